This is an optimization exercise on Yosys and OpenROAD, whose aim is small area, a short achievable clock period and few clock cycles per item, not a production implementation. RTL that was checked went through simulation tests only; none was proved equivalent to the original. The runs stand in the order in which they began. Some may have run side by side, so a run need not build on the results above it, and the first need not be the original design. Not every run is shown, and edits may drop behaviour that the tests do not exercise. For runs 2 to 10, 12, 21, 22, 24 and 25, only the layout was checked, not whether the RTL still works. Power and IR drop assume default switching activity.

===== flow/constraint.sdc =====
create_clock -name core_clock -period 10.0 [get_ports {clk}]
set_input_delay 2.0000 -clock core_clock [delete_from_list [all_inputs] [get_ports {clk}]]
set_output_delay 2.0000 -clock core_clock [all_outputs]
set_load 0.01 [all_outputs]

===== flow/design.v =====
module dec32 (
    input  wire        clk,
    input  wire        rst,
    input  wire        in_valid,
    output wire        in_ready,
    input  wire [31:0] in_value,
    output wire        out_valid,
    input  wire        out_ready,
    output wire [3:0]  out_len,
    output wire [87:0] out_str
);
    localparam [1:0] S_IDLE = 2'd0,
                     S_CONV = 2'd1,
                     S_FMT  = 2'd2,
                     S_OUT  = 2'd3;
    reg [1:0]  state;
    reg [5:0]  count;
    reg        neg;
    reg [31:0] bin;       
    reg [39:0] bcd;       
    reg [3:0]  len_q;
    reg [87:0] str_q;
    integer     d;
    reg [39:0]  bcd_adj;
    always @(*) begin
        for (d = 0; d < 10; d = d + 1) begin
            if (bcd[4*d +: 4] >= 4'd5)
                bcd_adj[4*d +: 4] = bcd[4*d +: 4] + 4'd3;
            else
                bcd_adj[4*d +: 4] = bcd[4*d +: 4];
        end
    end
    integer     k, p;
    reg [3:0]   lead;
    reg [3:0]   nd;
    reg [3:0]   off;
    reg [3:0]   len_f;
    reg [87:0]  str_f;
    reg [3:0]   dig;
    reg [3:0]   idx;
    always @(*) begin
        lead = 4'd9;
        for (k = 1; k <= 9; k = k + 1)
            if (bcd[4*k +: 4] != 4'd0) lead = 4'd9 - k[3:0];
        nd    = 4'd10 - lead;
        off   = neg ? 4'd1 : 4'd0;
        len_f = nd + off;
        str_f = 88'd0;
        for (p = 0; p < 11; p = p + 1) begin
            idx = 4'd9 - (lead + p[3:0] - off);    
            dig = bcd[4*idx +: 4];
            if (p[3:0] < off)
                str_f[8*p +: 8] = 8'h2d;
            else if (p[3:0] < len_f)
                str_f[8*p +: 8] = {4'h3, dig};
        end
    end
    always @(posedge clk) begin
        if (rst) begin
            state <= S_IDLE;
        end else begin
            case (state)
                S_IDLE: if (in_valid) begin
                    neg   <= in_value[31];
                    bin   <= in_value[31] ? (~in_value + 32'd1) : in_value;
                    bcd   <= 40'd0;
                    count <= 6'd0;
                    state <= S_CONV;
                end
                S_CONV: begin
                    {bcd, bin} <= {bcd_adj[38:0], bin, 1'b0};
                    count      <= count + 6'd1;
                    if (count == 6'd31) state <= S_FMT;
                end
                S_FMT: begin
                    len_q <= len_f;
                    str_q <= str_f;
                    state <= S_OUT;
                end
                S_OUT: if (out_ready) state <= S_IDLE;
                default: state <= S_IDLE;
            endcase
        end
    end
    assign in_ready  = (state == S_IDLE);
    assign out_valid = (state == S_OUT);
    assign out_len   = len_q;
    assign out_str   = str_q;
endmodule

===== flow/config.mk =====
export PLATFORM = sky130hd
export DESIGN_NAME = dec32
export DESIGN_NICKNAME = dec32
export VERILOG_FILES = /design/flow/design.v
export SDC_FILE = /design/flow/constraint.sdc
export NUM_CORES = 4
export LEC_CHECK = 0
export CAP_MARGIN = 20
export CORE_MARGIN = 2
export CORE_UTILIZATION = 40
export SLEW_MARGIN = 20

===== flow/run.sh =====
#!/bin/bash
# synth_recipe.tcl (not shown) runs the flow's synth.tcl, then flattens the netlist and writes it again
# the make line also repeats each setting of config.mk as NAME=value (left out here)
make -C /OpenROAD-flow-scripts/flow DESIGN_CONFIG=/design/flow/config.mk WORK_HOME=/design/flow/orfs CLKGATE_MAP_FILE= SYNTH_SCRIPT=/design/flow/synth_recipe.tcl finish

==> results of run 1 <==
[flip-flops by register name, indices dropped and copies added (netlist names)]
signal and count:
bcd 40, bin 32, count 6, len_q 3, neg 1, state 2
str_q 56
[final cells by class]
type                    count  area share [%]
flip-flops and latches    140           37.57
inverters                  42           1.416
clock inverters            15           1.887
repair buffers            111           9.887
multi-input cells         630           41.91
well taps                 313           3.516
clock buffers              17           3.820
[critical path, delay by kind of cell, from the launching register on]
family / cells / cell delay (ns)
and+or+nand+nor: 2 / 0.52
DFF: 1 / 0.51
AOI/OAI and AO/OA: 7 / 1.12
adders and majority gates: 3 / 1.38
buffers and inverters: 1 / 0.10
muxes: 1 / 0.66
[cells by family (layout without fill, tap and decap cells)]
family                     after synthesis  count (layout)  synth area share [%]
xor gates and xnor gates                54              54                 5.075
and+or+nand+nor                        264             264                 15.33
other                                    1              22               0.04024
adders and majority gates               38              38                 5.102
muxes                                   67              67                 11.63
AOI/OAI and AO/OA                      185             185                 11.73
DFF                                    140             140                 44.90
buffers and inverters                  114             185                 6.190
[routing by layer]
metal  routed length (um)  track usage (%)
met2                 9675            27.98
met1                 9773            24.81
met3                 1436            3.683
met4                  586            7.558
met5                    0                0
[power by group through the flow]
stage	clock [W]	combinational, W	sequential, W
after floorplan	0	0.000657	0.000946
after global placement	0	0.000889	0.000972
after detailed placement	0	0.000898	0.000975
after CTS	0.000700	0.000901	0.000964
after global routing	0.000729	0.000999	0.000981
final	0.000692	0.000898	0.000964
[stage by stage]
| step | cells | area (sq um) | total power (W) |
|---|---|---|---|
| 2_1_floorplan | 884 | 9398 | 0.001603 |
| 3_3_place_gp | 1236 | 10490 | 0.001861 |
| 3_5_place_dp | 1236 | 10490 | 0.001873 |
| 4_1_cts | 1268 | 11120 | 0.002565 |
| 5_1_grt | 1268 | 11140 | 0.002709 |
| 6_report | 1268 | 11140 | 0.002554 |
[worst max-delay path by stage]
stage	startpoint	depth (start not counted)	end	slack [ns]
after detailed placement	bcd[8]	14	str_q[72]	5.16
after floorplan	in_valid	2	bcd[0]	4.16
after global routing	bcd[8]	15	str_q[73]	5.16
final	bcd[8]	14	str_q[0]	5.41
after global placement	bcd[8]	14	str_q[72]	5.23
after CTS	bcd[8]	14	str_q[72]	5.13
[placed cells by master, fill, tap and decap left out, types with 6 or more instances in the layout]
cell type        synthesis  routed
a211oi_1                 8       8
mux2_2                   7       7
xor2_1                  34      33
o22ai_1                  8       8
a21boi_0                16      16
xnor2_1                 20      20
mux2i_1                 28      28
nor3_1                  13      13
o31ai_1                  9       9
edfxtp_1               138     138
o21ai_0                 77      77
mux4_2                  31      31
nand2b_1                12      12
ha_1                    38      35
nor3b_1                 14      14
nand3_1                 14      14
nand2_1                 93      93
inv_6                    0       6
clkdlybuf4s50_1          0     107
conb_1                   1      22
and2_1                  27      27
inv_1                   40      40
a21oi_1                 44      44
clkbuf_16                0      17
nor2_1                  39      38
or3_1                    9       9
==> summary.txt, run 1 <==
P_sw=0.0008811 W; drt initial violations=539; Starting Density=40.91%; root buf cell=clkbuf_16; antenna fix cells=0; hold crit path type=reg2reg; GRT overflow=0; Setup crit end kind=register; postcts setup bufs=0; Async SR Flop Fraction=0%; critical path required time=10.15 ns; slowest cell on the critical path=ha_1; IR drop worst, VDD=199.7 uV; final wirelength=21.47 mm; Seq pwr share=37.7%; Post-synth EDFFs=138; crit-path cells=inv_1, ha_1, or3b_2, a21oi_1, o21ai_0, a21oi_1, nor2_1, o21ai_0, ha_1, ha_1, mux4_2, a21boi_0, o21ai_0, o21ai_0; clock share of power=27.1%; Seq/Total Area, Yosys=44.90%; Final WS setup=5.413 ns; IO Count=130; Multi-input gate area=4667 sq um; clock-pin slew on the worst setup and hold paths=0.07 ns; Comb pwr share=35.2%; Area Growth Syn to Fin=19.51%; pwr dens=229.3 nW/um^2; antenna-violating nets left=0; Setup Skew=0.01219 ns; largest net degree at the start of global routing=106; Die Footprint=24530 sq um; initial antenna violation count=0; setup TNS=0 ns; synthesized area=9319 sq um; CP startpoint kind=register; FMAX=218.0 MHz; dominant synthesized flop cell=edfxtp_1; Residual DRC=0; # H-tree levels=4; Die Y=156.6 um; Die X=156.6 um; Worst Hold Depth=2; R2R depth=14; critical path's largest stage delay=0.84 ns; TritonCTS sink count=140; Reg2Reg Launch Point=bcd[8]; DR vias/cell=5.440; RSZ-0062 raised after global routing=false; fraction of layout cells with a size suffix above 1=10.05%; Sw Ratio=34.50%; Final min period=4.587 ns; worst r2r dst=str_q[0]; flop2flop setup slack=5.41 ns; Post-Syn Area per Cell=10.80 sq um; placed wire-length estimate=15.62 mm; Final setup viols=0; Clk Latency, worst-skew pair=0.44 ns; clock buffer depth=2; post-synthesis cell count=863; # fillers=2043; synthesis-stage register bit count=140; Hold Fails Final Rpt=0; Slew Limit Fails=0; Leak=3.908 nW; CTS tree=built; synth cell count leaders=edfxtp_1 (138), nand2_1 (93), o21ai_0 (77), a21oi_1 (44), inv_1 (40); Fin Hold WS=0.5277 ns; critical-path maximum fanout=24; TritonCTS buffer count=17; top-count cell post-synth=edfxtp_1; dpl ws=5.164 ns; Avg WL per Cell=16.93 um; status=finished clean; Synth cell types=62; Tot GR Track Use=18.08%; IO buf count=107; Hold Crit Start=bin[29]; final period utilization=45.87%; cell taking the most area after synthesis=edfxtp_1; Hold Buf Count CTS=0; kind of critical path=reg2reg; Slew @ Worst Pin=1.041 ns; global-route wire length before repair=34.20 mm; Sequential Area=4184 sq um; Final Wtd Congestion=0.9292; MaxCap Viol Count=0; top cell type's share of synthesized area=44.47%; vias in the first global route=6389; CTS resizes=0; largest cells by area after synthesis=edfxtp_1 (44%), mux4_2 (7.5%), ha_1 (5.1%), o21ai_0 (4.1%), nand2_1 (3.7%); fin nets=1016; Via Count=6898; crit path DAT=4.74 ns; hold worst-path end=bin[30]; site row count=55; Pre-Repair DR Iteration Count=5; crit-path most repeated cell=o21ai_0; Rel. slew slack=30.39%; yosys warns=1; Core Util, Final=48.89%; Core Box Area=22780 sq um; internal power=0.001673 W
Testbench counts, summed over its fixed seeds: cycles 71,680, items 2,048.
--- run 2: outline of the changes from run 1 ---
flow/design.v: 89 -> 1282 lines; modules unchanged: 0
  dec32: edited, 89 -> 1282 lines, shown in part
==> module dec32, changes in run 2, first 54 of 1350 lines <==
@@ -10,80 +10,1273 @@
     output wire [87:0] out_str
 );
-    localparam [1:0] S_IDLE = 2'd0,
-                     S_CONV = 2'd1,
-                     S_FMT  = 2'd2,
-                     S_OUT  = 2'd3;
-    reg [1:0]  state;
-    reg [5:0]  count;
-    reg        neg;
-    reg [31:0] bin;       
-    reg [39:0] bcd;       
-    reg [3:0]  len_q;
-    reg [87:0] str_q;
-    integer     d;
-    reg [39:0]  bcd_adj;
-    always @(*) begin
-        for (d = 0; d < 10; d = d + 1) begin
-            if (bcd[4*d +: 4] >= 4'd5)
-                bcd_adj[4*d +: 4] = bcd[4*d +: 4] + 4'd3;
-            else
-                bcd_adj[4*d +: 4] = bcd[4*d +: 4];
-        end
-    end
-    integer     k, p;
-    reg [3:0]   lead;
-    reg [3:0]   nd;
-    reg [3:0]   off;
-    reg [3:0]   len_f;
-    reg [87:0]  str_f;
-    reg [3:0]   dig;
-    reg [3:0]   idx;
+    reg  sv;                
+    wire adv = ~sv;         
+    assign in_ready = adv;
+    reg  [31:0] r0_x;
+    reg         r0_v;
+    always @(posedge clk) if (adv) r0_x <= in_value;
+    always @(posedge clk) if (rst) r0_v <= 1'b0; else if (adv) r0_v <= in_valid;
+    wire        neg0 = r0_x[31];
+    wire [31:0] mag  = neg0 ? (~r0_x + 32'd1) : r0_x;
+    wire d1_0_0 = mag[31];
+    wire d2_0_0 = mag[30];
+    wire d2_0_1 = d1_0_0;
+    wire d3_0_0 = mag[29];
+    wire d3_0_1 = d2_0_0;
+    wire d3_0_2 = d2_0_1;
+    wire d4_0_0 = mag[28];
+    wire d4_0_1 = d3_0_0;
+    wire d4_0_2 = d3_0_1;
+    wire d4_0_3 = d3_0_2;
+    wire a5_0_0 = ((~d4_0_3 & ~d4_0_2 & d4_0_0) | (d4_0_2 & d4_0_1 & ~d4_0_0) | (d4_0_3 & ~d4_0_0));
+    wire a5_0_1 = ((~d4_0_2 & d4_0_1) | (d4_0_1 & d4_0_0) | (d4_0_3 & ~d4_0_0));
+    wire a5_0_2 = ((d4_0_3 & d4_0_0) | (d4_0_2 & ~d4_0_1 & ~d4_0_0));
==> summary.txt, run 2 <==
root buf cell=clkbuf_16 (unchanged); synthesized area=27260 sq um (was 9319 sq um); fraction of layout cells with a size suffix above 1=6.095% (was 10.05%); hold crit path type=reg2reg (unchanged); Slew @ Worst Pin=1.058 ns (was 1.041 ns); Seq/Total Area, Yosys=29.60% (was 44.90%); Residual DRC=0 (unchanged); antenna-violating nets left=0 (unchanged); # fillers=6848 (was 2043); # H-tree levels=2 (was 4); synthesis-stage register bit count=284 (was 140); IO buf count=106 (was 107); Via Count=25750 (was 6898); site row count=95 (was 55); most frequent cells in the layout=nor2_1 (403), nand2_1 (335), o21ai_0 (283) (was edfxtp_1 (138), clkdlybuf4s50_1 (107), nand2_1 (93)); Die Y=265.0 um (was 156.6 um); Core Box Area=67280 sq um (was 22780 sq um); CP startpoint kind=register (unchanged); CTS tree=built (unchanged); RSZ-0062 raised after global routing=false (unchanged); Tot GR Track Use=17.85% (was 18.08%); Synth cell types=123 (was 62); critical-path maximum fanout=23 (was 24); status=finished clean (unchanged); largest registers=o_nib: 44 flops, rl_d: 38 flops, sk_d: 38 flops (was str_q: 56 flops, bcd: 40 flops, bin: 32 flops); most common cell after layout, fill and taps aside=nor2_1 (was edfxtp_1); drt initial violations=1863 (was 539); Final setup viols=0 (unchanged); Biggest register=o_nib (was str_q); DR vias/cell=5.940 (was 5.440); Post-synth EDFFs=238 (was 138); antenna fix cells=0 (unchanged); MaxCap Viol Count=0 (unchanged); final period utilization=63.41% (was 45.87%); postcts setup bufs=0 (unchanged); Hold Fails Final Rpt=0 (unchanged); Clk Latency, worst-skew pair=0.54 ns (was 0.44 ns); TritonCTS buffer count=35 (was 17); clock-pin slew on the worst setup and hold paths=0.06 ns (was 0.07 ns); Starting Density=40.52% (was 40.91%); setup TNS=0 ns (unchanged); Final min period=6.341 ns (was 4.587 ns); dpl ws=3.807 ns (was 5.164 ns); Hold Buf Count CTS=0 (unchanged); Setup crit end kind=register (unchanged); dominant synthesized flop cell=edfxtp_1 (unchanged); final wirelength=64.79 mm (was 21.47 mm); Rel. slew slack=29.47% (was 30.39%); largest cells by area after synthesis=edfxtp_1 (26%), nor2_1 (5.5%), o21ai_0 (5.2%), a21oi_1 (4.9%), nand2_1 (4.6%) (was edfxtp_1 (44%), mux4_2 (7.5%), ha_1 (5.1%), o21ai_0 (4.1%), nand2_1 (3.7%)); Final Wtd Congestion=0.8867 (was 0.9292); Setup Skew=0.02676 ns (was 0.01219 ns); placed wire-length estimate=45.32 mm (was 15.62 mm); CTS resizes=0 (unchanged); kind of critical path=reg2reg (unchanged); FMAX=157.7 MHz (was 218.0 MHz); TritonCTS sink count=284 (was 140); GRT overflow=0 (unchanged); cell taking the most area after synthesis=edfxtp_1 (unchanged); fin nets=3491 (was 1016); largest net degree at the start of global routing=79 (was 106); critical path required time=10.25 ns (was 10.15 ns); top-count cell post-synth=nor2_1 (was edfxtp_1); IO Count=130 (unchanged); Slew Limit Fails=0 (unchanged); clock buffer depth=3 (was 2); post-synthesis cell count=3547 (was 863); Area Growth Syn to Fin=8.106% (was 19.51%); Avg WL per Cell=14.95 um (was 16.93 um); yosys warns=1 (unchanged); Largest register FFs=44 (was 56); initial antenna violation count=0 (unchanged); vias in the first global route=22530 (was 6389); synth cell count leaders=nor2_1 (403), nand2_1 (335), o21ai_0 (284), a21oi_1 (268), edfxtp_1 (238) (was edfxtp_1 (138), nand2_1 (93), o21ai_0 (77), a21oi_1 (44), inv_1 (40)); Post-Syn Area per Cell=7.685 sq um (was 10.80 sq um); Pre-Repair DR Iteration Count=5 (unchanged); global-route wire length before repair=110.3 mm (was 34.20 mm); Final WS setup=3.659 ns (was 5.413 ns); Die Footprint=70250 sq um (was 24530 sq um); Die X=265.0 um (was 156.6 um); top cell type's share of synthesized area=26.22% (was 44.47%); Async SR Flop Fraction=0% (unchanged); crit path DAT=6.59 ns (was 4.74 ns)
run 2: cell types whose count changed in the layout (fill, tap and decap cells not counted), sizes merged, moves of 59 or more:
cell / delta
a21oi: +229
nor3: +118
nand3: +84
o21ai: +240
nand2: +244
a211oi: +61
edfxtp: +100
nor2: +366
o22ai: +59
inv: +70
run 2: cell type report:
type                            instances  area, sq um  share of cell area [%]
Inverter                              116        442.9                   1.503
Clock inverter                         19        173.9                  0.5902
Clock buffer                           43        947.2                   3.214
Multi-Input combinational cell       2867        17480                   59.32
Tap cell                              873         1092                   3.707
Sequential cell                       284         8069                   27.38
Timing Repair Buffer                  133         1261                   4.280
run 2: path summary, 6_finish.rpt:
| kind | slack (ns) | to | startpoint | cells after the start |
|---|---|---|---|---|
| worst min register to register | 0.40 | r2_m[3] | r1_m[3] | 0 |
| worst min-delay path | 0.40 | r2_m[3] | r1_m[3] | 0 |
| worst max-delay path | 3.66 | r3_d[26] | r2_d[11] | 16 |
| worst max register to register | 3.66 | r3_d[26] | r2_d[11] | 16 |
run 2: cell families (layout without fill, tap and decap cells):
kind of cell	count (synthesis)	count (layout)	synth area share (%)
buffers and inverters	417	311	6.619
DFF	284	284	29.60
xor gates and xnor gates	68	68	2.185
and+or+nand+nor	1348	1348	23.93
muxes	82	82	3.153
adders and majority gates	36	36	1.492
AOI/OAI and AO/OA	1310	1310	33.00
other	2	23	0.02755
run 2: routing by layer:
layer / global-route usage [%] / part of all wire (%) / vias to the layer above
met5: 0 / 0 / -
met4: 4.993 / 2.3 / 0
met3: 1.972 / 4.0 / 74
met2: 29.81 / 47 / 569
met1: 24.44 / 47 / 11910
li1: - / - / 13200
run 2: critical path, cell delays in order (launching register included):
cell and delay [ns]:
edfxtp_1 0.87, inv_2 0.23, a311oi_2 0.45, nand2_2 0.20, mux2i_1 0.19, o221ai_1 0.21
or2_0 0.54, a22oi_1 0.85, nor2_1 0.15, a221oi_1 0.33, nand3_1 0.26, o21a_1 0.31
or3_1 0.39, o2111a_1 0.35, mux2i_1 0.21, a2111oi_0 0.42, a21oi_1 0.09
run 2: through the flow:
| step | util [%] | hold WS (ns) | cell area [sq um] | instances |
|---|---|---|---|---|
| after floorplan | - | 0.4003 | 27340 | 3568 |
| after global routing | 43.80 | 0.4090 | 29470 | 4335 |
| after CTS | 43.78 | 0.3970 | 29460 | 4334 |
| final | 43.80 | 0.3967 | 29470 | 4335 |
| after global placement | 42.12 | 0.4033 | 28330 | 4272 |
| after detailed placement | 42.12 | 0.4045 | 28330 | 4272 |
Power of run 2 is not shown: default switching activity piles up to over one toggle a cycle in this logic, so the estimate is an artifact.
==> run 3: changes to the inputs <==
--- a/flow/config.mk
+++ b/flow/config.mk
@@ -6,6 +6,8 @@
 export NUM_CORES = 4
 export LEC_CHECK = 0
+export ABC_CLOCK_PERIOD_IN_PS = 3000
 export CAP_MARGIN = 20
 export CORE_MARGIN = 2
 export CORE_UTILIZATION = 40
+export SETUP_SLACK_MARGIN = 5
 export SLEW_MARGIN = 20
==> summary.txt, run 3 <==
yosys warns=1 (unchanged); Final setup viols=0 (unchanged); most frequent cells in the layout=nor2_1 (392), nand2_1 (330), o21ai_0 (271) (was nor2_1 (403), nand2_1 (335), o21ai_0 (283)); Clk Latency, worst-skew pair=0.55 ns (was 0.54 ns); MaxCap Viol Count=0 (unchanged); Core Box Area=67280 sq um (unchanged); # fillers=6551 (was 6848); Async SR Flop Fraction=0% (unchanged); IO Count=130 (unchanged); Starting Density=40.52% (unchanged); critical path required time=10.29 ns (was 10.25 ns); adder-cell share of the synthesized area=1.492% (unchanged); Seq/Total Area, Yosys=29.60% (unchanged); Residual DRC=0 (unchanged); CP startpoint kind=register (unchanged); Final Wtd Congestion=0.8911 (was 0.8867); most common cell after layout, fill and taps aside=nor2_1 (unchanged); Rel. slew slack=24.18% (was 29.47%); fin nets=3671 (was 3491); clock buffer depth=3 (unchanged); synthesized area=27260 sq um (unchanged); drt initial violations=1955 (was 1863); # H-tree levels=2 (unchanged); top cell type's share of synthesized area=26.22% (unchanged); main combinational cell family by area after synthesis=compound AO/OA/AOI/OAI gates (unchanged); Avg WL per Cell=15.70 um (was 14.95 um); critical-path maximum fanout=10 (was 23); antenna fix cells=0 (unchanged); final period utilization=49.47% (was 63.41%); kind of critical path=reg2reg (unchanged); global-route wire length before repair=115.7 mm (was 110.3 mm); Slew @ Worst Pin=1.137 ns (was 1.058 ns); initial antenna violation count=0 (unchanged); post-synthesis xor/xnor area fraction=2.185% (unchanged); Setup crit end kind=register (unchanged); largest registers=o_nib: 44 flops, rl_d: 38 flops, sk_d: 38 flops (unchanged); top-count cell post-synth=nor2_1 (unchanged); Fin Hold WS=0.4136 ns (was 0.3967 ns); fin area=32050 sq um (was 29470 sq um); dpl ws=3.758 ns (was 3.807 ns); Biggest register=o_nib (unchanged); cell taking the most area after synthesis=edfxtp_1 (unchanged); root buf cell=clkbuf_16 (unchanged); DR vias/cell=5.979 (was 5.940); Pre-Repair DR Iteration Count=7 (was 5); synthesis-stage register bit count=284 (unchanged); Final min period=4.947 ns (was 6.341 ns); final wirelength=70.91 mm (was 64.79 mm); FMAX=202.2 MHz (was 157.7 MHz); Placed Area=28300 sq um (was 28330 sq um); status=finished clean (unchanged); RSZ-0062 raised after global routing=true (was false); GRT overflow=0 (unchanged); vias in the first global route=23760 (was 22530); R2R depth=17 (was 16); Hold Buf Count CTS=0 (unchanged); Setup Skew=0.01573 ns (was 0.02676 ns); largest net degree at the start of global routing=65 (was 79); compound-gate portion of the synthesized area=33.00% (unchanged); TritonCTS buffer count=36 (was 35); fraction of layout cells with a size suffix above 1=14.85% (was 6.095%); largest cells by area after synthesis=edfxtp_1 (26%), nor2_1 (5.5%), o21ai_0 (5.2%), a21oi_1 (4.9%), nand2_1 (4.6%) (unchanged); clock-pin slew on the worst setup and hold paths=0.06 ns (about the same); CTS tree=built (unchanged); Hold Fails Final Rpt=0 (unchanged); Slew Limit Fails=0 (unchanged); post-synthesis cell count=3547 (unchanged); crit path DAT=5.23 ns (was 6.59 ns); Final WS setup=5.053 ns (was 3.659 ns); IO buf count=106 (unchanged); Die X=265.0 um (unchanged); placed wire-length estimate=45.84 mm (was 45.32 mm); Via Count=27010 (was 25750); Simple-Gate Fraction of Synth Area=23.93% (unchanged); Largest register FFs=44 (unchanged); Post-Syn Area per Cell=7.685 sq um (unchanged); Area Growth Syn to Fin=17.60% (was 8.106%); TritonCTS sink count=284 (unchanged); synth cell count leaders=nor2_1 (403), nand2_1 (335), o21ai_0 (284), a21oi_1 (268), edfxtp_1 (238) (unchanged); dominant synthesized flop cell=edfxtp_1 (unchanged); antenna-violating nets left=0 (unchanged); Worst Hold Depth=0 (unchanged); Post-synth EDFFs=238 (unchanged); site row count=95 (unchanged); Die Footprint=70250 sq um (unchanged); Die Y=265.0 um (unchanged); Synth cell types=123 (unchanged); setup TNS=0 ns (unchanged); Tot GR Track Use=18.77% (was 17.85%); mux cell area share after synthesis=3.154% (unchanged); hold crit path type=reg2reg (unchanged)
==> run 3: cell counts after synthesis <==
No cell type changed its count.
==> run 3: cells by family (layout without fill, tap and decap cells) <==
group	count (synthesis)	count (layout)
flops	284	284
simple gates	1348	1348
compound gates	1310	1312
buf+inv	417	491
mux	82	82
other cells	2	23
fa+ha+maj	36	36
xor+xnor	68	68
==> run 3: final timing paths <==
path / startpoint / to / slack, ns
setup / recovery: r2_d[8] / r3_d[26] / 5.05
hold / removal: r2_m[3] / r3_m[3] / 0.41
setup reg to reg: r2_d[8] / r3_d[26] / 5.05
hold reg to reg: r2_m[3] / r3_m[3] / 0.41
==> run 3: per-layer routing <==
layer | vias to the layer above | wire [um] | GRT usage [%]
met1 | 12650 | 31870 | 24.90
met4 | 0 | 1619 | 5.192
met5 | - | 0 | 0
met2 | 682 | 34420 | 32.34
li1 | 13580 | - | -
met3 | 103 | 3004 | 2.055
==> run 3: timing repair <==
| item | CTS | global route |
|---|---|---|
| endpoints found under the setup margin | 100 | 90 |
| pin swaps | 18 | 68 |
| setup buffers | 78 | 101 |
| resized for setup | 83 | 168 |
| cloned | 1 | 4 |
==> run 3: cell type report <==
cell class                      instances  area, sq um  area share, %
Sequential cell                       284         8071          25.18
Clock buffer                           46         1011          3.154
Tap cell                              873         1092          3.408
Inverter                              116        444.2          1.386
Timing Repair inverter                  2        15.01        0.04684
Clock inverter                         19        196.4         0.6128
Multi-Input combinational cell       2869        18580          57.95
Timing Repair Buffer                  308         2649          8.263
==> run 3: stage by stage <==
stage / utilization, % / std cells
after global routing: 47.65 / 4517
after detailed placement: 42.07 / 4268
after CTS: 45.28 / 4412
after global placement: 42.07 / 4268
final: 47.65 / 4517
after floorplan: - / 3568
==> run 3: worst max-delay path, cell delays in order, from the launching register on <==
cell and delay [ns]:
edfxtp_1 0.35, buf_4 0.19, or2_1 0.24, a2111o_1 0.54
nand2_4 0.16, mux2i_2 0.24, o221ai_2 0.16, or2_4 0.33
a211o_1 0.30, or3b_2 0.48, o21ai_0 0.12, a31oi_1 0.13
o21a_4 0.21, or3_4 0.39, o2111a_2 0.25, mux2i_1 0.17
a2111oi_2 0.33, a21oi_1 0.08
Power of run 3 is left out for the same reason.
==> run 4: changes to the inputs <==
--- a/flow/design.v
+++ b/flow/design.v
@@ -113,26 +113,17 @@
     wire d10_2_1 = d9_2_0;
     wire d10_2_2 = d9_2_1;
-    reg [21:0] r1_m;
-    reg [10:0] r1_d;
-    reg r1_n, r1_v;
-    always @(posedge clk) if (adv) begin
-        r1_m <= mag[21:0];
-        r1_d <= {d10_2_2, d10_2_1, d10_2_0, d10_1_3, d10_1_2, d10_1_1, d10_1_0, d10_0_3, d10_0_2, d10_0_1, d10_0_0};
-        r1_n <= neg0;
-    end
-    always @(posedge clk) if (rst) r1_v <= 1'b0; else if (adv) r1_v <= r0_v;
-    wire a11_0_0 = ((~r1_d[3] & ~r1_d[2] & r1_d[0]) | (r1_d[2] & r1_d[1] & ~r1_d[0]) | (r1_d[3] & ~r1_d[0]));
-    wire a11_0_1 = ((~r1_d[2] & r1_d[1]) | (r1_d[1] & r1_d[0]) | (r1_d[3] & ~r1_d[0]));
-    wire a11_0_2 = ((r1_d[3] & r1_d[0]) | (r1_d[2] & ~r1_d[1] & ~r1_d[0]));
-    wire a11_0_3 = (r1_d[3] | (r1_d[2] & r1_d[0]) | (r1_d[2] & r1_d[1]));
-    wire a11_1_0 = ((~r1_d[7] & ~r1_d[6] & r1_d[4]) | (r1_d[6] & r1_d[5] & ~r1_d[4]) | (r1_d[7] & ~r1_d[4]));
-    wire a11_1_1 = ((~r1_d[6] & r1_d[5]) | (r1_d[5] & r1_d[4]) | (r1_d[7] & ~r1_d[4]));
-    wire a11_1_2 = ((r1_d[7] & r1_d[4]) | (r1_d[6] & ~r1_d[5] & ~r1_d[4]));
-    wire a11_1_3 = (r1_d[7] | (r1_d[6] & r1_d[4]) | (r1_d[6] & r1_d[5]));
-    wire a11_2_0 = ((~r1_d[10] & r1_d[8]) | (r1_d[10] & r1_d[9] & ~r1_d[8]));
-    wire a11_2_1 = ((~r1_d[10] & r1_d[9]) | (r1_d[9] & r1_d[8]));
-    wire a11_2_2 = ((r1_d[10] & ~r1_d[9] & ~r1_d[8]));
-    wire a11_2_3 = ((r1_d[10] & r1_d[8]) | (r1_d[10] & r1_d[9]));
-    wire d11_0_0 = r1_m[21];
+    wire a11_0_0 = ((~d10_0_3 & ~d10_0_2 & d10_0_0) | (d10_0_2 & d10_0_1 & ~d10_0_0) | (d10_0_3 & ~d10_0_0));
+    wire a11_0_1 = ((~d10_0_2 & d10_0_1) | (d10_0_1 & d10_0_0) | (d10_0_3 & ~d10_0_0));
+    wire a11_0_2 = ((d10_0_3 & d10_0_0) | (d10_0_2 & ~d10_0_1 & ~d10_0_0));
+    wire a11_0_3 = (d10_0_3 | (d10_0_2 & d10_0_0) | (d10_0_2 & d10_0_1));
+    wire a11_1_0 = ((~d10_1_3 & ~d10_1_2 & d10_1_0) | (d10_1_2 & d10_1_1 & ~d10_1_0) | (d10_1_3 & ~d10_1_0));
+    wire a11_1_1 = ((~d10_1_2 & d10_1_1) | (d10_1_1 & d10_1_0) | (d10_1_3 & ~d10_1_0));
+    wire a11_1_2 = ((d10_1_3 & d10_1_0) | (d10_1_2 & ~d10_1_1 & ~d10_1_0));
+    wire a11_1_3 = (d10_1_3 | (d10_1_2 & d10_1_0) | (d10_1_2 & d10_1_1));
+    wire a11_2_0 = ((~d10_2_2 & d10_2_0) | (d10_2_2 & d10_2_1 & ~d10_2_0));
+    wire a11_2_1 = ((~d10_2_2 & d10_2_1) | (d10_2_1 & d10_2_0));
+    wire a11_2_2 = ((d10_2_2 & ~d10_2_1 & ~d10_2_0));
+    wire a11_2_3 = ((d10_2_2 & d10_2_0) | (d10_2_2 & d10_2_1));
+    wire d11_0_0 = mag[21];
     wire d11_0_1 = a11_0_0;
     wire d11_0_2 = a11_0_1;
@@ -147,16 +138,25 @@
     wire d11_2_3 = a11_2_2;
     wire d11_3_0 = a11_2_3;
-    wire a12_0_0 = ((~d11_0_3 & ~d11_0_2 & d11_0_0) | (d11_0_2 & d11_0_1 & ~d11_0_0) | (d11_0_3 & ~d11_0_0));
-    wire a12_0_1 = ((~d11_0_2 & d11_0_1) | (d11_0_1 & d11_0_0) | (d11_0_3 & ~d11_0_0));
-    wire a12_0_2 = ((d11_0_3 & d11_0_0) | (d11_0_2 & ~d11_0_1 & ~d11_0_0));
-    wire a12_0_3 = (d11_0_3 | (d11_0_2 & d11_0_0) | (d11_0_2 & d11_0_1));
-    wire a12_1_0 = ((~d11_1_3 & ~d11_1_2 & d11_1_0) | (d11_1_2 & d11_1_1 & ~d11_1_0) | (d11_1_3 & ~d11_1_0));
-    wire a12_1_1 = ((~d11_1_2 & d11_1_1) | (d11_1_1 & d11_1_0) | (d11_1_3 & ~d11_1_0));
-    wire a12_1_2 = ((d11_1_3 & d11_1_0) | (d11_1_2 & ~d11_1_1 & ~d11_1_0));
-    wire a12_1_3 = (d11_1_3 | (d11_1_2 & d11_1_0) | (d11_1_2 & d11_1_1));
-    wire a12_2_0 = ((~d11_2_3 & ~d11_2_2 & d11_2_0) | (d11_2_2 & d11_2_1 & ~d11_2_0) | (d11_2_3 & ~d11_2_0));
-    wire a12_2_1 = ((~d11_2_2 & d11_2_1) | (d11_2_1 & d11_2_0) | (d11_2_3 & ~d11_2_0));
-    wire a12_2_2 = ((d11_2_3 & d11_2_0) | (d11_2_2 & ~d11_2_1 & ~d11_2_0));
-    wire a12_2_3 = (d11_2_3 | (d11_2_2 & d11_2_0) | (d11_2_2 & d11_2_1));
+    reg [20:0] r1_m;
+    reg [12:0] r1_d;
+    reg r1_n, r1_v;
+    always @(posedge clk) if (adv) begin
+        r1_m <= mag[20:0];
+        r1_d <= {d11_3_0, d11_2_3, d11_2_2, d11_2_1, d11_2_0, d11_1_3, d11_1_2, d11_1_1, d11_1_0, d11_0_3, d11_0_2, d11_0_1, d11_0_0};
+        r1_n <= neg0;
+    end
+    always @(posedge clk) if (rst) r1_v <= 1'b0; else if (adv) r1_v <= r0_v;
+    wire a12_0_0 = ((~r1_d[3] & ~r1_d[2] & r1_d[0]) | (r1_d[2] & r1_d[1] & ~r1_d[0]) | (r1_d[3] & ~r1_d[0]));
+    wire a12_0_1 = ((~r1_d[2] & r1_d[1]) | (r1_d[1] & r1_d[0]) | (r1_d[3] & ~r1_d[0]));
+    wire a12_0_2 = ((r1_d[3] & r1_d[0]) | (r1_d[2] & ~r1_d[1] & ~r1_d[0]));
+    wire a12_0_3 = (r1_d[3] | (r1_d[2] & r1_d[0]) | (r1_d[2] & r1_d[1]));
+    wire a12_1_0 = ((~r1_d[7] & ~r1_d[6] & r1_d[4]) | (r1_d[6] & r1_d[5] & ~r1_d[4]) | (r1_d[7] & ~r1_d[4]));
+    wire a12_1_1 = ((~r1_d[6] & r1_d[5]) | (r1_d[5] & r1_d[4]) | (r1_d[7] & ~r1_d[4]));
+    wire a12_1_2 = ((r1_d[7] & r1_d[4]) | (r1_d[6] & ~r1_d[5] & ~r1_d[4]));
+    wire a12_1_3 = (r1_d[7] | (r1_d[6] & r1_d[4]) | (r1_d[6] & r1_d[5]));
+    wire a12_2_0 = ((~r1_d[11] & ~r1_d[10] & r1_d[8]) | (r1_d[10] & r1_d[9] & ~r1_d[8]) | (r1_d[11] & ~r1_d[8]));
+    wire a12_2_1 = ((~r1_d[10] & r1_d[9]) | (r1_d[9] & r1_d[8]) | (r1_d[11] & ~r1_d[8]));
+    wire a12_2_2 = ((r1_d[11] & r1_d[8]) | (r1_d[10] & ~r1_d[9] & ~r1_d[8]));
+    wire a12_2_3 = (r1_d[11] | (r1_d[10] & r1_d[8]) | (r1_d[10] & r1_d[9]));
     wire d12_0_0 = r1_m[20];
     wire d12_0_1 = a12_0_0;
@@ -172,5 +172,5 @@
     wire d12_2_3 = a12_2_2;
     wire d12_3_0 = a12_2_3;
-    wire d12_3_1 = d11_3_0;
+    wire d12_3_1 = r1_d[12];
     wire a13_0_0 = ((~d12_0_3 & ~d12_0_2 & d12_0_0) | (d12_0_2 & d12_0_1 & ~d12_0_0) | (d12_0_3 & ~d12_0_0));
     wire a13_0_1 = ((~d12_0_2 & d12_0_1) | (d12_0_1 & d12_0_0) | (d12_0_3 & ~d12_0_0));
@@ -413,34 +413,25 @@
     wire d19_5_0 = a19_4_3;
     wire d19_5_1 = d18_5_0;
-    reg [12:0] r2_m;
-    reg [21:0] r2_d;
-    reg r2_n, r2_v;
-    always @(posedge clk) if (adv) begin
-        r2_m <= r1_m[12:0];
-        r2_d <= {d19_5_1, d19_5_0, d19_4_3, d19_4_2, d19_4_1, d19_4_0, d19_3_3, d19_3_2, d19_3_1, d19_3_0, d19_2_3, d19_2_2, d19_2_1, d19_2_0, d19_1_3, d19_1_2, d19_1_1, d19_1_0, d19_0_3, d19_0_2, d19_0_1, d19_0_0};
-        r2_n <= r1_n;
-    end
-    always @(posedge clk) if (rst) r2_v <= 1'b0; else if (adv) r2_v <= r1_v;
-    wire a20_0_0 = ((~r2_d[3] & ~r2_d[2] & r2_d[0]) | (r2_d[2] & r2_d[1] & ~r2_d[0]) | (r2_d[3] & ~r2_d[0]));
-    wire a20_0_1 = ((~r2_d[2] & r2_d[1]) | (r2_d[1] & r2_d[0]) | (r2_d[3] & ~r2_d[0]));
-    wire a20_0_2 = ((r2_d[3] & r2_d[0]) | (r2_d[2] & ~r2_d[1] & ~r2_d[0]));
-    wire a20_0_3 = (r2_d[3] | (r2_d[2] & r2_d[0]) | (r2_d[2] & r2_d[1]));
-    wire a20_1_0 = ((~r2_d[7] & ~r2_d[6] & r2_d[4]) | (r2_d[6] & r2_d[5] & ~r2_d[4]) | (r2_d[7] & ~r2_d[4]));
-    wire a20_1_1 = ((~r2_d[6] & r2_d[5]) | (r2_d[5] & r2_d[4]) | (r2_d[7] & ~r2_d[4]));
-    wire a20_1_2 = ((r2_d[7] & r2_d[4]) | (r2_d[6] & ~r2_d[5] & ~r2_d[4]));
-    wire a20_1_3 = (r2_d[7] | (r2_d[6] & r2_d[4]) | (r2_d[6] & r2_d[5]));
-    wire a20_2_0 = ((~r2_d[11] & ~r2_d[10] & r2_d[8]) | (r2_d[10] & r2_d[9] & ~r2_d[8]) | (r2_d[11] & ~r2_d[8]));
-    wire a20_2_1 = ((~r2_d[10] & r2_d[9]) | (r2_d[9] & r2_d[8]) | (r2_d[11] & ~r2_d[8]));
-    wire a20_2_2 = ((r2_d[11] & r2_d[8]) | (r2_d[10] & ~r2_d[9] & ~r2_d[8]));
-    wire a20_2_3 = (r2_d[11] | (r2_d[10] & r2_d[8]) | (r2_d[10] & r2_d[9]));
-    wire a20_3_0 = ((~r2_d[15] & ~r2_d[14] & r2_d[12]) | (r2_d[14] & r2_d[13] & ~r2_d[12]) | (r2_d[15] & ~r2_d[12]));
-    wire a20_3_1 = ((~r2_d[14] & r2_d[13]) | (r2_d[13] & r2_d[12]) | (r2_d[15] & ~r2_d[12]));
-    wire a20_3_2 = ((r2_d[15] & r2_d[12]) | (r2_d[14] & ~r2_d[13] & ~r2_d[12]));
-    wire a20_3_3 = (r2_d[15] | (r2_d[14] & r2_d[12]) | (r2_d[14] & r2_d[13]));
-    wire a20_4_0 = ((~r2_d[19] & ~r2_d[18] & r2_d[16]) | (r2_d[18] & r2_d[17] & ~r2_d[16]) | (r2_d[19] & ~r2_d[16]));
-    wire a20_4_1 = ((~r2_d[18] & r2_d[17]) | (r2_d[17] & r2_d[16]) | (r2_d[19] & ~r2_d[16]));
-    wire a20_4_2 = ((r2_d[19] & r2_d[16]) | (r2_d[18] & ~r2_d[17] & ~r2_d[16]));
-    wire a20_4_3 = (r2_d[19] | (r2_d[18] & r2_d[16]) | (r2_d[18] & r2_d[17]));
-    wire d20_0_0 = r2_m[12];
+    wire a20_0_0 = ((~d19_0_3 & ~d19_0_2 & d19_0_0) | (d19_0_2 & d19_0_1 & ~d19_0_0) | (d19_0_3 & ~d19_0_0));
+    wire a20_0_1 = ((~d19_0_2 & d19_0_1) | (d19_0_1 & d19_0_0) | (d19_0_3 & ~d19_0_0));
+    wire a20_0_2 = ((d19_0_3 & d19_0_0) | (d19_0_2 & ~d19_0_1 & ~d19_0_0));
+    wire a20_0_3 = (d19_0_3 | (d19_0_2 & d19_0_0) | (d19_0_2 & d19_0_1));
+    wire a20_1_0 = ((~d19_1_3 & ~d19_1_2 & d19_1_0) | (d19_1_2 & d19_1_1 & ~d19_1_0) | (d19_1_3 & ~d19_1_0));
+    wire a20_1_1 = ((~d19_1_2 & d19_1_1) | (d19_1_1 & d19_1_0) | (d19_1_3 & ~d19_1_0));
+    wire a20_1_2 = ((d19_1_3 & d19_1_0) | (d19_1_2 & ~d19_1_1 & ~d19_1_0));
+    wire a20_1_3 = (d19_1_3 | (d19_1_2 & d19_1_0) | (d19_1_2 & d19_1_1));
+    wire a20_2_0 = ((~d19_2_3 & ~d19_2_2 & d19_2_0) | (d19_2_2 & d19_2_1 & ~d19_2_0) | (d19_2_3 & ~d19_2_0));
+    wire a20_2_1 = ((~d19_2_2 & d19_2_1) | (d19_2_1 & d19_2_0) | (d19_2_3 & ~d19_2_0));
+    wire a20_2_2 = ((d19_2_3 & d19_2_0) | (d19_2_2 & ~d19_2_1 & ~d19_2_0));
+    wire a20_2_3 = (d19_2_3 | (d19_2_2 & d19_2_0) | (d19_2_2 & d19_2_1));
+    wire a20_3_0 = ((~d19_3_3 & ~d19_3_2 & d19_3_0) | (d19_3_2 & d19_3_1 & ~d19_3_0) | (d19_3_3 & ~d19_3_0));
+    wire a20_3_1 = ((~d19_3_2 & d19_3_1) | (d19_3_1 & d19_3_0) | (d19_3_3 & ~d19_3_0));
+    wire a20_3_2 = ((d19_3_3 & d19_3_0) | (d19_3_2 & ~d19_3_1 & ~d19_3_0));
+    wire a20_3_3 = (d19_3_3 | (d19_3_2 & d19_3_0) | (d19_3_2 & d19_3_1));
+    wire a20_4_0 = ((~d19_4_3 & ~d19_4_2 & d19_4_0) | (d19_4_2 & d19_4_1 & ~d19_4_0) | (d19_4_3 & ~d19_4_0));
+    wire a20_4_1 = ((~d19_4_2 & d19_4_1) | (d19_4_1 & d19_4_0) | (d19_4_3 & ~d19_4_0));
+    wire a20_4_2 = ((d19_4_3 & d19_4_0) | (d19_4_2 & ~d19_4_1 & ~d19_4_0));
+    wire a20_4_3 = (d19_4_3 | (d19_4_2 & d19_4_0) | (d19_4_2 & d19_4_1));
+    wire d20_0_0 = r1_m[12];
     wire d20_0_1 = a20_0_0;
     wire d20_0_2 = a20_0_1;
@@ -463,6 +454,6 @@
     wire d20_4_3 = a20_4_2;
     wire d20_5_0 = a20_4_3;
-    wire d20_5_1 = r2_d[20];
-    wire d20_5_2 = r2_d[21];
+    wire d20_5_1 = d19_5_0;
+    wire d20_5_2 = d19_5_1;
     wire a21_0_0 = ((~d20_0_3 & ~d20_0_2 & d20_0_0) | (d20_0_2 & d20_0_1 & ~d20_0_0) | (d20_0_3 & ~d20_0_0));
     wire a21_0_1 = ((~d20_0_2 & d20_0_1) | (d20_0_1 & d20_0_0) | (d20_0_3 & ~d20_0_0));
@@ -489,5 +480,5 @@
     wire a21_5_2 = ((d20_5_2 & ~d20_5_1 & ~d20_5_0));
     wire a21_5_3 = ((d20_5_2 & d20_5_0) | (d20_5_2 & d20_5_1));
-    wire d21_0_0 = r2_m[11];
+    wire d21_0_0 = r1_m[11];
     wire d21_0_1 = a21_0_0;
     wire d21_0_2 = a21_0_1;
@@ -538,5 +529,5 @@
     wire a22_5_2 = ((d21_5_3 & d21_5_0) | (d21_5_2 & ~d21_5_1 & ~d21_5_0));
     wire a22_5_3 = (d21_5_3 | (d21_5_2 & d21_5_0) | (d21_5_2 & d21_5_1));
-    wire d22_0_0 = r2_m[10];
+    wire d22_0_0 = r1_m[10];
     wire d22_0_1 = a22_0_0;
     wire d22_0_2 = a22_0_1;
@@ -564,28 +555,37 @@
     wire d22_6_0 = a22_5_3;
     wire d22_6_1 = d21_6_0;
-    wire a23_0_0 = ((~d22_0_3 & ~d22_0_2 & d22_0_0) | (d22_0_2 & d22_0_1 & ~d22_0_0) | (d22_0_3 & ~d22_0_0));
-    wire a23_0_1 = ((~d22_0_2 & d22_0_1) | (d22_0_1 & d22_0_0) | (d22_0_3 & ~d22_0_0));
-    wire a23_0_2 = ((d22_0_3 & d22_0_0) | (d22_0_2 & ~d22_0_1 & ~d22_0_0));
-    wire a23_0_3 = (d22_0_3 | (d22_0_2 & d22_0_0) | (d22_0_2 & d22_0_1));
-    wire a23_1_0 = ((~d22_1_3 & ~d22_1_2 & d22_1_0) | (d22_1_2 & d22_1_1 & ~d22_1_0) | (d22_1_3 & ~d22_1_0));
-    wire a23_1_1 = ((~d22_1_2 & d22_1_1) | (d22_1_1 & d22_1_0) | (d22_1_3 & ~d22_1_0));
-    wire a23_1_2 = ((d22_1_3 & d22_1_0) | (d22_1_2 & ~d22_1_1 & ~d22_1_0));
-    wire a23_1_3 = (d22_1_3 | (d22_1_2 & d22_1_0) | (d22_1_2 & d22_1_1));
-    wire a23_2_0 = ((~d22_2_3 & ~d22_2_2 & d22_2_0) | (d22_2_2 & d22_2_1 & ~d22_2_0) | (d22_2_3 & ~d22_2_0));
-    wire a23_2_1 = ((~d22_2_2 & d22_2_1) | (d22_2_1 & d22_2_0) | (d22_2_3 & ~d22_2_0));
-    wire a23_2_2 = ((d22_2_3 & d22_2_0) | (d22_2_2 & ~d22_2_1 & ~d22_2_0));
-    wire a23_2_3 = (d22_2_3 | (d22_2_2 & d22_2_0) | (d22_2_2 & d22_2_1));
-    wire a23_3_0 = ((~d22_3_3 & ~d22_3_2 & d22_3_0) | (d22_3_2 & d22_3_1 & ~d22_3_0) | (d22_3_3 & ~d22_3_0));
-    wire a23_3_1 = ((~d22_3_2 & d22_3_1) | (d22_3_1 & d22_3_0) | (d22_3_3 & ~d22_3_0));
-    wire a23_3_2 = ((d22_3_3 & d22_3_0) | (d22_3_2 & ~d22_3_1 & ~d22_3_0));
-    wire a23_3_3 = (d22_3_3 | (d22_3_2 & d22_3_0) | (d22_3_2 & d22_3_1));
-    wire a23_4_0 = ((~d22_4_3 & ~d22_4_2 & d22_4_0) | (d22_4_2 & d22_4_1 & ~d22_4_0) | (d22_4_3 & ~d22_4_0));
-    wire a23_4_1 = ((~d22_4_2 & d22_4_1) | (d22_4_1 & d22_4_0) | (d22_4_3 & ~d22_4_0));
-    wire a23_4_2 = ((d22_4_3 & d22_4_0) | (d22_4_2 & ~d22_4_1 & ~d22_4_0));
-    wire a23_4_3 = (d22_4_3 | (d22_4_2 & d22_4_0) | (d22_4_2 & d22_4_1));
-    wire a23_5_0 = ((~d22_5_3 & ~d22_5_2 & d22_5_0) | (d22_5_2 & d22_5_1 & ~d22_5_0) | (d22_5_3 & ~d22_5_0));
-    wire a23_5_1 = ((~d22_5_2 & d22_5_1) | (d22_5_1 & d22_5_0) | (d22_5_3 & ~d22_5_0));
-    wire a23_5_2 = ((d22_5_3 & d22_5_0) | (d22_5_2 & ~d22_5_1 & ~d22_5_0));
-    wire a23_5_3 = (d22_5_3 | (d22_5_2 & d22_5_0) | (d22_5_2 & d22_5_1));
+    reg [9:0] r2_m;
+    reg [25:0] r2_d;
+    reg r2_n, r2_v;
+    always @(posedge clk) if (adv) begin
+        r2_m <= r1_m[9:0];
+        r2_d <= {d22_6_1, d22_6_0, d22_5_3, d22_5_2, d22_5_1, d22_5_0, d22_4_3, d22_4_2, d22_4_1, d22_4_0, d22_3_3, d22_3_2, d22_3_1, d22_3_0, d22_2_3, d22_2_2, d22_2_1, d22_2_0, d22_1_3, d22_1_2, d22_1_1, d22_1_0, d22_0_3, d22_0_2, d22_0_1, d22_0_0};
+        r2_n <= r1_n;
+    end
+    always @(posedge clk) if (rst) r2_v <= 1'b0; else if (adv) r2_v <= r1_v;
+    wire a23_0_0 = ((~r2_d[3] & ~r2_d[2] & r2_d[0]) | (r2_d[2] & r2_d[1] & ~r2_d[0]) | (r2_d[3] & ~r2_d[0]));
+    wire a23_0_1 = ((~r2_d[2] & r2_d[1]) | (r2_d[1] & r2_d[0]) | (r2_d[3] & ~r2_d[0]));
+    wire a23_0_2 = ((r2_d[3] & r2_d[0]) | (r2_d[2] & ~r2_d[1] & ~r2_d[0]));
+    wire a23_0_3 = (r2_d[3] | (r2_d[2] & r2_d[0]) | (r2_d[2] & r2_d[1]));
+    wire a23_1_0 = ((~r2_d[7] & ~r2_d[6] & r2_d[4]) | (r2_d[6] & r2_d[5] & ~r2_d[4]) | (r2_d[7] & ~r2_d[4]));
+    wire a23_1_1 = ((~r2_d[6] & r2_d[5]) | (r2_d[5] & r2_d[4]) | (r2_d[7] & ~r2_d[4]));
+    wire a23_1_2 = ((r2_d[7] & r2_d[4]) | (r2_d[6] & ~r2_d[5] & ~r2_d[4]));
+    wire a23_1_3 = (r2_d[7] | (r2_d[6] & r2_d[4]) | (r2_d[6] & r2_d[5]));
+    wire a23_2_0 = ((~r2_d[11] & ~r2_d[10] & r2_d[8]) | (r2_d[10] & r2_d[9] & ~r2_d[8]) | (r2_d[11] & ~r2_d[8]));
+    wire a23_2_1 = ((~r2_d[10] & r2_d[9]) | (r2_d[9] & r2_d[8]) | (r2_d[11] & ~r2_d[8]));
+    wire a23_2_2 = ((r2_d[11] & r2_d[8]) | (r2_d[10] & ~r2_d[9] & ~r2_d[8]));
+    wire a23_2_3 = (r2_d[11] | (r2_d[10] & r2_d[8]) | (r2_d[10] & r2_d[9]));
+    wire a23_3_0 = ((~r2_d[15] & ~r2_d[14] & r2_d[12]) | (r2_d[14] & r2_d[13] & ~r2_d[12]) | (r2_d[15] & ~r2_d[12]));
+    wire a23_3_1 = ((~r2_d[14] & r2_d[13]) | (r2_d[13] & r2_d[12]) | (r2_d[15] & ~r2_d[12]));
+    wire a23_3_2 = ((r2_d[15] & r2_d[12]) | (r2_d[14] & ~r2_d[13] & ~r2_d[12]));
+    wire a23_3_3 = (r2_d[15] | (r2_d[14] & r2_d[12]) | (r2_d[14] & r2_d[13]));
+    wire a23_4_0 = ((~r2_d[19] & ~r2_d[18] & r2_d[16]) | (r2_d[18] & r2_d[17] & ~r2_d[16]) | (r2_d[19] & ~r2_d[16]));
+    wire a23_4_1 = ((~r2_d[18] & r2_d[17]) | (r2_d[17] & r2_d[16]) | (r2_d[19] & ~r2_d[16]));
+    wire a23_4_2 = ((r2_d[19] & r2_d[16]) | (r2_d[18] & ~r2_d[17] & ~r2_d[16]));
+    wire a23_4_3 = (r2_d[19] | (r2_d[18] & r2_d[16]) | (r2_d[18] & r2_d[17]));
+    wire a23_5_0 = ((~r2_d[23] & ~r2_d[22] & r2_d[20]) | (r2_d[22] & r2_d[21] & ~r2_d[20]) | (r2_d[23] & ~r2_d[20]));
+    wire a23_5_1 = ((~r2_d[22] & r2_d[21]) | (r2_d[21] & r2_d[20]) | (r2_d[23] & ~r2_d[20]));
+    wire a23_5_2 = ((r2_d[23] & r2_d[20]) | (r2_d[22] & ~r2_d[21] & ~r2_d[20]));
+    wire a23_5_3 = (r2_d[23] | (r2_d[22] & r2_d[20]) | (r2_d[22] & r2_d[21]));
     wire d23_0_0 = r2_m[9];
     wire d23_0_1 = a23_0_0;
@@ -613,6 +613,6 @@
     wire d23_5_3 = a23_5_2;
     wire d23_6_0 = a23_5_3;
-    wire d23_6_1 = d22_6_0;
-    wire d23_6_2 = d22_6_1;
+    wire d23_6_1 = r2_d[24];
+    wire d23_6_2 = r2_d[25];
     wire a24_0_0 = ((~d23_0_3 & ~d23_0_2 & d23_0_0) | (d23_0_2 & d23_0_1 & ~d23_0_0) | (d23_0_3 & ~d23_0_0));
     wire a24_0_1 = ((~d23_0_2 & d23_0_1) | (d23_0_1 & d23_0_0) | (d23_0_3 & ~d23_0_0));
@@ -906,46 +906,37 @@
     wire d28_7_3 = a28_7_2;
     wire d28_8_0 = a28_7_3;
-    reg [3:0] r3_m;
-    reg [32:0] r3_d;
-    reg r3_n, r3_v;
-    always @(posedge clk) if (adv) begin
-        r3_m <= r2_m[3:0];
-        r3_d <= {d28_8_0, d28_7_3, d28_7_2, d28_7_1, d28_7_0, d28_6_3, d28_6_2, d28_6_1, d28_6_0, d28_5_3, d28_5_2, d28_5_1, d28_5_0, d28_4_3, d28_4_2, d28_4_1, d28_4_0, d28_3_3, d28_3_2, d28_3_1, d28_3_0, d28_2_3, d28_2_2, d28_2_1, d28_2_0, d28_1_3, d28_1_2, d28_1_1, d28_1_0, d28_0_3, d28_0_2, d28_0_1, d28_0_0};
-        r3_n <= r2_n;
-    end
-    always @(posedge clk) if (rst) r3_v <= 1'b0; else if (adv) r3_v <= r2_v;
-    wire a29_0_0 = ((~r3_d[3] & ~r3_d[2] & r3_d[0]) | (r3_d[2] & r3_d[1] & ~r3_d[0]) | (r3_d[3] & ~r3_d[0]));
-    wire a29_0_1 = ((~r3_d[2] & r3_d[1]) | (r3_d[1] & r3_d[0]) | (r3_d[3] & ~r3_d[0]));
-    wire a29_0_2 = ((r3_d[3] & r3_d[0]) | (r3_d[2] & ~r3_d[1] & ~r3_d[0]));
-    wire a29_0_3 = (r3_d[3] | (r3_d[2] & r3_d[0]) | (r3_d[2] & r3_d[1]));
-    wire a29_1_0 = ((~r3_d[7] & ~r3_d[6] & r3_d[4]) | (r3_d[6] & r3_d[5] & ~r3_d[4]) | (r3_d[7] & ~r3_d[4]));
-    wire a29_1_1 = ((~r3_d[6] & r3_d[5]) | (r3_d[5] & r3_d[4]) | (r3_d[7] & ~r3_d[4]));
-    wire a29_1_2 = ((r3_d[7] & r3_d[4]) | (r3_d[6] & ~r3_d[5] & ~r3_d[4]));
-    wire a29_1_3 = (r3_d[7] | (r3_d[6] & r3_d[4]) | (r3_d[6] & r3_d[5]));
-    wire a29_2_0 = ((~r3_d[11] & ~r3_d[10] & r3_d[8]) | (r3_d[10] & r3_d[9] & ~r3_d[8]) | (r3_d[11] & ~r3_d[8]));
-    wire a29_2_1 = ((~r3_d[10] & r3_d[9]) | (r3_d[9] & r3_d[8]) | (r3_d[11] & ~r3_d[8]));
-    wire a29_2_2 = ((r3_d[11] & r3_d[8]) | (r3_d[10] & ~r3_d[9] & ~r3_d[8]));
-    wire a29_2_3 = (r3_d[11] | (r3_d[10] & r3_d[8]) | (r3_d[10] & r3_d[9]));
-    wire a29_3_0 = ((~r3_d[15] & ~r3_d[14] & r3_d[12]) | (r3_d[14] & r3_d[13] & ~r3_d[12]) | (r3_d[15] & ~r3_d[12]));
-    wire a29_3_1 = ((~r3_d[14] & r3_d[13]) | (r3_d[13] & r3_d[12]) | (r3_d[15] & ~r3_d[12]));
-    wire a29_3_2 = ((r3_d[15] & r3_d[12]) | (r3_d[14] & ~r3_d[13] & ~r3_d[12]));
-    wire a29_3_3 = (r3_d[15] | (r3_d[14] & r3_d[12]) | (r3_d[14] & r3_d[13]));
-    wire a29_4_0 = ((~r3_d[19] & ~r3_d[18] & r3_d[16]) | (r3_d[18] & r3_d[17] & ~r3_d[16]) | (r3_d[19] & ~r3_d[16]));
-    wire a29_4_1 = ((~r3_d[18] & r3_d[17]) | (r3_d[17] & r3_d[16]) | (r3_d[19] & ~r3_d[16]));
-    wire a29_4_2 = ((r3_d[19] & r3_d[16]) | (r3_d[18] & ~r3_d[17] & ~r3_d[16]));
-    wire a29_4_3 = (r3_d[19] | (r3_d[18] & r3_d[16]) | (r3_d[18] & r3_d[17]));
-    wire a29_5_0 = ((~r3_d[23] & ~r3_d[22] & r3_d[20]) | (r3_d[22] & r3_d[21] & ~r3_d[20]) | (r3_d[23] & ~r3_d[20]));
-    wire a29_5_1 = ((~r3_d[22] & r3_d[21]) | (r3_d[21] & r3_d[20]) | (r3_d[23] & ~r3_d[20]));
-    wire a29_5_2 = ((r3_d[23] & r3_d[20]) | (r3_d[22] & ~r3_d[21] & ~r3_d[20]));
-    wire a29_5_3 = (r3_d[23] | (r3_d[22] & r3_d[20]) | (r3_d[22] & r3_d[21]));
-    wire a29_6_0 = ((~r3_d[27] & ~r3_d[26] & r3_d[24]) | (r3_d[26] & r3_d[25] & ~r3_d[24]) | (r3_d[27] & ~r3_d[24]));
-    wire a29_6_1 = ((~r3_d[26] & r3_d[25]) | (r3_d[25] & r3_d[24]) | (r3_d[27] & ~r3_d[24]));
-    wire a29_6_2 = ((r3_d[27] & r3_d[24]) | (r3_d[26] & ~r3_d[25] & ~r3_d[24]));
-    wire a29_6_3 = (r3_d[27] | (r3_d[26] & r3_d[24]) | (r3_d[26] & r3_d[25]));
-    wire a29_7_0 = ((~r3_d[31] & ~r3_d[30] & r3_d[28]) | (r3_d[30] & r3_d[29] & ~r3_d[28]) | (r3_d[31] & ~r3_d[28]));
-    wire a29_7_1 = ((~r3_d[30] & r3_d[29]) | (r3_d[29] & r3_d[28]) | (r3_d[31] & ~r3_d[28]));
-    wire a29_7_2 = ((r3_d[31] & r3_d[28]) | (r3_d[30] & ~r3_d[29] & ~r3_d[28]));
-    wire a29_7_3 = (r3_d[31] | (r3_d[30] & r3_d[28]) | (r3_d[30] & r3_d[29]));
-    wire d29_0_0 = r3_m[3];
+    wire a29_0_0 = ((~d28_0_3 & ~d28_0_2 & d28_0_0) | (d28_0_2 & d28_0_1 & ~d28_0_0) | (d28_0_3 & ~d28_0_0));
+    wire a29_0_1 = ((~d28_0_2 & d28_0_1) | (d28_0_1 & d28_0_0) | (d28_0_3 & ~d28_0_0));
+    wire a29_0_2 = ((d28_0_3 & d28_0_0) | (d28_0_2 & ~d28_0_1 & ~d28_0_0));
+    wire a29_0_3 = (d28_0_3 | (d28_0_2 & d28_0_0) | (d28_0_2 & d28_0_1));
+    wire a29_1_0 = ((~d28_1_3 & ~d28_1_2 & d28_1_0) | (d28_1_2 & d28_1_1 & ~d28_1_0) | (d28_1_3 & ~d28_1_0));
+    wire a29_1_1 = ((~d28_1_2 & d28_1_1) | (d28_1_1 & d28_1_0) | (d28_1_3 & ~d28_1_0));
+    wire a29_1_2 = ((d28_1_3 & d28_1_0) | (d28_1_2 & ~d28_1_1 & ~d28_1_0));
+    wire a29_1_3 = (d28_1_3 | (d28_1_2 & d28_1_0) | (d28_1_2 & d28_1_1));
+    wire a29_2_0 = ((~d28_2_3 & ~d28_2_2 & d28_2_0) | (d28_2_2 & d28_2_1 & ~d28_2_0) | (d28_2_3 & ~d28_2_0));
+    wire a29_2_1 = ((~d28_2_2 & d28_2_1) | (d28_2_1 & d28_2_0) | (d28_2_3 & ~d28_2_0));
+    wire a29_2_2 = ((d28_2_3 & d28_2_0) | (d28_2_2 & ~d28_2_1 & ~d28_2_0));
+    wire a29_2_3 = (d28_2_3 | (d28_2_2 & d28_2_0) | (d28_2_2 & d28_2_1));
+    wire a29_3_0 = ((~d28_3_3 & ~d28_3_2 & d28_3_0) | (d28_3_2 & d28_3_1 & ~d28_3_0) | (d28_3_3 & ~d28_3_0));
+    wire a29_3_1 = ((~d28_3_2 & d28_3_1) | (d28_3_1 & d28_3_0) | (d28_3_3 & ~d28_3_0));
+    wire a29_3_2 = ((d28_3_3 & d28_3_0) | (d28_3_2 & ~d28_3_1 & ~d28_3_0));
+    wire a29_3_3 = (d28_3_3 | (d28_3_2 & d28_3_0) | (d28_3_2 & d28_3_1));
+    wire a29_4_0 = ((~d28_4_3 & ~d28_4_2 & d28_4_0) | (d28_4_2 & d28_4_1 & ~d28_4_0) | (d28_4_3 & ~d28_4_0));
+    wire a29_4_1 = ((~d28_4_2 & d28_4_1) | (d28_4_1 & d28_4_0) | (d28_4_3 & ~d28_4_0));
+    wire a29_4_2 = ((d28_4_3 & d28_4_0) | (d28_4_2 & ~d28_4_1 & ~d28_4_0));
+    wire a29_4_3 = (d28_4_3 | (d28_4_2 & d28_4_0) | (d28_4_2 & d28_4_1));
+    wire a29_5_0 = ((~d28_5_3 & ~d28_5_2 & d28_5_0) | (d28_5_2 & d28_5_1 & ~d28_5_0) | (d28_5_3 & ~d28_5_0));
+    wire a29_5_1 = ((~d28_5_2 & d28_5_1) | (d28_5_1 & d28_5_0) | (d28_5_3 & ~d28_5_0));
+    wire a29_5_2 = ((d28_5_3 & d28_5_0) | (d28_5_2 & ~d28_5_1 & ~d28_5_0));
+    wire a29_5_3 = (d28_5_3 | (d28_5_2 & d28_5_0) | (d28_5_2 & d28_5_1));
+    wire a29_6_0 = ((~d28_6_3 & ~d28_6_2 & d28_6_0) | (d28_6_2 & d28_6_1 & ~d28_6_0) | (d28_6_3 & ~d28_6_0));
+    wire a29_6_1 = ((~d28_6_2 & d28_6_1) | (d28_6_1 & d28_6_0) | (d28_6_3 & ~d28_6_0));
+    wire a29_6_2 = ((d28_6_3 & d28_6_0) | (d28_6_2 & ~d28_6_1 & ~d28_6_0));
+    wire a29_6_3 = (d28_6_3 | (d28_6_2 & d28_6_0) | (d28_6_2 & d28_6_1));
+    wire a29_7_0 = ((~d28_7_3 & ~d28_7_2 & d28_7_0) | (d28_7_2 & d28_7_1 & ~d28_7_0) | (d28_7_3 & ~d28_7_0));
+    wire a29_7_1 = ((~d28_7_2 & d28_7_1) | (d28_7_1 & d28_7_0) | (d28_7_3 & ~d28_7_0));
+    wire a29_7_2 = ((d28_7_3 & d28_7_0) | (d28_7_2 & ~d28_7_1 & ~d28_7_0));
+    wire a29_7_3 = (d28_7_3 | (d28_7_2 & d28_7_0) | (d28_7_2 & d28_7_1));
+    wire d29_0_0 = r2_m[3];
     wire d29_0_1 = a29_0_0;
     wire d29_0_2 = a29_0_1;
@@ -980,5 +971,5 @@
     wire d29_7_3 = a29_7_2;
     wire d29_8_0 = a29_7_3;
-    wire d29_8_1 = r3_d[32];
+    wire d29_8_1 = d28_8_0;
     wire a30_0_0 = ((~d29_0_3 & ~d29_0_2 & d29_0_0) | (d29_0_2 & d29_0_1 & ~d29_0_0) | (d29_0_3 & ~d29_0_0));
     wire a30_0_1 = ((~d29_0_2 & d29_0_1) | (d29_0_1 & d29_0_0) | (d29_0_3 & ~d29_0_0));
@@ -1013,5 +1004,5 @@
     wire a30_7_2 = ((d29_7_3 & d29_7_0) | (d29_7_2 & ~d29_7_1 & ~d29_7_0));
     wire a30_7_3 = (d29_7_3 | (d29_7_2 & d29_7_0) | (d29_7_2 & d29_7_1));
-    wire d30_0_0 = r3_m[2];
+    wire d30_0_0 = r2_m[2];
     wire d30_0_1 = a30_0_0;
     wire d30_0_2 = a30_0_1;
@@ -1084,5 +1075,5 @@
     wire a31_8_2 = ((d30_8_2 & ~d30_8_1 & ~d30_8_0));
     wire a31_8_3 = ((d30_8_2 & d30_8_0) | (d30_8_2 & d30_8_1));
-    wire d31_0_0 = r3_m[1];
+    wire d31_0_0 = r2_m[1];
     wire d31_0_1 = a31_0_0;
     wire d31_0_2 = a31_0_1;
@@ -1157,5 +1148,5 @@
     wire a32_8_2 = ((d31_8_3 & d31_8_0) | (d31_8_2 & ~d31_8_1 & ~d31_8_0));
     wire a32_8_3 = (d31_8_3 | (d31_8_2 & d31_8_0) | (d31_8_2 & d31_8_1));
-    wire d32_0_0 = r3_m[0];
+    wire d32_0_0 = r2_m[0];
     wire d32_0_1 = a32_0_0;
     wire d32_0_2 = a32_0_1;
@@ -1209,8 +1200,8 @@
     reg         rl_n, sk_n, rl_v;
     always @(posedge clk) if (adv) begin
-        rl_d <= fin_d; rl_n <= r3_n;
+        rl_d <= fin_d; rl_n <= r2_n;
         sk_d <= rl_d;  sk_n <= rl_n;
     end
-    always @(posedge clk) if (rst) rl_v <= 1'b0; else if (adv) rl_v <= r3_v;
+    always @(posedge clk) if (rst) rl_v <= 1'b0; else if (adv) rl_v <= r2_v;
     reg         ov;
     wire        o_free = ~ov | out_ready;
--- a/flow/config.mk
+++ b/flow/config.mk
@@ -6,5 +6,5 @@
 export NUM_CORES = 4
 export LEC_CHECK = 0
-export ABC_CLOCK_PERIOD_IN_PS = 3000
+export ABC_AREA = 1
 export CAP_MARGIN = 20
 export CORE_MARGIN = 2
==> summary.txt, run 4 <==
TritonCTS buffer count=29 (was 36); RSZ-0062 raised after global routing=false (was true); Synth cell types=50 (was 123); crit path DAT=4.83 ns (was 5.23 ns); Clk Latency, worst-skew pair=0.58 ns (was 0.55 ns); antenna-violating nets left=0 (unchanged); Largest register FFs=44 (unchanged); Rel. slew slack=46.00% (was 24.18%); Hold Fails Final Rpt=0 (unchanged); final wirelength=45.17 mm (was 70.91 mm); Avg WL per Cell=11.10 um (was 15.70 um); slowest cell on the critical path=dfxtp_2 (was a2111o_1); most common cell after layout, fill and taps aside=nand2_1 (was nor2_1); non-filler instance count after layout=4069 (was 4517); critical path required time=10.32 ns (was 10.29 ns); initial antenna violation count=0 (unchanged); largest net degree at the start of global routing=77 (was 65); clock buffer depth=3 (unchanged); yosys warns=1 (unchanged); critical path's largest stage delay=0.38 ns (was 0.54 ns); Die Footprint=53610 sq um (was 70250 sq um); total placed cells including tap cells=4011 (was 4268); Biggest register=o_nib (unchanged); # fillers=5343 (was 6551); Die Y=231.5 um (was 265.0 um); synth cell count leaders=nand2_1 (1225), nand3_1 (407), inv_1 (360), nor2_1 (280), edfxtp_1 (202) (was nor2_1 (403), nand2_1 (335), o21ai_0 (284), a21oi_1 (268), edfxtp_1 (238)); fraction of layout cells with a size suffix above 1=9.324% (was 14.85%); clock-pin slew on the worst setup and hold paths=0.06 ns (about the same); root buf cell=clkbuf_16 (unchanged); final period utilization=45.15% (was 49.47%); IO buf count=106 (unchanged); Multi-input gate area=11940 sq um (was 18580 sq um); MaxCap Viol Count=0 (unchanged); Tot GR Track Use=16.99% (was 18.77%); CP startpoint kind=register (unchanged); status=finished clean (unchanged); post-synthesis cell count=3263 (was 3547); placed wire-length estimate=34.84 mm (was 45.84 mm); setup TNS=0 ns (unchanged); global-route wire length before repair=78.60 mm (was 115.7 mm); IO Count=130 (unchanged); antenna fix cells=0 (unchanged); dpl ws=4.827 ns (was 3.758 ns); Final min period=4.515 ns (was 4.947 ns); synthesized area=20710 sq um (was 27260 sq um); crit-path cells=buf_12, inv_8, or2_2, o21ai_0, inv_1, nor2_1, nand3_1, inv_1, nand2_1, inv_1, nand3_1, nor2_1, a2111oi_0, ha_1, ha_1, or2_2, nand2_2, buf_12, clkinv_1, buf_4, ha_1, a21oi_1, xnor2_1, a22oi_1 (was buf_4, or2_1, a2111o_1, nand2_4, mux2i_2, o221ai_2, or2_4, a211o_1, or3b_2, o21ai_0, a31oi_1, o21a_4, or3_4, o2111a_2, mux2i_1, a2111oi_2, a21oi_1); drt initial violations=921 (was 1955); # H-tree levels=1 (was 2); Seq/Total Area, Yosys=33.64% (was 29.60%); largest registers=o_nib: 44 flops, rl_d: 38 flops, sk_d: 38 flops (unchanged); CTS tree=built (unchanged); Final WS setup=5.485 ns (was 5.053 ns); kind of critical path=reg2reg (unchanged); Post-Syn Area per Cell=6.347 sq um (was 7.685 sq um); DR vias/cell=4.822 (was 5.979); hold crit path type=reg2reg (unchanged); Async SR Flop Fraction=0% (unchanged); site row count=83 (was 95); dominant synthesized flop cell=edfxtp_1 (unchanged); Area Growth Syn to Fin=13.71% (was 17.60%); vias in the first global route=17940 (was 23760); Die X=231.5 um (was 265.0 um); Setup crit end kind=register (unchanged); top cell type's share of synthesized area=29.29% (was 26.22%); cell taking the most area after synthesis=edfxtp_1 (unchanged); Via Count=19620 (was 27010); largest cells by area after synthesis=edfxtp_1 (29%), nand2_1 (22%), nand3_1 (9.8%), inv_1 (6.5%), nor2_1 (5.1%) (was edfxtp_1 (26%), nor2_1 (5.5%), o21ai_0 (5.2%), a21oi_1 (4.9%), nand2_1 (4.6%)); Post-synth EDFFs=202 (was 238); Slew Limit Fails=0 (unchanged); TritonCTS sink count=247 (was 284); Sequential Area=6968 sq um (was 8071 sq um); FMAX=221.5 MHz (was 202.2 MHz); Final Wtd Congestion=0.8720 (was 0.8911); Final setup viols=0 (unchanged); Slew @ Worst Pin=0.8099 ns (was 1.137 ns); fin nets=3420 (was 3671); CP top delay family=simple AND/OR/NAND/NOR gates (was compound AO/OA/AOI/OAI gates); most frequent cells in the layout=nand2_1 (1223), nand3_1 (407), inv_1 (359) (was nor2_1 (392), nand2_1 (330), o21ai_0 (271)); Buf+Inv Stages, Crit Path=8 (was 1); Starting Density=40.37% (was 40.52%); Setup Skew=0.01832 ns (was 0.01573 ns); top-count cell post-synth=nand2_1 (was nor2_1); Core Box Area=51300 sq um (was 67280 sq um); Residual DRC=0 (unchanged); Pre-Repair DR Iteration Count=7 (unchanged); synthesis-stage register bit count=247 (was 284); critical-path maximum fanout=51 (was 10); GRT overflow=0 (unchanged)
## run 4: cell types whose count changed after synthesis, moves of 59 or more
| cell | previous run | this run |
|---|---|---|
| a21oi_1 | 268 | 69 |
| nor2_1 | 403 | 280 |
| mux2i_1 | 63 | 0 |
| nor3_1 | 130 | 7 |
| a211oi_1 | 62 | 3 |
| clkbuf_1 | 208 | 32 |
| o21ai_0 | 284 | 130 |
| nand2b_1 | 63 | 0 |
| inv_1 | 109 | 360 |
| nand3_1 | 97 | 407 |
| nand2_1 | 335 | 1225 |
| nand2_2 | 2 | 76 |
## run 4: cell families (layout without fill, tap and decap cells)
family,after synthesis,after routing,share of synthesized area [%]
compound gates,343,343,9.291
simple gates,2148,2148,45.38
other cells,2,23,0.03626
flops,247,247,33.64
fa+ha+maj,18,18,1.087
buf+inv,472,577,9.171
xor+xnor,33,33,1.396
## run 4: layer usage
layer | GRT usage (%) | wire length [um] | vias up
li1 | - | - | 10760
met1 | 19.97 | 20240 | 8540
met2 | 32.39 | 22270 | 247
met3 | 1.932 | 1449 | 69
met4 | 4.547 | 1212 | 0
met5 | 0 | 0 | -
## run 4: metrics by stage
step | hold slack, ns | util [%] | area [sq um]
after detailed placement | 0.4045 | 43.70 | 22420
after global placement | 0.4009 | 43.70 | 22420
final | 0.4049 | 45.91 | 23550
after CTS | 0.4140 | 45.68 | 23440
after global routing | 0.4257 | 45.91 | 23550
after floorplan | 0.4003 | - | 20790
## run 4: repair_timing
item                       4_1_cts  5_1_grt
setup buffers                    0        2
setup endpoints to repair       14       44
resized for setup                3       16
pin swaps                        0        0
gates cloned                     0        2
hold buffers                     0        0
## run 4: path summary, 6_finish.rpt
path	from	end	slack, ns	cells after the start
setup / recovery	sv	o_pres[3]	5.49	24
hold / removal	r1_m[0]	r2_m[0]	0.40	0
hold reg to reg	r1_m[0]	r2_m[0]	0.40	0
setup reg to reg	sv	o_pres[3]	5.49	24
## run 4: layout make-up
| type | instances | area share (%) |
|---|---|---|
| flip-flops and latches | 247 | 29.59 |
| repair buffers | 124 | 5.414 |
| clock inverters | 21 | 1.132 |
| inverters | 399 | 6.413 |
| well taps | 680 | 3.613 |
| multi-input cells | 2565 | 50.70 |
| clock buffers | 33 | 3.145 |
Power of run 4 is left out for the same reason.
==> run 5: changes to the inputs <==
--- a/flow/design.v
+++ b/flow/design.v
@@ -59,13 +59,22 @@
     wire d7_1_1 = d6_1_0;
     wire d7_1_2 = d6_1_1;
-    wire a8_0_0 = ((~d7_0_3 & ~d7_0_2 & d7_0_0) | (d7_0_2 & d7_0_1 & ~d7_0_0) | (d7_0_3 & ~d7_0_0));
-    wire a8_0_1 = ((~d7_0_2 & d7_0_1) | (d7_0_1 & d7_0_0) | (d7_0_3 & ~d7_0_0));
-    wire a8_0_2 = ((d7_0_3 & d7_0_0) | (d7_0_2 & ~d7_0_1 & ~d7_0_0));
-    wire a8_0_3 = (d7_0_3 | (d7_0_2 & d7_0_0) | (d7_0_2 & d7_0_1));
-    wire a8_1_0 = ((~d7_1_2 & d7_1_0) | (d7_1_2 & d7_1_1 & ~d7_1_0));
-    wire a8_1_1 = ((~d7_1_2 & d7_1_1) | (d7_1_1 & d7_1_0));
-    wire a8_1_2 = ((d7_1_2 & ~d7_1_1 & ~d7_1_0));
-    wire a8_1_3 = ((d7_1_2 & d7_1_0) | (d7_1_2 & d7_1_1));
-    wire d8_0_0 = mag[24];
+    reg [24:0] r1_m;
+    reg [6:0] r1_d;
+    reg r1_n, r1_v;
+    always @(posedge clk) if (adv) begin
+        r1_m <= mag[24:0];
+        r1_d <= {d7_1_2, d7_1_1, d7_1_0, d7_0_3, d7_0_2, d7_0_1, d7_0_0};
+        r1_n <= neg0;
+    end
+    always @(posedge clk) if (rst) r1_v <= 1'b0; else if (adv) r1_v <= r0_v;
+    wire a8_0_0 = ((~r1_d[3] & ~r1_d[2] & r1_d[0]) | (r1_d[2] & r1_d[1] & ~r1_d[0]) | (r1_d[3] & ~r1_d[0]));
+    wire a8_0_1 = ((~r1_d[2] & r1_d[1]) | (r1_d[1] & r1_d[0]) | (r1_d[3] & ~r1_d[0]));
+    wire a8_0_2 = ((r1_d[3] & r1_d[0]) | (r1_d[2] & ~r1_d[1] & ~r1_d[0]));
+    wire a8_0_3 = (r1_d[3] | (r1_d[2] & r1_d[0]) | (r1_d[2] & r1_d[1]));
+    wire a8_1_0 = ((~r1_d[6] & r1_d[4]) | (r1_d[6] & r1_d[5] & ~r1_d[4]));
+    wire a8_1_1 = ((~r1_d[6] & r1_d[5]) | (r1_d[5] & r1_d[4]));
+    wire a8_1_2 = ((r1_d[6] & ~r1_d[5] & ~r1_d[4]));
+    wire a8_1_3 = ((r1_d[6] & r1_d[4]) | (r1_d[6] & r1_d[5]));
+    wire d8_0_0 = r1_m[24];
     wire d8_0_1 = a8_0_0;
     wire d8_0_2 = a8_0_1;
@@ -84,5 +93,5 @@
     wire a9_1_2 = ((d8_1_3 & d8_1_0) | (d8_1_2 & ~d8_1_1 & ~d8_1_0));
     wire a9_1_3 = (d8_1_3 | (d8_1_2 & d8_1_0) | (d8_1_2 & d8_1_1));
-    wire d9_0_0 = mag[23];
+    wire d9_0_0 = r1_m[23];
     wire d9_0_1 = a9_0_0;
     wire d9_0_2 = a9_0_1;
@@ -102,5 +111,5 @@
     wire a10_1_2 = ((d9_1_3 & d9_1_0) | (d9_1_2 & ~d9_1_1 & ~d9_1_0));
     wire a10_1_3 = (d9_1_3 | (d9_1_2 & d9_1_0) | (d9_1_2 & d9_1_1));
-    wire d10_0_0 = mag[22];
+    wire d10_0_0 = r1_m[22];
     wire d10_0_1 = a10_0_0;
     wire d10_0_2 = a10_0_1;
@@ -125,5 +134,5 @@
     wire a11_2_2 = ((d10_2_2 & ~d10_2_1 & ~d10_2_0));
     wire a11_2_3 = ((d10_2_2 & d10_2_0) | (d10_2_2 & d10_2_1));
-    wire d11_0_0 = mag[21];
+    wire d11_0_0 = r1_m[21];
     wire d11_0_1 = a11_0_0;
     wire d11_0_2 = a11_0_1;
@@ -138,25 +147,16 @@
     wire d11_2_3 = a11_2_2;
     wire d11_3_0 = a11_2_3;
-    reg [20:0] r1_m;
-    reg [12:0] r1_d;
-    reg r1_n, r1_v;
-    always @(posedge clk) if (adv) begin
-        r1_m <= mag[20:0];
-        r1_d <= {d11_3_0, d11_2_3, d11_2_2, d11_2_1, d11_2_0, d11_1_3, d11_1_2, d11_1_1, d11_1_0, d11_0_3, d11_0_2, d11_0_1, d11_0_0};
-        r1_n <= neg0;
-    end
-    always @(posedge clk) if (rst) r1_v <= 1'b0; else if (adv) r1_v <= r0_v;
-    wire a12_0_0 = ((~r1_d[3] & ~r1_d[2] & r1_d[0]) | (r1_d[2] & r1_d[1] & ~r1_d[0]) | (r1_d[3] & ~r1_d[0]));
-    wire a12_0_1 = ((~r1_d[2] & r1_d[1]) | (r1_d[1] & r1_d[0]) | (r1_d[3] & ~r1_d[0]));
-    wire a12_0_2 = ((r1_d[3] & r1_d[0]) | (r1_d[2] & ~r1_d[1] & ~r1_d[0]));
-    wire a12_0_3 = (r1_d[3] | (r1_d[2] & r1_d[0]) | (r1_d[2] & r1_d[1]));
-    wire a12_1_0 = ((~r1_d[7] & ~r1_d[6] & r1_d[4]) | (r1_d[6] & r1_d[5] & ~r1_d[4]) | (r1_d[7] & ~r1_d[4]));
-    wire a12_1_1 = ((~r1_d[6] & r1_d[5]) | (r1_d[5] & r1_d[4]) | (r1_d[7] & ~r1_d[4]));
-    wire a12_1_2 = ((r1_d[7] & r1_d[4]) | (r1_d[6] & ~r1_d[5] & ~r1_d[4]));
-    wire a12_1_3 = (r1_d[7] | (r1_d[6] & r1_d[4]) | (r1_d[6] & r1_d[5]));
-    wire a12_2_0 = ((~r1_d[11] & ~r1_d[10] & r1_d[8]) | (r1_d[10] & r1_d[9] & ~r1_d[8]) | (r1_d[11] & ~r1_d[8]));
-    wire a12_2_1 = ((~r1_d[10] & r1_d[9]) | (r1_d[9] & r1_d[8]) | (r1_d[11] & ~r1_d[8]));
-    wire a12_2_2 = ((r1_d[11] & r1_d[8]) | (r1_d[10] & ~r1_d[9] & ~r1_d[8]));
-    wire a12_2_3 = (r1_d[11] | (r1_d[10] & r1_d[8]) | (r1_d[10] & r1_d[9]));
+    wire a12_0_0 = ((~d11_0_3 & ~d11_0_2 & d11_0_0) | (d11_0_2 & d11_0_1 & ~d11_0_0) | (d11_0_3 & ~d11_0_0));
+    wire a12_0_1 = ((~d11_0_2 & d11_0_1) | (d11_0_1 & d11_0_0) | (d11_0_3 & ~d11_0_0));
+    wire a12_0_2 = ((d11_0_3 & d11_0_0) | (d11_0_2 & ~d11_0_1 & ~d11_0_0));
+    wire a12_0_3 = (d11_0_3 | (d11_0_2 & d11_0_0) | (d11_0_2 & d11_0_1));
+    wire a12_1_0 = ((~d11_1_3 & ~d11_1_2 & d11_1_0) | (d11_1_2 & d11_1_1 & ~d11_1_0) | (d11_1_3 & ~d11_1_0));
+    wire a12_1_1 = ((~d11_1_2 & d11_1_1) | (d11_1_1 & d11_1_0) | (d11_1_3 & ~d11_1_0));
+    wire a12_1_2 = ((d11_1_3 & d11_1_0) | (d11_1_2 & ~d11_1_1 & ~d11_1_0));
+    wire a12_1_3 = (d11_1_3 | (d11_1_2 & d11_1_0) | (d11_1_2 & d11_1_1));
+    wire a12_2_0 = ((~d11_2_3 & ~d11_2_2 & d11_2_0) | (d11_2_2 & d11_2_1 & ~d11_2_0) | (d11_2_3 & ~d11_2_0));
+    wire a12_2_1 = ((~d11_2_2 & d11_2_1) | (d11_2_1 & d11_2_0) | (d11_2_3 & ~d11_2_0));
+    wire a12_2_2 = ((d11_2_3 & d11_2_0) | (d11_2_2 & ~d11_2_1 & ~d11_2_0));
+    wire a12_2_3 = (d11_2_3 | (d11_2_2 & d11_2_0) | (d11_2_2 & d11_2_1));
     wire d12_0_0 = r1_m[20];
     wire d12_0_1 = a12_0_0;
@@ -172,5 +172,5 @@
     wire d12_2_3 = a12_2_2;
     wire d12_3_0 = a12_2_3;
-    wire d12_3_1 = r1_d[12];
+    wire d12_3_1 = d11_3_0;
     wire a13_0_0 = ((~d12_0_3 & ~d12_0_2 & d12_0_0) | (d12_0_2 & d12_0_1 & ~d12_0_0) | (d12_0_3 & ~d12_0_0));
     wire a13_0_1 = ((~d12_0_2 & d12_0_1) | (d12_0_1 & d12_0_0) | (d12_0_3 & ~d12_0_0));
@@ -200,17 +200,26 @@
     wire d13_3_1 = d12_3_0;
     wire d13_3_2 = d12_3_1;
-    wire a14_0_0 = ((~d13_0_3 & ~d13_0_2 & d13_0_0) | (d13_0_2 & d13_0_1 & ~d13_0_0) | (d13_0_3 & ~d13_0_0));
-    wire a14_0_1 = ((~d13_0_2 & d13_0_1) | (d13_0_1 & d13_0_0) | (d13_0_3 & ~d13_0_0));
-    wire a14_0_2 = ((d13_0_3 & d13_0_0) | (d13_0_2 & ~d13_0_1 & ~d13_0_0));
-    wire a14_0_3 = (d13_0_3 | (d13_0_2 & d13_0_0) | (d13_0_2 & d13_0_1));
-    wire a14_1_0 = ((~d13_1_3 & ~d13_1_2 & d13_1_0) | (d13_1_2 & d13_1_1 & ~d13_1_0) | (d13_1_3 & ~d13_1_0));
-    wire a14_1_1 = ((~d13_1_2 & d13_1_1) | (d13_1_1 & d13_1_0) | (d13_1_3 & ~d13_1_0));
-    wire a14_1_2 = ((d13_1_3 & d13_1_0) | (d13_1_2 & ~d13_1_1 & ~d13_1_0));
-    wire a14_1_3 = (d13_1_3 | (d13_1_2 & d13_1_0) | (d13_1_2 & d13_1_1));
-    wire a14_2_0 = ((~d13_2_3 & ~d13_2_2 & d13_2_0) | (d13_2_2 & d13_2_1 & ~d13_2_0) | (d13_2_3 & ~d13_2_0));
-    wire a14_2_1 = ((~d13_2_2 & d13_2_1) | (d13_2_1 & d13_2_0) | (d13_2_3 & ~d13_2_0));
-    wire a14_2_2 = ((d13_2_3 & d13_2_0) | (d13_2_2 & ~d13_2_1 & ~d13_2_0));
-    wire a14_2_3 = (d13_2_3 | (d13_2_2 & d13_2_0) | (d13_2_2 & d13_2_1));
-    wire d14_0_0 = r1_m[18];
+    reg [18:0] r2_m;
+    reg [14:0] r2_d;
+    reg r2_n, r2_v;
+    always @(posedge clk) if (adv) begin
+        r2_m <= r1_m[18:0];
+        r2_d <= {d13_3_2, d13_3_1, d13_3_0, d13_2_3, d13_2_2, d13_2_1, d13_2_0, d13_1_3, d13_1_2, d13_1_1, d13_1_0, d13_0_3, d13_0_2, d13_0_1, d13_0_0};
+        r2_n <= r1_n;
+    end
+    always @(posedge clk) if (rst) r2_v <= 1'b0; else if (adv) r2_v <= r1_v;
+    wire a14_0_0 = ((~r2_d[3] & ~r2_d[2] & r2_d[0]) | (r2_d[2] & r2_d[1] & ~r2_d[0]) | (r2_d[3] & ~r2_d[0]));
+    wire a14_0_1 = ((~r2_d[2] & r2_d[1]) | (r2_d[1] & r2_d[0]) | (r2_d[3] & ~r2_d[0]));
+    wire a14_0_2 = ((r2_d[3] & r2_d[0]) | (r2_d[2] & ~r2_d[1] & ~r2_d[0]));
+    wire a14_0_3 = (r2_d[3] | (r2_d[2] & r2_d[0]) | (r2_d[2] & r2_d[1]));
+    wire a14_1_0 = ((~r2_d[7] & ~r2_d[6] & r2_d[4]) | (r2_d[6] & r2_d[5] & ~r2_d[4]) | (r2_d[7] & ~r2_d[4]));
+    wire a14_1_1 = ((~r2_d[6] & r2_d[5]) | (r2_d[5] & r2_d[4]) | (r2_d[7] & ~r2_d[4]));
+    wire a14_1_2 = ((r2_d[7] & r2_d[4]) | (r2_d[6] & ~r2_d[5] & ~r2_d[4]));
+    wire a14_1_3 = (r2_d[7] | (r2_d[6] & r2_d[4]) | (r2_d[6] & r2_d[5]));
+    wire a14_2_0 = ((~r2_d[11] & ~r2_d[10] & r2_d[8]) | (r2_d[10] & r2_d[9] & ~r2_d[8]) | (r2_d[11] & ~r2_d[8]));
+    wire a14_2_1 = ((~r2_d[10] & r2_d[9]) | (r2_d[9] & r2_d[8]) | (r2_d[11] & ~r2_d[8]));
+    wire a14_2_2 = ((r2_d[11] & r2_d[8]) | (r2_d[10] & ~r2_d[9] & ~r2_d[8]));
+    wire a14_2_3 = (r2_d[11] | (r2_d[10] & r2_d[8]) | (r2_d[10] & r2_d[9]));
+    wire d14_0_0 = r2_m[18];
     wire d14_0_1 = a14_0_0;
     wire d14_0_2 = a14_0_1;
@@ -225,7 +234,7 @@
     wire d14_2_3 = a14_2_2;
     wire d14_3_0 = a14_2_3;
-    wire d14_3_1 = d13_3_0;
-    wire d14_3_2 = d13_3_1;
-    wire d14_3_3 = d13_3_2;
+    wire d14_3_1 = r2_d[12];
+    wire d14_3_2 = r2_d[13];
+    wire d14_3_3 = r2_d[14];
     wire a15_0_0 = ((~d14_0_3 & ~d14_0_2 & d14_0_0) | (d14_0_2 & d14_0_1 & ~d14_0_0) | (d14_0_3 & ~d14_0_0));
     wire a15_0_1 = ((~d14_0_2 & d14_0_1) | (d14_0_1 & d14_0_0) | (d14_0_3 & ~d14_0_0));
@@ -244,5 +253,5 @@
     wire a15_3_2 = ((d14_3_3 & d14_3_0) | (d14_3_2 & ~d14_3_1 & ~d14_3_0));
     wire a15_3_3 = (d14_3_3 | (d14_3_2 & d14_3_0) | (d14_3_2 & d14_3_1));
-    wire d15_0_0 = r1_m[17];
+    wire d15_0_0 = r2_m[17];
     wire d15_0_1 = a15_0_0;
     wire d15_0_2 = a15_0_1;
@@ -277,5 +286,5 @@
     wire a16_3_2 = ((d15_3_3 & d15_3_0) | (d15_3_2 & ~d15_3_1 & ~d15_3_0));
     wire a16_3_3 = (d15_3_3 | (d15_3_2 & d15_3_0) | (d15_3_2 & d15_3_1));
-    wire d16_0_0 = r1_m[16];
+    wire d16_0_0 = r2_m[16];
     wire d16_0_1 = a16_0_0;
     wire d16_0_2 = a16_0_1;
@@ -311,5 +320,5 @@
     wire a17_3_2 = ((d16_3_3 & d16_3_0) | (d16_3_2 & ~d16_3_1 & ~d16_3_0));
     wire a17_3_3 = (d16_3_3 | (d16_3_2 & d16_3_0) | (d16_3_2 & d16_3_1));
-    wire d17_0_0 = r1_m[15];
+    wire d17_0_0 = r2_m[15];
     wire d17_0_1 = a17_0_0;
     wire d17_0_2 = a17_0_1;
@@ -350,5 +359,5 @@
     wire a18_4_2 = ((d17_4_2 & ~d17_4_1 & ~d17_4_0));
     wire a18_4_3 = ((d17_4_2 & d17_4_0) | (d17_4_2 & d17_4_1));
-    wire d18_0_0 = r1_m[14];
+    wire d18_0_0 = r2_m[14];
     wire d18_0_1 = a18_0_0;
     wire d18_0_2 = a18_0_1;
@@ -391,5 +400,5 @@
     wire a19_4_2 = ((d18_4_3 & d18_4_0) | (d18_4_2 & ~d18_4_1 & ~d18_4_0));
     wire a19_4_3 = (d18_4_3 | (d18_4_2 & d18_4_0) | (d18_4_2 & d18_4_1));
-    wire d19_0_0 = r1_m[13];
+    wire d19_0_0 = r2_m[13];
     wire d19_0_1 = a19_0_0;
     wire d19_0_2 = a19_0_1;
@@ -433,5 +442,5 @@
     wire a20_4_2 = ((d19_4_3 & d19_4_0) | (d19_4_2 & ~d19_4_1 & ~d19_4_0));
     wire a20_4_3 = (d19_4_3 | (d19_4_2 & d19_4_0) | (d19_4_2 & d19_4_1));
-    wire d20_0_0 = r1_m[12];
+    wire d20_0_0 = r2_m[12];
     wire d20_0_1 = a20_0_0;
     wire d20_0_2 = a20_0_1;
@@ -456,29 +465,38 @@
     wire d20_5_1 = d19_5_0;
     wire d20_5_2 = d19_5_1;
-    wire a21_0_0 = ((~d20_0_3 & ~d20_0_2 & d20_0_0) | (d20_0_2 & d20_0_1 & ~d20_0_0) | (d20_0_3 & ~d20_0_0));
-    wire a21_0_1 = ((~d20_0_2 & d20_0_1) | (d20_0_1 & d20_0_0) | (d20_0_3 & ~d20_0_0));
-    wire a21_0_2 = ((d20_0_3 & d20_0_0) | (d20_0_2 & ~d20_0_1 & ~d20_0_0));
-    wire a21_0_3 = (d20_0_3 | (d20_0_2 & d20_0_0) | (d20_0_2 & d20_0_1));
-    wire a21_1_0 = ((~d20_1_3 & ~d20_1_2 & d20_1_0) | (d20_1_2 & d20_1_1 & ~d20_1_0) | (d20_1_3 & ~d20_1_0));
-    wire a21_1_1 = ((~d20_1_2 & d20_1_1) | (d20_1_1 & d20_1_0) | (d20_1_3 & ~d20_1_0));
-    wire a21_1_2 = ((d20_1_3 & d20_1_0) | (d20_1_2 & ~d20_1_1 & ~d20_1_0));
-    wire a21_1_3 = (d20_1_3 | (d20_1_2 & d20_1_0) | (d20_1_2 & d20_1_1));
-    wire a21_2_0 = ((~d20_2_3 & ~d20_2_2 & d20_2_0) | (d20_2_2 & d20_2_1 & ~d20_2_0) | (d20_2_3 & ~d20_2_0));
-    wire a21_2_1 = ((~d20_2_2 & d20_2_1) | (d20_2_1 & d20_2_0) | (d20_2_3 & ~d20_2_0));
-    wire a21_2_2 = ((d20_2_3 & d20_2_0) | (d20_2_2 & ~d20_2_1 & ~d20_2_0));
-    wire a21_2_3 = (d20_2_3 | (d20_2_2 & d20_2_0) | (d20_2_2 & d20_2_1));
-    wire a21_3_0 = ((~d20_3_3 & ~d20_3_2 & d20_3_0) | (d20_3_2 & d20_3_1 & ~d20_3_0) | (d20_3_3 & ~d20_3_0));
-    wire a21_3_1 = ((~d20_3_2 & d20_3_1) | (d20_3_1 & d20_3_0) | (d20_3_3 & ~d20_3_0));
-    wire a21_3_2 = ((d20_3_3 & d20_3_0) | (d20_3_2 & ~d20_3_1 & ~d20_3_0));
-    wire a21_3_3 = (d20_3_3 | (d20_3_2 & d20_3_0) | (d20_3_2 & d20_3_1));
-    wire a21_4_0 = ((~d20_4_3 & ~d20_4_2 & d20_4_0) | (d20_4_2 & d20_4_1 & ~d20_4_0) | (d20_4_3 & ~d20_4_0));
-    wire a21_4_1 = ((~d20_4_2 & d20_4_1) | (d20_4_1 & d20_4_0) | (d20_4_3 & ~d20_4_0));
-    wire a21_4_2 = ((d20_4_3 & d20_4_0) | (d20_4_2 & ~d20_4_1 & ~d20_4_0));
-    wire a21_4_3 = (d20_4_3 | (d20_4_2 & d20_4_0) | (d20_4_2 & d20_4_1));
-    wire a21_5_0 = ((~d20_5_2 & d20_5_0) | (d20_5_2 & d20_5_1 & ~d20_5_0));
-    wire a21_5_1 = ((~d20_5_2 & d20_5_1) | (d20_5_1 & d20_5_0));
-    wire a21_5_2 = ((d20_5_2 & ~d20_5_1 & ~d20_5_0));
-    wire a21_5_3 = ((d20_5_2 & d20_5_0) | (d20_5_2 & d20_5_1));
-    wire d21_0_0 = r1_m[11];
+    reg [11:0] r3_m;
+    reg [22:0] r3_d;
+    reg r3_n, r3_v;
+    always @(posedge clk) if (adv) begin
+        r3_m <= r2_m[11:0];
+        r3_d <= {d20_5_2, d20_5_1, d20_5_0, d20_4_3, d20_4_2, d20_4_1, d20_4_0, d20_3_3, d20_3_2, d20_3_1, d20_3_0, d20_2_3, d20_2_2, d20_2_1, d20_2_0, d20_1_3, d20_1_2, d20_1_1, d20_1_0, d20_0_3, d20_0_2, d20_0_1, d20_0_0};
+        r3_n <= r2_n;
+    end
+    always @(posedge clk) if (rst) r3_v <= 1'b0; else if (adv) r3_v <= r2_v;
+    wire a21_0_0 = ((~r3_d[3] & ~r3_d[2] & r3_d[0]) | (r3_d[2] & r3_d[1] & ~r3_d[0]) | (r3_d[3] & ~r3_d[0]));
+    wire a21_0_1 = ((~r3_d[2] & r3_d[1]) | (r3_d[1] & r3_d[0]) | (r3_d[3] & ~r3_d[0]));
+    wire a21_0_2 = ((r3_d[3] & r3_d[0]) | (r3_d[2] & ~r3_d[1] & ~r3_d[0]));
+    wire a21_0_3 = (r3_d[3] | (r3_d[2] & r3_d[0]) | (r3_d[2] & r3_d[1]));
+    wire a21_1_0 = ((~r3_d[7] & ~r3_d[6] & r3_d[4]) | (r3_d[6] & r3_d[5] & ~r3_d[4]) | (r3_d[7] & ~r3_d[4]));
+    wire a21_1_1 = ((~r3_d[6] & r3_d[5]) | (r3_d[5] & r3_d[4]) | (r3_d[7] & ~r3_d[4]));
+    wire a21_1_2 = ((r3_d[7] & r3_d[4]) | (r3_d[6] & ~r3_d[5] & ~r3_d[4]));
+    wire a21_1_3 = (r3_d[7] | (r3_d[6] & r3_d[4]) | (r3_d[6] & r3_d[5]));
+    wire a21_2_0 = ((~r3_d[11] & ~r3_d[10] & r3_d[8]) | (r3_d[10] & r3_d[9] & ~r3_d[8]) | (r3_d[11] & ~r3_d[8]));
+    wire a21_2_1 = ((~r3_d[10] & r3_d[9]) | (r3_d[9] & r3_d[8]) | (r3_d[11] & ~r3_d[8]));
+    wire a21_2_2 = ((r3_d[11] & r3_d[8]) | (r3_d[10] & ~r3_d[9] & ~r3_d[8]));
+    wire a21_2_3 = (r3_d[11] | (r3_d[10] & r3_d[8]) | (r3_d[10] & r3_d[9]));
+    wire a21_3_0 = ((~r3_d[15] & ~r3_d[14] & r3_d[12]) | (r3_d[14] & r3_d[13] & ~r3_d[12]) | (r3_d[15] & ~r3_d[12]));
+    wire a21_3_1 = ((~r3_d[14] & r3_d[13]) | (r3_d[13] & r3_d[12]) | (r3_d[15] & ~r3_d[12]));
+    wire a21_3_2 = ((r3_d[15] & r3_d[12]) | (r3_d[14] & ~r3_d[13] & ~r3_d[12]));
+    wire a21_3_3 = (r3_d[15] | (r3_d[14] & r3_d[12]) | (r3_d[14] & r3_d[13]));
+    wire a21_4_0 = ((~r3_d[19] & ~r3_d[18] & r3_d[16]) | (r3_d[18] & r3_d[17] & ~r3_d[16]) | (r3_d[19] & ~r3_d[16]));
+    wire a21_4_1 = ((~r3_d[18] & r3_d[17]) | (r3_d[17] & r3_d[16]) | (r3_d[19] & ~r3_d[16]));
+    wire a21_4_2 = ((r3_d[19] & r3_d[16]) | (r3_d[18] & ~r3_d[17] & ~r3_d[16]));
+    wire a21_4_3 = (r3_d[19] | (r3_d[18] & r3_d[16]) | (r3_d[18] & r3_d[17]));
+    wire a21_5_0 = ((~r3_d[22] & r3_d[20]) | (r3_d[22] & r3_d[21] & ~r3_d[20]));
+    wire a21_5_1 = ((~r3_d[22] & r3_d[21]) | (r3_d[21] & r3_d[20]));
+    wire a21_5_2 = ((r3_d[22] & ~r3_d[21] & ~r3_d[20]));
+    wire a21_5_3 = ((r3_d[22] & r3_d[20]) | (r3_d[22] & r3_d[21]));
+    wire d21_0_0 = r3_m[11];
     wire d21_0_1 = a21_0_0;
     wire d21_0_2 = a21_0_1;
@@ -529,5 +547,5 @@
     wire a22_5_2 = ((d21_5_3 & d21_5_0) | (d21_5_2 & ~d21_5_1 & ~d21_5_0));
     wire a22_5_3 = (d21_5_3 | (d21_5_2 & d21_5_0) | (d21_5_2 & d21_5_1));
-    wire d22_0_0 = r1_m[10];
+    wire d22_0_0 = r3_m[10];
     wire d22_0_1 = a22_0_0;
     wire d22_0_2 = a22_0_1;
@@ -555,38 +573,29 @@
     wire d22_6_0 = a22_5_3;
     wire d22_6_1 = d21_6_0;
-    reg [9:0] r2_m;
-    reg [25:0] r2_d;
-    reg r2_n, r2_v;
-    always @(posedge clk) if (adv) begin
-        r2_m <= r1_m[9:0];
-        r2_d <= {d22_6_1, d22_6_0, d22_5_3, d22_5_2, d22_5_1, d22_5_0, d22_4_3, d22_4_2, d22_4_1, d22_4_0, d22_3_3, d22_3_2, d22_3_1, d22_3_0, d22_2_3, d22_2_2, d22_2_1, d22_2_0, d22_1_3, d22_1_2, d22_1_1, d22_1_0, d22_0_3, d22_0_2, d22_0_1, d22_0_0};
-        r2_n <= r1_n;
-    end
-    always @(posedge clk) if (rst) r2_v <= 1'b0; else if (adv) r2_v <= r1_v;
-    wire a23_0_0 = ((~r2_d[3] & ~r2_d[2] & r2_d[0]) | (r2_d[2] & r2_d[1] & ~r2_d[0]) | (r2_d[3] & ~r2_d[0]));
-    wire a23_0_1 = ((~r2_d[2] & r2_d[1]) | (r2_d[1] & r2_d[0]) | (r2_d[3] & ~r2_d[0]));
-    wire a23_0_2 = ((r2_d[3] & r2_d[0]) | (r2_d[2] & ~r2_d[1] & ~r2_d[0]));
-    wire a23_0_3 = (r2_d[3] | (r2_d[2] & r2_d[0]) | (r2_d[2] & r2_d[1]));
-    wire a23_1_0 = ((~r2_d[7] & ~r2_d[6] & r2_d[4]) | (r2_d[6] & r2_d[5] & ~r2_d[4]) | (r2_d[7] & ~r2_d[4]));
-    wire a23_1_1 = ((~r2_d[6] & r2_d[5]) | (r2_d[5] & r2_d[4]) | (r2_d[7] & ~r2_d[4]));
-    wire a23_1_2 = ((r2_d[7] & r2_d[4]) | (r2_d[6] & ~r2_d[5] & ~r2_d[4]));
-    wire a23_1_3 = (r2_d[7] | (r2_d[6] & r2_d[4]) | (r2_d[6] & r2_d[5]));
-    wire a23_2_0 = ((~r2_d[11] & ~r2_d[10] & r2_d[8]) | (r2_d[10] & r2_d[9] & ~r2_d[8]) | (r2_d[11] & ~r2_d[8]));
-    wire a23_2_1 = ((~r2_d[10] & r2_d[9]) | (r2_d[9] & r2_d[8]) | (r2_d[11] & ~r2_d[8]));
-    wire a23_2_2 = ((r2_d[11] & r2_d[8]) | (r2_d[10] & ~r2_d[9] & ~r2_d[8]));
-    wire a23_2_3 = (r2_d[11] | (r2_d[10] & r2_d[8]) | (r2_d[10] & r2_d[9]));
-    wire a23_3_0 = ((~r2_d[15] & ~r2_d[14] & r2_d[12]) | (r2_d[14] & r2_d[13] & ~r2_d[12]) | (r2_d[15] & ~r2_d[12]));
-    wire a23_3_1 = ((~r2_d[14] & r2_d[13]) | (r2_d[13] & r2_d[12]) | (r2_d[15] & ~r2_d[12]));
-    wire a23_3_2 = ((r2_d[15] & r2_d[12]) | (r2_d[14] & ~r2_d[13] & ~r2_d[12]));
-    wire a23_3_3 = (r2_d[15] | (r2_d[14] & r2_d[12]) | (r2_d[14] & r2_d[13]));
-    wire a23_4_0 = ((~r2_d[19] & ~r2_d[18] & r2_d[16]) | (r2_d[18] & r2_d[17] & ~r2_d[16]) | (r2_d[19] & ~r2_d[16]));
-    wire a23_4_1 = ((~r2_d[18] & r2_d[17]) | (r2_d[17] & r2_d[16]) | (r2_d[19] & ~r2_d[16]));
-    wire a23_4_2 = ((r2_d[19] & r2_d[16]) | (r2_d[18] & ~r2_d[17] & ~r2_d[16]));
-    wire a23_4_3 = (r2_d[19] | (r2_d[18] & r2_d[16]) | (r2_d[18] & r2_d[17]));
-    wire a23_5_0 = ((~r2_d[23] & ~r2_d[22] & r2_d[20]) | (r2_d[22] & r2_d[21] & ~r2_d[20]) | (r2_d[23] & ~r2_d[20]));
-    wire a23_5_1 = ((~r2_d[22] & r2_d[21]) | (r2_d[21] & r2_d[20]) | (r2_d[23] & ~r2_d[20]));
-    wire a23_5_2 = ((r2_d[23] & r2_d[20]) | (r2_d[22] & ~r2_d[21] & ~r2_d[20]));
-    wire a23_5_3 = (r2_d[23] | (r2_d[22] & r2_d[20]) | (r2_d[22] & r2_d[21]));
-    wire d23_0_0 = r2_m[9];
+    wire a23_0_0 = ((~d22_0_3 & ~d22_0_2 & d22_0_0) | (d22_0_2 & d22_0_1 & ~d22_0_0) | (d22_0_3 & ~d22_0_0));
+    wire a23_0_1 = ((~d22_0_2 & d22_0_1) | (d22_0_1 & d22_0_0) | (d22_0_3 & ~d22_0_0));
+    wire a23_0_2 = ((d22_0_3 & d22_0_0) | (d22_0_2 & ~d22_0_1 & ~d22_0_0));
+    wire a23_0_3 = (d22_0_3 | (d22_0_2 & d22_0_0) | (d22_0_2 & d22_0_1));
+    wire a23_1_0 = ((~d22_1_3 & ~d22_1_2 & d22_1_0) | (d22_1_2 & d22_1_1 & ~d22_1_0) | (d22_1_3 & ~d22_1_0));
+    wire a23_1_1 = ((~d22_1_2 & d22_1_1) | (d22_1_1 & d22_1_0) | (d22_1_3 & ~d22_1_0));
+    wire a23_1_2 = ((d22_1_3 & d22_1_0) | (d22_1_2 & ~d22_1_1 & ~d22_1_0));
+    wire a23_1_3 = (d22_1_3 | (d22_1_2 & d22_1_0) | (d22_1_2 & d22_1_1));
+    wire a23_2_0 = ((~d22_2_3 & ~d22_2_2 & d22_2_0) | (d22_2_2 & d22_2_1 & ~d22_2_0) | (d22_2_3 & ~d22_2_0));
+    wire a23_2_1 = ((~d22_2_2 & d22_2_1) | (d22_2_1 & d22_2_0) | (d22_2_3 & ~d22_2_0));
+    wire a23_2_2 = ((d22_2_3 & d22_2_0) | (d22_2_2 & ~d22_2_1 & ~d22_2_0));
+    wire a23_2_3 = (d22_2_3 | (d22_2_2 & d22_2_0) | (d22_2_2 & d22_2_1));
+    wire a23_3_0 = ((~d22_3_3 & ~d22_3_2 & d22_3_0) | (d22_3_2 & d22_3_1 & ~d22_3_0) | (d22_3_3 & ~d22_3_0));
+    wire a23_3_1 = ((~d22_3_2 & d22_3_1) | (d22_3_1 & d22_3_0) | (d22_3_3 & ~d22_3_0));
+    wire a23_3_2 = ((d22_3_3 & d22_3_0) | (d22_3_2 & ~d22_3_1 & ~d22_3_0));
+    wire a23_3_3 = (d22_3_3 | (d22_3_2 & d22_3_0) | (d22_3_2 & d22_3_1));
+    wire a23_4_0 = ((~d22_4_3 & ~d22_4_2 & d22_4_0) | (d22_4_2 & d22_4_1 & ~d22_4_0) | (d22_4_3 & ~d22_4_0));
+    wire a23_4_1 = ((~d22_4_2 & d22_4_1) | (d22_4_1 & d22_4_0) | (d22_4_3 & ~d22_4_0));
+    wire a23_4_2 = ((d22_4_3 & d22_4_0) | (d22_4_2 & ~d22_4_1 & ~d22_4_0));
+    wire a23_4_3 = (d22_4_3 | (d22_4_2 & d22_4_0) | (d22_4_2 & d22_4_1));
+    wire a23_5_0 = ((~d22_5_3 & ~d22_5_2 & d22_5_0) | (d22_5_2 & d22_5_1 & ~d22_5_0) | (d22_5_3 & ~d22_5_0));
+    wire a23_5_1 = ((~d22_5_2 & d22_5_1) | (d22_5_1 & d22_5_0) | (d22_5_3 & ~d22_5_0));
+    wire a23_5_2 = ((d22_5_3 & d22_5_0) | (d22_5_2 & ~d22_5_1 & ~d22_5_0));
+    wire a23_5_3 = (d22_5_3 | (d22_5_2 & d22_5_0) | (d22_5_2 & d22_5_1));
+    wire d23_0_0 = r3_m[9];
     wire d23_0_1 = a23_0_0;
     wire d23_0_2 = a23_0_1;
@@ -613,6 +622,6 @@
     wire d23_5_3 = a23_5_2;
     wire d23_6_0 = a23_5_3;
-    wire d23_6_1 = r2_d[24];
-    wire d23_6_2 = r2_d[25];
+    wire d23_6_1 = d22_6_0;
+    wire d23_6_2 = d22_6_1;
     wire a24_0_0 = ((~d23_0_3 & ~d23_0_2 & d23_0_0) | (d23_0_2 & d23_0_1 & ~d23_0_0) | (d23_0_3 & ~d23_0_0));
     wire a24_0_1 = ((~d23_0_2 & d23_0_1) | (d23_0_1 & d23_0_0) | (d23_0_3 & ~d23_0_0));
@@ -639,5 +648,5 @@
     wire a24_5_2 = ((d23_5_3 & d23_5_0) | (d23_5_2 & ~d23_5_1 & ~d23_5_0));
     wire a24_5_3 = (d23_5_3 | (d23_5_2 & d23_5_0) | (d23_5_2 & d23_5_1));
-    wire d24_0_0 = r2_m[8];
+    wire d24_0_0 = r3_m[8];
     wire d24_0_1 = a24_0_0;
     wire d24_0_2 = a24_0_1;
@@ -695,5 +704,5 @@
     wire a25_6_2 = ((d24_6_3 & d24_6_0) | (d24_6_2 & ~d24_6_1 & ~d24_6_0));
     wire a25_6_3 = (d24_6_3 | (d24_6_2 & d24_6_0) | (d24_6_2 & d24_6_1));
-    wire d25_0_0 = r2_m[7];
+    wire d25_0_0 = r3_m[7];
     wire d25_0_1 = a25_0_0;
     wire d25_0_2 = a25_0_1;
@@ -752,5 +761,5 @@
     wire a26_6_2 = ((d25_6_3 & d25_6_0) | (d25_6_2 & ~d25_6_1 & ~d25_6_0));
     wire a26_6_3 = (d25_6_3 | (d25_6_2 & d25_6_0) | (d25_6_2 & d25_6_1));
-    wire d26_0_0 = r2_m[6];
+    wire d26_0_0 = r3_m[6];
     wire d26_0_1 = a26_0_0;
     wire d26_0_2 = a26_0_1;
@@ -782,33 +791,42 @@
     wire d26_7_0 = a26_6_3;
     wire d26_7_1 = d25_7_0;
-    wire a27_0_0 = ((~d26_0_3 & ~d26_0_2 & d26_0_0) | (d26_0_2 & d26_0_1 & ~d26_0_0) | (d26_0_3 & ~d26_0_0));
-    wire a27_0_1 = ((~d26_0_2 & d26_0_1) | (d26_0_1 & d26_0_0) | (d26_0_3 & ~d26_0_0));
-    wire a27_0_2 = ((d26_0_3 & d26_0_0) | (d26_0_2 & ~d26_0_1 & ~d26_0_0));
-    wire a27_0_3 = (d26_0_3 | (d26_0_2 & d26_0_0) | (d26_0_2 & d26_0_1));
-    wire a27_1_0 = ((~d26_1_3 & ~d26_1_2 & d26_1_0) | (d26_1_2 & d26_1_1 & ~d26_1_0) | (d26_1_3 & ~d26_1_0));
-    wire a27_1_1 = ((~d26_1_2 & d26_1_1) | (d26_1_1 & d26_1_0) | (d26_1_3 & ~d26_1_0));
-    wire a27_1_2 = ((d26_1_3 & d26_1_0) | (d26_1_2 & ~d26_1_1 & ~d26_1_0));
-    wire a27_1_3 = (d26_1_3 | (d26_1_2 & d26_1_0) | (d26_1_2 & d26_1_1));
-    wire a27_2_0 = ((~d26_2_3 & ~d26_2_2 & d26_2_0) | (d26_2_2 & d26_2_1 & ~d26_2_0) | (d26_2_3 & ~d26_2_0));
-    wire a27_2_1 = ((~d26_2_2 & d26_2_1) | (d26_2_1 & d26_2_0) | (d26_2_3 & ~d26_2_0));
-    wire a27_2_2 = ((d26_2_3 & d26_2_0) | (d26_2_2 & ~d26_2_1 & ~d26_2_0));
-    wire a27_2_3 = (d26_2_3 | (d26_2_2 & d26_2_0) | (d26_2_2 & d26_2_1));
-    wire a27_3_0 = ((~d26_3_3 & ~d26_3_2 & d26_3_0) | (d26_3_2 & d26_3_1 & ~d26_3_0) | (d26_3_3 & ~d26_3_0));
-    wire a27_3_1 = ((~d26_3_2 & d26_3_1) | (d26_3_1 & d26_3_0) | (d26_3_3 & ~d26_3_0));
-    wire a27_3_2 = ((d26_3_3 & d26_3_0) | (d26_3_2 & ~d26_3_1 & ~d26_3_0));
-    wire a27_3_3 = (d26_3_3 | (d26_3_2 & d26_3_0) | (d26_3_2 & d26_3_1));
-    wire a27_4_0 = ((~d26_4_3 & ~d26_4_2 & d26_4_0) | (d26_4_2 & d26_4_1 & ~d26_4_0) | (d26_4_3 & ~d26_4_0));
-    wire a27_4_1 = ((~d26_4_2 & d26_4_1) | (d26_4_1 & d26_4_0) | (d26_4_3 & ~d26_4_0));
-    wire a27_4_2 = ((d26_4_3 & d26_4_0) | (d26_4_2 & ~d26_4_1 & ~d26_4_0));
-    wire a27_4_3 = (d26_4_3 | (d26_4_2 & d26_4_0) | (d26_4_2 & d26_4_1));
-    wire a27_5_0 = ((~d26_5_3 & ~d26_5_2 & d26_5_0) | (d26_5_2 & d26_5_1 & ~d26_5_0) | (d26_5_3 & ~d26_5_0));
-    wire a27_5_1 = ((~d26_5_2 & d26_5_1) | (d26_5_1 & d26_5_0) | (d26_5_3 & ~d26_5_0));
-    wire a27_5_2 = ((d26_5_3 & d26_5_0) | (d26_5_2 & ~d26_5_1 & ~d26_5_0));
-    wire a27_5_3 = (d26_5_3 | (d26_5_2 & d26_5_0) | (d26_5_2 & d26_5_1));
-    wire a27_6_0 = ((~d26_6_3 & ~d26_6_2 & d26_6_0) | (d26_6_2 & d26_6_1 & ~d26_6_0) | (d26_6_3 & ~d26_6_0));
-    wire a27_6_1 = ((~d26_6_2 & d26_6_1) | (d26_6_1 & d26_6_0) | (d26_6_3 & ~d26_6_0));
-    wire a27_6_2 = ((d26_6_3 & d26_6_0) | (d26_6_2 & ~d26_6_1 & ~d26_6_0));
-    wire a27_6_3 = (d26_6_3 | (d26_6_2 & d26_6_0) | (d26_6_2 & d26_6_1));
-    wire d27_0_0 = r2_m[5];
+    reg [5:0] r4_m;
+    reg [29:0] r4_d;
+    reg r4_n, r4_v;
+    always @(posedge clk) if (adv) begin
+        r4_m <= r3_m[5:0];
+        r4_d <= {d26_7_1, d26_7_0, d26_6_3, d26_6_2, d26_6_1, d26_6_0, d26_5_3, d26_5_2, d26_5_1, d26_5_0, d26_4_3, d26_4_2, d26_4_1, d26_4_0, d26_3_3, d26_3_2, d26_3_1, d26_3_0, d26_2_3, d26_2_2, d26_2_1, d26_2_0, d26_1_3, d26_1_2, d26_1_1, d26_1_0, d26_0_3, d26_0_2, d26_0_1, d26_0_0};
+        r4_n <= r3_n;
+    end
+    always @(posedge clk) if (rst) r4_v <= 1'b0; else if (adv) r4_v <= r3_v;
+    wire a27_0_0 = ((~r4_d[3] & ~r4_d[2] & r4_d[0]) | (r4_d[2] & r4_d[1] & ~r4_d[0]) | (r4_d[3] & ~r4_d[0]));
+    wire a27_0_1 = ((~r4_d[2] & r4_d[1]) | (r4_d[1] & r4_d[0]) | (r4_d[3] & ~r4_d[0]));
+    wire a27_0_2 = ((r4_d[3] & r4_d[0]) | (r4_d[2] & ~r4_d[1] & ~r4_d[0]));
+    wire a27_0_3 = (r4_d[3] | (r4_d[2] & r4_d[0]) | (r4_d[2] & r4_d[1]));
+    wire a27_1_0 = ((~r4_d[7] & ~r4_d[6] & r4_d[4]) | (r4_d[6] & r4_d[5] & ~r4_d[4]) | (r4_d[7] & ~r4_d[4]));
+    wire a27_1_1 = ((~r4_d[6] & r4_d[5]) | (r4_d[5] & r4_d[4]) | (r4_d[7] & ~r4_d[4]));
+    wire a27_1_2 = ((r4_d[7] & r4_d[4]) | (r4_d[6] & ~r4_d[5] & ~r4_d[4]));
+    wire a27_1_3 = (r4_d[7] | (r4_d[6] & r4_d[4]) | (r4_d[6] & r4_d[5]));
+    wire a27_2_0 = ((~r4_d[11] & ~r4_d[10] & r4_d[8]) | (r4_d[10] & r4_d[9] & ~r4_d[8]) | (r4_d[11] & ~r4_d[8]));
+    wire a27_2_1 = ((~r4_d[10] & r4_d[9]) | (r4_d[9] & r4_d[8]) | (r4_d[11] & ~r4_d[8]));
+    wire a27_2_2 = ((r4_d[11] & r4_d[8]) | (r4_d[10] & ~r4_d[9] & ~r4_d[8]));
+    wire a27_2_3 = (r4_d[11] | (r4_d[10] & r4_d[8]) | (r4_d[10] & r4_d[9]));
+    wire a27_3_0 = ((~r4_d[15] & ~r4_d[14] & r4_d[12]) | (r4_d[14] & r4_d[13] & ~r4_d[12]) | (r4_d[15] & ~r4_d[12]));
+    wire a27_3_1 = ((~r4_d[14] & r4_d[13]) | (r4_d[13] & r4_d[12]) | (r4_d[15] & ~r4_d[12]));
+    wire a27_3_2 = ((r4_d[15] & r4_d[12]) | (r4_d[14] & ~r4_d[13] & ~r4_d[12]));
+    wire a27_3_3 = (r4_d[15] | (r4_d[14] & r4_d[12]) | (r4_d[14] & r4_d[13]));
+    wire a27_4_0 = ((~r4_d[19] & ~r4_d[18] & r4_d[16]) | (r4_d[18] & r4_d[17] & ~r4_d[16]) | (r4_d[19] & ~r4_d[16]));
+    wire a27_4_1 = ((~r4_d[18] & r4_d[17]) | (r4_d[17] & r4_d[16]) | (r4_d[19] & ~r4_d[16]));
+    wire a27_4_2 = ((r4_d[19] & r4_d[16]) | (r4_d[18] & ~r4_d[17] & ~r4_d[16]));
+    wire a27_4_3 = (r4_d[19] | (r4_d[18] & r4_d[16]) | (r4_d[18] & r4_d[17]));
+    wire a27_5_0 = ((~r4_d[23] & ~r4_d[22] & r4_d[20]) | (r4_d[22] & r4_d[21] & ~r4_d[20]) | (r4_d[23] & ~r4_d[20]));
+    wire a27_5_1 = ((~r4_d[22] & r4_d[21]) | (r4_d[21] & r4_d[20]) | (r4_d[23] & ~r4_d[20]));
+    wire a27_5_2 = ((r4_d[23] & r4_d[20]) | (r4_d[22] & ~r4_d[21] & ~r4_d[20]));
+    wire a27_5_3 = (r4_d[23] | (r4_d[22] & r4_d[20]) | (r4_d[22] & r4_d[21]));
+    wire a27_6_0 = ((~r4_d[27] & ~r4_d[26] & r4_d[24]) | (r4_d[26] & r4_d[25] & ~r4_d[24]) | (r4_d[27] & ~r4_d[24]));
+    wire a27_6_1 = ((~r4_d[26] & r4_d[25]) | (r4_d[25] & r4_d[24]) | (r4_d[27] & ~r4_d[24]));
+    wire a27_6_2 = ((r4_d[27] & r4_d[24]) | (r4_d[26] & ~r4_d[25] & ~r4_d[24]));
+    wire a27_6_3 = (r4_d[27] | (r4_d[26] & r4_d[24]) | (r4_d[26] & r4_d[25]));
+    wire d27_0_0 = r4_m[5];
     wire d27_0_1 = a27_0_0;
     wire d27_0_2 = a27_0_1;
@@ -839,6 +857,6 @@
     wire d27_6_3 = a27_6_2;
     wire d27_7_0 = a27_6_3;
-    wire d27_7_1 = d26_7_0;
-    wire d27_7_2 = d26_7_1;
+    wire d27_7_1 = r4_d[28];
+    wire d27_7_2 = r4_d[29];
     wire a28_0_0 = ((~d27_0_3 & ~d27_0_2 & d27_0_0) | (d27_0_2 & d27_0_1 & ~d27_0_0) | (d27_0_3 & ~d27_0_0));
     wire a28_0_1 = ((~d27_0_2 & d27_0_1) | (d27_0_1 & d27_0_0) | (d27_0_3 & ~d27_0_0));
@@ -873,5 +891,5 @@
     wire a28_7_2 = ((d27_7_2 & ~d27_7_1 & ~d27_7_0));
     wire a28_7_3 = ((d27_7_2 & d27_7_0) | (d27_7_2 & d27_7_1));
-    wire d28_0_0 = r2_m[4];
+    wire d28_0_0 = r4_m[4];
     wire d28_0_1 = a28_0_0;
     wire d28_0_2 = a28_0_1;
@@ -938,5 +956,5 @@
     wire a29_7_2 = ((d28_7_3 & d28_7_0) | (d28_7_2 & ~d28_7_1 & ~d28_7_0));
     wire a29_7_3 = (d28_7_3 | (d28_7_2 & d28_7_0) | (d28_7_2 & d28_7_1));
-    wire d29_0_0 = r2_m[3];
+    wire d29_0_0 = r4_m[3];
     wire d29_0_1 = a29_0_0;
     wire d29_0_2 = a29_0_1;
@@ -1004,5 +1022,5 @@
     wire a30_7_2 = ((d29_7_3 & d29_7_0) | (d29_7_2 & ~d29_7_1 & ~d29_7_0));
     wire a30_7_3 = (d29_7_3 | (d29_7_2 & d29_7_0) | (d29_7_2 & d29_7_1));
-    wire d30_0_0 = r2_m[2];
+    wire d30_0_0 = r4_m[2];
     wire d30_0_1 = a30_0_0;
     wire d30_0_2 = a30_0_1;
@@ -1075,5 +1093,5 @@
     wire a31_8_2 = ((d30_8_2 & ~d30_8_1 & ~d30_8_0));
     wire a31_8_3 = ((d30_8_2 & d30_8_0) | (d30_8_2 & d30_8_1));
-    wire d31_0_0 = r2_m[1];
+    wire d31_0_0 = r4_m[1];
     wire d31_0_1 = a31_0_0;
     wire d31_0_2 = a31_0_1;
@@ -1148,5 +1166,5 @@
     wire a32_8_2 = ((d31_8_3 & d31_8_0) | (d31_8_2 & ~d31_8_1 & ~d31_8_0));
     wire a32_8_3 = (d31_8_3 | (d31_8_2 & d31_8_0) | (d31_8_2 & d31_8_1));
-    wire d32_0_0 = r2_m[0];
+    wire d32_0_0 = r4_m[0];
     wire d32_0_1 = a32_0_0;
     wire d32_0_2 = a32_0_1;
@@ -1200,8 +1218,8 @@
     reg         rl_n, sk_n, rl_v;
     always @(posedge clk) if (adv) begin
-        rl_d <= fin_d; rl_n <= r2_n;
+        rl_d <= fin_d; rl_n <= r4_n;
         sk_d <= rl_d;  sk_n <= rl_n;
     end
-    always @(posedge clk) if (rst) rl_v <= 1'b0; else if (adv) rl_v <= r2_v;
+    always @(posedge clk) if (rst) rl_v <= 1'b0; else if (adv) rl_v <= r4_v;
     reg         ov;
     wire        o_free = ~ov | out_ready;
==> flow/flow/run.sh (new file) <==
#!/bin/bash
# The standard layout (standard.sh, standard synthesis included), with
# ORFS's timing repair aimed at a setup slack of 6.3 ns instead of 0 so that it
# works toward a shorter achieved period. The clock period and the SDC are
# unchanged. standard.sh's full output goes to standard.log.
export SETUP_SLACK_MARGIN=6.3
bash standard.sh > standard.log 2>&1
==> flow/standard.sh (new file) <==
#!/bin/bash
# synth_recipe.tcl (not shown) runs the flow's synth.tcl, then flattens the netlist and writes it again
# the make line also repeats each setting of config.mk as NAME=value (left out here)
make -C /OpenROAD-flow-scripts/flow DESIGN_CONFIG=/design/flow/config.mk WORK_HOME=/design/flow/orfs CLKGATE_MAP_FILE= SYNTH_SCRIPT=/design/flow/synth_recipe.tcl "${@:-finish}"
--- a/flow/config.mk
+++ b/flow/config.mk
@@ -9,5 +9,4 @@
 export CAP_MARGIN = 20
 export CORE_MARGIN = 2
-export CORE_UTILIZATION = 40
-export SETUP_SLACK_MARGIN = 5
+export CORE_UTILIZATION = 50
 export SLEW_MARGIN = 20
removed: flow/run.sh
==> summary.txt, run 5 <==
final period utilization=37.17% (was 45.15%); Core Box Area=42980 sq um (was 51300 sq um); Hold Crit Start=r1_m[13] (was r1_m[0]); TritonCTS buffer count=36 (was 29); crit path DAT=1.72 ns (was 4.83 ns); post-synthesis cell count=3173 (was 3263); largest registers=o_nib: 44 flops, rl_d: 38 flops, sk_d: 38 flops (unchanged); Worst Hold Depth=0 (unchanged); Tot GR Track Use=22.60% (was 16.99%); clock-pin slew on the worst setup and hold paths=0.05 ns (was 0.06 ns); most frequent cells in the layout=nand2_1 (1161), inv_1 (404), nand3_1 (354) (was nand2_1 (1223), nand3_1 (407), inv_1 (359)); Multi-input gate area=10980 sq um (was 11940 sq um); IO Count=130 (unchanged); final wirelength=52.26 mm (was 45.17 mm); yosys warns=1 (unchanged); fin nets=3377 (was 3420); cell taking the most area after synthesis=edfxtp_1 (unchanged); site row count=76 (was 83); critical path required time=8.00 ns (was 10.32 ns); initial antenna violation count=0 (unchanged); crit-path cells=buf_12, buf_4, inv_8, dlygate4sd2_1 (was buf_12, inv_8, or2_2, o21ai_0, inv_1, nor2_1, nand3_1, inv_1, nand2_1, inv_1, nand3_1, nor2_1, a2111oi_0, ha_1, ha_1, or2_2, nand2_2, buf_12, clkinv_1, buf_4, ha_1, a21oi_1, xnor2_1, a22oi_1); Residual DRC=0 (unchanged); Avg WL per Cell=13.28 um (was 11.10 um); Die Footprint=45100 sq um (was 53610 sq um); Sequential Area=9082 sq um (was 6968 sq um); Die Y=212.4 um (was 231.5 um); Hold Buf Count CTS=0 (unchanged); Slew @ Worst Pin=0.9700 ns (was 0.8099 ns); flop2flop setup slack=6.35 ns (was 5.49 ns); largest cells by area after synthesis=edfxtp_1 (37%), nand2_1 (21%), nand3_1 (8.2%), inv_1 (7.2%), nor2_1 (4.7%) (was edfxtp_1 (29%), nand2_1 (22%), nand3_1 (9.8%), inv_1 (6.5%), nor2_1 (5.1%)); clock buffer depth=3 (unchanged); slowest cell on the critical path=dfxtp_4 (was dfxtp_2); most common cell after layout, fill and taps aside=nand2_1 (unchanged); setup TNS=0 ns (unchanged); Rel. slew slack=35.34% (was 46.00%); Die X=212.4 um (was 231.5 um); # H-tree levels=2 (was 1); Async SR Flop Fraction=0% (unchanged); # fillers=3925 (was 5343); RSZ-0062 raised after global routing=true (was false); DR vias/cell=5.154 (was 4.822); fraction of layout cells with a size suffix above 1=7.614% (was 9.324%); drt initial violations=1181 (was 921); GRT overflow=0 (unchanged); top-count cell post-synth=nand2_1 (unchanged); antenna fix cells=0 (unchanged); Biggest register=o_nib (unchanged); Setup crit end kind=primary output (was register); Starting Density=50.50% (was 40.37%); synthesis-stage register bit count=318 (was 247); TritonCTS sink count=318 (was 247); IO buf count=106 (unchanged); Final setup viols=0 (unchanged); Slew Limit Fails=0 (unchanged); Setup Skew=0.01898 ns (was 0.01832 ns); top cell type's share of synthesized area=37.49% (was 29.29%); FMAX=269.0 MHz (was 221.5 MHz); synth cell count leaders=nand2_1 (1196), inv_1 (416), nand3_1 (355), nor2_1 (272), edfxtp_1 (271) (was nand2_1 (1225), nand3_1 (407), inv_1 (360), nor2_1 (280), edfxtp_1 (202)); Final min period=3.717 ns (was 4.515 ns); Pre-Repair DR Iteration Count=5 (was 7); Final Wtd Congestion=0.8943 (was 0.8720); Area Growth Syn to Fin=18.12% (was 13.71%); global-route wire length before repair=83.29 mm (was 78.60 mm); Synth cell types=54 (was 50); Via Count=20280 (was 19620); synthesized area=21710 sq um (was 20710 sq um); Largest register FFs=44 (unchanged); status=finished clean (unchanged); Post-Syn Area per Cell=6.841 sq um (was 6.347 sq um); Post-synth EDFFs=271 (was 202); root buf cell=clkbuf_16 (unchanged); CP top delay family=buffers and inverters (was simple AND/OR/NAND/NOR gates); critical-path maximum fanout=16 (was 51); placed wire-length estimate=36.74 mm (was 34.84 mm); largest net degree at the start of global routing=81 (was 77); R2R depth=22 (was 24); vias in the first global route=18580 (was 17940); kind of critical path=reg2out (was reg2reg); CTS tree=built (unchanged); hold worst-path end=r2_m[13] (was r2_m[0]); worst r2r dst=o_pres[6] (was o_pres[3]); antenna-violating nets left=0 (unchanged); Buf+Inv Stages, Crit Path=4 (was 8); Hold Fails Final Rpt=0 (unchanged); MaxCap Viol Count=0 (unchanged); Reg2Reg Launch Point=sv (unchanged); Seq/Total Area, Yosys=41.82% (was 33.64%); dominant synthesized flop cell=edfxtp_1 (unchanged); hold crit path type=reg2reg (unchanged); critical path's largest stage delay=0.37 ns (was 0.38 ns); Clk Latency, worst-skew pair=0.56 ns (was 0.58 ns); CP startpoint kind=register (unchanged)
-- run 5: through the flow --
stage                     utilization, %  cell area, sq um  setup WS (ns)  hold slack [ns]  std cells
after floorplan                        -             21820          6.312           0.4003       3194
after global placement             53.99             23200          4.587           0.4014       3820
after detailed placement           53.99             23200          4.516           0.4045       3820
after CTS                          58.40             25100          6.287           0.4174       3910
after global routing               59.65             25640          6.164           0.4244       3934
final                              59.65             25640          6.283           0.4153       3934
-- run 5: final cells by class --
cell class,instances,share of cell area (%)
clock buffers,50,4.416
clock inverters,15,0.8979
inverters,425,6.402
multi-input cells,2377,42.84
flip-flops and latches,318,35.42
well taps,585,2.855
repair buffers,159,6.983
repair inverters,5,0.1854
-- run 5: cell families after synthesis --
kind of cell    after synthesis  share of synthesized area, %
compound gates              367                         9.165
xor+xnor                     30                         1.297
fa+ha+maj                    19                         1.095
buf+inv                     499                         9.453
flops                       318                         41.82
mux                           1                       0.04611
other cells                   2                       0.03460
simple gates               1937                         37.09
-- run 5: what timing repair did --
action	in CTS	in global routing
endpoints found under the setup margin	59	52
gates resized for setup	49	105
setup buffers	15	19
pin swaps	10	34
cloned	10	5
-- run 5: worst max path at each step --
stage | start | endpoint | slack, ns | depth (start not counted)
finish | sv | in_ready | 6.28 | 4
detailed placement | sv | o_nib[11] | 4.52 | 20
CTS | sv | o_nib[11] | 6.29 | 24
floorplan | sv | o_pres[5] | 6.31 | 16
global route | sv | o_nib[1] | 6.16 | 26
global placement | sv | o_nib[11] | 4.59 | 20
-- run 5: layer usage --
layer | global-route usage, % | part of all wire [%] | vias up
li1 | - | - | 10590
met1 | 24.18 | 40 | 9200
met3 | 2.836 | 3.4 | 112
met4 | 9.935 | 4.4 | 0
met2 | 44.03 | 52 | 370
met5 | 0 | 0 | -
Power of run 5 is left out for the same reason.
==> run 6: changes to the inputs <==
==> flow/flow/run.sh (replaced) <==
#!/bin/bash
# The standard layout (standard.sh, standard synthesis included), with
# ORFS's timing repair aimed at a setup slack of 6.8 ns instead of 0 so that it
# works toward a shorter achieved period. The clock period and the SDC are
# unchanged. standard.sh's full output goes to standard.log.
export SETUP_SLACK_MARGIN=6.8
bash standard.sh > standard.log 2>&1
==> summary.txt, run 6 <==
Post-Syn Area per Cell=6.841 sq um (unchanged); antenna-violating nets left=0 (unchanged); critical-path maximum fanout=8 (was 16); post-synthesis cell count=3173 (unchanged); Placed Area=23290 sq um (was 23200 sq um); drt initial violations=1275 (was 1181); top-count cell post-synth=nand2_1 (unchanged); root buf cell=clkbuf_16 (unchanged); yosys warns=1 (unchanged); fin nets=3538 (was 3377); clock buffer depth=3 (unchanged); Via Count=21810 (was 20280); # fillers=3520 (was 3925); Residual DRC=0 (unchanged); Synth cell types=54 (unchanged); Simple-Gate Fraction of Synth Area=37.09% (unchanged); Area Growth Syn to Fin=28.87% (was 18.12%); Avg WL per Cell=15.45 um (was 13.28 um); crit path DAT=4.13 ns (was 1.72 ns); adder-cell share of the synthesized area=1.095% (unchanged); status=finished clean (unchanged); critical path required time=10.41 ns (was 8.00 ns); synthesis-stage register bit count=318 (unchanged); Final min period=3.719 ns (was 3.717 ns); # H-tree levels=2 (unchanged); post-synthesis xor/xnor area fraction=1.297% (unchanged); TritonCTS buffer count=38 (was 36); Setup Skew=0.01974 ns (was 0.01898 ns); fin area=27970 sq um (was 25640 sq um); site row count=76 (unchanged); largest cells by area after synthesis=edfxtp_1 (37%), nand2_1 (21%), nand3_1 (8.2%), inv_1 (7.2%), nor2_1 (4.7%) (unchanged); compound-gate portion of the synthesized area=9.165% (unchanged); Rel. slew slack=35.31% (was 35.34%); Die Y=212.4 um (unchanged); Pre-Repair DR Iteration Count=6 (was 5); largest registers=o_nib: 44 flops, rl_d: 38 flops, sk_d: 38 flops (unchanged); CTS tree=built (unchanged); DR vias/cell=5.326 (was 5.154); Setup crit end kind=register (was primary output); hold crit path type=reg2reg (unchanged); Async SR Flop Fraction=0% (unchanged); initial antenna violation count=1 (was 0); final wirelength=63.28 mm (was 52.26 mm); antenna fix cells=0 (unchanged); most common cell after layout, fill and taps aside=nand2_1 (unchanged); placed wire-length estimate=36.50 mm (was 36.74 mm); global-route wire length before repair=94.92 mm (was 83.29 mm); Final Wtd Congestion=0.8875 (was 0.8943); Starting Density=50.50% (unchanged); Post-synth EDFFs=271 (unchanged); Tot GR Track Use=26.13% (was 22.60%); Die X=212.4 um (unchanged); critical path's largest stage delay=0.40 ns (was 0.37 ns); mux cell area share after synthesis=0.04611% (unchanged); Slew Limit Fails=0 (unchanged); vias in the first global route=20260 (was 18580); clock-pin slew on the worst setup and hold paths=0.06 ns (was 0.05 ns); GRT overflow=0 (unchanged); Core Util, Final=65.08% (was 59.65%); setup TNS=0 ns (unchanged); IO buf count=106 (unchanged); Final setup viols=0 (unchanged); Largest register FFs=44 (unchanged); final period utilization=37.19% (was 37.17%); fraction of layout cells with a size suffix above 1=17.49% (was 7.614%); FMAX=268.9 MHz (was 269.0 MHz); synth cell count leaders=nand2_1 (1196), inv_1 (416), nand3_1 (355), nor2_1 (272), edfxtp_1 (271) (unchanged); Hold Fails Final Rpt=0 (unchanged); MaxCap Viol Count=0 (unchanged); kind of critical path=reg2reg (was reg2out); Die Footprint=45100 sq um (unchanged); Core Box Area=42980 sq um (unchanged); largest net degree at the start of global routing=78 (was 81); Seq/Total Area, Yosys=41.82% (unchanged); cell taking the most area after synthesis=edfxtp_1 (unchanged); slowest cell on the critical path=dfxtp_4 (unchanged); dominant synthesized flop cell=edfxtp_1 (unchanged); CP startpoint kind=register (unchanged); top cell type's share of synthesized area=37.49% (unchanged); most frequent cells in the layout=nand2_1 (1132), inv_1 (395), nand3_1 (351) (was nand2_1 (1161), inv_1 (404), nand3_1 (354)); IO Count=130 (unchanged); crit-path most repeated cell=nand2_2; synthesized area=21710 sq um (unchanged); Clk Latency, worst-skew pair=0.55 ns (was 0.56 ns); Biggest register=o_nib (unchanged); TritonCTS sink count=318 (unchanged); Slew @ Worst Pin=0.9703 ns (was 0.9700 ns); RSZ-0062 raised after global routing=true (unchanged); main combinational cell family by area after synthesis=simple AND/OR/NAND/NOR gates (unchanged)
## run 6: cell count changes in the layout (fill, tap and decap cells not counted), sizes merged, moves of 3 or more
cell           before  now
buf                44  232
clkdlybuf4s50     105   35
clkdlybuf4s15       0   22
clkbuf             53   64
inv               426  432
clkinv              9   13
clkinvlp            5    9
bufinv              5    2
## run 6: worst paths after layout
| check | from | endpoint | slack [ns] | depth (start not counted) |
|---|---|---|---|---|
| hold reg to reg | r1_m[15] | r2_m[15] | 0.40 | 0 |
| hold / removal | r1_m[15] | r2_m[15] | 0.40 | 0 |
| setup / recovery | sv | o_nib[1] | 6.28 | 25 |
| setup reg to reg | sv | o_nib[1] | 6.28 | 25 |
## run 6: cells by family after synthesis
logic type	Yosys count
adder cells (fa/ha/maj)	19
AND/OR/NAND/NOR	1937
flip-flops	318
XOR/XNOR	30
AO/OA/AOI/OAI	367
other	2
multiplexers	1
buffers and inverters	499
## run 6: what timing repair did
| item | 4_1_cts | 5_1_grt |
|---|---|---|
| gates cloned | 20 | 5 |
| pin swaps | 60 | 57 |
| hold buffers | 0 | 0 |
| setup buffers | 155 | 29 |
| hold endpoints to repair | 0 | 0 |
| endpoints found under the setup margin | 190 | 135 |
| gates resized for setup | 456 | 272 |
## run 6: area by class of cell
cell class              instances  area (sq um)  area share, %
repair buffers                314          3271          11.69
multi-input cells            2377         11890          42.50
repair inverters                9         97.59         0.3489
well taps                     585         732.0          2.617
clock inverters                22         183.9         0.6575
clock buffers                  45          1030          3.681
inverters                     425          1688          6.034
flip-flops and latches        318          9082          32.47
## run 6: layer usage
| layer | vias up | part of all wire [%] | GRT usage (%) |
|---|---|---|---|
| met5 | - | 0.028 | 0 |
| met4 | 2 | 7.2 | 16.28 |
| met3 | 263 | 6.6 | 6.204 |
| met2 | 633 | 51 | 49.65 |
| met1 | 9994 | 35 | 25.22 |
| li1 | 10920 | - | - |
## run 6: through the flow
step                      setup slack, ns  hold slack (ns)  instances
final                               6.281           0.4021       4095
after global routing                6.153           0.4137       4095
after CTS                           6.564           0.4015       4061
after detailed placement            4.061           0.4045       3819
after global placement              3.990           0.4007       3819
after floorplan                     6.681           0.4003       3194
## run 6: critical path: cells and delay by family, from the launching register on
kind,cells,cell delay [ns]
buffers and inverters,7,0.77
AOI/OAI and AO/OA,4,0.64
adders and majority gates,2,0.47
and+or+nand+nor,12,1.26
DFF,1,0.40
Power of run 6 is left out for the same reason.
==> run 7: changes to the inputs <==
--- a/flow/design.v
+++ b/flow/design.v
@@ -48,32 +48,32 @@
     wire d6_1_0 = a6_0_3;
     wire d6_1_1 = d5_1_0;
-    wire a7_0_0 = ((~d6_0_3 & ~d6_0_2 & d6_0_0) | (d6_0_2 & d6_0_1 & ~d6_0_0) | (d6_0_3 & ~d6_0_0));
-    wire a7_0_1 = ((~d6_0_2 & d6_0_1) | (d6_0_1 & d6_0_0) | (d6_0_3 & ~d6_0_0));
-    wire a7_0_2 = ((d6_0_3 & d6_0_0) | (d6_0_2 & ~d6_0_1 & ~d6_0_0));
-    wire a7_0_3 = (d6_0_3 | (d6_0_2 & d6_0_0) | (d6_0_2 & d6_0_1));
-    wire d7_0_0 = mag[25];
-    wire d7_0_1 = a7_0_0;
-    wire d7_0_2 = a7_0_1;
-    wire d7_0_3 = a7_0_2;
-    wire d7_1_0 = a7_0_3;
-    wire d7_1_1 = d6_1_0;
-    wire d7_1_2 = d6_1_1;
-    reg [24:0] r1_m;
-    reg [6:0] r1_d;
+    reg [25:0] r1_m;
+    reg [5:0] r1_d;
     reg r1_n, r1_v;
     always @(posedge clk) if (adv) begin
-        r1_m <= mag[24:0];
-        r1_d <= {d7_1_2, d7_1_1, d7_1_0, d7_0_3, d7_0_2, d7_0_1, d7_0_0};
+        r1_m <= mag[25:0];
+        r1_d <= {d6_1_1, d6_1_0, d6_0_3, d6_0_2, d6_0_1, d6_0_0};
         r1_n <= neg0;
     end
     always @(posedge clk) if (rst) r1_v <= 1'b0; else if (adv) r1_v <= r0_v;
-    wire a8_0_0 = ((~r1_d[3] & ~r1_d[2] & r1_d[0]) | (r1_d[2] & r1_d[1] & ~r1_d[0]) | (r1_d[3] & ~r1_d[0]));
-    wire a8_0_1 = ((~r1_d[2] & r1_d[1]) | (r1_d[1] & r1_d[0]) | (r1_d[3] & ~r1_d[0]));
-    wire a8_0_2 = ((r1_d[3] & r1_d[0]) | (r1_d[2] & ~r1_d[1] & ~r1_d[0]));
-    wire a8_0_3 = (r1_d[3] | (r1_d[2] & r1_d[0]) | (r1_d[2] & r1_d[1]));
-    wire a8_1_0 = ((~r1_d[6] & r1_d[4]) | (r1_d[6] & r1_d[5] & ~r1_d[4]));
-    wire a8_1_1 = ((~r1_d[6] & r1_d[5]) | (r1_d[5] & r1_d[4]));
-    wire a8_1_2 = ((r1_d[6] & ~r1_d[5] & ~r1_d[4]));
-    wire a8_1_3 = ((r1_d[6] & r1_d[4]) | (r1_d[6] & r1_d[5]));
+    wire a7_0_0 = ((~r1_d[3] & ~r1_d[2] & r1_d[0]) | (r1_d[2] & r1_d[1] & ~r1_d[0]) | (r1_d[3] & ~r1_d[0]));
+    wire a7_0_1 = ((~r1_d[2] & r1_d[1]) | (r1_d[1] & r1_d[0]) | (r1_d[3] & ~r1_d[0]));
+    wire a7_0_2 = ((r1_d[3] & r1_d[0]) | (r1_d[2] & ~r1_d[1] & ~r1_d[0]));
+    wire a7_0_3 = (r1_d[3] | (r1_d[2] & r1_d[0]) | (r1_d[2] & r1_d[1]));
+    wire d7_0_0 = r1_m[25];
+    wire d7_0_1 = a7_0_0;
+    wire d7_0_2 = a7_0_1;
+    wire d7_0_3 = a7_0_2;
+    wire d7_1_0 = a7_0_3;
+    wire d7_1_1 = r1_d[4];
+    wire d7_1_2 = r1_d[5];
+    wire a8_0_0 = ((~d7_0_3 & ~d7_0_2 & d7_0_0) | (d7_0_2 & d7_0_1 & ~d7_0_0) | (d7_0_3 & ~d7_0_0));
+    wire a8_0_1 = ((~d7_0_2 & d7_0_1) | (d7_0_1 & d7_0_0) | (d7_0_3 & ~d7_0_0));
+    wire a8_0_2 = ((d7_0_3 & d7_0_0) | (d7_0_2 & ~d7_0_1 & ~d7_0_0));
+    wire a8_0_3 = (d7_0_3 | (d7_0_2 & d7_0_0) | (d7_0_2 & d7_0_1));
+    wire a8_1_0 = ((~d7_1_2 & d7_1_0) | (d7_1_2 & d7_1_1 & ~d7_1_0));
+    wire a8_1_1 = ((~d7_1_2 & d7_1_1) | (d7_1_1 & d7_1_0));
+    wire a8_1_2 = ((d7_1_2 & ~d7_1_1 & ~d7_1_0));
+    wire a8_1_3 = ((d7_1_2 & d7_1_0) | (d7_1_2 & d7_1_1));
     wire d8_0_0 = r1_m[24];
     wire d8_0_1 = a8_0_0;
@@ -147,17 +147,26 @@
     wire d11_2_3 = a11_2_2;
     wire d11_3_0 = a11_2_3;
-    wire a12_0_0 = ((~d11_0_3 & ~d11_0_2 & d11_0_0) | (d11_0_2 & d11_0_1 & ~d11_0_0) | (d11_0_3 & ~d11_0_0));
-    wire a12_0_1 = ((~d11_0_2 & d11_0_1) | (d11_0_1 & d11_0_0) | (d11_0_3 & ~d11_0_0));
-    wire a12_0_2 = ((d11_0_3 & d11_0_0) | (d11_0_2 & ~d11_0_1 & ~d11_0_0));
-    wire a12_0_3 = (d11_0_3 | (d11_0_2 & d11_0_0) | (d11_0_2 & d11_0_1));
-    wire a12_1_0 = ((~d11_1_3 & ~d11_1_2 & d11_1_0) | (d11_1_2 & d11_1_1 & ~d11_1_0) | (d11_1_3 & ~d11_1_0));
-    wire a12_1_1 = ((~d11_1_2 & d11_1_1) | (d11_1_1 & d11_1_0) | (d11_1_3 & ~d11_1_0));
-    wire a12_1_2 = ((d11_1_3 & d11_1_0) | (d11_1_2 & ~d11_1_1 & ~d11_1_0));
-    wire a12_1_3 = (d11_1_3 | (d11_1_2 & d11_1_0) | (d11_1_2 & d11_1_1));
-    wire a12_2_0 = ((~d11_2_3 & ~d11_2_2 & d11_2_0) | (d11_2_2 & d11_2_1 & ~d11_2_0) | (d11_2_3 & ~d11_2_0));
-    wire a12_2_1 = ((~d11_2_2 & d11_2_1) | (d11_2_1 & d11_2_0) | (d11_2_3 & ~d11_2_0));
-    wire a12_2_2 = ((d11_2_3 & d11_2_0) | (d11_2_2 & ~d11_2_1 & ~d11_2_0));
-    wire a12_2_3 = (d11_2_3 | (d11_2_2 & d11_2_0) | (d11_2_2 & d11_2_1));
-    wire d12_0_0 = r1_m[20];
+    reg [20:0] r2_m;
+    reg [12:0] r2_d;
+    reg r2_n, r2_v;
+    always @(posedge clk) if (adv) begin
+        r2_m <= r1_m[20:0];
+        r2_d <= {d11_3_0, d11_2_3, d11_2_2, d11_2_1, d11_2_0, d11_1_3, d11_1_2, d11_1_1, d11_1_0, d11_0_3, d11_0_2, d11_0_1, d11_0_0};
+        r2_n <= r1_n;
+    end
+    always @(posedge clk) if (rst) r2_v <= 1'b0; else if (adv) r2_v <= r1_v;
+    wire a12_0_0 = ((~r2_d[3] & ~r2_d[2] & r2_d[0]) | (r2_d[2] & r2_d[1] & ~r2_d[0]) | (r2_d[3] & ~r2_d[0]));
+    wire a12_0_1 = ((~r2_d[2] & r2_d[1]) | (r2_d[1] & r2_d[0]) | (r2_d[3] & ~r2_d[0]));
+    wire a12_0_2 = ((r2_d[3] & r2_d[0]) | (r2_d[2] & ~r2_d[1] & ~r2_d[0]));
+    wire a12_0_3 = (r2_d[3] | (r2_d[2] & r2_d[0]) | (r2_d[2] & r2_d[1]));
+    wire a12_1_0 = ((~r2_d[7] & ~r2_d[6] & r2_d[4]) | (r2_d[6] & r2_d[5] & ~r2_d[4]) | (r2_d[7] & ~r2_d[4]));
+    wire a12_1_1 = ((~r2_d[6] & r2_d[5]) | (r2_d[5] & r2_d[4]) | (r2_d[7] & ~r2_d[4]));
+    wire a12_1_2 = ((r2_d[7] & r2_d[4]) | (r2_d[6] & ~r2_d[5] & ~r2_d[4]));
+    wire a12_1_3 = (r2_d[7] | (r2_d[6] & r2_d[4]) | (r2_d[6] & r2_d[5]));
+    wire a12_2_0 = ((~r2_d[11] & ~r2_d[10] & r2_d[8]) | (r2_d[10] & r2_d[9] & ~r2_d[8]) | (r2_d[11] & ~r2_d[8]));
+    wire a12_2_1 = ((~r2_d[10] & r2_d[9]) | (r2_d[9] & r2_d[8]) | (r2_d[11] & ~r2_d[8]));
+    wire a12_2_2 = ((r2_d[11] & r2_d[8]) | (r2_d[10] & ~r2_d[9] & ~r2_d[8]));
+    wire a12_2_3 = (r2_d[11] | (r2_d[10] & r2_d[8]) | (r2_d[10] & r2_d[9]));
+    wire d12_0_0 = r2_m[20];
     wire d12_0_1 = a12_0_0;
     wire d12_0_2 = a12_0_1;
@@ -172,5 +181,5 @@
     wire d12_2_3 = a12_2_2;
     wire d12_3_0 = a12_2_3;
-    wire d12_3_1 = d11_3_0;
+    wire d12_3_1 = r2_d[12];
     wire a13_0_0 = ((~d12_0_3 & ~d12_0_2 & d12_0_0) | (d12_0_2 & d12_0_1 & ~d12_0_0) | (d12_0_3 & ~d12_0_0));
     wire a13_0_1 = ((~d12_0_2 & d12_0_1) | (d12_0_1 & d12_0_0) | (d12_0_3 & ~d12_0_0));
@@ -185,5 +194,5 @@
     wire a13_2_2 = ((d12_2_3 & d12_2_0) | (d12_2_2 & ~d12_2_1 & ~d12_2_0));
     wire a13_2_3 = (d12_2_3 | (d12_2_2 & d12_2_0) | (d12_2_2 & d12_2_1));
-    wire d13_0_0 = r1_m[19];
+    wire d13_0_0 = r2_m[19];
     wire d13_0_1 = a13_0_0;
     wire d13_0_2 = a13_0_1;
@@ -200,25 +209,16 @@
     wire d13_3_1 = d12_3_0;
     wire d13_3_2 = d12_3_1;
-    reg [18:0] r2_m;
-    reg [14:0] r2_d;
-    reg r2_n, r2_v;
-    always @(posedge clk) if (adv) begin
-        r2_m <= r1_m[18:0];
-        r2_d <= {d13_3_2, d13_3_1, d13_3_0, d13_2_3, d13_2_2, d13_2_1, d13_2_0, d13_1_3, d13_1_2, d13_1_1, d13_1_0, d13_0_3, d13_0_2, d13_0_1, d13_0_0};
-        r2_n <= r1_n;
-    end
-    always @(posedge clk) if (rst) r2_v <= 1'b0; else if (adv) r2_v <= r1_v;
-    wire a14_0_0 = ((~r2_d[3] & ~r2_d[2] & r2_d[0]) | (r2_d[2] & r2_d[1] & ~r2_d[0]) | (r2_d[3] & ~r2_d[0]));
-    wire a14_0_1 = ((~r2_d[2] & r2_d[1]) | (r2_d[1] & r2_d[0]) | (r2_d[3] & ~r2_d[0]));
-    wire a14_0_2 = ((r2_d[3] & r2_d[0]) | (r2_d[2] & ~r2_d[1] & ~r2_d[0]));
-    wire a14_0_3 = (r2_d[3] | (r2_d[2] & r2_d[0]) | (r2_d[2] & r2_d[1]));
-    wire a14_1_0 = ((~r2_d[7] & ~r2_d[6] & r2_d[4]) | (r2_d[6] & r2_d[5] & ~r2_d[4]) | (r2_d[7] & ~r2_d[4]));
-    wire a14_1_1 = ((~r2_d[6] & r2_d[5]) | (r2_d[5] & r2_d[4]) | (r2_d[7] & ~r2_d[4]));
-    wire a14_1_2 = ((r2_d[7] & r2_d[4]) | (r2_d[6] & ~r2_d[5] & ~r2_d[4]));
-    wire a14_1_3 = (r2_d[7] | (r2_d[6] & r2_d[4]) | (r2_d[6] & r2_d[5]));
-    wire a14_2_0 = ((~r2_d[11] & ~r2_d[10] & r2_d[8]) | (r2_d[10] & r2_d[9] & ~r2_d[8]) | (r2_d[11] & ~r2_d[8]));
-    wire a14_2_1 = ((~r2_d[10] & r2_d[9]) | (r2_d[9] & r2_d[8]) | (r2_d[11] & ~r2_d[8]));
-    wire a14_2_2 = ((r2_d[11] & r2_d[8]) | (r2_d[10] & ~r2_d[9] & ~r2_d[8]));
-    wire a14_2_3 = (r2_d[11] | (r2_d[10] & r2_d[8]) | (r2_d[10] & r2_d[9]));
+    wire a14_0_0 = ((~d13_0_3 & ~d13_0_2 & d13_0_0) | (d13_0_2 & d13_0_1 & ~d13_0_0) | (d13_0_3 & ~d13_0_0));
+    wire a14_0_1 = ((~d13_0_2 & d13_0_1) | (d13_0_1 & d13_0_0) | (d13_0_3 & ~d13_0_0));
+    wire a14_0_2 = ((d13_0_3 & d13_0_0) | (d13_0_2 & ~d13_0_1 & ~d13_0_0));
+    wire a14_0_3 = (d13_0_3 | (d13_0_2 & d13_0_0) | (d13_0_2 & d13_0_1));
+    wire a14_1_0 = ((~d13_1_3 & ~d13_1_2 & d13_1_0) | (d13_1_2 & d13_1_1 & ~d13_1_0) | (d13_1_3 & ~d13_1_0));
+    wire a14_1_1 = ((~d13_1_2 & d13_1_1) | (d13_1_1 & d13_1_0) | (d13_1_3 & ~d13_1_0));
+    wire a14_1_2 = ((d13_1_3 & d13_1_0) | (d13_1_2 & ~d13_1_1 & ~d13_1_0));
+    wire a14_1_3 = (d13_1_3 | (d13_1_2 & d13_1_0) | (d13_1_2 & d13_1_1));
+    wire a14_2_0 = ((~d13_2_3 & ~d13_2_2 & d13_2_0) | (d13_2_2 & d13_2_1 & ~d13_2_0) | (d13_2_3 & ~d13_2_0));
+    wire a14_2_1 = ((~d13_2_2 & d13_2_1) | (d13_2_1 & d13_2_0) | (d13_2_3 & ~d13_2_0));
+    wire a14_2_2 = ((d13_2_3 & d13_2_0) | (d13_2_2 & ~d13_2_1 & ~d13_2_0));
+    wire a14_2_3 = (d13_2_3 | (d13_2_2 & d13_2_0) | (d13_2_2 & d13_2_1));
     wire d14_0_0 = r2_m[18];
     wire d14_0_1 = a14_0_0;
@@ -234,7 +234,7 @@
     wire d14_2_3 = a14_2_2;
     wire d14_3_0 = a14_2_3;
-    wire d14_3_1 = r2_d[12];
-    wire d14_3_2 = r2_d[13];
-    wire d14_3_3 = r2_d[14];
+    wire d14_3_1 = d13_3_0;
+    wire d14_3_2 = d13_3_1;
+    wire d14_3_3 = d13_3_2;
     wire a15_0_0 = ((~d14_0_3 & ~d14_0_2 & d14_0_0) | (d14_0_2 & d14_0_1 & ~d14_0_0) | (d14_0_3 & ~d14_0_0));
     wire a15_0_1 = ((~d14_0_2 & d14_0_1) | (d14_0_1 & d14_0_0) | (d14_0_3 & ~d14_0_0));
@@ -304,21 +304,30 @@
     wire d16_4_0 = a16_3_3;
     wire d16_4_1 = d15_4_0;
-    wire a17_0_0 = ((~d16_0_3 & ~d16_0_2 & d16_0_0) | (d16_0_2 & d16_0_1 & ~d16_0_0) | (d16_0_3 & ~d16_0_0));
-    wire a17_0_1 = ((~d16_0_2 & d16_0_1) | (d16_0_1 & d16_0_0) | (d16_0_3 & ~d16_0_0));
-    wire a17_0_2 = ((d16_0_3 & d16_0_0) | (d16_0_2 & ~d16_0_1 & ~d16_0_0));
-    wire a17_0_3 = (d16_0_3 | (d16_0_2 & d16_0_0) | (d16_0_2 & d16_0_1));
-    wire a17_1_0 = ((~d16_1_3 & ~d16_1_2 & d16_1_0) | (d16_1_2 & d16_1_1 & ~d16_1_0) | (d16_1_3 & ~d16_1_0));
-    wire a17_1_1 = ((~d16_1_2 & d16_1_1) | (d16_1_1 & d16_1_0) | (d16_1_3 & ~d16_1_0));
-    wire a17_1_2 = ((d16_1_3 & d16_1_0) | (d16_1_2 & ~d16_1_1 & ~d16_1_0));
-    wire a17_1_3 = (d16_1_3 | (d16_1_2 & d16_1_0) | (d16_1_2 & d16_1_1));
-    wire a17_2_0 = ((~d16_2_3 & ~d16_2_2 & d16_2_0) | (d16_2_2 & d16_2_1 & ~d16_2_0) | (d16_2_3 & ~d16_2_0));
-    wire a17_2_1 = ((~d16_2_2 & d16_2_1) | (d16_2_1 & d16_2_0) | (d16_2_3 & ~d16_2_0));
-    wire a17_2_2 = ((d16_2_3 & d16_2_0) | (d16_2_2 & ~d16_2_1 & ~d16_2_0));
-    wire a17_2_3 = (d16_2_3 | (d16_2_2 & d16_2_0) | (d16_2_2 & d16_2_1));
-    wire a17_3_0 = ((~d16_3_3 & ~d16_3_2 & d16_3_0) | (d16_3_2 & d16_3_1 & ~d16_3_0) | (d16_3_3 & ~d16_3_0));
-    wire a17_3_1 = ((~d16_3_2 & d16_3_1) | (d16_3_1 & d16_3_0) | (d16_3_3 & ~d16_3_0));
-    wire a17_3_2 = ((d16_3_3 & d16_3_0) | (d16_3_2 & ~d16_3_1 & ~d16_3_0));
-    wire a17_3_3 = (d16_3_3 | (d16_3_2 & d16_3_0) | (d16_3_2 & d16_3_1));
-    wire d17_0_0 = r2_m[15];
+    reg [15:0] r3_m;
+    reg [17:0] r3_d;
+    reg r3_n, r3_v;
+    always @(posedge clk) if (adv) begin
+        r3_m <= r2_m[15:0];
+        r3_d <= {d16_4_1, d16_4_0, d16_3_3, d16_3_2, d16_3_1, d16_3_0, d16_2_3, d16_2_2, d16_2_1, d16_2_0, d16_1_3, d16_1_2, d16_1_1, d16_1_0, d16_0_3, d16_0_2, d16_0_1, d16_0_0};
+        r3_n <= r2_n;
+    end
+    always @(posedge clk) if (rst) r3_v <= 1'b0; else if (adv) r3_v <= r2_v;
+    wire a17_0_0 = ((~r3_d[3] & ~r3_d[2] & r3_d[0]) | (r3_d[2] & r3_d[1] & ~r3_d[0]) | (r3_d[3] & ~r3_d[0]));
+    wire a17_0_1 = ((~r3_d[2] & r3_d[1]) | (r3_d[1] & r3_d[0]) | (r3_d[3] & ~r3_d[0]));
+    wire a17_0_2 = ((r3_d[3] & r3_d[0]) | (r3_d[2] & ~r3_d[1] & ~r3_d[0]));
+    wire a17_0_3 = (r3_d[3] | (r3_d[2] & r3_d[0]) | (r3_d[2] & r3_d[1]));
+    wire a17_1_0 = ((~r3_d[7] & ~r3_d[6] & r3_d[4]) | (r3_d[6] & r3_d[5] & ~r3_d[4]) | (r3_d[7] & ~r3_d[4]));
+    wire a17_1_1 = ((~r3_d[6] & r3_d[5]) | (r3_d[5] & r3_d[4]) | (r3_d[7] & ~r3_d[4]));
+    wire a17_1_2 = ((r3_d[7] & r3_d[4]) | (r3_d[6] & ~r3_d[5] & ~r3_d[4]));
+    wire a17_1_3 = (r3_d[7] | (r3_d[6] & r3_d[4]) | (r3_d[6] & r3_d[5]));
+    wire a17_2_0 = ((~r3_d[11] & ~r3_d[10] & r3_d[8]) | (r3_d[10] & r3_d[9] & ~r3_d[8]) | (r3_d[11] & ~r3_d[8]));
+    wire a17_2_1 = ((~r3_d[10] & r3_d[9]) | (r3_d[9] & r3_d[8]) | (r3_d[11] & ~r3_d[8]));
+    wire a17_2_2 = ((r3_d[11] & r3_d[8]) | (r3_d[10] & ~r3_d[9] & ~r3_d[8]));
+    wire a17_2_3 = (r3_d[11] | (r3_d[10] & r3_d[8]) | (r3_d[10] & r3_d[9]));
+    wire a17_3_0 = ((~r3_d[15] & ~r3_d[14] & r3_d[12]) | (r3_d[14] & r3_d[13] & ~r3_d[12]) | (r3_d[15] & ~r3_d[12]));
+    wire a17_3_1 = ((~r3_d[14] & r3_d[13]) | (r3_d[13] & r3_d[12]) | (r3_d[15] & ~r3_d[12]));
+    wire a17_3_2 = ((r3_d[15] & r3_d[12]) | (r3_d[14] & ~r3_d[13] & ~r3_d[12]));
+    wire a17_3_3 = (r3_d[15] | (r3_d[14] & r3_d[12]) | (r3_d[14] & r3_d[13]));
+    wire d17_0_0 = r3_m[15];
     wire d17_0_1 = a17_0_0;
     wire d17_0_2 = a17_0_1;
@@ -337,6 +346,6 @@
     wire d17_3_3 = a17_3_2;
     wire d17_4_0 = a17_3_3;
-    wire d17_4_1 = d16_4_0;
-    wire d17_4_2 = d16_4_1;
+    wire d17_4_1 = r3_d[16];
+    wire d17_4_2 = r3_d[17];
     wire a18_0_0 = ((~d17_0_3 & ~d17_0_2 & d17_0_0) | (d17_0_2 & d17_0_1 & ~d17_0_0) | (d17_0_3 & ~d17_0_0));
     wire a18_0_1 = ((~d17_0_2 & d17_0_1) | (d17_0_1 & d17_0_0) | (d17_0_3 & ~d17_0_0));
@@ -359,5 +368,5 @@
     wire a18_4_2 = ((d17_4_2 & ~d17_4_1 & ~d17_4_0));
     wire a18_4_3 = ((d17_4_2 & d17_4_0) | (d17_4_2 & d17_4_1));
-    wire d18_0_0 = r2_m[14];
+    wire d18_0_0 = r3_m[14];
     wire d18_0_1 = a18_0_0;
     wire d18_0_2 = a18_0_1;
@@ -400,5 +409,5 @@
     wire a19_4_2 = ((d18_4_3 & d18_4_0) | (d18_4_2 & ~d18_4_1 & ~d18_4_0));
     wire a19_4_3 = (d18_4_3 | (d18_4_2 & d18_4_0) | (d18_4_2 & d18_4_1));
-    wire d19_0_0 = r2_m[13];
+    wire d19_0_0 = r3_m[13];
     wire d19_0_1 = a19_0_0;
     wire d19_0_2 = a19_0_1;
@@ -442,5 +451,5 @@
     wire a20_4_2 = ((d19_4_3 & d19_4_0) | (d19_4_2 & ~d19_4_1 & ~d19_4_0));
     wire a20_4_3 = (d19_4_3 | (d19_4_2 & d19_4_0) | (d19_4_2 & d19_4_1));
-    wire d20_0_0 = r2_m[12];
+    wire d20_0_0 = r3_m[12];
     wire d20_0_1 = a20_0_0;
     wire d20_0_2 = a20_0_1;
@@ -465,37 +474,28 @@
     wire d20_5_1 = d19_5_0;
     wire d20_5_2 = d19_5_1;
-    reg [11:0] r3_m;
-    reg [22:0] r3_d;
-    reg r3_n, r3_v;
-    always @(posedge clk) if (adv) begin
-        r3_m <= r2_m[11:0];
-        r3_d <= {d20_5_2, d20_5_1, d20_5_0, d20_4_3, d20_4_2, d20_4_1, d20_4_0, d20_3_3, d20_3_2, d20_3_1, d20_3_0, d20_2_3, d20_2_2, d20_2_1, d20_2_0, d20_1_3, d20_1_2, d20_1_1, d20_1_0, d20_0_3, d20_0_2, d20_0_1, d20_0_0};
-        r3_n <= r2_n;
-    end
-    always @(posedge clk) if (rst) r3_v <= 1'b0; else if (adv) r3_v <= r2_v;
-    wire a21_0_0 = ((~r3_d[3] & ~r3_d[2] & r3_d[0]) | (r3_d[2] & r3_d[1] & ~r3_d[0]) | (r3_d[3] & ~r3_d[0]));
-    wire a21_0_1 = ((~r3_d[2] & r3_d[1]) | (r3_d[1] & r3_d[0]) | (r3_d[3] & ~r3_d[0]));
-    wire a21_0_2 = ((r3_d[3] & r3_d[0]) | (r3_d[2] & ~r3_d[1] & ~r3_d[0]));
-    wire a21_0_3 = (r3_d[3] | (r3_d[2] & r3_d[0]) | (r3_d[2] & r3_d[1]));
-    wire a21_1_0 = ((~r3_d[7] & ~r3_d[6] & r3_d[4]) | (r3_d[6] & r3_d[5] & ~r3_d[4]) | (r3_d[7] & ~r3_d[4]));
-    wire a21_1_1 = ((~r3_d[6] & r3_d[5]) | (r3_d[5] & r3_d[4]) | (r3_d[7] & ~r3_d[4]));
-    wire a21_1_2 = ((r3_d[7] & r3_d[4]) | (r3_d[6] & ~r3_d[5] & ~r3_d[4]));
-    wire a21_1_3 = (r3_d[7] | (r3_d[6] & r3_d[4]) | (r3_d[6] & r3_d[5]));
-    wire a21_2_0 = ((~r3_d[11] & ~r3_d[10] & r3_d[8]) | (r3_d[10] & r3_d[9] & ~r3_d[8]) | (r3_d[11] & ~r3_d[8]));
-    wire a21_2_1 = ((~r3_d[10] & r3_d[9]) | (r3_d[9] & r3_d[8]) | (r3_d[11] & ~r3_d[8]));
-    wire a21_2_2 = ((r3_d[11] & r3_d[8]) | (r3_d[10] & ~r3_d[9] & ~r3_d[8]));
-    wire a21_2_3 = (r3_d[11] | (r3_d[10] & r3_d[8]) | (r3_d[10] & r3_d[9]));
-    wire a21_3_0 = ((~r3_d[15] & ~r3_d[14] & r3_d[12]) | (r3_d[14] & r3_d[13] & ~r3_d[12]) | (r3_d[15] & ~r3_d[12]));
-    wire a21_3_1 = ((~r3_d[14] & r3_d[13]) | (r3_d[13] & r3_d[12]) | (r3_d[15] & ~r3_d[12]));
-    wire a21_3_2 = ((r3_d[15] & r3_d[12]) | (r3_d[14] & ~r3_d[13] & ~r3_d[12]));
-    wire a21_3_3 = (r3_d[15] | (r3_d[14] & r3_d[12]) | (r3_d[14] & r3_d[13]));
-    wire a21_4_0 = ((~r3_d[19] & ~r3_d[18] & r3_d[16]) | (r3_d[18] & r3_d[17] & ~r3_d[16]) | (r3_d[19] & ~r3_d[16]));
-    wire a21_4_1 = ((~r3_d[18] & r3_d[17]) | (r3_d[17] & r3_d[16]) | (r3_d[19] & ~r3_d[16]));
-    wire a21_4_2 = ((r3_d[19] & r3_d[16]) | (r3_d[18] & ~r3_d[17] & ~r3_d[16]));
-    wire a21_4_3 = (r3_d[19] | (r3_d[18] & r3_d[16]) | (r3_d[18] & r3_d[17]));
-    wire a21_5_0 = ((~r3_d[22] & r3_d[20]) | (r3_d[22] & r3_d[21] & ~r3_d[20]));
-    wire a21_5_1 = ((~r3_d[22] & r3_d[21]) | (r3_d[21] & r3_d[20]));
-    wire a21_5_2 = ((r3_d[22] & ~r3_d[21] & ~r3_d[20]));
-    wire a21_5_3 = ((r3_d[22] & r3_d[20]) | (r3_d[22] & r3_d[21]));
+    wire a21_0_0 = ((~d20_0_3 & ~d20_0_2 & d20_0_0) | (d20_0_2 & d20_0_1 & ~d20_0_0) | (d20_0_3 & ~d20_0_0));
+    wire a21_0_1 = ((~d20_0_2 & d20_0_1) | (d20_0_1 & d20_0_0) | (d20_0_3 & ~d20_0_0));
+    wire a21_0_2 = ((d20_0_3 & d20_0_0) | (d20_0_2 & ~d20_0_1 & ~d20_0_0));
+    wire a21_0_3 = (d20_0_3 | (d20_0_2 & d20_0_0) | (d20_0_2 & d20_0_1));
+    wire a21_1_0 = ((~d20_1_3 & ~d20_1_2 & d20_1_0) | (d20_1_2 & d20_1_1 & ~d20_1_0) | (d20_1_3 & ~d20_1_0));
+    wire a21_1_1 = ((~d20_1_2 & d20_1_1) | (d20_1_1 & d20_1_0) | (d20_1_3 & ~d20_1_0));
+    wire a21_1_2 = ((d20_1_3 & d20_1_0) | (d20_1_2 & ~d20_1_1 & ~d20_1_0));
+    wire a21_1_3 = (d20_1_3 | (d20_1_2 & d20_1_0) | (d20_1_2 & d20_1_1));
+    wire a21_2_0 = ((~d20_2_3 & ~d20_2_2 & d20_2_0) | (d20_2_2 & d20_2_1 & ~d20_2_0) | (d20_2_3 & ~d20_2_0));
+    wire a21_2_1 = ((~d20_2_2 & d20_2_1) | (d20_2_1 & d20_2_0) | (d20_2_3 & ~d20_2_0));
+    wire a21_2_2 = ((d20_2_3 & d20_2_0) | (d20_2_2 & ~d20_2_1 & ~d20_2_0));
+    wire a21_2_3 = (d20_2_3 | (d20_2_2 & d20_2_0) | (d20_2_2 & d20_2_1));
+    wire a21_3_0 = ((~d20_3_3 & ~d20_3_2 & d20_3_0) | (d20_3_2 & d20_3_1 & ~d20_3_0) | (d20_3_3 & ~d20_3_0));
+    wire a21_3_1 = ((~d20_3_2 & d20_3_1) | (d20_3_1 & d20_3_0) | (d20_3_3 & ~d20_3_0));
+    wire a21_3_2 = ((d20_3_3 & d20_3_0) | (d20_3_2 & ~d20_3_1 & ~d20_3_0));
+    wire a21_3_3 = (d20_3_3 | (d20_3_2 & d20_3_0) | (d20_3_2 & d20_3_1));
+    wire a21_4_0 = ((~d20_4_3 & ~d20_4_2 & d20_4_0) | (d20_4_2 & d20_4_1 & ~d20_4_0) | (d20_4_3 & ~d20_4_0));
+    wire a21_4_1 = ((~d20_4_2 & d20_4_1) | (d20_4_1 & d20_4_0) | (d20_4_3 & ~d20_4_0));
+    wire a21_4_2 = ((d20_4_3 & d20_4_0) | (d20_4_2 & ~d20_4_1 & ~d20_4_0));
+    wire a21_4_3 = (d20_4_3 | (d20_4_2 & d20_4_0) | (d20_4_2 & d20_4_1));
+    wire a21_5_0 = ((~d20_5_2 & d20_5_0) | (d20_5_2 & d20_5_1 & ~d20_5_0));
+    wire a21_5_1 = ((~d20_5_2 & d20_5_1) | (d20_5_1 & d20_5_0));
+    wire a21_5_2 = ((d20_5_2 & ~d20_5_1 & ~d20_5_0));
+    wire a21_5_3 = ((d20_5_2 & d20_5_0) | (d20_5_2 & d20_5_1));
     wire d21_0_0 = r3_m[11];
     wire d21_0_1 = a21_0_0;
@@ -573,29 +573,38 @@
     wire d22_6_0 = a22_5_3;
     wire d22_6_1 = d21_6_0;
-    wire a23_0_0 = ((~d22_0_3 & ~d22_0_2 & d22_0_0) | (d22_0_2 & d22_0_1 & ~d22_0_0) | (d22_0_3 & ~d22_0_0));
-    wire a23_0_1 = ((~d22_0_2 & d22_0_1) | (d22_0_1 & d22_0_0) | (d22_0_3 & ~d22_0_0));
-    wire a23_0_2 = ((d22_0_3 & d22_0_0) | (d22_0_2 & ~d22_0_1 & ~d22_0_0));
-    wire a23_0_3 = (d22_0_3 | (d22_0_2 & d22_0_0) | (d22_0_2 & d22_0_1));
-    wire a23_1_0 = ((~d22_1_3 & ~d22_1_2 & d22_1_0) | (d22_1_2 & d22_1_1 & ~d22_1_0) | (d22_1_3 & ~d22_1_0));
-    wire a23_1_1 = ((~d22_1_2 & d22_1_1) | (d22_1_1 & d22_1_0) | (d22_1_3 & ~d22_1_0));
-    wire a23_1_2 = ((d22_1_3 & d22_1_0) | (d22_1_2 & ~d22_1_1 & ~d22_1_0));
-    wire a23_1_3 = (d22_1_3 | (d22_1_2 & d22_1_0) | (d22_1_2 & d22_1_1));
-    wire a23_2_0 = ((~d22_2_3 & ~d22_2_2 & d22_2_0) | (d22_2_2 & d22_2_1 & ~d22_2_0) | (d22_2_3 & ~d22_2_0));
-    wire a23_2_1 = ((~d22_2_2 & d22_2_1) | (d22_2_1 & d22_2_0) | (d22_2_3 & ~d22_2_0));
-    wire a23_2_2 = ((d22_2_3 & d22_2_0) | (d22_2_2 & ~d22_2_1 & ~d22_2_0));
-    wire a23_2_3 = (d22_2_3 | (d22_2_2 & d22_2_0) | (d22_2_2 & d22_2_1));
-    wire a23_3_0 = ((~d22_3_3 & ~d22_3_2 & d22_3_0) | (d22_3_2 & d22_3_1 & ~d22_3_0) | (d22_3_3 & ~d22_3_0));
-    wire a23_3_1 = ((~d22_3_2 & d22_3_1) | (d22_3_1 & d22_3_0) | (d22_3_3 & ~d22_3_0));
-    wire a23_3_2 = ((d22_3_3 & d22_3_0) | (d22_3_2 & ~d22_3_1 & ~d22_3_0));
-    wire a23_3_3 = (d22_3_3 | (d22_3_2 & d22_3_0) | (d22_3_2 & d22_3_1));
-    wire a23_4_0 = ((~d22_4_3 & ~d22_4_2 & d22_4_0) | (d22_4_2 & d22_4_1 & ~d22_4_0) | (d22_4_3 & ~d22_4_0));
-    wire a23_4_1 = ((~d22_4_2 & d22_4_1) | (d22_4_1 & d22_4_0) | (d22_4_3 & ~d22_4_0));
-    wire a23_4_2 = ((d22_4_3 & d22_4_0) | (d22_4_2 & ~d22_4_1 & ~d22_4_0));
-    wire a23_4_3 = (d22_4_3 | (d22_4_2 & d22_4_0) | (d22_4_2 & d22_4_1));
-    wire a23_5_0 = ((~d22_5_3 & ~d22_5_2 & d22_5_0) | (d22_5_2 & d22_5_1 & ~d22_5_0) | (d22_5_3 & ~d22_5_0));
-    wire a23_5_1 = ((~d22_5_2 & d22_5_1) | (d22_5_1 & d22_5_0) | (d22_5_3 & ~d22_5_0));
-    wire a23_5_2 = ((d22_5_3 & d22_5_0) | (d22_5_2 & ~d22_5_1 & ~d22_5_0));
-    wire a23_5_3 = (d22_5_3 | (d22_5_2 & d22_5_0) | (d22_5_2 & d22_5_1));
-    wire d23_0_0 = r3_m[9];
+    reg [9:0] r4_m;
+    reg [25:0] r4_d;
+    reg r4_n, r4_v;
+    always @(posedge clk) if (adv) begin
+        r4_m <= r3_m[9:0];
+        r4_d <= {d22_6_1, d22_6_0, d22_5_3, d22_5_2, d22_5_1, d22_5_0, d22_4_3, d22_4_2, d22_4_1, d22_4_0, d22_3_3, d22_3_2, d22_3_1, d22_3_0, d22_2_3, d22_2_2, d22_2_1, d22_2_0, d22_1_3, d22_1_2, d22_1_1, d22_1_0, d22_0_3, d22_0_2, d22_0_1, d22_0_0};
+        r4_n <= r3_n;
+    end
+    always @(posedge clk) if (rst) r4_v <= 1'b0; else if (adv) r4_v <= r3_v;
+    wire a23_0_0 = ((~r4_d[3] & ~r4_d[2] & r4_d[0]) | (r4_d[2] & r4_d[1] & ~r4_d[0]) | (r4_d[3] & ~r4_d[0]));
+    wire a23_0_1 = ((~r4_d[2] & r4_d[1]) | (r4_d[1] & r4_d[0]) | (r4_d[3] & ~r4_d[0]));
+    wire a23_0_2 = ((r4_d[3] & r4_d[0]) | (r4_d[2] & ~r4_d[1] & ~r4_d[0]));
+    wire a23_0_3 = (r4_d[3] | (r4_d[2] & r4_d[0]) | (r4_d[2] & r4_d[1]));
+    wire a23_1_0 = ((~r4_d[7] & ~r4_d[6] & r4_d[4]) | (r4_d[6] & r4_d[5] & ~r4_d[4]) | (r4_d[7] & ~r4_d[4]));
+    wire a23_1_1 = ((~r4_d[6] & r4_d[5]) | (r4_d[5] & r4_d[4]) | (r4_d[7] & ~r4_d[4]));
+    wire a23_1_2 = ((r4_d[7] & r4_d[4]) | (r4_d[6] & ~r4_d[5] & ~r4_d[4]));
+    wire a23_1_3 = (r4_d[7] | (r4_d[6] & r4_d[4]) | (r4_d[6] & r4_d[5]));
+    wire a23_2_0 = ((~r4_d[11] & ~r4_d[10] & r4_d[8]) | (r4_d[10] & r4_d[9] & ~r4_d[8]) | (r4_d[11] & ~r4_d[8]));
+    wire a23_2_1 = ((~r4_d[10] & r4_d[9]) | (r4_d[9] & r4_d[8]) | (r4_d[11] & ~r4_d[8]));
+    wire a23_2_2 = ((r4_d[11] & r4_d[8]) | (r4_d[10] & ~r4_d[9] & ~r4_d[8]));
+    wire a23_2_3 = (r4_d[11] | (r4_d[10] & r4_d[8]) | (r4_d[10] & r4_d[9]));
+    wire a23_3_0 = ((~r4_d[15] & ~r4_d[14] & r4_d[12]) | (r4_d[14] & r4_d[13] & ~r4_d[12]) | (r4_d[15] & ~r4_d[12]));
+    wire a23_3_1 = ((~r4_d[14] & r4_d[13]) | (r4_d[13] & r4_d[12]) | (r4_d[15] & ~r4_d[12]));
+    wire a23_3_2 = ((r4_d[15] & r4_d[12]) | (r4_d[14] & ~r4_d[13] & ~r4_d[12]));
+    wire a23_3_3 = (r4_d[15] | (r4_d[14] & r4_d[12]) | (r4_d[14] & r4_d[13]));
+    wire a23_4_0 = ((~r4_d[19] & ~r4_d[18] & r4_d[16]) | (r4_d[18] & r4_d[17] & ~r4_d[16]) | (r4_d[19] & ~r4_d[16]));
+    wire a23_4_1 = ((~r4_d[18] & r4_d[17]) | (r4_d[17] & r4_d[16]) | (r4_d[19] & ~r4_d[16]));
+    wire a23_4_2 = ((r4_d[19] & r4_d[16]) | (r4_d[18] & ~r4_d[17] & ~r4_d[16]));
+    wire a23_4_3 = (r4_d[19] | (r4_d[18] & r4_d[16]) | (r4_d[18] & r4_d[17]));
+    wire a23_5_0 = ((~r4_d[23] & ~r4_d[22] & r4_d[20]) | (r4_d[22] & r4_d[21] & ~r4_d[20]) | (r4_d[23] & ~r4_d[20]));
+    wire a23_5_1 = ((~r4_d[22] & r4_d[21]) | (r4_d[21] & r4_d[20]) | (r4_d[23] & ~r4_d[20]));
+    wire a23_5_2 = ((r4_d[23] & r4_d[20]) | (r4_d[22] & ~r4_d[21] & ~r4_d[20]));
+    wire a23_5_3 = (r4_d[23] | (r4_d[22] & r4_d[20]) | (r4_d[22] & r4_d[21]));
+    wire d23_0_0 = r4_m[9];
     wire d23_0_1 = a23_0_0;
     wire d23_0_2 = a23_0_1;
@@ -622,6 +631,6 @@
     wire d23_5_3 = a23_5_2;
     wire d23_6_0 = a23_5_3;
-    wire d23_6_1 = d22_6_0;
-    wire d23_6_2 = d22_6_1;
+    wire d23_6_1 = r4_d[24];
+    wire d23_6_2 = r4_d[25];
     wire a24_0_0 = ((~d23_0_3 & ~d23_0_2 & d23_0_0) | (d23_0_2 & d23_0_1 & ~d23_0_0) | (d23_0_3 & ~d23_0_0));
     wire a24_0_1 = ((~d23_0_2 & d23_0_1) | (d23_0_1 & d23_0_0) | (d23_0_3 & ~d23_0_0));
@@ -648,5 +657,5 @@
     wire a24_5_2 = ((d23_5_3 & d23_5_0) | (d23_5_2 & ~d23_5_1 & ~d23_5_0));
     wire a24_5_3 = (d23_5_3 | (d23_5_2 & d23_5_0) | (d23_5_2 & d23_5_1));
-    wire d24_0_0 = r3_m[8];
+    wire d24_0_0 = r4_m[8];
     wire d24_0_1 = a24_0_0;
     wire d24_0_2 = a24_0_1;
@@ -704,5 +713,5 @@
     wire a25_6_2 = ((d24_6_3 & d24_6_0) | (d24_6_2 & ~d24_6_1 & ~d24_6_0));
     wire a25_6_3 = (d24_6_3 | (d24_6_2 & d24_6_0) | (d24_6_2 & d24_6_1));
-    wire d25_0_0 = r3_m[7];
+    wire d25_0_0 = r4_m[7];
     wire d25_0_1 = a25_0_0;
     wire d25_0_2 = a25_0_1;
@@ -761,5 +770,5 @@
     wire a26_6_2 = ((d25_6_3 & d25_6_0) | (d25_6_2 & ~d25_6_1 & ~d25_6_0));
     wire a26_6_3 = (d25_6_3 | (d25_6_2 & d25_6_0) | (d25_6_2 & d25_6_1));
-    wire d26_0_0 = r3_m[6];
+    wire d26_0_0 = r4_m[6];
     wire d26_0_1 = a26_0_0;
     wire d26_0_2 = a26_0_1;
@@ -791,41 +800,32 @@
     wire d26_7_0 = a26_6_3;
     wire d26_7_1 = d25_7_0;
-    reg [5:0] r4_m;
-    reg [29:0] r4_d;
-    reg r4_n, r4_v;
-    always @(posedge clk) if (adv) begin
-        r4_m <= r3_m[5:0];
-        r4_d <= {d26_7_1, d26_7_0, d26_6_3, d26_6_2, d26_6_1, d26_6_0, d26_5_3, d26_5_2, d26_5_1, d26_5_0, d26_4_3, d26_4_2, d26_4_1, d26_4_0, d26_3_3, d26_3_2, d26_3_1, d26_3_0, d26_2_3, d26_2_2, d26_2_1, d26_2_0, d26_1_3, d26_1_2, d26_1_1, d26_1_0, d26_0_3, d26_0_2, d26_0_1, d26_0_0};
-        r4_n <= r3_n;
-    end
-    always @(posedge clk) if (rst) r4_v <= 1'b0; else if (adv) r4_v <= r3_v;
-    wire a27_0_0 = ((~r4_d[3] & ~r4_d[2] & r4_d[0]) | (r4_d[2] & r4_d[1] & ~r4_d[0]) | (r4_d[3] & ~r4_d[0]));
-    wire a27_0_1 = ((~r4_d[2] & r4_d[1]) | (r4_d[1] & r4_d[0]) | (r4_d[3] & ~r4_d[0]));
-    wire a27_0_2 = ((r4_d[3] & r4_d[0]) | (r4_d[2] & ~r4_d[1] & ~r4_d[0]));
-    wire a27_0_3 = (r4_d[3] | (r4_d[2] & r4_d[0]) | (r4_d[2] & r4_d[1]));
-    wire a27_1_0 = ((~r4_d[7] & ~r4_d[6] & r4_d[4]) | (r4_d[6] & r4_d[5] & ~r4_d[4]) | (r4_d[7] & ~r4_d[4]));
-    wire a27_1_1 = ((~r4_d[6] & r4_d[5]) | (r4_d[5] & r4_d[4]) | (r4_d[7] & ~r4_d[4]));
-    wire a27_1_2 = ((r4_d[7] & r4_d[4]) | (r4_d[6] & ~r4_d[5] & ~r4_d[4]));
-    wire a27_1_3 = (r4_d[7] | (r4_d[6] & r4_d[4]) | (r4_d[6] & r4_d[5]));
-    wire a27_2_0 = ((~r4_d[11] & ~r4_d[10] & r4_d[8]) | (r4_d[10] & r4_d[9] & ~r4_d[8]) | (r4_d[11] & ~r4_d[8]));
-    wire a27_2_1 = ((~r4_d[10] & r4_d[9]) | (r4_d[9] & r4_d[8]) | (r4_d[11] & ~r4_d[8]));
-    wire a27_2_2 = ((r4_d[11] & r4_d[8]) | (r4_d[10] & ~r4_d[9] & ~r4_d[8]));
-    wire a27_2_3 = (r4_d[11] | (r4_d[10] & r4_d[8]) | (r4_d[10] & r4_d[9]));
-    wire a27_3_0 = ((~r4_d[15] & ~r4_d[14] & r4_d[12]) | (r4_d[14] & r4_d[13] & ~r4_d[12]) | (r4_d[15] & ~r4_d[12]));
-    wire a27_3_1 = ((~r4_d[14] & r4_d[13]) | (r4_d[13] & r4_d[12]) | (r4_d[15] & ~r4_d[12]));
-    wire a27_3_2 = ((r4_d[15] & r4_d[12]) | (r4_d[14] & ~r4_d[13] & ~r4_d[12]));
-    wire a27_3_3 = (r4_d[15] | (r4_d[14] & r4_d[12]) | (r4_d[14] & r4_d[13]));
-    wire a27_4_0 = ((~r4_d[19] & ~r4_d[18] & r4_d[16]) | (r4_d[18] & r4_d[17] & ~r4_d[16]) | (r4_d[19] & ~r4_d[16]));
-    wire a27_4_1 = ((~r4_d[18] & r4_d[17]) | (r4_d[17] & r4_d[16]) | (r4_d[19] & ~r4_d[16]));
-    wire a27_4_2 = ((r4_d[19] & r4_d[16]) | (r4_d[18] & ~r4_d[17] & ~r4_d[16]));
-    wire a27_4_3 = (r4_d[19] | (r4_d[18] & r4_d[16]) | (r4_d[18] & r4_d[17]));
-    wire a27_5_0 = ((~r4_d[23] & ~r4_d[22] & r4_d[20]) | (r4_d[22] & r4_d[21] & ~r4_d[20]) | (r4_d[23] & ~r4_d[20]));
-    wire a27_5_1 = ((~r4_d[22] & r4_d[21]) | (r4_d[21] & r4_d[20]) | (r4_d[23] & ~r4_d[20]));
-    wire a27_5_2 = ((r4_d[23] & r4_d[20]) | (r4_d[22] & ~r4_d[21] & ~r4_d[20]));
-    wire a27_5_3 = (r4_d[23] | (r4_d[22] & r4_d[20]) | (r4_d[22] & r4_d[21]));
-    wire a27_6_0 = ((~r4_d[27] & ~r4_d[26] & r4_d[24]) | (r4_d[26] & r4_d[25] & ~r4_d[24]) | (r4_d[27] & ~r4_d[24]));
-    wire a27_6_1 = ((~r4_d[26] & r4_d[25]) | (r4_d[25] & r4_d[24]) | (r4_d[27] & ~r4_d[24]));
-    wire a27_6_2 = ((r4_d[27] & r4_d[24]) | (r4_d[26] & ~r4_d[25] & ~r4_d[24]));
-    wire a27_6_3 = (r4_d[27] | (r4_d[26] & r4_d[24]) | (r4_d[26] & r4_d[25]));
+    wire a27_0_0 = ((~d26_0_3 & ~d26_0_2 & d26_0_0) | (d26_0_2 & d26_0_1 & ~d26_0_0) | (d26_0_3 & ~d26_0_0));
+    wire a27_0_1 = ((~d26_0_2 & d26_0_1) | (d26_0_1 & d26_0_0) | (d26_0_3 & ~d26_0_0));
+    wire a27_0_2 = ((d26_0_3 & d26_0_0) | (d26_0_2 & ~d26_0_1 & ~d26_0_0));
+    wire a27_0_3 = (d26_0_3 | (d26_0_2 & d26_0_0) | (d26_0_2 & d26_0_1));
+    wire a27_1_0 = ((~d26_1_3 & ~d26_1_2 & d26_1_0) | (d26_1_2 & d26_1_1 & ~d26_1_0) | (d26_1_3 & ~d26_1_0));
+    wire a27_1_1 = ((~d26_1_2 & d26_1_1) | (d26_1_1 & d26_1_0) | (d26_1_3 & ~d26_1_0));
+    wire a27_1_2 = ((d26_1_3 & d26_1_0) | (d26_1_2 & ~d26_1_1 & ~d26_1_0));
+    wire a27_1_3 = (d26_1_3 | (d26_1_2 & d26_1_0) | (d26_1_2 & d26_1_1));
+    wire a27_2_0 = ((~d26_2_3 & ~d26_2_2 & d26_2_0) | (d26_2_2 & d26_2_1 & ~d26_2_0) | (d26_2_3 & ~d26_2_0));
+    wire a27_2_1 = ((~d26_2_2 & d26_2_1) | (d26_2_1 & d26_2_0) | (d26_2_3 & ~d26_2_0));
+    wire a27_2_2 = ((d26_2_3 & d26_2_0) | (d26_2_2 & ~d26_2_1 & ~d26_2_0));
+    wire a27_2_3 = (d26_2_3 | (d26_2_2 & d26_2_0) | (d26_2_2 & d26_2_1));
+    wire a27_3_0 = ((~d26_3_3 & ~d26_3_2 & d26_3_0) | (d26_3_2 & d26_3_1 & ~d26_3_0) | (d26_3_3 & ~d26_3_0));
+    wire a27_3_1 = ((~d26_3_2 & d26_3_1) | (d26_3_1 & d26_3_0) | (d26_3_3 & ~d26_3_0));
+    wire a27_3_2 = ((d26_3_3 & d26_3_0) | (d26_3_2 & ~d26_3_1 & ~d26_3_0));
+    wire a27_3_3 = (d26_3_3 | (d26_3_2 & d26_3_0) | (d26_3_2 & d26_3_1));
+    wire a27_4_0 = ((~d26_4_3 & ~d26_4_2 & d26_4_0) | (d26_4_2 & d26_4_1 & ~d26_4_0) | (d26_4_3 & ~d26_4_0));
+    wire a27_4_1 = ((~d26_4_2 & d26_4_1) | (d26_4_1 & d26_4_0) | (d26_4_3 & ~d26_4_0));
+    wire a27_4_2 = ((d26_4_3 & d26_4_0) | (d26_4_2 & ~d26_4_1 & ~d26_4_0));
+    wire a27_4_3 = (d26_4_3 | (d26_4_2 & d26_4_0) | (d26_4_2 & d26_4_1));
+    wire a27_5_0 = ((~d26_5_3 & ~d26_5_2 & d26_5_0) | (d26_5_2 & d26_5_1 & ~d26_5_0) | (d26_5_3 & ~d26_5_0));
+    wire a27_5_1 = ((~d26_5_2 & d26_5_1) | (d26_5_1 & d26_5_0) | (d26_5_3 & ~d26_5_0));
+    wire a27_5_2 = ((d26_5_3 & d26_5_0) | (d26_5_2 & ~d26_5_1 & ~d26_5_0));
+    wire a27_5_3 = (d26_5_3 | (d26_5_2 & d26_5_0) | (d26_5_2 & d26_5_1));
+    wire a27_6_0 = ((~d26_6_3 & ~d26_6_2 & d26_6_0) | (d26_6_2 & d26_6_1 & ~d26_6_0) | (d26_6_3 & ~d26_6_0));
+    wire a27_6_1 = ((~d26_6_2 & d26_6_1) | (d26_6_1 & d26_6_0) | (d26_6_3 & ~d26_6_0));
+    wire a27_6_2 = ((d26_6_3 & d26_6_0) | (d26_6_2 & ~d26_6_1 & ~d26_6_0));
+    wire a27_6_3 = (d26_6_3 | (d26_6_2 & d26_6_0) | (d26_6_2 & d26_6_1));
     wire d27_0_0 = r4_m[5];
     wire d27_0_1 = a27_0_0;
@@ -857,39 +857,48 @@
     wire d27_6_3 = a27_6_2;
     wire d27_7_0 = a27_6_3;
-    wire d27_7_1 = r4_d[28];
-    wire d27_7_2 = r4_d[29];
-    wire a28_0_0 = ((~d27_0_3 & ~d27_0_2 & d27_0_0) | (d27_0_2 & d27_0_1 & ~d27_0_0) | (d27_0_3 & ~d27_0_0));
-    wire a28_0_1 = ((~d27_0_2 & d27_0_1) | (d27_0_1 & d27_0_0) | (d27_0_3 & ~d27_0_0));
-    wire a28_0_2 = ((d27_0_3 & d27_0_0) | (d27_0_2 & ~d27_0_1 & ~d27_0_0));
-    wire a28_0_3 = (d27_0_3 | (d27_0_2 & d27_0_0) | (d27_0_2 & d27_0_1));
-    wire a28_1_0 = ((~d27_1_3 & ~d27_1_2 & d27_1_0) | (d27_1_2 & d27_1_1 & ~d27_1_0) | (d27_1_3 & ~d27_1_0));
-    wire a28_1_1 = ((~d27_1_2 & d27_1_1) | (d27_1_1 & d27_1_0) | (d27_1_3 & ~d27_1_0));
-    wire a28_1_2 = ((d27_1_3 & d27_1_0) | (d27_1_2 & ~d27_1_1 & ~d27_1_0));
-    wire a28_1_3 = (d27_1_3 | (d27_1_2 & d27_1_0) | (d27_1_2 & d27_1_1));
-    wire a28_2_0 = ((~d27_2_3 & ~d27_2_2 & d27_2_0) | (d27_2_2 & d27_2_1 & ~d27_2_0) | (d27_2_3 & ~d27_2_0));
-    wire a28_2_1 = ((~d27_2_2 & d27_2_1) | (d27_2_1 & d27_2_0) | (d27_2_3 & ~d27_2_0));
-    wire a28_2_2 = ((d27_2_3 & d27_2_0) | (d27_2_2 & ~d27_2_1 & ~d27_2_0));
-    wire a28_2_3 = (d27_2_3 | (d27_2_2 & d27_2_0) | (d27_2_2 & d27_2_1));
-    wire a28_3_0 = ((~d27_3_3 & ~d27_3_2 & d27_3_0) | (d27_3_2 & d27_3_1 & ~d27_3_0) | (d27_3_3 & ~d27_3_0));
-    wire a28_3_1 = ((~d27_3_2 & d27_3_1) | (d27_3_1 & d27_3_0) | (d27_3_3 & ~d27_3_0));
-    wire a28_3_2 = ((d27_3_3 & d27_3_0) | (d27_3_2 & ~d27_3_1 & ~d27_3_0));
-    wire a28_3_3 = (d27_3_3 | (d27_3_2 & d27_3_0) | (d27_3_2 & d27_3_1));
-    wire a28_4_0 = ((~d27_4_3 & ~d27_4_2 & d27_4_0) | (d27_4_2 & d27_4_1 & ~d27_4_0) | (d27_4_3 & ~d27_4_0));
-    wire a28_4_1 = ((~d27_4_2 & d27_4_1) | (d27_4_1 & d27_4_0) | (d27_4_3 & ~d27_4_0));
-    wire a28_4_2 = ((d27_4_3 & d27_4_0) | (d27_4_2 & ~d27_4_1 & ~d27_4_0));
-    wire a28_4_3 = (d27_4_3 | (d27_4_2 & d27_4_0) | (d27_4_2 & d27_4_1));
-    wire a28_5_0 = ((~d27_5_3 & ~d27_5_2 & d27_5_0) | (d27_5_2 & d27_5_1 & ~d27_5_0) | (d27_5_3 & ~d27_5_0));
-    wire a28_5_1 = ((~d27_5_2 & d27_5_1) | (d27_5_1 & d27_5_0) | (d27_5_3 & ~d27_5_0));
-    wire a28_5_2 = ((d27_5_3 & d27_5_0) | (d27_5_2 & ~d27_5_1 & ~d27_5_0));
-    wire a28_5_3 = (d27_5_3 | (d27_5_2 & d27_5_0) | (d27_5_2 & d27_5_1));
-    wire a28_6_0 = ((~d27_6_3 & ~d27_6_2 & d27_6_0) | (d27_6_2 & d27_6_1 & ~d27_6_0) | (d27_6_3 & ~d27_6_0));
-    wire a28_6_1 = ((~d27_6_2 & d27_6_1) | (d27_6_1 & d27_6_0) | (d27_6_3 & ~d27_6_0));
-    wire a28_6_2 = ((d27_6_3 & d27_6_0) | (d27_6_2 & ~d27_6_1 & ~d27_6_0));
-    wire a28_6_3 = (d27_6_3 | (d27_6_2 & d27_6_0) | (d27_6_2 & d27_6_1));
-    wire a28_7_0 = ((~d27_7_2 & d27_7_0) | (d27_7_2 & d27_7_1 & ~d27_7_0));
-    wire a28_7_1 = ((~d27_7_2 & d27_7_1) | (d27_7_1 & d27_7_0));
-    wire a28_7_2 = ((d27_7_2 & ~d27_7_1 & ~d27_7_0));
-    wire a28_7_3 = ((d27_7_2 & d27_7_0) | (d27_7_2 & d27_7_1));
-    wire d28_0_0 = r4_m[4];
+    wire d27_7_1 = d26_7_0;
+    wire d27_7_2 = d26_7_1;
+    reg [4:0] r5_m;
+    reg [30:0] r5_d;
+    reg r5_n, r5_v;
+    always @(posedge clk) if (adv) begin
+        r5_m <= r4_m[4:0];
+        r5_d <= {d27_7_2, d27_7_1, d27_7_0, d27_6_3, d27_6_2, d27_6_1, d27_6_0, d27_5_3, d27_5_2, d27_5_1, d27_5_0, d27_4_3, d27_4_2, d27_4_1, d27_4_0, d27_3_3, d27_3_2, d27_3_1, d27_3_0, d27_2_3, d27_2_2, d27_2_1, d27_2_0, d27_1_3, d27_1_2, d27_1_1, d27_1_0, d27_0_3, d27_0_2, d27_0_1, d27_0_0};
+        r5_n <= r4_n;
+    end
+    always @(posedge clk) if (rst) r5_v <= 1'b0; else if (adv) r5_v <= r4_v;
+    wire a28_0_0 = ((~r5_d[3] & ~r5_d[2] & r5_d[0]) | (r5_d[2] & r5_d[1] & ~r5_d[0]) | (r5_d[3] & ~r5_d[0]));
+    wire a28_0_1 = ((~r5_d[2] & r5_d[1]) | (r5_d[1] & r5_d[0]) | (r5_d[3] & ~r5_d[0]));
+    wire a28_0_2 = ((r5_d[3] & r5_d[0]) | (r5_d[2] & ~r5_d[1] & ~r5_d[0]));
+    wire a28_0_3 = (r5_d[3] | (r5_d[2] & r5_d[0]) | (r5_d[2] & r5_d[1]));
+    wire a28_1_0 = ((~r5_d[7] & ~r5_d[6] & r5_d[4]) | (r5_d[6] & r5_d[5] & ~r5_d[4]) | (r5_d[7] & ~r5_d[4]));
+    wire a28_1_1 = ((~r5_d[6] & r5_d[5]) | (r5_d[5] & r5_d[4]) | (r5_d[7] & ~r5_d[4]));
+    wire a28_1_2 = ((r5_d[7] & r5_d[4]) | (r5_d[6] & ~r5_d[5] & ~r5_d[4]));
+    wire a28_1_3 = (r5_d[7] | (r5_d[6] & r5_d[4]) | (r5_d[6] & r5_d[5]));
+    wire a28_2_0 = ((~r5_d[11] & ~r5_d[10] & r5_d[8]) | (r5_d[10] & r5_d[9] & ~r5_d[8]) | (r5_d[11] & ~r5_d[8]));
+    wire a28_2_1 = ((~r5_d[10] & r5_d[9]) | (r5_d[9] & r5_d[8]) | (r5_d[11] & ~r5_d[8]));
+    wire a28_2_2 = ((r5_d[11] & r5_d[8]) | (r5_d[10] & ~r5_d[9] & ~r5_d[8]));
+    wire a28_2_3 = (r5_d[11] | (r5_d[10] & r5_d[8]) | (r5_d[10] & r5_d[9]));
+    wire a28_3_0 = ((~r5_d[15] & ~r5_d[14] & r5_d[12]) | (r5_d[14] & r5_d[13] & ~r5_d[12]) | (r5_d[15] & ~r5_d[12]));
+    wire a28_3_1 = ((~r5_d[14] & r5_d[13]) | (r5_d[13] & r5_d[12]) | (r5_d[15] & ~r5_d[12]));
+    wire a28_3_2 = ((r5_d[15] & r5_d[12]) | (r5_d[14] & ~r5_d[13] & ~r5_d[12]));
+    wire a28_3_3 = (r5_d[15] | (r5_d[14] & r5_d[12]) | (r5_d[14] & r5_d[13]));
+    wire a28_4_0 = ((~r5_d[19] & ~r5_d[18] & r5_d[16]) | (r5_d[18] & r5_d[17] & ~r5_d[16]) | (r5_d[19] & ~r5_d[16]));
+    wire a28_4_1 = ((~r5_d[18] & r5_d[17]) | (r5_d[17] & r5_d[16]) | (r5_d[19] & ~r5_d[16]));
+    wire a28_4_2 = ((r5_d[19] & r5_d[16]) | (r5_d[18] & ~r5_d[17] & ~r5_d[16]));
+    wire a28_4_3 = (r5_d[19] | (r5_d[18] & r5_d[16]) | (r5_d[18] & r5_d[17]));
+    wire a28_5_0 = ((~r5_d[23] & ~r5_d[22] & r5_d[20]) | (r5_d[22] & r5_d[21] & ~r5_d[20]) | (r5_d[23] & ~r5_d[20]));
+    wire a28_5_1 = ((~r5_d[22] & r5_d[21]) | (r5_d[21] & r5_d[20]) | (r5_d[23] & ~r5_d[20]));
+    wire a28_5_2 = ((r5_d[23] & r5_d[20]) | (r5_d[22] & ~r5_d[21] & ~r5_d[20]));
+    wire a28_5_3 = (r5_d[23] | (r5_d[22] & r5_d[20]) | (r5_d[22] & r5_d[21]));
+    wire a28_6_0 = ((~r5_d[27] & ~r5_d[26] & r5_d[24]) | (r5_d[26] & r5_d[25] & ~r5_d[24]) | (r5_d[27] & ~r5_d[24]));
+    wire a28_6_1 = ((~r5_d[26] & r5_d[25]) | (r5_d[25] & r5_d[24]) | (r5_d[27] & ~r5_d[24]));
+    wire a28_6_2 = ((r5_d[27] & r5_d[24]) | (r5_d[26] & ~r5_d[25] & ~r5_d[24]));
+    wire a28_6_3 = (r5_d[27] | (r5_d[26] & r5_d[24]) | (r5_d[26] & r5_d[25]));
+    wire a28_7_0 = ((~r5_d[30] & r5_d[28]) | (r5_d[30] & r5_d[29] & ~r5_d[28]));
+    wire a28_7_1 = ((~r5_d[30] & r5_d[29]) | (r5_d[29] & r5_d[28]));
+    wire a28_7_2 = ((r5_d[30] & ~r5_d[29] & ~r5_d[28]));
+    wire a28_7_3 = ((r5_d[30] & r5_d[28]) | (r5_d[30] & r5_d[29]));
+    wire d28_0_0 = r5_m[4];
     wire d28_0_1 = a28_0_0;
     wire d28_0_2 = a28_0_1;
@@ -956,5 +965,5 @@
     wire a29_7_2 = ((d28_7_3 & d28_7_0) | (d28_7_2 & ~d28_7_1 & ~d28_7_0));
     wire a29_7_3 = (d28_7_3 | (d28_7_2 & d28_7_0) | (d28_7_2 & d28_7_1));
-    wire d29_0_0 = r4_m[3];
+    wire d29_0_0 = r5_m[3];
     wire d29_0_1 = a29_0_0;
     wire d29_0_2 = a29_0_1;
@@ -1022,5 +1031,5 @@
     wire a30_7_2 = ((d29_7_3 & d29_7_0) | (d29_7_2 & ~d29_7_1 & ~d29_7_0));
     wire a30_7_3 = (d29_7_3 | (d29_7_2 & d29_7_0) | (d29_7_2 & d29_7_1));
-    wire d30_0_0 = r4_m[2];
+    wire d30_0_0 = r5_m[2];
     wire d30_0_1 = a30_0_0;
     wire d30_0_2 = a30_0_1;
@@ -1093,5 +1102,5 @@
     wire a31_8_2 = ((d30_8_2 & ~d30_8_1 & ~d30_8_0));
     wire a31_8_3 = ((d30_8_2 & d30_8_0) | (d30_8_2 & d30_8_1));
-    wire d31_0_0 = r4_m[1];
+    wire d31_0_0 = r5_m[1];
     wire d31_0_1 = a31_0_0;
     wire d31_0_2 = a31_0_1;
@@ -1166,5 +1175,5 @@
     wire a32_8_2 = ((d31_8_3 & d31_8_0) | (d31_8_2 & ~d31_8_1 & ~d31_8_0));
     wire a32_8_3 = (d31_8_3 | (d31_8_2 & d31_8_0) | (d31_8_2 & d31_8_1));
-    wire d32_0_0 = r4_m[0];
+    wire d32_0_0 = r5_m[0];
     wire d32_0_1 = a32_0_0;
     wire d32_0_2 = a32_0_1;
@@ -1218,8 +1227,8 @@
     reg         rl_n, sk_n, rl_v;
     always @(posedge clk) if (adv) begin
-        rl_d <= fin_d; rl_n <= r4_n;
+        rl_d <= fin_d; rl_n <= r5_n;
         sk_d <= rl_d;  sk_n <= rl_n;
     end
-    always @(posedge clk) if (rst) rl_v <= 1'b0; else if (adv) rl_v <= r4_v;
+    always @(posedge clk) if (rst) rl_v <= 1'b0; else if (adv) rl_v <= r5_v;
     reg         ov;
     wire        o_free = ~ov | out_ready;
==> summary.txt, run 7 <==
root buf cell=clkbuf_16 (unchanged); Largest register FFs=44 (unchanged); largest cells by area after synthesis=edfxtp_1 (41%), nand2_1 (19%), nand3_1 (7.7%), inv_1 (7.1%), o21ai_0 (4.6%) (was edfxtp_1 (37%), nand2_1 (21%), nand3_1 (8.2%), inv_1 (7.2%), nor2_1 (4.7%)); MaxCap Viol Count=0 (unchanged); Setup Skew=0.01260 ns (was 0.01974 ns); initial antenna violation count=0 (was 1); Async SR Flop Fraction=0% (unchanged); Core Box Area=44410 sq um (was 42980 sq um); fraction of layout cells with a size suffix above 1=13.79% (was 17.49%); critical-path maximum fanout=8 (unchanged); yosys warns=1 (unchanged); RSZ-0062 raised after global routing=true (unchanged); Post-Syn Area per Cell=7.147 sq um (was 6.841 sq um); placed wire-length estimate=35.23 mm (was 36.50 mm); largest net degree at the start of global routing=75 (was 78); Biggest register=o_nib (unchanged); Post-synth EDFFs=307 (was 271); Area Growth Syn to Fin=23.33% (was 28.87%); crit path DAT=4.02 ns (was 4.13 ns); Via Count=20990 (was 21810); Rel. slew slack=40.26% (was 35.31%); Die X=216.4 um (was 212.4 um); Slew Limit Fails=0 (unchanged); dominant synthesized flop cell=edfxtp_1 (unchanged); Final WS setup=6.286 ns (was 6.281 ns); Synth cell types=52 (was 54); Final min period=3.714 ns (was 3.719 ns); # H-tree levels=2 (unchanged); Hold Fails Final Rpt=0 (unchanged); Clk Latency, worst-skew pair=0.57 ns (was 0.55 ns); site row count=77 (was 76); cell taking the most area after synthesis=edfxtp_1 (unchanged); fin nets=3449 (was 3538); final period utilization=37.14% (was 37.19%); dpl ws=4.529 ns (was 4.061 ns); CTS tree=built (unchanged); IO buf count=106 (unchanged); Avg WL per Cell=13.93 um (was 15.45 um); kind of critical path=reg2reg (unchanged); most common cell after layout, fill and taps aside=nand2_1 (unchanged); synth cell count leaders=nand2_1 (1154), inv_1 (425), nand3_1 (345), edfxtp_1 (307), nor2_1 (254) (was nand2_1 (1196), inv_1 (416), nand3_1 (355), nor2_1 (272), edfxtp_1 (271)); clock-pin slew on the worst setup and hold paths=0.06 ns (about the same); FMAX=269.3 MHz (was 268.9 MHz); hold crit path type=reg2reg (unchanged); critical path required time=10.30 ns (was 10.41 ns); DR vias/cell=5.219 (was 5.326); Starting Density=50.80% (was 50.50%); Hold Buf Count CTS=0 (unchanged); clock buffer depth=3 (unchanged); IO Count=130 (unchanged); synthesized area=22560 sq um (was 21710 sq um); GRT overflow=0 (unchanged); top-count cell post-synth=nand2_1 (unchanged); Residual DRC=0 (unchanged); Seq/Total Area, Yosys=45.12% (was 41.82%); Slew @ Worst Pin=0.8961 ns (was 0.9703 ns); antenna-violating nets left=0 (unchanged); status=finished clean (unchanged); largest registers=o_nib: 44 flops, rl_d: 38 flops, sk_d: 38 flops (unchanged); Final Wtd Congestion=0.8806 (was 0.8875); vias in the first global route=19970 (was 20260); top cell type's share of synthesized area=40.86% (was 37.49%); Die Y=216.4 um (was 212.4 um); setup TNS=0 ns (unchanged); Die Footprint=46840 sq um (was 45100 sq um); TritonCTS sink count=355 (was 318); drt initial violations=1272 (was 1275); Setup crit end kind=register (unchanged); Fin Hold WS=0.4159 ns (was 0.4021 ns); Pre-Repair DR Iteration Count=6 (unchanged); Final setup viols=0 (unchanged); most frequent cells in the layout=nand2_1 (1090), inv_1 (399), nand3_1 (337) (was nand2_1 (1132), inv_1 (395), nand3_1 (351)); global-route wire length before repair=92.00 mm (was 94.92 mm); final wirelength=56.01 mm (was 63.28 mm); post-synthesis cell count=3157 (was 3173); antenna fix cells=0 (unchanged); # fillers=3752 (was 3520); Tot GR Track Use=23.55% (was 26.13%); TritonCTS buffer count=41 (was 38); CP startpoint kind=register (unchanged); synthesis-stage register bit count=355 (was 318)
## run 7: changes by cell type in the layout (fill, tap and decap cells not counted), moves of 10 or more
cell,before,now
nor2_4,23,3
buf_12,19,6
nor2_2,30,16
edfxtp_1,271,307
a21oi_1,53,89
nand3_1,351,337
nand2_1,1132,1090
o21ai_1,60,36
o21ai_0,113,149
o21ai_2,35,13
nand2_2,61,51
buf_4,107,62
## run 7: cells by family (layout without fill, tap and decap cells)
logic type	after synthesis	count (layout)	synth area share, %
AOI/OAI and AO/OA	409	410	9.948
xor gates and xnor gates	31	31	1.237
adders and majority gates	14	14	0.7764
buffers and inverters	505	754	9.139
DFF	355	355	45.12
muxes	4	4	0.1775
other	2	23	0.03328
and+or+nand+nor	1837	1838	33.57
## run 7: path summary, 6_finish.rpt
check	endpoint	cells past startpoint	slack (ns)	from
min	r4_m[8]	0	0.42	r3_m[8]
max	o_nib[7]	26	6.29	sv
max reg2reg	o_nib[7]	26	6.29	sv
min reg2reg	r4_m[8]	0	0.42	r3_m[8]
## run 7: final cells by class
cell class | instances | area (sq um) | share of cell area, %
inverters | 432 | 1683 | 6.047
multi-input cells | 2320 | 11370 | 40.87
well taps | 592 | 740.7 | 2.662
flip-flops and latches | 355 | 10180 | 36.59
repair inverters | 7 | 58.81 | 0.2113
clock inverters | 22 | 292.8 | 1.052
repair buffers | 242 | 2412 | 8.669
clock buffers | 51 | 1085 | 3.898
## run 7: through the flow
step | instances | area, sq um | util [%]
detailed placement | 3811 | 24120 | 54.31
global placement | 3811 | 24120 | 54.31
finish | 4021 | 27830 | 62.66
CTS | 3999 | 27360 | 61.59
global route | 4021 | 27830 | 62.66
floorplan | 3178 | 22770 | -
## run 7: per-layer routing
metal	up-vias	share of wire (%)	global-route usage, %
met4	0	4.0	9.566
li1	10800	-	-
met3	157	4.4	3.425
met1	9541	40	26.87
met2	487	51	43.94
met5	-	0	0
## run 7: worst max-delay path, cell delays in order, from the launching register on
cell        delay, ns
dfxtp_4          0.36
buf_12           0.13
inv_16           0.05
buf_16           0.14
nand2_1          0.08
nand2_2          0.09
nor2_2           0.09
inv_1            0.08
nor2_2           0.17
nand2_2          0.10
inv_2            0.09
nand3_4          0.09
inv_4            0.10
nand2_4          0.06
a21oi_4          0.13
a211oi_2         0.06
buf_4            0.16
ha_4             0.31
clkinvlp_4       0.13
buf_6            0.16
buf_12           0.15
o21ai_4          0.25
mux2i_2          0.12
nand2_1          0.10
nand2_2          0.06
a21oi_2          0.13
a21oi_1          0.05
## run 7: timing repair
item / 4_1_cts / 5_1_grt
pin swaps: 78 / 42
endpoints found under the setup margin: 129 / 86
setup buffers: 94 / 22
gates resized for setup: 462 / 138
gates cloned: 21 / 0
Power of run 7 is left out for the same reason.
## Run 8: large edit since run 7, in outline
flow/design.v: 1300 -> 3311 lines; modules unchanged: 0
  dec32: edited, 1300 -> 3311 lines, shown in part
==> module dec32, changes in run 8, first 48 of 4446 lines <==
@@ -12,5 +12,4 @@
     reg  sv;                
     wire adv = ~sv;         
-    assign in_ready = adv;
     reg  [31:0] r0_x;
     reg         r0_v;
@@ -29,1187 +28,3203 @@
     wire d4_0_2 = d3_0_1;
     wire d4_0_3 = d3_0_2;
-    wire a5_0_0 = ((~d4_0_3 & ~d4_0_2 & d4_0_0) | (d4_0_2 & d4_0_1 & ~d4_0_0) | (d4_0_3 & ~d4_0_0));
-    wire a5_0_1 = ((~d4_0_2 & d4_0_1) | (d4_0_1 & d4_0_0) | (d4_0_3 & ~d4_0_0));
-    wire a5_0_2 = ((d4_0_3 & d4_0_0) | (d4_0_2 & ~d4_0_1 & ~d4_0_0));
-    wire a5_0_3 = (d4_0_3 | (d4_0_2 & d4_0_0) | (d4_0_2 & d4_0_1));
+    reg [3:0] a5_0;
+    always @(*) case ({d4_0_3, d4_0_2, d4_0_1, d4_0_0})
+        4'd0: a5_0 = 4'd0;
+        4'd1: a5_0 = 4'd1;
+        4'd2: a5_0 = 4'd2;
+        4'd3: a5_0 = 4'd3;
+        4'd4: a5_0 = 4'd4;
+        4'd5: a5_0 = 4'd8;
+        4'd6: a5_0 = 4'd9;
+        4'd7: a5_0 = 4'd10;
+        4'd8: a5_0 = 4'd11;
+        4'd9: a5_0 = 4'd12;
+        4'd10: a5_0 = 4'd11;
+        4'd11: a5_0 = 4'd12;
+        4'd12: a5_0 = 4'd11;
+        4'd13: a5_0 = 4'd12;
+        4'd14: a5_0 = 4'd11;
+        4'd15: a5_0 = 4'd12;
+    endcase
     wire d5_0_0 = mag[27];
-    wire d5_0_1 = a5_0_0;
-    wire d5_0_2 = a5_0_1;
-    wire d5_0_3 = a5_0_2;
-    wire d5_1_0 = a5_0_3;
-    wire a6_0_0 = ((~d5_0_3 & ~d5_0_2 & d5_0_0) | (d5_0_2 & d5_0_1 & ~d5_0_0) | (d5_0_3 & ~d5_0_0));
-    wire a6_0_1 = ((~d5_0_2 & d5_0_1) | (d5_0_1 & d5_0_0) | (d5_0_3 & ~d5_0_0));
-    wire a6_0_2 = ((d5_0_3 & d5_0_0) | (d5_0_2 & ~d5_0_1 & ~d5_0_0));
-    wire a6_0_3 = (d5_0_3 | (d5_0_2 & d5_0_0) | (d5_0_2 & d5_0_1));
+    wire d5_0_1 = a5_0[0];
+    wire d5_0_2 = a5_0[1];
+    wire d5_0_3 = a5_0[2];
+    wire d5_1_0 = a5_0[3];
+    reg [3:0] a6_0;
+    always @(*) case ({d5_0_3, d5_0_2, d5_0_1, d5_0_0})
+        4'd0: a6_0 = 4'd0;
==> summary.txt, run 8 <==
Die X=217.2 um (was 216.4 um); # H-tree levels=2 (unchanged); CP startpoint=r4_d[28] (was sv); crit path DAT=3.68 ns (was 4.02 ns); largest registers=o_nib: 44 flops, rl_d: 38 flops, sk_d: 38 flops (unchanged); TritonCTS buffer count=40 (was 41); Die Y=217.2 um (was 216.4 um); slowest cell on the critical path=edfxtp_1 (was dfxtp_4); dominant synthesized flop cell=edfxtp_1 (unchanged); yosys warns=1 (unchanged); root buf cell=clkbuf_16 (unchanged); # fillers=4150 (was 3752); Reg2Reg Launch Point=r4_d[28] (was sv); synth cell count leaders=nand2_1 (1107), inv_1 (441), edfxtp_1 (321), nor2_1 (300), nand3_1 (256) (was nand2_1 (1154), inv_1 (425), nand3_1 (345), edfxtp_1 (307), nor2_1 (254)); Post-synth EDFFs=321 (was 307); Placed Area=24380 sq um (was 24120 sq um); total placed cells including tap cells=3865 (was 3811); Pre-Repair DR Iteration Count=8 (was 6); Slew @ Worst Pin=1.011 ns (was 0.8961 ns); Largest register FFs=44 (unchanged); vias in the first global route=18980 (was 19970); fraction of layout cells with a size suffix above 1=14.28% (was 13.79%); clock-pin slew on the worst setup and hold paths=0.06 ns (about the same); setup TNS=0 ns (unchanged); final wirelength=51.53 mm (was 56.01 mm); Hold Fails Final Rpt=0 (unchanged); Clk Latency, worst-skew pair=0.56 ns (was 0.57 ns); CP top delay family=simple AND/OR/NAND/NOR gates (was buffers and inverters); cell taking the most area after synthesis=edfxtp_1 (unchanged); IO Count=130 (unchanged); DR vias/cell=5.106 (was 5.219); critical-path maximum fanout=4 (was 8); Hold Buf Count CTS=0 (unchanged); kind of critical path=reg2reg (unchanged); drt initial violations=1038 (was 1272); crit-path most repeated cell=nand2_1 (was nand2_2); Setup Skew=0.01328 ns (was 0.01260 ns); RSZ-0062 raised after global routing=true (unchanged); critical path's largest stage delay=0.44 ns (was 0.36 ns); status=finished clean (unchanged); Tot GR Track Use=21.32% (was 23.55%); fin nets=3409 (was 3449); CP startpoint kind=register (unchanged); Core Box Area=45090 sq um (was 44410 sq um); largest cells by area after synthesis=edfxtp_1 (42%), nand2_1 (18%), inv_1 (7.3%), nand3_1 (5.6%), nor2_1 (5.0%) (was edfxtp_1 (41%), nand2_1 (19%), nand3_1 (7.7%), inv_1 (7.1%), o21ai_0 (4.6%)); hold crit path type=reg2reg (unchanged); Synth cell types=58 (was 52); Die Footprint=47160 sq um (was 46840 sq um); Slew Limit Fails=0 (unchanged); Area Growth Syn to Fin=15.83% (was 23.33%); FMAX=297.6 MHz (was 269.3 MHz); top cell type's share of synthesized area=42.43% (was 40.86%); Final min period=3.360 ns (was 3.714 ns); Seq/Total Area, Yosys=43.31% (was 45.12%); clock buffer depth=3 (unchanged); synthesis-stage register bit count=331 (was 355); Avg WL per Cell=12.94 um (was 13.93 um); Post-Syn Area per Cell=7.118 sq um (was 7.147 sq um); largest net degree at the start of global routing=84 (was 75); crit-path cells=nor2_2, buf_4, nand2_1, nand2_1, nand2_2, o21ai_4, inv_1, nand3_1, nand3_2, nor2_4, o21ai_2, nor2_2, nand3_2, nor2_4, nand2_2, nor2_4, o21ai_1, nand2_1, nand2_2, ha_4, ha_4, nand2_1, nand2_1; antenna-violating nets left=0 (unchanged); Fin Hold WS=0.4128 ns (was 0.4159 ns); post-synthesis cell count=3192 (was 3157); fin area=26320 sq um (was 27830 sq um); Residual DRC=0 (unchanged); most frequent cells in the layout=nand2_1 (1067), inv_1 (425), edfxtp_1 (321) (was nand2_1 (1090), inv_1 (399), nand3_1 (337)); Async SR Flop Fraction=0% (unchanged); Setup crit end kind=register (unchanged); Buf+Inv Stages, Crit Path=2 (was 10); Starting Density=50.39% (was 50.80%); non-filler instance count after layout=3982 (was 4021); Via Count=20330 (was 20990); antenna fix cells=0 (unchanged); synthesized area=22720 sq um (was 22560 sq um); Rel. slew slack=32.58% (was 40.26%); most common cell after layout, fill and taps aside=nand2_1 (unchanged); Final Wtd Congestion=0.8424 (was 0.8806); global-route wire length before repair=84.19 mm (was 92.00 mm); site row count=78 (was 77); critical path required time=10.32 ns (was 10.30 ns); placed wire-length estimate=37.44 mm (was 35.23 mm); TritonCTS sink count=331 (was 355); CTS tree=built (unchanged); Final setup viols=0 (unchanged); initial antenna violation count=0 (unchanged); MaxCap Viol Count=0 (unchanged); GRT overflow=0 (unchanged); IO buf count=106 (unchanged); final period utilization=33.60% (was 37.14%); Biggest register=o_nib (unchanged); Hold Crit Start=r2_m[7] (was r3_m[8]); top-count cell post-synth=nand2_1 (unchanged)
==> run 8: final cells by class <==
| type | instances | area, sq um | share of cell area [%] |
|---|---|---|---|
| clock buffers | 51 | 1064 | 4.041 |
| repair buffers | 168 | 1241 | 4.716 |
| clock inverters | 19 | 135.1 | 0.5135 |
| multi-input cells | 2342 | 11490 | 43.67 |
| inverters | 471 | 1789 | 6.799 |
| well taps | 600 | 750.7 | 2.853 |
| flip-flops and latches | 331 | 9844 | 37.41 |
==> run 8: per-layer routing <==
layer	track usage [%]	vias up	part of all wire, %
met1	24.28	9270	42
met2	40.65	322	52
li1	-	10650	-
met4	6.849	0	2.8
met3	3.103	92	3.3
met5	0	-	0
==> run 8: kinds of logic (layout without fill, tap and decap cells) <==
family / after synthesis / in the layout / share of synthesized area, %
xor+xnor: 29 / 29 / 1.118
fa+ha+maj: 19 / 19 / 1.046
mux: 24 / 24 / 1.063
other cells: 2 / 23 / 0.03305
simple gates: 1790 / 1790 / 32.61
compound gates: 457 / 457 / 11.35
buf+inv: 540 / 709 / 9.477
flops: 331 / 331 / 43.31
==> run 8: final timing paths <==
path                                 to  slack (ns)  cells past startpoint
worst max-delay path            rl_s[2]        6.64                     23
worst min-delay path            r3_m[7]        0.41                      0
worst max register to register  rl_s[2]        6.64                     23
worst min register to register  r3_m[7]        0.41                      0
==> run 8: per-stage QoR <==
stage	setup slack, ns	util (%)
6_report	6.640	58.37
3_3_place_gp	6.391	54.07
5_1_grt	6.403	58.37
4_1_cts	6.700	56.98
3_5_place_dp	6.394	54.07
2_1_floorplan	5.274	-
==> run 8: timing repair <==
action / CTS / global route
setup buffers: 15 / 32
resized for setup: 259 / 202
endpoints found under the setup margin: 100 / 178
pin swaps: 14 / 60
Power of run 8 is left out for the same reason.
==> run 9: changes to the inputs <==
--- a/flow/design.v
+++ b/flow/design.v
@@ -542,15 +542,6 @@
     wire d14_3_2 = d13_3_1;
     wire d14_3_3 = d13_3_2;
-    reg [17:0] r2_m;
-    reg [15:0] r2_d;
-    reg r2_n, r2_v;
-    always @(posedge clk) if (adv) begin
-        r2_m <= r1_m[17:0];
-        r2_d <= {d14_3_3, d14_3_2, d14_3_1, d14_3_0, d14_2_3, d14_2_2, d14_2_1, d14_2_0, d14_1_3, d14_1_2, d14_1_1, d14_1_0, d14_0_3, d14_0_2, d14_0_1, d14_0_0};
-        r2_n <= r1_n;
-    end
-    always @(posedge clk) if (rst) r2_v <= 1'b0; else if (adv) r2_v <= r1_v;
     reg [3:0] a15_0;
-    always @(*) case ({r2_d[3], r2_d[2], r2_d[1], r2_d[0]})
+    always @(*) case ({d14_0_3, d14_0_2, d14_0_1, d14_0_0})
         4'd0: a15_0 = 4'd0;
         4'd1: a15_0 = 4'd1;
@@ -571,5 +562,5 @@
     endcase
     reg [3:0] a15_1;
-    always @(*) case ({r2_d[7], r2_d[6], r2_d[5], r2_d[4]})
+    always @(*) case ({d14_1_3, d14_1_2, d14_1_1, d14_1_0})
         4'd0: a15_1 = 4'd0;
         4'd1: a15_1 = 4'd1;
@@ -590,5 +581,5 @@
     endcase
     reg [3:0] a15_2;
-    always @(*) case ({r2_d[11], r2_d[10], r2_d[9], r2_d[8]})
+    always @(*) case ({d14_2_3, d14_2_2, d14_2_1, d14_2_0})
         4'd0: a15_2 = 4'd0;
         4'd1: a15_2 = 4'd1;
@@ -609,5 +600,5 @@
     endcase
     reg [3:0] a15_3;
-    always @(*) case ({r2_d[15], r2_d[14], r2_d[13], r2_d[12]})
+    always @(*) case ({d14_3_3, d14_3_2, d14_3_1, d14_3_0})
         4'd0: a15_3 = 4'd0;
         4'd1: a15_3 = 4'd1;
@@ -627,5 +618,5 @@
         4'd15: a15_3 = 4'd12;
     endcase
-    wire d15_0_0 = r2_m[17];
+    wire d15_0_0 = r1_m[17];
     wire d15_0_1 = a15_0[0];
     wire d15_0_2 = a15_0[1];
@@ -644,6 +635,15 @@
     wire d15_3_3 = a15_3[2];
     wire d15_4_0 = a15_3[3];
+    reg [16:0] r2_m;
+    reg [16:0] r2_d;
+    reg r2_n, r2_v;
+    always @(posedge clk) if (adv) begin
+        r2_m <= r1_m[16:0];
+        r2_d <= {d15_4_0, d15_3_3, d15_3_2, d15_3_1, d15_3_0, d15_2_3, d15_2_2, d15_2_1, d15_2_0, d15_1_3, d15_1_2, d15_1_1, d15_1_0, d15_0_3, d15_0_2, d15_0_1, d15_0_0};
+        r2_n <= r1_n;
+    end
+    always @(posedge clk) if (rst) r2_v <= 1'b0; else if (adv) r2_v <= r1_v;
     reg [3:0] a16_0;
-    always @(*) case ({d15_0_3, d15_0_2, d15_0_1, d15_0_0})
+    always @(*) case ({r2_d[3], r2_d[2], r2_d[1], r2_d[0]})
         4'd0: a16_0 = 4'd0;
         4'd1: a16_0 = 4'd1;
@@ -664,5 +664,5 @@
     endcase
     reg [3:0] a16_1;
-    always @(*) case ({d15_1_3, d15_1_2, d15_1_1, d15_1_0})
+    always @(*) case ({r2_d[7], r2_d[6], r2_d[5], r2_d[4]})
         4'd0: a16_1 = 4'd0;
         4'd1: a16_1 = 4'd1;
@@ -683,5 +683,5 @@
     endcase
     reg [3:0] a16_2;
-    always @(*) case ({d15_2_3, d15_2_2, d15_2_1, d15_2_0})
+    always @(*) case ({r2_d[11], r2_d[10], r2_d[9], r2_d[8]})
         4'd0: a16_2 = 4'd0;
         4'd1: a16_2 = 4'd1;
@@ -702,5 +702,5 @@
     endcase
     reg [3:0] a16_3;
-    always @(*) case ({d15_3_3, d15_3_2, d15_3_1, d15_3_0})
+    always @(*) case ({r2_d[15], r2_d[14], r2_d[13], r2_d[12]})
         4'd0: a16_3 = 4'd0;
         4'd1: a16_3 = 4'd1;
@@ -737,5 +737,5 @@
     wire d16_3_3 = a16_3[2];
     wire d16_4_0 = a16_3[3];
-    wire d16_4_1 = d15_4_0;
+    wire d16_4_1 = r2_d[16];
     reg [3:0] a17_0;
     always @(*) case ({d16_0_3, d16_0_2, d16_0_1, d16_0_0})
@@ -1323,15 +1323,6 @@
     wire d21_5_3 = a21_5[2];
     wire d21_6_0 = a21_5[3];
-    reg [10:0] r3_m;
-    reg [24:0] r3_d;
-    reg r3_n, r3_v;
-    always @(posedge clk) if (adv) begin
-        r3_m <= r2_m[10:0];
-        r3_d <= {d21_6_0, d21_5_3, d21_5_2, d21_5_1, d21_5_0, d21_4_3, d21_4_2, d21_4_1, d21_4_0, d21_3_3, d21_3_2, d21_3_1, d21_3_0, d21_2_3, d21_2_2, d21_2_1, d21_2_0, d21_1_3, d21_1_2, d21_1_1, d21_1_0, d21_0_3, d21_0_2, d21_0_1, d21_0_0};
-        r3_n <= r2_n;
-    end
-    always @(posedge clk) if (rst) r3_v <= 1'b0; else if (adv) r3_v <= r2_v;
     reg [3:0] a22_0;
-    always @(*) case ({r3_d[3], r3_d[2], r3_d[1], r3_d[0]})
+    always @(*) case ({d21_0_3, d21_0_2, d21_0_1, d21_0_0})
         4'd0: a22_0 = 4'd0;
         4'd1: a22_0 = 4'd1;
@@ -1352,5 +1343,5 @@
     endcase
     reg [3:0] a22_1;
-    always @(*) case ({r3_d[7], r3_d[6], r3_d[5], r3_d[4]})
+    always @(*) case ({d21_1_3, d21_1_2, d21_1_1, d21_1_0})
         4'd0: a22_1 = 4'd0;
         4'd1: a22_1 = 4'd1;
@@ -1371,5 +1362,5 @@
     endcase
     reg [3:0] a22_2;
-    always @(*) case ({r3_d[11], r3_d[10], r3_d[9], r3_d[8]})
+    always @(*) case ({d21_2_3, d21_2_2, d21_2_1, d21_2_0})
         4'd0: a22_2 = 4'd0;
         4'd1: a22_2 = 4'd1;
@@ -1390,5 +1381,5 @@
     endcase
     reg [3:0] a22_3;
-    always @(*) case ({r3_d[15], r3_d[14], r3_d[13], r3_d[12]})
+    always @(*) case ({d21_3_3, d21_3_2, d21_3_1, d21_3_0})
         4'd0: a22_3 = 4'd0;
         4'd1: a22_3 = 4'd1;
@@ -1409,5 +1400,5 @@
     endcase
     reg [3:0] a22_4;
-    always @(*) case ({r3_d[19], r3_d[18], r3_d[17], r3_d[16]})
+    always @(*) case ({d21_4_3, d21_4_2, d21_4_1, d21_4_0})
         4'd0: a22_4 = 4'd0;
         4'd1: a22_4 = 4'd1;
@@ -1428,5 +1419,5 @@
     endcase
     reg [3:0] a22_5;
-    always @(*) case ({r3_d[23], r3_d[22], r3_d[21], r3_d[20]})
+    always @(*) case ({d21_5_3, d21_5_2, d21_5_1, d21_5_0})
         4'd0: a22_5 = 4'd0;
         4'd1: a22_5 = 4'd1;
@@ -1446,5 +1437,5 @@
         4'd15: a22_5 = 4'd12;
     endcase
-    wire d22_0_0 = r3_m[10];
+    wire d22_0_0 = r2_m[10];
     wire d22_0_1 = a22_0[0];
     wire d22_0_2 = a22_0[1];
@@ -1471,7 +1462,16 @@
     wire d22_5_3 = a22_5[2];
     wire d22_6_0 = a22_5[3];
-    wire d22_6_1 = r3_d[24];
+    wire d22_6_1 = d21_6_0;
+    reg [9:0] r3_m;
+    reg [25:0] r3_d;
+    reg r3_n, r3_v;
+    always @(posedge clk) if (adv) begin
+        r3_m <= r2_m[9:0];
+        r3_d <= {d22_6_1, d22_6_0, d22_5_3, d22_5_2, d22_5_1, d22_5_0, d22_4_3, d22_4_2, d22_4_1, d22_4_0, d22_3_3, d22_3_2, d22_3_1, d22_3_0, d22_2_3, d22_2_2, d22_2_1, d22_2_0, d22_1_3, d22_1_2, d22_1_1, d22_1_0, d22_0_3, d22_0_2, d22_0_1, d22_0_0};
+        r3_n <= r2_n;
+    end
+    always @(posedge clk) if (rst) r3_v <= 1'b0; else if (adv) r3_v <= r2_v;
     reg [3:0] a23_0;
-    always @(*) case ({d22_0_3, d22_0_2, d22_0_1, d22_0_0})
+    always @(*) case ({r3_d[3], r3_d[2], r3_d[1], r3_d[0]})
         4'd0: a23_0 = 4'd0;
         4'd1: a23_0 = 4'd1;
@@ -1492,5 +1492,5 @@
     endcase
     reg [3:0] a23_1;
-    always @(*) case ({d22_1_3, d22_1_2, d22_1_1, d22_1_0})
+    always @(*) case ({r3_d[7], r3_d[6], r3_d[5], r3_d[4]})
         4'd0: a23_1 = 4'd0;
         4'd1: a23_1 = 4'd1;
@@ -1511,5 +1511,5 @@
     endcase
     reg [3:0] a23_2;
-    always @(*) case ({d22_2_3, d22_2_2, d22_2_1, d22_2_0})
+    always @(*) case ({r3_d[11], r3_d[10], r3_d[9], r3_d[8]})
         4'd0: a23_2 = 4'd0;
         4'd1: a23_2 = 4'd1;
@@ -1530,5 +1530,5 @@
     endcase
     reg [3:0] a23_3;
-    always @(*) case ({d22_3_3, d22_3_2, d22_3_1, d22_3_0})
+    always @(*) case ({r3_d[15], r3_d[14], r3_d[13], r3_d[12]})
         4'd0: a23_3 = 4'd0;
         4'd1: a23_3 = 4'd1;
@@ -1549,5 +1549,5 @@
     endcase
     reg [3:0] a23_4;
-    always @(*) case ({d22_4_3, d22_4_2, d22_4_1, d22_4_0})
+    always @(*) case ({r3_d[19], r3_d[18], r3_d[17], r3_d[16]})
         4'd0: a23_4 = 4'd0;
         4'd1: a23_4 = 4'd1;
@@ -1568,5 +1568,5 @@
     endcase
     reg [3:0] a23_5;
-    always @(*) case ({d22_5_3, d22_5_2, d22_5_1, d22_5_0})
+    always @(*) case ({r3_d[23], r3_d[22], r3_d[21], r3_d[20]})
         4'd0: a23_5 = 4'd0;
         4'd1: a23_5 = 4'd1;
@@ -1611,6 +1611,6 @@
     wire d23_5_3 = a23_5[2];
     wire d23_6_0 = a23_5[3];
-    wire d23_6_1 = d22_6_0;
-    wire d23_6_2 = d22_6_1;
+    wire d23_6_1 = r3_d[24];
+    wire d23_6_2 = r3_d[25];
     reg [3:0] a24_0;
     always @(*) case ({d23_0_3, d23_0_2, d23_0_1, d23_0_0})
@@ -2429,15 +2429,6 @@
     wire d28_7_3 = a28_7[2];
     wire d28_8_0 = a28_7[3];
-    reg [3:0] r4_m;
-    reg [32:0] r4_d;
-    reg r4_n, r4_v;
-    always @(posedge clk) if (adv) begin
-        r4_m <= r3_m[3:0];
-        r4_d <= {d28_8_0, d28_7_3, d28_7_2, d28_7_1, d28_7_0, d28_6_3, d28_6_2, d28_6_1, d28_6_0, d28_5_3, d28_5_2, d28_5_1, d28_5_0, d28_4_3, d28_4_2, d28_4_1, d28_4_0, d28_3_3, d28_3_2, d28_3_1, d28_3_0, d28_2_3, d28_2_2, d28_2_1, d28_2_0, d28_1_3, d28_1_2, d28_1_1, d28_1_0, d28_0_3, d28_0_2, d28_0_1, d28_0_0};
-        r4_n <= r3_n;
-    end
-    always @(posedge clk) if (rst) r4_v <= 1'b0; else if (adv) r4_v <= r3_v;
     reg [3:0] a29_0;
-    always @(*) case ({r4_d[3], r4_d[2], r4_d[1], r4_d[0]})
+    always @(*) case ({d28_0_3, d28_0_2, d28_0_1, d28_0_0})
         4'd0: a29_0 = 4'd0;
         4'd1: a29_0 = 4'd1;
@@ -2458,5 +2449,5 @@
     endcase
     reg [3:0] a29_1;
-    always @(*) case ({r4_d[7], r4_d[6], r4_d[5], r4_d[4]})
+    always @(*) case ({d28_1_3, d28_1_2, d28_1_1, d28_1_0})
         4'd0: a29_1 = 4'd0;
         4'd1: a29_1 = 4'd1;
@@ -2477,5 +2468,5 @@
     endcase
     reg [3:0] a29_2;
-    always @(*) case ({r4_d[11], r4_d[10], r4_d[9], r4_d[8]})
+    always @(*) case ({d28_2_3, d28_2_2, d28_2_1, d28_2_0})
         4'd0: a29_2 = 4'd0;
         4'd1: a29_2 = 4'd1;
@@ -2496,5 +2487,5 @@
     endcase
     reg [3:0] a29_3;
-    always @(*) case ({r4_d[15], r4_d[14], r4_d[13], r4_d[12]})
+    always @(*) case ({d28_3_3, d28_3_2, d28_3_1, d28_3_0})
         4'd0: a29_3 = 4'd0;
         4'd1: a29_3 = 4'd1;
@@ -2515,5 +2506,5 @@
     endcase
     reg [3:0] a29_4;
-    always @(*) case ({r4_d[19], r4_d[18], r4_d[17], r4_d[16]})
+    always @(*) case ({d28_4_3, d28_4_2, d28_4_1, d28_4_0})
         4'd0: a29_4 = 4'd0;
         4'd1: a29_4 = 4'd1;
@@ -2534,5 +2525,5 @@
     endcase
     reg [3:0] a29_5;
-    always @(*) case ({r4_d[23], r4_d[22], r4_d[21], r4_d[20]})
+    always @(*) case ({d28_5_3, d28_5_2, d28_5_1, d28_5_0})
         4'd0: a29_5 = 4'd0;
         4'd1: a29_5 = 4'd1;
@@ -2553,5 +2544,5 @@
     endcase
     reg [3:0] a29_6;
-    always @(*) case ({r4_d[27], r4_d[26], r4_d[25], r4_d[24]})
+    always @(*) case ({d28_6_3, d28_6_2, d28_6_1, d28_6_0})
         4'd0: a29_6 = 4'd0;
         4'd1: a29_6 = 4'd1;
@@ -2572,5 +2563,5 @@
     endcase
     reg [3:0] a29_7;
-    always @(*) case ({r4_d[31], r4_d[30], r4_d[29], r4_d[28]})
+    always @(*) case ({d28_7_3, d28_7_2, d28_7_1, d28_7_0})
         4'd0: a29_7 = 4'd0;
         4'd1: a29_7 = 4'd1;
@@ -2590,5 +2581,5 @@
         4'd15: a29_7 = 4'd12;
     endcase
-    wire d29_0_0 = r4_m[3];
+    wire d29_0_0 = r3_m[3];
     wire d29_0_1 = a29_0[0];
     wire d29_0_2 = a29_0[1];
@@ -2623,7 +2614,16 @@
     wire d29_7_3 = a29_7[2];
     wire d29_8_0 = a29_7[3];
-    wire d29_8_1 = r4_d[32];
+    wire d29_8_1 = d28_8_0;
+    reg [2:0] r4_m;
+    reg [33:0] r4_d;
+    reg r4_n, r4_v;
+    always @(posedge clk) if (adv) begin
+        r4_m <= r3_m[2:0];
+        r4_d <= {d29_8_1, d29_8_0, d29_7_3, d29_7_2, d29_7_1, d29_7_0, d29_6_3, d29_6_2, d29_6_1, d29_6_0, d29_5_3, d29_5_2, d29_5_1, d29_5_0, d29_4_3, d29_4_2, d29_4_1, d29_4_0, d29_3_3, d29_3_2, d29_3_1, d29_3_0, d29_2_3, d29_2_2, d29_2_1, d29_2_0, d29_1_3, d29_1_2, d29_1_1, d29_1_0, d29_0_3, d29_0_2, d29_0_1, d29_0_0};
+        r4_n <= r3_n;
+    end
+    always @(posedge clk) if (rst) r4_v <= 1'b0; else if (adv) r4_v <= r3_v;
     reg [3:0] a30_0;
-    always @(*) case ({d29_0_3, d29_0_2, d29_0_1, d29_0_0})
+    always @(*) case ({r4_d[3], r4_d[2], r4_d[1], r4_d[0]})
         4'd0: a30_0 = 4'd0;
         4'd1: a30_0 = 4'd1;
@@ -2644,5 +2644,5 @@
     endcase
     reg [3:0] a30_1;
-    always @(*) case ({d29_1_3, d29_1_2, d29_1_1, d29_1_0})
+    always @(*) case ({r4_d[7], r4_d[6], r4_d[5], r4_d[4]})
         4'd0: a30_1 = 4'd0;
         4'd1: a30_1 = 4'd1;
@@ -2663,5 +2663,5 @@
     endcase
     reg [3:0] a30_2;
-    always @(*) case ({d29_2_3, d29_2_2, d29_2_1, d29_2_0})
+    always @(*) case ({r4_d[11], r4_d[10], r4_d[9], r4_d[8]})
         4'd0: a30_2 = 4'd0;
         4'd1: a30_2 = 4'd1;
@@ -2682,5 +2682,5 @@
     endcase
     reg [3:0] a30_3;
-    always @(*) case ({d29_3_3, d29_3_2, d29_3_1, d29_3_0})
+    always @(*) case ({r4_d[15], r4_d[14], r4_d[13], r4_d[12]})
         4'd0: a30_3 = 4'd0;
         4'd1: a30_3 = 4'd1;
@@ -2701,5 +2701,5 @@
     endcase
     reg [3:0] a30_4;
-    always @(*) case ({d29_4_3, d29_4_2, d29_4_1, d29_4_0})
+    always @(*) case ({r4_d[19], r4_d[18], r4_d[17], r4_d[16]})
         4'd0: a30_4 = 4'd0;
         4'd1: a30_4 = 4'd1;
@@ -2720,5 +2720,5 @@
     endcase
     reg [3:0] a30_5;
-    always @(*) case ({d29_5_3, d29_5_2, d29_5_1, d29_5_0})
+    always @(*) case ({r4_d[23], r4_d[22], r4_d[21], r4_d[20]})
         4'd0: a30_5 = 4'd0;
         4'd1: a30_5 = 4'd1;
@@ -2739,5 +2739,5 @@
     endcase
     reg [3:0] a30_6;
-    always @(*) case ({d29_6_3, d29_6_2, d29_6_1, d29_6_0})
+    always @(*) case ({r4_d[27], r4_d[26], r4_d[25], r4_d[24]})
         4'd0: a30_6 = 4'd0;
         4'd1: a30_6 = 4'd1;
@@ -2758,5 +2758,5 @@
     endcase
     reg [3:0] a30_7;
-    always @(*) case ({d29_7_3, d29_7_2, d29_7_1, d29_7_0})
+    always @(*) case ({r4_d[31], r4_d[30], r4_d[29], r4_d[28]})
         4'd0: a30_7 = 4'd0;
         4'd1: a30_7 = 4'd1;
@@ -2809,6 +2809,6 @@
     wire d30_7_3 = a30_7[2];
     wire d30_8_0 = a30_7[3];
-    wire d30_8_1 = d29_8_0;
-    wire d30_8_2 = d29_8_1;
+    wire d30_8_1 = r4_d[32];
+    wire d30_8_2 = r4_d[33];
     reg [3:0] a31_0;
     always @(*) case ({d30_0_3, d30_0_2, d30_0_1, d30_0_0})
==> flow/flow/run.sh (replaced) <==
#!/bin/bash
# The standard layout (standard.sh, standard synthesis included), with
# ORFS's timing repair aimed at a setup slack of 6.85 ns instead of 0 so that
# it works toward a shorter achieved period. The clock period and the SDC are
# unchanged. Every port still gets its own buffer (a buf_2 rather than the
# default pick). standard.sh's full output goes to standard.log.
export SETUP_SLACK_MARGIN=6.85
export BUFFER_PORTS_ARGS="-buffer_cell sky130_fd_sc_hd__buf_2"
bash standard.sh > standard.log 2>&1
--- a/flow/config.mk
+++ b/flow/config.mk
@@ -9,4 +9,4 @@
 export CAP_MARGIN = 20
 export CORE_MARGIN = 2
-export CORE_UTILIZATION = 50
+export CORE_UTILIZATION = 60
 export SLEW_MARGIN = 20
==> summary.txt, run 9 <==
DR vias/cell=5.434 (was 5.106); Largest register FFs=44 (unchanged); Die X=197.5 um (was 217.2 um); Pre-Repair DR Iteration Count=8 (unchanged); GRT overflow=0 (unchanged); Post-Syn Area per Cell=7.272 sq um (was 7.118 sq um); Setup crit end kind=register (unchanged); Hold Buf Count CTS=0 (unchanged); Final setup viols=0 (unchanged); Synth cell types=56 (was 58); fraction of layout cells with a size suffix above 1=21.76% (was 14.28%); kind of critical path=reg2reg (unchanged); global-route wire length before repair=83.17 mm (was 84.19 mm); Rel. slew slack=30.72% (was 32.58%); Avg WL per Cell=14.09 um (was 12.94 um); site row count=70 (was 78); # fillers=2805 (was 4150); Post-synth EDFFs=321 (unchanged); synth cell count leaders=nand2_1 (942), inv_1 (455), nor2_1 (347), edfxtp_1 (321), o21ai_0 (202) (was nand2_1 (1107), inv_1 (441), edfxtp_1 (321), nor2_1 (300), nand3_1 (256)); fin nets=3324 (was 3409); IO buf count=106 (unchanged); top-count cell post-synth=nand2_1 (unchanged); Final min period=3.359 ns (was 3.360 ns); Via Count=20450 (was 20330); largest cells by area after synthesis=edfxtp_1 (43%), nand2_1 (16%), inv_1 (7.6%), nor2_1 (5.8%), o21ai_0 (4.5%) (was edfxtp_1 (42%), nand2_1 (18%), inv_1 (7.3%), nand3_1 (5.6%), nor2_1 (5.0%)); TritonCTS sink count=331 (unchanged); Tot GR Track Use=25.74% (was 21.32%); final wirelength=53.01 mm (was 51.53 mm); Sequential Area=9844 sq um (unchanged); root buf cell=clkbuf_16 (unchanged); cell taking the most area after synthesis=edfxtp_1 (unchanged); Slew Limit Fails=0 (unchanged); Seq/Total Area, Yosys=43.82% (was 43.31%); R2R depth=23 (unchanged); clock-pin slew on the worst setup and hold paths=0.06 ns (about the same); Area Growth Syn to Fin=17.86% (was 15.83%); post-synthesis cell count=3088 (was 3192); most frequent cells in the layout=nand2_1 (838), inv_1 (434), edfxtp_1 (321) (was nand2_1 (1067), inv_1 (425), edfxtp_1 (321)); setup TNS=0 ns (unchanged); FMAX=297.7 MHz (was 297.6 MHz); hold crit path type=reg2reg (unchanged); initial antenna violation count=0 (unchanged); Core Box Area=36700 sq um (was 45090 sq um); flop2flop setup slack=6.64 ns (about the same); IO Count=130 (unchanged); CTS tree=built (unchanged); synthesized area=22460 sq um (was 22720 sq um); Hold Fails Final Rpt=0 (unchanged); total placed cells including tap cells=3627 (was 3865); Async SR Flop Fraction=0% (unchanged); Final Wtd Congestion=0.8434 (was 0.8424); Die Footprint=38990 sq um (was 47160 sq um); yosys warns=1 (unchanged); non-filler instance count after layout=3763 (was 3982); status=finished clean (unchanged); Starting Density=61.19% (was 50.39%); Slew @ Worst Pin=1.039 ns (was 1.011 ns); Residual DRC=0 (unchanged); CP startpoint kind=register (unchanged); antenna-violating nets left=0 (unchanged); antenna fix cells=0 (unchanged); TritonCTS buffer count=39 (was 40); final period utilization=33.59% (was 33.60%); RSZ-0062 raised after global routing=true (unchanged); Biggest register=o_nib (unchanged); critical path required time=10.31 ns (was 10.32 ns); Multi-input gate area=11780 sq um (was 11490 sq um); dominant synthesized flop cell=edfxtp_1 (unchanged); Clk Latency, worst-skew pair=0.56 ns (about the same); drt initial violations=1125 (was 1038); MaxCap Viol Count=0 (unchanged); Worst Hold Depth=0 (unchanged); synthesis-stage register bit count=331 (unchanged); top cell type's share of synthesized area=42.92% (was 42.43%); most common cell after layout, fill and taps aside=nand2_1 (unchanged); Die Y=197.5 um (was 217.2 um); crit path DAT=3.66 ns (was 3.68 ns); placed wire-length estimate=36.97 mm (was 37.44 mm); # H-tree levels=2 (unchanged); critical-path maximum fanout=4 (unchanged); largest net degree at the start of global routing=86 (was 84); clock buffer depth=3 (unchanged); Setup Skew=0.02004 ns (was 0.01328 ns); vias in the first global route=19020 (was 18980); largest registers=o_nib: 44 flops, rl_d: 38 flops, sk_d: 38 flops (unchanged)
-- run 9: final timing paths --
| check | startpoint | endpoint |
|---|---|---|
| min | r2_m[6] | r3_m[6] |
| max reg2reg | r4_d[20] | rl_s[2] |
| max | r4_d[20] | rl_s[2] |
| min reg2reg | r2_m[6] | r3_m[6] |
-- run 9: what timing repair did --
| action | CTS | global route |
|---|---|---|
| resized for setup | 29 | 359 |
| pin swaps | 9 | 106 |
| setup endpoints to repair | 84 | 105 |
| setup buffers | 13 | 55 |
-- run 9: critical path, cell delays in order (launching register included) --
cell,delay [ns]
edfxtp_1,0.44
nor2_4,0.16
nand2_2,0.07
and2_4,0.15
o21ai_4,0.07
inv_2,0.07
nor2_4,0.16
nor2_4,0.06
inv_2,0.07
nand2_4,0.08
a21oi_4,0.14
o21ai_2,0.07
or2_0,0.23
nor3b_2,0.22
nand2_1,0.11
inv_2,0.10
nand2_4,0.06
nor2_4,0.13
nand2_2,0.07
nor2_1,0.08
nor2_1,0.05
ha_2,0.19
ha_4,0.17
xor2_1,0.15
-- run 9: through the flow --
stage | hold WS (ns) | cell area, sq um | utilization, % | setup slack, ns
final | 0.4142 | 26470 | 72.12 | 6.641
after global routing | 0.4195 | 26470 | 72.12 | 6.439
after CTS | 0.4137 | 24830 | 67.66 | 6.762
after detailed placement | 0.4052 | 23410 | 63.79 | 6.494
after global placement | 0.4004 | 23410 | 63.79 | 6.681
after floorplan | 0.4003 | 22550 | - | 5.274
-- run 9: final cells by class --
class | count | area share [%]
clock inverters | 18 | 0.6240
multi-input cells | 2219 | 44.49
well taps | 468 | 2.212
repair buffers | 188 | 4.463
clock buffers | 49 | 4.028
flip-flops and latches | 331 | 37.20
inverters | 490 | 6.987
-- run 9: kinds of logic (layout without fill, tap and decap cells) --
family / after synthesis / after routing / share of synthesized area (%)
xor gates and xnor gates: 32 / 32 / 1.248
adders and majority gates: 19 / 19 / 1.059
and+or+nand+nor: 1594 / 1594 / 29.21
muxes: 25 / 25 / 1.137
other: 2 / 23 / 0.03344
buffers and inverters: 559 / 745 / 9.895
AOI/OAI and AO/OA: 526 / 526 / 13.60
DFF: 331 / 331 / 43.82
-- run 9: metal layers --
| metal | track usage [%] | vias up | routed length [um] |
|---|---|---|---|
| li1 | - | 10390 | - |
| met1 | 28.22 | 9516 | 21160 |
| met2 | 50.70 | 421 | 28560 |
| met3 | 3.449 | 116 | 1761 |
| met4 | 8.243 | 0 | 1528 |
| met5 | 0 | - | 0 |
Power of run 9 is left out for the same reason.
==> run 10: changes to the inputs <==
--- a/flow/config.mk
+++ b/flow/config.mk
@@ -10,3 +10,4 @@
 export CORE_MARGIN = 2
 export CORE_UTILIZATION = 60
+export CTS_BUF_LIST = sky130_fd_sc_hd__clkbuf_4 sky130_fd_sc_hd__clkbuf_8
 export SLEW_MARGIN = 20
==> summary.txt, run 10 <==
top cell type's share of synthesized area=42.92% (unchanged); dominant synthesized flop cell=edfxtp_1 (unchanged); fraction of layout cells with a size suffix above 1=24.98% (was 21.76%); kind of critical path=reg2reg (unchanged); # H-tree levels=2 (unchanged); IO Count=130 (unchanged); Final min period=3.490 ns (was 3.359 ns); Slew @ Worst Pin=1.064 ns (was 1.039 ns); yosys warns=1 (unchanged); crit path DAT=3.88 ns (was 3.66 ns); flop2flop setup slack=6.51 ns (was 6.64 ns); setup TNS=0 ns (unchanged); IO buf count=106 (unchanged); final period utilization=34.90% (was 33.59%); Setup Skew=0.02238 ns (was 0.02004 ns); Core Box Area=36700 sq um (unchanged); DR vias/cell=5.443 (was 5.434); GRT overflow=0 (unchanged); FMAX=286.6 MHz (was 297.7 MHz); Biggest register=o_nib (unchanged); synthesis-stage register bit count=331 (unchanged); top-count cell post-synth=nand2_1 (unchanged); antenna fix cells=0 (unchanged); site row count=70 (unchanged); Synth cell types=56 (unchanged); fin nets=3372 (was 3324); synthesized area=22460 sq um (unchanged); Reg2Reg Launch Point=r4_d[31] (was r4_d[20]); most common cell after layout, fill and taps aside=nand2_1 (unchanged); CP startpoint=r4_d[31] (was r4_d[20]); most frequent cells in the layout=nand2_1 (816), inv_1 (428), edfxtp_1 (321) (was nand2_1 (838), inv_1 (434), edfxtp_1 (321)); Final setup viols=0 (unchanged); Area Growth Syn to Fin=19.65% (was 17.86%); CP startpoint kind=register (unchanged); hold crit path type=reg2reg (unchanged); RSZ-0062 raised after global routing=true (unchanged); root buf cell=clkbuf_8 (was clkbuf_16); clock buffer depth=3 (unchanged); TritonCTS buffer count=56 (was 39); Clk Latency, worst-skew pair=0.66 ns (was 0.56 ns); CP top delay family=simple AND/OR/NAND/NOR gates (unchanged); Die X=197.5 um (unchanged); Setup crit end kind=register (unchanged); CTS tree=built (unchanged); Final Wtd Congestion=0.8434 (unchanged); Largest register FFs=44 (unchanged); Avg WL per Cell=14.46 um (was 14.09 um); critical path's largest stage delay=0.43 ns (was 0.44 ns); Die Footprint=38990 sq um (unchanged); worst r2r dst=rl_s[2] (unchanged); Async SR Flop Fraction=0% (unchanged); largest cells by area after synthesis=edfxtp_1 (43%), nand2_1 (16%), inv_1 (7.6%), nor2_1 (5.8%), o21ai_0 (4.5%) (unchanged); largest net degree at the start of global routing=86 (unchanged); Pre-Repair DR Iteration Count=5 (was 8); MaxCap Viol Count=0 (unchanged); drt initial violations=1181 (was 1125); initial antenna violation count=0 (unchanged); slowest cell on the critical path=edfxtp_1 (unchanged); R2R depth=22 (was 23); Post-synth EDFFs=321 (unchanged); CP endpoint=rl_s[2] (unchanged); Tot GR Track Use=26.00% (was 25.74%); Die Y=197.5 um (unchanged); critical path required time=10.39 ns (was 10.31 ns); antenna-violating nets left=0 (unchanged); Via Count=20850 (was 20450); synth cell count leaders=nand2_1 (942), inv_1 (455), nor2_1 (347), edfxtp_1 (321), o21ai_0 (202) (unchanged); global-route wire length before repair=84.18 mm (was 83.17 mm); placed wire-length estimate=36.97 mm (unchanged); Slew Limit Fails=0 (unchanged); status=finished clean (unchanged); Rel. slew slack=29.08% (was 30.72%); final wirelength=55.38 mm (was 53.01 mm); post-synthesis cell count=3088 (unchanged); cell taking the most area after synthesis=edfxtp_1 (unchanged); Post-Syn Area per Cell=7.272 sq um (unchanged); critical-path maximum fanout=4 (unchanged); Residual DRC=0 (unchanged); Seq/Total Area, Yosys=43.82% (unchanged); Levels on crit path=22 (was 23); TritonCTS sink count=331 (unchanged); largest registers=o_nib: 44 flops, rl_d: 38 flops, sk_d: 38 flops (unchanged); Starting Density=61.19% (unchanged); crit-path cells=buf_4, nand2_1, o211ai_1, inv_1, nor2_1, o21ai_1, nand2_1, nor2_2, o21ai_0, inv_1, nand4_1, nor3_2, nand2_1, inv_2, nand2_4, nor2_4, nand2_2, nor2_1, nor2_1, ha_2, ha_4, xor2_1 (was nor2_4, nand2_2, and2_4, o21ai_4, inv_2, nor2_4, nor2_4, inv_2, nand2_4, a21oi_4, o21ai_2, or2_0, nor3b_2, nand2_1, inv_2, nand2_4, nor2_4, nand2_2, nor2_1, nor2_1, ha_2, ha_4, xor2_1); vias in the first global route=19300 (was 19020); Hold Buf Count CTS=0 (unchanged); Hold Fails Final Rpt=0 (unchanged); clock-pin slew on the worst setup and hold paths=0.06 ns (about the same); Buf+Inv Stages, Crit Path=4 (was 3)
-- run 10: changes by cell type in the layout (fill, tap and decap cells not counted), sizes merged --
| cell | change |
|---|---|
| buf | +30 |
| bufinv | +3 |
| clkbuf | +26 |
| clkinv | +8 |
| clkinvlp | +1 |
-- run 10: worst register-to-register path, cell delays in order (launching register included) --
cell,delay (ns)
edfxtp_1,0.43
buf_4,0.17
nand2_1,0.10
o211ai_1,0.18
inv_1,0.13
nor2_1,0.06
o21ai_1,0.15
nand2_1,0.11
nor2_2,0.12
o21ai_0,0.11
inv_1,0.12
nand4_1,0.20
nor3_2,0.22
nand2_1,0.12
inv_2,0.10
nand2_4,0.07
nor2_4,0.12
nand2_2,0.07
nor2_1,0.10
nor2_1,0.07
ha_2,0.19
ha_4,0.16
xor2_1,0.15
-- run 10: timing repair --
action	in CTS	in global routing
pin swaps	14	143
resized for setup	28	442
setup buffers	28	71
endpoints found under the hold margin	0	0
endpoints found under the setup margin	96	167
-- run 10: area by class of cell --
cell class / instances / area [sq um]
fill: 2738 / 9828
clock inverter: 30 / 269.0
inverter: 490 / 1849
timing repair buffer: 219 / 1443
tap: 468 / 585.6
multi-input combinational: 2219 / 11960
clock buffer: 74 / 912.1
sequential: 331 / 9847
-- run 10: logic make-up after synthesis --
group | Yosys count | share of synthesized area, %
AOI/OAI and AO/OA | 526 | 13.60
DFF | 331 | 43.82
buffers and inverters | 559 | 9.895
other | 2 | 0.03344
adders and majority gates | 19 | 1.059
and+or+nand+nor | 1594 | 29.21
muxes | 25 | 1.137
xor gates and xnor gates | 32 | 1.248
-- run 10: worst min path at each step --
stage	start	endpoint	slack, ns	cells after the start
detailed placement	r3_m[3]	r4_d[0]	0.41	0
global route	r1_m[5]	r2_m[5]	0.42	0
finish	r2_m[6]	r3_m[6]	0.41	0
CTS	r3_m[1]	r4_m[1]	0.41	0
floorplan	r1_m[17]	r2_d[0]	0.40	0
global placement	r1_m[4]	r2_m[4]	0.40	0
-- run 10: through the flow --
stage               cells  utilization, %  worst slack [ns]  hold slack [ns]  instance area, sq um
floorplan            3109               -             5.274           0.4003                 22550
global placement     3627           63.79             6.681           0.4004                 23410
detailed placement   3627           63.79             6.494           0.4052                 23410
CTS                  3759           67.83             6.715           0.4137                 24890
global route         3831           73.22             6.226           0.4165                 26870
finish               3831           73.22             6.510           0.4132                 26870
-- run 10: layer usage --
layer	vias up	global-route usage, %	share of wire, %
li1	10490	-	-
met1	9702	28.47	39
met2	510	50.56	54
met3	150	3.824	3.7
met4	0	9.245	3.2
met5	-	0	0
Power of run 10 is left out for the same reason.
==> run 11: changes to the inputs <==
--- a/flow/design.v
+++ b/flow/design.v
@@ -12,10 +12,12 @@
     reg  sv;                
     wire adv = ~sv;         
-    reg  [31:0] r0_x;
-    reg         r0_v;
-    always @(posedge clk) if (adv) r0_x <= in_value;
+    wire        in_neg = in_value[31];
+    wire [31:0] in_mag = in_neg ? (~in_value + 32'd1) : in_value;
+    reg  [31:0] r0_m;
+    reg         r0_n, r0_v;
+    always @(posedge clk) if (adv) begin r0_m <= in_mag; r0_n <= in_neg; end
     always @(posedge clk) if (rst) r0_v <= 1'b0; else if (adv) r0_v <= in_valid;
-    wire        neg0 = r0_x[31];
-    wire [31:0] mag  = neg0 ? (~r0_x + 32'd1) : r0_x;
+    wire [31:0] mag = r0_m;
+    wire        neg0 = r0_n;
     wire d1_0_0 = mag[31];
     wire d2_0_0 = mag[30];
@@ -150,15 +152,6 @@
     wire d8_1_3 = a8_1[2];
     wire d8_2_0 = a8_1[3];
-    reg [23:0] r1_m;
-    reg [8:0] r1_d;
-    reg r1_n, r1_v;
-    always @(posedge clk) if (adv) begin
-        r1_m <= mag[23:0];
-        r1_d <= {d8_2_0, d8_1_3, d8_1_2, d8_1_1, d8_1_0, d8_0_3, d8_0_2, d8_0_1, d8_0_0};
-        r1_n <= neg0;
-    end
-    always @(posedge clk) if (rst) r1_v <= 1'b0; else if (adv) r1_v <= r0_v;
     reg [3:0] a9_0;
-    always @(*) case ({r1_d[3], r1_d[2], r1_d[1], r1_d[0]})
+    always @(*) case ({d8_0_3, d8_0_2, d8_0_1, d8_0_0})
         4'd0: a9_0 = 4'd0;
         4'd1: a9_0 = 4'd1;
@@ -179,5 +172,5 @@
     endcase
     reg [3:0] a9_1;
-    always @(*) case ({r1_d[7], r1_d[6], r1_d[5], r1_d[4]})
+    always @(*) case ({d8_1_3, d8_1_2, d8_1_1, d8_1_0})
         4'd0: a9_1 = 4'd0;
         4'd1: a9_1 = 4'd1;
@@ -197,5 +190,5 @@
         4'd15: a9_1 = 4'd12;
     endcase
-    wire d9_0_0 = r1_m[23];
+    wire d9_0_0 = mag[23];
     wire d9_0_1 = a9_0[0];
     wire d9_0_2 = a9_0[1];
@@ -206,5 +199,5 @@
     wire d9_1_3 = a9_1[2];
     wire d9_2_0 = a9_1[3];
-    wire d9_2_1 = r1_d[8];
+    wire d9_2_1 = d8_2_0;
     reg [3:0] a10_0;
     always @(*) case ({d9_0_3, d9_0_2, d9_0_1, d9_0_0})
@@ -245,5 +238,5 @@
         4'd15: a10_1 = 4'd12;
     endcase
-    wire d10_0_0 = r1_m[22];
+    wire d10_0_0 = mag[22];
     wire d10_0_1 = a10_0[0];
     wire d10_0_2 = a10_0[1];
@@ -256,6 +249,15 @@
     wire d10_2_1 = d9_2_0;
     wire d10_2_2 = d9_2_1;
+    reg [21:0] r1_m;
+    reg [10:0] r1_d;
+    reg r1_n, r1_v;
+    always @(posedge clk) if (adv) begin
+        r1_m <= mag[21:0];
+        r1_d <= {d10_2_2, d10_2_1, d10_2_0, d10_1_3, d10_1_2, d10_1_1, d10_1_0, d10_0_3, d10_0_2, d10_0_1, d10_0_0};
+        r1_n <= neg0;
+    end
+    always @(posedge clk) if (rst) r1_v <= 1'b0; else if (adv) r1_v <= r0_v;
     reg [3:0] a11_0;
-    always @(*) case ({d10_0_3, d10_0_2, d10_0_1, d10_0_0})
+    always @(*) case ({r1_d[3], r1_d[2], r1_d[1], r1_d[0]})
         4'd0: a11_0 = 4'd0;
         4'd1: a11_0 = 4'd1;
@@ -276,5 +278,5 @@
     endcase
     reg [3:0] a11_1;
-    always @(*) case ({d10_1_3, d10_1_2, d10_1_1, d10_1_0})
+    always @(*) case ({r1_d[7], r1_d[6], r1_d[5], r1_d[4]})
         4'd0: a11_1 = 4'd0;
         4'd1: a11_1 = 4'd1;
@@ -295,5 +297,5 @@
     endcase
     reg [3:0] a11_2;
-    always @(*) case ({1'b0, d10_2_2, d10_2_1, d10_2_0})
+    always @(*) case ({1'b0, r1_d[10], r1_d[9], r1_d[8]})
         4'd0: a11_2 = 4'd0;
         4'd1: a11_2 = 4'd1;
@@ -635,15 +637,6 @@
     wire d15_3_3 = a15_3[2];
     wire d15_4_0 = a15_3[3];
-    reg [16:0] r2_m;
-    reg [16:0] r2_d;
-    reg r2_n, r2_v;
-    always @(posedge clk) if (adv) begin
-        r2_m <= r1_m[16:0];
-        r2_d <= {d15_4_0, d15_3_3, d15_3_2, d15_3_1, d15_3_0, d15_2_3, d15_2_2, d15_2_1, d15_2_0, d15_1_3, d15_1_2, d15_1_1, d15_1_0, d15_0_3, d15_0_2, d15_0_1, d15_0_0};
-        r2_n <= r1_n;
-    end
-    always @(posedge clk) if (rst) r2_v <= 1'b0; else if (adv) r2_v <= r1_v;
     reg [3:0] a16_0;
-    always @(*) case ({r2_d[3], r2_d[2], r2_d[1], r2_d[0]})
+    always @(*) case ({d15_0_3, d15_0_2, d15_0_1, d15_0_0})
         4'd0: a16_0 = 4'd0;
         4'd1: a16_0 = 4'd1;
@@ -664,5 +657,5 @@
     endcase
     reg [3:0] a16_1;
-    always @(*) case ({r2_d[7], r2_d[6], r2_d[5], r2_d[4]})
+    always @(*) case ({d15_1_3, d15_1_2, d15_1_1, d15_1_0})
         4'd0: a16_1 = 4'd0;
         4'd1: a16_1 = 4'd1;
@@ -683,5 +676,5 @@
     endcase
     reg [3:0] a16_2;
-    always @(*) case ({r2_d[11], r2_d[10], r2_d[9], r2_d[8]})
+    always @(*) case ({d15_2_3, d15_2_2, d15_2_1, d15_2_0})
         4'd0: a16_2 = 4'd0;
         4'd1: a16_2 = 4'd1;
@@ -702,5 +695,5 @@
     endcase
     reg [3:0] a16_3;
-    always @(*) case ({r2_d[15], r2_d[14], r2_d[13], r2_d[12]})
+    always @(*) case ({d15_3_3, d15_3_2, d15_3_1, d15_3_0})
         4'd0: a16_3 = 4'd0;
         4'd1: a16_3 = 4'd1;
@@ -720,5 +713,5 @@
         4'd15: a16_3 = 4'd12;
     endcase
-    wire d16_0_0 = r2_m[16];
+    wire d16_0_0 = r1_m[16];
     wire d16_0_1 = a16_0[0];
     wire d16_0_2 = a16_0[1];
@@ -737,7 +730,16 @@
     wire d16_3_3 = a16_3[2];
     wire d16_4_0 = a16_3[3];
-    wire d16_4_1 = r2_d[16];
+    wire d16_4_1 = d15_4_0;
+    reg [15:0] r2_m;
+    reg [17:0] r2_d;
+    reg r2_n, r2_v;
+    always @(posedge clk) if (adv) begin
+        r2_m <= r1_m[15:0];
+        r2_d <= {d16_4_1, d16_4_0, d16_3_3, d16_3_2, d16_3_1, d16_3_0, d16_2_3, d16_2_2, d16_2_1, d16_2_0, d16_1_3, d16_1_2, d16_1_1, d16_1_0, d16_0_3, d16_0_2, d16_0_1, d16_0_0};
+        r2_n <= r1_n;
+    end
+    always @(posedge clk) if (rst) r2_v <= 1'b0; else if (adv) r2_v <= r1_v;
     reg [3:0] a17_0;
-    always @(*) case ({d16_0_3, d16_0_2, d16_0_1, d16_0_0})
+    always @(*) case ({r2_d[3], r2_d[2], r2_d[1], r2_d[0]})
         4'd0: a17_0 = 4'd0;
         4'd1: a17_0 = 4'd1;
@@ -758,5 +760,5 @@
     endcase
     reg [3:0] a17_1;
-    always @(*) case ({d16_1_3, d16_1_2, d16_1_1, d16_1_0})
+    always @(*) case ({r2_d[7], r2_d[6], r2_d[5], r2_d[4]})
         4'd0: a17_1 = 4'd0;
         4'd1: a17_1 = 4'd1;
@@ -777,5 +779,5 @@
     endcase
     reg [3:0] a17_2;
-    always @(*) case ({d16_2_3, d16_2_2, d16_2_1, d16_2_0})
+    always @(*) case ({r2_d[11], r2_d[10], r2_d[9], r2_d[8]})
         4'd0: a17_2 = 4'd0;
         4'd1: a17_2 = 4'd1;
@@ -796,5 +798,5 @@
     endcase
     reg [3:0] a17_3;
-    always @(*) case ({d16_3_3, d16_3_2, d16_3_1, d16_3_0})
+    always @(*) case ({r2_d[15], r2_d[14], r2_d[13], r2_d[12]})
         4'd0: a17_3 = 4'd0;
         4'd1: a17_3 = 4'd1;
@@ -831,6 +833,6 @@
     wire d17_3_3 = a17_3[2];
     wire d17_4_0 = a17_3[3];
-    wire d17_4_1 = d16_4_0;
-    wire d17_4_2 = d16_4_1;
+    wire d17_4_1 = r2_d[16];
+    wire d17_4_2 = r2_d[17];
     reg [3:0] a18_0;
     always @(*) case ({d17_0_3, d17_0_2, d17_0_1, d17_0_0})
@@ -2429,6 +2431,15 @@
     wire d28_7_3 = a28_7[2];
     wire d28_8_0 = a28_7[3];
+    reg [3:0] r4_m;
+    reg [32:0] r4_d;
+    reg r4_n, r4_v;
+    always @(posedge clk) if (adv) begin
+        r4_m <= r3_m[3:0];
+        r4_d <= {d28_8_0, d28_7_3, d28_7_2, d28_7_1, d28_7_0, d28_6_3, d28_6_2, d28_6_1, d28_6_0, d28_5_3, d28_5_2, d28_5_1, d28_5_0, d28_4_3, d28_4_2, d28_4_1, d28_4_0, d28_3_3, d28_3_2, d28_3_1, d28_3_0, d28_2_3, d28_2_2, d28_2_1, d28_2_0, d28_1_3, d28_1_2, d28_1_1, d28_1_0, d28_0_3, d28_0_2, d28_0_1, d28_0_0};
+        r4_n <= r3_n;
+    end
+    always @(posedge clk) if (rst) r4_v <= 1'b0; else if (adv) r4_v <= r3_v;
     reg [3:0] a29_0;
-    always @(*) case ({d28_0_3, d28_0_2, d28_0_1, d28_0_0})
+    always @(*) case ({r4_d[3], r4_d[2], r4_d[1], r4_d[0]})
         4'd0: a29_0 = 4'd0;
         4'd1: a29_0 = 4'd1;
@@ -2449,5 +2460,5 @@
     endcase
     reg [3:0] a29_1;
-    always @(*) case ({d28_1_3, d28_1_2, d28_1_1, d28_1_0})
+    always @(*) case ({r4_d[7], r4_d[6], r4_d[5], r4_d[4]})
         4'd0: a29_1 = 4'd0;
         4'd1: a29_1 = 4'd1;
@@ -2468,5 +2479,5 @@
     endcase
     reg [3:0] a29_2;
-    always @(*) case ({d28_2_3, d28_2_2, d28_2_1, d28_2_0})
+    always @(*) case ({r4_d[11], r4_d[10], r4_d[9], r4_d[8]})
         4'd0: a29_2 = 4'd0;
         4'd1: a29_2 = 4'd1;
@@ -2487,5 +2498,5 @@
     endcase
     reg [3:0] a29_3;
-    always @(*) case ({d28_3_3, d28_3_2, d28_3_1, d28_3_0})
+    always @(*) case ({r4_d[15], r4_d[14], r4_d[13], r4_d[12]})
         4'd0: a29_3 = 4'd0;
         4'd1: a29_3 = 4'd1;
@@ -2506,5 +2517,5 @@
     endcase
     reg [3:0] a29_4;
-    always @(*) case ({d28_4_3, d28_4_2, d28_4_1, d28_4_0})
+    always @(*) case ({r4_d[19], r4_d[18], r4_d[17], r4_d[16]})
         4'd0: a29_4 = 4'd0;
         4'd1: a29_4 = 4'd1;
@@ -2525,5 +2536,5 @@
     endcase
     reg [3:0] a29_5;
-    always @(*) case ({d28_5_3, d28_5_2, d28_5_1, d28_5_0})
+    always @(*) case ({r4_d[23], r4_d[22], r4_d[21], r4_d[20]})
         4'd0: a29_5 = 4'd0;
         4'd1: a29_5 = 4'd1;
@@ -2544,5 +2555,5 @@
     endcase
     reg [3:0] a29_6;
-    always @(*) case ({d28_6_3, d28_6_2, d28_6_1, d28_6_0})
+    always @(*) case ({r4_d[27], r4_d[26], r4_d[25], r4_d[24]})
         4'd0: a29_6 = 4'd0;
         4'd1: a29_6 = 4'd1;
@@ -2563,5 +2574,5 @@
     endcase
     reg [3:0] a29_7;
-    always @(*) case ({d28_7_3, d28_7_2, d28_7_1, d28_7_0})
+    always @(*) case ({r4_d[31], r4_d[30], r4_d[29], r4_d[28]})
         4'd0: a29_7 = 4'd0;
         4'd1: a29_7 = 4'd1;
@@ -2581,5 +2592,5 @@
         4'd15: a29_7 = 4'd12;
     endcase
-    wire d29_0_0 = r3_m[3];
+    wire d29_0_0 = r4_m[3];
     wire d29_0_1 = a29_0[0];
     wire d29_0_2 = a29_0[1];
@@ -2614,16 +2625,7 @@
     wire d29_7_3 = a29_7[2];
     wire d29_8_0 = a29_7[3];
-    wire d29_8_1 = d28_8_0;
-    reg [2:0] r4_m;
-    reg [33:0] r4_d;
-    reg r4_n, r4_v;
-    always @(posedge clk) if (adv) begin
-        r4_m <= r3_m[2:0];
-        r4_d <= {d29_8_1, d29_8_0, d29_7_3, d29_7_2, d29_7_1, d29_7_0, d29_6_3, d29_6_2, d29_6_1, d29_6_0, d29_5_3, d29_5_2, d29_5_1, d29_5_0, d29_4_3, d29_4_2, d29_4_1, d29_4_0, d29_3_3, d29_3_2, d29_3_1, d29_3_0, d29_2_3, d29_2_2, d29_2_1, d29_2_0, d29_1_3, d29_1_2, d29_1_1, d29_1_0, d29_0_3, d29_0_2, d29_0_1, d29_0_0};
-        r4_n <= r3_n;
-    end
-    always @(posedge clk) if (rst) r4_v <= 1'b0; else if (adv) r4_v <= r3_v;
+    wire d29_8_1 = r4_d[32];
     reg [3:0] a30_0;
-    always @(*) case ({r4_d[3], r4_d[2], r4_d[1], r4_d[0]})
+    always @(*) case ({d29_0_3, d29_0_2, d29_0_1, d29_0_0})
         4'd0: a30_0 = 4'd0;
         4'd1: a30_0 = 4'd1;
@@ -2644,5 +2646,5 @@
     endcase
     reg [3:0] a30_1;
-    always @(*) case ({r4_d[7], r4_d[6], r4_d[5], r4_d[4]})
+    always @(*) case ({d29_1_3, d29_1_2, d29_1_1, d29_1_0})
         4'd0: a30_1 = 4'd0;
         4'd1: a30_1 = 4'd1;
@@ -2663,5 +2665,5 @@
     endcase
     reg [3:0] a30_2;
-    always @(*) case ({r4_d[11], r4_d[10], r4_d[9], r4_d[8]})
+    always @(*) case ({d29_2_3, d29_2_2, d29_2_1, d29_2_0})
         4'd0: a30_2 = 4'd0;
         4'd1: a30_2 = 4'd1;
@@ -2682,5 +2684,5 @@
     endcase
     reg [3:0] a30_3;
-    always @(*) case ({r4_d[15], r4_d[14], r4_d[13], r4_d[12]})
+    always @(*) case ({d29_3_3, d29_3_2, d29_3_1, d29_3_0})
         4'd0: a30_3 = 4'd0;
         4'd1: a30_3 = 4'd1;
@@ -2701,5 +2703,5 @@
     endcase
     reg [3:0] a30_4;
-    always @(*) case ({r4_d[19], r4_d[18], r4_d[17], r4_d[16]})
+    always @(*) case ({d29_4_3, d29_4_2, d29_4_1, d29_4_0})
         4'd0: a30_4 = 4'd0;
         4'd1: a30_4 = 4'd1;
@@ -2720,5 +2722,5 @@
     endcase
     reg [3:0] a30_5;
-    always @(*) case ({r4_d[23], r4_d[22], r4_d[21], r4_d[20]})
+    always @(*) case ({d29_5_3, d29_5_2, d29_5_1, d29_5_0})
         4'd0: a30_5 = 4'd0;
         4'd1: a30_5 = 4'd1;
@@ -2739,5 +2741,5 @@
     endcase
     reg [3:0] a30_6;
-    always @(*) case ({r4_d[27], r4_d[26], r4_d[25], r4_d[24]})
+    always @(*) case ({d29_6_3, d29_6_2, d29_6_1, d29_6_0})
         4'd0: a30_6 = 4'd0;
         4'd1: a30_6 = 4'd1;
@@ -2758,5 +2760,5 @@
     endcase
     reg [3:0] a30_7;
-    always @(*) case ({r4_d[31], r4_d[30], r4_d[29], r4_d[28]})
+    always @(*) case ({d29_7_3, d29_7_2, d29_7_1, d29_7_0})
         4'd0: a30_7 = 4'd0;
         4'd1: a30_7 = 4'd1;
@@ -2809,6 +2811,6 @@
     wire d30_7_3 = a30_7[2];
     wire d30_8_0 = a30_7[3];
-    wire d30_8_1 = r4_d[32];
-    wire d30_8_2 = r4_d[33];
+    wire d30_8_1 = d29_8_0;
+    wire d30_8_2 = d29_8_1;
     reg [3:0] a31_0;
     always @(*) case ({d30_0_3, d30_0_2, d30_0_1, d30_0_0})
==> flow/flow/run.sh (replaced) <==
#!/bin/bash
# The standard layout (standard.sh, standard synthesis included), with
# ORFS's timing repair aimed at a setup slack of 6.8 ns instead of 0 so that it
# works toward a shorter achieved period. The clock period and the SDC are
# unchanged. standard.sh's full output goes to standard.log.
export SETUP_SLACK_MARGIN=6.8
# every port still gets its own buffer, a buf_2 rather than the default pick
export BUFFER_PORTS_ARGS="-buffer_cell sky130_fd_sc_hd__buf_2"
bash standard.sh > standard.log 2>&1
--- a/flow/config.mk
+++ b/flow/config.mk
@@ -9,5 +9,4 @@
 export CAP_MARGIN = 20
 export CORE_MARGIN = 2
-export CORE_UTILIZATION = 60
-export CTS_BUF_LIST = sky130_fd_sc_hd__clkbuf_4 sky130_fd_sc_hd__clkbuf_8
+export CORE_UTILIZATION = 50
 export SLEW_MARGIN = 20
==> summary.txt, run 11 <==
vias in the first global route=18530 (was 19300); CP startpoint kind=input port (was register); most common cell after layout, fill and taps aside=nand2_1 (unchanged); dominant synthesized flop cell=edfxtp_1 (unchanged); Starting Density=50.77% (was 61.19%); Die X=216.4 um (was 197.5 um); Rel. slew slack=34.18% (was 29.08%); clock buffer depth=3 (unchanged); # H-tree levels=2 (unchanged); flop2flop setup slack=6.84 ns (was 6.51 ns); setup TNS=0 ns (unchanged); placed wire-length estimate=36.28 mm (was 36.97 mm); MaxCap Viol Count=0 (unchanged); antenna fix cells=0 (unchanged); Die Y=216.4 um (was 197.5 um); Pre-Repair DR Iteration Count=5 (unchanged); Avg WL per Cell=12.59 um (was 14.46 um); IO buf count=106 (unchanged); antenna-violating nets left=0 (unchanged); Slew @ Worst Pin=0.9874 ns (was 1.064 ns); status=finished clean (unchanged); Post-synth EDFFs=322 (was 321); total placed cells including tap cells=3798 (was 3627); Post-Syn Area per Cell=7.182 sq um (was 7.272 sq um); most frequent cells in the layout=nand2_1 (1034), inv_1 (421), edfxtp_1 (322) (was nand2_1 (816), inv_1 (428), edfxtp_1 (321)); clock-pin slew on the worst setup and hold paths=0.06 ns (about the same); critical path required time=10.39 ns (about the same); Worst Hold Depth=0 (unchanged); largest registers=o_nib: 44 flops, rl_d: 38 flops, sk_d: 38 flops (unchanged); global-route wire length before repair=82.02 mm (was 84.18 mm); Async SR Flop Fraction=0% (unchanged); Biggest register=o_nib (unchanged); TritonCTS buffer count=38 (was 56); top-count cell post-synth=nand2_1 (unchanged); kind of critical path=in2reg (was reg2reg); largest cells by area after synthesis=edfxtp_1 (43%), nand2_1 (18%), inv_1 (7.1%), nor2_1 (5.0%), nand3_1 (4.7%) (was edfxtp_1 (43%), nand2_1 (16%), inv_1 (7.6%), nor2_1 (5.8%), o21ai_0 (4.5%)); critical-path maximum fanout=3 (was 4); Tot GR Track Use=20.79% (was 26.00%); site row count=77 (was 70); worst r2r dst=rl_s[2] (unchanged); Seq/Total Area, Yosys=43.77% (was 43.82%); Setup Skew=0.01207 ns (was 0.02238 ns); final period utilization=34.69% (was 34.90%); Final Wtd Congestion=0.8744 (was 0.8434); Area Growth Syn to Fin=13.59% (was 19.65%); dpl ws=5.691 ns (was 6.494 ns); final wirelength=49.12 mm (was 55.38 mm); hold worst-path end=r1_n (was r3_m[6]); cell taking the most area after synthesis=edfxtp_1 (unchanged); drt initial violations=896 (was 1181); fraction of layout cells with a size suffix above 1=15.10% (was 24.98%); Hold Crit Start=r0_n (was r2_m[6]); initial antenna violation count=0 (unchanged); synth cell count leaders=nand2_1 (1073), inv_1 (427), edfxtp_1 (322), nor2_1 (301), nand3_1 (214) (was nand2_1 (942), inv_1 (455), nor2_1 (347), edfxtp_1 (321), o21ai_0 (202)); Residual DRC=0 (unchanged); hold crit path type=reg2reg (unchanged); crit path DAT=3.86 ns (was 3.88 ns); Final min period=3.469 ns (was 3.490 ns); Largest register FFs=44 (unchanged); FMAX=288.3 MHz (was 286.6 MHz); Final setup viols=0 (unchanged); yosys warns=1 (unchanged); RSZ-0062 raised after global routing=true (unchanged); DR vias/cell=5.031 (was 5.443); synthesis-stage register bit count=332 (was 331); IO Count=130 (unchanged); Die Footprint=46820 sq um (was 38990 sq um); Via Count=19640 (was 20850); Slew Limit Fails=0 (unchanged); fin nets=3337 (was 3372); TritonCTS sink count=332 (was 331); synthesized area=22550 sq um (was 22460 sq um); post-synthesis cell count=3140 (was 3088); largest net degree at the start of global routing=161 (was 86); Core Box Area=44410 sq um (was 36700 sq um); Reg2Reg Launch Point=r4_d[12] (was r4_d[31]); R2R depth=23 (was 22); Clk Latency, worst-skew pair=0.56 ns (was 0.66 ns); GRT overflow=0 (unchanged); Hold Fails Final Rpt=0 (unchanged); Setup crit end kind=register (unchanged); CTS tree=built (unchanged); non-filler instance count after layout=3903 (was 3831); root buf cell=clkbuf_16 (was clkbuf_8); Hold Buf Count CTS=0 (unchanged); Final WS setup=6.531 ns (was 6.510 ns); top cell type's share of synthesized area=42.88% (was 42.92%); Synth cell types=60 (was 56)
-- run 11: cell type report --
| type | count | area, sq um |
|---|---|---|
| fill | 4069 | 18800 |
| multi-input combinational | 2262 | 11000 |
| tap | 592 | 740.7 |
| clock inverter | 23 | 176.4 |
| timing repair buffer | 151 | 923.4 |
| inverter | 497 | 1901 |
| sequential | 332 | 9877 |
| clock buffer | 46 | 1002 |
-- run 11: cells by family after synthesis --
| group | count (synthesis) | synth area share (%) |
|---|---|---|
| AOI/OAI and AO/OA | 450 | 11.58 |
| xor gates and xnor gates | 34 | 1.321 |
| adders and majority gates | 19 | 1.054 |
| buffers and inverters | 567 | 10.01 |
| DFF | 332 | 43.77 |
| muxes | 21 | 0.9432 |
| other | 2 | 0.03330 |
| and+or+nand+nor | 1715 | 31.29 |
-- run 11: critical path, stage by stage --
cell	delay [ns]
buf_8	0.11
nor3_4	0.18
nand4_1	0.15
nor2_2	0.16
nand2_2	0.07
nor3_2	0.13
nand2_1	0.09
or3_4	0.35
nor3_4	0.18
nand2_2	0.11
o21ai_2	0.14
xor2_1	0.19
-- run 11: timing repair --
item | CTS | global route
endpoints found under the setup margin | 68 | 30
pin swaps | 11 | 49
setup buffers | 12 | 24
gates resized for setup | 40 | 104
-- run 11: per-layer routing --
| layer | up-vias | wire length (um) | track usage (%) |
|---|---|---|---|
| met4 | 0 | 1209 | 6.210 |
| met5 | - | 0 | 0 |
| met3 | 88 | 1332 | 2.933 |
| li1 | 10410 | - | - |
| met1 | 8913 | 21140 | 23.70 |
| met2 | 226 | 25440 | 39.94 |
-- run 11: worst max path at each step --
stage | from | end | slack, ns | cells past startpoint
2_1_floorplan | sv | r0_m[0] | 5.26 | 1
4_1_cts | in_value[1] | r0_m[29] | 6.50 | 12
6_report | in_value[1] | r0_m[29] | 6.53 | 12
5_1_grt | in_value[0] | r0_m[30] | 6.38 | 13
3_5_place_dp | in_value[0] | r0_m[30] | 5.69 | 13
3_3_place_gp | in_value[0] | r0_m[30] | 5.73 | 13
-- run 11: stage by stage --
stage          hold WS (ns)  utilization [%]  area, sq um
2_1_floorplan        0.4003                -        22690
3_3_place_gp         0.4005            53.30        23670
3_5_place_dp         0.4045            53.30        23670
4_1_cts              0.4157            56.48        25080
5_1_grt              0.4207            57.68        25620
6_report             0.4077            57.68        25620
Testbench counts for the RTL of run 11, summed over its fixed seeds: cycles 2,104, items 2,048.
Power of run 11 is left out for the same reason.
==> run 12: changes to the inputs <==
--- a/flow/design.v
+++ b/flow/design.v
@@ -10,14 +10,23 @@
     output wire [87:0] out_str
 );
-    reg  sv;                
-    wire adv = ~sv;         
-    wire        in_neg = in_value[31];
-    wire [31:0] in_mag = in_neg ? (~in_value + 32'd1) : in_value;
-    reg  [31:0] r0_m;
-    reg         r0_n, r0_v;
-    always @(posedge clk) if (adv) begin r0_m <= in_mag; r0_n <= in_neg; end
-    always @(posedge clk) if (rst) r0_v <= 1'b0; else if (adv) r0_v <= in_valid;
-    wire [31:0] mag = r0_m;
-    wire        neg0 = r0_n;
+    reg  ov;                
+    wire adv = ~ov | out_ready;
+    reg  [31:0] isk_x;      
+    reg         isk_v;      
+    reg         isk_r;      
+    always @(posedge clk) if (~isk_v) isk_x <= in_value;
+    always @(posedge clk)
+        if (rst) isk_v <= 1'b0; else isk_v <= ~adv & (isk_v | in_valid);
+    always @(posedge clk)
+        if (rst) isk_r <= 1'b0; else isk_r <= ~adv & (isk_r | in_valid);
+    assign in_ready = ~isk_r;
+    wire [31:0] in_x = isk_v ? isk_x : in_value;
+    wire        in_v = isk_v | in_valid;
+    reg  [31:0] r0_x;
+    reg         r0_v;
+    always @(posedge clk) if (adv) r0_x <= in_x;
+    always @(posedge clk) if (rst) r0_v <= 1'b0; else if (adv) r0_v <= in_v;
+    wire        neg0 = r0_x[31];
+    wire [31:0] mag  = neg0 ? (~r0_x + 32'd1) : r0_x;
     wire d1_0_0 = mag[31];
     wire d2_0_0 = mag[30];
@@ -152,6 +161,15 @@
     wire d8_1_3 = a8_1[2];
     wire d8_2_0 = a8_1[3];
+    reg [23:0] r1_m;
+    reg [8:0] r1_d;
+    reg r1_n, r1_v;
+    always @(posedge clk) if (adv) begin
+        r1_m <= mag[23:0];
+        r1_d <= {d8_2_0, d8_1_3, d8_1_2, d8_1_1, d8_1_0, d8_0_3, d8_0_2, d8_0_1, d8_0_0};
+        r1_n <= neg0;
+    end
+    always @(posedge clk) if (rst) r1_v <= 1'b0; else if (adv) r1_v <= r0_v;
     reg [3:0] a9_0;
-    always @(*) case ({d8_0_3, d8_0_2, d8_0_1, d8_0_0})
+    always @(*) case ({r1_d[3], r1_d[2], r1_d[1], r1_d[0]})
         4'd0: a9_0 = 4'd0;
         4'd1: a9_0 = 4'd1;
@@ -172,5 +190,5 @@
     endcase
     reg [3:0] a9_1;
-    always @(*) case ({d8_1_3, d8_1_2, d8_1_1, d8_1_0})
+    always @(*) case ({r1_d[7], r1_d[6], r1_d[5], r1_d[4]})
         4'd0: a9_1 = 4'd0;
         4'd1: a9_1 = 4'd1;
@@ -190,5 +208,5 @@
         4'd15: a9_1 = 4'd12;
     endcase
-    wire d9_0_0 = mag[23];
+    wire d9_0_0 = r1_m[23];
     wire d9_0_1 = a9_0[0];
     wire d9_0_2 = a9_0[1];
@@ -199,5 +217,5 @@
     wire d9_1_3 = a9_1[2];
     wire d9_2_0 = a9_1[3];
-    wire d9_2_1 = d8_2_0;
+    wire d9_2_1 = r1_d[8];
     reg [3:0] a10_0;
     always @(*) case ({d9_0_3, d9_0_2, d9_0_1, d9_0_0})
@@ -238,5 +256,5 @@
         4'd15: a10_1 = 4'd12;
     endcase
-    wire d10_0_0 = mag[22];
+    wire d10_0_0 = r1_m[22];
     wire d10_0_1 = a10_0[0];
     wire d10_0_2 = a10_0[1];
@@ -249,15 +267,6 @@
     wire d10_2_1 = d9_2_0;
     wire d10_2_2 = d9_2_1;
-    reg [21:0] r1_m;
-    reg [10:0] r1_d;
-    reg r1_n, r1_v;
-    always @(posedge clk) if (adv) begin
-        r1_m <= mag[21:0];
-        r1_d <= {d10_2_2, d10_2_1, d10_2_0, d10_1_3, d10_1_2, d10_1_1, d10_1_0, d10_0_3, d10_0_2, d10_0_1, d10_0_0};
-        r1_n <= neg0;
-    end
-    always @(posedge clk) if (rst) r1_v <= 1'b0; else if (adv) r1_v <= r0_v;
     reg [3:0] a11_0;
-    always @(*) case ({r1_d[3], r1_d[2], r1_d[1], r1_d[0]})
+    always @(*) case ({d10_0_3, d10_0_2, d10_0_1, d10_0_0})
         4'd0: a11_0 = 4'd0;
         4'd1: a11_0 = 4'd1;
@@ -278,5 +287,5 @@
     endcase
     reg [3:0] a11_1;
-    always @(*) case ({r1_d[7], r1_d[6], r1_d[5], r1_d[4]})
+    always @(*) case ({d10_1_3, d10_1_2, d10_1_1, d10_1_0})
         4'd0: a11_1 = 4'd0;
         4'd1: a11_1 = 4'd1;
@@ -297,5 +306,5 @@
     endcase
     reg [3:0] a11_2;
-    always @(*) case ({1'b0, r1_d[10], r1_d[9], r1_d[8]})
+    always @(*) case ({1'b0, d10_2_2, d10_2_1, d10_2_0})
         4'd0: a11_2 = 4'd0;
         4'd1: a11_2 = 4'd1;
@@ -544,6 +553,15 @@
     wire d14_3_2 = d13_3_1;
     wire d14_3_3 = d13_3_2;
+    reg [17:0] r2_m;
+    reg [15:0] r2_d;
+    reg r2_n, r2_v;
+    always @(posedge clk) if (adv) begin
+        r2_m <= r1_m[17:0];
+        r2_d <= {d14_3_3, d14_3_2, d14_3_1, d14_3_0, d14_2_3, d14_2_2, d14_2_1, d14_2_0, d14_1_3, d14_1_2, d14_1_1, d14_1_0, d14_0_3, d14_0_2, d14_0_1, d14_0_0};
+        r2_n <= r1_n;
+    end
+    always @(posedge clk) if (rst) r2_v <= 1'b0; else if (adv) r2_v <= r1_v;
     reg [3:0] a15_0;
-    always @(*) case ({d14_0_3, d14_0_2, d14_0_1, d14_0_0})
+    always @(*) case ({r2_d[3], r2_d[2], r2_d[1], r2_d[0]})
         4'd0: a15_0 = 4'd0;
         4'd1: a15_0 = 4'd1;
@@ -564,5 +582,5 @@
     endcase
     reg [3:0] a15_1;
-    always @(*) case ({d14_1_3, d14_1_2, d14_1_1, d14_1_0})
+    always @(*) case ({r2_d[7], r2_d[6], r2_d[5], r2_d[4]})
         4'd0: a15_1 = 4'd0;
         4'd1: a15_1 = 4'd1;
@@ -583,5 +601,5 @@
     endcase
     reg [3:0] a15_2;
-    always @(*) case ({d14_2_3, d14_2_2, d14_2_1, d14_2_0})
+    always @(*) case ({r2_d[11], r2_d[10], r2_d[9], r2_d[8]})
         4'd0: a15_2 = 4'd0;
         4'd1: a15_2 = 4'd1;
@@ -602,5 +620,5 @@
     endcase
     reg [3:0] a15_3;
-    always @(*) case ({d14_3_3, d14_3_2, d14_3_1, d14_3_0})
+    always @(*) case ({r2_d[15], r2_d[14], r2_d[13], r2_d[12]})
         4'd0: a15_3 = 4'd0;
         4'd1: a15_3 = 4'd1;
@@ -620,5 +638,5 @@
         4'd15: a15_3 = 4'd12;
     endcase
-    wire d15_0_0 = r1_m[17];
+    wire d15_0_0 = r2_m[17];
     wire d15_0_1 = a15_0[0];
     wire d15_0_2 = a15_0[1];
@@ -713,5 +731,5 @@
         4'd15: a16_3 = 4'd12;
     endcase
-    wire d16_0_0 = r1_m[16];
+    wire d16_0_0 = r2_m[16];
     wire d16_0_1 = a16_0[0];
     wire d16_0_2 = a16_0[1];
@@ -731,15 +749,6 @@
     wire d16_4_0 = a16_3[3];
     wire d16_4_1 = d15_4_0;
-    reg [15:0] r2_m;
-    reg [17:0] r2_d;
-    reg r2_n, r2_v;
-    always @(posedge clk) if (adv) begin
-        r2_m <= r1_m[15:0];
-        r2_d <= {d16_4_1, d16_4_0, d16_3_3, d16_3_2, d16_3_1, d16_3_0, d16_2_3, d16_2_2, d16_2_1, d16_2_0, d16_1_3, d16_1_2, d16_1_1, d16_1_0, d16_0_3, d16_0_2, d16_0_1, d16_0_0};
-        r2_n <= r1_n;
-    end
-    always @(posedge clk) if (rst) r2_v <= 1'b0; else if (adv) r2_v <= r1_v;
     reg [3:0] a17_0;
-    always @(*) case ({r2_d[3], r2_d[2], r2_d[1], r2_d[0]})
+    always @(*) case ({d16_0_3, d16_0_2, d16_0_1, d16_0_0})
         4'd0: a17_0 = 4'd0;
         4'd1: a17_0 = 4'd1;
@@ -760,5 +769,5 @@
     endcase
     reg [3:0] a17_1;
-    always @(*) case ({r2_d[7], r2_d[6], r2_d[5], r2_d[4]})
+    always @(*) case ({d16_1_3, d16_1_2, d16_1_1, d16_1_0})
         4'd0: a17_1 = 4'd0;
         4'd1: a17_1 = 4'd1;
@@ -779,5 +788,5 @@
     endcase
     reg [3:0] a17_2;
-    always @(*) case ({r2_d[11], r2_d[10], r2_d[9], r2_d[8]})
+    always @(*) case ({d16_2_3, d16_2_2, d16_2_1, d16_2_0})
         4'd0: a17_2 = 4'd0;
         4'd1: a17_2 = 4'd1;
@@ -798,5 +807,5 @@
     endcase
     reg [3:0] a17_3;
-    always @(*) case ({r2_d[15], r2_d[14], r2_d[13], r2_d[12]})
+    always @(*) case ({d16_3_3, d16_3_2, d16_3_1, d16_3_0})
         4'd0: a17_3 = 4'd0;
         4'd1: a17_3 = 4'd1;
@@ -833,6 +842,6 @@
     wire d17_3_3 = a17_3[2];
     wire d17_4_0 = a17_3[3];
-    wire d17_4_1 = r2_d[16];
-    wire d17_4_2 = r2_d[17];
+    wire d17_4_1 = d16_4_0;
+    wire d17_4_2 = d16_4_1;
     reg [3:0] a18_0;
     always @(*) case ({d17_0_3, d17_0_2, d17_0_1, d17_0_0})
@@ -1325,6 +1334,15 @@
     wire d21_5_3 = a21_5[2];
     wire d21_6_0 = a21_5[3];
+    reg [10:0] r3_m;
+    reg [24:0] r3_d;
+    reg r3_n, r3_v;
+    always @(posedge clk) if (adv) begin
+        r3_m <= r2_m[10:0];
+        r3_d <= {d21_6_0, d21_5_3, d21_5_2, d21_5_1, d21_5_0, d21_4_3, d21_4_2, d21_4_1, d21_4_0, d21_3_3, d21_3_2, d21_3_1, d21_3_0, d21_2_3, d21_2_2, d21_2_1, d21_2_0, d21_1_3, d21_1_2, d21_1_1, d21_1_0, d21_0_3, d21_0_2, d21_0_1, d21_0_0};
+        r3_n <= r2_n;
+    end
+    always @(posedge clk) if (rst) r3_v <= 1'b0; else if (adv) r3_v <= r2_v;
     reg [3:0] a22_0;
-    always @(*) case ({d21_0_3, d21_0_2, d21_0_1, d21_0_0})
+    always @(*) case ({r3_d[3], r3_d[2], r3_d[1], r3_d[0]})
         4'd0: a22_0 = 4'd0;
         4'd1: a22_0 = 4'd1;
@@ -1345,5 +1363,5 @@
     endcase
     reg [3:0] a22_1;
-    always @(*) case ({d21_1_3, d21_1_2, d21_1_1, d21_1_0})
+    always @(*) case ({r3_d[7], r3_d[6], r3_d[5], r3_d[4]})
         4'd0: a22_1 = 4'd0;
         4'd1: a22_1 = 4'd1;
@@ -1364,5 +1382,5 @@
     endcase
     reg [3:0] a22_2;
-    always @(*) case ({d21_2_3, d21_2_2, d21_2_1, d21_2_0})
+    always @(*) case ({r3_d[11], r3_d[10], r3_d[9], r3_d[8]})
         4'd0: a22_2 = 4'd0;
         4'd1: a22_2 = 4'd1;
@@ -1383,5 +1401,5 @@
     endcase
     reg [3:0] a22_3;
-    always @(*) case ({d21_3_3, d21_3_2, d21_3_1, d21_3_0})
+    always @(*) case ({r3_d[15], r3_d[14], r3_d[13], r3_d[12]})
         4'd0: a22_3 = 4'd0;
         4'd1: a22_3 = 4'd1;
@@ -1402,5 +1420,5 @@
     endcase
     reg [3:0] a22_4;
-    always @(*) case ({d21_4_3, d21_4_2, d21_4_1, d21_4_0})
+    always @(*) case ({r3_d[19], r3_d[18], r3_d[17], r3_d[16]})
         4'd0: a22_4 = 4'd0;
         4'd1: a22_4 = 4'd1;
@@ -1421,5 +1439,5 @@
     endcase
     reg [3:0] a22_5;
-    always @(*) case ({d21_5_3, d21_5_2, d21_5_1, d21_5_0})
+    always @(*) case ({r3_d[23], r3_d[22], r3_d[21], r3_d[20]})
         4'd0: a22_5 = 4'd0;
         4'd1: a22_5 = 4'd1;
@@ -1439,5 +1457,5 @@
         4'd15: a22_5 = 4'd12;
     endcase
-    wire d22_0_0 = r2_m[10];
+    wire d22_0_0 = r3_m[10];
     wire d22_0_1 = a22_0[0];
     wire d22_0_2 = a22_0[1];
@@ -1464,16 +1482,7 @@
     wire d22_5_3 = a22_5[2];
     wire d22_6_0 = a22_5[3];
-    wire d22_6_1 = d21_6_0;
-    reg [9:0] r3_m;
-    reg [25:0] r3_d;
-    reg r3_n, r3_v;
-    always @(posedge clk) if (adv) begin
-        r3_m <= r2_m[9:0];
-        r3_d <= {d22_6_1, d22_6_0, d22_5_3, d22_5_2, d22_5_1, d22_5_0, d22_4_3, d22_4_2, d22_4_1, d22_4_0, d22_3_3, d22_3_2, d22_3_1, d22_3_0, d22_2_3, d22_2_2, d22_2_1, d22_2_0, d22_1_3, d22_1_2, d22_1_1, d22_1_0, d22_0_3, d22_0_2, d22_0_1, d22_0_0};
-        r3_n <= r2_n;
-    end
-    always @(posedge clk) if (rst) r3_v <= 1'b0; else if (adv) r3_v <= r2_v;
+    wire d22_6_1 = r3_d[24];
     reg [3:0] a23_0;
-    always @(*) case ({r3_d[3], r3_d[2], r3_d[1], r3_d[0]})
+    always @(*) case ({d22_0_3, d22_0_2, d22_0_1, d22_0_0})
         4'd0: a23_0 = 4'd0;
         4'd1: a23_0 = 4'd1;
@@ -1494,5 +1503,5 @@
     endcase
     reg [3:0] a23_1;
-    always @(*) case ({r3_d[7], r3_d[6], r3_d[5], r3_d[4]})
+    always @(*) case ({d22_1_3, d22_1_2, d22_1_1, d22_1_0})
         4'd0: a23_1 = 4'd0;
         4'd1: a23_1 = 4'd1;
@@ -1513,5 +1522,5 @@
     endcase
     reg [3:0] a23_2;
-    always @(*) case ({r3_d[11], r3_d[10], r3_d[9], r3_d[8]})
+    always @(*) case ({d22_2_3, d22_2_2, d22_2_1, d22_2_0})
         4'd0: a23_2 = 4'd0;
         4'd1: a23_2 = 4'd1;
@@ -1532,5 +1541,5 @@
     endcase
     reg [3:0] a23_3;
-    always @(*) case ({r3_d[15], r3_d[14], r3_d[13], r3_d[12]})
+    always @(*) case ({d22_3_3, d22_3_2, d22_3_1, d22_3_0})
         4'd0: a23_3 = 4'd0;
         4'd1: a23_3 = 4'd1;
@@ -1551,5 +1560,5 @@
     endcase
     reg [3:0] a23_4;
-    always @(*) case ({r3_d[19], r3_d[18], r3_d[17], r3_d[16]})
+    always @(*) case ({d22_4_3, d22_4_2, d22_4_1, d22_4_0})
         4'd0: a23_4 = 4'd0;
         4'd1: a23_4 = 4'd1;
@@ -1570,5 +1579,5 @@
     endcase
     reg [3:0] a23_5;
-    always @(*) case ({r3_d[23], r3_d[22], r3_d[21], r3_d[20]})
+    always @(*) case ({d22_5_3, d22_5_2, d22_5_1, d22_5_0})
         4'd0: a23_5 = 4'd0;
         4'd1: a23_5 = 4'd1;
@@ -1613,6 +1622,6 @@
     wire d23_5_3 = a23_5[2];
     wire d23_6_0 = a23_5[3];
-    wire d23_6_1 = r3_d[24];
-    wire d23_6_2 = r3_d[25];
+    wire d23_6_1 = d22_6_0;
+    wire d23_6_2 = d22_6_1;
     reg [3:0] a24_0;
     always @(*) case ({d23_0_3, d23_0_2, d23_0_1, d23_0_0})
@@ -3241,47 +3250,51 @@
     wire [3:0] fd9 = {1'b0, 1'b0, d32_9_1, d32_9_0};
     wire [37:0] fin_d = {fd9[1:0], fd8, fd7, fd6, fd5, fd4, fd3, fd2, fd1, fd0};
-    wire [9:0] e_z;
+    wire [9:1] e_zd;
+    assign e_zd[1] = (fin_d[7:4] == 4'd0);
+    assign e_zd[2] = (fin_d[11:8] == 4'd0);
+    assign e_zd[3] = (fin_d[15:12] == 4'd0);
+    assign e_zd[4] = (fin_d[19:16] == 4'd0);
+    assign e_zd[5] = (fin_d[23:20] == 4'd0);
+    assign e_zd[6] = (fin_d[27:24] == 4'd0);
+    assign e_zd[7] = (fin_d[31:28] == 4'd0);
+    assign e_zd[8] = (fin_d[35:32] == 4'd0);
+    assign e_zd[9] = (fin_d[37:36] == 2'd0);
+    wire [10:0] e_z;
     assign e_z[0] = 1'b1;
-    assign e_z[1] = e_z[0] & (fin_d[37:36] == 2'd0);
-    assign e_z[2] = e_z[1] & (fin_d[35:32] == 4'd0);
-    assign e_z[3] = e_z[2] & (fin_d[31:28] == 4'd0);
-    assign e_z[4] = e_z[3] & (fin_d[27:24] == 4'd0);
-    assign e_z[5] = e_z[4] & (fin_d[23:20] == 4'd0);
-    assign e_z[6] = e_z[5] & (fin_d[19:16] == 4'd0);
-    assign e_z[7] = e_z[6] & (fin_d[15:12] == 4'd0);
-    assign e_z[8] = e_z[7] & (fin_d[11:8] == 4'd0);
-    assign e_z[9] = e_z[8] & (fin_d[7:4] == 4'd0);
-    reg [3:0] e_lz;
-    integer e_j;
-    always @(*) begin
-        e_lz = 4'd0;
-        for (e_j = 1; e_j <= 9; e_j = e_j + 1)
-            if (e_z[e_j]) e_lz = e_j[3:0];
-    end
-    wire [3:0] e_sh = e_lz + {3'd0, ~r4_n};
-    reg  [37:0] rl_d, sk_d;
-    reg         rl_n, sk_n, rl_v;
-    reg  [3:0]  rl_s, sk_s;
+    assign e_z[10] = 1'b0;
+    assign e_z[1] = &e_zd[9:9];
+    assign e_z[2] = &e_zd[9:8];
+    assign e_z[3] = &e_zd[9:7];
+    assign e_z[4] = &e_zd[9:6];
+    assign e_z[5] = &e_zd[9:5];
+    assign e_z[6] = &e_zd[9:4];
+    assign e_z[7] = &e_zd[9:3];
+    assign e_z[8] = &e_zd[9:2];
+    assign e_z[9] = &e_zd[9:1];
+    wire e_lz_0 = (e_z[1] & ~e_z[2]) | (e_z[3] & ~e_z[4]) | (e_z[5] & ~e_z[6]) | (e_z[7] & ~e_z[8]) | e_z[9];
+    wire e_lz_1 = (e_z[2] & ~e_z[4]) | (e_z[6] & ~e_z[8]);
+    wire e_lz_2 = (e_z[4] & ~e_z[8]);
+    wire e_lz_3 = e_z[8];
+    wire e_lz1_0 = (e_z[0] & ~e_z[1]) | (e_z[2] & ~e_z[3]) | (e_z[4] & ~e_z[5]) | (e_z[6] & ~e_z[7]) | (e_z[8] & ~e_z[9]);
+    wire e_lz1_1 = (e_z[1] & ~e_z[3]) | (e_z[5] & ~e_z[7]) | e_z[9];
+    wire e_lz1_2 = (e_z[3] & ~e_z[7]);
+    wire e_lz1_3 = e_z[7];
+    wire [3:0] e_sh = r4_n ? {e_lz_3, e_lz_2, e_lz_1, e_lz_0}
+                        : {e_lz1_3, e_lz1_2, e_lz1_1, e_lz1_0};
+    reg  [37:0] rl_d;
+    reg         rl_n, rl_v;
+    reg  [3:0]  rl_s;
     always @(posedge clk) if (adv) begin
         rl_d <= fin_d; rl_n <= r4_n;
-        sk_d <= rl_d;  sk_n <= rl_n;
-        rl_s <= e_sh;  sk_s <= rl_s;
+        rl_s <= e_sh;
     end
     always @(posedge clk) if (rst) rl_v <= 1'b0; else if (adv) rl_v <= r4_v;
-    reg         ov, svm, svr;
-    wire        o_free = ~ov | out_ready;
-    always @(posedge clk)
-        if (rst) sv <= 1'b0; else sv <= ~o_free & (sv | rl_v);
-    always @(posedge clk)
-        if (rst) svm <= 1'b0; else svm <= ~o_free & (svm | rl_v);
-    always @(posedge clk)
-        if (rst) svr <= 1'b0; else svr <= ~o_free & (svr | rl_v);
-    assign in_ready = ~svr;
+    wire o_free = adv;
     always @(posedge clk)
         if (rst) ov <= 1'b0;
-        else if (o_free) ov <= svm | rl_v;
-    wire [37:0] f_d = svm ? sk_d : rl_d;
-    wire        f_n = svm ? sk_n : rl_n;
-    wire [3:0]  sh  = svm ? sk_s : rl_s;
+        else if (adv) ov <= rl_v;
+    wire [37:0] f_d = rl_d;
+    wire        f_n = rl_n;
+    wire [3:0]  sh  = rl_s;
     wire [43:0] t = {f_d[3:0], f_d[7:4], f_d[11:8], f_d[15:12], f_d[19:16],
                      f_d[23:20], f_d[27:24], f_d[31:28], f_d[35:32], 2'b00, f_d[37:36], 4'd0};
==> flow/flow/run.sh (replaced) <==
#!/bin/bash
# The standard layout (standard.sh, standard synthesis included), with
# ORFS's timing repair aimed at a setup slack of 6.85 ns instead of 0 so that
# it works toward a shorter achieved period. The clock period and the SDC are
# unchanged. Every port still gets its own buffer (a buf_2 rather than the
# default pick). standard.sh's full output goes to standard.log.
export SETUP_SLACK_MARGIN=6.85
export BUFFER_PORTS_ARGS="-buffer_cell sky130_fd_sc_hd__buf_2"
bash standard.sh > standard.log 2>&1
==> summary.txt, run 12 <==
Placed Area=23330 sq um (was 23670 sq um); R2R depth=19 (was 23); Post-synth EDFFs=278 (was 322); final wirelength=50.39 mm (was 49.12 mm); top cell type's share of synthesized area=37.49% (was 42.88%); synth cell count leaders=nand2_1 (1083), inv_1 (388), nor2_1 (326), edfxtp_1 (278), nand3_1 (200) (was nand2_1 (1073), inv_1 (427), edfxtp_1 (322), nor2_1 (301), nand3_1 (214)); crit-path cells=buf_2 (was buf_8, nor3_4, nand4_1, nor2_2, nand2_2, nor3_2, nand2_1, or3_4, nor3_4, nand2_2, o21ai_2, xor2_1); vias in the first global route=18570 (was 18530); Biggest register=o_nib (unchanged); CP startpoint=o_nib[24] (was in_value[1]); Post-Syn Area per Cell=7.042 sq um (was 7.182 sq um); Clk Latency, worst-skew pair=0.55 ns (was 0.56 ns); largest net degree at the start of global routing=104 (was 161); yosys warns=1 (unchanged); Reg2Reg Launch Point=r0_x[0] (was r4_d[12]); clock-pin slew on the worst setup and hold paths=0.07 ns (was 0.06 ns); root buf cell=clkbuf_16 (unchanged); post-synthesis cell count=3162 (was 3140); Via Count=19950 (was 19640); Die Footprint=46240 sq um (was 46820 sq um); Core Box Area=44120 sq um (was 44410 sq um); Hold Crit Start=r2_m[9] (was r0_n); GRT overflow=0 (unchanged); RSZ-0062 raised after global routing=true (unchanged); Setup crit end kind=primary output (was register); cell taking the most area after synthesis=edfxtp_1 (unchanged); placed wire-length estimate=36.94 mm (was 36.28 mm); Die Y=215.0 um (was 216.4 um); dominant synthesized flop cell=edfxtp_1 (unchanged); Residual DRC=0 (unchanged); TritonCTS buffer count=37 (was 38); Worst Hold Depth=0 (unchanged); largest cells by area after synthesis=edfxtp_1 (37%), nand2_1 (18%), inv_1 (6.5%), nor2_1 (5.5%), nand3_1 (4.5%) (was edfxtp_1 (43%), nand2_1 (18%), inv_1 (7.1%), nor2_1 (5.0%), nand3_1 (4.7%)); Hold Fails Final Rpt=0 (unchanged); antenna fix cells=0 (unchanged); Pre-Repair DR Iteration Count=5 (unchanged); final period utilization=31.45% (was 34.69%); global-route wire length before repair=82.23 mm (was 82.02 mm); IO buf count=106 (unchanged); Tot GR Track Use=21.06% (was 20.79%); IO Count=130 (unchanged); Hold Buf Count CTS=0 (unchanged); critical path's largest stage delay=0.42 ns (was 0.35 ns); TritonCTS sink count=319 (was 332); critical-path maximum fanout=1 (was 3); MaxCap Viol Count=0 (unchanged); most frequent cells in the layout=nand2_1 (1041), inv_1 (382), nor2_1 (288) (was nand2_1 (1034), inv_1 (421), edfxtp_1 (322)); Setup Skew=0.01386 ns (was 0.01207 ns); Starting Density=50.46% (was 50.77%); Buf+Inv Stages, Crit Path=1 (unchanged); Rel. slew slack=38.64% (was 34.18%); Async SR Flop Fraction=0% (unchanged); largest registers=o_nib: 44 flops, rl_d: 38 flops, r4_d: 33 flops (was o_nib: 44 flops, rl_d: 38 flops, sk_d: 38 flops); CTS tree=built (unchanged); synthesized area=22270 sq um (was 22550 sq um); drt initial violations=1105 (was 896); clock buffer depth=3 (unchanged); Final setup viols=0 (unchanged); Area Growth Syn to Fin=14.15% (was 13.59%); critical path required time=8.00 ns (was 10.39 ns); Final Wtd Congestion=0.8607 (was 0.8744); flop2flop setup slack=6.91 ns (was 6.84 ns); # fillers=4151 (was 4069); Final min period=3.145 ns (was 3.469 ns); hold crit path type=reg2reg (unchanged); Seq/Total Area, Yosys=41.18% (was 43.77%); site row count=77 (unchanged); Synth cell types=65 (was 60); Core Util, Final=57.61% (was 57.68%); synthesis-stage register bit count=319 (was 332); Slew @ Worst Pin=0.9193 ns (was 0.9874 ns); crit path DAT=1.15 ns (was 3.86 ns); setup TNS=0 ns (unchanged); top-count cell post-synth=nand2_1 (unchanged); CP startpoint kind=register (was input port); Die X=215.0 um (was 216.4 um); slowest cell on the critical path=edfxtp_1 (was or3_4); fin area=25420 sq um (was 25620 sq um); fin nets=3349 (was 3337); worst r2r dst=r1_d[1] (was rl_s[2]); fraction of layout cells with a size suffix above 1=17.59% (was 15.10%); Largest register FFs=44 (unchanged); DR vias/cell=5.093 (was 5.031); # H-tree levels=2 (unchanged); FMAX=318.0 MHz (was 288.3 MHz); initial antenna violation count=0 (unchanged); status=finished clean (unchanged); kind of critical path=reg2out (was in2reg); CP top delay family=flip-flops (was simple AND/OR/NAND/NOR gates); antenna-violating nets left=0 (unchanged); Avg WL per Cell=12.86 um (was 12.59 um); Slew Limit Fails=0 (unchanged); hold worst-path end=r3_m[9] (was r1_n); most common cell after layout, fill and taps aside=nand2_1 (unchanged)
[run 12: worst max-delay path by stage]
stage	slack, ns	cells after the start	to
global route	6.72	18	rl_s[0]
floorplan	6.72	4	r0_v
detailed placement	5.95	4	r3_d[24]
finish	6.85	1	out_str[48]
CTS	6.83	1	out_str[48]
global placement	5.99	4	r3_d[21]
[run 12: timing repair]
action	in CTS	in global routing
setup buffers	1	28
setup endpoints to repair	88	128
gates cloned	1	0
resized for setup	4	172
pin swaps	0	45
[run 12: layout make-up]
class	instances	area (sq um)	share of cell area [%]
Clock buffer	45	998.5	3.928
Clock inverter	23	232.7	0.9156
Inverter	451	1722	6.773
Multi-Input combinational cell	2344	11680	45.97
Sequential cell	319	9169	36.07
Tap cell	592	740.7	2.914
Timing Repair Buffer	143	855.8	3.367
Timing Repair inverter	1	16.27	0.06399
[run 12: cells by family after synthesis]
logic type | share of synthesized area [%]
AO/OA/AOI/OAI | 13.06
flip-flops | 41.18
other | 0.03373
buffers and inverters | 9.334
adder cells (fa/ha/maj) | 0.8991
XOR/XNOR | 1.101
AND/OR/NAND/NOR | 33.99
multiplexers | 0.4046
[run 12: through the flow]
stage | hold WS, ns | setup slack (ns) | instances
4_1_cts | 0.4187 | 6.829 | 3890
6_report | 0.4171 | 6.855 | 3918
5_1_grt | 0.4239 | 6.720 | 3918
3_5_place_dp | 0.4045 | 5.955 | 3820
2_1_floorplan | 0.4003 | 6.720 | 3183
3_3_place_gp | 0.4025 | 5.987 | 3820
[run 12: layer usage]
layer  vias up  global-route usage (%)  share of wire (%)
li1      10470                       -                  -
met1      9104                   25.14                 44
met2       291                   39.22                 51
met3        87                   2.689                3.3
met4         0                   6.598                2.5
met5         -                       0                  0
Power of run 12 is left out for the same reason.
==> run 13: changes to the inputs <==
--- a/flow/design.v
+++ b/flow/design.v
@@ -114,6 +114,15 @@
     wire d7_1_1 = d6_1_0;
     wire d7_1_2 = d6_1_1;
+    reg [24:0] r1_m;
+    reg [6:0] r1_d;
+    reg r1_n, r1_v;
+    always @(posedge clk) if (adv) begin
+        r1_m <= mag[24:0];
+        r1_d <= {d7_1_2, d7_1_1, d7_1_0, d7_0_3, d7_0_2, d7_0_1, d7_0_0};
+        r1_n <= neg0;
+    end
+    always @(posedge clk) if (rst) r1_v <= 1'b0; else if (adv) r1_v <= r0_v;
     reg [3:0] a8_0;
-    always @(*) case ({d7_0_3, d7_0_2, d7_0_1, d7_0_0})
+    always @(*) case ({r1_d[3], r1_d[2], r1_d[1], r1_d[0]})
         4'd0: a8_0 = 4'd0;
         4'd1: a8_0 = 4'd1;
@@ -134,5 +143,5 @@
     endcase
     reg [3:0] a8_1;
-    always @(*) case ({1'b0, d7_1_2, d7_1_1, d7_1_0})
+    always @(*) case ({1'b0, r1_d[6], r1_d[5], r1_d[4]})
         4'd0: a8_1 = 4'd0;
         4'd1: a8_1 = 4'd1;
@@ -152,5 +161,5 @@
         4'd15: a8_1 = 4'd12;
     endcase
-    wire d8_0_0 = mag[24];
+    wire d8_0_0 = r1_m[24];
     wire d8_0_1 = a8_0[0];
     wire d8_0_2 = a8_0[1];
@@ -161,15 +170,6 @@
     wire d8_1_3 = a8_1[2];
     wire d8_2_0 = a8_1[3];
-    reg [23:0] r1_m;
-    reg [8:0] r1_d;
-    reg r1_n, r1_v;
-    always @(posedge clk) if (adv) begin
-        r1_m <= mag[23:0];
-        r1_d <= {d8_2_0, d8_1_3, d8_1_2, d8_1_1, d8_1_0, d8_0_3, d8_0_2, d8_0_1, d8_0_0};
-        r1_n <= neg0;
-    end
-    always @(posedge clk) if (rst) r1_v <= 1'b0; else if (adv) r1_v <= r0_v;
     reg [3:0] a9_0;
-    always @(*) case ({r1_d[3], r1_d[2], r1_d[1], r1_d[0]})
+    always @(*) case ({d8_0_3, d8_0_2, d8_0_1, d8_0_0})
         4'd0: a9_0 = 4'd0;
         4'd1: a9_0 = 4'd1;
@@ -190,5 +190,5 @@
     endcase
     reg [3:0] a9_1;
-    always @(*) case ({r1_d[7], r1_d[6], r1_d[5], r1_d[4]})
+    always @(*) case ({d8_1_3, d8_1_2, d8_1_1, d8_1_0})
         4'd0: a9_1 = 4'd0;
         4'd1: a9_1 = 4'd1;
@@ -217,5 +217,5 @@
     wire d9_1_3 = a9_1[2];
     wire d9_2_0 = a9_1[3];
-    wire d9_2_1 = r1_d[8];
+    wire d9_2_1 = d8_2_0;
     reg [3:0] a10_0;
     always @(*) case ({d9_0_3, d9_0_2, d9_0_1, d9_0_0})
@@ -480,6 +480,15 @@
     wire d13_3_1 = d12_3_0;
     wire d13_3_2 = d12_3_1;
+    reg [18:0] r2_m;
+    reg [14:0] r2_d;
+    reg r2_n, r2_v;
+    always @(posedge clk) if (adv) begin
+        r2_m <= r1_m[18:0];
+        r2_d <= {d13_3_2, d13_3_1, d13_3_0, d13_2_3, d13_2_2, d13_2_1, d13_2_0, d13_1_3, d13_1_2, d13_1_1, d13_1_0, d13_0_3, d13_0_2, d13_0_1, d13_0_0};
+        r2_n <= r1_n;
+    end
+    always @(posedge clk) if (rst) r2_v <= 1'b0; else if (adv) r2_v <= r1_v;
     reg [3:0] a14_0;
-    always @(*) case ({d13_0_3, d13_0_2, d13_0_1, d13_0_0})
+    always @(*) case ({r2_d[3], r2_d[2], r2_d[1], r2_d[0]})
         4'd0: a14_0 = 4'd0;
         4'd1: a14_0 = 4'd1;
@@ -500,5 +509,5 @@
     endcase
     reg [3:0] a14_1;
-    always @(*) case ({d13_1_3, d13_1_2, d13_1_1, d13_1_0})
+    always @(*) case ({r2_d[7], r2_d[6], r2_d[5], r2_d[4]})
         4'd0: a14_1 = 4'd0;
         4'd1: a14_1 = 4'd1;
@@ -519,5 +528,5 @@
     endcase
     reg [3:0] a14_2;
-    always @(*) case ({d13_2_3, d13_2_2, d13_2_1, d13_2_0})
+    always @(*) case ({r2_d[11], r2_d[10], r2_d[9], r2_d[8]})
         4'd0: a14_2 = 4'd0;
         4'd1: a14_2 = 4'd1;
@@ -537,5 +546,5 @@
         4'd15: a14_2 = 4'd12;
     endcase
-    wire d14_0_0 = r1_m[18];
+    wire d14_0_0 = r2_m[18];
     wire d14_0_1 = a14_0[0];
     wire d14_0_2 = a14_0[1];
@@ -550,18 +559,9 @@
     wire d14_2_3 = a14_2[2];
     wire d14_3_0 = a14_2[3];
-    wire d14_3_1 = d13_3_0;
-    wire d14_3_2 = d13_3_1;
-    wire d14_3_3 = d13_3_2;
-    reg [17:0] r2_m;
-    reg [15:0] r2_d;
-    reg r2_n, r2_v;
-    always @(posedge clk) if (adv) begin
-        r2_m <= r1_m[17:0];
-        r2_d <= {d14_3_3, d14_3_2, d14_3_1, d14_3_0, d14_2_3, d14_2_2, d14_2_1, d14_2_0, d14_1_3, d14_1_2, d14_1_1, d14_1_0, d14_0_3, d14_0_2, d14_0_1, d14_0_0};
-        r2_n <= r1_n;
-    end
-    always @(posedge clk) if (rst) r2_v <= 1'b0; else if (adv) r2_v <= r1_v;
+    wire d14_3_1 = r2_d[12];
+    wire d14_3_2 = r2_d[13];
+    wire d14_3_3 = r2_d[14];
     reg [3:0] a15_0;
-    always @(*) case ({r2_d[3], r2_d[2], r2_d[1], r2_d[0]})
+    always @(*) case ({d14_0_3, d14_0_2, d14_0_1, d14_0_0})
         4'd0: a15_0 = 4'd0;
         4'd1: a15_0 = 4'd1;
@@ -582,5 +582,5 @@
     endcase
     reg [3:0] a15_1;
-    always @(*) case ({r2_d[7], r2_d[6], r2_d[5], r2_d[4]})
+    always @(*) case ({d14_1_3, d14_1_2, d14_1_1, d14_1_0})
         4'd0: a15_1 = 4'd0;
         4'd1: a15_1 = 4'd1;
@@ -601,5 +601,5 @@
     endcase
     reg [3:0] a15_2;
-    always @(*) case ({r2_d[11], r2_d[10], r2_d[9], r2_d[8]})
+    always @(*) case ({d14_2_3, d14_2_2, d14_2_1, d14_2_0})
         4'd0: a15_2 = 4'd0;
         4'd1: a15_2 = 4'd1;
@@ -620,5 +620,5 @@
     endcase
     reg [3:0] a15_3;
-    always @(*) case ({r2_d[15], r2_d[14], r2_d[13], r2_d[12]})
+    always @(*) case ({d14_3_3, d14_3_2, d14_3_1, d14_3_0})
         4'd0: a15_3 = 4'd0;
         4'd1: a15_3 = 4'd1;
@@ -1195,6 +1195,15 @@
     wire d20_5_1 = d19_5_0;
     wire d20_5_2 = d19_5_1;
+    reg [11:0] r3_m;
+    reg [22:0] r3_d;
+    reg r3_n, r3_v;
+    always @(posedge clk) if (adv) begin
+        r3_m <= r2_m[11:0];
+        r3_d <= {d20_5_2, d20_5_1, d20_5_0, d20_4_3, d20_4_2, d20_4_1, d20_4_0, d20_3_3, d20_3_2, d20_3_1, d20_3_0, d20_2_3, d20_2_2, d20_2_1, d20_2_0, d20_1_3, d20_1_2, d20_1_1, d20_1_0, d20_0_3, d20_0_2, d20_0_1, d20_0_0};
+        r3_n <= r2_n;
+    end
+    always @(posedge clk) if (rst) r3_v <= 1'b0; else if (adv) r3_v <= r2_v;
     reg [3:0] a21_0;
-    always @(*) case ({d20_0_3, d20_0_2, d20_0_1, d20_0_0})
+    always @(*) case ({r3_d[3], r3_d[2], r3_d[1], r3_d[0]})
         4'd0: a21_0 = 4'd0;
         4'd1: a21_0 = 4'd1;
@@ -1215,5 +1224,5 @@
     endcase
     reg [3:0] a21_1;
-    always @(*) case ({d20_1_3, d20_1_2, d20_1_1, d20_1_0})
+    always @(*) case ({r3_d[7], r3_d[6], r3_d[5], r3_d[4]})
         4'd0: a21_1 = 4'd0;
         4'd1: a21_1 = 4'd1;
@@ -1234,5 +1243,5 @@
     endcase
     reg [3:0] a21_2;
-    always @(*) case ({d20_2_3, d20_2_2, d20_2_1, d20_2_0})
+    always @(*) case ({r3_d[11], r3_d[10], r3_d[9], r3_d[8]})
         4'd0: a21_2 = 4'd0;
         4'd1: a21_2 = 4'd1;
@@ -1253,5 +1262,5 @@
     endcase
     reg [3:0] a21_3;
-    always @(*) case ({d20_3_3, d20_3_2, d20_3_1, d20_3_0})
+    always @(*) case ({r3_d[15], r3_d[14], r3_d[13], r3_d[12]})
         4'd0: a21_3 = 4'd0;
         4'd1: a21_3 = 4'd1;
@@ -1272,5 +1281,5 @@
     endcase
     reg [3:0] a21_4;
-    always @(*) case ({d20_4_3, d20_4_2, d20_4_1, d20_4_0})
+    always @(*) case ({r3_d[19], r3_d[18], r3_d[17], r3_d[16]})
         4'd0: a21_4 = 4'd0;
         4'd1: a21_4 = 4'd1;
@@ -1291,5 +1300,5 @@
     endcase
     reg [3:0] a21_5;
-    always @(*) case ({1'b0, d20_5_2, d20_5_1, d20_5_0})
+    always @(*) case ({1'b0, r3_d[22], r3_d[21], r3_d[20]})
         4'd0: a21_5 = 4'd0;
         4'd1: a21_5 = 4'd1;
@@ -1309,5 +1318,5 @@
         4'd15: a21_5 = 4'd12;
     endcase
-    wire d21_0_0 = r2_m[11];
+    wire d21_0_0 = r3_m[11];
     wire d21_0_1 = a21_0[0];
     wire d21_0_2 = a21_0[1];
@@ -1334,15 +1343,6 @@
     wire d21_5_3 = a21_5[2];
     wire d21_6_0 = a21_5[3];
-    reg [10:0] r3_m;
-    reg [24:0] r3_d;
-    reg r3_n, r3_v;
-    always @(posedge clk) if (adv) begin
-        r3_m <= r2_m[10:0];
-        r3_d <= {d21_6_0, d21_5_3, d21_5_2, d21_5_1, d21_5_0, d21_4_3, d21_4_2, d21_4_1, d21_4_0, d21_3_3, d21_3_2, d21_3_1, d21_3_0, d21_2_3, d21_2_2, d21_2_1, d21_2_0, d21_1_3, d21_1_2, d21_1_1, d21_1_0, d21_0_3, d21_0_2, d21_0_1, d21_0_0};
-        r3_n <= r2_n;
-    end
-    always @(posedge clk) if (rst) r3_v <= 1'b0; else if (adv) r3_v <= r2_v;
     reg [3:0] a22_0;
-    always @(*) case ({r3_d[3], r3_d[2], r3_d[1], r3_d[0]})
+    always @(*) case ({d21_0_3, d21_0_2, d21_0_1, d21_0_0})
         4'd0: a22_0 = 4'd0;
         4'd1: a22_0 = 4'd1;
@@ -1363,5 +1363,5 @@
     endcase
     reg [3:0] a22_1;
-    always @(*) case ({r3_d[7], r3_d[6], r3_d[5], r3_d[4]})
+    always @(*) case ({d21_1_3, d21_1_2, d21_1_1, d21_1_0})
         4'd0: a22_1 = 4'd0;
         4'd1: a22_1 = 4'd1;
@@ -1382,5 +1382,5 @@
     endcase
     reg [3:0] a22_2;
-    always @(*) case ({r3_d[11], r3_d[10], r3_d[9], r3_d[8]})
+    always @(*) case ({d21_2_3, d21_2_2, d21_2_1, d21_2_0})
         4'd0: a22_2 = 4'd0;
         4'd1: a22_2 = 4'd1;
@@ -1401,5 +1401,5 @@
     endcase
     reg [3:0] a22_3;
-    always @(*) case ({r3_d[15], r3_d[14], r3_d[13], r3_d[12]})
+    always @(*) case ({d21_3_3, d21_3_2, d21_3_1, d21_3_0})
         4'd0: a22_3 = 4'd0;
         4'd1: a22_3 = 4'd1;
@@ -1420,5 +1420,5 @@
     endcase
     reg [3:0] a22_4;
-    always @(*) case ({r3_d[19], r3_d[18], r3_d[17], r3_d[16]})
+    always @(*) case ({d21_4_3, d21_4_2, d21_4_1, d21_4_0})
         4'd0: a22_4 = 4'd0;
         4'd1: a22_4 = 4'd1;
@@ -1439,5 +1439,5 @@
     endcase
     reg [3:0] a22_5;
-    always @(*) case ({r3_d[23], r3_d[22], r3_d[21], r3_d[20]})
+    always @(*) case ({d21_5_3, d21_5_2, d21_5_1, d21_5_0})
         4'd0: a22_5 = 4'd0;
         4'd1: a22_5 = 4'd1;
@@ -1482,5 +1482,5 @@
     wire d22_5_3 = a22_5[2];
     wire d22_6_0 = a22_5[3];
-    wire d22_6_1 = r3_d[24];
+    wire d22_6_1 = d21_6_0;
     reg [3:0] a23_0;
     always @(*) case ({d22_0_3, d22_0_2, d22_0_1, d22_0_0})
@@ -2091,6 +2091,15 @@
     wire d26_7_0 = a26_6[3];
     wire d26_7_1 = d25_7_0;
+    reg [5:0] r4_m;
+    reg [29:0] r4_d;
+    reg r4_n, r4_v;
+    always @(posedge clk) if (adv) begin
+        r4_m <= r3_m[5:0];
+        r4_d <= {d26_7_1, d26_7_0, d26_6_3, d26_6_2, d26_6_1, d26_6_0, d26_5_3, d26_5_2, d26_5_1, d26_5_0, d26_4_3, d26_4_2, d26_4_1, d26_4_0, d26_3_3, d26_3_2, d26_3_1, d26_3_0, d26_2_3, d26_2_2, d26_2_1, d26_2_0, d26_1_3, d26_1_2, d26_1_1, d26_1_0, d26_0_3, d26_0_2, d26_0_1, d26_0_0};
+        r4_n <= r3_n;
+    end
+    always @(posedge clk) if (rst) r4_v <= 1'b0; else if (adv) r4_v <= r3_v;
     reg [3:0] a27_0;
-    always @(*) case ({d26_0_3, d26_0_2, d26_0_1, d26_0_0})
+    always @(*) case ({r4_d[3], r4_d[2], r4_d[1], r4_d[0]})
         4'd0: a27_0 = 4'd0;
         4'd1: a27_0 = 4'd1;
@@ -2111,5 +2120,5 @@
     endcase
     reg [3:0] a27_1;
-    always @(*) case ({d26_1_3, d26_1_2, d26_1_1, d26_1_0})
+    always @(*) case ({r4_d[7], r4_d[6], r4_d[5], r4_d[4]})
         4'd0: a27_1 = 4'd0;
         4'd1: a27_1 = 4'd1;
@@ -2130,5 +2139,5 @@
     endcase
     reg [3:0] a27_2;
-    always @(*) case ({d26_2_3, d26_2_2, d26_2_1, d26_2_0})
+    always @(*) case ({r4_d[11], r4_d[10], r4_d[9], r4_d[8]})
         4'd0: a27_2 = 4'd0;
         4'd1: a27_2 = 4'd1;
@@ -2149,5 +2158,5 @@
     endcase
     reg [3:0] a27_3;
-    always @(*) case ({d26_3_3, d26_3_2, d26_3_1, d26_3_0})
+    always @(*) case ({r4_d[15], r4_d[14], r4_d[13], r4_d[12]})
         4'd0: a27_3 = 4'd0;
         4'd1: a27_3 = 4'd1;
@@ -2168,5 +2177,5 @@
     endcase
     reg [3:0] a27_4;
-    always @(*) case ({d26_4_3, d26_4_2, d26_4_1, d26_4_0})
+    always @(*) case ({r4_d[19], r4_d[18], r4_d[17], r4_d[16]})
         4'd0: a27_4 = 4'd0;
         4'd1: a27_4 = 4'd1;
@@ -2187,5 +2196,5 @@
     endcase
     reg [3:0] a27_5;
-    always @(*) case ({d26_5_3, d26_5_2, d26_5_1, d26_5_0})
+    always @(*) case ({r4_d[23], r4_d[22], r4_d[21], r4_d[20]})
         4'd0: a27_5 = 4'd0;
         4'd1: a27_5 = 4'd1;
@@ -2206,5 +2215,5 @@
     endcase
     reg [3:0] a27_6;
-    always @(*) case ({d26_6_3, d26_6_2, d26_6_1, d26_6_0})
+    always @(*) case ({r4_d[27], r4_d[26], r4_d[25], r4_d[24]})
         4'd0: a27_6 = 4'd0;
         4'd1: a27_6 = 4'd1;
@@ -2224,5 +2233,5 @@
         4'd15: a27_6 = 4'd12;
     endcase
-    wire d27_0_0 = r3_m[5];
+    wire d27_0_0 = r4_m[5];
     wire d27_0_1 = a27_0[0];
     wire d27_0_2 = a27_0[1];
@@ -2253,6 +2262,6 @@
     wire d27_6_3 = a27_6[2];
     wire d27_7_0 = a27_6[3];
-    wire d27_7_1 = d26_7_0;
-    wire d27_7_2 = d26_7_1;
+    wire d27_7_1 = r4_d[28];
+    wire d27_7_2 = r4_d[29];
     reg [3:0] a28_0;
     always @(*) case ({d27_0_3, d27_0_2, d27_0_1, d27_0_0})
@@ -2407,5 +2416,5 @@
         4'd15: a28_7 = 4'd12;
     endcase
-    wire d28_0_0 = r3_m[4];
+    wire d28_0_0 = r4_m[4];
     wire d28_0_1 = a28_0[0];
     wire d28_0_2 = a28_0[1];
@@ -2440,15 +2449,6 @@
     wire d28_7_3 = a28_7[2];
     wire d28_8_0 = a28_7[3];
-    reg [3:0] r4_m;
-    reg [32:0] r4_d;
-    reg r4_n, r4_v;
-    always @(posedge clk) if (adv) begin
-        r4_m <= r3_m[3:0];
-        r4_d <= {d28_8_0, d28_7_3, d28_7_2, d28_7_1, d28_7_0, d28_6_3, d28_6_2, d28_6_1, d28_6_0, d28_5_3, d28_5_2, d28_5_1, d28_5_0, d28_4_3, d28_4_2, d28_4_1, d28_4_0, d28_3_3, d28_3_2, d28_3_1, d28_3_0, d28_2_3, d28_2_2, d28_2_1, d28_2_0, d28_1_3, d28_1_2, d28_1_1, d28_1_0, d28_0_3, d28_0_2, d28_0_1, d28_0_0};
-        r4_n <= r3_n;
-    end
-    always @(posedge clk) if (rst) r4_v <= 1'b0; else if (adv) r4_v <= r3_v;
     reg [3:0] a29_0;
-    always @(*) case ({r4_d[3], r4_d[2], r4_d[1], r4_d[0]})
+    always @(*) case ({d28_0_3, d28_0_2, d28_0_1, d28_0_0})
         4'd0: a29_0 = 4'd0;
         4'd1: a29_0 = 4'd1;
@@ -2469,5 +2469,5 @@
     endcase
     reg [3:0] a29_1;
-    always @(*) case ({r4_d[7], r4_d[6], r4_d[5], r4_d[4]})
+    always @(*) case ({d28_1_3, d28_1_2, d28_1_1, d28_1_0})
         4'd0: a29_1 = 4'd0;
         4'd1: a29_1 = 4'd1;
@@ -2488,5 +2488,5 @@
     endcase
     reg [3:0] a29_2;
-    always @(*) case ({r4_d[11], r4_d[10], r4_d[9], r4_d[8]})
+    always @(*) case ({d28_2_3, d28_2_2, d28_2_1, d28_2_0})
         4'd0: a29_2 = 4'd0;
         4'd1: a29_2 = 4'd1;
@@ -2507,5 +2507,5 @@
     endcase
     reg [3:0] a29_3;
-    always @(*) case ({r4_d[15], r4_d[14], r4_d[13], r4_d[12]})
+    always @(*) case ({d28_3_3, d28_3_2, d28_3_1, d28_3_0})
         4'd0: a29_3 = 4'd0;
         4'd1: a29_3 = 4'd1;
@@ -2526,5 +2526,5 @@
     endcase
     reg [3:0] a29_4;
-    always @(*) case ({r4_d[19], r4_d[18], r4_d[17], r4_d[16]})
+    always @(*) case ({d28_4_3, d28_4_2, d28_4_1, d28_4_0})
         4'd0: a29_4 = 4'd0;
         4'd1: a29_4 = 4'd1;
@@ -2545,5 +2545,5 @@
     endcase
     reg [3:0] a29_5;
-    always @(*) case ({r4_d[23], r4_d[22], r4_d[21], r4_d[20]})
+    always @(*) case ({d28_5_3, d28_5_2, d28_5_1, d28_5_0})
         4'd0: a29_5 = 4'd0;
         4'd1: a29_5 = 4'd1;
@@ -2564,5 +2564,5 @@
     endcase
     reg [3:0] a29_6;
-    always @(*) case ({r4_d[27], r4_d[26], r4_d[25], r4_d[24]})
+    always @(*) case ({d28_6_3, d28_6_2, d28_6_1, d28_6_0})
         4'd0: a29_6 = 4'd0;
         4'd1: a29_6 = 4'd1;
@@ -2583,5 +2583,5 @@
     endcase
     reg [3:0] a29_7;
-    always @(*) case ({r4_d[31], r4_d[30], r4_d[29], r4_d[28]})
+    always @(*) case ({d28_7_3, d28_7_2, d28_7_1, d28_7_0})
         4'd0: a29_7 = 4'd0;
         4'd1: a29_7 = 4'd1;
@@ -2634,5 +2634,5 @@
     wire d29_7_3 = a29_7[2];
     wire d29_8_0 = a29_7[3];
-    wire d29_8_1 = r4_d[32];
+    wire d29_8_1 = d28_8_0;
     reg [3:0] a30_0;
     always @(*) case ({d29_0_3, d29_0_2, d29_0_1, d29_0_0})
@@ -3250,42 +3250,8 @@
     wire [3:0] fd9 = {1'b0, 1'b0, d32_9_1, d32_9_0};
     wire [37:0] fin_d = {fd9[1:0], fd8, fd7, fd6, fd5, fd4, fd3, fd2, fd1, fd0};
-    wire [9:1] e_zd;
-    assign e_zd[1] = (fin_d[7:4] == 4'd0);
-    assign e_zd[2] = (fin_d[11:8] == 4'd0);
-    assign e_zd[3] = (fin_d[15:12] == 4'd0);
-    assign e_zd[4] = (fin_d[19:16] == 4'd0);
-    assign e_zd[5] = (fin_d[23:20] == 4'd0);
-    assign e_zd[6] = (fin_d[27:24] == 4'd0);
-    assign e_zd[7] = (fin_d[31:28] == 4'd0);
-    assign e_zd[8] = (fin_d[35:32] == 4'd0);
-    assign e_zd[9] = (fin_d[37:36] == 2'd0);
-    wire [10:0] e_z;
-    assign e_z[0] = 1'b1;
-    assign e_z[10] = 1'b0;
-    assign e_z[1] = &e_zd[9:9];
-    assign e_z[2] = &e_zd[9:8];
-    assign e_z[3] = &e_zd[9:7];
-    assign e_z[4] = &e_zd[9:6];
-    assign e_z[5] = &e_zd[9:5];
-    assign e_z[6] = &e_zd[9:4];
-    assign e_z[7] = &e_zd[9:3];
-    assign e_z[8] = &e_zd[9:2];
-    assign e_z[9] = &e_zd[9:1];
-    wire e_lz_0 = (e_z[1] & ~e_z[2]) | (e_z[3] & ~e_z[4]) | (e_z[5] & ~e_z[6]) | (e_z[7] & ~e_z[8]) | e_z[9];
-    wire e_lz_1 = (e_z[2] & ~e_z[4]) | (e_z[6] & ~e_z[8]);
-    wire e_lz_2 = (e_z[4] & ~e_z[8]);
-    wire e_lz_3 = e_z[8];
-    wire e_lz1_0 = (e_z[0] & ~e_z[1]) | (e_z[2] & ~e_z[3]) | (e_z[4] & ~e_z[5]) | (e_z[6] & ~e_z[7]) | (e_z[8] & ~e_z[9]);
-    wire e_lz1_1 = (e_z[1] & ~e_z[3]) | (e_z[5] & ~e_z[7]) | e_z[9];
-    wire e_lz1_2 = (e_z[3] & ~e_z[7]);
-    wire e_lz1_3 = e_z[7];
-    wire [3:0] e_sh = r4_n ? {e_lz_3, e_lz_2, e_lz_1, e_lz_0}
-                        : {e_lz1_3, e_lz1_2, e_lz1_1, e_lz1_0};
     reg  [37:0] rl_d;
     reg         rl_n, rl_v;
-    reg  [3:0]  rl_s;
     always @(posedge clk) if (adv) begin
         rl_d <= fin_d; rl_n <= r4_n;
-        rl_s <= e_sh;
     end
     always @(posedge clk) if (rst) rl_v <= 1'b0; else if (adv) rl_v <= r4_v;
@@ -3296,5 +3262,37 @@
     wire [37:0] f_d = rl_d;
     wire        f_n = rl_n;
-    wire [3:0]  sh  = rl_s;
+    wire [9:1] f_zd;
+    assign f_zd[1] = (f_d[7:4] == 4'd0);
+    assign f_zd[2] = (f_d[11:8] == 4'd0);
+    assign f_zd[3] = (f_d[15:12] == 4'd0);
+    assign f_zd[4] = (f_d[19:16] == 4'd0);
+    assign f_zd[5] = (f_d[23:20] == 4'd0);
+    assign f_zd[6] = (f_d[27:24] == 4'd0);
+    assign f_zd[7] = (f_d[31:28] == 4'd0);
+    assign f_zd[8] = (f_d[35:32] == 4'd0);
+    assign f_zd[9] = (f_d[37:36] == 2'd0);
+    wire [10:0] f_z;
+    assign f_z[0] = 1'b1;
+    assign f_z[10] = 1'b0;
+    assign f_z[1] = &f_zd[9:9];
+    assign f_z[2] = &f_zd[9:8];
+    assign f_z[3] = &f_zd[9:7];
+    assign f_z[4] = &f_zd[9:6];
+    assign f_z[5] = &f_zd[9:5];
+    assign f_z[6] = &f_zd[9:4];
+    assign f_z[7] = &f_zd[9:3];
+    assign f_z[8] = &f_zd[9:2];
+    assign f_z[9] = &f_zd[9:1];
+    wire f_lz_0 = (f_z[1] & ~f_z[2]) | (f_z[3] & ~f_z[4]) | (f_z[5] & ~f_z[6]) | (f_z[7] & ~f_z[8]) | f_z[9];
+    wire f_lz_1 = (f_z[2] & ~f_z[4]) | (f_z[6] & ~f_z[8]);
+    wire f_lz_2 = (f_z[4] & ~f_z[8]);
+    wire f_lz_3 = f_z[8];
+    wire f_lz1_0 = (f_z[0] & ~f_z[1]) | (f_z[2] & ~f_z[3]) | (f_z[4] & ~f_z[5]) | (f_z[6] & ~f_z[7]) | (f_z[8] & ~f_z[9]);
+    wire f_lz1_1 = (f_z[1] & ~f_z[3]) | (f_z[5] & ~f_z[7]) | f_z[9];
+    wire f_lz1_2 = (f_z[3] & ~f_z[7]);
+    wire f_lz1_3 = f_z[7];
+    wire [3:0] f_sh = f_n ? {f_lz_3, f_lz_2, f_lz_1, f_lz_0}
+                        : {f_lz1_3, f_lz1_2, f_lz1_1, f_lz1_0};
+    wire [3:0]  sh  = f_sh;
     wire [43:0] t = {f_d[3:0], f_d[7:4], f_d[11:8], f_d[15:12], f_d[19:16],
                      f_d[23:20], f_d[27:24], f_d[31:28], f_d[35:32], 2'b00, f_d[37:36], 4'd0};
==> summary.txt, run 13 <==
worst r2r dst=o_pres[9] (was r1_d[1]); # fillers=3852 (was 4151); flop2flop setup slack=6.91 ns (about the same); Levels on crit path=1 (unchanged); critical path required time=8.00 ns (about the same); Core Box Area=42040 sq um (was 44120 sq um); Biggest register=o_nib (unchanged); Slew Limit Fails=0 (unchanged); GRT overflow=0 (unchanged); Die Footprint=44300 sq um (was 46240 sq um); site row count=75 (was 77); synth cell count leaders=nand2_1 (1000), inv_1 (381), nor2_1 (307), edfxtp_1 (271), nand3_1 (202) (was nand2_1 (1083), inv_1 (388), nor2_1 (326), edfxtp_1 (278), nand3_1 (200)); Tot GR Track Use=22.78% (was 21.06%); Slew @ Worst Pin=0.9188 ns (was 0.9193 ns); Final Wtd Congestion=0.9072 (was 0.8607); Post-Syn Area per Cell=7.091 sq um (was 7.042 sq um); initial antenna violation count=0 (unchanged); dominant synthesized flop cell=edfxtp_1 (unchanged); Hold Fails Final Rpt=0 (unchanged); Rel. slew slack=38.68% (was 38.64%); Avg WL per Cell=13.99 um (was 12.86 um); Reg2Reg Launch Point=rl_d[16] (was r0_x[0]); CP top delay family=flip-flops (unchanged); Final setup viols=0 (unchanged); root buf cell=clkbuf_16 (unchanged); fraction of layout cells with a size suffix above 1=17.54% (was 17.59%); largest net degree at the start of global routing=82 (was 104); clock-pin slew on the worst setup and hold paths=0.06 ns (was 0.07 ns); most common cell after layout, fill and taps aside=nand2_1 (unchanged); largest cells by area after synthesis=edfxtp_1 (38%), nand2_1 (18%), inv_1 (6.7%), nor2_1 (5.4%), nand3_1 (4.7%) (was edfxtp_1 (37%), nand2_1 (18%), inv_1 (6.5%), nor2_1 (5.5%), nand3_1 (4.5%)); largest registers=o_nib: 44 flops, rl_d: 38 flops (was o_nib: 44 flops, rl_d: 38 flops, r4_d: 33 flops); synthesis-stage register bit count=312 (was 319); # H-tree levels=2 (unchanged); Core Util, Final=58.82% (was 57.61%); critical path's largest stage delay=0.44 ns (was 0.42 ns); hold crit path type=reg2reg (unchanged); fin area=24730 sq um (was 25420 sq um); Clk Latency, worst-skew pair=0.55 ns (about the same); Largest register FFs=44 (unchanged); crit-path cells=buf_6 (was buf_2); IO Count=130 (unchanged); post-synthesis cell count=3006 (was 3162); CP startpoint kind=register (unchanged); top cell type's share of synthesized area=38.18% (was 37.49%); critical-path maximum fanout=1 (unchanged); synthesized area=21310 sq um (was 22270 sq um); vias in the first global route=17650 (was 18570); Synth cell types=66 (was 65); Die X=210.5 um (was 215.0 um); placed wire-length estimate=38.05 mm (was 36.94 mm); final period utilization=31.37% (was 31.45%); fin nets=3214 (was 3349); Setup crit end kind=primary output (unchanged); CP endpoint=out_str[2] (was out_str[48]); Die Y=210.5 um (was 215.0 um); kind of critical path=reg2out (unchanged); antenna-violating nets left=0 (unchanged); Starting Density=50.70% (was 50.46%); FMAX=318.8 MHz (was 318.0 MHz); RSZ-0062 raised after global routing=true (unchanged); Post-synth EDFFs=271 (was 278); most frequent cells in the layout=nand2_1 (976), inv_1 (377), nor2_1 (277) (was nand2_1 (1041), inv_1 (382), nor2_1 (288)); cell taking the most area after synthesis=edfxtp_1 (unchanged); Buf+Inv Stages, Crit Path=1 (unchanged); R2R depth=16 (was 19); top-count cell post-synth=nand2_1 (unchanged); Pre-Repair DR Iteration Count=6 (was 5); CTS tree=built (unchanged); Hold Buf Count CTS=0 (unchanged); yosys warns=1 (unchanged); Via Count=19490 (was 19950); drt initial violations=1332 (was 1105); slowest cell on the critical path=edfxtp_1 (unchanged); status=finished clean (unchanged); MaxCap Viol Count=0 (unchanged); DR vias/cell=5.224 (was 5.093); global-route wire length before repair=82.60 mm (was 82.23 mm); Final min period=3.137 ns (was 3.145 ns); setup TNS=0 ns (unchanged); Placed Area=22320 sq um (was 23330 sq um); Residual DRC=0 (unchanged); TritonCTS buffer count=37 (unchanged); crit path DAT=1.14 ns (was 1.15 ns); TritonCTS sink count=312 (was 319); clock buffer depth=3 (unchanged); Seq/Total Area, Yosys=42.03% (was 41.18%); Area Growth Syn to Fin=16.02% (was 14.15%); CP startpoint=o_nib[2] (was o_nib[24]); Setup Skew=0.02643 ns (was 0.01386 ns); antenna fix cells=0 (unchanged); IO buf count=106 (unchanged); final wirelength=52.20 mm (was 50.39 mm); Async SR Flop Fraction=0% (unchanged)
==> run 13: cell count changes after synthesis, sizes merged, moves of 9 or more <==
| cell | previous run | this run |
|---|---|---|
| nand2 | 1130 | 1024 |
| o211ai | 9 | 22 |
| clkbuf | 33 | 21 |
| nor2 | 373 | 334 |
| o21ai | 248 | 257 |
| nand3 | 217 | 207 |
==> run 13: worst min path at each step <==
stage                  start  endpoint  cells past startpoint
floorplan           r1_m[19]   r2_d[0]                      0
CTS                  r2_m[7]   r3_m[7]                      0
global placement        r3_n      r4_n                      0
finish               r2_m[7]   r3_m[7]                      0
detailed placement  r1_m[13]  r2_m[13]                      0
global route         r1_m[1]   r2_m[1]                      0
==> run 13: layer usage <==
metal  GRT usage, %  wire length [um]  vias up
met5              0                 0        -
li1               -                 -    10060
met2          41.05             25850      423
met4          5.925              1037        0
met1          29.19             23130     8944
met3          2.443              2175       63
==> run 13: timing repair <==
item                                    in CTS  in global routing
gates cloned                                 2                  4
setup buffers                                5                 39
pin swaps                                    4                 42
gates resized for setup                     24                183
endpoints found under the setup margin     169                137
==> run 13: area by class of cell <==
class	count	area (sq um)	share of cell area, %
Timing Repair inverter	1	16.27	0.06578
Multi-Input combinational cell	2198	11070	44.78
Clock buffer	48	1062	4.296
Clock inverter	17	127.6	0.5161
Inverter	454	1743	7.048
Timing Repair Buffer	162	1074	4.341
Sequential cell	312	8959	36.23
Tap cell	539	674.4	2.727
==> run 13: cells by family (layout without fill, tap and decap cells) <==
family,count (synthesis),count (layout),synth area share (%)
flip-flops,312,312,42.03
multiplexers,3,3,0.1409
other,2,23,0.03523
buffers and inverters,519,682,9.880
adder cells (fa/ha/maj),12,12,0.7044
AO/OA/AOI/OAI,486,486,14.04
AND/OR/NAND/NOR,1641,1643,31.90
XOR/XNOR,31,31,1.274
==> run 13: through the flow <==
stage | cells | worst slack, ns | hold WS, ns
after floorplan | 3027 | 6.735 | 0.4003
after global placement | 3616 | 6.137 | 0.4017
after detailed placement | 3616 | 6.112 | 0.4045
after CTS | 3688 | 6.800 | 0.4178
after global routing | 3731 | 6.741 | 0.4226
final | 3731 | 6.863 | 0.4161
Testbench counts for the RTL of run 13, summed over its fixed seeds: cycles 2,104, items 2,048.
Power of run 13 is left out for the same reason.
==> run 14: changes to the inputs <==
--- a/flow/config.mk
+++ b/flow/config.mk
@@ -10,3 +10,5 @@
 export CORE_MARGIN = 2
 export CORE_UTILIZATION = 50
+export CTS_CLUSTER_DIAMETER = 60
+export CTS_CLUSTER_SIZE = 20
 export SLEW_MARGIN = 20
==> summary.txt, run 14 <==
synth cell count leaders=nand2_1 (1000), inv_1 (381), nor2_1 (307), edfxtp_1 (271), nand3_1 (202) (unchanged); Synth cell types=66 (unchanged); Die Footprint=44300 sq um (unchanged); Setup crit end kind=primary output (unchanged); non-filler instance count after layout=3713 (was 3731); dpl ws=6.112 ns (unchanged); # fillers=3896 (was 3852); post-synthesis cell count=3006 (unchanged); setup TNS=0 ns (unchanged); final period utilization=31.62% (was 31.37%); TritonCTS buffer count=28 (was 37); Rel. slew slack=37.65% (was 38.68%); Setup Skew=0.02065 ns (was 0.02643 ns); largest registers=o_nib: 44 flops, rl_d: 38 flops (unchanged); critical path's largest stage delay=0.44 ns (about the same); largest net degree at the start of global routing=82 (unchanged); Die X=210.5 um (unchanged); most frequent cells in the layout=nand2_1 (977), inv_1 (379), nor2_1 (275) (was nand2_1 (976), inv_1 (377), nor2_1 (277)); Largest register FFs=44 (unchanged); synthesized area=21310 sq um (unchanged); Final WS setup=6.838 ns (was 6.863 ns); dominant synthesized flop cell=edfxtp_1 (unchanged); vias in the first global route=17560 (was 17650); Starting Density=50.70% (unchanged); DR vias/cell=5.209 (was 5.224); MaxCap Viol Count=0 (unchanged); drt initial violations=1259 (was 1332); Async SR Flop Fraction=0% (unchanged); Area Growth Syn to Fin=14.93% (was 16.02%); most common cell after layout, fill and taps aside=nand2_1 (unchanged); Residual DRC=0 (unchanged); FMAX=316.3 MHz (was 318.8 MHz); Pre-Repair DR Iteration Count=5 (was 6); top cell type's share of synthesized area=38.18% (unchanged); critical path required time=8.00 ns (about the same); cell taking the most area after synthesis=edfxtp_1 (unchanged); yosys warns=1 (unchanged); fin nets=3201 (was 3214); IO Count=130 (unchanged); TritonCTS sink count=312 (unchanged); largest cells by area after synthesis=edfxtp_1 (38%), nand2_1 (18%), inv_1 (6.7%), nor2_1 (5.4%), nand3_1 (4.7%) (unchanged); Core Util, Final=58.27% (was 58.82%); GRT overflow=0 (unchanged); slowest cell on the critical path=edfxtp_1 (unchanged); clock buffer depth=3 (unchanged); final wirelength=51.68 mm (was 52.20 mm); CP startpoint kind=register (unchanged); Final Wtd Congestion=0.9072 (unchanged); Slew @ Worst Pin=0.9342 ns (was 0.9188 ns); Seq/Total Area, Yosys=42.03% (unchanged); Hold Fails Final Rpt=0 (unchanged); critical-path maximum fanout=1 (unchanged); antenna-violating nets left=0 (unchanged); Via Count=19340 (was 19490); global-route wire length before repair=82.18 mm (was 82.60 mm); Final min period=3.162 ns (was 3.137 ns); Slew Limit Fails=0 (unchanged); Biggest register=o_nib (unchanged); root buf cell=clkbuf_16 (unchanged); RSZ-0062 raised after global routing=true (unchanged); Clk Latency, worst-skew pair=0.58 ns (was 0.55 ns); site row count=75 (unchanged); antenna fix cells=0 (unchanged); Avg WL per Cell=13.92 um (was 13.99 um); Die Y=210.5 um (unchanged); Final setup viols=0 (unchanged); total placed cells including tap cells=3616 (unchanged); top-count cell post-synth=nand2_1 (unchanged); Post-synth EDFFs=271 (unchanged); Tot GR Track Use=22.38% (was 22.78%); synthesis-stage register bit count=312 (unchanged); hold crit path type=reg2reg (unchanged); CTS tree=built (unchanged); clock-pin slew on the worst setup and hold paths=0.08 ns (was 0.06 ns); # H-tree levels=1 (was 2); Post-Syn Area per Cell=7.091 sq um (unchanged); placed wire-length estimate=38.05 mm (unchanged); initial antenna violation count=0 (unchanged); IO buf count=106 (unchanged); kind of critical path=reg2out (unchanged); crit-path cells=buf_6 (unchanged); fraction of layout cells with a size suffix above 1=17.23% (was 17.54%); Hold Buf Count CTS=0 (unchanged); CP top delay family=flip-flops (unchanged); crit path DAT=1.16 ns (was 1.14 ns); Core Box Area=42040 sq um (unchanged); status=finished clean (unchanged); Buf+Inv Stages, Crit Path=1 (unchanged)
run 14: cell counts after synthesis:
No cell type changed its count.
run 14: logic make-up after synthesis:
logic type | count (synthesis) | share of synthesized area [%]
compound gates | 486 | 14.04
xor+xnor | 31 | 1.274
fa+ha+maj | 12 | 0.7044
buf+inv | 519 | 9.880
flops | 312 | 42.03
mux | 3 | 0.1409
other cells | 2 | 0.03523
simple gates | 1641 | 31.90
run 14: area by class of cell:
class / instances / area [sq um] / area share, %
Multi-Input combinational cell: 2198 / 11080 / 45.23
Sequential cell: 312 / 8959 / 36.57
Inverter: 454 / 1743 / 7.115
Timing Repair Buffer: 157 / 1020 / 4.163
Clock buffer: 34 / 775.7 / 3.167
Tap cell: 539 / 674.4 / 2.753
Clock inverter: 17 / 220.2 / 0.8989
Timing Repair inverter: 2 / 25.02 / 0.1022
run 14: layer usage:
metal | global-route usage [%] | part of all wire (%) | up-vias
li1 | - | - | 10030
met1 | 29.08 | 45 | 8906
met2 | 41.00 | 50 | 344
met3 | 2.071 | 3.4 | 62
met4 | 3.958 | 1.8 | 0
met5 | 0 | 0 | -
run 14: per-stage QoR:
step                      hold slack [ns]  area, sq um
after floorplan                    0.4003        21430
after global placement             0.4017        22320
after detailed placement           0.4045        22320
after CTS                          0.4159        23430
after global routing               0.4162        24500
final                              0.4150        24500
run 14: repair_timing:
item	in CTS	in global routing
setup buffers	3	36
endpoints found under the setup margin	178	154
pin swaps	2	36
resized for setup	20	184
gates cloned	2	5
run 14: path summary, 6_finish.rpt:
check	from	slack (ns)	depth (start not counted)	end
min	r1_m[11]	0.41	0	r2_m[11]
min reg2reg	r1_m[11]	0.41	0	r2_m[11]
max	o_nib[2]	6.84	1	out_str[2]
max reg2reg	rl_d[19]	6.90	15	o_pres[1]
Power of run 14 is left out for the same reason.
==> run 15: changes to the inputs <==
--- a/flow/config.mk
+++ b/flow/config.mk
@@ -10,5 +10,5 @@
 export CORE_MARGIN = 2
 export CORE_UTILIZATION = 50
-export CTS_CLUSTER_DIAMETER = 60
-export CTS_CLUSTER_SIZE = 20
+export CTS_CLUSTER_DIAMETER = 100
+export CTS_CLUSTER_SIZE = 30
 export SLEW_MARGIN = 20
==> summary.txt, run 15 <==
drt initial violations=1223 (was 1259); Synth cell types=66 (unchanged); clock buffer depth=3 (unchanged); Clk Latency, worst-skew pair=0.55 ns (was 0.58 ns); crit-path cells=buf_2 (was buf_6); most frequent cells in the layout=nand2_1 (975), inv_1 (379), nor2_1 (275) (was nand2_1 (977), inv_1 (379), nor2_1 (275)); Avg WL per Cell=14.00 um (was 13.92 um); hold worst-path end=rl_d[0] (was r2_m[11]); TritonCTS sink count=312 (unchanged); site row count=75 (unchanged); Multi-input gate area=11030 sq um (was 11080 sq um); antenna fix cells=0 (unchanged); vias in the first global route=17520 (was 17560); largest cells by area after synthesis=edfxtp_1 (38%), nand2_1 (18%), inv_1 (6.7%), nor2_1 (5.4%), nand3_1 (4.7%) (unchanged); top cell type's share of synthesized area=38.18% (unchanged); CP top delay family=flip-flops (unchanged); Setup Skew=0.03983 ns (was 0.02065 ns); synthesized area=21310 sq um (unchanged); Post-Syn Area per Cell=7.091 sq um (unchanged); Tot GR Track Use=22.38% (about the same); kind of critical path=reg2out (unchanged); Final Wtd Congestion=0.9072 (unchanged); Die Footprint=44300 sq um (unchanged); Die Y=210.5 um (unchanged); GRT overflow=0 (unchanged); FMAX=316.1 MHz (was 316.3 MHz); largest net degree at the start of global routing=82 (unchanged); Pre-Repair DR Iteration Count=6 (was 5); most common cell after layout, fill and taps aside=nand2_1 (unchanged); Biggest register=o_nib (unchanged); flop2flop setup slack=6.91 ns (was 6.90 ns); critical path's largest stage delay=0.44 ns (about the same); synth cell count leaders=nand2_1 (1000), inv_1 (381), nor2_1 (307), edfxtp_1 (271), nand3_1 (202) (unchanged); final wirelength=51.63 mm (was 51.68 mm); slowest cell on the critical path=edfxtp_1 (unchanged); # fillers=3943 (was 3896); Die X=210.5 um (unchanged); Area Growth Syn to Fin=12.47% (was 14.93%); critical path required time=8.00 ns (about the same); clock-pin slew on the worst setup and hold paths=0.12 ns (was 0.08 ns); Buf+Inv Stages, Crit Path=1 (unchanged); final period utilization=31.63% (was 31.62%); root buf cell=clkbuf_16 (unchanged); Largest register FFs=44 (unchanged); Reg2Reg Launch Point=rl_d[16] (was rl_d[19]); Slew @ Worst Pin=0.9223 ns (was 0.9342 ns); MaxCap Viol Count=0 (unchanged); Rel. slew slack=38.45% (was 37.65%); R2R depth=15 (unchanged); Final setup viols=0 (unchanged); TritonCTS buffer count=16 (was 28); CP startpoint kind=register (unchanged); cell taking the most area after synthesis=edfxtp_1 (unchanged); Starting Density=50.70% (unchanged); antenna-violating nets left=0 (unchanged); Hold Fails Final Rpt=0 (unchanged); # H-tree levels=1 (unchanged); setup TNS=0 ns (unchanged); fraction of layout cells with a size suffix above 1=16.67% (was 17.23%); Slew Limit Fails=0 (unchanged); Hold Buf Count CTS=0 (unchanged); Sequential Area=8959 sq um (unchanged); largest registers=o_nib: 44 flops, rl_d: 38 flops (unchanged); synthesis-stage register bit count=312 (unchanged); crit path DAT=1.16 ns (about the same); RSZ-0062 raised after global routing=true (unchanged); Async SR Flop Fraction=0% (unchanged); worst r2r dst=o_pres[9] (was o_pres[1]); initial antenna violation count=0 (unchanged); Residual DRC=0 (unchanged); Hold Crit Start=r4_m[0] (was r1_m[11]); IO Count=130 (unchanged); Via Count=19290 (was 19340); dominant synthesized flop cell=edfxtp_1 (unchanged); top-count cell post-synth=nand2_1 (unchanged); Setup crit end kind=primary output (unchanged); post-synthesis cell count=3006 (unchanged); Post-synth EDFFs=271 (unchanged); Worst Hold Depth=0 (unchanged); Seq/Total Area, Yosys=42.03% (unchanged); hold crit path type=reg2reg (unchanged); IO buf count=106 (unchanged); DR vias/cell=5.229 (was 5.209); critical-path maximum fanout=1 (unchanged); Core Box Area=42040 sq um (unchanged); fin nets=3189 (was 3201); CTS tree=built (unchanged); placed wire-length estimate=38.05 mm (unchanged); Final min period=3.163 ns (was 3.162 ns); global-route wire length before repair=81.74 mm (was 82.18 mm); status=finished clean (unchanged); yosys warns=1 (unchanged)
## run 15: cell count changes in the layout (fill, tap and decap cells not counted), sizes merged
cell    delta
clkbuf    -13
clkinv     -5
bufinv     -2
inv        -5
buf        +1
## run 15: repair_timing
action	CTS	global route
setup buffers	6	34
endpoints found under the hold margin	0	0
resized for setup	20	177
cloned	3	3
pin swaps	4	39
endpoints found under the setup margin	171	146
## run 15: layout make-up
| type | instances | share of cell area [%] |
|---|---|---|
| Multi-Input combinational cell | 2198 | 46.03 |
| Sequential cell | 312 | 37.37 |
| Inverter | 454 | 7.270 |
| Timing Repair Buffer | 157 | 4.134 |
| Tap cell | 539 | 2.813 |
| Clock buffer | 22 | 1.868 |
| Clock inverter | 5 | 0.4123 |
| Timing Repair inverter | 2 | 0.1044 |
## run 15: kinds of logic after synthesis
kind of cell	count (synthesis)	share of synthesized area, %
buffers and inverters	519	9.880
adders and majority gates	12	0.7044
xor gates and xnor gates	31	1.274
and+or+nand+nor	1641	31.90
other	2	0.03523
AOI/OAI and AO/OA	486	14.04
muxes	3	0.1409
DFF	312	42.03
## run 15: worst register-to-register path, delay by kind of cell, from the launching register on
| family | cells | cell delay, ns |
|---|---|---|
| adder cells (fa/ha/maj) | 1 | 0.31 |
| flip-flops | 1 | 0.47 |
| AND/OR/NAND/NOR | 9 | 1.32 |
| AO/OA/AOI/OAI | 3 | 0.48 |
| buffers and inverters | 2 | 0.23 |
## run 15: worst max-delay path by stage
stage,from,cells after the start,slack (ns),endpoint
after global routing,r2_d[0],20,6.75,r3_d[9]
after detailed placement,out_ready,4,6.11,rl_d[7]
after floorplan,out_ready,4,6.73,r0_v
after global placement,out_ready,4,6.14,rl_d[7]
final,o_nib[7],1,6.84,out_str[11]
after CTS,rl_d[30],17,6.76,o_pres[9]
## run 15: stage by stage
step	util (%)	instance area, sq um	hold slack [ns]	setup WS [ns]	std cells
CTS	54.75	23020	0.4299	6.761	3652
floorplan	-	21430	0.4003	6.735	3027
global route	57.02	23970	0.4388	6.746	3689
finish	57.02	23970	0.4271	6.837	3689
detailed placement	53.08	22320	0.4045	6.112	3616
global placement	53.08	22320	0.4017	6.137	3616
## run 15: metal layers
metal	vias to the layer above	share of wire (%)	wire length [um]	track usage, %
met4	0	1.8	925	4.371
met5	-	0	0	0
met3	50	3.7	1915	2.145
met2	372	49	25470	40.73
met1	8875	45	23320	29.09
li1	9994	-	-	-
Power of run 15 is left out for the same reason.
==> run 16: changes to the inputs <==
--- a/flow/config.mk
+++ b/flow/config.mk
@@ -10,5 +10,5 @@
 export CORE_MARGIN = 2
 export CORE_UTILIZATION = 50
-export CTS_CLUSTER_DIAMETER = 100
-export CTS_CLUSTER_SIZE = 30
+export CTS_CLUSTER_DIAMETER = 80
+export CTS_CLUSTER_SIZE = 25
 export SLEW_MARGIN = 20
==> summary.txt, run 16 <==
status=finished clean (unchanged); clock-pin slew on the worst setup and hold paths=0.10 ns (was 0.12 ns); top cell type's share of synthesized area=38.18% (unchanged); Final min period=3.197 ns (was 3.163 ns); Final setup viols=0 (unchanged); largest cells by area after synthesis=edfxtp_1 (38%), nand2_1 (18%), inv_1 (6.7%), nor2_1 (5.4%), nand3_1 (4.7%) (unchanged); antenna fix cells=0 (unchanged); root buf cell=clkbuf_16 (unchanged); IO Count=130 (unchanged); placed wire-length estimate=38.05 mm (unchanged); slowest cell on the critical path=edfxtp_1 (unchanged); setup TNS=0 ns (unchanged); largest registers=o_nib: 44 flops, rl_d: 38 flops (unchanged); total placed cells including tap cells=3616 (unchanged); post-synthesis cell count=3006 (unchanged); # fillers=3887 (was 3943); Buf+Inv Stages, Crit Path=1 (unchanged); crit path DAT=1.20 ns (was 1.16 ns); Post-Syn Area per Cell=7.091 sq um (unchanged); Area Growth Syn to Fin=14.54% (was 12.47%); CTS tree=built (unchanged); synth cell count leaders=nand2_1 (1000), inv_1 (381), nor2_1 (307), edfxtp_1 (271), nand3_1 (202) (unchanged); TritonCTS sink count=312 (unchanged); Avg WL per Cell=13.93 um (was 14.00 um); synthesis-stage register bit count=312 (unchanged); MaxCap Viol Count=0 (unchanged); Starting Density=50.70% (unchanged); hold crit path type=reg2reg (unchanged); synthesized area=21310 sq um (unchanged); Biggest register=o_nib (unchanged); Setup Skew=0.02360 ns (was 0.03983 ns); Rel. slew slack=39.25% (was 38.45%); kind of critical path=reg2out (unchanged); Post-synth EDFFs=271 (unchanged); critical-path maximum fanout=1 (unchanged); antenna-violating nets left=0 (unchanged); non-filler instance count after layout=3701 (was 3689); dominant synthesized flop cell=edfxtp_1 (unchanged); Synth cell types=66 (unchanged); Async SR Flop Fraction=0% (unchanged); IO buf count=106 (unchanged); FMAX=312.8 MHz (was 316.1 MHz); Slew @ Worst Pin=0.9102 ns (was 0.9223 ns); Core Util, Final=58.07% (was 57.02%); GRT overflow=0 (unchanged); Seq/Total Area, Yosys=42.03% (unchanged); Die Y=210.5 um (unchanged); critical path's largest stage delay=0.48 ns (was 0.44 ns); site row count=75 (unchanged); CP top delay family=flip-flops (unchanged); Setup crit end kind=primary output (unchanged); Die X=210.5 um (unchanged); Final Wtd Congestion=0.9072 (unchanged); Multi-input gate area=11130 sq um (was 11030 sq um); Die Footprint=44300 sq um (unchanged); fraction of layout cells with a size suffix above 1=17.39% (was 16.67%); final wirelength=51.56 mm (was 51.63 mm); crit-path cells=buf_6 (was buf_2); vias in the first global route=17450 (was 17520); fin nets=3194 (was 3189); TritonCTS buffer count=23 (was 16); global-route wire length before repair=81.62 mm (was 81.74 mm); DR vias/cell=5.219 (was 5.229); Core Box Area=42040 sq um (unchanged); RSZ-0062 raised after global routing=true (unchanged); Largest register FFs=44 (unchanged); Sequential Area=8959 sq um (unchanged); cell taking the most area after synthesis=edfxtp_1 (unchanged); clock buffer depth=3 (unchanged); # H-tree levels=1 (unchanged); yosys warns=1 (unchanged); most common cell after layout, fill and taps aside=nand2_1 (unchanged); top-count cell post-synth=nand2_1 (unchanged); CP startpoint kind=register (unchanged); Tot GR Track Use=22.34% (was 22.38%); most frequent cells in the layout=nand2_1 (975), inv_1 (379), nor2_1 (272) (was nand2_1 (975), inv_1 (379), nor2_1 (275)); Via Count=19310 (was 19290); drt initial violations=1227 (was 1223); Slew Limit Fails=0 (unchanged); final period utilization=31.97% (was 31.63%); critical path required time=8.00 ns (about the same); largest net degree at the start of global routing=82 (unchanged); Clk Latency, worst-skew pair=0.55 ns (about the same); Pre-Repair DR Iteration Count=5 (was 6); Hold Buf Count CTS=0 (unchanged); initial antenna violation count=0 (unchanged); Hold Fails Final Rpt=0 (unchanged); Residual DRC=0 (unchanged)
[run 16: repair_timing]
action / in CTS / in global routing
setup endpoints to repair: 173 / 144
pin swaps: 4 / 40
cloned: 2 / 4
gates resized for setup: 23 / 200
setup buffers: 5 / 33
[run 16: worst paths after layout]
| check | slack, ns | endpoint | cells past startpoint | from |
|---|---|---|---|---|
| setup / recovery | 6.80 | out_str[2] | 1 | o_nib[2] |
| setup reg to reg | 6.94 | o_pres[9] | 17 | rl_d[16] |
| hold / removal | 0.42 | r3_m[5] | 0 | r2_m[5] |
| hold reg to reg | 0.42 | r3_m[5] | 0 | r2_m[5] |
[run 16: layout make-up]
cell class,count,share of cell area [%]
Clock inverter,14,0.9840
Timing Repair Buffer,155,4.095
Clock buffer,27,2.634
Timing Repair inverter,2,0.1025
Tap cell,539,2.762
Inverter,454,7.139
Sequential cell,312,36.70
Multi-Input combinational cell,2198,45.59
[run 16: layer usage]
layer | GRT usage, % | share of wire [%] | up-vias
li1 | - | - | 10020
met1 | 29.02 | 45 | 8899
met2 | 40.43 | 49 | 332
met3 | 2.190 | 3.4 | 64
met4 | 4.808 | 2.0 | 0
met5 | 0 | 0 | -
[run 16: stage by stage]
stage / cell area (sq um) / hold WS, ns / setup WS [ns]
global placement: 22320 / 0.4017 / 6.137
CTS: 23340 / 0.4233 / 6.770
floorplan: 21430 / 0.4003 / 6.735
detailed placement: 22320 / 0.4045 / 6.112
finish: 24410 / 0.4221 / 6.803
global route: 24410 / 0.4310 / 6.759
[run 16: cell families after synthesis]
| family | count (synthesis) | share of synthesized area [%] |
|---|---|---|
| AO/OA/AOI/OAI | 486 | 14.04 |
| XOR/XNOR | 31 | 1.274 |
| adder cells (fa/ha/maj) | 12 | 0.7044 |
| buffers and inverters | 519 | 9.880 |
| flip-flops | 312 | 42.03 |
| multiplexers | 3 | 0.1409 |
| other | 2 | 0.03523 |
| AND/OR/NAND/NOR | 1641 | 31.90 |
Power of run 16 is left out for the same reason.
==> run 17: changes to the inputs <==
--- a/flow/config.mk
+++ b/flow/config.mk
@@ -10,5 +10,5 @@
 export CORE_MARGIN = 2
 export CORE_UTILIZATION = 50
-export CTS_CLUSTER_DIAMETER = 80
-export CTS_CLUSTER_SIZE = 25
+export CTS_CLUSTER_DIAMETER = 60
+export CTS_CLUSTER_SIZE = 30
 export SLEW_MARGIN = 20
==> summary.txt, run 17 <==
most common cell after layout, fill and taps aside=nand2_1 (unchanged); Synth cell types=66 (unchanged); antenna fix cells=0 (unchanged); crit path DAT=1.16 ns (was 1.20 ns); critical-path maximum fanout=1 (unchanged); Pre-Repair DR Iteration Count=6 (was 5); global routing usage on met1=28.99% (was 29.02%); setup TNS=0 ns (unchanged); Die X=210.5 um (unchanged); post-synthesis cell count=3006 (unchanged); top cell type's share of synthesized area=38.18% (unchanged); largest registers=o_nib: 44 flops, rl_d: 38 flops (unchanged); Multi-input gate area=11130 sq um (about the same); Starting Density=50.70% (unchanged); synthesis-stage register bit count=312 (unchanged); drt initial violations=1192 (was 1227); status=finished clean (unchanged); clock buffer depth=3 (unchanged); Biggest register=o_nib (unchanged); synthesized area=21310 sq um (unchanged); DR vias/cell=5.212 (was 5.219); slowest cell on the critical path=edfxtp_1 (unchanged); hold crit path type=reg2reg (unchanged); Buf+Inv Stages, Crit Path=1 (unchanged); # H-tree levels=1 (unchanged); fin area=24680 sq um (was 24410 sq um); antenna-violating nets left=0 (unchanged); Hold Buf Count CTS=0 (unchanged); Setup Skew=0.01741 ns (was 0.02360 ns); Rel. slew slack=38.91% (was 39.25%); Final WS setup=6.839 ns (was 6.803 ns); Final Wtd Congestion=0.9072 (unchanged); GRT overflow=0 (unchanged); Die Y=210.5 um (unchanged); final wirelength=51.76 mm (was 51.56 mm); Slew @ Worst Pin=0.9153 ns (was 0.9102 ns); Fin Hold WS=0.4137 ns (was 0.4221 ns); fraction of layout cells with a size suffix above 1=17.91% (was 17.39%); Post-Syn Area per Cell=7.091 sq um (unchanged); site row count=75 (unchanged); Clk Latency, worst-skew pair=0.57 ns (was 0.55 ns); met2 Usage GRT=41.08% (was 40.43%); initial antenna violation count=0 (unchanged); Residual DRC=0 (unchanged); Tot GR Track Use=22.36% (was 22.34%); most frequent cells in the layout=nand2_1 (975), inv_1 (379), nor2_1 (271), edfxtp_1 (271), nand3_1 (191) (was nand2_1 (975), inv_1 (379), nor2_1 (272)); Sequential Area=8959 sq um (unchanged); CP startpoint kind=register (unchanged); dpl ws=6.112 ns (unchanged); final period utilization=31.61% (was 31.97%); root buf cell=clkbuf_16 (unchanged); IO buf count=106 (unchanged); Placed Area=22320 sq um (unchanged); Hold Fails Final Rpt=0 (unchanged); cell taking the most area after synthesis=edfxtp_1 (unchanged); clock-pin slew on the worst setup and hold paths=0.09 ns (was 0.10 ns); largest cells by area after synthesis=edfxtp_1 (38%), nand2_1 (18%), inv_1 (6.7%), nor2_1 (5.4%), nand3_1 (4.7%) (unchanged); kind of critical path=reg2out (unchanged); Avg WL per Cell=13.91 um (was 13.93 um); Largest register FFs=44 (unchanged); global-route wire length before repair=82.12 mm (was 81.62 mm); CTS tree=built (unchanged); Final min period=3.161 ns (was 3.197 ns); # fillers=3864 (was 3887); top-count cell post-synth=nand2_1 (unchanged); dominant synthesized flop cell=edfxtp_1 (unchanged); Area Growth Syn to Fin=15.77% (was 14.54%); RSZ-0062 raised after global routing=true (unchanged); Seq/Total Area, Yosys=42.03% (unchanged); critical path required time=8.00 ns (about the same); MaxCap Viol Count=0 (unchanged); Die Footprint=44300 sq um (unchanged); flop2flop setup slack=6.92 ns (was 6.94 ns); Async SR Flop Fraction=0% (unchanged); fin nets=3209 (was 3194); Final setup viols=0 (unchanged); crit-path cells=buf_6 (unchanged); GR peak layer=met2 (unchanged); yosys warns=1 (unchanged); FMAX=316.3 MHz (was 312.8 MHz); placed wire-length estimate=38.05 mm (unchanged); critical path's largest stage delay=0.44 ns (was 0.48 ns); vias in the first global route=17540 (was 17450); TritonCTS buffer count=28 (was 23); Post-synth EDFFs=271 (unchanged); Core Box Area=42040 sq um (unchanged); largest net degree at the start of global routing=82 (unchanged); TritonCTS sink count=312 (unchanged); met3 Resource Use GR=2.131% (was 2.190%); Via Count=19400 (was 19310); Setup crit end kind=primary output (unchanged); CP top delay family=flip-flops (unchanged); IO Count=130 (unchanged); Slew Limit Fails=0 (unchanged); synth cell count leaders=nand2_1 (1000), inv_1 (381), nor2_1 (307), edfxtp_1 (271), nand3_1 (202) (unchanged)
[run 17: cell counts after synthesis]
No cell type changed its count.
[run 17: per-stage QoR]
| stage | util, % | cells |
|---|---|---|
| 6_report | 58.70 | 3722 |
| 5_1_grt | 58.70 | 3722 |
| 4_1_cts | 55.91 | 3673 |
| 3_5_place_dp | 53.08 | 3616 |
| 3_3_place_gp | 53.08 | 3616 |
| 2_1_floorplan | - | 3027 |
[run 17: area by class of cell]
type	count	area share (%)
Clock buffer	31	3.098
Timing Repair Buffer	165	4.376
Multi-Input combinational cell	2198	45.11
Tap cell	539	2.733
Inverter	454	7.063
Sequential cell	312	36.30
Clock inverter	21	1.217
Timing Repair inverter	2	0.1014
[run 17: cell families after synthesis]
family                   count (synthesis)  synth area share, %
AND/OR/NAND/NOR                       1641                31.90
buffers and inverters                  519                9.880
AO/OA/AOI/OAI                          486                14.04
flip-flops                             312                42.03
XOR/XNOR                                31                1.274
adder cells (fa/ha/maj)                 12               0.7044
multiplexers                             3               0.1409
other                                    2              0.03523
[run 17: what timing repair did]
action / in CTS / in global routing
cloned: 2 / 5
pin swaps: 2 / 44
setup buffers: 3 / 44
setup endpoints to repair: 178 / 153
gates resized for setup: 21 / 196
endpoints found under the hold margin: 0 / 0
[run 17: routing by layer]
metal,vias to the layer above,routed length [um]
met5,-,0
li1,10050,-
met3,57,1878
met4,0,835
met2,346,25770
met1,8947,23280
[run 17: worst paths after layout]
kind                  from         end  depth (start not counted)
hold / removal    r1_m[11]    r2_m[11]                          0
setup reg to reg  rl_d[19]   o_pres[9]                         15
hold reg to reg   r1_m[11]    r2_m[11]                          0
setup / recovery  o_nib[2]  out_str[2]                          1
Power of run 17 is left out for the same reason.
==> run 18: changes to the inputs <==
--- a/flow/config.mk
+++ b/flow/config.mk
@@ -7,8 +7,8 @@
 export LEC_CHECK = 0
 export ABC_AREA = 1
-export CAP_MARGIN = 20
+export CAP_MARGIN = 5
 export CORE_MARGIN = 2
 export CORE_UTILIZATION = 50
-export CTS_CLUSTER_DIAMETER = 60
-export CTS_CLUSTER_SIZE = 30
-export SLEW_MARGIN = 20
+export CTS_CLUSTER_DIAMETER = 100
+export CTS_CLUSTER_SIZE = 25
+export SLEW_MARGIN = 5
==> summary.txt, run 18 <==
clock-pin slew on the worst setup and hold paths=0.10 ns (was 0.09 ns); Worst Hold Depth=0 (unchanged); Final WS setup=6.844 ns (was 6.839 ns); IO Count=130 (unchanged); Biggest register=o_nib (unchanged); top-count cell post-synth=nand2_1 (unchanged); Post-synth EDFFs=271 (unchanged); placed wire-length estimate=38.05 mm (unchanged); critical-path maximum fanout=1 (unchanged); Final setup viols=0 (unchanged); fin nets=3191 (was 3209); global-route wire length before repair=81.70 mm (was 82.12 mm); # H-tree levels=1 (unchanged); dpl ws=6.112 ns (unchanged); cell taking the most area after synthesis=edfxtp_1 (unchanged); Clk Latency, worst-skew pair=0.55 ns (was 0.57 ns); flop2flop setup slack=6.90 ns (was 6.92 ns); top cell type's share of synthesized area=38.18% (unchanged); Levels on crit path=1 (unchanged); Via Count=19310 (was 19400); largest cells by area after synthesis=edfxtp_1 (38%), nand2_1 (18%), inv_1 (6.7%), nor2_1 (5.4%), nand3_1 (4.7%) (unchanged); crit-path cells=buf_6 (unchanged); TritonCTS buffer count=17 (was 28); Async SR Flop Fraction=0% (unchanged); Buf+Inv Stages, Crit Path=1 (unchanged); kind of critical path=reg2out (unchanged); Slew Limit Fails=0 (unchanged); Reg2Reg Launch Point=rl_d[16] (was rl_d[19]); Hold Buf Count CTS=0 (unchanged); status=finished clean (unchanged); dominant synthesized flop cell=edfxtp_1 (unchanged); Pre-Repair DR Iteration Count=6 (unchanged); Die X=210.5 um (unchanged); RSZ-0062 raised after global routing=true (unchanged); root buf cell=clkbuf_16 (unchanged); Synth cell types=66 (unchanged); hold crit path type=reg2reg (unchanged); Tot GR Track Use=22.35% (was 22.36%); Post-Syn Area per Cell=7.091 sq um (unchanged); slowest cell on the critical path=edfxtp_1 (unchanged); synthesized area=21310 sq um (unchanged); worst r2r dst=o_pres[9] (unchanged); synth cell count leaders=nand2_1 (1000), inv_1 (381), nor2_1 (307), edfxtp_1 (271), nand3_1 (202) (unchanged); site row count=75 (unchanged); Seq/Total Area, Yosys=42.03% (unchanged); Avg WL per Cell=13.97 um (was 13.91 um); largest registers=o_nib: 44 flops, rl_d: 38 flops (unchanged); Final min period=3.156 ns (was 3.161 ns); CP top delay family=flip-flops (unchanged); Slew @ Worst Pin=0.9149 ns (was 0.9153 ns); IO buf count=106 (unchanged); yosys warns=1 (unchanged); DR vias/cell=5.232 (was 5.212); Area Growth Syn to Fin=13.13% (was 15.77%); clock buffer depth=3 (unchanged); Die Footprint=44300 sq um (unchanged); critical path's largest stage delay=0.46 ns (was 0.44 ns); Hold Crit Start=r4_m[0] (was r1_m[11]); antenna-violating nets left=0 (unchanged); post-synthesis cell count=3006 (unchanged); Final Wtd Congestion=0.9072 (unchanged); R2R depth=15 (unchanged); fraction of layout cells with a size suffix above 1=17.16% (was 17.91%); Starting Density=50.70% (unchanged); Core Box Area=42040 sq um (unchanged); most common cell after layout, fill and taps aside=nand2_1 (unchanged); Largest register FFs=44 (unchanged); synthesis-stage register bit count=312 (unchanged); CTS tree=built (unchanged); critical path required time=8.00 ns (about the same); Placed Area=22320 sq um (unchanged); initial antenna violation count=0 (unchanged); FMAX=316.8 MHz (was 316.3 MHz); vias in the first global route=17470 (was 17540); final period utilization=31.56% (was 31.61%); crit path DAT=1.16 ns (about the same); Die Y=210.5 um (unchanged); Rel. slew slack=38.94% (was 38.91%); drt initial violations=1336 (was 1192); TritonCTS sink count=312 (unchanged); MaxCap Viol Count=0 (unchanged); setup TNS=0 ns (unchanged); Setup crit end kind=primary output (unchanged); hold worst-path end=rl_d[0] (was r2_m[11]); final wirelength=51.56 mm (was 51.76 mm); most frequent cells in the layout=nand2_1 (970), inv_1 (379), nor2_1 (272) (was nand2_1 (975), inv_1 (379), nor2_1 (271), edfxtp_1 (271), nand3_1 (191)); Setup Skew=0.03902 ns (was 0.01741 ns); Hold Fails Final Rpt=0 (unchanged); CP startpoint kind=register (unchanged); antenna fix cells=0 (unchanged); GRT overflow=0 (unchanged); fin area=24110 sq um (was 24680 sq um); largest net degree at the start of global routing=82 (unchanged); Residual DRC=0 (unchanged)
## run 18: cell type report
| class | count | area, sq um |
|---|---|---|
| Fill cell | 3921 | 17930 |
| Multi-Input combinational cell | 2198 | 11160 |
| Sequential cell | 312 | 8959 |
| Inverter | 454 | 1757 |
| Timing Repair Buffer | 159 | 1021 |
| Tap cell | 539 | 674.4 |
| Clock buffer | 22 | 444.2 |
| Clock inverter | 6 | 83.83 |
| Timing Repair inverter | 1 | 16.27 |
## run 18: kinds of logic (layout without fill, tap and decap cells)
family | Yosys count | in the layout | synth area share (%)
muxes | 3 | 3 | 0.1409
DFF | 312 | 312 | 42.03
adders and majority gates | 12 | 12 | 0.7044
AOI/OAI and AO/OA | 486 | 486 | 14.04
buffers and inverters | 519 | 642 | 9.880
xor gates and xnor gates | 31 | 31 | 1.274
and+or+nand+nor | 1641 | 1643 | 31.90
other | 2 | 23 | 0.03523
## run 18: worst max path at each step
| stage | startpoint | end | slack, ns |
|---|---|---|---|
| 2_1_floorplan | out_ready | r0_v | 6.73 |
| 3_3_place_gp | out_ready | rl_d[7] | 6.14 |
| 3_5_place_dp | out_ready | rl_d[7] | 6.11 |
| 4_1_cts | o_nib[2] | out_str[2] | 6.81 |
| 5_1_grt | rl_d[16] | o_pres[1] | 6.75 |
| 6_report | o_nib[2] | out_str[2] | 6.84 |
## run 18: routing by layer
layer  wire (um)  GRT usage, %  up-vias
li1            -             -     9996
met1       23370         28.93     8927
met2       25390         40.73      333
met3        1762         2.041       54
met4        1032         4.687        0
met5           0             0        -
## run 18: metrics by stage
stage                     util (%)  cells  hold slack [ns]
after floorplan                  -   3027           0.4003
after global placement       53.08   3616           0.4017
after detailed placement     53.08   3616           0.4045
after CTS                    54.68   3651           0.4248
after global routing         57.36   3691           0.4357
final                        57.36   3691           0.4267
## run 18: timing repair
item                                    4_1_cts  5_1_grt
setup buffers                                 5       37
gates cloned                                  2        3
hold endpoints to repair                      0        0
pin swaps                                     4       47
gates resized for setup                      23      209
endpoints found under the setup margin      171      141
Power of run 18 is left out for the same reason.
==> run 19: changes to the inputs <==
--- a/flow/config.mk
+++ b/flow/config.mk
@@ -7,8 +7,8 @@
 export LEC_CHECK = 0
 export ABC_AREA = 1
-export CAP_MARGIN = 5
+export CAP_MARGIN = 20
 export CORE_MARGIN = 2
 export CORE_UTILIZATION = 50
 export CTS_CLUSTER_DIAMETER = 100
 export CTS_CLUSTER_SIZE = 25
-export SLEW_MARGIN = 5
+export SLEW_MARGIN = 20
==> summary.txt, run 19 <==
non-filler instance count after layout=3691 (unchanged); slowest cell on the critical path=edfxtp_1 (unchanged); dominant synthesized flop cell=edfxtp_1 (unchanged); final period utilization=31.56% (unchanged); synthesis-stage register bit count=312 (unchanged); IO buf count=106 (unchanged); kind of critical path=reg2out (unchanged); crit-path cells=buf_6 (unchanged); Hold Fails Final Rpt=0 (unchanged); Seq/Total Area, Yosys=42.03% (unchanged); Via Count=19310 (unchanged); Biggest register=o_nib (unchanged); Avg WL per Cell=13.97 um (unchanged); WL met1=23.37 mm (unchanged); largest registers=o_nib: 44 flops, rl_d: 38 flops (unchanged); fraction of layout cells with a size suffix above 1=17.16% (unchanged); Clk Latency, worst-skew pair=0.55 ns (about the same); Final min period=3.156 ns (unchanged); Post-Syn Area per Cell=7.091 sq um (unchanged); critical path required time=8.00 ns (about the same); post-synthesis cell count=3006 (unchanged); yosys warns=1 (unchanged); Final setup viols=0 (unchanged); Hold Buf Count CTS=0 (unchanged); Buf+Inv Stages, Crit Path=1 (unchanged); vias in the first global route=17470 (unchanged); fin nets=3191 (unchanged); synth cell count leaders=nand2_1 (1000), inv_1 (381), nor2_1 (307), edfxtp_1 (271), nand3_1 (202) (unchanged); post-synthesis xor/xnor area fraction=1.274% (unchanged); TritonCTS sink count=312 (unchanged); Die Y=210.5 um (unchanged); adder-cell share of the synthesized area=0.7044% (unchanged); CP startpoint kind=register (unchanged); top-count cell post-synth=nand2_1 (unchanged); # fillers=3921 (unchanged); FMAX=316.8 MHz (unchanged); placed wire-length estimate=38.05 mm (unchanged); Die X=210.5 um (unchanged); site row count=75 (unchanged); Residual DRC=0 (unchanged); main combinational cell family by area after synthesis=simple AND/OR/NAND/NOR gates (unchanged); initial antenna violation count=0 (unchanged); Setup crit end kind=primary output (unchanged); met2 WL=25.39 mm (unchanged); MaxCap Viol Count=0 (unchanged); most frequent cells in the layout=nand2_1 (970), inv_1 (379), nor2_1 (272) (unchanged); Area Growth Syn to Fin=13.13% (unchanged); compound-gate portion of the synthesized area=14.04% (unchanged); root buf cell=clkbuf_16 (unchanged); Largest register FFs=44 (unchanged); DR top layer=met4 (unchanged); Placed Area=22320 sq um (unchanged); clock buffer depth=3 (unchanged); largest cells by area after synthesis=edfxtp_1 (38%), nand2_1 (18%), inv_1 (6.7%), nor2_1 (5.4%), nand3_1 (4.7%) (unchanged); most common cell after layout, fill and taps aside=nand2_1 (unchanged); critical path's largest stage delay=0.46 ns (about the same); antenna-violating nets left=0 (unchanged); Final Wtd Congestion=0.9072 (unchanged); synthesized area=21310 sq um (unchanged); GRT overflow=0 (unchanged); IO Count=130 (unchanged); antenna fix cells=0 (unchanged); final wirelength=51.56 mm (unchanged); DR vias/cell=5.232 (unchanged); Setup Skew=0.03902 ns (unchanged); Pre-Repair DR Iteration Count=6 (unchanged); CP top delay family=flip-flops (unchanged); Core Util, Final=57.36% (unchanged); Die Footprint=44300 sq um (unchanged); CTS tree=built (unchanged); critical-path maximum fanout=1 (unchanged); mux cell area share after synthesis=0.1409% (unchanged); Slew Limit Fails=0 (unchanged); Rel. slew slack=38.94% (unchanged); WL met3=1.762 mm (unchanged); top cell type's share of synthesized area=38.18% (unchanged); hold crit path type=reg2reg (unchanged); RSZ-0062 raised after global routing=true (unchanged); Post-synth EDFFs=271 (unchanged); # H-tree levels=1 (unchanged); global-route wire length before repair=81.70 mm (unchanged); Starting Density=50.70% (unchanged); Core Box Area=42040 sq um (unchanged); drt initial violations=1336 (unchanged); largest net degree at the start of global routing=82 (unchanged); total placed cells including tap cells=3616 (unchanged); Tot GR Track Use=22.35% (unchanged); cell taking the most area after synthesis=edfxtp_1 (unchanged); TritonCTS buffer count=17 (unchanged); setup TNS=0 ns (unchanged); crit path DAT=1.16 ns (about the same); fin area=24110 sq um (unchanged); clock-pin slew on the worst setup and hold paths=0.10 ns (about the same); Slew @ Worst Pin=0.9149 ns (unchanged); Async SR Flop Fraction=0% (unchanged); Simple-Gate Fraction of Synth Area=31.90% (unchanged); status=finished clean (unchanged); Synth cell types=66 (unchanged)
-- run 19: cell counts after synthesis --
Identical to the previous run, type by type.
-- run 19: what timing repair did --
action	in CTS	in global routing
setup buffers	5	37
gates cloned	2	3
gates resized for setup	23	209
pin swaps	4	47
setup endpoints to repair	171	141
-- run 19: final timing paths --
check,from,slack [ns],to,cells past startpoint
min reg2reg,r4_m[0],0.43,rl_d[0],0
max reg2reg,rl_d[16],6.90,o_pres[9],15
max,o_nib[2],6.84,out_str[2],1
min,r4_m[0],0.43,rl_d[0],0
-- run 19: stage by stage --
step / worst slack (ns) / hold WS (ns)
finish: 6.844 / 0.4267
global route: 6.745 / 0.4357
CTS: 6.808 / 0.4248
detailed placement: 6.112 / 0.4045
global placement: 6.137 / 0.4017
floorplan: 6.735 / 0.4003
-- run 19: final cells by class --
cell class              count  area (sq um)  share of cell area (%)
inverters                 454          1757                   7.285
well taps                 539         674.4                   2.797
flip-flops and latches    312          8959                   37.15
clock inverters             6         83.83                  0.3477
repair buffers            159          1021                   4.234
repair inverters            1         16.27                 0.06746
multi-input cells        2198         11160                   46.27
clock buffers              22         444.2                   1.842
-- run 19: cells by family (layout without fill, tap and decap cells) --
| group | count (synthesis) | after routing |
|---|---|---|
| muxes | 3 | 3 |
| other | 2 | 23 |
| buffers and inverters | 519 | 642 |
| AOI/OAI and AO/OA | 486 | 486 |
| xor gates and xnor gates | 31 | 31 |
| and+or+nand+nor | 1641 | 1643 |
| adders and majority gates | 12 | 12 |
| DFF | 312 | 312 |
-- run 19: routing by layer --
layer | up-vias | GRT usage [%]
li1 | 9996 | -
met1 | 8927 | 28.93
met2 | 333 | 40.73
met3 | 54 | 2.041
met4 | 0 | 4.687
met5 | - | 0
Power of run 19 is left out for the same reason.
==> run 20: changes to the inputs <==
--- a/flow/config.mk
+++ b/flow/config.mk
@@ -9,5 +9,5 @@
 export CAP_MARGIN = 20
 export CORE_MARGIN = 2
-export CORE_UTILIZATION = 50
+export CORE_UTILIZATION = 62
 export CTS_CLUSTER_DIAMETER = 100
 export CTS_CLUSTER_SIZE = 25
==> summary.txt, run 20 <==
CP top delay family=flip-flops (unchanged); # fillers=2754 (was 3921); final period utilization=31.82% (was 31.56%); adder-cell share of the synthesized area=0.7044% (unchanged); final wirelength=50.19 mm (was 51.56 mm); cell taking the most area after synthesis=edfxtp_1 (unchanged); Pre-Repair DR Iteration Count=6 (unchanged); synth cell count leaders=nand2_1 (1000), inv_1 (381), nor2_1 (307), edfxtp_1 (271), nand3_1 (202) (unchanged); yosys warns=1 (unchanged); Die X=189.4 um (was 210.5 um); Post-Syn Area per Cell=7.091 sq um (unchanged); status=finished clean (unchanged); GRT overflow=0 (unchanged); most common cell after layout, fill and taps aside=nand2_1 (unchanged); critical path required time=8.00 ns (about the same); vias in the first global route=18160 (was 17470); IO buf count=106 (unchanged); Sequential Area=8959 sq um (unchanged); Die Y=189.4 um (was 210.5 um); Multi-input gate area=10960 sq um (was 11160 sq um); hold crit path type=reg2reg (unchanged); largest cells by area after synthesis=edfxtp_1 (38%), nand2_1 (18%), inv_1 (6.7%), nor2_1 (5.4%), nand3_1 (4.7%) (unchanged); synthesis-stage register bit count=312 (unchanged); CP startpoint kind=register (unchanged); Area Growth Syn to Fin=11.08% (was 13.13%); largest registers=o_nib: 44 flops, rl_d: 38 flops (unchanged); site row count=67 (was 75); post-synthesis xor/xnor area fraction=1.274% (unchanged); Biggest register=o_nib (unchanged); clock-pin slew on the worst setup and hold paths=0.11 ns (was 0.10 ns); most frequent cells in the layout=nand2_1 (986), inv_1 (374), nor2_1 (284) (was nand2_1 (970), inv_1 (379), nor2_1 (272)); RSZ-0062 raised after global routing=true (unchanged); fin nets=3182 (was 3191); TritonCTS buffer count=16 (was 17); Hold Fails Final Rpt=0 (unchanged); global-route wire length before repair=81.08 mm (was 81.70 mm); antenna fix cells=0 (unchanged); drt initial violations=1369 (was 1336); CTS tree=built (unchanged); synthesized area=21310 sq um (unchanged); Synth cell types=66 (unchanged); Final min period=3.182 ns (was 3.156 ns); Die Footprint=35880 sq um (was 44300 sq um); dominant synthesized flop cell=edfxtp_1 (unchanged); IO Count=130 (unchanged); compound-gate portion of the synthesized area=14.04% (unchanged); crit path DAT=1.18 ns (was 1.16 ns); Setup Skew=0.02135 ns (was 0.03902 ns); Avg WL per Cell=13.97 um (about the same); setup TNS=0 ns (unchanged); Buf+Inv Stages, Crit Path=1 (unchanged); mux cell area share after synthesis=0.1409% (unchanged); Final setup viols=0 (unchanged); Tot GR Track Use=27.16% (was 22.35%); root buf cell=clkbuf_16 (unchanged); crit-path cells=buf_2 (was buf_6); Slew @ Worst Pin=0.9094 ns (was 0.9149 ns); slowest cell on the critical path=edfxtp_1 (unchanged); Largest register FFs=44 (unchanged); post-synthesis cell count=3006 (unchanged); Via Count=19510 (was 19310); Starting Density=63.25% (was 50.70%); Residual DRC=0 (unchanged); # H-tree levels=1 (unchanged); Rel. slew slack=39.31% (was 38.94%); top-count cell post-synth=nand2_1 (unchanged); Clk Latency, worst-skew pair=0.53 ns (was 0.55 ns); main combinational cell family by area after synthesis=simple AND/OR/NAND/NOR gates (unchanged); critical-path maximum fanout=1 (unchanged); Slew Limit Fails=0 (unchanged); fraction of layout cells with a size suffix above 1=15.94% (was 17.16%); Simple-Gate Fraction of Synth Area=31.90% (unchanged); Async SR Flop Fraction=0% (unchanged); TritonCTS sink count=312 (unchanged); MaxCap Viol Count=0 (unchanged); initial antenna violation count=0 (unchanged); critical path's largest stage delay=0.47 ns (was 0.46 ns); DR vias/cell=5.430 (was 5.232); antenna-violating nets left=0 (unchanged); clock buffer depth=3 (unchanged); largest net degree at the start of global routing=101 (was 82); kind of critical path=reg2out (unchanged); Final Wtd Congestion=0.9235 (was 0.9072); Seq/Total Area, Yosys=42.03% (unchanged); Setup crit end kind=primary output (unchanged); placed wire-length estimate=37.13 mm (was 38.05 mm); Post-synth EDFFs=271 (unchanged); top cell type's share of synthesized area=38.18% (unchanged); Core Box Area=33700 sq um (was 42040 sq um); FMAX=314.2 MHz (was 316.8 MHz)
run 20: logic make-up after synthesis:
kind of cell,Yosys count
AOI/OAI and AO/OA,486
xor gates and xnor gates,31
adders and majority gates,12
buffers and inverters,519
DFF,312
muxes,3
other,2
and+or+nand+nor,1641
run 20: through the flow:
stage | hold WS (ns) | setup slack (ns) | util, % | cell area (sq um) | std cells
finish | 0.4153 | 6.818 | 70.26 | 23680 | 3592
global route | 0.4266 | 6.776 | 70.26 | 23680 | 3592
CTS | 0.4210 | 6.822 | 67.84 | 22860 | 3567
detailed placement | 0.4045 | 5.987 | 65.84 | 22190 | 3523
global placement | 0.4003 | 6.014 | 65.84 | 22190 | 3523
floorplan | 0.4003 | 6.735 | - | 21430 | 3027
run 20: final timing paths:
path | from | to | slack (ns) | cells past startpoint
setup / recovery | o_nib[34] | out_str[66] | 6.82 | 1
hold / removal | r4_m[0] | rl_d[0] | 0.42 | 0
setup reg to reg | rl_d[15] | o_nib[20] | 6.95 | 14
hold reg to reg | r4_m[0] | rl_d[0] | 0.42 | 0
run 20: worst reg2reg max path, cell delays in order, from the launching register on:
cell	delay, ns
edfxtp_1	0.44
nor4_2	0.32
nand2_1	0.14
nor2_4	0.19
nand2_4	0.09
nor2_4	0.13
nand2_1	0.10
a21oi_2	0.23
nand3_2	0.16
nand2_8	0.18
buf_4	0.15
mux2i_2	0.29
nor2_1	0.11
nand2_1	0.08
o21ai_0	0.16
run 20: per-layer routing:
metal  vias up  routed length [um]  part of all wire (%)  global-route usage (%)
met2       526               25430                    51                   50.80
met5         -                   0                     0                       0
li1       9977                   -                     -                       -
met4         0                1494                   3.0                   8.348
met1      8915               21050                    42                   33.12
met3        88                2214                   4.4                   2.354
run 20: cell type report:
type / count / share of cell area (%)
Multi-Input combinational cell: 2197 / 46.31
Sequential cell: 312 / 37.84
Inverter: 454 / 7.393
Timing Repair Buffer: 150 / 3.958
Tap cell: 448 / 2.367
Clock buffer: 26 / 1.939
Timing Repair inverter: 3 / 0.1215
Clock inverter: 2 / 0.07398
run 20: what timing repair did:
item,4_1_cts,5_1_grt
pin swaps,4,26
resized for setup,19,171
setup buffers,12,23
setup endpoints to repair,139,124
gates cloned,4,2
hold buffers,0,0
endpoints found under the hold margin,0,0
Power of run 20 is left out for the same reason.
--- run 21: outline of the changes from run 20 ---
flow/design.v: 3324 -> 1434 lines; modules unchanged: 0
  dec32: edited, 3324 -> 1434 lines, shown in part
==> module dec32, changes in run 21, first 54 of 3380 lines <==
@@ -39,23 +39,9 @@
     wire d4_0_2 = d3_0_1;
     wire d4_0_3 = d3_0_2;
-    reg [3:0] a5_0;
-    always @(*) case ({d4_0_3, d4_0_2, d4_0_1, d4_0_0})
-        4'd0: a5_0 = 4'd0;
-        4'd1: a5_0 = 4'd1;
-        4'd2: a5_0 = 4'd2;
-        4'd3: a5_0 = 4'd3;
-        4'd4: a5_0 = 4'd4;
-        4'd5: a5_0 = 4'd8;
-        4'd6: a5_0 = 4'd9;
-        4'd7: a5_0 = 4'd10;
-        4'd8: a5_0 = 4'd11;
-        4'd9: a5_0 = 4'd12;
-        4'd10: a5_0 = 4'd11;
-        4'd11: a5_0 = 4'd12;
-        4'd12: a5_0 = 4'd11;
-        4'd13: a5_0 = 4'd12;
-        4'd14: a5_0 = 4'd11;
-        4'd15: a5_0 = 4'd12;
-    endcase
+    wire [3:0] a5_0;
+    assign a5_0[3] = d4_0_3 | d4_0_2 & (d4_0_1 | d4_0_0);
+    assign a5_0[2] = d4_0_3 ? d4_0_0 : d4_0_2 & ~d4_0_1 & ~d4_0_0;
+    assign a5_0[1] = d4_0_3 ? ~d4_0_0 : d4_0_1 & (~d4_0_2 | d4_0_0);
+    assign a5_0[0] = d4_0_3 ? ~d4_0_0 : (~d4_0_2 & d4_0_0 | d4_0_2 & d4_0_1 & ~d4_0_0);
     wire d5_0_0 = mag[27];
     wire d5_0_1 = a5_0[0];
@@ -63,23 +49,9 @@
     wire d5_0_3 = a5_0[2];
     wire d5_1_0 = a5_0[3];
-    reg [3:0] a6_0;
-    always @(*) case ({d5_0_3, d5_0_2, d5_0_1, d5_0_0})
-        4'd0: a6_0 = 4'd0;
-        4'd1: a6_0 = 4'd1;
-        4'd2: a6_0 = 4'd2;
-        4'd3: a6_0 = 4'd3;
-        4'd4: a6_0 = 4'd4;
-        4'd5: a6_0 = 4'd8;
-        4'd6: a6_0 = 4'd9;
-        4'd7: a6_0 = 4'd10;
-        4'd8: a6_0 = 4'd11;
-        4'd9: a6_0 = 4'd12;
-        4'd10: a6_0 = 4'd11;
-        4'd11: a6_0 = 4'd12;
-        4'd12: a6_0 = 4'd11;
-        4'd13: a6_0 = 4'd12;
-        4'd14: a6_0 = 4'd11;
-        4'd15: a6_0 = 4'd12;
-    endcase
+    wire [3:0] a6_0;
+    assign a6_0[3] = d5_0_3 | d5_0_2 & (d5_0_1 | d5_0_0);
+    assign a6_0[2] = d5_0_3 ? d5_0_0 : d5_0_2 & ~d5_0_1 & ~d5_0_0;
--- a/flow/config.mk
+++ b/flow/config.mk
@@ -9,5 +9,5 @@
 export CAP_MARGIN = 20
 export CORE_MARGIN = 2
-export CORE_UTILIZATION = 62
+export CORE_UTILIZATION = 50
 export CTS_CLUSTER_DIAMETER = 100
 export CTS_CLUSTER_SIZE = 25
==> summary.txt, run 21 <==
MaxCap Viol Count=0 (unchanged); final period utilization=31.96% (was 31.82%); # fillers=4112 (was 2754); fraction of layout cells with a size suffix above 1=15.62% (was 15.94%); CTS tree=built (unchanged); yosys warns=1 (unchanged); Die Footprint=45240 sq um (was 35880 sq um); # H-tree levels=1 (unchanged); crit path DAT=1.20 ns (was 1.18 ns); post-synthesis cell count=3037 (was 3006); Via Count=19280 (was 19510); largest cells by area after synthesis=edfxtp_1 (37%), nand2_1 (17%), inv_1 (6.4%), nand3_1 (5.3%), nor2_1 (5.2%) (was edfxtp_1 (38%), nand2_1 (18%), inv_1 (6.7%), nor2_1 (5.4%), nand3_1 (4.7%)); clock buffer depth=3 (unchanged); kind of critical path=reg2out (unchanged); Async SR Flop Fraction=0% (unchanged); site row count=76 (was 67); GRT overflow=0 (unchanged); final wirelength=50.87 mm (was 50.19 mm); Sequential Area=8959 sq um (unchanged); global-route wire length before repair=82.39 mm (was 81.08 mm); Tot GR Track Use=22.03% (was 27.16%); hold crit path type=reg2reg (unchanged); root buf cell=clkbuf_16 (unchanged); Biggest register=o_nib (unchanged); setup TNS=0 ns (unchanged); non-filler instance count after layout=3761 (was 3592); Die X=212.7 um (was 189.4 um); Final setup viols=0 (unchanged); top cell type's share of synthesized area=37.37% (was 38.18%); placed wire-length estimate=36.66 mm (was 37.13 mm); dominant synthesized flop cell=edfxtp_1 (unchanged); critical-path maximum fanout=1 (unchanged); largest registers=o_nib: 44 flops, rl_d: 38 flops (unchanged); synth cell count leaders=nand2_1 (994), inv_1 (373), nor2_1 (302), edfxtp_1 (271), nand3_1 (229) (was nand2_1 (1000), inv_1 (381), nor2_1 (307), edfxtp_1 (271), nand3_1 (202)); cell taking the most area after synthesis=edfxtp_1 (unchanged); Final min period=3.196 ns (was 3.182 ns); Final Wtd Congestion=0.8386 (was 0.9235); total placed cells including tap cells=3692 (was 3523); Synth cell types=64 (was 66); Clk Latency, worst-skew pair=0.55 ns (was 0.53 ns); Worst Hold Depth=0 (unchanged); IO Count=130 (unchanged); synthesis-stage register bit count=312 (unchanged); most frequent cells in the layout=nand2_1 (989), inv_1 (372), nor2_1 (292) (was nand2_1 (986), inv_1 (374), nor2_1 (284)); top-count cell post-synth=nand2_1 (unchanged); Post-Syn Area per Cell=7.171 sq um (was 7.091 sq um); flop2flop setup slack=6.97 ns (was 6.95 ns); largest net degree at the start of global routing=279 (was 101); CP startpoint kind=register (unchanged); Area Growth Syn to Fin=10.65% (was 11.08%); DR vias/cell=5.125 (was 5.430); Hold Buf Count CTS=0 (unchanged); Core Box Area=43080 sq um (was 33700 sq um); TritonCTS buffer count=18 (was 16); Hold Fails Final Rpt=0 (unchanged); Die Y=212.7 um (was 189.4 um); Setup crit end kind=primary output (unchanged); crit-path cells=buf_2 (unchanged); Post-synth EDFFs=271 (unchanged); CP top delay family=flip-flops (unchanged); critical path's largest stage delay=0.47 ns (about the same); Rel. slew slack=34.62% (was 39.31%); R2R depth=16 (was 14); Pre-Repair DR Iteration Count=5 (was 6); clock-pin slew on the worst setup and hold paths=0.11 ns (about the same); Slew @ Worst Pin=0.9807 ns (was 0.9094 ns); FMAX=312.9 MHz (was 314.2 MHz); Hold Crit Start=r4_n (was r4_m[0]); Multi-input gate area=11000 sq um (was 10960 sq um); drt initial violations=1153 (was 1369); antenna-violating nets left=0 (unchanged); Seq/Total Area, Yosys=41.14% (was 42.03%); initial antenna violation count=0 (unchanged); Slew Limit Fails=0 (unchanged); worst r2r dst=o_pres[9] (was o_nib[20]); hold worst-path end=rl_n (was rl_d[0]); RSZ-0062 raised after global routing=true (unchanged); Largest register FFs=44 (unchanged); critical path required time=8.00 ns (about the same); TritonCTS sink count=312 (unchanged); vias in the first global route=17720 (was 18160); IO buf count=106 (unchanged); Buf+Inv Stages, Crit Path=1 (unchanged); Reg2Reg Launch Point=rl_d[31] (was rl_d[15]); Avg WL per Cell=13.53 um (was 13.97 um); fin nets=3217 (was 3182); synthesized area=21780 sq um (was 21310 sq um); Residual DRC=0 (unchanged); Starting Density=50.55% (was 63.25%); Setup Skew=0.02568 ns (was 0.02135 ns); status=finished clean (unchanged); most common cell after layout, fill and taps aside=nand2_1 (unchanged); antenna fix cells=0 (unchanged); slowest cell on the critical path=edfxtp_1 (unchanged)
run 21: cell count changes after synthesis, moves of 11 or more:
cell     delta
nand2_2    +25
nand3_1    +27
o21ai_2    +15
o21ai_1    +27
o21ai_0    -44
nand3_2    +13
xor2_1     +11
a21oi_1    -43
run 21: layout make-up:
class / instances / area share [%]
clock inverter: 7 / 0.3271
timing repair buffer: 151 / 4.331
tap: 585 / 3.038
sequential: 312 / 37.18
inverter: 451 / 7.311
clock buffer: 25 / 2.067
multi-input combinational: 2228 / 45.65
timing repair inverter: 2 / 0.09347
run 21: cells by family (layout without fill, tap and decap cells):
kind of cell	Yosys count	after routing	share of synthesized area, %
mux	5	5	0.2298
compound gates	428	428	12.40
xor+xnor	33	33	1.327
buf+inv	518	636	9.750
simple gates	1722	1722	34.15
fa+ha+maj	17	17	0.9767
other cells	2	23	0.03449
flops	312	312	41.14
run 21: how the worst max path moves through the flow:
stage,to,cells after the start,startpoint,slack (ns)
4_1_cts,out_str[0],1,o_nib[0],6.76
3_5_place_dp,o_pres[9],16,rl_d[30],5.99
5_1_grt,out_str[0],1,o_nib[0],6.76
2_1_floorplan,r0_v,4,out_ready,6.73
6_report,out_str[0],1,o_nib[0],6.80
3_3_place_gp,o_nib[4],12,rl_d[8],6.03
run 21: stage by stage:
| step | setup WS (ns) | utilization, % | cell area, sq um | hold WS [ns] |
|---|---|---|---|---|
| after global routing | 6.762 | 55.94 | 24100 | 0.4306 |
| after detailed placement | 5.987 | 52.93 | 22800 | 0.4045 |
| after global placement | 6.026 | 52.93 | 22800 | 0.4016 |
| final | 6.804 | 55.94 | 24100 | 0.4134 |
| after CTS | 6.762 | 54.76 | 23590 | 0.4167 |
| after floorplan | 6.735 | - | 21890 | 0.4003 |
run 21: layer usage:
| layer | vias up | share of wire, % | GRT usage [%] |
|---|---|---|---|
| li1 | 10070 | - | - |
| met1 | 8873 | 46 | 28.48 |
| met2 | 288 | 49 | 40.47 |
| met3 | 46 | 2.9 | 1.941 |
| met4 | 0 | 1.8 | 3.931 |
| met5 | - | 0 | 0 |
run 21: what timing repair did:
item                                    in CTS  in global routing
setup buffers                                5                 25
endpoints found under the setup margin     165                320
gates resized for setup                     27                 49
gates cloned                                 2                  5
pin swaps                                    2                 16
Power of run 21 is left out for the same reason.
==> run 22: changes to the inputs <==
--- a/flow/config.mk
+++ b/flow/config.mk
@@ -9,5 +9,5 @@
 export CAP_MARGIN = 20
 export CORE_MARGIN = 2
-export CORE_UTILIZATION = 50
+export CORE_UTILIZATION = 62
 export CTS_CLUSTER_DIAMETER = 100
 export CTS_CLUSTER_SIZE = 25
==> summary.txt, run 22 <==
final period utilization=31.60% (was 31.96%); Worst Hold Depth=0 (unchanged); Final min period=3.160 ns (was 3.196 ns); IO buf count=106 (unchanged); Die Footprint=36640 sq um (was 45240 sq um); vias in the first global route=17910 (was 17720); kind of critical path=reg2out (unchanged); Setup crit end kind=primary output (unchanged); post-synthesis cell count=3037 (unchanged); # fillers=2812 (was 4112); critical path required time=8.00 ns (about the same); fraction of layout cells with a size suffix above 1=16.54% (was 15.62%); critical-path maximum fanout=1 (unchanged); Post-synth EDFFs=271 (unchanged); Core Box Area=34540 sq um (was 43080 sq um); Levels on crit path=1 (unchanged); clock buffer depth=3 (unchanged); Hold Crit Start=r1_m[2] (was r4_n); Die Y=191.4 um (was 212.7 um); CP top delay family=flip-flops (unchanged); cell taking the most area after synthesis=edfxtp_1 (unchanged); Placed Area=22620 sq um (was 22800 sq um); GRT overflow=0 (unchanged); flop2flop setup slack=6.93 ns (was 6.97 ns); FMAX=316.5 MHz (was 312.9 MHz); Seq/Total Area, Yosys=41.14% (unchanged); top-count cell post-synth=nand2_1 (unchanged); synthesized area=21780 sq um (unchanged); Final Wtd Congestion=0.8564 (was 0.8386); Tot GR Track Use=26.15% (was 22.03%); antenna-violating nets left=0 (unchanged); placed wire-length estimate=35.99 mm (was 36.66 mm); CP startpoint kind=register (unchanged); crit-path cells=buf_2 (unchanged); Largest register FFs=44 (unchanged); largest registers=o_nib: 44 flops, rl_d: 38 flops (unchanged); Setup Skew=0.01633 ns (was 0.02568 ns); Post-Syn Area per Cell=7.171 sq um (unchanged); R2R depth=16 (unchanged); top cell type's share of synthesized area=37.37% (unchanged); Biggest register=o_nib (unchanged); Via Count=19640 (was 19280); Slew Limit Fails=0 (unchanged); clock-pin slew on the worst setup and hold paths=0.11 ns (about the same); largest net degree at the start of global routing=95 (was 279); Async SR Flop Fraction=0% (unchanged); MaxCap Viol Count=0 (unchanged); IO Count=130 (unchanged); initial antenna violation count=0 (unchanged); DR vias/cell=5.418 (was 5.125); Pre-Repair DR Iteration Count=7 (was 5); slowest cell on the critical path=edfxtp_1 (unchanged); largest cells by area after synthesis=edfxtp_1 (37%), nand2_1 (17%), inv_1 (6.4%), nand3_1 (5.3%), nor2_1 (5.2%) (unchanged); CTS tree=built (unchanged); site row count=68 (was 76); Core Util, Final=69.65% (was 55.94%); Clk Latency, worst-skew pair=0.52 ns (was 0.55 ns); final wirelength=50.14 mm (was 50.87 mm); Buf+Inv Stages, Crit Path=1 (unchanged); root buf cell=clkbuf_16 (unchanged); status=finished clean (unchanged); RSZ-0062 raised after global routing=true (unchanged); global-route wire length before repair=79.37 mm (was 82.39 mm); antenna fix cells=0 (unchanged); crit path DAT=1.16 ns (was 1.20 ns); Avg WL per Cell=13.84 um (was 13.53 um); fin nets=3214 (was 3217); # H-tree levels=1 (unchanged); Hold Fails Final Rpt=0 (unchanged); hold worst-path end=r2_m[2] (was rl_n); worst r2r dst=o_nib[6] (was o_pres[9]); Residual DRC=0 (unchanged); hold crit path type=reg2reg (unchanged); Reg2Reg Launch Point=rl_d[30] (was rl_d[31]); Synth cell types=64 (unchanged); TritonCTS buffer count=16 (was 18); Starting Density=63.04% (was 50.55%); Hold Buf Count CTS=0 (unchanged); Area Growth Syn to Fin=10.47% (was 10.65%); most common cell after layout, fill and taps aside=nand2_1 (unchanged); most frequent cells in the layout=nand2_1 (978), inv_1 (369), nor2_1 (293) (was nand2_1 (989), inv_1 (372), nor2_1 (292)); Die X=191.4 um (was 212.7 um); synth cell count leaders=nand2_1 (994), inv_1 (373), nor2_1 (302), edfxtp_1 (271), nand3_1 (229) (unchanged); dominant synthesized flop cell=edfxtp_1 (unchanged); fin area=24060 sq um (was 24100 sq um); Final setup viols=0 (unchanged); synthesis-stage register bit count=312 (unchanged); TritonCTS sink count=312 (unchanged); yosys warns=1 (unchanged); Slew @ Worst Pin=0.8464 ns (was 0.9807 ns); setup TNS=0 ns (unchanged); critical path's largest stage delay=0.46 ns (was 0.47 ns); drt initial violations=1365 (was 1153); Rel. slew slack=43.58% (was 34.62%)
## run 22: cell type report
class | count | area (sq um) | area share (%)
repair buffers | 149 | 1091 | 4.535
well taps | 455 | 569.3 | 2.366
clock inverters | 2 | 15.01 | 0.06241
inverters | 451 | 1747 | 7.260
clock buffers | 24 | 461.7 | 1.919
repair inverters | 3 | 30.03 | 0.1248
multi-input cells | 2228 | 11190 | 46.49
flip-flops and latches | 312 | 8959 | 37.24
## run 22: how the worst max path moves through the flow
stage | start | endpoint | slack, ns
6_report | o_nib[0] | out_str[0] | 6.84
5_1_grt | rl_d[30] | o_pres[9] | 6.77
4_1_cts | o_nib[0] | out_str[0] | 6.85
3_5_place_dp | out_ready | r4_m[2] | 5.92
3_3_place_gp | out_ready | o_pres[1] | 5.98
2_1_floorplan | out_ready | r0_v | 6.73
## run 22: routing by layer
layer  track usage (%)  part of all wire (%)  routed length (um)  vias to the layer above
li1                  -                     -                   -                    10050
met2             48.26                    49               24720                      514
met5                 0                     0                   0                        -
met1             31.90                    42               20930                     8947
met3             2.754                   5.3                2667                      129
met4             8.166                   3.6                1826                        0
## run 22: per-stage QoR
stage / cells / setup slack (ns) / hold WS (ns)
after floorplan: 3058 / 6.735 / 0.4003
after global placement: 3560 / 5.980 / 0.4005
after detailed placement: 3560 / 5.916 / 0.4045
after CTS: 3597 / 6.848 / 0.4262
after global routing: 3624 / 6.766 / 0.4313
final: 3624 / 6.840 / 0.4252
## run 22: logic make-up after synthesis
group           count (synthesis)  share of synthesized area (%)
xor+xnor                       33                          1.327
other cells                     2                        0.03449
buf+inv                       518                          9.750
flops                         312                          41.14
simple gates                 1722                          34.15
compound gates                428                          12.40
mux                             5                         0.2298
fa+ha+maj                      17                         0.9767
## run 22: repair_timing
| action | 4_1_cts | 5_1_grt |
|---|---|---|
| pin swaps | 4 | 16 |
| resized for setup | 20 | 108 |
| setup buffers | 8 | 17 |
| gates cloned | 3 | 9 |
| setup endpoints to repair | 135 | 87 |
Power of run 22 is left out for the same reason.
==> run 23: changes to the inputs <==
==> flow/design.v: back to that of run 13 <==
--- a/flow/config.mk
+++ b/flow/config.mk
@@ -11,4 +11,4 @@
 export CORE_UTILIZATION = 62
 export CTS_CLUSTER_DIAMETER = 100
-export CTS_CLUSTER_SIZE = 25
+export CTS_CLUSTER_SIZE = 30
 export SLEW_MARGIN = 20
==> summary.txt, run 23 <==
Final WS setup=6.817 ns (was 6.840 ns); site row count=67 (was 68); synth cell count leaders=nand2_1 (1000), inv_1 (381), nor2_1 (307), edfxtp_1 (271), nand3_1 (202) (was nand2_1 (994), inv_1 (373), nor2_1 (302), edfxtp_1 (271), nand3_1 (229)); Post-synth EDFFs=271 (unchanged); Via Count=19580 (was 19640); Final min period=3.183 ns (was 3.160 ns); crit path DAT=1.18 ns (was 1.16 ns); dpl ws=5.987 ns (was 5.916 ns); Seq/Total Area, Yosys=42.03% (was 41.14%); Final setup viols=0 (unchanged); largest registers=o_nib: 44 flops, rl_d: 38 flops (unchanged); # H-tree levels=1 (unchanged); crit-path cells=buf_2 (unchanged); Setup crit end kind=primary output (unchanged); top-count cell post-synth=nand2_1 (unchanged); final period utilization=31.83% (was 31.60%); top cell type's share of synthesized area=38.18% (was 37.37%); antenna-violating nets left=0 (unchanged); kind of critical path=reg2out (unchanged); Area Growth Syn to Fin=11.73% (was 10.47%); Die Y=189.4 um (was 191.4 um); Biggest register=o_nib (unchanged); Clk Latency, worst-skew pair=0.54 ns (was 0.52 ns); fin nets=3190 (was 3214); global-route wire length before repair=81.17 mm (was 79.37 mm); CTS tree=built (unchanged); Core Box Area=33700 sq um (was 34540 sq um); slowest cell on the critical path=edfxtp_1 (unchanged); final wirelength=50.75 mm (was 50.14 mm); largest cells by area after synthesis=edfxtp_1 (38%), nand2_1 (18%), inv_1 (6.7%), nor2_1 (5.4%), nand3_1 (4.7%) (was edfxtp_1 (37%), nand2_1 (17%), inv_1 (6.4%), nand3_1 (5.3%), nor2_1 (5.2%)); Slew @ Worst Pin=0.9076 ns (was 0.8464 ns); Setup Skew=0.02554 ns (was 0.01633 ns); yosys warns=1 (unchanged); Avg WL per Cell=14.10 um (was 13.84 um); Hold Fails Final Rpt=0 (unchanged); Largest register FFs=44 (unchanged); Pre-Repair DR Iteration Count=8 (was 7); initial antenna violation count=0 (unchanged); IO buf count=106 (unchanged); root buf cell=clkbuf_16 (unchanged); CP top delay family=flip-flops (unchanged); DR vias/cell=5.442 (was 5.418); drt initial violations=1368 (was 1365); FMAX=314.2 MHz (was 316.5 MHz); vias in the first global route=18110 (was 17910); hold crit path type=reg2reg (unchanged); most frequent cells in the layout=nand2_1 (986), inv_1 (373), nor2_1 (280) (was nand2_1 (978), inv_1 (369), nor2_1 (293)); antenna fix cells=0 (unchanged); setup TNS=0 ns (unchanged); critical path required time=8.00 ns (about the same); Post-Syn Area per Cell=7.091 sq um (was 7.171 sq um); Starting Density=63.25% (was 63.04%); placed wire-length estimate=37.13 mm (was 35.99 mm); RSZ-0062 raised after global routing=true (unchanged); Die Footprint=35880 sq um (was 36640 sq um); critical-path maximum fanout=1 (unchanged); Slew Limit Fails=0 (unchanged); Die X=189.4 um (was 191.4 um); GRT overflow=0 (unchanged); post-synthesis cell count=3006 (was 3037); synthesis-stage register bit count=312 (unchanged); most common cell after layout, fill and taps aside=nand2_1 (unchanged); status=finished clean (unchanged); Buf+Inv Stages, Crit Path=1 (unchanged); clock-pin slew on the worst setup and hold paths=0.12 ns (was 0.11 ns); critical path's largest stage delay=0.47 ns (was 0.46 ns); dominant synthesized flop cell=edfxtp_1 (unchanged); Residual DRC=0 (unchanged); MaxCap Viol Count=0 (unchanged); largest net degree at the start of global routing=101 (was 95); CP startpoint kind=register (unchanged); TritonCTS sink count=312 (unchanged); Tot GR Track Use=27.24% (was 26.15%); fraction of layout cells with a size suffix above 1=16.32% (was 16.54%); Synth cell types=66 (was 64); Rel. slew slack=39.43% (was 43.58%); Async SR Flop Fraction=0% (unchanged); Final Wtd Congestion=0.9235 (was 0.8564); synthesized area=21310 sq um (was 21780 sq um); cell taking the most area after synthesis=edfxtp_1 (unchanged); TritonCTS buffer count=14 (was 16); IO Count=130 (unchanged); clock buffer depth=3 (unchanged)
run 23: cells by family after synthesis:
group           Yosys count  synth area share (%)
simple gates           1641                 31.90
buf+inv                 519                 9.880
compound gates          486                 14.04
flops                   312                 42.03
xor+xnor                 31                 1.274
fa+ha+maj                12                0.7044
mux                       3                0.1409
other cells               2               0.03523
run 23: per-stage QoR:
step / cell area (sq um) / hold WS, ns / utilization, % / instances
after floorplan: 21430 / 0.4003 / - / 3027
after global placement: 22190 / 0.4003 / 65.84 / 3523
after detailed placement: 22190 / 0.4045 / 65.84 / 3523
after CTS: 22880 / 0.4273 / 67.90 / 3564
after global routing: 23810 / 0.4362 / 70.67 / 3598
final: 23810 / 0.4192 / 70.67 / 3598
run 23: path summary, 6_finish.rpt:
check             from     endpoint  slack, ns  depth (start not counted)
min reg2reg   r2_m[11]     r3_m[11]       0.42                          0
min           r2_m[11]     r3_m[11]       0.42                          0
max          o_nib[34]  out_str[66]       6.82                          1
max reg2reg   rl_d[15]    o_nib[14]       6.99                         12
run 23: what timing repair did:
| action | 4_1_cts | 5_1_grt |
|---|---|---|
| cloned | 4 | 5 |
| endpoints found under the setup margin | 140 | 131 |
| pin swaps | 4 | 21 |
| resized for setup | 22 | 170 |
| setup buffers | 13 | 29 |
| hold buffers | 0 | 0 |
run 23: metal layers:
layer | routed length [um] | global-route usage (%) | up-vias
li1 | - | - | 9998
met1 | 21000 | 33.19 | 8971
met2 | 25720 | 51.03 | 526
met3 | 2643 | 2.743 | 87
met4 | 1389 | 7.633 | 0
met5 | 0 | 0 | -
run 23: final cells by class:
type	count	area [sq um]
clock buffer	22	464.2
clock inverter	2	10.01
fill	2749	9886
inverter	454	1750
multi-input combinational	2197	10970
sequential	312	8959
tap	448	560.5
timing repair buffer	159	1065
timing repair inverter	4	40.04
Testbench counts for the RTL of run 23, summed over its fixed seeds: cycles 2,104, items 2,048.
Power of run 23 is left out for the same reason.
==> run 24: changes to the inputs <==
--- a/flow/design.v
+++ b/flow/design.v
@@ -119,10 +119,10 @@
     always @(posedge clk) if (adv) begin
         r1_m <= mag[24:0];
-        r1_d <= {d7_1_2, d7_1_1, d7_1_0, d7_0_3, d7_0_2, d7_0_1, d7_0_0};
+        r1_d <= ~{d7_1_2, d7_1_1, d7_1_0, d7_0_3, d7_0_2, d7_0_1, d7_0_0};
         r1_n <= neg0;
     end
     always @(posedge clk) if (rst) r1_v <= 1'b0; else if (adv) r1_v <= r0_v;
     reg [3:0] a8_0;
-    always @(*) case ({r1_d[3], r1_d[2], r1_d[1], r1_d[0]})
+    always @(*) case ({(~r1_d[3]), (~r1_d[2]), (~r1_d[1]), (~r1_d[0])})
         4'd0: a8_0 = 4'd0;
         4'd1: a8_0 = 4'd1;
@@ -143,5 +143,5 @@
     endcase
     reg [3:0] a8_1;
-    always @(*) case ({1'b0, r1_d[6], r1_d[5], r1_d[4]})
+    always @(*) case ({1'b0, (~r1_d[6]), (~r1_d[5]), (~r1_d[4])})
         4'd0: a8_1 = 4'd0;
         4'd1: a8_1 = 4'd1;
@@ -485,10 +485,10 @@
     always @(posedge clk) if (adv) begin
         r2_m <= r1_m[18:0];
-        r2_d <= {d13_3_2, d13_3_1, d13_3_0, d13_2_3, d13_2_2, d13_2_1, d13_2_0, d13_1_3, d13_1_2, d13_1_1, d13_1_0, d13_0_3, d13_0_2, d13_0_1, d13_0_0};
+        r2_d <= ~{d13_3_2, d13_3_1, d13_3_0, d13_2_3, d13_2_2, d13_2_1, d13_2_0, d13_1_3, d13_1_2, d13_1_1, d13_1_0, d13_0_3, d13_0_2, d13_0_1, d13_0_0};
         r2_n <= r1_n;
     end
     always @(posedge clk) if (rst) r2_v <= 1'b0; else if (adv) r2_v <= r1_v;
     reg [3:0] a14_0;
-    always @(*) case ({r2_d[3], r2_d[2], r2_d[1], r2_d[0]})
+    always @(*) case ({(~r2_d[3]), (~r2_d[2]), (~r2_d[1]), (~r2_d[0])})
         4'd0: a14_0 = 4'd0;
         4'd1: a14_0 = 4'd1;
@@ -509,5 +509,5 @@
     endcase
     reg [3:0] a14_1;
-    always @(*) case ({r2_d[7], r2_d[6], r2_d[5], r2_d[4]})
+    always @(*) case ({(~r2_d[7]), (~r2_d[6]), (~r2_d[5]), (~r2_d[4])})
         4'd0: a14_1 = 4'd0;
         4'd1: a14_1 = 4'd1;
@@ -528,5 +528,5 @@
     endcase
     reg [3:0] a14_2;
-    always @(*) case ({r2_d[11], r2_d[10], r2_d[9], r2_d[8]})
+    always @(*) case ({(~r2_d[11]), (~r2_d[10]), (~r2_d[9]), (~r2_d[8])})
         4'd0: a14_2 = 4'd0;
         4'd1: a14_2 = 4'd1;
@@ -559,7 +559,7 @@
     wire d14_2_3 = a14_2[2];
     wire d14_3_0 = a14_2[3];
-    wire d14_3_1 = r2_d[12];
-    wire d14_3_2 = r2_d[13];
-    wire d14_3_3 = r2_d[14];
+    wire d14_3_1 = (~r2_d[12]);
+    wire d14_3_2 = (~r2_d[13]);
+    wire d14_3_3 = (~r2_d[14]);
     reg [3:0] a15_0;
     always @(*) case ({d14_0_3, d14_0_2, d14_0_1, d14_0_0})
@@ -1200,10 +1200,10 @@
     always @(posedge clk) if (adv) begin
         r3_m <= r2_m[11:0];
-        r3_d <= {d20_5_2, d20_5_1, d20_5_0, d20_4_3, d20_4_2, d20_4_1, d20_4_0, d20_3_3, d20_3_2, d20_3_1, d20_3_0, d20_2_3, d20_2_2, d20_2_1, d20_2_0, d20_1_3, d20_1_2, d20_1_1, d20_1_0, d20_0_3, d20_0_2, d20_0_1, d20_0_0};
+        r3_d <= ~{d20_5_2, d20_5_1, d20_5_0, d20_4_3, d20_4_2, d20_4_1, d20_4_0, d20_3_3, d20_3_2, d20_3_1, d20_3_0, d20_2_3, d20_2_2, d20_2_1, d20_2_0, d20_1_3, d20_1_2, d20_1_1, d20_1_0, d20_0_3, d20_0_2, d20_0_1, d20_0_0};
         r3_n <= r2_n;
     end
     always @(posedge clk) if (rst) r3_v <= 1'b0; else if (adv) r3_v <= r2_v;
     reg [3:0] a21_0;
-    always @(*) case ({r3_d[3], r3_d[2], r3_d[1], r3_d[0]})
+    always @(*) case ({(~r3_d[3]), (~r3_d[2]), (~r3_d[1]), (~r3_d[0])})
         4'd0: a21_0 = 4'd0;
         4'd1: a21_0 = 4'd1;
@@ -1224,5 +1224,5 @@
     endcase
     reg [3:0] a21_1;
-    always @(*) case ({r3_d[7], r3_d[6], r3_d[5], r3_d[4]})
+    always @(*) case ({(~r3_d[7]), (~r3_d[6]), (~r3_d[5]), (~r3_d[4])})
         4'd0: a21_1 = 4'd0;
         4'd1: a21_1 = 4'd1;
@@ -1243,5 +1243,5 @@
     endcase
     reg [3:0] a21_2;
-    always @(*) case ({r3_d[11], r3_d[10], r3_d[9], r3_d[8]})
+    always @(*) case ({(~r3_d[11]), (~r3_d[10]), (~r3_d[9]), (~r3_d[8])})
         4'd0: a21_2 = 4'd0;
         4'd1: a21_2 = 4'd1;
@@ -1262,5 +1262,5 @@
     endcase
     reg [3:0] a21_3;
-    always @(*) case ({r3_d[15], r3_d[14], r3_d[13], r3_d[12]})
+    always @(*) case ({(~r3_d[15]), (~r3_d[14]), (~r3_d[13]), (~r3_d[12])})
         4'd0: a21_3 = 4'd0;
         4'd1: a21_3 = 4'd1;
@@ -1281,5 +1281,5 @@
     endcase
     reg [3:0] a21_4;
-    always @(*) case ({r3_d[19], r3_d[18], r3_d[17], r3_d[16]})
+    always @(*) case ({(~r3_d[19]), (~r3_d[18]), (~r3_d[17]), (~r3_d[16])})
         4'd0: a21_4 = 4'd0;
         4'd1: a21_4 = 4'd1;
@@ -1300,5 +1300,5 @@
     endcase
     reg [3:0] a21_5;
-    always @(*) case ({1'b0, r3_d[22], r3_d[21], r3_d[20]})
+    always @(*) case ({1'b0, (~r3_d[22]), (~r3_d[21]), (~r3_d[20])})
         4'd0: a21_5 = 4'd0;
         4'd1: a21_5 = 4'd1;
@@ -2096,10 +2096,10 @@
     always @(posedge clk) if (adv) begin
         r4_m <= r3_m[5:0];
-        r4_d <= {d26_7_1, d26_7_0, d26_6_3, d26_6_2, d26_6_1, d26_6_0, d26_5_3, d26_5_2, d26_5_1, d26_5_0, d26_4_3, d26_4_2, d26_4_1, d26_4_0, d26_3_3, d26_3_2, d26_3_1, d26_3_0, d26_2_3, d26_2_2, d26_2_1, d26_2_0, d26_1_3, d26_1_2, d26_1_1, d26_1_0, d26_0_3, d26_0_2, d26_0_1, d26_0_0};
+        r4_d <= ~{d26_7_1, d26_7_0, d26_6_3, d26_6_2, d26_6_1, d26_6_0, d26_5_3, d26_5_2, d26_5_1, d26_5_0, d26_4_3, d26_4_2, d26_4_1, d26_4_0, d26_3_3, d26_3_2, d26_3_1, d26_3_0, d26_2_3, d26_2_2, d26_2_1, d26_2_0, d26_1_3, d26_1_2, d26_1_1, d26_1_0, d26_0_3, d26_0_2, d26_0_1, d26_0_0};
         r4_n <= r3_n;
     end
     always @(posedge clk) if (rst) r4_v <= 1'b0; else if (adv) r4_v <= r3_v;
     reg [3:0] a27_0;
-    always @(*) case ({r4_d[3], r4_d[2], r4_d[1], r4_d[0]})
+    always @(*) case ({(~r4_d[3]), (~r4_d[2]), (~r4_d[1]), (~r4_d[0])})
         4'd0: a27_0 = 4'd0;
         4'd1: a27_0 = 4'd1;
@@ -2120,5 +2120,5 @@
     endcase
     reg [3:0] a27_1;
-    always @(*) case ({r4_d[7], r4_d[6], r4_d[5], r4_d[4]})
+    always @(*) case ({(~r4_d[7]), (~r4_d[6]), (~r4_d[5]), (~r4_d[4])})
         4'd0: a27_1 = 4'd0;
         4'd1: a27_1 = 4'd1;
@@ -2139,5 +2139,5 @@
     endcase
     reg [3:0] a27_2;
-    always @(*) case ({r4_d[11], r4_d[10], r4_d[9], r4_d[8]})
+    always @(*) case ({(~r4_d[11]), (~r4_d[10]), (~r4_d[9]), (~r4_d[8])})
         4'd0: a27_2 = 4'd0;
         4'd1: a27_2 = 4'd1;
@@ -2158,5 +2158,5 @@
     endcase
     reg [3:0] a27_3;
-    always @(*) case ({r4_d[15], r4_d[14], r4_d[13], r4_d[12]})
+    always @(*) case ({(~r4_d[15]), (~r4_d[14]), (~r4_d[13]), (~r4_d[12])})
         4'd0: a27_3 = 4'd0;
         4'd1: a27_3 = 4'd1;
@@ -2177,5 +2177,5 @@
     endcase
     reg [3:0] a27_4;
-    always @(*) case ({r4_d[19], r4_d[18], r4_d[17], r4_d[16]})
+    always @(*) case ({(~r4_d[19]), (~r4_d[18]), (~r4_d[17]), (~r4_d[16])})
         4'd0: a27_4 = 4'd0;
         4'd1: a27_4 = 4'd1;
@@ -2196,5 +2196,5 @@
     endcase
     reg [3:0] a27_5;
-    always @(*) case ({r4_d[23], r4_d[22], r4_d[21], r4_d[20]})
+    always @(*) case ({(~r4_d[23]), (~r4_d[22]), (~r4_d[21]), (~r4_d[20])})
         4'd0: a27_5 = 4'd0;
         4'd1: a27_5 = 4'd1;
@@ -2215,5 +2215,5 @@
     endcase
     reg [3:0] a27_6;
-    always @(*) case ({r4_d[27], r4_d[26], r4_d[25], r4_d[24]})
+    always @(*) case ({(~r4_d[27]), (~r4_d[26]), (~r4_d[25]), (~r4_d[24])})
         4'd0: a27_6 = 4'd0;
         4'd1: a27_6 = 4'd1;
@@ -2262,6 +2262,6 @@
     wire d27_6_3 = a27_6[2];
     wire d27_7_0 = a27_6[3];
-    wire d27_7_1 = r4_d[28];
-    wire d27_7_2 = r4_d[29];
+    wire d27_7_1 = (~r4_d[28]);
+    wire d27_7_2 = (~r4_d[29]);
     reg [3:0] a28_0;
     always @(*) case ({d27_0_3, d27_0_2, d27_0_1, d27_0_0})
--- a/flow/config.mk
+++ b/flow/config.mk
@@ -11,4 +11,4 @@
 export CORE_UTILIZATION = 62
 export CTS_CLUSTER_DIAMETER = 100
-export CTS_CLUSTER_SIZE = 30
+export CTS_CLUSTER_SIZE = 25
 export SLEW_MARGIN = 20
==> summary.txt, run 24 <==
largest cells by area after synthesis=edfxtp_1 (38%), nand2_1 (18%), inv_1 (7.5%), nor2_1 (5.6%), nand3_1 (4.1%) (was edfxtp_1 (38%), nand2_1 (18%), inv_1 (6.7%), nor2_1 (5.4%), nand3_1 (4.7%)); Setup crit end kind=register (was primary output); hold worst-path end=r2_m[15] (was r3_m[11]); CTS tree=built (unchanged); Post-synth EDFFs=271 (unchanged); Avg WL per Cell=13.45 um (was 14.10 um); global-route wire length before repair=78.38 mm (was 81.17 mm); antenna-violating nets left=0 (unchanged); TritonCTS buffer count=16 (was 14); flop2flop setup slack=6.80 ns (was 6.99 ns); synthesis-stage register bit count=312 (unchanged); R2R depth=14 (was 12); Pre-Repair DR Iteration Count=5 (was 8); setup TNS=0 ns (unchanged); post-synthesis cell count=3046 (was 3006); Post-Syn Area per Cell=7.043 sq um (was 7.091 sq um); Core Box Area=34290 sq um (was 33700 sq um); crit-path cells=nor2_1, nand3_1, inv_2, nand2_4, nor2_4, inv_2, nor3_4, o221ai_2, nand2_2, buf_12, clkinvlp_4, buf_4, ha_1, o41ai_2 (was buf_2); Residual DRC=0 (unchanged); Die X=190.0 um (was 189.4 um); dominant synthesized flop cell=edfxtp_1 (unchanged); Setup Skew=0.03828 ns (was 0.02554 ns); site row count=68 (was 67); # fillers=2745 (was 2749); fin nets=3252 (was 3190); top-count cell post-synth=nand2_1 (unchanged); Hold Fails Final Rpt=0 (unchanged); clock buffer depth=3 (unchanged); critical-path maximum fanout=13 (was 1); Final min period=3.203 ns (was 3.183 ns); initial antenna violation count=0 (unchanged); Via Count=19630 (was 19580); largest registers=o_nib: 44 flops, rl_d: 38 flops (unchanged); Reg2Reg Launch Point=rl_d[33] (was rl_d[15]); Worst Hold Depth=0 (unchanged); synthesized area=21450 sq um (was 21310 sq um); Final setup viols=0 (unchanged); FMAX=312.2 MHz (was 314.2 MHz); CP startpoint=rl_d[33] (was o_nib[34]); Buf+Inv Stages, Crit Path=5 (was 1); Largest register FFs=44 (unchanged); kind of critical path=reg2reg (was reg2out); final period utilization=32.03% (was 31.83%); crit path DAT=3.48 ns (was 1.18 ns); Die Y=190.0 um (was 189.4 um); root buf cell=clkbuf_16 (unchanged); final wirelength=49.29 mm (was 50.75 mm); most frequent cells in the layout=nand2_1 (970), inv_1 (417), nor2_1 (289) (was nand2_1 (986), inv_1 (373), nor2_1 (280)); worst r2r dst=o_pres[2] (was o_nib[14]); largest net degree at the start of global routing=77 (was 101); Rel. slew slack=35.81% (was 39.43%); vias in the first global route=17900 (was 18110); # H-tree levels=1 (unchanged); critical path required time=10.28 ns (was 8.00 ns); Slew Limit Fails=0 (unchanged); cell taking the most area after synthesis=edfxtp_1 (unchanged); GRT overflow=0 (unchanged); critical path's largest stage delay=0.48 ns (was 0.47 ns); Area Growth Syn to Fin=12.72% (was 11.73%); DR vias/cell=5.357 (was 5.442); Hold Crit Start=r1_m[15] (was r2_m[11]); hold crit path type=reg2reg (unchanged); RSZ-0062 raised after global routing=true (unchanged); Tot GR Track Use=25.73% (was 27.24%); Clk Latency, worst-skew pair=0.54 ns (about the same); Biggest register=o_nib (unchanged); CP startpoint kind=register (unchanged); TritonCTS sink count=312 (unchanged); Hold Buf Count CTS=0 (unchanged); drt initial violations=1209 (was 1368); MaxCap Viol Count=0 (unchanged); antenna fix cells=0 (unchanged); synth cell count leaders=nand2_1 (1001), inv_1 (428), nor2_1 (322), edfxtp_1 (271), nand3_1 (177) (was nand2_1 (1000), inv_1 (381), nor2_1 (307), edfxtp_1 (271), nand3_1 (202)); crit-path most repeated cell=inv_2; placed wire-length estimate=35.12 mm (was 37.13 mm); Seq/Total Area, Yosys=41.76% (was 42.03%); slowest cell on the critical path=o41ai_2 (was edfxtp_1); Starting Density=62.57% (was 63.25%); CP top delay family=simple AND/OR/NAND/NOR gates (was flip-flops); clock-pin slew on the worst setup and hold paths=0.10 ns (was 0.12 ns); Async SR Flop Fraction=0% (unchanged); Slew @ Worst Pin=0.9618 ns (was 0.9076 ns); Synth cell types=57 (was 66); Final Wtd Congestion=0.8707 (was 0.9235); yosys warns=1 (unchanged); status=finished clean (unchanged); IO Count=130 (unchanged); most common cell after layout, fill and taps aside=nand2_1 (unchanged); IO buf count=106 (unchanged); Die Footprint=36110 sq um (was 35880 sq um); fraction of layout cells with a size suffix above 1=15.83% (was 16.32%); top cell type's share of synthesized area=37.93% (was 38.18%)
[run 24: final cells by class]
class | count | area [sq um] | area share (%)
timing repair buffer | 177 | 1260 | 5.210
clock inverter | 2 | 25.02 | 0.1035
timing repair inverter | 3 | 28.78 | 0.1190
inverter | 464 | 1790 | 7.404
tap | 455 | 569.3 | 2.354
clock buffer | 26 | 469.2 | 1.940
multi-input combinational | 2225 | 11080 | 45.82
sequential | 312 | 8959 | 37.04
[run 24: kinds of logic after synthesis]
family	after synthesis	synth area share (%)
AOI/OAI and AO/OA	498	13.85
xor gates and xnor gates	33	1.347
adders and majority gates	17	0.9914
buffers and inverters	530	9.990
DFF	312	41.76
muxes	3	0.1400
other	2	0.03500
and+or+nand+nor	1651	31.89
[run 24: how the worst max path moves through the flow]
stage               slack, ns  cells past startpoint         to
floorplan                6.73                      4       r0_v
global placement         5.46                      5    r3_m[0]
detailed placement       5.40                      5    r3_m[1]
CTS                      6.81                     20  o_pres[7]
global route             6.69                     12  o_pres[2]
finish                   6.80                     14  o_pres[2]
[run 24: metal layers]
layer	part of all wire, %	wire length (um)	global-route usage [%]
met2	51	25220	48.88
met5	0	0	0
met3	3.8	1852	2.435
met1	43	21080	31.22
met4	2.3	1146	6.202
[run 24: through the flow]
stage / setup slack (ns) / hold slack, ns / instances / cell area (sq um) / utilization, %
after floorplan: 6.735 / 0.4003 / 3067 / 21570 / -
after global placement: 5.463 / 0.4008 / 3570 / 22330 / 65.12
after detailed placement: 5.404 / 0.4059 / 3570 / 22330 / 65.12
after CTS: 6.812 / 0.4312 / 3606 / 23000 / 67.07
after global routing: 6.692 / 0.4311 / 3664 / 24180 / 70.53
final: 6.797 / 0.4232 / 3664 / 24180 / 70.53
[run 24: timing repair]
item / in CTS / in global routing
cloned: 3 / 6
pin swaps: 1 / 47
resized for setup: 27 / 207
setup buffers: 5 / 52
setup endpoints to repair: 209 / 203
Power of run 24 is left out for the same reason.
==> run 25: changes to the inputs <==
--- a/flow/config.mk
+++ b/flow/config.mk
@@ -9,5 +9,5 @@
 export CAP_MARGIN = 20
 export CORE_MARGIN = 2
-export CORE_UTILIZATION = 62
+export CORE_UTILIZATION = 50
 export CTS_CLUSTER_DIAMETER = 100
 export CTS_CLUSTER_SIZE = 25
==> summary.txt, run 25 <==
status=finished clean (unchanged); clock-pin slew on the worst setup and hold paths=0.10 ns (about the same); cell taking the most area after synthesis=edfxtp_1 (unchanged); yosys warns=1 (unchanged); Pre-Repair DR Iteration Count=6 (was 5); synth cell count leaders=nand2_1 (1001), inv_1 (428), nor2_1 (322), edfxtp_1 (271), nand3_1 (177) (unchanged); site row count=75 (was 68); Worst Hold Depth=0 (unchanged); Die X=211.1 um (was 190.0 um); Placed Area=22430 sq um (was 22330 sq um); hold crit path type=reg2reg (unchanged); final wirelength=51.45 mm (was 49.29 mm); antenna fix cells=0 (unchanged); Core Util, Final=57.23% (was 70.53%); global-route wire length before repair=83.66 mm (was 78.38 mm); Final setup viols=0 (unchanged); Slew @ Worst Pin=0.7145 ns (was 0.9618 ns); Seq/Total Area, Yosys=41.76% (unchanged); Starting Density=50.92% (was 62.57%); Die Y=211.1 um (was 190.0 um); FMAX=315.4 MHz (was 312.2 MHz); GRT overflow=0 (unchanged); Die Footprint=44580 sq um (was 36110 sq um); critical path required time=8.00 ns (was 10.28 ns); critical-path maximum fanout=1 (was 13); final period utilization=31.71% (was 32.03%); non-filler instance count after layout=3729 (was 3664); drt initial violations=1005 (was 1209); Core Box Area=42130 sq um (was 34290 sq um); CP startpoint kind=register (unchanged); Final Wtd Congestion=0.8824 (was 0.8707); CTS tree=built (unchanged); top cell type's share of synthesized area=37.93% (unchanged); vias in the first global route=18060 (was 17900); top-count cell post-synth=nand2_1 (unchanged); Synth cell types=57 (unchanged); most frequent cells in the layout=nand2_1 (973), inv_1 (418), nor2_1 (292) (was nand2_1 (970), inv_1 (417), nor2_1 (289)); initial antenna violation count=0 (unchanged); Slew Limit Fails=0 (unchanged); fin area=24110 sq um (was 24180 sq um); antenna-violating nets left=0 (unchanged); Post-Syn Area per Cell=7.043 sq um (unchanged); largest registers=o_nib: 44 flops, rl_d: 38 flops (unchanged); setup TNS=0 ns (unchanged); synthesis-stage register bit count=312 (unchanged); clock buffer depth=3 (unchanged); DR vias/cell=5.195 (was 5.357); synthesized area=21450 sq um (unchanged); placed wire-length estimate=37.66 mm (was 35.12 mm); crit path DAT=1.17 ns (was 3.48 ns); dominant synthesized flop cell=edfxtp_1 (unchanged); Area Growth Syn to Fin=12.39% (was 12.72%); Biggest register=o_nib (unchanged); MaxCap Viol Count=0 (unchanged); Post-synth EDFFs=271 (unchanged); TritonCTS sink count=312 (unchanged); Residual DRC=0 (unchanged); largest net degree at the start of global routing=101 (was 77); Hold Fails Final Rpt=0 (unchanged); Clk Latency, worst-skew pair=0.53 ns (was 0.54 ns); # fillers=3917 (was 2745); kind of critical path=reg2out (was reg2reg); IO buf count=106 (unchanged); fin nets=3233 (was 3252); Via Count=19370 (was 19630); most common cell after layout, fill and taps aside=nand2_1 (unchanged); RSZ-0062 raised after global routing=true (unchanged); post-synthesis cell count=3046 (unchanged); Avg WL per Cell=13.80 um (was 13.45 um); Largest register FFs=44 (unchanged); Setup crit end kind=primary output (was register); largest cells by area after synthesis=edfxtp_1 (38%), nand2_1 (18%), inv_1 (7.5%), nor2_1 (5.6%), nand3_1 (4.1%) (unchanged); Hold Buf Count CTS=0 (unchanged); total placed cells including tap cells=3654 (was 3570); root buf cell=clkbuf_16 (unchanged); Rel. slew slack=52.37% (was 35.81%); fraction of layout cells with a size suffix above 1=15.14% (was 15.83%); IO Count=130 (unchanged); Final min period=3.171 ns (was 3.203 ns); # H-tree levels=1 (unchanged); TritonCTS buffer count=17 (was 16); Setup Skew=0.01941 ns (was 0.03828 ns); R2R depth=16 (was 14); Async SR Flop Fraction=0% (unchanged); Tot GR Track Use=22.74% (was 25.73%); flop2flop setup slack=6.94 ns (was 6.80 ns)
[run 25: critical path, stage by stage, from the launching register on]
cell	delay, ns
edfxtp_1	0.44
inv_1	0.08
buf_2	0.12
[run 25: logic make-up (layout without fill, tap and decap cells)]
logic type      count (synthesis)  count (layout)  share of synthesized area, %
flops                         312             312                         41.76
fa+ha+maj                      17              17                        0.9914
simple gates                 1651            1651                         31.89
other cells                     2              23                       0.03500
buf+inv                       530             653                         9.990
xor+xnor                       33              33                         1.347
mux                             3               3                        0.1400
compound gates                498             498                         13.85
[run 25: final cells by class]
| type | instances | area, sq um | area share, % |
|---|---|---|---|
| tap | 539 | 674.4 | 2.797 |
| multi-input combinational | 2225 | 11080 | 45.96 |
| sequential | 312 | 8959 | 37.15 |
| timing repair buffer | 158 | 1076 | 4.462 |
| timing repair inverter | 2 | 23.77 | 0.09859 |
| clock buffer | 24 | 461.7 | 1.915 |
| inverter | 464 | 1793 | 7.436 |
| clock inverter | 5 | 42.54 | 0.1764 |
[run 25: repair_timing]
action | CTS | global route
cloned | 5 | 2
hold endpoints to repair | 0 | 0
resized for setup | 41 | 181
setup buffers | 6 | 33
pin swaps | 3 | 39
endpoints found under the setup margin | 153 | 125
[run 25: metrics by stage]
stage | hold WS [ns] | setup WS [ns]
6_report | 0.4107 | 6.829
2_1_floorplan | 0.4003 | 6.735
4_1_cts | 0.4104 | 6.780
3_3_place_gp | 0.4007 | 5.594
5_1_grt | 0.4189 | 6.755
3_5_place_dp | 0.4045 | 5.620
[run 25: per-layer routing]
layer,vias to the layer above,track usage [%],share of wire [%]
met5,-,0,0
met4,0,4.565,2.0
met3,48,1.963,3.4
met2,308,42.54,50
met1,8917,28.57,44
li1,10100,-,-
[run 25: final timing paths]
path,from,endpoint
max,o_neg,out_str[4]
min,r1_m[17],r2_m[17]
max reg2reg,rl_d[33],o_nib[6]
min reg2reg,r1_m[17],r2_m[17]
Power of run 25 is left out for the same reason.

## separate check: timing with driven ports
Ports are ideal in the flow. The routed layouts listed here were re-timed in OpenROAD. Step 1, drivers: a clkbuf_16 drives clk and a buf_2 each remaining input, both assumed. Step 2 also shifts input and output timing later by t, the mid clock arrival at the registers, as if the neighbouring blocks saw the same clock. a / b / c = ideal ports / drivers / drivers and shift; a / b = the first two.
| run | shift t [ns] | slack for setup (ns) | pins driven straight from the clock port |
|---|---|---|---|
| run 1 | 0.478 | 5.413 / 5.413 / 5.275 | 1 |
| run 2 | 0.589 | 3.659 / 3.659 / 3.659 | 1 |
| run 3 | 0.603 | 5.053 / 5.053 / 5.053 | 1 |
| run 4 | 0.627 | 5.485 / 5.485 / 5.485 | 1 |
| run 5 | 0.609 | 6.283 / 6.225 / 6.349 | 1 |
| run 6 | 0.601 | 6.281 / 6.281 / 6.281 | 1 |
| run 7 | 0.621 | 6.286 / 6.286 / 6.286 | 1 |
| run 8 | 0.617 | 6.640 / 6.640 / 6.395 | 1 |
| run 9 | 0.609 | 6.641 / 6.641 / 6.641 | 1 |
| run 10 | 0.699 | 6.510 / 6.510 / 6.510 | 1 |
| run 11 | 0.605 | 6.531 / 6.544 / 5.939 | 1 |
| run 12 | 0.603 | 6.855 / 6.797 / 6.623 | 1 |
| run 13 | 0.591 | 6.863 / 6.808 / 6.444 | 1 |
| run 14 | 0.623 | 6.838 / 6.782 / 6.446 | 1 |
| run 15 | 0.591 | 6.837 / 6.779 / 6.462 | 1 |
| run 16 | 0.601 | 6.803 / 6.745 / 6.467 | 1 |
| run 17 | 0.623 | 6.839 / 6.781 / 6.441 | 1 |
| run 18 | 0.587 | 6.844 / 6.787 / 6.453 | 1 |
| run 19 | 0.587 | 6.844 / 6.787 / 6.453 | 1 |
| run 20 | 0.568 | 6.818 / 6.765 / 6.467 | 1 |
| run 21 | 0.591 | 6.804 / 6.747 / 6.383 | 1 |
| run 22 | 0.569 | 6.840 / 6.787 / 6.453 | 1 |
| run 23 | 0.578 | 6.817 / 6.764 / 6.476 | 1 |
| run 24 | 0.570 | 6.797 / 6.797 / 6.407 | 1 |
| run 25 | 0.579 | 6.829 / 6.773 / 6.502 | 1 |
After both steps every run listed still meets setup and hold. For run 11, which loses most, drivers alone change the setup slack by +0.013 ns; drivers and shift together by -0.592 ns.
